Source: an optimization exercise on an open RTL-to-GDS flow (aim: small area, a short achievable clock period and few clock cycles per item). Production flows keep margins and buffers that such runs may drop. At most, simulation tests tie the RTL to the original design; equivalence was not proved. Order is by start time. A run may have started before the one above it ended, and the first run may already hold edits. The series may have gaps, and a smaller design here may also do less where the tests do not look. Function not checked in runs 3 to 6: the RTL went through the layout flow alone. No activity file was given, so power comes from the tool's default toggle rates.

## design/flow/run.sh

```bash
#!/bin/bash
# synth_recipe.tcl (not shown) runs the flow's synth.tcl, then flattens the netlist and writes it again
# the make line also repeats each setting of config.mk as NAME=value (left out here)
make -C /OpenROAD-flow-scripts/flow DESIGN_CONFIG=/design/flow/config.mk WORK_HOME=/design/flow/orfs CLKGATE_MAP_FILE= SYNTH_SCRIPT=/design/flow/synth_recipe.tcl finish
```

## design/flow/config.mk

```make
export PLATFORM = sky130hd
export DESIGN_NAME = bcta
export DESIGN_NICKNAME = bcta
export VERILOG_FILES = /design/flow/design.v
export SDC_FILE = /design/flow/constraint.sdc
export NUM_CORES = 4
export LEC_CHECK = 0
export CAP_MARGIN = 20
export CORE_MARGIN = 2
export CORE_UTILIZATION = 20
export SLEW_MARGIN = 20
```

## design/flow/constraint.sdc

```tcl
create_clock -name core_clock -period 10.0 [get_ports {clk}]
set_input_delay 2.0000 -clock core_clock [delete_from_list [all_inputs] [get_ports {clk}]]
set_output_delay 2.0000 -clock core_clock [all_outputs]
set_load 0.01 [all_outputs]
```

## design/flow/design.v

```verilog
module bcta (
    input  wire        clk,
    input  wire        rst,         
    input  wire        cmd_valid,
    output wire        cmd_ready,
    input  wire [63:0] cmd,
    output wire        rsp_valid,
    input  wire        rsp_ready,
    output wire [39:0] rsp
);
    localparam integer CAP   = 64;          
    localparam integer NBITS = 8 * CAP;     
    localparam [7:0] OP_RD     = 8'h01;
    localparam [7:0] OP_WR     = 8'h02;
    localparam [7:0] OP_SEEK   = 8'h03;
    localparam [7:0] OP_POS    = 8'h04;
    localparam [7:0] OP_LEN    = 8'h05;
    localparam [7:0] OP_CLR    = 8'h06;
    localparam [7:0] OP_ENC    = 8'h10;
    localparam [7:0] OP_DEC    = 8'h11;
    localparam [7:0] OP_LRCCLR = 8'h12;
    localparam [7:0] OP_LRCADD = 8'h13;
    localparam [7:0] OP_LRCGET = 8'h14;
    localparam [7:0] ST_OK      = 8'h00;
    localparam [7:0] ST_EOD     = 8'h01;
    localparam [7:0] ST_INVALID = 8'h02;
    localparam [7:0] ST_OVERFLOW= 8'h03;
    localparam [7:0] ST_ILLEGAL = 8'h04;
    reg [0:NBITS-1] stream;     
    reg [7:0]       len;        
    reg [10:0]      cursor;     
    reg [6:0]       acc;        
    reg             rsp_valid_q;
    reg [39:0]      rsp_q;
    assign cmd_ready = ~rsp_valid_q;
    assign rsp_valid = rsp_valid_q;
    assign rsp       = rsp_q;
    wire take = cmd_valid & cmd_ready;
    function [6:0] iso7;
        input [5:0] i;
        iso7 = {i[0], i[1], i[2], i[3], i[4], i[5], ~^i};
    endfunction
    function [4:0] iso5;
        input [3:0] i;
        iso5 = {i[0], i[1], i[2], i[3], ~^i};
    endfunction
    wire [7:0]  op  = cmd[63:56];
    wire [7:0]  mdf = cmd[55:48];
    wire [15:0] rsv = cmd[47:32];
    wire [31:0] arg = cmd[31:0];
    wire        tsel = mdf[0];
    wire [5:0]  n    = {1'b0, mdf[4:0]} + 6'd1;    
    wire rsv_zero  = (rsv == 16'd0);
    wire arg_zero  = (arg == 32'd0);
    wire fmt_n_ok  = rsv_zero && (mdf[7:5] == 3'd0);
    wire fmt_t_ok  = rsv_zero && (mdf[7:1] == 7'd0);
    wire fmt_z_ok  = rsv_zero && (mdf == 8'd0);
    reg legal;
    always @(*) begin
        case (op)
            OP_RD:     legal = fmt_n_ok && arg_zero;
            OP_WR:     legal = fmt_n_ok;
            OP_SEEK:   legal = fmt_z_ok;
            OP_POS,
            OP_LEN,
            OP_CLR,
            OP_LRCCLR: legal = fmt_z_ok && arg_zero;
            OP_ENC,
            OP_DEC,
            OP_LRCADD: legal = fmt_t_ok;
            OP_LRCGET: legal = fmt_t_ok && arg_zero;
            default:   legal = 1'b0;
        endcase
    end
    localparam integer NW = NBITS / 32;
    localparam integer QW = $clog2(NW);
    wire [4:0]    kl = cursor[4:0];
    wire [QW-1:0] q0 = cursor[QW+4:5];
    wire [QW-1:0] q1 = q0 + 1'b1;
    reg [31:0] gath;
    integer r;
    always @(*) begin
        for (r = 0; r < 32; r = r + 1)
            gath[31 - r] = (r >= kl) ? stream[32 * q0 + r] : stream[32 * q1 + r];
    end
    wire [63:0] gath2     = {gath, gath} << kl;
    wire [31:0] rd_window = gath2[63:32];
    wire [31:0] rd_value  = rd_window >> (6'd32 - n);
    wire [11:0]       end_bit    = {1'b0, cursor} + {6'd0, n};    
    wire              rd_eod     = end_bit > {1'b0, len, 3'b000};
    wire [31:0] wr_data32 = arg << (6'd32 - n);
    wire [63:0] wr_rot2   = {wr_data32, wr_data32} >> kl;
    wire [31:0] wr_rot    = wr_rot2[31:0];
    wire [4:0]  el    = end_bit[4:0];
    wire        same  = (end_bit[11:5] == cursor[10:5]);
    wire        spill = !same && (el != 5'd0);
    reg  [31:0] m_first, m_second;
    integer rr;
    always @(*) begin
        for (rr = 0; rr < 32; rr = rr + 1) begin
            m_first[31 - rr]  = (rr >= kl) && (!same || (rr < el));
            m_second[31 - rr] = spill && (rr < el);
        end
    end
    reg [0:NBITS-1] stream_written;
    integer bi;
    always @(*) begin
        for (bi = 0; bi < NBITS; bi = bi + 1) begin
            if (((bi / 32) == q0 && m_first[31 - (bi % 32)]) ||
                ((bi / 32) == q1 && m_second[31 - (bi % 32)]))
                stream_written[bi] = wr_rot[31 - (bi % 32)];
            else
                stream_written[bi] = stream[bi];
        end
    end
    wire              wr_overflow = end_bit > NBITS;
    wire [8:0]        wr_end_len  = (end_bit + 12'd7) >> 3;       
    wire [7:0]        wr_new_len  = (wr_end_len > {1'b0, len}) ? wr_end_len[7:0] : len;
    wire signed [33:0] seek_sum = $signed({23'd0, cursor}) + $signed({{2{arg[31]}}, arg});
    wire signed [33:0] seek_max = $signed({23'd0, len, 3'b000});
    wire [10:0] seek_cursor = (seek_sum < 0)        ? 11'd0 :
                              (seek_sum > seek_max) ? {len, 3'b000} :
                                                      seek_sum[10:0];
    wire enc_in7 = (arg >= 32'h20) && (arg <= 32'h5F);
    wire enc_in5 = (arg >= 32'h30) && (arg <= 32'h3F);
    wire enc_ok  = tsel ? enc_in5 : enc_in7;
    wire [31:0] ch_off = arg - (tsel ? 32'h30 : 32'h20);
    wire [6:0]  enc_code = tsel ? {2'b00, iso5(ch_off[3:0])} : iso7(ch_off[5:0]);
    reg [7:0] dec_char;
    integer i;
    always @(*) begin
        dec_char = 8'h7E;
        if (tsel) begin
            for (i = 0; i < 16; i = i + 1)
                if (arg == {27'd0, iso5(i[3:0])}) dec_char = 8'h30 + i[7:0];
        end else begin
            for (i = 0; i < 64; i = i + 1)
                if (arg == {25'd0, iso7(i[5:0])}) dec_char = 8'h20 + i[7:0];
        end
    end
    wire [6:0] lrc_word = tsel ? {2'b00, acc[4:1], ^acc[4:1]}
                               : {acc[6:1], ^acc[6:1]};
    reg [7:0]       status;
    reg [31:0]      data;
    reg [0:NBITS-1] stream_n;
    reg [7:0]       len_n;
    reg [10:0]      cursor_n;
    reg [6:0]       acc_n;
    always @(*) begin
        status   = ST_OK;
        data     = 32'd0;
        stream_n = stream;
        len_n    = len;
        cursor_n = cursor;
        acc_n    = acc;
        if (!legal) begin
            status = ST_ILLEGAL;
        end else begin
            case (op)
                OP_RD: begin
                    if (rd_eod) status = ST_EOD;
                    else begin
                        data     = rd_value;
                        cursor_n = end_bit[10:0];
                    end
                end
                OP_WR: begin
                    if (wr_overflow) status = ST_OVERFLOW;
                    else begin
                        stream_n = stream_written;
                        len_n    = wr_new_len;
                        cursor_n = end_bit[10:0];
                    end
                end
                OP_SEEK: cursor_n = seek_cursor;
                OP_POS:  data = {21'd0, cursor};
                OP_LEN:  data = {24'd0, len};
                OP_CLR: begin
                    stream_n = {NBITS{1'b0}};
                    len_n    = 8'd0;
                    cursor_n = 11'd0;
                end
                OP_ENC: begin
                    if (enc_ok) data = {25'd0, enc_code};
                    else status = ST_INVALID;
                end
                OP_DEC:    data = {24'd0, dec_char};
                OP_LRCCLR: acc_n = 7'd0;
                OP_LRCADD: begin
                    if (enc_ok) acc_n = acc ^ enc_code;
                    else status = ST_INVALID;
                end
                OP_LRCGET: data = {25'd0, lrc_word};
                default: ;
            endcase
        end
    end
    always @(posedge clk) begin
        if (rst) begin
            stream      <= {NBITS{1'b0}};
            len         <= 8'd0;
            cursor      <= 11'd0;
            acc         <= 7'd0;
            rsp_valid_q <= 1'b0;
            rsp_q       <= 40'd0;
        end else begin
            if (take) begin
                stream      <= stream_n;
                len         <= len_n;
                cursor      <= cursor_n;
                acc         <= acc_n;
                rsp_valid_q <= 1'b1;
                rsp_q       <= {status, data};
            end else if (rsp_valid_q && rsp_ready) begin
                rsp_valid_q <= 1'b0;
            end
        end
    end
endmodule
```

==> impl_metrics.sql, run 1 <==
INSERT INTO impl_metrics (metric_group, metric, value, unit) VALUES
('clocking', 'cts_made_buffers', '73', ''),
('sta', 'worst_pin_slew', '1.45', 'ns'),
('sta', 'post-route-period-util', '0.855', ''),
('routing', 'remaining_drc_errors', '0', ''),
('yosys', 'synthesis.area', '52800', 'µm²'),
('yosys', 'seq_area_frac_synth', '0.217', ''),
('final_layout', 'design_area', '59600', 'µm²'),
('routing', 'top_layer', 'met5', ''),
('final_layout', 'multiInputGateArea', '38200', 'µm²'),
('hold_path', 'class_of_the_tightest_hold_or_removal_check', 'reg2reg', ''),
('floorplan', 'die_w', '518', 'µm'),
('grt', 'grt_antenna_before_repair', '16', ''),
('final_layout', 'final_cell_mix', 'sky130_fd_sc_hd__nor2_1 (911), sky130_fd_sc_hd__mux2i_1 (708), sky130_fd_sc_hd__nand2_1 (592), sky130_fd_sc_hd__dfxtp_1 (564), sky130_fd_sc_hd__o21ai_0 (555)', ''),
('yosys', 'post_synth_inst_count', '7021', ''),
('sta', 'slew_viol_final', '0', ''),
('grt', 'largest_net_degree_at_the_start_of_global_routing', '222', ''),
('clocking', 'cts_setup_buffers', '0', ''),
('grt', 'grt_usage', '0.200', ''),
('routing', 'ant_nets', '0', ''),
('routing', 'routed_via_density', '5.99', ''),
('sta', 'finalSetupTns', '0', 'ns'),
('routing', 'wire_length_on_met2', '109000', 'µm'),
('routing', 'detailedRoute.firstIterationViolations', '11800', ''),
('floorplan', 'placement_rows', '188', ''),
('setup_path', 'critical-path-max-stage-delay', '0.95', 'ns'),
('routing', 'number_of_search_and_repair_iterations_in_the_first_detailed_routing_pass', '9', ''),
('clocking', 'cts_htree_levels', '3', ''),
('clocking', 'cts-root-to-sink-buffers', '3', ''),
('setup_path', 'worst_setup_path_start_kind', 'register', ''),
('final_layout', 'final_core_utilization', '0.227', ''),
('clocking', 'cts.root.buffer_cell', 'sky130_fd_sc_hd__clkbuf_16', ''),
('floorplan', 'pin_count', '110', ''),
('yosys', 'synth.distinct_cells', '132', ''),
('routing', 'vias', '61400', ''),
('final_layout', 'layout_commonest_cell', 'sky130_fd_sc_hd__nor2_1', ''),
('final_layout', 'drive_above_1_share', '0.107', ''),
('final_layout', 'area.sequential', '11500', 'µm²'),
('grt', 'number_of_global_route_vias_before_repair', '54900', ''),
('setup_path', 'cp_num_buf_inv', '2', ''),
('floorplan', 'fp.dieArea', '268000', 'µm²'),
('pwr', 'vdd_ir_drop_max', '107', 'µV'),
('clocking', 'cts-resized-gates', '0', ''),
('final_layout', 'final_net_count', '6797', ''),
('yosys', 'yosys_warnings', '1', ''),
('setup_path', 'critical_path.max_fanout', '39', ''),
('routing', 'detail_route.wirelength.met1', '112000', 'µm'),
('final_layout', 'final.fill_count', '29200', ''),
('setup_path', 'data_required_time_of_the_critical_path', '10.65', 'ns'),
('clocking', 'cts_tree', 'built', ''),
('yosys', 'number_of_flops_mapped_to_enable_cells_by_yosys', '0', ''),
('sta', 'final_critical_path_setup_slack', '1.45', 'ns'),
('setup_path', 'cp_common_cell', 'sky130_fd_sc_hd__a221oi_1', ''),
('floorplan', 'floorplan.die.height', '518', 'µm'),
('setup_path', 'critical-path-slowest-cell', 'sky130_fd_sc_hd__a221oi_1', ''),
('clocking', 'cts.reportedPaths.clkPinSlew', '0.06', 'ns'),
('sta', 'report.final.setup_viol', '0', ''),
('sta', 'slew-limit-headroom', '0.0258', ''),
('place', 'gpl_wtd_cong', '1.07', ''),
('yosys', 'syn_area_per_cell', '7.53', 'µm²'),
('final_layout', 'area_growth_syn_to_layout', '12.9', '%'),
('place', 'port_buffers', '104', ''),
('place', 'pre_cts_ws', '1.62', 'ns'),
('pwr', 'leakage', '21.8', 'nW'),
('routing', 'wl_per_cell', '27.9', 'µm'),
('setup_path', 'crit_path_end_kind', 'register', ''),
('setup_path', 'worst-setup-path-type', 'reg2reg', ''),
('yosys', 'synthArstFlopShare', '0', ''),
('setup_path', 'critical_path_arrival', '9.21', 'ns'),
('run_status', 'outcome', 'complete, no violations', ''),
('setup_path', 'path_delay_family', 'compound AO/OA/AOI/OAI gates', ''),
('yosys', 'synth.top_cell.area_share', '0.217', '');
## worst reg2reg max path, cell delays in order (launching register included)
cell and delay (ns):
sky130_fd_sc_hd__dfxtp_4 0.48, sky130_fd_sc_hd__buf_4 0.65, sky130_fd_sc_hd__ha_1 0.80, sky130_fd_sc_hd__nor2b_4 0.70
sky130_fd_sc_hd__xnor2_4 0.46, sky130_fd_sc_hd__buf_4 0.40, sky130_fd_sc_hd__o31ai_1 0.12, sky130_fd_sc_hd__a221oi_1 0.95
sky130_fd_sc_hd__nand3_1 0.37, sky130_fd_sc_hd__o21ai_1 0.48, sky130_fd_sc_hd__a221oi_1 0.38, sky130_fd_sc_hd__a221oi_1 0.95
sky130_fd_sc_hd__o32ai_1 0.30, sky130_fd_sc_hd__a21oi_1 0.36, sky130_fd_sc_hd__o32ai_1 0.27, sky130_fd_sc_hd__mux4_2 0.58
sky130_fd_sc_hd__nand2_1 0.12, sky130_fd_sc_hd__a31o_1 0.13
## through the flow
stage | hold WS (ns) | power, mW | instances
6_report | 0.452 | 6.20 | 10300
5_1_grt | 0.474 | 6.33 | 10200
4_1_cts | 0.453 | 6.16 | 10200
3_5_place_dp | 0.445 | 3.31 | 10100
3_3_place_gp | 0.442 | 3.31 | 10100
2_1_floorplan | 0.432 | 2.96 | 7025
## Yosys cell counts (105+ instances only)
| library cell | n |
|---|---|
| sky130_fd_sc_hd__nor2_1 | 928 |
| sky130_fd_sc_hd__mux2i_1 | 708 |
| sky130_fd_sc_hd__nand2_1 | 593 |
| sky130_fd_sc_hd__dfxtp_1 | 573 |
| sky130_fd_sc_hd__o21ai_0 | 559 |
| sky130_fd_sc_hd__clkbuf_1 | 521 |
| sky130_fd_sc_hd__o22ai_1 | 452 |
| sky130_fd_sc_hd__a21oi_1 | 377 |
| sky130_fd_sc_hd__nand3_1 | 198 |
| sky130_fd_sc_hd__nor3_1 | 164 |
| sky130_fd_sc_hd__mux4_2 | 131 |
| sky130_fd_sc_hd__buf_2 | 114 |
| sky130_fd_sc_hd__a221oi_1 | 105 |
## metal layers
metal  track usage  vias to the layer above
met2         0.270                     5048
met5       0.00160                        -
li1              -                    25800
met1         0.266                    29400
met3        0.0792                     1193
met4         0.116                       18
## final cells by class
cell class | instances | area share
tap | 3515 | 0.0737
multi-input combinational | 5639 | 0.640
inverter | 69 | 0.00434
antenna | 11 | 0.000462
clock buffer | 103 | 0.0357
timing repair buffer | 313 | 0.0455
sequential | 573 | 0.193
clock inverter | 31 | 0.00701
## path summary, 6_finish.rpt
path                                   from          end  slack, ns  depth (start not counted)
worst max register to register    cursor[6]     rsp_q[0]       1.45                         17
worst max-delay path              cursor[6]     rsp_q[0]       1.45                         17
worst min register to register  stream[263]  stream[263]       0.45                          2
worst min-delay path            stream[263]  stream[263]       0.45                          2
## where the power goes
part	switching (mW)	leakage, nW	internal, mW
Clock	1.25	1.24	1.64
Combinational	0.739	16.0	0.296
Sequential	0.000465	4.62	2.28
Total	1.99	21.8	4.21
## registers in the layout (all words and copies together) (netlist names)
signal / cells
acc: 6
stream: 512
len: 8
rsp_q: 35
rsp_valid_q: 1
cursor: 11
## logic make-up after synthesis
group,count (synthesis),synth area share
other cells,1,0.0000710
buf+inv,813,0.0661
fa+ha+maj,61,0.0147
flops,573,0.217
simple gates,2280,0.195
mux,907,0.204
compound gates,2297,0.288
xor+xnor,89,0.0154
Testbench counts, summed over its fixed seeds: cycles 30,810, items 15,405.
==> run 2, diff against run 1 <==
==> design/flow/design.v (replaced) <==
module bcta (
    input  wire        clk,
    input  wire        rst,         
    input  wire        cmd_valid,
    output wire        cmd_ready,
    input  wire [63:0] cmd,
    output wire        rsp_valid,
    input  wire        rsp_ready,
    output wire [39:0] rsp
);
    wire [7:0]  op  = cmd[63:56];
    wire [7:0]  mdf = cmd[55:48];
    wire [15:0] rsv = cmd[47:32];
    wire [31:0] arg = cmd[31:0];
    wire        tsel = mdf[0];
    wire rsv_zero = (rsv == 16'd0);
    wire arg_zero = (arg == 32'd0);
    wire fmt_n_ok = rsv_zero && (mdf[7:5] == 3'd0);
    wire fmt_t_ok = rsv_zero && (mdf[7:1] == 7'd0);
    wire fmt_z_ok = rsv_zero && (mdf == 8'd0);
    wire is_rd  = (op == 8'h01) && fmt_n_ok && arg_zero;
    wire is_wr  = (op == 8'h02) && fmt_n_ok;
    wire is_sk  = (op == 8'h03) && fmt_z_ok;
    wire is_pos = (op == 8'h04) && fmt_z_ok && arg_zero;
    wire is_len = (op == 8'h05) && fmt_z_ok && arg_zero;
    wire is_clr = (op == 8'h06) && fmt_z_ok && arg_zero;
    wire is_enc = (op == 8'h10) && fmt_t_ok;
    wire is_dec = (op == 8'h11) && fmt_t_ok;
    wire is_lcl = (op == 8'h12) && fmt_z_ok && arg_zero;
    wire is_lad = (op == 8'h13) && fmt_t_ok;
    wire is_lgt = (op == 8'h14) && fmt_t_ok && arg_zero;
    wire legal  = is_rd | is_wr | is_sk | is_pos | is_len | is_clr |
                  is_enc | is_dec | is_lcl | is_lad | is_lgt;
    wire hi7_zero = (arg[31:7] == 25'd0);
    wire enc_ok0  = hi7_zero && (arg[6] ^ arg[5]);             
    wire enc_ok1  = (arg[31:4] == 28'd3);                      
    wire enc_ok   = tsel ? enc_ok1 : enc_ok0;
    wire [5:0] i7 = {arg[6], arg[4:0]};
    wire [3:0] i5 = arg[3:0];
    wire [6:0] enc_code = tsel ? {2'b00, i5[0], i5[1], i5[2], i5[3], ~^i5}
                               : {i7[0], i7[1], i7[2], i7[3], i7[4], i7[5], ~^i7};
    wire dec_ok0 = hi7_zero && (^arg[6:0]);
    wire dec_ok1 = (arg[31:5] == 27'd0) && (^arg[4:0]);
    wire [7:0] dec_char = tsel ? (dec_ok1 ? {4'h3, arg[1], arg[2], arg[3], arg[4]} : 8'h7E)
                               : (dec_ok0 ? (8'h20 + {2'b00, arg[1], arg[2], arg[3], arg[4], arg[5], arg[6]}) : 8'h7E);
    wire sk_fits = (arg[31:11] == 21'd0) || (arg[31:11] == 21'h1FFFFF);
    wire [11:0] sk_delta = sk_fits ? arg[11:0] : {arg[31], {11{~arg[31]}}};
    reg        v0;
    reg        r_rd, r_wr, r_sk, r_pos, r_len, r_clr, r_dat, r_lcl, r_lad, r_lgt;
    reg        r_t;
    reg        r_bad;        
    reg [2:0]  r_badst;
    reg [4:0]  r_nm1;
    reg [31:0] r_pay;
    wire bad_in = !legal || ((is_enc || is_lad) && !enc_ok);
    reg [255:0] bank_e;      
    reg [255:0] bank_o;      
    reg [6:0]   len;         
    reg [9:0]   cursor;      
    reg [6:0]   acc;
    reg         v1, v2;
    reg [34:0]  rsp_q;       
    reg [34:0]  skid_q;
    wire exec = v0 & ~v2;
    assign cmd_ready = ~v0 | ~v2;
    assign rsp_valid = v1;
    assign rsp       = {5'd0, rsp_q};
    wire [5:0]  n   = {1'b0, r_nm1} + 6'd1;
    wire [4:0]  kl  = cursor[4:0];
    wire [3:0]  q0  = cursor[8:5];
    wire [10:0] e   = {1'b0, cursor} + {5'd0, n};       
    wire [9:0]  l8  = {len, 3'b000};
    wire        beyond = e > {1'b0, l8};               
    wire        ovf    = e > 11'd512;
    wire [6:0]  wr_len = beyond ? e[9:3] + (e[2:0] != 3'd0) : len;
    wire [5:0]  a   = {1'b0, kl} + n;                  
    wire [4:0]  s   = a[4:0];
    wire [2:0]  oidx = q0[3:1];
    wire [3:0]  eidx = {1'b0, q0[3:1]} + q0[0];
    function [31:0] row8;
        input [255:0] b;
        input [2:0]   i;
        reg   [127:0] l1;
        reg   [63:0]  l2;
        begin
            l1 = i[2] ? b[255:128] : b[127:0];
            l2 = i[1] ? l1[127:64] : l1[63:0];
            row8 = i[0] ? l2[63:32] : l2[31:0];
        end
    endfunction
    wire [31:0] we = row8(bank_e, eidx[2:0]);
    wire [31:0] wo = row8(bank_o, oidx);
    reg [31:0] t_kl, t_a;
    integer r;
    always @(*) begin
        for (r = 0; r < 32; r = r + 1) begin
            t_kl[r] = (r >= kl);
            t_a[r]  = (r < s);
        end
    end
    wire [31:0] la1 = t_a | {32{a[5]}};                
    wire [31:0] la2 = t_a & {32{a[5]}};                
    wire [31:0] gath = (t_kl ^ {32{q0[0]}}) & we | ~(t_kl ^ {32{q0[0]}}) & wo;
    wire [31:0] xin = r_rd ? gath : r_pay;
    reg  [31:0] xr;
    always @(*) for (r = 0; r < 32; r = r + 1) xr[r] = xin[31 - r];
    wire [31:0] x1 = s[0] ? {xr[30:0], xr[31]}    : xr;
    wire [31:0] x2 = s[1] ? {x1[29:0], x1[31:30]} : x1;
    wire [31:0] x3 = s[2] ? {x2[27:0], x2[31:28]} : x2;
    wire [31:0] x4 = s[3] ? {x3[23:0], x3[31:24]} : x3;
    wire [31:0] xo = s[4] ? {x4[15:0], x4[31:16]} : x4;
    reg [31:0] nmask;
    always @(*) for (r = 0; r < 32; r = r + 1) nmask[r] = (r <= r_nm1);
    wire [31:0] rd_val = xo & nmask;
    wire [31:0] wf = t_kl & la1;
    wire [31:0] zf = t_kl & ~la1 & {32{beyond}};
    wire [31:0] ws = la2;
    wire [31:0] zs = ~la2 & {32{beyond}};
    wire [31:0] wme = q0[0] ? ws : wf;
    wire [31:0] zme = q0[0] ? zs : zf;
    wire [31:0] wmo = q0[0] ? wf : ws;
    wire [31:0] zmo = q0[0] ? zf : zs;
    wire [31:0] new_e = wme & xo | ~wme & ~zme & we;
    wire [31:0] new_o = wmo & xo | ~wmo & ~zmo & wo;
    wire wr_do = exec & r_wr & ~ovf;
    wire signed [12:0] sk_sum = $signed({3'd0, cursor}) + $signed({r_pay[11], r_pay[11:0]});
    wire [9:0] sk_cur = sk_sum[12] ? 10'd0 :
                        (sk_sum[11:0] > {2'd0, l8}) ? l8 : sk_sum[9:0];
    wire [6:0] lrc_word = r_t ? {2'b00, acc[4:1], ^acc[4:1]} : {acc[6:1], ^acc[6:1]};
    reg [2:0]  st;
    reg [31:0] dat;
    always @(*) begin
        st  = 3'd0;
        dat = 32'd0;
        if (r_bad)              st = r_badst;
        else if (r_rd & beyond) st = 3'd1;
        else if (r_wr & ovf)    st = 3'd3;
        else begin
            if (r_rd)  dat = rd_val;
            if (r_pos) dat = {22'd0, cursor};
            if (r_len) dat = {25'd0, len};
            if (r_dat) dat = {24'd0, r_pay[7:0]};
            if (r_lgt) dat = {25'd0, lrc_word};
        end
    end
    always @(posedge clk) begin
        if (cmd_ready) begin
            r_rd   <= is_rd;
            r_wr   <= is_wr;
            r_sk   <= is_sk;
            r_pos  <= is_pos;
            r_len  <= is_len;
            r_clr  <= is_clr;
            r_dat  <= is_enc | is_dec;
            r_lcl  <= is_lcl;
            r_lad  <= is_lad;
            r_lgt  <= is_lgt;
            r_t    <= tsel;
            r_bad  <= bad_in;
            r_badst <= legal ? 3'd2 : 3'd4;
            r_nm1  <= mdf[4:0];
            r_pay  <= is_sk  ? {20'd0, sk_delta} :
                      is_enc ? {25'd0, enc_code} :
                      is_lad ? {25'd0, enc_code} :
                      is_dec ? {24'd0, dec_char} : arg;
        end
    end
    integer k;
    always @(posedge clk) begin
        for (k = 0; k < 8; k = k + 1) begin
            if (wr_do && eidx == k) bank_e[32*k +: 32] <= new_e;
            if (wr_do && oidx == k) bank_o[32*k +: 32] <= new_o;
        end
    end
    always @(posedge clk) begin
        if (rst) begin
            v0     <= 1'b0;
            v1     <= 1'b0;
            v2     <= 1'b0;
            len    <= 7'd0;
            cursor <= 10'd0;
            acc    <= 7'd0;
        end else begin
            if (cmd_ready) v0 <= cmd_valid;
            if (exec && !r_bad) begin
                if (r_rd && !beyond) cursor <= e[9:0];
                if (r_wr && !ovf) begin
                    cursor <= e[9:0];
                    len    <= wr_len;
                end
                if (r_sk)  cursor <= sk_cur;
                if (r_clr) begin
                    cursor <= 10'd0;
                    len    <= 7'd0;
                end
                if (r_lcl) acc <= 7'd0;
                if (r_lad) acc <= acc ^ r_pay[6:0];
            end
            if (v1 && rsp_ready) begin
                v1 <= v2 | exec;
                v2 <= 1'b0;
            end else if (exec) begin
                v1 <= 1'b1;
                v2 <= v1;
            end
        end
    end
    always @(posedge clk) begin
        if (v1 && rsp_ready) begin
            if (v2) rsp_q <= skid_q;
            else    rsp_q <= {st, dat};
        end else if (exec) begin
            if (v1) skid_q <= {st, dat};
            else    rsp_q  <= {st, dat};
        end
    end
endmodule
==> run 2 against run 1 <==
Clock power fell by 2%. Die area is 28% lower. Highest routed layer unchanged. Largest power group is now sequential cells. Clock skew fell by 0.018 ns. Largest cell class is now registers. Still clean on timing, DRC and antenna. Maximum frequency up 12%.
==> impl_metrics.sql, run 2 <==
INSERT INTO impl_metrics (metric_group, metric, value, unit) VALUES
('sta', 'slew_viol_final', '0', ''),
('yosys', 'synthesis.area', '37800', 'µm²'),
('place', 'port_buffers', '104', ''),
('yosys', 'yosys_warnings', '1', ''),
('setup_path', 'cp_num_buf_inv', '1', ''),
('setup_path', 'critical_path.max_fanout', '29', ''),
('grt', 'number_of_global_route_vias_before_repair', '28700', ''),
('clocking', 'cts_sinks', '658', ''),
('yosys', 'number_of_flops_mapped_to_enable_cells_by_yosys', '632', ''),
('floorplan', 'floorplan.initialDensity', '0.201', ''),
('setup_path', 'worst-setup-path-type', 'reg2reg', ''),
('setup_path', 'critical-path-slowest-cell', 'sky130_fd_sc_hd__nor3b_1', ''),
('final_layout', 'final_net_count', '3563', ''),
('final_layout', 'multiInputGateArea', '17100', 'µm²'),
('sta', 'report.final.setup_viol', '0', ''),
('yosys', 'synth.top_cells.by_area', 'sky130_fd_sc_hd__edfxtp_1 (50%), sky130_fd_sc_hd__mux2i_1 (6.0%), sky130_fd_sc_hd__nor3b_1 (2.6%)', ''),
('place', 'dpl.hpwl', '108000', 'µm'),
('floorplan', 'fp.dieArea', '192000', 'µm²'),
('grt', 'grt_usage', '0.150', ''),
('clocking', 'cts.reportedPaths.clkPinSlew', '0.05', 'ns'),
('grt', 'largest_net_degree_at_the_start_of_global_routing', '159', ''),
('grt', 'grt_antenna_before_repair', '4', ''),
('routing', 'ant_nets', '0', ''),
('setup_path', 'cp_common_cell', 'sky130_fd_sc_hd__ha_1', ''),
('routing', 'sum_of_routed_wire_length_over_all_layers', '150000', 'µm'),
('setup_path', 'critical-path-max-stage-delay', '1.06', 'ns'),
('routing', 'remaining_drc_errors', '0', ''),
('yosys', 'synth.distinct_cells', '94', ''),
('final_layout', 'reg_top3', 'bank_e: 256 flops, bank_o: 256 flops', ''),
('sta', 'timing.final.hold_violations', '0', ''),
('setup_path', 'path_delay_family', 'simple AND/OR/NAND/NOR gates', ''),
('yosys', 'synthArstFlopShare', '0', ''),
('clocking', 'cts_setup_buffers', '0', ''),
('grt', 'globalRouteOverflowTotal', '0', ''),
('setup_path', 'worst_setup_path_start_kind', 'register', ''),
('clocking', 'cts.root.buffer_cell', 'sky130_fd_sc_hd__clkbuf_16', ''),
('routing', 'routed_via_density', '5.11', ''),
('routing', 'detailedRoute.firstIterationViolations', '4329', ''),
('yosys', 'post_synth_inst_count', '3414', ''),
('sta', 'post-route-period-util', '0.766', ''),
('run_status', 'outcome', 'complete, no violations', ''),
('yosys', 'synth.top_cell.area_share', '0.503', ''),
('clocking', 'worstSkewPairLatency', '0.67', 'ns'),
('sta', 'min_clock_period_post_route', '7.66', 'ns'),
('floorplan', 'placement_rows', '159', ''),
('routing', 'wl_per_cell', '24.9', 'µm'),
('routing', 'number_of_search_and_repair_iterations_in_the_first_detailed_routing_pass', '6', ''),
('yosys', 'synth_top_cell_by_area', 'sky130_fd_sc_hd__edfxtp_1', ''),
('grt', 'first_pass_grt_wire_length', '213000', 'µm'),
('yosys', 'syn_area_per_cell', '11.1', 'µm²'),
('clocking', 'cts_htree_levels', '3', ''),
('setup_path', 'crit_chain', 'ha_1 > xor2_1 > ha_1 > nor2b_1 > o21ai_0 > a21boi_0 > o21ai_0 > a21oi_1 > xnor2_1 > ha_1 > nand3_1 > or3_1 > nand2_1 > a21oi_1 > a211oi_4 > buf_4 > and3_1 > nand3b_1 > nor3b_1 > mux2_2', ''),
('yosys', 'post-synth-top-count-cell', 'sky130_fd_sc_hd__edfxtp_1', ''),
('yosys', 'seq_area_frac_synth', '0.516', ''),
('yosys', 'synthTopCellsByCount', 'sky130_fd_sc_hd__edfxtp_1 (632), sky130_fd_sc_hd__nor2_1 (251), sky130_fd_sc_hd__nand2_1 (244), sky130_fd_sc_hd__mux2i_1 (226), sky130_fd_sc_hd__o21ai_0 (175)', ''),
('yosys', 'ys_ff_latch', '658', ''),
('sta', 'finalSetupTns', '0', 'ns'),
('clocking', 'cts-resized-gates', '0', ''),
('clocking', 'cts_made_buffers', '73', ''),
('pwr', 'leakage', '14.7', 'nW'),
('floorplan', 'pin_count', '110', ''),
('final_layout', 'area.sequential', '19500', 'µm²'),
('setup_path', 'critical_path_arrival', '8.16', 'ns'),
('hold_path', 'class_of_the_tightest_hold_or_removal_check', 'reg2reg', ''),
('yosys', 'synth_top_flop_cell', 'sky130_fd_sc_hd__edfxtp_1', ''),
('sta', 'worst_pin_slew', '1.28', 'ns'),
('clocking', 'cts-root-to-sink-buffers', '3', ''),
('sta', 'rsz0062_at_grt', 'no', ''),
('final_layout', 'drive_above_1_share', '0.120', ''),
('final_layout', 'area_growth_syn_to_layout', '17.5', '%'),
('run', 'cap_violations', '0', ''),
('pwr', 'power.density', '155', 'nW/µm²'),
('pwr', 'vdd_ir_drop_max', '116', 'µV'),
('sta', 'slew-limit-headroom', '0.146', ''),
('routing', 'vias', '30600', ''),
('pwr', 'post-layout-total-power', '6.90', 'mW'),
('setup_path', 'crit_path_end_kind', 'register', ''),
('floorplan', 'floorplan.die.height', '439', 'µm'),
('final_layout', 'layout_commonest_cell', 'sky130_fd_sc_hd__edfxtp_1', ''),
('place', 'gpl_wtd_cong', '1.07', ''),
('clocking', 'cts_tree', 'built', ''),
('clocking', 'post_cts_hold_buffer_count', '0', ''),
('floorplan', 'area_of_the_placeable_core', '188000', 'µm²'),
('floorplan', 'die_w', '439', 'µm'),
('final_layout', 'final.fill_count', '19800', ''),
('setup_path', 'data_required_time_of_the_critical_path', '10.50', 'ns'),
('final_layout', 'final_cell_mix', 'sky130_fd_sc_hd__edfxtp_1 (632), sky130_fd_sc_hd__nand2_1 (243), sky130_fd_sc_hd__nor2_1 (239), sky130_fd_sc_hd__mux2i_1 (226), sky130_fd_sc_hd__o21ai_0 (171)', ''),
('sta', 'fin_skew', '0.0384', 'ns'),
('sta', 'fmax', '0.130', 'GHz');
[run 2: cell count changes in the layout (fill, tap and decap cells not counted), sizes merged, moves of 96 or more]
cell	delta
edfxtp	+632
nor3b	+121
nand2	-351
dfxtp	-547
a21oi	-225
buf	-100
mux2i	-482
nand3	-148
mux4	-96
o21ai	-407
o22ai	-406
nor2	-680
[run 2: path summary, 6_finish.rpt]
path,start,to,slack [ns],depth (start not counted)
worst max-delay path,r_nm1[0],rsp_q[20],2.34,20
worst min-delay path,len[4],len[4],0.50,2
worst max register to register,r_nm1[0],rsp_q[20],2.34,20
worst min register to register,len[4],len[4],0.50,2
[run 2: logic make-up after synthesis]
family	Yosys count	synth area share
and+or+nand+nor	1135	0.158
muxes	343	0.105
DFF	658	0.516
xor gates and xnor gates	55	0.0130
buffers and inverters	331	0.0388
adders and majority gates	45	0.0153
other	1	0.0000993
AOI/OAI and AO/OA	846	0.154
[run 2: metrics by stage]
stage / utilization / instance area (µm²) / cells / setup slack, ns / hold slack [ns]
after floorplan: - / 37800 / 3418 / 3.75 / 0.444
after global placement: 0.223 / 41800 / 5866 / 2.58 / 0.473
after detailed placement: 0.223 / 41900 / 5868 / 2.62 / 0.493
after CTS: 0.236 / 44300 / 6000 / 2.53 / 0.504
after global routing: 0.237 / 44400 / 6002 / 2.01 / 0.528
final: 0.237 / 44400 / 6003 / 2.34 / 0.498
[run 2: power breakdown]
group / internal (mW) / switching [mW] / leakage (nW) / total [mW]
Combinational: 0.271 / 0.690 / 7.42 / 0.961
Sequential: 3.10 / 0.0232 / 6.09 / 3.13
Clock: 1.67 / 1.14 / 1.19 / 2.81
[run 2: cell type report]
cell class              count  share of cell area
clock buffers              86              0.0432
repair buffers            215              0.0432
clock inverters            46              0.0126
multi-input cells        2429               0.385
inverters                  73             0.00617
flip-flops and latches    658               0.440
diodes                      1           0.0000564
well taps                2495              0.0703
[run 2: layer usage]
layer / global-route usage / vias to the layer above / routed length [µm]
met5: 0 / - / 33
met4: 0.0795 / 4 / 9240
met3: 0.0326 / 402 / 13500
met2: 0.223 / 1626 / 63500
met1: 0.202 / 15300 / 63400
li1: - / 13300 / -
[run 2: worst reg2reg max path, delay by kind of cell, from the launching register on]
family	cells	cell delay [ns]
and+or+nand+nor	7	2.78
AOI/OAI and AO/OA	6	1.67
adders and majority gates	3	1.06
xor gates and xnor gates	2	0.72
DFF	1	0.51
buffers and inverters	1	0.45
muxes	1	0.33
Testbench counts for the RTL of run 2, summed over its fixed seeds: cycles 15,421, items 15,405.
==> run 3, diff against run 2 <==
==> design/flow/design.v (replaced) <==
module bcta_rdmux(input [255:0] b, input [7:0] sel, output reg [31:0] w);
    integer j;
    always @(*) begin
        w = 32'd0;
        for (j = 0; j < 8; j = j + 1) w = w | (b[32*j +: 32] & {32{sel[j]}});
    end
endmodule
module bcta_rot(input [31:0] xin, input [4:0] s, output [31:0] xo);
    reg  [31:0] xr; integer r;
    always @(*) for (r = 0; r < 32; r = r + 1) xr[r] = xin[31 - r];
    wire [31:0] x1 = s[0] ? {xr[30:0], xr[31]}    : xr;
    wire [31:0] x2 = s[1] ? {x1[29:0], x1[31:30]} : x1;
    wire [31:0] x3 = s[2] ? {x2[27:0], x2[31:28]} : x2;
    wire [31:0] x4 = s[3] ? {x3[23:0], x3[31:24]} : x3;
    assign xo = s[4] ? {x4[15:0], x4[31:16]} : x4;
endmodule
module bcta_merge(input [4:0] kl, input [5:0] a, input q0odd, input clr, input rd,
                  input [31:0] we, input [31:0] wo, input [31:0] xo, input [31:0] pay,
                  output [31:0] new_e, output [31:0] new_o, output [31:0] xin);
    wire [7:0] eqh, gth, lth;
    wire [3:0] gel, ltl, tal;
    wire [7:0] aeqh, alth;
    genvar h, l;
    generate
        for (h = 0; h < 8; h = h + 1) begin : gh
            assign eqh[h] = (kl[4:2] == h);
            assign gth[h] = (h > kl[4:2]);
            assign lth[h] = (h < kl[4:2]);
            assign aeqh[h] = (a[4:2] == h);
            assign alth[h] = (h < a[4:2]);
        end
        for (l = 0; l < 4; l = l + 1) begin : gl
            assign gel[l] = (l >= kl[1:0]);
            assign ltl[l] = (l < kl[1:0]);
            assign tal[l] = (l < a[1:0]);
        end
    endgenerate
    wire [7:0] fa = q0odd ? lth : gth;
    wire [3:0] fb = q0odd ? ltl : gel;
    reg [31:0] fbe, tkl, ta;
    integer r;
    always @(*) begin
        for (r = 0; r < 32; r = r + 1) begin
            fbe[r] = fa[r/4] | (eqh[r/4] & fb[r%4]);
            tkl[r] = gth[r/4] | (eqh[r/4] & gel[r%4]);
            ta[r]  = alth[r/4] | (aeqh[r/4] & tal[r%4]);
        end
    end
    wire [31:0] gath = fbe & we | ~fbe & wo;
    assign xin = rd ? gath : pay;
    wire [31:0] inwin = a[5] ? (tkl | ta) : (tkl & ta);
    wire [31:0] w_e = fbe & inwin;
    wire [31:0] w_o = ~fbe & inwin;
    assign new_e = (w_e & xo | ~w_e & we) & ~{32{clr}};
    assign new_o = (w_o & xo | ~w_o & wo) & ~{32{clr}};
endmodule
module bcta_dec(input [63:0] cmd, output [9:0] cls, output t, output bad, output [2:0] badst,
                output [4:0] nm1, output [31:0] pay);
    wire [7:0]  op  = cmd[63:56];
    wire [7:0]  mdf = cmd[55:48];
    wire [15:0] rsv = cmd[47:32];
    wire [31:0] arg = cmd[31:0];
    wire        tsel = mdf[0];
    wire rsv_zero = (rsv == 16'd0);
    wire arg_zero = (arg == 32'd0);
    wire fmt_n_ok = rsv_zero && (mdf[7:5] == 3'd0);
    wire fmt_t_ok = rsv_zero && (mdf[7:1] == 7'd0);
    wire fmt_z_ok = rsv_zero && (mdf == 8'd0);
    wire is_rd  = (op == 8'h01) && fmt_n_ok && arg_zero;
    wire is_wr  = (op == 8'h02) && fmt_n_ok;
    wire is_sk  = (op == 8'h03) && fmt_z_ok;
    wire is_pos = (op == 8'h04) && fmt_z_ok && arg_zero;
    wire is_len = (op == 8'h05) && fmt_z_ok && arg_zero;
    wire is_clr = (op == 8'h06) && fmt_z_ok && arg_zero;
    wire is_enc = (op == 8'h10) && fmt_t_ok;
    wire is_dec = (op == 8'h11) && fmt_t_ok;
    wire is_lcl = (op == 8'h12) && fmt_z_ok && arg_zero;
    wire is_lad = (op == 8'h13) && fmt_t_ok;
    wire is_lgt = (op == 8'h14) && fmt_t_ok && arg_zero;
    wire legal  = is_rd | is_wr | is_sk | is_pos | is_len | is_clr |
                  is_enc | is_dec | is_lcl | is_lad | is_lgt;
    wire hi7_zero = (arg[31:7] == 25'd0);
    wire enc_ok0  = hi7_zero && (arg[6] ^ arg[5]);
    wire enc_ok1  = (arg[31:4] == 28'd3);
    wire enc_ok   = tsel ? enc_ok1 : enc_ok0;
    wire [5:0] i7 = {arg[6], arg[4:0]};
    wire [3:0] i5 = arg[3:0];
    wire [6:0] enc_code = tsel ? {2'b00, i5[0], i5[1], i5[2], i5[3], ~^i5}
                               : {i7[0], i7[1], i7[2], i7[3], i7[4], i7[5], ~^i7};
    wire dec_ok0 = hi7_zero && (^arg[6:0]);
    wire dec_ok1 = (arg[31:5] == 27'd0) && (^arg[4:0]);
    wire [7:0] dec_char = tsel ? (dec_ok1 ? {4'h3, arg[1], arg[2], arg[3], arg[4]} : 8'h7E)
                               : (dec_ok0 ? (8'h20 + {2'b00, arg[1], arg[2], arg[3], arg[4], arg[5], arg[6]}) : 8'h7E);
    wire sk_fits = (arg[31:11] == 21'd0) || (arg[31:11] == 21'h1FFFFF);
    wire [11:0] sk_delta = sk_fits ? arg[11:0] : {arg[31], {11{~arg[31]}}};
    assign cls = {is_rd, is_wr, is_sk, is_pos, is_len, is_clr, is_enc|is_dec, is_lcl, is_lad, is_lgt};
    assign t = tsel;
    assign bad = !legal || ((is_enc || is_lad) && !enc_ok);
    assign badst = legal ? 3'd2 : 3'd4;
    assign nm1 = mdf[4:0];
    assign pay = is_sk  ? {20'd0, sk_delta} :
                 is_enc ? {25'd0, enc_code} :
                 is_lad ? {25'd0, enc_code} :
                 is_dec ? {24'd0, dec_char} : arg;
endmodule
module bcta (
    input  wire        clk,
    input  wire        rst,
    input  wire        cmd_valid,
    output wire        cmd_ready,
    input  wire [63:0] cmd,
    output wire        rsp_valid,
    input  wire        rsp_ready,
    output wire [39:0] rsp
);
    wire [9:0] cls; wire t_i, bad_i; wire [2:0] badst_i; wire [4:0] nm1_i; wire [31:0] pay_i;
    bcta_dec u_dec(.cmd(cmd), .cls(cls), .t(t_i), .bad(bad_i), .badst(badst_i), .nm1(nm1_i), .pay(pay_i));
    reg        v0;
    reg        r_rd, r_wr, r_sk, r_pos, r_len, r_clr, r_dat, r_lcl, r_lad, r_lgt;
    reg        r_t, r_bad;
    reg [2:0]  r_badst;
    reg [4:0]  r_nm1;
    reg [31:0] r_pay;
    reg [255:0] bank_e, bank_o;
    reg [6:0]   len;
    reg [9:0]   cursor;
    reg [6:0]   acc;
    reg [7:0]   oh_e, oh_o;
    reg         v1, v2;
    reg [34:0]  rsp_q, skid_q;
    wire exec = v0 & ~v2;
    assign cmd_ready = ~v0 | ~v2;
    assign rsp_valid = v1;
    assign rsp       = {5'd0, rsp_q};
    wire [5:0]  n   = {1'b0, r_nm1} + 6'd1;
    wire [4:0]  kl  = cursor[4:0];
    wire [3:0]  q0  = cursor[8:5];
    wire [10:0] e   = {1'b0, cursor} + {5'd0, n};
    wire [9:0]  l8  = {len, 3'b000};
    wire        beyond = e > {1'b0, l8};
    wire        ovf    = e > 11'd512;
    wire [6:0]  wr_len = beyond ? e[9:3] + (e[2:0] != 3'd0) : len;
    wire [5:0]  a   = {1'b0, kl} + n;
    wire [4:0]  s   = a[4:0];
    wire [31:0] we, wo, xo, xin, new_e, new_o;
    wire clr_all;
    bcta_rdmux u_re(.b(bank_e), .sel(oh_e), .w(we));
    bcta_rdmux u_ro(.b(bank_o), .sel(oh_o), .w(wo));
    bcta_rot u_rot(.xin(xin), .s(s), .xo(xo));
    bcta_merge u_m(.kl(kl), .a(a), .q0odd(q0[0]), .clr(clr_all), .rd(r_rd), .we(we), .wo(wo),
                   .xo(xo), .pay(r_pay), .new_e(new_e), .new_o(new_o), .xin(xin));
    reg [31:0] nmask;
    integer r, j, k;
    always @(*) for (r = 0; r < 32; r = r + 1) nmask[r] = (r <= r_nm1);
    wire [31:0] rd_val = xo & nmask;
    assign clr_all = rst | (exec & r_clr & ~r_bad);
    wire wr_do = exec & r_wr & ~ovf;
    wire signed [12:0] sk_sum = $signed({3'd0, cursor}) + $signed({r_pay[11], r_pay[11:0]});
    wire [9:0] sk_cur = sk_sum[12] ? 10'd0 :
                        (sk_sum[11:0] > {2'd0, l8}) ? l8 : sk_sum[9:0];
    reg [9:0] cur_n;
    always @(*) begin
        cur_n = cursor;
        if (exec && !r_bad) begin
            if ((r_rd && !beyond) || (r_wr && !ovf)) cur_n = e[9:0];
            if (r_sk)  cur_n = sk_cur;
            if (r_clr) cur_n = 10'd0;
        end
    end
    reg [7:0] oh_e_n, oh_o_n;
    always @(*) begin
        for (j = 0; j < 8; j = j + 1) begin
            oh_e_n[j] = (cur_n[9:5] == 2 * j) || (cur_n[9:5] == 2 * j - 1);
            oh_o_n[j] = (cur_n[9:5] == 2 * j) || (cur_n[9:5] == 2 * j + 1);
        end
    end
    wire [6:0] lrc_word = r_t ? {2'b00, acc[4:1], ^acc[4:1]} : {acc[6:1], ^acc[6:1]};
    reg [2:0]  st;
    reg [31:0] dat;
    always @(*) begin
        st  = 3'd0;
        dat = 32'd0;
        if (r_bad)              st = r_badst;
        else if (r_rd & beyond) st = 3'd1;
        else if (r_wr & ovf)    st = 3'd3;
        else begin
            if (r_rd)  dat = rd_val;
            if (r_pos) dat = {22'd0, cursor};
            if (r_len) dat = {25'd0, len};
            if (r_dat) dat = {24'd0, r_pay[7:0]};
            if (r_lgt) dat = {25'd0, lrc_word};
        end
    end
    always @(posedge clk) begin
        if (cmd_ready) begin
            {r_rd, r_wr, r_sk, r_pos, r_len, r_clr, r_dat, r_lcl, r_lad, r_lgt} <= cls;
            r_t <= t_i; r_bad <= bad_i; r_badst <= badst_i; r_nm1 <= nm1_i; r_pay <= pay_i;
        end
    end
    always @(posedge clk) begin
        for (k = 0; k < 8; k = k + 1) begin
            if (clr_all || (wr_do && oh_e[k])) bank_e[32*k +: 32] <= new_e;
            if (clr_all || (wr_do && oh_o[k])) bank_o[32*k +: 32] <= new_o;
        end
    end
    always @(posedge clk) begin
        if (rst) begin
            v0 <= 1'b0; v1 <= 1'b0; v2 <= 1'b0;
            len <= 7'd0; cursor <= 10'd0; oh_e <= 8'd1; oh_o <= 8'd1; acc <= 7'd0;
        end else begin
            if (cmd_ready) v0 <= cmd_valid;
            cursor <= cur_n; oh_e <= oh_e_n; oh_o <= oh_o_n;
            if (exec && !r_bad) begin
                if (r_wr && !ovf) len <= wr_len;
                if (r_clr)        len <= 7'd0;
                if (r_lcl) acc <= 7'd0;
                if (r_lad) acc <= acc ^ r_pay[6:0];
            end
            if (v1 && rsp_ready) begin
                v1 <= v2 | exec;
                v2 <= 1'b0;
            end else if (exec) begin
                v1 <= 1'b1;
                v2 <= v1;
            end
        end
    end
    always @(posedge clk) begin
        if (v1 && rsp_ready) begin
            if (v2) rsp_q <= skid_q;
            else    rsp_q <= {st, dat};
        end else if (exec) begin
            if (v1) skid_q <= {st, dat};
            else    rsp_q  <= {st, dat};
        end
    end
endmodule
--- a/design/flow/config.mk
+++ b/design/flow/config.mk
@@ -7,5 +7,7 @@
 export LEC_CHECK = 0
+export ABC_CLOCK_PERIOD_IN_PS = 4000
 export CAP_MARGIN = 20
 export CORE_MARGIN = 2
-export CORE_UTILIZATION = 20
+export CORE_UTILIZATION = 50
+export SETUP_SLACK_MARGIN = 5
 export SLEW_MARGIN = 20
==> run 3 against run 2 <==
Still clean. Critical endpoint is now bank_o[220]. Largest power group unchanged. Sequential power rose by 8.3%. Largest cell class unchanged. Sequential share of layout area up 7.1 points. Critical path type unchanged. Worst hold slack worse by 0.047 ns. Synthesized cell count down 21%.
==> impl_metrics.sql, run 3 <==
INSERT INTO impl_metrics (metric_group, metric, value, unit) VALUES
('yosys', 'post-synth-top-count-cell', 'sky130_fd_sc_hd__edfxtp_1', ''),
('clocking', 'cts_made_buffers', '70', ''),
('hold_path', 'hold_depth', '2', ''),
('setup_path', 'crit_chain', 'buf_4 > ha_4 > xor2_1 > ha_4 > a211oi_1 > nor2_1 > or2_1 > buf_12 > clkinv_16 > a211oi_1 > a211o_1 > and2_1 > mux2_2 > nor2_1 > o21ai_1 > o31ai_1', ''),
('floorplan', 'area_of_the_placeable_core', '65900', 'µm²'),
('setup_path', 'worst-r2r-cell-count', '16', ''),
('sta', 'fin_skew', '0.0318', 'ns'),
('pwr', 'vdd_ir_drop_max', '159', 'µV'),
('final_layout', 'area_growth_syn_to_layout', '16.6', '%'),
('setup_path', 'path_delay_family', 'compound AO/OA/AOI/OAI gates', ''),
('clocking', 'cts_tree', 'built', ''),
('place', 'port_buffers', '104', ''),
('grt', 'grt_antenna_before_repair', '4', ''),
('yosys', 'synth.distinct_cells', '106', ''),
('place', 'dpl-instance-area', '35300', 'µm²'),
('final_layout', 'design_area', '38900', 'µm²'),
('routing', 'remaining_drc_errors', '0', ''),
('grt', 'largest_net_degree_at_the_start_of_global_routing', '57', ''),
('sta', 'rsz0062_at_grt', 'yes', ''),
('clocking', 'cts.reportedPaths.clkPinSlew', '0.06', 'ns'),
('grt', 'number_of_global_route_vias_before_repair', '23100', ''),
('clocking', 'worstSkewPairLatency', '0.63', 'ns'),
('yosys', 'synth.top_cell.area_share', '0.569', ''),
('hold_path', 'min_to', 'len[4]', ''),
('sta', 'slew_viol_final', '0', ''),
('sta', 'hold_slack', '0.451', 'ns'),
('floorplan', 'floorplan.initialDensity', '0.506', ''),
('clocking', 'cts_htree_levels', '3', ''),
('floorplan', 'fp.dieArea', '68800', 'µm²'),
('clocking', 'cts_sinks', '674', ''),
('yosys', 'yosys_warnings', '4', ''),
('yosys', 'synth.top_cells.by_area', 'sky130_fd_sc_hd__edfxtp_1 (57%), sky130_fd_sc_hd__a22oi_1 (6.3%), sky130_fd_sc_hd__mux2i_1 (3.2%)', ''),
('setup_path', 'worst_setup_path_start_kind', 'register', ''),
('routing', 'ant_nets', '0', ''),
('yosys', 'syn_area_per_cell', '12.3', 'µm²'),
('routing', 'vias', '25000', ''),
('sta', 'timing.final.hold_violations', '0', ''),
('setup_path', 'rrSetupSlack', '4.99', 'ns'),
('yosys', 'post_synth_inst_count', '2705', ''),
('yosys', 'synthTopCellsByCount', 'sky130_fd_sc_hd__edfxtp_1 (632), sky130_fd_sc_hd__a22oi_1 (279), sky130_fd_sc_hd__nand2_1 (226), sky130_fd_sc_hd__nor2_1 (180), sky130_fd_sc_hd__clkbuf_1 (141)', ''),
('grt', 'first_pass_grt_wire_length', '163000', 'µm'),
('run_status', 'outcome', 'complete, no violations', ''),
('setup_path', 'cp_num_buf_inv', '3', ''),
('setup_path', 'worst-setup-path-type', 'reg2reg', ''),
('hold_path', 'holdCritStartpoint', 'len[4]', ''),
('setup_path', 'critical-path-max-stage-delay', '0.95', 'ns'),
('clocking', 'cts-root-to-sink-buffers', '3', ''),
('yosys', 'synth_top_cell_by_area', 'sky130_fd_sc_hd__edfxtp_1', ''),
('floorplan', 'pin_count', '110', ''),
('pwr', 'power.density', '176', 'nW/µm²'),
('yosys', 'synthArstFlopShare', '0', ''),
('clocking', 'post_cts_hold_buffer_count', '0', ''),
('yosys', 'seq_area_frac_synth', '0.594', ''),
('sta', 'finalSetupTns', '0', 'ns'),
('sta', 'report.final.setup_viol', '0', ''),
('run', 'cap_violations', '0', ''),
('routing', 'wl_per_cell', '30.5', 'µm'),
('setup_path', 'critical_path_arrival', '5.27', 'ns'),
('routing', 'number_of_search_and_repair_iterations_in_the_first_detailed_routing_pass', '6', ''),
('floorplan', 'placement_rows', '94', ''),
('hold_path', 'class_of_the_tightest_hold_or_removal_check', 'reg2reg', ''),
('place', 'gpl_wtd_cong', '0.993', ''),
('setup_path', 'critical_path.max_fanout', '45', ''),
('setup_path', 'data_required_time_of_the_critical_path', '10.26', 'ns'),
('setup_path', 'crit_path_end_kind', 'register', ''),
('yosys', 'synth_top_flop_cell', 'sky130_fd_sc_hd__edfxtp_1', ''),
('routing', 'detailedRoute.firstIterationViolations', '3578', ''),
('routing', 'routed_via_density', '6.67', ''),
('routing', 'sum_of_routed_wire_length_over_all_layers', '114000', 'µm'),
('setup_path', 'timing.rr.end', 'bank_o[220]', ''),
('sta', 'min_clock_period_post_route', '5.01', 'ns'),
('yosys', 'ys_ff_latch', '674', ''),
('clocking', 'cts.root.buffer_cell', 'sky130_fd_sc_hd__clkbuf_16', ''),
('sta', 'worst_pin_slew', '1.20', 'ns'),
('final_layout', 'layout_commonest_cell', 'sky130_fd_sc_hd__edfxtp_1', ''),
('setup_path', 'critical-path-slowest-cell', 'sky130_fd_sc_hd__o31ai_1', ''),
('final_layout', 'reg_top3', 'bank_e: 256 flops, bank_o: 256 flops', ''),
('floorplan', 'die_w', '262', 'µm'),
('grt', 'grt_usage', '0.320', ''),
('sta', 'slew-limit-headroom', '0.198', ''),
('final_layout', 'drive_above_1_share', '0.163', ''),
('final_layout', 'final_cell_mix', 'sky130_fd_sc_hd__edfxtp_1 (632), sky130_fd_sc_hd__a22oi_1 (279), sky130_fd_sc_hd__nand2_1 (219), sky130_fd_sc_hd__nor2_1 (172), sky130_fd_sc_hd__buf_4 (111)', ''),
('sta', 'post-route-period-util', '0.501', ''),
('yosys', 'synthesis.area', '33400', 'µm²'),
('pwr', 'leakage', '13.6', 'nW'),
('final_layout', 'final_net_count', '2938', ''),
('yosys', 'number_of_flops_mapped_to_enable_cells_by_yosys', '632', ''),
('place', 'dpl.hpwl', '75100', 'µm'),
('floorplan', 'floorplan.die.height', '262', 'µm'),
('grt', 'globalRouteOverflowTotal', '0', ''),
('setup_path', 'startpoint_of_the_worst_slack_reg_to_reg_timing_path', 'r_nm1[0]', ''),
('sta', 'fmax', '0.200', 'GHz');
## run 3: through the flow
stage | instances | total power [mW] | util | setup WS (ns)
2_1_floorplan | 2709 | 3.90 | - | 5.03
3_3_place_gp | 3548 | 4.27 | 0.535 | 3.37
3_5_place_dp | 3549 | 4.29 | 0.536 | 3.07
4_1_cts | 3704 | 6.83 | 0.580 | 4.98
5_1_grt | 3745 | 7.04 | 0.590 | 4.86
6_report | 3746 | 6.85 | 0.590 | 4.99
## run 3: area by class of cell
class	instances	area (µm²)
Clock buffer	87	1870
Sequential cell	674	19800
Inverter	50	223
Antenna cell	1	2.50
Fill cell	5327	27000
Timing Repair Buffer	235	2270
Tap cell	864	1080
Clock inverter	39	365
Multi-Input combinational cell	1796	13200
## run 3: per-layer routing
layer,up-vias,wire [µm],GRT usage
met1,12500,47900,0.476
met2,1437,49600,0.465
met4,4,4090,0.113
met3,187,12600,0.0655
li1,10900,-,-
met5,-,16,0
## run 3: how the worst max path moves through the flow
stage | depth (start not counted) | start | slack, ns | endpoint
5_1_grt | 16 | r_nm1[0] | 4.86 | bank_o[124]
3_3_place_gp | 18 | r_nm1[0] | 3.37 | oh_e[5]
2_1_floorplan | 24 | r_nm1[3] | 5.03 | oh_e[4]
3_5_place_dp | 18 | r_nm1[0] | 3.07 | oh_e[1]
4_1_cts | 18 | r_nm1[0] | 4.98 | rsp_q[23]
6_report | 16 | r_nm1[0] | 4.99 | bank_o[220]
## run 3: cells by family after synthesis
kind of cell             share of synthesized area
buffers and inverters                       0.0297
flip-flops                                   0.594
AND/OR/NAND/NOR                              0.113
adder cells (fa/ha/maj)                     0.0193
AO/OA/AOI/OAI                                0.156
XOR/XNOR                                    0.0144
other                                     0.000112
multiplexers                                0.0731
## run 3: worst register-to-register path: stages, from the launching register on
cell                        delay (ns)
sky130_fd_sc_hd__edfxtp_1         0.44
sky130_fd_sc_hd__buf_4            0.18
sky130_fd_sc_hd__ha_4             0.16
sky130_fd_sc_hd__xor2_1           0.24
sky130_fd_sc_hd__ha_4             0.29
sky130_fd_sc_hd__a211oi_1         0.37
sky130_fd_sc_hd__nor2_1           0.11
sky130_fd_sc_hd__or2_1            0.29
sky130_fd_sc_hd__buf_12           0.17
sky130_fd_sc_hd__clkinv_16        0.15
sky130_fd_sc_hd__a211oi_1         0.10
sky130_fd_sc_hd__a211o_1          0.32
sky130_fd_sc_hd__and2_1           0.18
sky130_fd_sc_hd__mux2_2           0.30
sky130_fd_sc_hd__nor2_1           0.09
sky130_fd_sc_hd__o21ai_1          0.29
sky130_fd_sc_hd__o31ai_1          0.95
## run 3: repair_timing
item | CTS | global route
setup endpoints to repair | 1099 | 435
hold endpoints to repair | 0 | 0
gates resized for setup | 93 | 66
gates cloned | 1 | 4
setup buffers | 28 | 37
pin swaps | 15 | 20
## run 3: where the power goes
group,switching [mW],internal (mW)
clock,1.09,1.44
combinational,0.631,0.290
sequential,0.0626,3.33
total,1.78,5.06
==> run 4, diff against run 3 <==
--- a/design/flow/config.mk
+++ b/design/flow/config.mk
@@ -7,3 +7,2 @@
 export LEC_CHECK = 0
-export ABC_CLOCK_PERIOD_IN_PS = 4000
 export CAP_MARGIN = 20
@@ -11,3 +10,2 @@
 export CORE_UTILIZATION = 50
-export SETUP_SLACK_MARGIN = 5
 export SLEW_MARGIN = 20
==> run 4 against run 3 <==
Clock power up 6%. First-iteration DRC count down 6.6%. Cell count down 1.6%. Critical path type unchanged. Critical endpoint is now oh_e[2].
==> impl_metrics.sql, run 4 <==
INSERT INTO impl_metrics (metric_group, metric, value, unit) VALUES
('floorplan', 'die_w', '262', 'µm'),
('sta', 'final_critical_path_setup_slack', '3.56', 'ns'),
('setup_path', 'cp_num_buf_inv', '2', ''),
('grt', 'largest_net_degree_at_the_start_of_global_routing', '57', ''),
('pwr', 'post-layout-total-power', '6.94', 'mW'),
('routing', 'vias', '24400', ''),
('place', 'gpl_wtd_cong', '1.00', ''),
('routing', 'routed_via_density', '6.63', ''),
('clocking', 'cts_sinks', '674', ''),
('sta', 'finalSetupTns', '0', 'ns'),
('setup_path', 'data_required_time_of_the_critical_path', '10.53', 'ns'),
('yosys', 'synth_top_flop_cell', 'sky130_fd_sc_hd__edfxtp_1', ''),
('final_layout', 'drive_above_1_share', '0.113', ''),
('sta', 'slew_viol_final', '0', ''),
('hold_path', 'class_of_the_tightest_hold_or_removal_check', 'reg2reg', ''),
('yosys', 'number_of_flops_mapped_to_enable_cells_by_yosys', '632', ''),
('setup_path', 'critical_path_arrival', '6.96', 'ns'),
('yosys', 'post_synth_inst_count', '2705', ''),
('final_layout', 'area.sequential', '19800', 'µm²'),
('place', 'dpl-instance-area', '35300', 'µm²'),
('yosys', 'synth_top_cell_by_area', 'sky130_fd_sc_hd__edfxtp_1', ''),
('floorplan', 'placement_rows', '94', ''),
('setup_path', 'critical-path-max-stage-delay', '0.71', 'ns'),
('yosys', 'ys_ff_latch', '674', ''),
('setup_path', 'crit_path_end_kind', 'register', ''),
('yosys', 'synth.top_cells.by_area', 'sky130_fd_sc_hd__edfxtp_1 (57%), sky130_fd_sc_hd__a22oi_1 (6.3%), sky130_fd_sc_hd__mux2i_1 (3.2%)', ''),
('clocking', 'cts_tree', 'built', ''),
('routing', 'ant_nets', '0', ''),
('clocking', 'cts.reportedPaths.clkPinSlew', '0.07', 'ns'),
('final_layout', 'final_cell_mix', 'sky130_fd_sc_hd__edfxtp_1 (632), sky130_fd_sc_hd__a22oi_1 (279), sky130_fd_sc_hd__nand2_1 (225), sky130_fd_sc_hd__nor2_1 (179), sky130_fd_sc_hd__mux2i_1 (108)', ''),
('pwr', 'leakage', '13.2', 'nW'),
('place', 'pre_cts_ws', '3.62', 'ns'),
('final_layout', 'final.fill_count', '5433', ''),
('routing', 'number_of_search_and_repair_iterations_in_the_first_detailed_routing_pass', '6', ''),
('setup_path', 'worst-setup-path-type', 'reg2reg', ''),
('setup_path', 'critical_path.max_fanout', '18', ''),
('yosys', 'seq_area_frac_synth', '0.594', ''),
('final_layout', 'finish.cell_count_without_fillers', '3685', ''),
('routing', 'sum_of_routed_wire_length_over_all_layers', '111000', 'µm'),
('floorplan', 'fp.dieArea', '68800', 'µm²'),
('grt', 'first_pass_grt_wire_length', '160000', 'µm'),
('yosys', 'synth.top_cell.area_share', '0.569', ''),
('final_layout', 'reg_top3', 'bank_e: 256 flops, bank_o: 256 flops', ''),
('floorplan', 'area_of_the_placeable_core', '65900', 'µm²'),
('grt', 'number_of_global_route_vias_before_repair', '22800', ''),
('final_layout', 'design_area', '37700', 'µm²'),
('yosys', 'synthesis.area', '33400', 'µm²'),
('setup_path', 'crit_chain', 'and2_0 > nand3_1 > inv_1 > ha_1 > o21ai_0 > nor3b_1 > a221o_1 > nor2_1 > inv_1 > ha_1 > or4_1 > o22ai_1 > o21ai_0 > a21o_1 > a31o_1 > o2bb2ai_1 > a211oi_2 > or3b_2 > a21oi_1', ''),
('clocking', 'post_cts_hold_buffer_count', '0', ''),
('setup_path', 'worst_setup_path_start_kind', 'register', ''),
('setup_path', 'path_delay_family', 'compound AO/OA/AOI/OAI gates', ''),
('place', 'port_buffers', '104', ''),
('grt', 'grt_usage', '0.316', ''),
('clocking', 'cts_made_buffers', '73', ''),
('yosys', 'syn_area_per_cell', '12.3', 'µm²'),
('clocking', 'cts_htree_levels', '3', ''),
('sta', 'post-route-period-util', '0.644', ''),
('yosys', 'post-synth-top-count-cell', 'sky130_fd_sc_hd__edfxtp_1', ''),
('routing', 'detailedRoute.firstIterationViolations', '3343', ''),
('final_layout', 'multiInputGateArea', '12700', 'µm²'),
('floorplan', 'floorplan.die.height', '262', 'µm'),
('yosys', 'yosys_warnings', '4', ''),
('final_layout', 'area_growth_syn_to_layout', '13.0', '%'),
('routing', 'remaining_drc_errors', '0', ''),
('sta', 'report.final.setup_viol', '0', ''),
('final_layout', 'final_net_count', '2874', ''),
('clocking', 'cts-root-to-sink-buffers', '3', ''),
('sta', 'fin_skew', '0.0460', 'ns'),
('sta', 'rsz0062_at_grt', 'no', ''),
('clocking', 'worstSkewPairLatency', '0.64', 'ns'),
('place', 'dpl.hpwl', '75400', 'µm'),
('grt', 'grt_antenna_before_repair', '3', ''),
('final_layout', 'layout_commonest_cell', 'sky130_fd_sc_hd__edfxtp_1', ''),
('sta', 'worst_pin_slew', '1.26', 'ns'),
('clocking', 'cts.root.buffer_cell', 'sky130_fd_sc_hd__clkbuf_16', ''),
('sta', 'slew-limit-headroom', '0.149', ''),
('floorplan', 'floorplan.initialDensity', '0.506', ''),
('setup_path', 'critical-path-slowest-cell', 'sky130_fd_sc_hd__edfxtp_1', ''),
('sta', 'fmax', '0.155', 'GHz'),
('yosys', 'synthTopCellsByCount', 'sky130_fd_sc_hd__edfxtp_1 (632), sky130_fd_sc_hd__a22oi_1 (279), sky130_fd_sc_hd__nand2_1 (226), sky130_fd_sc_hd__nor2_1 (180), sky130_fd_sc_hd__clkbuf_1 (141)', ''),
('pwr', 'power.density', '184', 'nW/µm²'),
('final_layout', 'final_core_utilization', '0.572', ''),
('floorplan', 'pin_count', '110', ''),
('run_status', 'outcome', 'complete, no violations', ''),
('sta', 'min_clock_period_post_route', '6.44', 'ns'),
('run', 'cap_violations', '0', ''),
('grt', 'globalRouteOverflowTotal', '0', ''),
('yosys', 'synth.distinct_cells', '106', ''),
('sta', 'hold_slack', '0.452', 'ns'),
('clocking', 'cts-resized-gates', '0', ''),
('yosys', 'synthArstFlopShare', '0', ''),
('clocking', 'cts_setup_buffers', '0', ''),
('routing', 'wl_per_cell', '30.1', 'µm'),
('place', 'cell_count_after_placement', '3551', ''),
('sta', 'timing.final.hold_violations', '0', ''),
('pwr', 'vdd_ir_drop_max', '174', 'µV');
==> run 4: worst min-delay path, cell delays in order, from the launching register on <==
cell and delay, ns:
sky130_fd_sc_hd__dfxtp_1 0.30, sky130_fd_sc_hd__nand2_1 0.05, sky130_fd_sc_hd__a21oi_1 0.05
==> run 4: metal layers <==
metal / wire (µm) / GRT usage
met1: 48800 / 0.480
met2: 47100 / 0.447
met3: 10300 / 0.0534
met4: 4830 / 0.131
met5: 16 / 0
==> run 4: worst paths after layout <==
| path | startpoint | to | slack (ns) | depth (start not counted) |
|---|---|---|---|---|
| setup / recovery | r_nm1[3] | oh_e[2] | 3.56 | 19 |
| hold / removal | len[4] | len[4] | 0.45 | 2 |
| setup reg to reg | r_nm1[3] | oh_e[2] | 3.56 | 19 |
| hold reg to reg | len[4] | len[4] | 0.45 | 2 |
==> run 4: area by class of cell <==
| cell class | instances | share of cell area |
|---|---|---|
| flip-flops and latches | 674 | 0.526 |
| multi-input cells | 1796 | 0.336 |
| clock buffers | 81 | 0.0495 |
| repair buffers | 168 | 0.0408 |
| well taps | 864 | 0.0287 |
| clock inverters | 50 | 0.0139 |
| inverters | 50 | 0.00498 |
| diodes | 2 | 0.000133 |
==> run 4: power breakdown <==
part	switching, mW	total, mW	leakage (nW)	internal, mW
Sequential	0.0693	3.40	6.78	3.33
Combinational	0.604	0.868	5.22	0.264
Clock	1.14	2.67	1.16	1.53
Total	1.81	6.94	13.2	5.12
==> run 4: cells by family (layout without fill, tap and decap cells) <==
kind of cell | count (synthesis) | after routing | share of synthesized area
muxes | 192 | 192 | 0.0731
buffers and inverters | 239 | 349 | 0.0297
and+or+nand+nor | 767 | 767 | 0.113
other | 1 | 7 | 0.000112
xor gates and xnor gates | 53 | 53 | 0.0144
AOI/OAI and AO/OA | 727 | 727 | 0.156
DFF | 674 | 674 | 0.594
adders and majority gates | 52 | 52 | 0.0193
==> run 5, diff against run 4 <==
--- a/design/flow/design.v
+++ b/design/flow/design.v
@@ -48,4 +48,2 @@
     end
-    wire [31:0] gath = fbe & we | ~fbe & wo;
-    assign xin = rd ? gath : pay;
     wire [31:0] inwin = a[5] ? (tkl | ta) : (tkl & ta);
@@ -53,2 +51,3 @@
     wire [31:0] w_o = ~fbe & inwin;
+    assign xin = rd ? (w_e & we | w_o & wo) : pay;
     assign new_e = (w_e & xo | ~w_e & we) & ~{32{clr}};
@@ -57,3 +56,3 @@
 module bcta_dec(input [63:0] cmd, output [9:0] cls, output t, output bad, output [2:0] badst,
-                output [4:0] nm1, output [31:0] pay);
+                output [5:0] n, output [31:0] pay);
     wire [7:0]  op  = cmd[63:56];
@@ -99,3 +98,3 @@
     assign badst = legal ? 3'd2 : 3'd4;
-    assign nm1 = mdf[4:0];
+    assign n = {1'b0, mdf[4:0]} + 6'd1;
     assign pay = is_sk  ? {20'd0, sk_delta} :
@@ -115,4 +114,4 @@
 );
-    wire [9:0] cls; wire t_i, bad_i; wire [2:0] badst_i; wire [4:0] nm1_i; wire [31:0] pay_i;
-    bcta_dec u_dec(.cmd(cmd), .cls(cls), .t(t_i), .bad(bad_i), .badst(badst_i), .nm1(nm1_i), .pay(pay_i));
+    wire [9:0] cls; wire t_i, bad_i; wire [2:0] badst_i; wire [5:0] n_i; wire [31:0] pay_i;
+    bcta_dec u_dec(.cmd(cmd), .cls(cls), .t(t_i), .bad(bad_i), .badst(badst_i), .n(n_i), .pay(pay_i));
     reg        v0;
@@ -121,3 +120,3 @@
     reg [2:0]  r_badst;
-    reg [4:0]  r_nm1;
+    reg [5:0]  r_n;
     reg [31:0] r_pay;
@@ -126,11 +125,13 @@
     reg [9:0]   cursor;
+    reg [9:0]   room;        
     reg [6:0]   acc;
     reg [7:0]   oh_e, oh_o;
-    reg         v1, v2;
-    reg [34:0]  rsp_q, skid_q;
-    wire exec = v0 & ~v2;
-    assign cmd_ready = ~v0 | ~v2;
-    assign rsp_valid = v1;
-    assign rsp       = {5'd0, rsp_q};
-    wire [5:0]  n   = {1'b0, r_nm1} + 6'd1;
+    reg         nonempty, full, rp, wp;
+    reg [34:0]  slot_a, slot_b;
+    wire exec = v0 & ~full;
+    wire pop  = nonempty & rsp_ready;
+    assign cmd_ready = ~v0 | ~full;
+    assign rsp_valid = nonempty;
+    assign rsp       = {5'd0, rp ? slot_b : slot_a};
+    wire [5:0]  n   = r_n;
     wire [4:0]  kl  = cursor[4:0];
@@ -138,8 +139,8 @@
     wire [10:0] e   = {1'b0, cursor} + {5'd0, n};
-    wire [9:0]  l8  = {len, 3'b000};
-    wire        beyond = e > {1'b0, l8};
-    wire        ovf    = e > 11'd512;
-    wire [6:0]  wr_len = beyond ? e[9:3] + (e[2:0] != 3'd0) : len;
     wire [5:0]  a   = {1'b0, kl} + n;
     wire [4:0]  s   = a[4:0];
+    wire [9:0]  l8  = {len, 3'b000};
+    wire        beyond = {4'd0, n} > room;             
+    wire        ovf    = cursor[9] | (&cursor[8:5] & a[5] & (a[4:0] != 5'd0));   
+    wire [6:0]  wr_len = beyond ? e[9:3] + (e[2:0] != 3'd0) : len;
     wire [31:0] we, wo, xo, xin, new_e, new_o;
@@ -151,6 +152,3 @@
                    .xo(xo), .pay(r_pay), .new_e(new_e), .new_o(new_o), .xin(xin));
-    reg [31:0] nmask;
-    integer r, j, k;
-    always @(*) for (r = 0; r < 32; r = r + 1) nmask[r] = (r <= r_nm1);
-    wire [31:0] rd_val = xo & nmask;
+    integer j, k;
     assign clr_all = rst | (exec & r_clr & ~r_bad);
@@ -160,9 +158,26 @@
                         (sk_sum[11:0] > {2'd0, l8}) ? l8 : sk_sum[9:0];
-    reg [9:0] cur_n;
-    always @(*) begin
-        cur_n = cursor;
+    wire signed [12:0] rm_sum = $signed({3'd0, room}) - $signed({r_pay[11], r_pay[11:0]});
+    wire [9:0] sk_room = rm_sum[12] ? 10'd0 :
+                         (rm_sum[11:0] > {2'd0, l8}) ? l8 : rm_sum[9:0];
+    reg [9:0] cur_n, room_n;
+    always @(*) begin
+        cur_n  = cursor;
+        room_n = room;
         if (exec && !r_bad) begin
-            if ((r_rd && !beyond) || (r_wr && !ovf)) cur_n = e[9:0];
-            if (r_sk)  cur_n = sk_cur;
-            if (r_clr) cur_n = 10'd0;
+            if (r_rd && !beyond) begin
+                cur_n  = e[9:0];
+                room_n = room - {4'd0, n};
+            end
+            if (r_wr && !ovf) begin
+                cur_n  = e[9:0];
+                room_n = beyond ? {7'd0, -e[2:0]} : room - {4'd0, n};
+            end
+            if (r_sk) begin
+                cur_n  = sk_cur;
+                room_n = sk_room;
+            end
+            if (r_clr) begin
+                cur_n  = 10'd0;
+                room_n = 10'd0;
+            end
         end
@@ -177,7 +192,8 @@
     wire [6:0] lrc_word = r_t ? {2'b00, acc[4:1], ^acc[4:1]} : {acc[6:1], ^acc[6:1]};
+    wire rd_ok = r_rd & ~r_bad & ~beyond;
     reg [2:0]  st;
-    reg [31:0] dat;
+    reg [31:0] oth;
     always @(*) begin
         st  = 3'd0;
-        dat = 32'd0;
+        oth = 32'd0;
         if (r_bad)              st = r_badst;
@@ -185,10 +201,10 @@
         else if (r_wr & ovf)    st = 3'd3;
-        else begin
-            if (r_rd)  dat = rd_val;
-            if (r_pos) dat = {22'd0, cursor};
-            if (r_len) dat = {25'd0, len};
-            if (r_dat) dat = {24'd0, r_pay[7:0]};
-            if (r_lgt) dat = {25'd0, lrc_word};
-        end
-    end
+        if (!r_bad) begin
+            if (r_pos) oth = {22'd0, cursor};
+            if (r_len) oth = {25'd0, len};
+            if (r_dat) oth = {24'd0, r_pay[7:0]};
+            if (r_lgt) oth = {25'd0, lrc_word};
+        end
+    end
+    wire [31:0] dat = (xo & {32{rd_ok}}) | oth;
     always @(posedge clk) begin
@@ -196,3 +212,3 @@
             {r_rd, r_wr, r_sk, r_pos, r_len, r_clr, r_dat, r_lcl, r_lad, r_lgt} <= cls;
-            r_t <= t_i; r_bad <= bad_i; r_badst <= badst_i; r_nm1 <= nm1_i; r_pay <= pay_i;
+            r_t <= t_i; r_bad <= bad_i; r_badst <= badst_i; r_n <= n_i; r_pay <= pay_i;
         end
@@ -207,7 +223,7 @@
         if (rst) begin
-            v0 <= 1'b0; v1 <= 1'b0; v2 <= 1'b0;
-            len <= 7'd0; cursor <= 10'd0; oh_e <= 8'd1; oh_o <= 8'd1; acc <= 7'd0;
+            v0 <= 1'b0; nonempty <= 1'b0; full <= 1'b0; rp <= 1'b0; wp <= 1'b0;
+            len <= 7'd0; cursor <= 10'd0; room <= 10'd0; oh_e <= 8'd1; oh_o <= 8'd1; acc <= 7'd0;
         end else begin
             if (cmd_ready) v0 <= cmd_valid;
-            cursor <= cur_n; oh_e <= oh_e_n; oh_o <= oh_o_n;
+            cursor <= cur_n; room <= room_n; oh_e <= oh_e_n; oh_o <= oh_o_n;
             if (exec && !r_bad) begin
@@ -218,20 +234,17 @@
             end
-            if (v1 && rsp_ready) begin
-                v1 <= v2 | exec;
-                v2 <= 1'b0;
-            end else if (exec) begin
-                v1 <= 1'b1;
-                v2 <= v1;
-            end
-        end
-    end
-    always @(posedge clk) begin
-        if (v1 && rsp_ready) begin
-            if (v2) rsp_q <= skid_q;
-            else    rsp_q <= {st, dat};
-        end else if (exec) begin
-            if (v1) skid_q <= {st, dat};
-            else    rsp_q  <= {st, dat};
-        end
-    end
-endmodule
+            if (exec) wp <= ~wp;
+            if (pop)  rp <= ~rp;
+            if (exec && !pop) begin
+                nonempty <= 1'b1;
+                full     <= nonempty;
+            end else if (pop && !exec) begin
+                nonempty <= full;
+                full     <= 1'b0;
+            end
+        end
+    end
+    always @(posedge clk) begin
+        if (exec && !wp) slot_a <= {st, dat};
+        if (exec &&  wp) slot_b <= {st, dat};
+    end
+endmodule
--- a/design/flow/config.mk
+++ b/design/flow/config.mk
@@ -7,2 +7,3 @@
 export LEC_CHECK = 0
+export ABC_CLOCK_PERIOD_IN_PS = 4000
 export CAP_MARGIN = 20
@@ -10,2 +11,4 @@
 export CORE_UTILIZATION = 50
+export SETUP_SLACK_MARGIN = 5
 export SLEW_MARGIN = 20
+export SYNTH_HIERARCHICAL = 1
==> run 5 against run 4 <==
Still clean. Sequential share of layout area decreased by 2.1 points. Worst hold slack improved by 0.060 ns. Sequential power increased by 1%. Total power increased by 0.47%. Global-route usage decreased by 0.80 points. Synthesized area increased by 4.0%. Die area increased by 3.9%. Critical path type unchanged. Critical endpoint is now bank_e[84]. Largest cell class unchanged. Highest routed layer is now met4.
==> impl_metrics.sql, run 5 <==
INSERT INTO impl_metrics (metric_group, metric, value, unit) VALUES
('sta', 'report.final.setup_viol', '0', ''),
('clocking', 'worstSkewPairLatency', '0.63', 'ns'),
('yosys', 'simple_gate_area_share_of_the_yosys_netlist', '0.106', ''),
('grt', 'largest_net_degree_at_the_start_of_global_routing', '67', ''),
('setup_path', 'critical-path-slowest-cell', 'sky130_fd_sc_hd__mux4_2', ''),
('final_layout', 'layout_commonest_cell', 'sky130_fd_sc_hd__edfxtp_1', ''),
('setup_path', 'critical-path-max-stage-delay', '0.62', 'ns'),
('routing', 'detailedRoute.firstIterationViolations', '2640', ''),
('yosys', 'synthesis.area', '34700', 'µm²'),
('yosys', 'synth-adder-area-share', '0.0293', ''),
('sta', 'slew-limit-headroom', '0.282', ''),
('setup_path', 'crit_path_end_kind', 'register', ''),
('setup_path', 'crit_chain', 'ha_2 > fa_2 > xnor2_2 > inv_2 > buf_12 > o311a_1 > maj3_1 > nand2_1 > o22ai_1 > mux4_2 > mux4_2 > mux2_4 > and3_4 > a221oi_2 > a31o_2 > a21oi_4', ''),
('yosys', 'dominant_combinational_cell_family_by_area_after_synthesis', 'compound AO/OA/AOI/OAI gates', ''),
('place', 'port_buffers', '104', ''),
('sta', 'timing.final.hold_violations', '0', ''),
('yosys', 'post-synth-top-count-cell', 'sky130_fd_sc_hd__edfxtp_1', ''),
('setup_path', 'worst_setup_path_start_kind', 'register', ''),
('yosys', 'seq_area_frac_synth', '0.581', ''),
('pwr', 'leakage', '13.8', 'nW'),
('yosys', 'number_of_flops_mapped_to_enable_cells_by_yosys', '635', ''),
('yosys', 'synthXorXnorAreaFrac', '0.0173', ''),
('routing', 'vias', '24500', ''),
('sta', 'slew_viol_final', '0', ''),
('yosys', 'yosys_warnings', '10', ''),
('final_layout', 'final_cell_mix', 'sky130_fd_sc_hd__edfxtp_1 (635), sky130_fd_sc_hd__a22oi_1 (280), sky130_fd_sc_hd__nand2_1 (188), sky130_fd_sc_hd__nor2_1 (145), sky130_fd_sc_hd__clkdlybuf4s50_1 (103)', ''),
('yosys', 'ys_ff_latch', '689', ''),
('sta', 'final_critical_path_setup_slack', '4.94', 'ns'),
('sta', 'post-route-period-util', '0.506', ''),
('grt', 'met2_usage', '0.506', ''),
('routing', 'number_of_search_and_repair_iterations_in_the_first_detailed_routing_pass', '8', ''),
('pwr', 'vdd_ir_drop_max', '144', 'µV'),
('sta', 'worst_pin_slew', '1.07', 'ns'),
('run', 'cap_violations', '0', ''),
('place', 'pre_cts_ws', '4.08', 'ns'),
('routing', 'sum_of_routed_wire_length_over_all_layers', '111000', 'µm'),
('yosys', 'post_synth_inst_count', '2688', ''),
('run_status', 'outcome', 'complete, no violations', ''),
('grt', 'grt_usage', '0.308', ''),
('grt', 'grt_antenna_before_repair', '1', ''),
('final_layout', 'reg_top3', 'bank_e: 256 flops, bank_o: 256 flops', ''),
('pwr', 'post-layout-total-power', '6.97', 'mW'),
('yosys', 'synth_top_cell_by_area', 'sky130_fd_sc_hd__edfxtp_1', ''),
('yosys', 'synthTopCellsByCount', 'sky130_fd_sc_hd__edfxtp_1 (635), sky130_fd_sc_hd__a22oi_1 (282), sky130_fd_sc_hd__nand2_1 (192), sky130_fd_sc_hd__nor2_1 (151), sky130_fd_sc_hd__a21oi_1 (94)', ''),
('clocking', 'cts_htree_levels', '3', ''),
('final_layout', 'final_net_count', '2925', ''),
('routing', 'wl_per_cell', '29.3', 'µm'),
('setup_path', 'critical_path_arrival', '5.37', 'ns'),
('floorplan', 'placement_rows', '96', ''),
('yosys', 'synth.distinct_cells', '118', ''),
('yosys', 'synth_top_flop_cell', 'sky130_fd_sc_hd__edfxtp_1', ''),
('routing', 'remaining_drc_errors', '0', ''),
('setup_path', 'worst-setup-path-type', 'reg2reg', ''),
('sta', 'min_clock_period_post_route', '5.06', 'ns'),
('setup_path', 'cp_common_cell', 'sky130_fd_sc_hd__mux4_2', ''),
('routing', 'routed_via_density', '6.48', ''),
('yosys', 'syn_area_per_cell', '12.9', 'µm²'),
('place', 'gpl_wtd_cong', '0.951', ''),
('clocking', 'cts_made_buffers', '72', ''),
('grt', 'globalRouteOverflowTotal', '0', ''),
('place', 'dpl.hpwl', '72800', 'µm'),
('grt', 'globalRouteMet3Util', '0.0447', ''),
('final_layout', 'multiInputGateArea', '13900', 'µm²'),
('sta', 'rsz0062_at_grt', 'yes', ''),
('yosys', 'synth.top_cell.area_share', '0.550', ''),
('final_layout', 'final.fill_count', '5524', ''),
('yosys', 'synth.top_cells.by_area', 'sky130_fd_sc_hd__edfxtp_1 (55%), sky130_fd_sc_hd__a22oi_1 (6.1%), sky130_fd_sc_hd__mux4_2 (4.0%)', ''),
('final_layout', 'drive_above_1_share', '0.181', ''),
('place', 'cell_count_after_placement', '3614', ''),
('yosys', 'synthArstFlopShare', '0', ''),
('final_layout', 'area_growth_syn_to_layout', '15.2', '%'),
('grt', 'layer_with_the_highest_usage', 'met2', ''),
('grt', 'number_of_global_route_vias_before_repair', '24100', ''),
('sta', 'fmax', '0.197', 'GHz'),
('sta', 'finalSetupTns', '0', 'ns'),
('setup_path', 'data_required_time_of_the_critical_path', '10.30', 'ns'),
('setup_path', 'rrSetupSlack', '4.94', 'ns'),
('floorplan', 'floorplan.die.height', '267', 'µm'),
('setup_path', 'critical_path.max_fanout', '58', ''),
('yosys', 'multiplexer_share_of_the_synthesized_area', '0.0898', ''),
('floorplan', 'pin_count', '110', ''),
('floorplan', 'area_of_the_placeable_core', '68600', 'µm²'),
('floorplan', 'die_w', '267', 'µm'),
('floorplan', 'fp.dieArea', '71500', 'µm²'),
('setup_path', 'path_delay_family', 'multiplexers', ''),
('routing', 'ant_nets', '0', ''),
('grt', 'first_pass_grt_wire_length', '160000', 'µm'),
('floorplan', 'floorplan.initialDensity', '0.506', ''),
('clocking', 'cts-root-to-sink-buffers', '3', ''),
('clocking', 'cts.reportedPaths.clkPinSlew', '0.07', 'ns'),
('final_layout', 'insertedDiodeCount', '0', ''),
('setup_path', 'cp_num_buf_inv', '2', ''),
('hold_path', 'class_of_the_tightest_hold_or_removal_check', 'reg2reg', ''),
('clocking', 'cts.root.buffer_cell', 'sky130_fd_sc_hd__clkbuf_16', ''),
('grt', 'global_route.usage.met1', '0.400', ''),
('pwr', 'power.density', '174', 'nW/µm²'),
('final_layout', 'finish.cell_count_without_fillers', '3780', ''),
('sta', 'fin_skew', '0.0317', 'ns'),
('clocking', 'cts_sinks', '689', ''),
('yosys', 'synth_compound_area_frac', '0.137', ''),
('final_layout', 'area.sequential', '20200', 'µm²'),
('clocking', 'cts_tree', 'built', '');
-- run 5: cells by family (layout without fill, tap and decap cells) --
logic type | count (synthesis) | in the layout
AND/OR/NAND/NOR | 711 | 711
flip-flops | 689 | 689
AO/OA/AOI/OAI | 653 | 653
buffers and inverters | 264 | 421
multiplexers | 221 | 221
adder cells (fa/ha/maj) | 82 | 82
XOR/XNOR | 66 | 66
other | 2 | 6
-- run 5: metrics by stage --
stage | cell area [µm²] | utilization | hold WS (ns)
global route | 40000 | 0.583 | 0.552
global placement | 36400 | 0.530 | 0.480
CTS | 39200 | 0.572 | 0.505
finish | 40000 | 0.583 | 0.511
detailed placement | 36400 | 0.530 | 0.486
floorplan | 34700 | - | 0.457
-- run 5: layout make-up --
cell class	count	area share
multi-input cells	1739	0.348
inverters	93	0.00883
flip-flops and latches	689	0.504
repair buffers	200	0.0508
well taps	931	0.0292
clock buffers	88	0.0476
clock inverters	40	0.0113
-- run 5: final timing paths --
kind / start / to / cells after the start
worst max-delay path: r_n[0] / bank_e[84] / 16
worst max register to register: r_n[0] / bank_e[84] / 16
worst min-delay path: room[0] / room[0] / 2
worst min register to register: room[0] / room[0] / 2
-- run 5: routing by layer --
| layer | part of all wire | wire length [µm] | up-vias |
|---|---|---|---|
| met3 | 0.072 | 8010 | 250 |
| met1 | 0.39 | 43600 | 12300 |
| met2 | 0.48 | 53200 | 1141 |
| met5 | 0 | 0 | - |
| li1 | - | - | 10800 |
| met4 | 0.053 | 5900 | 0 |
-- run 5: modules after synthesis, one instance, submodules excluded --
module | copies in the design | flip-flops and latches
bcta | 1 | 689
bcta_dec | 1 | 0
bcta_merge | 1 | 0
bcta_rdmux | 2 | 0
bcta_rot | 1 | 0
-- run 5: power breakdown --
| part | internal (mW) | switching (mW) |
|---|---|---|
| Sequential | 3.39 | 0.0605 |
| Clock | 1.53 | 1.13 |
| Combinational | 0.323 | 0.539 |
| Total | 5.24 | 1.73 |
-- run 5: repair_timing --
| action | 4_1_cts | 5_1_grt |
|---|---|---|
| setup endpoints to repair | 591 | 506 |
| gates resized for setup | 72 | 97 |
| hold buffers | 0 | 0 |
| pin swaps | 4 | 17 |
| setup buffers | 5 | 26 |
| gates cloned | 5 | 1 |
-- run 5: worst reg2reg max path, delay by kind of cell (launching register included) --
family	cells	cell delay (ns)
XOR/XNOR	1	0.22
flip-flops	1	0.40
adder cells (fa/ha/maj)	3	1.02
multiplexers	3	1.43
AND/OR/NAND/NOR	2	0.27
AO/OA/AOI/OAI	5	1.19
buffers and inverters	2	0.25
==> run 6, diff against run 5 <==
==> design/flow/flow/run.sh (new file) <==
#!/bin/bash
set -euo pipefail
bash standard.sh SETUP_SLACK_MARGIN=6 finish > standard.log 2>&1
==> design/flow/standard.sh (new file) <==
#!/bin/bash
# synth_recipe.tcl (not shown) runs the flow's synth.tcl, then flattens the netlist and writes it again
# the make line also repeats each setting of config.mk as NAME=value (left out here)
make -C /OpenROAD-flow-scripts/flow DESIGN_CONFIG=/design/flow/config.mk WORK_HOME=/design/flow/orfs CLKGATE_MAP_FILE= SYNTH_SCRIPT=/design/flow/synth_recipe.tcl "${@:-finish}"
--- a/design/flow/config.mk
+++ b/design/flow/config.mk
@@ -11,3 +11,2 @@
 export CORE_UTILIZATION = 50
-export SETUP_SLACK_MARGIN = 5
 export SLEW_MARGIN = 20
removed: design/flow/run.sh
==> run 6 against run 5 <==
Critical path type unchanged. Sequential cell count unchanged. Clock power about the same. Largest cell class unchanged. Highest routed layer is now met5. Still clean on timing, DRC and antenna. Register-to-register slack better by 0.15 ns. Sequential share of layout area down 3.5 points. First-iteration DRC count up 1.3%.
==> impl_metrics.sql, run 6 <==
INSERT INTO impl_metrics (metric_group, metric, value, unit) VALUES
('run_status', 'outcome', 'complete, no violations', ''),
('setup_path', 'crit_chain', 'buf_12 > ha_4 > nand3_2 > buf_4 > a21oi_4 > nor2_4 > or4_4 > a311oi_2 > nor2_1 > nand2_1 > o22ai_4 > buf_6 > mux4_2 > mux4_2 > mux2_4 > o211ai_1 > a32o_2 > a21oi_4', ''),
('routing', 'sum_of_routed_wire_length_over_all_layers', '116000', 'µm'),
('setup_path', 'rrSetupSlack', '5.08', 'ns'),
('floorplan', 'pin_count', '110', ''),
('hold_path', 'holdCritStartpoint', 'room[2]', ''),
('floorplan', 'area_of_the_placeable_core', '68600', 'µm²'),
('clocking', 'cts_sinks', '689', ''),
('clocking', 'worstSkewPairLatency', '0.64', 'ns'),
('routing', 'wl_per_cell', '29.8', 'µm'),
('clocking', 'cts_made_buffers', '73', ''),
('clocking', 'cts_tree', 'built', ''),
('setup_path', 'critical_path_arrival', '5.23', 'ns'),
('hold_path', 'class_of_the_tightest_hold_or_removal_check', 'reg2reg', ''),
('setup_path', 'worst-r2r-cell-count', '18', ''),
('yosys', 'synthesis.area', '34700', 'µm²'),
('grt', 'number_of_global_route_vias_before_repair', '24600', ''),
('yosys', 'ys_ff_latch', '689', ''),
('sta', 'report.final.setup_viol', '0', ''),
('setup_path', 'data_required_time_of_the_critical_path', '10.31', 'ns'),
('sta', 'timing.final.hold_violations', '0', ''),
('hold_path', 'hold_depth', '2', ''),
('pwr', 'leakage', '14.9', 'nW'),
('sta', 'finalSetupTns', '0', 'ns'),
('yosys', 'synth.top_cell.area_share', '0.550', ''),
('grt', 'grt_usage', '0.321', ''),
('setup_path', 'crit_path_end_kind', 'register', ''),
('setup_path', 'worst-setup-path-type', 'reg2reg', ''),
('place', 'dpl-instance-area', '37000', 'µm²'),
('yosys', 'syn_area_per_cell', '12.9', 'µm²'),
('floorplan', 'floorplan.die.height', '267', 'µm'),
('pwr', 'power.density', '168', 'nW/µm²'),
('sta', 'min_clock_period_post_route', '4.92', 'ns'),
('final_layout', 'final.fill_count', '5220', ''),
('setup_path', 'worst_setup_path_start_kind', 'register', ''),
('yosys', 'synthTopCellsByCount', 'sky130_fd_sc_hd__edfxtp_1 (635), sky130_fd_sc_hd__a22oi_1 (282), sky130_fd_sc_hd__nand2_1 (192), sky130_fd_sc_hd__nor2_1 (151), sky130_fd_sc_hd__a21oi_1 (94)', ''),
('yosys', 'post_synth_inst_count', '2688', ''),
('grt', 'first_pass_grt_wire_length', '167000', 'µm'),
('clocking', 'cts.reportedPaths.clkPinSlew', '0.06', 'ns'),
('routing', 'ant_nets', '0', ''),
('final_layout', 'finish.cell_count_without_fillers', '3894', ''),
('final_layout', 'area.sequential', '20200', 'µm²'),
('final_layout', 'area_growth_syn_to_layout', '23.9', '%'),
('floorplan', 'die_w', '267', 'µm'),
('setup_path', 'critical-path-slowest-cell', 'sky130_fd_sc_hd__or4_4', ''),
('sta', 'rsz0062_at_grt', 'yes', ''),
('yosys', 'yosys_warnings', '10', ''),
('sta', 'worst_pin_slew', '1.11', 'ns'),
('place', 'port_buffers', '104', ''),
('final_layout', 'insertedDiodeCount', '0', ''),
('place', 'cell_count_after_placement', '3613', ''),
('floorplan', 'placement_rows', '96', ''),
('sta', 'final_critical_path_setup_slack', '5.08', 'ns'),
('clocking', 'post_cts_hold_buffer_count', '0', ''),
('grt', 'largest_net_degree_at_the_start_of_global_routing', '67', ''),
('routing', 'number_of_search_and_repair_iterations_in_the_first_detailed_routing_pass', '6', ''),
('place', 'dpl.hpwl', '75900', 'µm'),
('grt', 'globalRouteOverflowTotal', '0', ''),
('yosys', 'synth.distinct_cells', '118', ''),
('sta', 'slew_viol_final', '0', ''),
('final_layout', 'layout_commonest_cell', 'sky130_fd_sc_hd__edfxtp_1', ''),
('routing', 'remaining_drc_errors', '0', ''),
('yosys', 'number_of_flops_mapped_to_enable_cells_by_yosys', '635', ''),
('clocking', 'cts_htree_levels', '3', ''),
('yosys', 'synth_top_flop_cell', 'sky130_fd_sc_hd__edfxtp_1', ''),
('final_layout', 'design_area', '43000', 'µm²'),
('final_layout', 'multiInputGateArea', '15700', 'µm²'),
('setup_path', 'path_delay_family', 'multiplexers', ''),
('yosys', 'synth_top_cell_by_area', 'sky130_fd_sc_hd__edfxtp_1', ''),
('sta', 'slew-limit-headroom', '0.254', ''),
('run', 'cap_violations', '0', ''),
('routing', 'detailedRoute.firstIterationViolations', '2673', ''),
('place', 'pre_cts_ws', '4.16', 'ns'),
('setup_path', 'critical_path.max_fanout', '16', ''),
('grt', 'grt_antenna_before_repair', '1', ''),
('hold_path', 'min_to', 'room[2]', ''),
('setup_path', 'timing.rr.end', 'bank_o[202]', ''),
('floorplan', 'floorplan.initialDensity', '0.506', ''),
('final_layout', 'final_net_count', '3034', ''),
('setup_path', 'cp_num_buf_inv', '3', ''),
('final_layout', 'reg_top3', 'bank_e: 256 flops, bank_o: 256 flops', ''),
('pwr', 'vdd_ir_drop_max', '120', 'µV'),
('place', 'gpl_wtd_cong', '0.976', ''),
('routing', 'vias', '25400', ''),
('routing', 'routed_via_density', '6.51', ''),
('sta', 'fin_skew', '0.0483', 'ns'),
('floorplan', 'fp.dieArea', '71500', 'µm²'),
('final_layout', 'final_cell_mix', 'sky130_fd_sc_hd__edfxtp_1 (635), sky130_fd_sc_hd__a22oi_1 (274), sky130_fd_sc_hd__nand2_1 (173), sky130_fd_sc_hd__buf_4 (136), sky130_fd_sc_hd__nor2_1 (106)', ''),
('final_layout', 'drive_above_1_share', '0.280', ''),
('setup_path', 'startpoint_of_the_worst_slack_reg_to_reg_timing_path', 'cursor[3]', ''),
('yosys', 'seq_area_frac_synth', '0.581', ''),
('clocking', 'cts.root.buffer_cell', 'sky130_fd_sc_hd__clkbuf_16', ''),
('sta', 'post-route-period-util', '0.492', ''),
('yosys', 'post-synth-top-count-cell', 'sky130_fd_sc_hd__edfxtp_1', ''),
('sta', 'fmax', '0.203', 'GHz'),
('yosys', 'synth.top_cells.by_area', 'sky130_fd_sc_hd__edfxtp_1 (55%), sky130_fd_sc_hd__a22oi_1 (6.1%), sky130_fd_sc_hd__mux4_2 (4.0%)', ''),
('yosys', 'synthArstFlopShare', '0', ''),
('setup_path', 'critical-path-max-stage-delay', '0.54', 'ns'),
('clocking', 'cts-root-to-sink-buffers', '3', '');
==> run 6: worst register-to-register path, delay by kind of cell, from the launching register on <==
kind	cells	cell delay [ns]
buffers and inverters	3	0.50
DFF	1	0.36
AOI/OAI and AO/OA	6	1.08
adders and majority gates	1	0.32
muxes	3	1.40
and+or+nand+nor	5	0.96
==> run 6: per-module statistics from Yosys (local to each module, per instance) <==
module,cell area (µm²),flip-flops and latches,cells inside,times used
bcta_dec,1360,0,216,1
bcta_merge,3760,0,567,1
bcta_rdmux,1320,0,184,2
bcta,25000,689,1421,1
bcta_rot,1950,0,116,1
==> run 6: cell type report <==
cell class                      instances  share of cell area
Clock buffer                           96              0.0450
Clock inverter                         38              0.0101
Inverter                               93             0.00859
Multi-Input combinational cell       1740               0.366
Sequential cell                       689               0.469
Tap cell                              931              0.0271
Timing Repair Buffer                  307              0.0741
==> run 6: cells by family after synthesis <==
group	after synthesis	share of synthesized area
simple gates	711	0.106
compound gates	653	0.137
flops	689	0.581
other cells	2	0.000217
buf+inv	264	0.0397
mux	221	0.0898
fa+ha+maj	82	0.0293
xor+xnor	66	0.0173
==> run 6: through the flow <==
| stage | hold slack, ns | util | total power, mW |
|---|---|---|---|
| after floorplan | 0.457 | - | 4.01 |
| after global placement | 0.482 | 0.540 | 4.32 |
| after detailed placement | 0.517 | 0.540 | 4.35 |
| after CTS | 0.533 | 0.617 | 7.18 |
| after global routing | 0.545 | 0.626 | 7.41 |
| final | 0.522 | 0.626 | 7.21 |
==> run 6: power breakdown <==
group	switching, mW	internal, mW	leakage, nW
clock network	1.13	1.54	1.13
registers	0.0610	3.39	6.89
logic	0.642	0.448	6.91
total	1.83	5.37	14.9
==> run 6: how the worst max path moves through the flow <==
stage / startpoint / to / slack, ns / depth (start not counted)
floorplan: r_n[1] / bank_e[116] / 5.56 / 19
global placement: cursor[1] / bank_o[133] / 4.10 / 14
detailed placement: cursor[1] / bank_e[234] / 4.16 / 15
CTS: r_n[0] / bank_e[212] / 5.12 / 16
global route: r_n[0] / bank_e[212] / 5.00 / 17
finish: cursor[3] / bank_o[202] / 5.08 / 18
==> run 6: what timing repair did <==
action / CTS / global route
gates resized for setup: 383 / 86
endpoints found under the setup margin: 916 / 693
setup buffers: 108 / 25
cloned: 11 / 2
pin swaps: 68 / 74
==> run 6: layer usage <==
layer	GRT usage	vias up	wire length, µm
met1	0.424	12900	46100
met5	0	-	49
li1	-	11000	-
met3	0.0536	261	8640
met2	0.528	1170	55800
met4	0.135	2	5620
==> run 7, diff against run 6 <==
--- a/design/flow/design.v
+++ b/design/flow/design.v
@@ -55,3 +55,3 @@
 endmodule
-module bcta_dec(input [63:0] cmd, output [9:0] cls, output t, output bad, output [2:0] badst,
+module bcta_dec(input [63:0] cmd, output [10:0] cls, output t, output bad, output ill, output fit,
                 output [5:0] n, output [31:0] pay);
@@ -84,21 +84,10 @@
     wire enc_ok   = tsel ? enc_ok1 : enc_ok0;
-    wire [5:0] i7 = {arg[6], arg[4:0]};
-    wire [3:0] i5 = arg[3:0];
-    wire [6:0] enc_code = tsel ? {2'b00, i5[0], i5[1], i5[2], i5[3], ~^i5}
-                               : {i7[0], i7[1], i7[2], i7[3], i7[4], i7[5], ~^i7};
-    wire dec_ok0 = hi7_zero && (^arg[6:0]);
-    wire dec_ok1 = (arg[31:5] == 27'd0) && (^arg[4:0]);
-    wire [7:0] dec_char = tsel ? (dec_ok1 ? {4'h3, arg[1], arg[2], arg[3], arg[4]} : 8'h7E)
-                               : (dec_ok0 ? (8'h20 + {2'b00, arg[1], arg[2], arg[3], arg[4], arg[5], arg[6]}) : 8'h7E);
     wire sk_fits = (arg[31:11] == 21'd0) || (arg[31:11] == 21'h1FFFFF);
-    wire [11:0] sk_delta = sk_fits ? arg[11:0] : {arg[31], {11{~arg[31]}}};
-    assign cls = {is_rd, is_wr, is_sk, is_pos, is_len, is_clr, is_enc|is_dec, is_lcl, is_lad, is_lgt};
+    assign cls = {is_rd, is_wr, is_sk, is_pos, is_len, is_clr, is_enc, is_dec, is_lcl, is_lad, is_lgt};
     assign t = tsel;
     assign bad = !legal || ((is_enc || is_lad) && !enc_ok);
-    assign badst = legal ? 3'd2 : 3'd4;
+    assign ill = !legal;
+    assign fit = sk_fits;
     assign n = {1'b0, mdf[4:0]} + 6'd1;
-    assign pay = is_sk  ? {20'd0, sk_delta} :
-                 is_enc ? {25'd0, enc_code} :
-                 is_lad ? {25'd0, enc_code} :
-                 is_dec ? {24'd0, dec_char} : arg;
+    assign pay = arg;
 endmodule
@@ -114,9 +103,9 @@
 );
-    wire [9:0] cls; wire t_i, bad_i; wire [2:0] badst_i; wire [5:0] n_i; wire [31:0] pay_i;
-    bcta_dec u_dec(.cmd(cmd), .cls(cls), .t(t_i), .bad(bad_i), .badst(badst_i), .n(n_i), .pay(pay_i));
+    wire [10:0] cls; wire t_i, bad_i, ill_i, fit_i; wire [5:0] n_i; wire [31:0] pay_i;
+    bcta_dec u_dec(.cmd(cmd), .cls(cls), .t(t_i), .bad(bad_i), .ill(ill_i), .fit(fit_i), .n(n_i), .pay(pay_i));
     reg        v0;
-    reg        r_rd, r_wr, r_sk, r_pos, r_len, r_clr, r_dat, r_lcl, r_lad, r_lgt;
-    reg        r_t, r_bad;
-    reg [2:0]  r_badst;
+    reg        r_rd, r_wr, r_sk, r_pos, r_len, r_clr, r_enc, r_dec, r_lcl, r_lad, r_lgt;
+    reg        r_t, r_bad, r_ill, r_fit;
     reg [5:0]  r_n;
+    reg [5:0]  r_a;
     reg [31:0] r_pay;
@@ -138,4 +127,4 @@
     wire [3:0]  q0  = cursor[8:5];
-    wire [10:0] e   = {1'b0, cursor} + {5'd0, n};
-    wire [5:0]  a   = {1'b0, kl} + n;
+    wire [5:0]  a   = r_a;
+    wire [9:0]  e   = {cursor[9:5] + {4'd0, a[5]}, a[4:0]};   
     wire [4:0]  s   = a[4:0];
@@ -144,3 +133,3 @@
     wire        ovf    = cursor[9] | (&cursor[8:5] & a[5] & (a[4:0] != 5'd0));   
-    wire [6:0]  wr_len = beyond ? e[9:3] + (e[2:0] != 3'd0) : len;
+    wire [6:0]  wr_len = beyond ? e[9:3] + {6'd0, e[2:0] != 3'd0} : len;
     wire [31:0] we, wo, xo, xin, new_e, new_o;
@@ -155,8 +144,16 @@
     wire wr_do = exec & r_wr & ~ovf;
-    wire signed [12:0] sk_sum = $signed({3'd0, cursor}) + $signed({r_pay[11], r_pay[11:0]});
-    wire [9:0] sk_cur = sk_sum[12] ? 10'd0 :
-                        (sk_sum[11:0] > {2'd0, l8}) ? l8 : sk_sum[9:0];
-    wire signed [12:0] rm_sum = $signed({3'd0, room}) - $signed({r_pay[11], r_pay[11:0]});
-    wire [9:0] sk_room = rm_sum[12] ? 10'd0 :
-                         (rm_sum[11:0] > {2'd0, l8}) ? l8 : rm_sum[9:0];
+    wire [5:0] i7 = {r_pay[6], r_pay[4:0]};
+    wire [3:0] i5 = r_pay[3:0];
+    wire [6:0] enc_code = r_t ? {2'b00, i5[0], i5[1], i5[2], i5[3], ~^i5}
+                              : {i7[0], i7[1], i7[2], i7[3], i7[4], i7[5], ~^i7};
+    wire hi7_zero = (r_pay[31:7] == 25'd0);
+    wire dec_ok0  = hi7_zero && (^r_pay[6:0]);
+    wire dec_ok1  = hi7_zero && (r_pay[6:5] == 2'd0) && (^r_pay[4:0]);
+    wire [7:0] dec_char = r_t ? (dec_ok1 ? {4'h3, r_pay[1], r_pay[2], r_pay[3], r_pay[4]} : 8'h7E)
+                              : (dec_ok0 ? (8'h20 + {2'b00, r_pay[1], r_pay[2], r_pay[3], r_pay[4], r_pay[5], r_pay[6]}) : 8'h7E);
+    wire [11:0] sk_d = r_fit ? r_pay[11:0] : {r_pay[31], {11{~r_pay[31]}}};
+    wire signed [12:0] sk_sum = $signed({3'd0, cursor}) + $signed({sk_d[11], sk_d});
+    wire signed [12:0] rm_sum = $signed({3'd0, room}) - $signed({sk_d[11], sk_d});
+    wire [9:0] sk_cur  = sk_sum[12] ? 10'd0 : rm_sum[12] ? l8    : sk_sum[9:0];
+    wire [9:0] sk_room = sk_sum[12] ? l8    : rm_sum[12] ? 10'd0 : rm_sum[9:0];
     reg [9:0] cur_n, room_n;
@@ -167,3 +164,3 @@
             if (r_rd && !beyond) begin
-                cur_n  = e[9:0];
+                cur_n  = e;
                 room_n = room - {4'd0, n};
@@ -171,3 +168,3 @@
             if (r_wr && !ovf) begin
-                cur_n  = e[9:0];
+                cur_n  = e;
                 room_n = beyond ? {7'd0, -e[2:0]} : room - {4'd0, n};
@@ -198,3 +195,3 @@
         oth = 32'd0;
-        if (r_bad)              st = r_badst;
+        if (r_bad)              st = r_ill ? 3'd4 : 3'd2;
         else if (r_rd & beyond) st = 3'd1;
@@ -204,3 +201,4 @@
             if (r_len) oth = {25'd0, len};
-            if (r_dat) oth = {24'd0, r_pay[7:0]};
+            if (r_enc) oth = {25'd0, enc_code};
+            if (r_dec) oth = {24'd0, dec_char};
             if (r_lgt) oth = {25'd0, lrc_word};
@@ -211,5 +209,6 @@
         if (cmd_ready) begin
-            {r_rd, r_wr, r_sk, r_pos, r_len, r_clr, r_dat, r_lcl, r_lad, r_lgt} <= cls;
-            r_t <= t_i; r_bad <= bad_i; r_badst <= badst_i; r_n <= n_i; r_pay <= pay_i;
-        end
+            {r_rd, r_wr, r_sk, r_pos, r_len, r_clr, r_enc, r_dec, r_lcl, r_lad, r_lgt} <= cls;
+            r_t <= t_i; r_bad <= bad_i; r_ill <= ill_i; r_fit <= fit_i; r_n <= n_i; r_pay <= pay_i;
+        end
+        r_a <= {1'b0, rst ? 5'd0 : cur_n[4:0]} + (cmd_ready ? n_i : r_n);
     end
@@ -232,3 +231,3 @@
                 if (r_lcl) acc <= 7'd0;
-                if (r_lad) acc <= acc ^ r_pay[6:0];
+                if (r_lad) acc <= acc ^ enc_code;
             end
==> design/flow/run.sh (new file) <==
#!/bin/bash
# synth_recipe.tcl (not shown) runs the flow's synth.tcl, then flattens the netlist and writes it again
# the make line also repeats each setting of config.mk as NAME=value (left out here)
make -C /OpenROAD-flow-scripts/flow DESIGN_CONFIG=/design/flow/config.mk WORK_HOME=/design/flow/orfs CLKGATE_MAP_FILE= SYNTH_SCRIPT=/design/flow/synth_recipe.tcl finish
--- a/design/flow/config.mk
+++ b/design/flow/config.mk
@@ -11,2 +11,3 @@
 export CORE_UTILIZATION = 50
+export SETUP_SLACK_MARGIN = 5
 export SLEW_MARGIN = 20
removed: design/flow/flow/run.sh
removed: design/flow/standard.sh
==> run 7 against run 6 <==
Still clean on timing, DRC and antenna. Design area is 12% lower. Die area is 2.3% lower. Clock power is 4% higher. Worst hold slack worse by 0.010 ns. Non-clock buffer count is 145 lower. Maximum frequency is 0.36% lower. Sequential share of layout area is 6.5 points higher. Wire length is 12% lower. Critical endpoint is now bank_o[231]. Largest power group unchanged.
==> impl_metrics.sql, run 7 <==
INSERT INTO impl_metrics (metric_group, metric, value, unit) VALUES
('run_status', 'outcome', 'complete, no violations', ''),
('final_layout', 'final_core_utilization', '0.563', ''),
('pwr', 'share_of_power_burned_in_registers', '0.498', ''),
('pwr', 'share_clk_of_total_power', '0.397', ''),
('yosys', 'synthesis.area', '33900', 'µm²'),
('grt', 'largest_net_degree_at_the_start_of_global_routing', '79', ''),
('sta', 'final_critical_path_setup_slack', '5.07', 'ns'),
('sta', 'timing.final.hold_violations', '0', ''),
('final_layout', 'finish.cell_count_without_fillers', '3555', ''),
('sta', 'report.final.setup_viol', '0', ''),
('pwr', 'relative_contribution_of_combinational_cells_to_total_power', '0.104', ''),
('yosys', 'synth.distinct_cells', '101', ''),
('setup_path', 'crit_chain', 'buf_4 > clkinvlp_4 > xnor2_1 > mux2i_1 > o22ai_1 > mux4_2 > mux4_2 > mux2_2 > mux2i_1 > nor2_1', ''),
('final_layout', 'drive_above_1_share', '0.132', ''),
('setup_path', 'worst-r2r-cell-count', '10', ''),
('yosys', 'synth_compound_area_frac', '0.130', ''),
('floorplan', 'pin_count', '110', ''),
('yosys', 'multiplexer_share_of_the_synthesized_area', '0.0882', ''),
('place', 'dpl.hpwl', '67100', 'µm'),
('sta', 'min_clock_period_post_route', '4.93', 'ns'),
('routing', 'routed_via_density', '6.48', ''),
('setup_path', 'worst-setup-path-type', 'reg2reg', ''),
('final_layout', 'insertedDiodeCount', '0', ''),
('hold_path', 'hold_depth', '2', ''),
('yosys', 'synth_top_flop_cell', 'sky130_fd_sc_hd__edfxtp_1', ''),
('yosys', 'yosys_warnings', '10', ''),
('routing', 'remaining_drc_errors', '0', ''),
('final_layout', 'area_growth_syn_to_layout', '11.6', '%'),
('final_layout', 'layout_commonest_cell', 'sky130_fd_sc_hd__edfxtp_1', ''),
('floorplan', 'placement_rows', '95', ''),
('routing', 'sum_of_routed_wire_length_over_all_layers', '103000', 'µm'),
('place', 'port_buffers', '104', ''),
('grt', 'grt_antenna_before_repair', '0', ''),
('clocking', 'cts-root-to-sink-buffers', '3', ''),
('final_layout', 'final_net_count', '2739', ''),
('yosys', 'post-synth-top-count-cell', 'sky130_fd_sc_hd__edfxtp_1', ''),
('setup_path', 'data_required_time_of_the_critical_path', '10.25', 'ns'),
('floorplan', 'area_of_the_placeable_core', '67200', 'µm²'),
('sta', 'fin_skew', '0.0310', 'ns'),
('yosys', 'synthXorXnorAreaFrac', '0.0199', ''),
('clocking', 'cts_made_buffers', '74', ''),
('setup_path', 'cp_num_buf_inv', '2', ''),
('final_layout', 'final_cell_mix', 'sky130_fd_sc_hd__edfxtp_1 (629), sky130_fd_sc_hd__a22oi_1 (272), sky130_fd_sc_hd__nand2_1 (166), sky130_fd_sc_hd__nor2_1 (125), sky130_fd_sc_hd__clkdlybuf4s50_1 (103)', ''),
('routing', 'number_of_search_and_repair_iterations_in_the_first_detailed_routing_pass', '5', ''),
('yosys', 'synthTopCellsByCount', 'sky130_fd_sc_hd__edfxtp_1 (629), sky130_fd_sc_hd__a22oi_1 (272), sky130_fd_sc_hd__nand2_1 (167), sky130_fd_sc_hd__nor2_1 (128), sky130_fd_sc_hd__a21oi_1 (97)', ''),
('grt', 'grt_usage', '0.291', ''),
('final_layout', 'reg_top3', 'bank_e: 256 flops, bank_o: 256 flops', ''),
('place', 'pre_cts_ws', '4.94', 'ns'),
('setup_path', 'crit_path_end_kind', 'register', ''),
('grt', 'globalRouteOverflowTotal', '0', ''),
('floorplan', 'die_w', '264', 'µm'),
('place', 'gpl_wtd_cong', '0.976', ''),
('routing', 'wl_per_cell', '28.9', 'µm'),
('yosys', 'seq_area_frac_synth', '0.597', ''),
('pwr', 'vdd_ir_drop_max', '135', 'µV'),
('clocking', 'worstSkewPairLatency', '0.62', 'ns'),
('clocking', 'cts_tree', 'built', ''),
('floorplan', 'fp.dieArea', '69800', 'µm²'),
('pwr', 'internal_power', '5.29', 'mW'),
('pwr', 'post-layout-total-power', '6.96', 'mW'),
('clocking', 'cts_sinks', '695', ''),
('clocking', 'cts.reportedPaths.clkPinSlew', '0.06', 'ns'),
('clocking', 'cts.root.buffer_cell', 'sky130_fd_sc_hd__clkbuf_16', ''),
('sta', 'finalSetupTns', '0', 'ns'),
('floorplan', 'floorplan.die.height', '264', 'µm'),
('clocking', 'cts_htree_levels', '3', ''),
('pwr', 'switching_share_of_power', '0.241', ''),
('sta', 'hold_slack', '0.512', 'ns'),
('yosys', 'number_of_flops_mapped_to_enable_cells_by_yosys', '629', ''),
('yosys', 'syn_area_per_cell', '13.1', 'µm²'),
('sta', 'post-route-period-util', '0.493', ''),
('place', 'dpl-instance-area', '35300', 'µm²'),
('yosys', 'synthArstFlopShare', '0', ''),
('setup_path', 'worst_setup_path_start_kind', 'register', ''),
('pwr', 'p_switching', '1.68', 'mW'),
('grt', 'number_of_global_route_vias_before_repair', '22400', ''),
('yosys', 'ys_ff_latch', '695', ''),
('setup_path', 'critical_path_arrival', '5.18', 'ns'),
('floorplan', 'floorplan.initialDensity', '0.504', ''),
('yosys', 'simple_gate_area_share_of_the_yosys_netlist', '0.0983', ''),
('yosys', 'synth.top_cells.by_area', 'sky130_fd_sc_hd__edfxtp_1 (56%), sky130_fd_sc_hd__a22oi_1 (6.0%), sky130_fd_sc_hd__mux4_2 (4.1%)', ''),
('grt', 'first_pass_grt_wire_length', '150000', 'µm'),
('yosys', 'synth-adder-area-share', '0.0243', ''),
('sta', 'rsz0062_at_grt', 'yes', ''),
('setup_path', 'critical-path-max-stage-delay', '0.62', 'ns'),
('place', 'cell_count_after_placement', '3418', ''),
('pwr', 'power.density', '184', 'nW/µm²'),
('routing', 'detailedRoute.firstIterationViolations', '2428', ''),
('setup_path', 'path_delay_family', 'multiplexers', ''),
('yosys', 'synth.top_cell.area_share', '0.558', ''),
('final_layout', 'design_area', '37800', 'µm²'),
('sta', 'slew_viol_final', '0', ''),
('setup_path', 'crit_cells', '10', ''),
('yosys', 'dominant_combinational_cell_family_by_area_after_synthesis', 'compound AO/OA/AOI/OAI gates', ''),
('sta', 'slew-limit-headroom', '0.296', ''),
('yosys', 'post_synth_inst_count', '2586', ''),
('setup_path', 'critical_path.max_fanout', '35', ''),
('sta', 'fmax', '0.203', 'GHz'),
('yosys', 'synth_top_cell_by_area', 'sky130_fd_sc_hd__edfxtp_1', ''),
('routing', 'ant_nets', '0', ''),
('sta', 'worst_pin_slew', '1.06', 'ns'),
('routing', 'vias', '23000', ''),
('hold_path', 'class_of_the_tightest_hold_or_removal_check', 'reg2reg', ''),
('run', 'cap_violations', '0', ''),
('setup_path', 'critical-path-slowest-cell', 'sky130_fd_sc_hd__xnor2_1', ''),
('pwr', 'leakage', '13.2', 'nW');
[run 7: cell types whose count changed in the layout (fill, tap and decap cells not counted), moves of 33 or more]
| cell | change |
|---|---|
| sky130_fd_sc_hd__buf_4 | -79 |
| sky130_fd_sc_hd__mux2i_4 | -43 |
| sky130_fd_sc_hd__a21oi_1 | +40 |
| sky130_fd_sc_hd__buf_6 | -37 |
| sky130_fd_sc_hd__clkdlybuf4s50_1 | +34 |
| sky130_fd_sc_hd__mux2_4 | -34 |
| sky130_fd_sc_hd__mux2_2 | +33 |
[run 7: routing by layer]
metal,GRT usage,share of wire,vias to the layer above
li1,-,-,10200
met1,0.388,0.40,11600
met2,0.477,0.48,1013
met3,0.0405,0.072,195
met4,0.126,0.043,0
met5,0,0,-
[run 7: modules after synthesis (local to each module, per instance)]
| module | times used | flip-flops and latches | cell area (µm²) |
|---|---|---|---|
| bcta | 1 | 695 | 24900 |
| bcta_dec | 1 | 0 | 912 |
| bcta_merge | 1 | 0 | 3500 |
| bcta_rdmux | 2 | 0 | 1320 |
| bcta_rot | 1 | 0 | 1950 |
[run 7: logic make-up (layout without fill, tap and decap cells)]
kind of cell	Yosys count	after routing
buffers and inverters	272	364
adders and majority gates	68	68
DFF	695	695
muxes	207	207
other	1	5
and+or+nand+nor	651	651
xor gates and xnor gates	77	77
AOI/OAI and AO/OA	615	615
[run 7: worst min-delay path, cell delays in order (launching register included)]
cell                      delay (ns)
sky130_fd_sc_hd__dfxtp_1        0.34
sky130_fd_sc_hd__nand2_1        0.07
sky130_fd_sc_hd__a21oi_1        0.05
[run 7: final cells by class]
type | instances | area (µm²)
inverters | 70 | 267
clock inverters | 43 | 473
repair buffers | 162 | 1480
flip-flops and latches | 695 | 20200
clock buffers | 88 | 2000
multi-input cells | 1623 | 12300
fillers | 5402 | 29400
well taps | 873 | 1090
repair inverters | 1 | 7.51
[run 7: path summary, 6_finish.rpt]
check / slack (ns) / startpoint / to
min reg2reg: 0.51 / room[4] / room[4]
max reg2reg: 5.07 / cursor[5] / bank_o[231]
min: 0.51 / room[4] / room[4]
max: 5.07 / cursor[5] / bank_o[231]
[run 7: timing repair]
action | 4_1_cts | 5_1_grt
setup endpoints to repair | 2 | 103
resized for setup | 1 | 3
setup buffers | 0 | 4
cloned | 0 | 1
hold buffers | 0 | 0
[run 7: power groups by stage]
stage	Sequential, mW	Clock [mW]	Combinational, mW
final	3.47	2.77	0.727
after global routing	3.49	2.92	0.760
after CTS	3.47	2.81	0.717
after detailed placement	3.53	0	0.714
after global placement	3.52	0	0.707
after floorplan	3.51	0	0.442
Testbench counts for the RTL of run 7, summed over its fixed seeds: cycles 15,421, items 15,405.
==> run 8, diff against run 7 <==
--- a/design/flow/config.mk
+++ b/design/flow/config.mk
@@ -11,2 +11,3 @@
 export CORE_UTILIZATION = 50
+export CTS_BUF_LIST = sky130_fd_sc_hd__clkbuf_4
 export SETUP_SLACK_MARGIN = 5
==> run 8 against run 7 <==
Count of clock-buffer cells in the layout grew 164. Non-clock buffer count unchanged. Global-route usage grew 0.50 points. Via count is 3.3% higher. Design area shrank 0.62%. Worst setup slack improved by 0.015 ns. Combinational power is essentially flat. Clock skew increased by 0.035 ns. Total power fell by 5.5%. Still clean on timing, DRC and antenna.
==> impl_metrics.sql, run 8 <==
INSERT INTO impl_metrics (metric_group, metric, value, unit) VALUES
('clocking', 'cts-root-to-sink-buffers', '3', ''),
('sta', 'fin_skew', '0.0659', 'ns'),
('routing', 'wl_per_cell', '27.8', 'µm'),
('sta', 'finalSetupTns', '0', 'ns'),
('setup_path', 'critical_path_arrival', '5.59', 'ns'),
('yosys', 'synth_top_cell_by_area', 'sky130_fd_sc_hd__edfxtp_1', ''),
('floorplan', 'fp.dieArea', '69800', 'µm²'),
('floorplan', 'pin_count', '110', ''),
('yosys', 'synthesis.area', '33900', 'µm²'),
('yosys', 'synthTopCellsByCount', 'sky130_fd_sc_hd__edfxtp_1 (629), sky130_fd_sc_hd__a22oi_1 (272), sky130_fd_sc_hd__nand2_1 (167), sky130_fd_sc_hd__nor2_1 (128), sky130_fd_sc_hd__a21oi_1 (97)', ''),
('setup_path', 'crit_path_end_kind', 'register', ''),
('run_status', 'outcome', 'complete, no violations', ''),
('yosys', 'number_of_flops_mapped_to_enable_cells_by_yosys', '629', ''),
('yosys', 'multiplexer_share_of_the_synthesized_area', '0.0882', ''),
('routing', 'vias', '23800', ''),
('floorplan', 'placement_rows', '95', ''),
('pwr', 'post-layout-total-power', '6.58', 'mW'),
('final_layout', 'area.sequential', '20200', 'µm²'),
('setup_path', 'path_delay_family', 'multiplexers', ''),
('clocking', 'cts.root.buffer_cell', 'sky130_fd_sc_hd__clkbuf_4', ''),
('pwr', 'leakage', '13.3', 'nW'),
('final_layout', 'multiInputGateArea', '12300', 'µm²'),
('clocking', 'post_cts_hold_buffer_count', '0', ''),
('sta', 'rsz0062_at_grt', 'yes', ''),
('yosys', 'synthXorXnorAreaFrac', '0.0199', ''),
('yosys', 'post-synth-top-count-cell', 'sky130_fd_sc_hd__edfxtp_1', ''),
('routing', 'sum_of_routed_wire_length_over_all_layers', '104000', 'µm'),
('sta', 'report.final.setup_viol', '0', ''),
('yosys', 'synthArstFlopShare', '0', ''),
('grt', 'first_pass_grt_wire_length', '152000', 'µm'),
('yosys', 'synth_compound_area_frac', '0.130', ''),
('final_layout', 'layout_commonest_cell', 'sky130_fd_sc_hd__edfxtp_1', ''),
('yosys', 'synth.distinct_cells', '101', ''),
('setup_path', 'critical_path.max_fanout', '35', ''),
('setup_path', 'critical-path-max-stage-delay', '0.60', 'ns'),
('final_layout', 'drive_above_1_share', '0.178', ''),
('floorplan', 'floorplan.initialDensity', '0.504', ''),
('final_layout', 'final_cell_mix', 'sky130_fd_sc_hd__edfxtp_1 (629), sky130_fd_sc_hd__a22oi_1 (272), sky130_fd_sc_hd__clkbuf_4 (252), sky130_fd_sc_hd__nand2_1 (166), sky130_fd_sc_hd__nor2_1 (125)', ''),
('clocking', 'worstSkewPairLatency', '1.03', 'ns'),
('floorplan', 'die_w', '264', 'µm'),
('setup_path', 'worst_setup_path_start_kind', 'register', ''),
('setup_path', 'crit_chain', 'buf_4 > clkinvlp_4 > xnor2_1 > mux2i_1 > o22ai_1 > mux4_2 > mux4_2 > mux2_2 > mux2i_1 > nor2_1', ''),
('yosys', 'seq_area_frac_synth', '0.597', ''),
('setup_path', 'worst-setup-path-type', 'reg2reg', ''),
('clocking', 'cts_sinks', '695', ''),
('run', 'cap_violations', '0', ''),
('yosys', 'post_synth_inst_count', '2586', ''),
('place', 'gpl_wtd_cong', '0.976', ''),
('routing', 'number_of_search_and_repair_iterations_in_the_first_detailed_routing_pass', '6', ''),
('place', 'port_buffers', '104', ''),
('final_layout', 'area_growth_syn_to_layout', '10.9', '%'),
('yosys', 'ys_ff_latch', '695', ''),
('final_layout', 'reg_top3', 'bank_e: 256 flops, bank_o: 256 flops', ''),
('setup_path', 'critical-path-slowest-cell', 'sky130_fd_sc_hd__mux4_2', ''),
('sta', 'min_clock_period_post_route', '4.92', 'ns'),
('hold_path', 'class_of_the_tightest_hold_or_removal_check', 'reg2reg', ''),
('routing', 'ant_nets', '0', ''),
('grt', 'globalRouteOverflowTotal', '0', ''),
('grt', 'largest_net_degree_at_the_start_of_global_routing', '79', ''),
('routing', 'detailedRoute.firstIterationViolations', '2378', ''),
('routing', 'routed_via_density', '6.38', ''),
('clocking', 'cts_tree', 'built', ''),
('final_layout', 'final_net_count', '2840', ''),
('sta', 'worst_pin_slew', '1.08', 'ns'),
('yosys', 'synth-adder-area-share', '0.0243', ''),
('grt', 'number_of_global_route_vias_before_repair', '23300', ''),
('clocking', 'cts.reportedPaths.clkPinSlew', '0.06', 'ns'),
('yosys', 'dominant_combinational_cell_family_by_area_after_synthesis', 'compound AO/OA/AOI/OAI gates', ''),
('sta', 'post-route-period-util', '0.492', ''),
('clocking', 'cts_made_buffers', '175', ''),
('floorplan', 'floorplan.die.height', '264', 'µm'),
('yosys', 'synth.top_cells.by_area', 'sky130_fd_sc_hd__edfxtp_1 (56%), sky130_fd_sc_hd__a22oi_1 (6.0%), sky130_fd_sc_hd__mux4_2 (4.1%)', ''),
('yosys', 'synth.top_cell.area_share', '0.558', ''),
('grt', 'grt_usage', '0.296', ''),
('grt', 'grt_antenna_before_repair', '2', ''),
('setup_path', 'cp_num_buf_inv', '2', ''),
('setup_path', 'data_required_time_of_the_critical_path', '10.67', 'ns'),
('sta', 'slew_viol_final', '0', ''),
('yosys', 'simple_gate_area_share_of_the_yosys_netlist', '0.0983', ''),
('pwr', 'power.density', '175', 'nW/µm²'),
('sta', 'slew-limit-headroom', '0.280', ''),
('final_layout', 'final.fill_count', '5527', ''),
('clocking', 'cts_htree_levels', '4', ''),
('sta', 'fmax', '0.203', 'GHz'),
('sta', 'timing.final.hold_violations', '0', ''),
('floorplan', 'area_of_the_placeable_core', '67200', 'µm²'),
('routing', 'remaining_drc_errors', '0', ''),
('place', 'dpl.hpwl', '67100', 'µm'),
('yosys', 'synth_top_flop_cell', 'sky130_fd_sc_hd__edfxtp_1', ''),
('yosys', 'syn_area_per_cell', '13.1', 'µm²'),
('yosys', 'yosys_warnings', '10', ''),
('pwr', 'vdd_ir_drop_max', '85.7', 'µV');
run 8: cell count changes in the layout (fill, tap and decap cells not counted), sizes merged:
| cell | change |
|---|---|
| diode | +5 |
| clkbuf | +164 |
| bufinv | -4 |
| clkinvlp | -6 |
| clkinv | +12 |
| inv | +4 |
run 8: where the power goes:
| part | internal [mW] | total (mW) | switching (mW) |
|---|---|---|---|
| registers | 3.40 | 3.47 | 0.0649 |
| clock network | 1.24 | 2.38 | 1.14 |
| logic | 0.258 | 0.728 | 0.470 |
run 8: repair_timing:
item                                    in CTS  in global routing
cloned                                       0                  1
resized for setup                            1                  3
setup buffers                                0                  4
endpoints found under the setup margin       2                139
run 8: worst paths after layout:
check             from           to  slack (ns)  cells past startpoint
max reg2reg  cursor[5]  bank_e[142]        5.08                     10
max          cursor[5]  bank_e[142]        5.08                     10
min reg2reg    room[3]      room[3]        0.52                      2
min            room[3]      room[3]        0.52                      2
run 8: cell families after synthesis:
kind of cell,count (synthesis)
flip-flops,695
adder cells (fa/ha/maj),68
multiplexers,207
XOR/XNOR,77
buffers and inverters,272
other,1
AO/OA/AOI/OAI,615
AND/OR/NAND/NOR,651
run 8: cell type report:
class	instances	area share
Sequential cell	695	0.538
Clock buffer	252	0.0504
Tap cell	873	0.0291
Timing Repair inverter	1	0.000200
Antenna cell	5	0.000333
Clock inverter	49	0.00899
Inverter	70	0.00709
Timing Repair Buffer	162	0.0395
Multi-Input combinational cell	1623	0.326
run 8: modules after synthesis (local to each module, per instance):
module / flip-flops and latches / area, µm² / times used / cells
bcta: 695 / 24900 / 1 / 1413
bcta_dec: 0 / 912 / 1 / 134
bcta_merge: 0 / 3500 / 1 / 555
bcta_rdmux: 0 / 1320 / 2 / 184
bcta_rot: 0 / 1950 / 1 / 116
run 8: worst min-delay path: cells and delay by family, from the launching register on:
family,cells,cell delay (ns)
compound gates,1,0.06
flops,1,0.35
simple gates,1,0.07
run 8: metal layers:
metal  vias to the layer above  part of all wire  wire length [µm]  global-route usage
li1                      10500                 -                 -                   -
met1                     11900              0.40             41500               0.387
met2                      1132              0.49             50900               0.491
met3                       196             0.073              7570              0.0521
met4                         0             0.036              3690               0.118
met5                         -                 0                 0                   0
run 8: metrics by stage:
step	area (µm²)	setup WS [ns]	hold slack [ns]	utilization	std cells
2_1_floorplan	33900	5.84	0.458	-	2590
3_3_place_gp	35300	5.12	0.496	0.525	3418
3_5_place_dp	35300	4.94	0.502	0.525	3418
4_1_cts	37500	5.08	0.512	0.558	3719
5_1_grt	37600	4.98	0.529	0.559	3730
6_report	37600	5.08	0.516	0.559	3730
==> run 9, diff against run 8 <==
--- a/design/flow/config.mk
+++ b/design/flow/config.mk
@@ -11,3 +11,3 @@
 export CORE_UTILIZATION = 50
-export CTS_BUF_LIST = sky130_fd_sc_hd__clkbuf_4
+export CTS_BUF_LIST = sky130_fd_sc_hd__clkbuf_8
 export SETUP_SLACK_MARGIN = 5
==> run 9 against run 8 <==
Still clean. Clock power shrank 3%. Utilization shrank 0.22 points. First-iteration DRC count shrank 8.5%. Largest cell class unchanged.
==> impl_metrics.sql, run 9 <==
INSERT INTO impl_metrics (metric_group, metric, value, unit) VALUES
('run_status', 'outcome', 'complete, no violations', ''),
('sta', 'slew-limit-headroom', '0.305', ''),
('clocking', 'cts_made_buffers', '112', ''),
('pwr', 'power.density', '174', 'nW/µm²'),
('final_layout', 'final_cell_mix', 'sky130_fd_sc_hd__edfxtp_1 (629), sky130_fd_sc_hd__a22oi_1 (272), sky130_fd_sc_hd__nand2_1 (166), sky130_fd_sc_hd__nor2_1 (125), sky130_fd_sc_hd__clkbuf_8 (118)', ''),
('final_layout', 'layout_commonest_cell', 'sky130_fd_sc_hd__edfxtp_1', ''),
('routing', 'ant_nets', '0', ''),
('yosys', 'synth.distinct_cells', '101', ''),
('yosys', 'synth.top_cell.area_share', '0.558', ''),
('setup_path', 'data_required_time_of_the_critical_path', '10.37', 'ns'),
('sta', 'worst_pin_slew', '1.04', 'ns'),
('clocking', 'cts.root.buffer_cell', 'sky130_fd_sc_hd__clkbuf_8', ''),
('floorplan', 'fp.dieArea', '69800', 'µm²'),
('yosys', 'synth_top_flop_cell', 'sky130_fd_sc_hd__edfxtp_1', ''),
('clocking', 'cts-root-to-sink-buffers', '3', ''),
('yosys', 'seq_area_frac_synth', '0.597', ''),
('pwr', 'vdd_ir_drop_max', '97.8', 'µV'),
('floorplan', 'pin_count', '110', ''),
('setup_path', 'critical_path.max_fanout', '35', ''),
('yosys', 'synthTopCellsByCount', 'sky130_fd_sc_hd__edfxtp_1 (629), sky130_fd_sc_hd__a22oi_1 (272), sky130_fd_sc_hd__nand2_1 (167), sky130_fd_sc_hd__nor2_1 (128), sky130_fd_sc_hd__a21oi_1 (97)', ''),
('place', 'port_buffers', '104', ''),
('clocking', 'cts_sinks', '695', ''),
('setup_path', 'critical-path-max-stage-delay', '0.60', 'ns'),
('grt', 'grt_usage', '0.291', ''),
('place', 'cell_count_after_placement', '3418', ''),
('yosys', 'post-synth-top-count-cell', 'sky130_fd_sc_hd__edfxtp_1', ''),
('grt', 'grt_antenna_before_repair', '1', ''),
('routing', 'number_of_search_and_repair_iterations_in_the_first_detailed_routing_pass', '6', ''),
('place', 'dpl.hpwl', '67100', 'µm'),
('routing', 'remaining_drc_errors', '0', ''),
('routing', 'vias', '23300', ''),
('setup_path', 'worst-setup-path-type', 'reg2reg', ''),
('final_layout', 'finish.cell_count_without_fillers', '3621', ''),
('sta', 'post-route-period-util', '0.493', ''),
('hold_path', 'class_of_the_tightest_hold_or_removal_check', 'reg2reg', ''),
('sta', 'finalSetupTns', '0', 'ns'),
('final_layout', 'final.fill_count', '5487', ''),
('clocking', 'cts_tree', 'built', ''),
('floorplan', 'die_w', '264', 'µm'),
('floorplan', 'area_of_the_placeable_core', '67200', 'µm²'),
('routing', 'detailedRoute.firstIterationViolations', '2175', ''),
('sta', 'hold_slack', '0.513', 'ns'),
('setup_path', 'cp_num_buf_inv', '2', ''),
('yosys', 'number_of_flops_mapped_to_enable_cells_by_yosys', '629', ''),
('place', 'pre_cts_ws', '4.94', 'ns'),
('setup_path', 'startpoint_of_the_worst_slack_reg_to_reg_timing_path', 'cursor[5]', ''),
('final_layout', 'reg_top3', 'bank_e: 256 flops, bank_o: 256 flops', ''),
('yosys', 'ys_ff_latch', '695', ''),
('sta', 'fin_skew', '0.0327', 'ns'),
('clocking', 'worstSkewPairLatency', '0.74', 'ns'),
('grt', 'number_of_global_route_vias_before_repair', '22700', ''),
('sta', 'rsz0062_at_grt', 'no', ''),
('pwr', 'leakage', '13.2', 'nW'),
('yosys', 'post_synth_inst_count', '2586', ''),
('sta', 'min_clock_period_post_route', '4.93', 'ns'),
('floorplan', 'floorplan.die.height', '264', 'µm'),
('sta', 'report.final.setup_viol', '0', ''),
('setup_path', 'cp-startpoint', 'cursor[5]', ''),
('yosys', 'synth.top_cells.by_area', 'sky130_fd_sc_hd__edfxtp_1 (56%), sky130_fd_sc_hd__a22oi_1 (6.0%), sky130_fd_sc_hd__mux4_2 (4.1%)', ''),
('run', 'cap_violations', '0', ''),
('final_layout', 'area_growth_syn_to_layout', '10.5', '%'),
('setup_path', 'worst_setup_path_start_kind', 'register', ''),
('setup_path', 'path_delay_family', 'multiplexers', ''),
('sta', 'final_critical_path_setup_slack', '5.07', 'ns'),
('grt', 'globalRouteOverflowTotal', '0', ''),
('sta', 'fmax', '0.203', 'GHz'),
('yosys', 'synthArstFlopShare', '0', ''),
('floorplan', 'placement_rows', '95', ''),
('yosys', 'syn_area_per_cell', '13.1', 'µm²'),
('clocking', 'cts.reportedPaths.clkPinSlew', '0.06', 'ns'),
('grt', 'largest_net_degree_at_the_start_of_global_routing', '79', ''),
('setup_path', 'critical-path-slowest-cell', 'sky130_fd_sc_hd__xnor2_1', ''),
('clocking', 'cts_htree_levels', '3', ''),
('routing', 'sum_of_routed_wire_length_over_all_layers', '103000', 'µm'),
('routing', 'wl_per_cell', '28.5', 'µm'),
('grt', 'first_pass_grt_wire_length', '150000', 'µm'),
('routing', 'routed_via_density', '6.44', ''),
('yosys', 'synth_top_cell_by_area', 'sky130_fd_sc_hd__edfxtp_1', ''),
('setup_path', 'crit_chain', 'buf_4 > clkinvlp_4 > xnor2_1 > mux2i_1 > o22ai_1 > mux4_2 > mux4_2 > mux2_2 > mux2i_1 > nor2_1', ''),
('floorplan', 'floorplan.initialDensity', '0.504', ''),
('setup_path', 'crit_path_end_kind', 'register', ''),
('yosys', 'synthesis.area', '33900', 'µm²'),
('final_layout', 'final_net_count', '2777', ''),
('sta', 'timing.final.hold_violations', '0', ''),
('setup_path', 'critical_path_arrival', '5.30', 'ns'),
('clocking', 'post_cts_hold_buffer_count', '0', ''),
('place', 'gpl_wtd_cong', '0.976', ''),
('hold_path', 'holdCritStartpoint', 'room[4]', ''),
('final_layout', 'drive_above_1_share', '0.138', ''),
('yosys', 'yosys_warnings', '10', ''),
('sta', 'slew_viol_final', '0', '');
run 9: kinds of logic after synthesis:
family / Yosys count / synth area share
and+or+nand+nor: 651 / 0.0983
DFF: 695 / 0.597
muxes: 207 / 0.0882
adders and majority gates: 68 / 0.0243
other: 1 / 0.000111
xor gates and xnor gates: 77 / 0.0199
AOI/OAI and AO/OA: 615 / 0.130
buffers and inverters: 272 / 0.0424
run 9: layer usage:
layer  part of all wire  vias to the layer above  track usage
met5                  0                        -            0
met1               0.40                    11700        0.386
met3              0.072                      200       0.0413
met2               0.48                     1101        0.484
li1                   -                    10300            -
met4              0.041                        0        0.120
run 9: report_power, final:
part / total [mW] / leakage [nW] / internal [mW] / switching [mW]
Sequential: 3.47 / 6.92 / 3.41 / 0.0650
Combinational: 0.728 / 5.06 / 0.259 / 0.469
Clock: 2.30 / 1.18 / 1.19 / 1.10
Total: 6.49 / 13.2 / 4.86 / 1.64
run 9: final timing paths:
path | endpoint | slack, ns | cells past startpoint
min | room[4] | 0.51 | 2
max reg2reg | bank_o[135] | 5.07 | 10
min reg2reg | room[4] | 0.51 | 2
max | bank_o[135] | 5.07 | 10
run 9: final cells by class:
class	count	area (µm²)	area share
Sequential cell	695	20200	0.540
Multi-Input combinational cell	1623	12300	0.328
Clock buffer	118	1620	0.0434
Timing Repair Buffer	162	1480	0.0396
Tap cell	873	1090	0.0292
Clock inverter	77	459	0.0123
Inverter	70	267	0.00712
Timing Repair inverter	1	7.51	0.000201
Antenna cell	2	5.00	0.000134
run 9: what timing repair did:
item                                    4_1_cts  5_1_grt
pin swaps                                     0        0
endpoints found under the setup margin        2       78
cloned                                        0        1
gates resized for setup                       1        4
setup buffers                                 0        4
run 9: Yosys stat by module (local to each module, per instance):
module | flip-flops and latches | cell area (µm²)
bcta | 695 | 24900
bcta_dec | 0 | 912
bcta_merge | 0 | 3500
bcta_rdmux | 0 | 1320
bcta_rot | 0 | 1950
run 9: tightest hold or removal path, delay by kind of cell, from the launching register on:
kind | cells | cell delay (ns)
AND/OR/NAND/NOR | 1 | 0.07
AO/OA/AOI/OAI | 1 | 0.06
flip-flops | 1 | 0.35
run 9: metrics by stage:
stage / total power [mW] / instance area (µm²) / util
floorplan: 3.95 / 33900 / -
global placement: 4.23 / 35300 / 0.525
detailed placement: 4.25 / 35300 / 0.525
CTS: 6.53 / 37300 / 0.556
global route: 6.71 / 37400 / 0.557
finish: 6.49 / 37400 / 0.557
==> run 10, diff against run 9 <==
--- a/design/flow/design.v
+++ b/design/flow/design.v
@@ -8,3 +8,4 @@
 module bcta_rot(input [31:0] xin, input [4:0] s, output [31:0] xo);
-    reg  [31:0] xr; integer r;
+    reg  [31:0] xr;
+    integer r;
     always @(*) for (r = 0; r < 32; r = r + 1) xr[r] = xin[31 - r];
@@ -16,7 +17,7 @@
 endmodule
-module bcta_merge(input [4:0] kl, input [5:0] a, input q0odd, input clr, input rd,
+module bcta_merge(input [4:0] kl, input [5:0] a, input [7:0] fa, input [3:0] fb, input clr, input rd,
                   input [31:0] we, input [31:0] wo, input [31:0] xo, input [31:0] pay,
                   output [31:0] new_e, output [31:0] new_o, output [31:0] xin);
-    wire [7:0] eqh, gth, lth;
-    wire [3:0] gel, ltl, tal;
+    wire [7:0] eqh, gth;
+    wire [3:0] gel, tal;
     wire [7:0] aeqh, alth;
@@ -25,5 +26,4 @@
         for (h = 0; h < 8; h = h + 1) begin : gh
-            assign eqh[h] = (kl[4:2] == h);
-            assign gth[h] = (h > kl[4:2]);
-            assign lth[h] = (h < kl[4:2]);
+            assign eqh[h]  = (kl[4:2] == h);
+            assign gth[h]  = (h > kl[4:2]);
             assign aeqh[h] = (a[4:2] == h);
@@ -33,3 +33,2 @@
             assign gel[l] = (l >= kl[1:0]);
-            assign ltl[l] = (l < kl[1:0]);
             assign tal[l] = (l < a[1:0]);
@@ -37,5 +36,3 @@
     endgenerate
-    wire [7:0] fa = q0odd ? lth : gth;
-    wire [3:0] fb = q0odd ? ltl : gel;
-    reg [31:0] fbe, tkl, ta;
+    reg  [31:0] fbe, tkl, ta;
     integer r;
@@ -51,3 +48,3 @@
     wire [31:0] w_o = ~fbe & inwin;
-    assign xin = rd ? (w_e & we | w_o & wo) : pay;
+    assign xin   = rd ? (w_e & we | w_o & wo) : pay;
     assign new_e = (w_e & xo | ~w_e & we) & ~{32{clr}};
@@ -55,3 +52,3 @@
 endmodule
-module bcta_dec(input [63:0] cmd, output [10:0] cls, output t, output bad, output ill, output fit,
+module bcta_dec(input [63:0] cmd, output [10:0] cls, output t, output bad, output ill,
                 output [5:0] n, output [31:0] pay);
@@ -86,8 +83,7 @@
     assign cls = {is_rd, is_wr, is_sk, is_pos, is_len, is_clr, is_enc, is_dec, is_lcl, is_lad, is_lgt};
-    assign t = tsel;
+    assign t   = tsel;
     assign bad = !legal || ((is_enc || is_lad) && !enc_ok);
     assign ill = !legal;
-    assign fit = sk_fits;
-    assign n = {1'b0, mdf[4:0]} + 6'd1;
-    assign pay = arg;
+    assign n   = {1'b0, mdf[4:0]} + 6'd1;
+    assign pay = {arg[31:12], (is_sk && !sk_fits) ? {arg[31], {11{~arg[31]}}} : arg[11:0]};
 endmodule
@@ -95,3 +91,3 @@
     input  wire        clk,
-    input  wire        rst,
+    input  wire        rst,         
     input  wire        cmd_valid,
@@ -103,10 +99,13 @@
 );
-    wire [10:0] cls; wire t_i, bad_i, ill_i, fit_i; wire [5:0] n_i; wire [31:0] pay_i;
-    bcta_dec u_dec(.cmd(cmd), .cls(cls), .t(t_i), .bad(bad_i), .ill(ill_i), .fit(fit_i), .n(n_i), .pay(pay_i));
+    wire [10:0] cls;
+    wire        t_i, bad_i, ill_i;
+    wire [5:0]  n_i;
+    wire [31:0] pay_i;
+    bcta_dec u_dec(.cmd(cmd), .cls(cls), .t(t_i), .bad(bad_i), .ill(ill_i), .n(n_i), .pay(pay_i));
     reg        v0;
     reg        r_rd, r_wr, r_sk, r_pos, r_len, r_clr, r_enc, r_dec, r_lcl, r_lad, r_lgt;
-    reg        r_t, r_bad, r_ill, r_fit;
+    reg        r_t, r_bad, r_ill;
     reg [5:0]  r_n;
-    reg [5:0]  r_a;
     reg [31:0] r_pay;
+    reg [5:0]  r_a;          
     reg [255:0] bank_e, bank_o;
@@ -116,3 +115,5 @@
     reg [6:0]   acc;
-    reg [7:0]   oh_e, oh_o;
+    reg [7:0]   oh_e, oh_o;  
+    reg [7:0]   r_fa;        
+    reg [3:0]   r_fb;        
     reg         nonempty, full, rp, wp;
@@ -126,20 +127,17 @@
     wire [4:0]  kl  = cursor[4:0];
-    wire [3:0]  q0  = cursor[8:5];
     wire [5:0]  a   = r_a;
-    wire [9:0]  e   = {cursor[9:5] + {4'd0, a[5]}, a[4:0]};   
-    wire [4:0]  s   = a[4:0];
+    wire [9:0]  e   = {cursor[9:5] + {4'd0, a[5]}, a[4:0]};      
     wire [9:0]  l8  = {len, 3'b000};
-    wire        beyond = {4'd0, n} > room;             
+    wire        beyond = {4'd0, n} > room;                        
     wire        ovf    = cursor[9] | (&cursor[8:5] & a[5] & (a[4:0] != 5'd0));   
     wire [6:0]  wr_len = beyond ? e[9:3] + {6'd0, e[2:0] != 3'd0} : len;
+    wire        ok      = exec & ~r_bad;
+    wire        clr_all = rst | (ok & r_clr);
+    wire        wr_do   = ok & r_wr & ~ovf;
     wire [31:0] we, wo, xo, xin, new_e, new_o;
-    wire clr_all;
     bcta_rdmux u_re(.b(bank_e), .sel(oh_e), .w(we));
     bcta_rdmux u_ro(.b(bank_o), .sel(oh_o), .w(wo));
-    bcta_rot u_rot(.xin(xin), .s(s), .xo(xo));
-    bcta_merge u_m(.kl(kl), .a(a), .q0odd(q0[0]), .clr(clr_all), .rd(r_rd), .we(we), .wo(wo),
+    bcta_rot   u_rot(.xin(xin), .s(a[4:0]), .xo(xo));
+    bcta_merge u_m(.kl(kl), .a(a), .fa(r_fa), .fb(r_fb), .clr(clr_all), .rd(r_rd), .we(we), .wo(wo),
                    .xo(xo), .pay(r_pay), .new_e(new_e), .new_o(new_o), .xin(xin));
-    integer j, k;
-    assign clr_all = rst | (exec & r_clr & ~r_bad);
-    wire wr_do = exec & r_wr & ~ovf;
     wire [5:0] i7 = {r_pay[6], r_pay[4:0]};
@@ -153,7 +151,10 @@
                               : (dec_ok0 ? (8'h20 + {2'b00, r_pay[1], r_pay[2], r_pay[3], r_pay[4], r_pay[5], r_pay[6]}) : 8'h7E);
-    wire [11:0] sk_d = r_fit ? r_pay[11:0] : {r_pay[31], {11{~r_pay[31]}}};
+    wire [6:0] lrc_word = r_t ? {2'b00, acc[4:1], ^acc[4:1]} : {acc[6:1], ^acc[6:1]};
+    wire [11:0] sk_d = r_pay[11:0];
     wire signed [12:0] sk_sum = $signed({3'd0, cursor}) + $signed({sk_d[11], sk_d});
     wire signed [12:0] rm_sum = $signed({3'd0, room}) - $signed({sk_d[11], sk_d});
-    wire [9:0] sk_cur  = sk_sum[12] ? 10'd0 : rm_sum[12] ? l8    : sk_sum[9:0];
-    wire [9:0] sk_room = sk_sum[12] ? l8    : rm_sum[12] ? 10'd0 : rm_sum[9:0];
+    wire sk_lo = sk_sum[12];
+    wire sk_hi = rm_sum[12];
+    wire [9:0] sk_cur  = sk_lo ? 10'd0 : sk_hi ? l8    : sk_sum[9:0];
+    wire [9:0] sk_room = sk_lo ? l8    : sk_hi ? 10'd0 : rm_sum[9:0];
     reg [9:0] cur_n, room_n;
@@ -162,3 +163,3 @@
         room_n = room;
-        if (exec && !r_bad) begin
+        if (ok) begin
             if (r_rd && !beyond) begin
@@ -182,2 +183,3 @@
     reg [7:0] oh_e_n, oh_o_n;
+    integer j, k;
     always @(*) begin
@@ -188,4 +190,21 @@
     end
-    wire [6:0] lrc_word = r_t ? {2'b00, acc[4:1], ^acc[4:1]} : {acc[6:1], ^acc[6:1]};
-    wire rd_ok = r_rd & ~r_bad & ~beyond;
+    reg [7:0] fa_n;
+    reg [3:0] fb_n;
+    always @(*) begin
+        for (j = 0; j < 8; j = j + 1)
+            fa_n[j] = cur_n[5] ? (j < cur_n[4:2]) : (j > cur_n[4:2]);
+        for (j = 0; j < 4; j = j + 1)
+            fb_n[j] = cur_n[5] ? (j < cur_n[1:0]) : (j >= cur_n[1:0]);
+    end
+    wire [5:0] n_nx   = cmd_ready ? n_i : r_n;
+    wire       sk_go  = ok & r_sk;
+    wire [4:0] base_e = (ok & r_clr) ? 5'd0 :
+                        (ok & ((r_rd & ~beyond) | (r_wr & ~ovf))) ? a[4:0] : kl;
+    wire [5:0] a_e    = {1'b0, base_e} + n_nx;
+    wire [5:0] a_s    = {1'b0, sk_sum[4:0]} + n_nx;
+    wire [5:0] a_h    = {1'b0, l8[4:0]} + n_nx;
+    wire [5:0] a_nx   = rst   ? n_nx :
+                        !sk_go ? a_e :
+                        sk_lo ? n_nx : sk_hi ? a_h : a_s;
+    wire rd_ok = ok & r_rd & ~beyond;
     reg [2:0]  st;
@@ -210,5 +229,11 @@
             {r_rd, r_wr, r_sk, r_pos, r_len, r_clr, r_enc, r_dec, r_lcl, r_lad, r_lgt} <= cls;
-            r_t <= t_i; r_bad <= bad_i; r_ill <= ill_i; r_fit <= fit_i; r_n <= n_i; r_pay <= pay_i;
-        end
-        r_a <= {1'b0, rst ? 5'd0 : cur_n[4:0]} + (cmd_ready ? n_i : r_n);
+            r_bad <= bad_i;
+            r_pay <= pay_i;
+        end
+        if (cmd_ready) begin
+            r_t <= t_i;
+            r_ill <= ill_i;
+            r_n <= n_i;
+        end
+        r_a <= a_nx;
     end
@@ -224,6 +249,12 @@
             len <= 7'd0; cursor <= 10'd0; room <= 10'd0; oh_e <= 8'd1; oh_o <= 8'd1; acc <= 7'd0;
+            r_fa <= 8'hFE; r_fb <= 4'hF;
         end else begin
             if (cmd_ready) v0 <= cmd_valid;
-            cursor <= cur_n; room <= room_n; oh_e <= oh_e_n; oh_o <= oh_o_n;
-            if (exec && !r_bad) begin
+            cursor <= cur_n;
+            room   <= room_n;
+            oh_e   <= oh_e_n;
+            oh_o   <= oh_o_n;
+            r_fa   <= fa_n;
+            r_fb   <= fb_n;
+            if (ok) begin
                 if (r_wr && !ovf) len <= wr_len;
--- a/design/flow/config.mk
+++ b/design/flow/config.mk
@@ -11,3 +11,3 @@
 export CORE_UTILIZATION = 50
-export CTS_BUF_LIST = sky130_fd_sc_hd__clkbuf_8
+export CTS_BUF_LIST = sky130_fd_sc_hd__clkbuf_4
 export SETUP_SLACK_MARGIN = 5
==> run 10 against run 9 <==
Cell count is 8.3% higher. Synthesized area is 3.5% higher. Non-clock buffer count is 7 higher. Design area is 3.8% higher. Register-to-register slack hardly changed. First-iteration DRC count is 41% higher.
==> impl_metrics.sql, run 10 <==
INSERT INTO impl_metrics (metric_group, metric, value, unit) VALUES
('yosys', 'number_of_flops_mapped_to_enable_cells_by_yosys', '628', ''),
('pwr', 'relative_contribution_of_combinational_cells_to_total_power', '0.126', ''),
('yosys', 'synth_top_flop_cell', 'sky130_fd_sc_hd__edfxtp_1', ''),
('clocking', 'cts-root-to-sink-buffers', '3', ''),
('final_layout', 'area.sequential', '20400', 'µm²'),
('final_layout', 'final_net_count', '2973', ''),
('pwr', 'internal_power', '4.97', 'mW'),
('sta', 'fin_skew', '0.0789', 'ns'),
('hold_path', 'class_of_the_tightest_hold_or_removal_check', 'reg2reg', ''),
('yosys', 'yosys_warnings', '10', ''),
('clocking', 'cts_made_buffers', '180', ''),
('sta', 'report.final.setup_viol', '0', ''),
('pwr', 'p_switching', '1.80', 'mW'),
('sta', 'post-route-period-util', '0.492', ''),
('pwr', 'share_clk_of_total_power', '0.351', ''),
('yosys', 'post-synth-top-count-cell', 'sky130_fd_sc_hd__edfxtp_1', ''),
('final_layout', 'drive_above_1_share', '0.187', ''),
('sta', 'rsz0062_at_grt', 'no', ''),
('place', 'dpl.hpwl', '74400', 'µm'),
('clocking', 'cts_tree', 'built', ''),
('setup_path', 'critical-path-max-stage-delay', '0.92', 'ns'),
('clocking', 'cts.root.buffer_cell', 'sky130_fd_sc_hd__clkbuf_4', ''),
('setup_path', 'critical_path.max_fanout', '36', ''),
('pwr', 'power.density', '174', 'nW/µm²'),
('pwr', 'leakage', '13.8', 'nW'),
('setup_path', 'data_required_time_of_the_critical_path', '10.68', 'ns'),
('sta', 'final_critical_path_setup_slack', '5.08', 'ns'),
('floorplan', 'fp.dieArea', '72200', 'µm²'),
('routing', 'number_of_search_and_repair_iterations_in_the_first_detailed_routing_pass', '6', ''),
('clocking', 'cts_sinks', '706', ''),
('run_status', 'outcome', 'complete, no violations', ''),
('sta', 'hold_slack', '0.521', 'ns'),
('setup_path', 'critical-path-slowest-cell', 'sky130_fd_sc_hd__o41ai_1', ''),
('sta', 'slew_viol_final', '0', ''),
('sta', 'min_clock_period_post_route', '4.92', 'ns'),
('pwr', 'vdd_ir_drop_max', '112', 'µV'),
('yosys', 'synth_top_cell_by_area', 'sky130_fd_sc_hd__edfxtp_1', ''),
('setup_path', 'worst-r2r-cell-count', '9', ''),
('grt', 'number_of_global_route_vias_before_repair', '24200', ''),
('yosys', 'synthesis.area', '35000', 'µm²'),
('grt', 'largest_net_degree_at_the_start_of_global_routing', '64', ''),
('setup_path', 'critical_path_arrival', '5.59', 'ns'),
('sta', 'slew-limit-headroom', '0.222', ''),
('place', 'port_buffers', '104', ''),
('run', 'cap_violations', '0', ''),
('routing', 'sum_of_routed_wire_length_over_all_layers', '113000', 'µm'),
('floorplan', 'area_of_the_placeable_core', '69700', 'µm²'),
('clocking', 'post_cts_hold_buffer_count', '0', ''),
('grt', 'first_pass_grt_wire_length', '163000', 'µm'),
('routing', 'remaining_drc_errors', '0', ''),
('routing', 'vias', '25800', ''),
('yosys', 'synth.distinct_cells', '107', ''),
('place', 'pre_cts_ws', '3.58', 'ns'),
('pwr', 'switching_share_of_power', '0.266', ''),
('routing', 'ant_nets', '0', ''),
('pwr', 'share_of_power_burned_in_registers', '0.522', ''),
('yosys', 'ys_ff_latch', '706', ''),
('final_layout', 'layout_commonest_cell', 'sky130_fd_sc_hd__edfxtp_1', ''),
('yosys', 'synth.top_cell.area_share', '0.538', ''),
('floorplan', 'die_w', '269', 'µm'),
('setup_path', 'worst_setup_path_start_kind', 'register', ''),
('routing', 'routed_via_density', '6.57', ''),
('final_layout', 'area_growth_syn_to_layout', '10.9', '%'),
('clocking', 'cts.reportedPaths.clkPinSlew', '0.07', 'ns'),
('final_layout', 'reg_top3', 'bank_e: 256 flops, bank_o: 256 flops', ''),
('yosys', 'post_synth_inst_count', '2702', ''),
('floorplan', 'floorplan.initialDensity', '0.503', ''),
('yosys', 'synth.top_cells.by_area', 'sky130_fd_sc_hd__edfxtp_1 (54%), sky130_fd_sc_hd__a22oi_1 (6.0%), sky130_fd_sc_hd__dfxtp_1 (4.5%)', ''),
('yosys', 'syn_area_per_cell', '13.0', 'µm²'),
('sta', 'finalSetupTns', '0', 'ns'),
('floorplan', 'floorplan.die.height', '269', 'µm'),
('final_layout', 'multiInputGateArea', '13300', 'µm²'),
('setup_path', 'worst-setup-path-type', 'reg2reg', ''),
('place', 'gpl_wtd_cong', '0.948', ''),
('yosys', 'synthArstFlopShare', '0', ''),
('yosys', 'synthTopCellsByCount', 'sky130_fd_sc_hd__edfxtp_1 (628), sky130_fd_sc_hd__a22oi_1 (278), sky130_fd_sc_hd__nand2_1 (211), sky130_fd_sc_hd__nor2_1 (118), sky130_fd_sc_hd__mux2i_1 (92)', ''),
('grt', 'grt_usage', '0.313', ''),
('routing', 'wl_per_cell', '28.9', 'µm'),
('final_layout', 'final.fill_count', '5866', ''),
('yosys', 'seq_area_frac_synth', '0.583', ''),
('floorplan', 'pin_count', '110', ''),
('grt', 'grt_antenna_before_repair', '6', ''),
('setup_path', 'crit_chain', 'buf_4 > inv_1 > buf_4 > o41ai_1 > mux4_2 > mux4_2 > mux2_2 > nand3b_1 > a21oi_1', ''),
('sta', 'worst_pin_slew', '1.15', 'ns'),
('grt', 'globalRouteOverflowTotal', '0', ''),
('final_layout', 'final_cell_mix', 'sky130_fd_sc_hd__edfxtp_1 (628), sky130_fd_sc_hd__a22oi_1 (278), sky130_fd_sc_hd__clkbuf_4 (245), sky130_fd_sc_hd__nand2_1 (210), sky130_fd_sc_hd__nor2_1 (117)', ''),
('sta', 'fmax', '0.203', 'GHz'),
('clocking', 'cts_htree_levels', '4', ''),
('hold_path', 'hold_depth', '2', ''),
('floorplan', 'placement_rows', '97', ''),
('setup_path', 'crit_path_end_kind', 'register', ''),
('sta', 'timing.final.hold_violations', '0', ''),
('clocking', 'worstSkewPairLatency', '1.06', 'ns'),
('routing', 'detailedRoute.firstIterationViolations', '3066', '');
run 10: modules after synthesis (local to each module, per instance):
| module | copies in the design | flops+latches |
|---|---|---|
| bcta | 1 | 706 |
| bcta_rot | 1 | 0 |
| bcta_rdmux | 2 | 0 |
| bcta_dec | 1 | 0 |
| bcta_merge | 1 | 0 |
run 10: worst paths after layout:
kind,start,endpoint,slack (ns)
setup reg to reg,r_rd,bank_e[87],5.08
hold / removal,room[0],room[0],0.52
hold reg to reg,room[0],room[0],0.52
setup / recovery,r_rd,bank_e[87],5.08
run 10: worst max-delay path: cells and delay by family (launching register included):
| kind | cells | cell delay, ns |
|---|---|---|
| AO/OA/AOI/OAI | 2 | 1.67 |
| buffers and inverters | 3 | 1.30 |
| flip-flops | 1 | 0.33 |
| multiplexers | 3 | 1.07 |
| AND/OR/NAND/NOR | 1 | 0.11 |
run 10: kinds of logic (layout without fill, tap and decap cells):
family / after synthesis / after routing / synth area share
AND/OR/NAND/NOR: 683 / 683 / 0.100
flip-flops: 706 / 706 / 0.583
XOR/XNOR: 52 / 52 / 0.0130
adder cells (fa/ha/maj): 68 / 68 / 0.0245
other: 1 / 8 / 0.000107
buffers and inverters: 265 / 537 / 0.0407
AO/OA/AOI/OAI: 684 / 684 / 0.143
multiplexers: 243 / 243 / 0.0958
run 10: per-stage QoR:
step	cells	total power [mW]	cell area, µm²	utilization
3_5_place_dp	3610	4.43	36600	0.525
6_report	3921	6.78	38900	0.558
4_1_cts	3917	6.81	38800	0.557
3_3_place_gp	3610	4.41	36600	0.525
5_1_grt	3921	7.03	38900	0.558
2_1_floorplan	2706	4.07	35100	-
run 10: cell type report:
class	instances	share of cell area
sequential	706	0.526
multi-input combinational	1735	0.342
clock buffer	245	0.0473
timing repair buffer	169	0.0395
tap	940	0.0303
clock inverter	62	0.00915
inverter	61	0.00599
antenna	3	0.000193
run 10: timing repair:
item                       CTS  global route
setup endpoints to repair  276           266
gates resized for setup      4             9
setup buffers                0             1
pin swaps                    0             1
run 10: power groups by stage:
stage	combinational (mW)	clock, mW	sequential [mW]
after global placement	0.818	0	3.59
after detailed placement	0.829	0	3.60
final	0.857	2.38	3.54
after global routing	0.886	2.59	3.55
after CTS	0.832	2.43	3.54
after floorplan	0.502	0	3.57
run 10: routing by layer:
| metal | global-route usage | wire length (µm) | vias to the layer above | share of wire |
|---|---|---|---|---|
| li1 | - | - | 11100 | - |
| met1 | 0.441 | 47100 | 12900 | 0.42 |
| met2 | 0.465 | 50100 | 1443 | 0.44 |
| met3 | 0.0683 | 10900 | 264 | 0.096 |
| met4 | 0.147 | 5330 | 2 | 0.047 |
| met5 | 0 | 13 | - | 0.00011 |
Testbench counts for the RTL of run 10, summed over its fixed seeds: cycles 15,421, items 15,405.
==> run 11, diff against run 10 <==
--- a/design/flow/design.v
+++ b/design/flow/design.v
@@ -110,2 +110,3 @@
     reg [5:0]  r_a;          
+    reg        clr_pend;     
     reg [255:0] bank_e, bank_o;
@@ -134,3 +135,3 @@
     wire        ok      = exec & ~r_bad;
-    wire        clr_all = rst | (ok & r_clr);
+    wire        clr_all = clr_pend | (ok & r_clr);    
     wire        wr_do   = ok & r_wr & ~ovf;
@@ -246,2 +247,3 @@
     always @(posedge clk) begin
+        clr_pend <= rst;
         if (rst) begin
==> run 11 against run 10 <==
First-iteration DRC count fell by 3.5%. Non-clock buffer count fell by 1. Wire length fell by 0.34%. Largest cell class unchanged. Die area rose by 0.22%. Utilization rose by 0.066 points. Clock skew fell by 0.025 ns. Total power rose by 0.72%. Global-route usage barely moved. Critical path depth did not move. Count of clock-buffer cells in the layout rose by 16.
==> impl_metrics.sql, run 11 <==
INSERT INTO impl_metrics (metric_group, metric, value, unit) VALUES
('yosys', 'synth.top_cell.area_share', '0.537', ''),
('routing', 'number_of_search_and_repair_iterations_in_the_first_detailed_routing_pass', '5', ''),
('sta', 'report.final.setup_viol', '0', ''),
('routing', 'top_layer', 'met4', ''),
('setup_path', 'critical-path-slowest-cell', 'sky130_fd_sc_hd__o41ai_1', ''),
('grt', 'grt_antenna_before_repair', '4', ''),
('yosys', 'post-synth-top-count-cell', 'sky130_fd_sc_hd__edfxtp_1', ''),
('routing', 'vias', '25600', ''),
('place', 'pre_cts_ws', '4.80', 'ns'),
('grt', 'globalRouteOverflowTotal', '0', ''),
('clocking', 'post_cts_hold_buffer_count', '0', ''),
('sta', 'worst_pin_slew', '1.11', 'ns'),
('setup_path', 'critical_path.max_fanout', '42', ''),
('clocking', 'cts_made_buffers', '180', ''),
('setup_path', 'crit_path_end_kind', 'register', ''),
('setup_path', 'cp_common_cell', 'sky130_fd_sc_hd__mux4_2', ''),
('floorplan', 'floorplan.initialDensity', '0.503', ''),
('sta', 'post-route-period-util', '0.494', ''),
('yosys', 'post_synth_inst_count', '2690', ''),
('routing', 'routed_via_density', '6.54', ''),
('setup_path', 'critical_path_arrival', '5.57', 'ns'),
('routing', 'detail_route.wirelength.met1', '45900', 'µm'),
('yosys', 'syn_area_per_cell', '13.1', 'µm²'),
('place', 'dpl-instance-area', '36700', 'µm²'),
('final_layout', 'design_area', '39000', 'µm²'),
('final_layout', 'reg_top3', 'bank_e: 256 flops, bank_o: 256 flops', ''),
('sta', 'fmax', '0.202', 'GHz'),
('yosys', 'ys_ff_latch', '707', ''),
('sta', 'slew-limit-headroom', '0.241', ''),
('pwr', 'power.density', '175', 'nW/µm²'),
('floorplan', 'floorplan.die.height', '269', 'µm'),
('sta', 'final_critical_path_setup_slack', '5.06', 'ns'),
('clocking', 'cts.root.buffer_cell', 'sky130_fd_sc_hd__clkbuf_4', ''),
('place', 'port_buffers', '104', ''),
('sta', 'fin_skew', '0.0534', 'ns'),
('hold_path', 'class_of_the_tightest_hold_or_removal_check', 'reg2reg', ''),
('place', 'cell_count_after_placement', '3598', ''),
('yosys', 'yosys_warnings', '10', ''),
('sta', 'rsz0062_at_grt', 'yes', ''),
('pwr', 'vdd_ir_drop_max', '119', 'µV'),
('sta', 'timing.final.hold_violations', '0', ''),
('floorplan', 'area_of_the_placeable_core', '69800', 'µm²'),
('clocking', 'cts_tree', 'built', ''),
('sta', 'min_clock_period_post_route', '4.94', 'ns'),
('setup_path', 'worst-setup-path-type', 'reg2reg', ''),
('place', 'dpl.hpwl', '76000', 'µm'),
('floorplan', 'fp.dieArea', '72400', 'µm²'),
('final_layout', 'area_growth_syn_to_layout', '11.0', '%'),
('setup_path', 'path_delay_family', 'multiplexers', ''),
('setup_path', 'critical-path-max-stage-delay', '0.94', 'ns'),
('final_layout', 'final.fill_count', '5828', ''),
('clocking', 'cts_setup_buffers', '0', ''),
('setup_path', 'worst_setup_path_start_kind', 'register', ''),
('pwr', 'post-layout-total-power', '6.83', 'mW'),
('clocking', 'cts.reportedPaths.clkPinSlew', '0.06', 'ns'),
('clocking', 'worstSkewPairLatency', '1.01', 'ns'),
('yosys', 'synthTopCellsByCount', 'sky130_fd_sc_hd__edfxtp_1 (628), sky130_fd_sc_hd__a22oi_1 (275), sky130_fd_sc_hd__nand2_1 (211), sky130_fd_sc_hd__nor2_1 (109), sky130_fd_sc_hd__a21oi_1 (95)', ''),
('place', 'gpl_wtd_cong', '0.973', ''),
('final_layout', 'final_core_utilization', '0.558', ''),
('yosys', 'synthesis.area', '35100', 'µm²'),
('grt', 'first_pass_grt_wire_length', '164000', 'µm'),
('grt', 'largest_net_degree_at_the_start_of_global_routing', '64', ''),
('sta', 'hold_slack', '0.504', 'ns'),
('routing', 'ant_nets', '0', ''),
('sta', 'slew_viol_final', '0', ''),
('yosys', 'synth_top_flop_cell', 'sky130_fd_sc_hd__edfxtp_1', ''),
('setup_path', 'cp_num_buf_inv', '2', ''),
('yosys', 'seq_area_frac_synth', '0.582', ''),
('run_status', 'outcome', 'complete, no violations', ''),
('routing', 'wire_length_on_met2', '51500', 'µm'),
('grt', 'number_of_global_route_vias_before_repair', '24300', ''),
('routing', 'wl_per_cell', '28.8', 'µm'),
('clocking', 'cts-resized-gates', '0', ''),
('final_layout', 'layout_commonest_cell', 'sky130_fd_sc_hd__edfxtp_1', ''),
('routing', 'remaining_drc_errors', '0', ''),
('final_layout', 'final_net_count', '2960', ''),
('yosys', 'synth_top_cell_by_area', 'sky130_fd_sc_hd__edfxtp_1', ''),
('yosys', 'synth.top_cells.by_area', 'sky130_fd_sc_hd__edfxtp_1 (54%), sky130_fd_sc_hd__a22oi_1 (5.9%), sky130_fd_sc_hd__dfxtp_1 (4.5%)', ''),
('run', 'cap_violations', '0', ''),
('clocking', 'cts_sinks', '707', ''),
('final_layout', 'finish.cell_count_without_fillers', '3917', ''),
('floorplan', 'pin_count', '110', ''),
('routing', 'detailedRoute.firstIterationViolations', '2959', ''),
('pwr', 'leakage', '13.9', 'nW'),
('yosys', 'synth.distinct_cells', '121', ''),
('final_layout', 'final_cell_mix', 'sky130_fd_sc_hd__edfxtp_1 (628), sky130_fd_sc_hd__a22oi_1 (275), sky130_fd_sc_hd__clkbuf_4 (261), sky130_fd_sc_hd__nand2_1 (210), sky130_fd_sc_hd__nor2_1 (109)', ''),
('clocking', 'cts-root-to-sink-buffers', '3', ''),
('sta', 'finalSetupTns', '0', 'ns'),
('setup_path', 'data_required_time_of_the_critical_path', '10.63', 'ns'),
('grt', 'grt_usage', '0.313', ''),
('routing', 'sum_of_routed_wire_length_over_all_layers', '113000', 'µm'),
('clocking', 'cts_htree_levels', '4', ''),
('routing', 'amount_of_wire_on_met3_after_detailed_routing', '10800', 'µm'),
('final_layout', 'drive_above_1_share', '0.191', ''),
('floorplan', 'die_w', '269', 'µm'),
('yosys', 'synthArstFlopShare', '0', ''),
('yosys', 'number_of_flops_mapped_to_enable_cells_by_yosys', '628', ''),
('floorplan', 'placement_rows', '97', ''),
('setup_path', 'crit_chain', 'buf_4 > clkinv_1 > and2_1 > o41ai_1 > mux4_2 > mux4_2 > mux2_2 > nand2_1 > mux2i_1', '');
-- run 11: logic make-up after synthesis --
logic type	count (synthesis)	synth area share
AOI/OAI and AO/OA	688	0.146
muxes	242	0.0953
xor gates and xnor gates	54	0.0143
other	1	0.000107
adders and majority gates	68	0.0244
DFF	707	0.582
buffers and inverters	271	0.0413
and+or+nand+nor	659	0.0968
-- run 11: per-module statistics from Yosys (local to each module, per instance) --
module,flip-flops and latches,cells
bcta,707,1491
bcta_merge,0,567
bcta_rot,0,116
bcta_rdmux,0,184
bcta_dec,0,148
-- run 11: metal layers --
metal  vias to the layer above  track usage
met4                         0        0.146
met1                     12800        0.432
li1                      11100            -
met3                       266       0.0698
met2                      1425        0.474
met5                         -     0.000676
-- run 11: worst reg2reg max path: cells and delay by family, from the launching register on --
family | cells | cell delay [ns]
compound gates | 1 | 0.94
mux | 4 | 1.84
simple gates | 2 | 0.45
buf+inv | 2 | 1.03
flops | 1 | 0.32
-- run 11: report_power, final --
group | switching [mW] | total [mW] | internal [mW]
registers | 0.0715 | 3.55 | 3.48
clock network | 1.17 | 2.45 | 1.28
logic | 0.533 | 0.832 | 0.300
-- run 11: worst paths after layout --
path | start | to | slack (ns) | depth (start not counted)
setup reg to reg | r_a[5] | bank_e[250] | 5.06 | 9
setup / recovery | r_a[5] | bank_e[250] | 5.06 | 9
hold / removal | room[9] | room[9] | 0.50 | 2
hold reg to reg | room[9] | room[9] | 0.50 | 2
-- run 11: area by class of cell --
type / instances / area [µm²] / share of cell area
well taps: 940 / 1180 / 0.0302
multi-input cells: 1716 / 13300 / 0.341
flip-flops and latches: 707 / 20400 / 0.525
clock buffers: 261 / 1960 / 0.0503
inverters: 67 / 251 / 0.00645
diodes: 5 / 12.5 / 0.000321
clock inverters: 53 / 329 / 0.00844
repair buffers: 168 / 1520 / 0.0390
Testbench counts for the RTL of run 11, summed over its fixed seeds: cycles 15,421, items 15,405.
==> run 12, diff against run 11 <==
--- a/design/flow/design.v
+++ b/design/flow/design.v
@@ -87,3 +87,3 @@
     assign n   = {1'b0, mdf[4:0]} + 6'd1;
-    assign pay = {arg[31:12], (is_sk && !sk_fits) ? {arg[31], {11{~arg[31]}}} : arg[11:0]};
+    assign pay = {arg[31:12], (op == 8'h03 && !sk_fits) ? {arg[31], {11{~arg[31]}}} : arg[11:0]};
 endmodule
@@ -199,3 +199,3 @@
     end
-    wire [5:0] n_nx   = cmd_ready ? n_i : r_n;
+    wire [4:0] m_nx   = cmd_ready ? cmd[52:48] : r_n[4:0] - 5'd1;
     wire       sk_go  = ok & r_sk;
@@ -203,8 +203,9 @@
                         (ok & ((r_rd & ~beyond) | (r_wr & ~ovf))) ? a[4:0] : kl;
-    wire [5:0] a_e    = {1'b0, base_e} + n_nx;
-    wire [5:0] a_s    = {1'b0, sk_sum[4:0]} + n_nx;
-    wire [5:0] a_h    = {1'b0, l8[4:0]} + n_nx;
+    wire [6:0] a_e    = {1'b0, base_e, 1'b1} + {1'b0, m_nx, 1'b1};
+    wire [6:0] a_s    = {1'b0, sk_sum[4:0], 1'b1} + {1'b0, m_nx, 1'b1};
+    wire [6:0] a_h    = {1'b0, l8[4:0], 1'b1} + {1'b0, m_nx, 1'b1};
+    wire [5:0] n_nx   = {1'b0, m_nx} + 6'd1;
     wire [5:0] a_nx   = rst   ? n_nx :
-                        !sk_go ? a_e :
-                        sk_lo ? n_nx : sk_hi ? a_h : a_s;
+                        !sk_go ? a_e[6:1] :
+                        sk_lo ? n_nx : sk_hi ? a_h[6:1] : a_s[6:1];
     wire rd_ok = ok & r_rd & ~beyond;
==> run 12 against run 11 <==
Global-route usage fell by 0.090 points. Synthesized area up 0.73%. Worst hold slack got worse by 0.0078 ns. Sequential power hardly changed. Maximum frequency increased by 0.23%. Wire length is 1.8% higher. Register-to-register slack about the same. Synthesized cell count up 0.89%. Non-clock buffer count up 2. Clock power barely moved. Cell count grew 0.56%. Sequential cell count is the same. Highest routed layer is now met5.
==> impl_metrics.sql, run 12 <==
INSERT INTO impl_metrics (metric_group, metric, value, unit) VALUES
('clocking', 'cts.root.buffer_cell', 'sky130_fd_sc_hd__clkbuf_4', ''),
('yosys', 'post-synth-top-count-cell', 'sky130_fd_sc_hd__edfxtp_1', ''),
('place', 'dpl.hpwl', '77800', 'µm'),
('grt', 'globalRouteOverflowTotal', '0', ''),
('place', 'gpl_wtd_cong', '0.977', ''),
('yosys', 'dominant_combinational_cell_family_by_area_after_synthesis', 'compound AO/OA/AOI/OAI gates', ''),
('grt', 'first_pass_grt_wire_length', '167000', 'µm'),
('yosys', 'seq_area_frac_synth', '0.579', ''),
('routing', 'detail_route.wirelength.met1', '46500', 'µm'),
('run', 'cap_violations', '0', ''),
('routing', 'top_layer', 'met5', ''),
('setup_path', 'crit_path_end_kind', 'register', ''),
('sta', 'slew-limit-headroom', '0.261', ''),
('sta', 'slew_viol_final', '0', ''),
('floorplan', 'pin_count', '110', ''),
('final_layout', 'reg_top3', 'bank_e: 256 flops, bank_o: 256 flops', ''),
('yosys', 'syn_area_per_cell', '13.0', 'µm²'),
('yosys', 'simple_gate_area_share_of_the_yosys_netlist', '0.0983', ''),
('sta', 'worst_pin_slew', '1.08', 'ns'),
('sta', 'finalSetupTns', '0', 'ns'),
('yosys', 'synth.top_cell.area_share', '0.538', ''),
('pwr', 'relative_contribution_of_combinational_cells_to_total_power', '0.126', ''),
('sta', 'timing.final.hold_violations', '0', ''),
('pwr', 'switching_share_of_power', '0.264', ''),
('clocking', 'cts-root-to-sink-buffers', '3', ''),
('yosys', 'synth_compound_area_frac', '0.151', ''),
('yosys', 'number_of_flops_mapped_to_enable_cells_by_yosys', '634', ''),
('routing', 'vias', '25600', ''),
('floorplan', 'placement_rows', '97', ''),
('sta', 'fmax', '0.203', 'GHz'),
('final_layout', 'design_area', '39200', 'µm²'),
('pwr', 'share_clk_of_total_power', '0.357', ''),
('pwr', 'leakage', '13.9', 'nW'),
('setup_path', 'critical_path_arrival', '5.63', 'ns'),
('pwr', 'vdd_ir_drop_max', '156', 'µV'),
('final_layout', 'area_growth_syn_to_layout', '10.9', '%'),
('routing', 'detailedRoute.firstIterationViolations', '2777', ''),
('final_layout', 'final_net_count', '2976', ''),
('yosys', 'synthTopCellsByCount', 'sky130_fd_sc_hd__edfxtp_1 (634), sky130_fd_sc_hd__a22oi_1 (267), sky130_fd_sc_hd__nand2_1 (199), sky130_fd_sc_hd__nor2_1 (111), sky130_fd_sc_hd__a21oi_1 (109)', ''),
('clocking', 'cts_htree_levels', '4', ''),
('grt', 'grt_usage', '0.313', ''),
('final_layout', 'final.fill_count', '5895', ''),
('routing', 'number_of_search_and_repair_iterations_in_the_first_detailed_routing_pass', '6', ''),
('sta', 'post-route-period-util', '0.493', ''),
('yosys', 'synthesis.area', '35400', 'µm²'),
('pwr', 'power.density', '176', 'nW/µm²'),
('clocking', 'cts_setup_buffers', '0', ''),
('place', 'port_buffers', '104', ''),
('yosys', 'ys_ff_latch', '707', ''),
('routing', 'wire_length_on_met2', '52300', 'µm'),
('yosys', 'synth.distinct_cells', '121', ''),
('floorplan', 'fp.dieArea', '72900', 'µm²'),
('floorplan', 'area_of_the_placeable_core', '70000', 'µm²'),
('yosys', 'synthXorXnorAreaFrac', '0.0147', ''),
('clocking', 'cts.reportedPaths.clkPinSlew', '0.07', 'ns'),
('pwr', 'share_of_power_burned_in_registers', '0.517', ''),
('floorplan', 'floorplan.initialDensity', '0.505', ''),
('routing', 'wl_per_cell', '29.2', 'µm'),
('setup_path', 'worst-setup-path-type', 'reg2reg', ''),
('sta', 'rsz0062_at_grt', 'no', ''),
('sta', 'fin_skew', '0.0667', 'ns'),
('pwr', 'post-layout-total-power', '6.91', 'mW'),
('floorplan', 'die_w', '270', 'µm'),
('yosys', 'synth_top_cell_by_area', 'sky130_fd_sc_hd__edfxtp_1', ''),
('routing', 'sum_of_routed_wire_length_over_all_layers', '115000', 'µm'),
('setup_path', 'data_required_time_of_the_critical_path', '10.70', 'ns'),
('pwr', 'internal_power', '5.09', 'mW'),
('yosys', 'synth-adder-area-share', '0.0250', ''),
('place', 'dpl-instance-area', '36800', 'µm²'),
('final_layout', 'layout_commonest_cell', 'sky130_fd_sc_hd__edfxtp_1', ''),
('final_layout', 'drive_above_1_share', '0.199', ''),
('pwr', 'p_switching', '1.82', 'mW'),
('yosys', 'post_synth_inst_count', '2714', ''),
('yosys', 'synth.top_cells.by_area', 'sky130_fd_sc_hd__edfxtp_1 (54%), sky130_fd_sc_hd__a22oi_1 (5.7%), sky130_fd_sc_hd__dfxtp_1 (4.1%)', ''),
('setup_path', 'worst_setup_path_start_kind', 'register', ''),
('place', 'cell_count_after_placement', '3613', ''),
('sta', 'report.final.setup_viol', '0', ''),
('setup_path', 'critical_path.max_fanout', '67', ''),
('clocking', 'worstSkewPairLatency', '1.05', 'ns'),
('grt', 'largest_net_degree_at_the_start_of_global_routing', '68', ''),
('yosys', 'multiplexer_share_of_the_synthesized_area', '0.0900', ''),
('clocking', 'cts_tree', 'built', ''),
('routing', 'routed_via_density', '6.49', ''),
('final_layout', 'finish.cell_count_without_fillers', '3939', ''),
('final_layout', 'final_cell_mix', 'sky130_fd_sc_hd__edfxtp_1 (634), sky130_fd_sc_hd__clkbuf_4 (270), sky130_fd_sc_hd__a22oi_1 (267), sky130_fd_sc_hd__nand2_1 (198), sky130_fd_sc_hd__nor2_1 (110)', ''),
('yosys', 'yosys_warnings', '10', ''),
('grt', 'grt_antenna_before_repair', '5', ''),
('yosys', 'synthArstFlopShare', '0', ''),
('clocking', 'cts_made_buffers', '176', ''),
('hold_path', 'class_of_the_tightest_hold_or_removal_check', 'reg2reg', ''),
('routing', 'ant_nets', '0', ''),
('run_status', 'outcome', 'complete, no violations', ''),
('routing', 'remaining_drc_errors', '0', ''),
('sta', 'min_clock_period_post_route', '4.93', 'ns'),
('yosys', 'synth_top_flop_cell', 'sky130_fd_sc_hd__edfxtp_1', ''),
('sta', 'hold_slack', '0.497', 'ns'),
('grt', 'number_of_global_route_vias_before_repair', '24700', ''),
('floorplan', 'floorplan.die.height', '270', 'µm'),
('routing', 'amount_of_wire_on_met3_after_detailed_routing', '11400', 'µm'),
('clocking', 'post_cts_hold_buffer_count', '0', ''),
('clocking', 'cts_sinks', '707', '');
run 12: cell types whose count changed after synthesis, moves of 8 or more:
| cell | previous run | this run |
|---|---|---|
| sky130_fd_sc_hd__a21oi_1 | 95 | 109 |
| sky130_fd_sc_hd__xnor2_1 | 32 | 42 |
| sky130_fd_sc_hd__nand2_1 | 211 | 199 |
| sky130_fd_sc_hd__a22o_1 | 4 | 12 |
| sky130_fd_sc_hd__nor2b_1 | 39 | 30 |
| sky130_fd_sc_hd__a21o_1 | 25 | 37 |
| sky130_fd_sc_hd__mux2i_1 | 90 | 77 |
| sky130_fd_sc_hd__nand2b_1 | 16 | 25 |
| sky130_fd_sc_hd__nand3_1 | 21 | 36 |
| sky130_fd_sc_hd__a22oi_1 | 275 | 267 |
| sky130_fd_sc_hd__inv_1 | 66 | 49 |
run 12: per-module statistics from Yosys (local to each module, per instance):
module / cells / flops+latches
bcta_dec: 137 / 0
bcta: 1517 / 707
bcta_rdmux: 184 / 0
bcta_rot: 116 / 0
bcta_merge: 576 / 0
run 12: logic make-up after synthesis:
group | count (synthesis)
AO/OA/AOI/OAI | 717
XOR/XNOR | 58
adder cells (fa/ha/maj) | 70
buffers and inverters | 264
flip-flops | 707
multiplexers | 226
other | 1
AND/OR/NAND/NOR | 671
run 12: metal layers:
layer | GRT usage | up-vias
li1 | - | 11200
met1 | 0.425 | 12800
met2 | 0.478 | 1378
met3 | 0.0780 | 227
met4 | 0.135 | 4
met5 | 0 | -
run 12: repair_timing:
| action | CTS | global route |
|---|---|---|
| endpoints found under the setup margin | 0 | 110 |
| endpoints found under the hold margin | 0 | 0 |
| resized for setup | 0 | 6 |
run 12: critical path, stage by stage, from the launching register on:
cell and delay [ns]:
sky130_fd_sc_hd__dfxtp_2 0.31, sky130_fd_sc_hd__buf_4 0.66, sky130_fd_sc_hd__nand3_1 0.26, sky130_fd_sc_hd__a211oi_1 0.34, sky130_fd_sc_hd__o21ba_2 0.20, sky130_fd_sc_hd__o2bb2ai_1 0.65, sky130_fd_sc_hd__mux4_2 0.47, sky130_fd_sc_hd__mux4_2 0.29
sky130_fd_sc_hd__mux2_2 0.22, sky130_fd_sc_hd__or4b_1 0.45, sky130_fd_sc_hd__a21oi_1 0.66
run 12: area by class of cell:
class,count,area [µm²],share of cell area
Multi-Input combinational cell,1747,13500,0.343
Inverter,51,195,0.00497
Tap cell,940,1180,0.0300
Clock inverter,50,297,0.00756
Antenna cell,4,10.0,0.000255
Sequential cell,707,20500,0.523
Clock buffer,270,2030,0.0517
Timing Repair Buffer,170,1560,0.0397
run 12: through the flow:
step           setup slack [ns]   util
2_1_floorplan              6.09      -
3_3_place_gp               5.02  0.526
5_1_grt                    5.01  0.560
6_report                   5.07  0.560
4_1_cts                    5.00  0.559
3_5_place_dp               5.09  0.526
run 12: worst paths after layout:
kind                 from        end  slack, ns  cells past startpoint
hold / removal    room[0]    room[0]       0.50                      1
setup reg to reg   r_a[2]  bank_e[3]       5.07                     10
setup / recovery   r_a[2]  bank_e[3]       5.07                     10
hold reg to reg   room[0]    room[0]       0.50                      1
run 12: power by group through the flow:
stage               registers, mW  clock network (mW)  logic, mW
detailed placement           3.64                   0      0.844
finish                       3.57                2.47      0.869
CTS                          3.57                2.53      0.847
floorplan                    3.60                   0      0.527
global route                 3.59                2.68      0.905
global placement             3.62                   0      0.834
Testbench counts for the RTL of run 12, summed over its fixed seeds: cycles 15,421, items 15,405.
==> run 13, diff against run 12 <==
==> design/flow/flow/run.sh (new file) <==
#!/bin/bash
set -euo pipefail
bash standard.sh SETUP_SLACK_MARGIN=5.6 finish > standard.log 2>&1
==> design/flow/standard.sh (new file) <==
#!/bin/bash
# synth_recipe.tcl (not shown) runs the flow's synth.tcl, then flattens the netlist and writes it again
# the make line also repeats each setting of config.mk as NAME=value (left out here)
make -C /OpenROAD-flow-scripts/flow DESIGN_CONFIG=/design/flow/config.mk WORK_HOME=/design/flow/orfs CLKGATE_MAP_FILE= SYNTH_SCRIPT=/design/flow/synth_recipe.tcl "${@:-finish}"
--- a/design/flow/config.mk
+++ b/design/flow/config.mk
@@ -7,3 +7,2 @@
 export LEC_CHECK = 0
-export ABC_CLOCK_PERIOD_IN_PS = 4000
 export CAP_MARGIN = 20
@@ -12,3 +11,2 @@
 export CTS_BUF_LIST = sky130_fd_sc_hd__clkbuf_4
-export SETUP_SLACK_MARGIN = 5
 export SLEW_MARGIN = 20
removed: design/flow/run.sh
==> run 13 against run 12 <==
Combinational power is 2% higher. Via count is 1.4% higher. Global-route usage is 0.054 points higher. Wire length is 0.68% higher. Total power is 0.23% higher. Largest cell class unchanged. Largest power group unchanged.
==> impl_metrics.sql, run 13 <==
INSERT INTO impl_metrics (metric_group, metric, value, unit) VALUES
('run_status', 'outcome', 'complete, no violations', ''),
('pwr', 'post-layout-total-power', '6.92', 'mW'),
('final_layout', 'final_cell_mix', 'sky130_fd_sc_hd__edfxtp_1 (634), sky130_fd_sc_hd__clkbuf_4 (270), sky130_fd_sc_hd__a22oi_1 (267), sky130_fd_sc_hd__nand2_1 (198), sky130_fd_sc_hd__nor2_1 (110)', ''),
('clocking', 'worstSkewPairLatency', '1.06', 'ns'),
('yosys', 'synthesis.area', '35400', 'µm²'),
('sta', 'post-route-period-util', '0.436', ''),
('place', 'pre_cts_ws', '5.09', 'ns'),
('run', 'cap_violations', '0', ''),
('final_layout', 'reg_top3', 'bank_e: 256 flops, bank_o: 256 flops', ''),
('setup_path', 'crit_path_end_kind', 'register', ''),
('final_layout', 'area_growth_syn_to_layout', '12.3', '%'),
('setup_path', 'cp_num_buf_inv', '1', ''),
('yosys', 'synth.distinct_cells', '121', ''),
('sta', 'fmax', '0.229', 'GHz'),
('yosys', 'ys_ff_latch', '707', ''),
('sta', 'slew-limit-headroom', '0.315', ''),
('sta', 'slew_viol_final', '0', ''),
('setup_path', 'cp_common_cell', 'sky130_fd_sc_hd__mux4_2', ''),
('yosys', 'post_synth_inst_count', '2714', ''),
('floorplan', 'pin_count', '110', ''),
('yosys', 'seq_area_frac_synth', '0.579', ''),
('setup_path', 'rrSetupSlack', '5.64', 'ns'),
('yosys', 'synth.top_cells.by_area', 'sky130_fd_sc_hd__edfxtp_1 (54%), sky130_fd_sc_hd__a22oi_1 (5.7%), sky130_fd_sc_hd__dfxtp_1 (4.1%)', ''),
('final_layout', 'layout_commonest_cell', 'sky130_fd_sc_hd__edfxtp_1', ''),
('clocking', 'cts_sinks', '707', ''),
('yosys', 'synth.top_cell.area_share', '0.538', ''),
('clocking', 'cts_htree_levels', '4', ''),
('yosys', 'synthArstFlopShare', '0', ''),
('yosys', 'yosys_warnings', '10', ''),
('routing', 'ant_nets', '0', ''),
('routing', 'routed_via_density', '6.54', ''),
('final_layout', 'drive_above_1_share', '0.220', ''),
('setup_path', 'critical-path-slowest-cell', 'sky130_fd_sc_hd__o31ai_1', ''),
('pwr', 'leakage', '14.1', 'nW'),
('setup_path', 'crit_chain', 'buf_4 > a22oi_1 > nand4_1 > mux2i_1 > o31ai_1 > mux4_2 > mux4_2 > mux2_2 > or4b_1 > a21oi_2', ''),
('grt', 'grt_usage', '0.313', ''),
('clocking', 'cts_made_buffers', '176', ''),
('setup_path', 'path_delay_family', 'compound AO/OA/AOI/OAI gates', ''),
('clocking', 'cts.reportedPaths.clkPinSlew', '0.07', 'ns'),
('setup_path', 'critical_path_arrival', '5.13', 'ns'),
('floorplan', 'floorplan.initialDensity', '0.505', ''),
('pwr', 'power.density', '174', 'nW/µm²'),
('yosys', 'number_of_flops_mapped_to_enable_cells_by_yosys', '634', ''),
('setup_path', 'worst-setup-path-type', 'reg2reg', ''),
('floorplan', 'fp.dieArea', '72900', 'µm²'),
('yosys', 'synth_top_flop_cell', 'sky130_fd_sc_hd__edfxtp_1', ''),
('place', 'gpl_wtd_cong', '0.977', ''),
('grt', 'grt_antenna_before_repair', '6', ''),
('floorplan', 'placement_rows', '97', ''),
('routing', 'wl_per_cell', '29.2', 'µm'),
('clocking', 'cts-root-to-sink-buffers', '3', ''),
('grt', 'globalRouteOverflowTotal', '0', ''),
('setup_path', 'worst_setup_path_start_kind', 'register', ''),
('yosys', 'synth_top_cell_by_area', 'sky130_fd_sc_hd__edfxtp_1', ''),
('floorplan', 'die_w', '270', 'µm'),
('grt', 'first_pass_grt_wire_length', '167000', 'µm'),
('yosys', 'syn_area_per_cell', '13.0', 'µm²'),
('final_layout', 'final_net_count', '2998', ''),
('floorplan', 'area_of_the_placeable_core', '70000', 'µm²'),
('floorplan', 'floorplan.die.height', '270', 'µm'),
('sta', 'fin_skew', '0.0691', 'ns'),
('clocking', 'cts.root.buffer_cell', 'sky130_fd_sc_hd__clkbuf_4', ''),
('sta', 'worst_pin_slew', '1.03', 'ns'),
('routing', 'number_of_search_and_repair_iterations_in_the_first_detailed_routing_pass', '7', ''),
('place', 'dpl.hpwl', '77800', 'µm'),
('sta', 'finalSetupTns', '0', 'ns'),
('clocking', 'cts_tree', 'built', ''),
('setup_path', 'critical_path.max_fanout', '33', ''),
('final_layout', 'design_area', '39700', 'µm²'),
('sta', 'report.final.setup_viol', '0', ''),
('routing', 'remaining_drc_errors', '0', ''),
('sta', 'min_clock_period_post_route', '4.36', 'ns'),
('final_layout', 'final_core_utilization', '0.567', ''),
('place', 'dpl-instance-area', '36800', 'µm²'),
('place', 'port_buffers', '104', ''),
('hold_path', 'class_of_the_tightest_hold_or_removal_check', 'reg2reg', ''),
('routing', 'detailedRoute.firstIterationViolations', '2894', ''),
('setup_path', 'critical-path-max-stage-delay', '0.67', 'ns'),
('sta', 'final_critical_path_setup_slack', '5.64', 'ns'),
('grt', 'number_of_global_route_vias_before_repair', '24900', ''),
('yosys', 'synthTopCellsByCount', 'sky130_fd_sc_hd__edfxtp_1 (634), sky130_fd_sc_hd__a22oi_1 (267), sky130_fd_sc_hd__nand2_1 (199), sky130_fd_sc_hd__nor2_1 (111), sky130_fd_sc_hd__a21oi_1 (109)', ''),
('pwr', 'vdd_ir_drop_max', '155', 'µV'),
('setup_path', 'data_required_time_of_the_critical_path', '10.76', 'ns'),
('sta', 'timing.final.hold_violations', '0', ''),
('yosys', 'post-synth-top-count-cell', 'sky130_fd_sc_hd__edfxtp_1', ''),
('grt', 'largest_net_degree_at_the_start_of_global_routing', '68', ''),
('sta', 'rsz0062_at_grt', 'yes', ''),
('routing', 'sum_of_routed_wire_length_over_all_layers', '116000', 'µm'),
('routing', 'vias', '25900', '');
==> run 13: cell types whose count changed in the layout (fill, tap and decap cells not counted), moves of 6 or more <==
cell                              change
sky130_fd_sc_hd__clkdlybuf4s50_1     -35
sky130_fd_sc_hd__dlygate4sd2_1       +34
sky130_fd_sc_hd__mux2i_1             -26
sky130_fd_sc_hd__mux2i_2             +26
sky130_fd_sc_hd__buf_4               +10
sky130_fd_sc_hd__a21oi_1              -7
sky130_fd_sc_hd__a21oi_2              +7
sky130_fd_sc_hd__buf_12               +6
sky130_fd_sc_hd__dfxtp_4              +6
==> run 13: logic make-up after synthesis <==
kind of cell / share of synthesized area
xor+xnor: 0.0147
flops: 0.579
other cells: 0.000106
fa+ha+maj: 0.0250
simple gates: 0.0983
mux: 0.0900
buf+inv: 0.0416
compound gates: 0.151
==> run 13: timing repair <==
item,CTS,global route
hold buffers,0,0
pin swaps,1,5
gates resized for setup,84,41
setup buffers,5,17
gates cloned,1,0
endpoints found under the setup margin,577,332
==> run 13: final timing paths <==
path	from	end	depth (start not counted)
setup / recovery	oh_o[0]	bank_e[3]	10
hold / removal	room[0]	room[0]	1
setup reg to reg	oh_o[0]	bank_e[3]	10
hold reg to reg	room[0]	room[0]	1
==> run 13: where the power goes <==
part	internal (mW)	switching (mW)
registers	3.49	0.0822
clock network	1.29	1.18
logic	0.315	0.569
total	5.09	1.83
==> run 13: layout make-up <==
type                    instances  area [µm²]
clock buffers                 270        2030
repair buffers                192        1810
inverters                      51         196
fillers                      5865       30300
clock inverters                50         297
diodes                          6        15.0
multi-input cells            1747       13700
well taps                     940        1180
flip-flops and latches        707       20500
==> run 13: metrics by stage <==
stage	hold slack, ns	cells
2_1_floorplan	0.449	2718
3_3_place_gp	0.464	3612
3_5_place_dp	0.481	3613
4_1_cts	0.502	3939
5_1_grt	0.519	3962
6_report	0.494	3963
==> run 13: per-layer routing <==
metal / routed length (µm) / part of all wire / GRT usage / vias to the layer above
met5: 13 / 0.00011 / 0 / -
met4: 4660 / 0.040 / 0.133 / 2
met3: 11500 / 0.099 / 0.0722 / 224
met2: 52800 / 0.46 / 0.482 / 1476
met1: 46800 / 0.40 / 0.428 / 13000
li1: - / - / - / 11200
==> run 13: modules after synthesis, one instance, submodules excluded <==
module,flip-flops and latches,cells,copies in the design
bcta,707,1517,1
bcta_merge,0,576,1
bcta_rot,0,116,1
bcta_rdmux,0,184,2
bcta_dec,0,137,1
==> run 14, diff against run 13 <==
==> design/flow/design.v: back to that of run 7 <==
==> design/flow/run.sh (new file) <==
#!/bin/bash
# synth_recipe.tcl (not shown) runs the flow's synth.tcl, then flattens the netlist and writes it again
# the make line also repeats each setting of config.mk as NAME=value (left out here)
make -C /OpenROAD-flow-scripts/flow DESIGN_CONFIG=/design/flow/config.mk WORK_HOME=/design/flow/orfs CLKGATE_MAP_FILE= SYNTH_SCRIPT=/design/flow/synth_recipe.tcl finish
--- a/design/flow/config.mk
+++ b/design/flow/config.mk
@@ -10,3 +10,6 @@
 export CORE_UTILIZATION = 50
-export CTS_BUF_LIST = sky130_fd_sc_hd__clkbuf_4
+export CTS_BUF_LIST = sky130_fd_sc_hd__clkbuf_8
+export CTS_CLUSTER_DIAMETER = 45
+export CTS_CLUSTER_SIZE = 16
+export SETUP_SLACK_MARGIN = 5
 export SLEW_MARGIN = 20
removed: design/flow/flow/run.sh
removed: design/flow/standard.sh
==> run 14 against run 13 <==
Total power is 9.2% lower. Wire length fell by 12%. Largest power group unchanged. Utilization down 1.5 points. Clock skew is 0.015 ns lower. Count of clock-buffer cells in the layout shrank 184. Synthesized area fell by 4.3%. First-iteration DRC count fell by 18%. Still clean. Via count down 11%. Cell count down 9.8%. Sequential power down 3%. Combinational power decreased by 18%. Highest routed layer is now met4. Critical path depth unchanged.
==> impl_metrics.sql, run 14 <==
INSERT INTO impl_metrics (metric_group, metric, value, unit) VALUES
('sta', 'report.final.setup_viol', '0', ''),
('yosys', 'simple_gate_area_share_of_the_yosys_netlist', '0.0983', ''),
('final_layout', 'drive_above_1_share', '0.140', ''),
('place', 'cell_count_after_placement', '3418', ''),
('setup_path', 'critical_path.max_fanout', '35', ''),
('floorplan', 'floorplan.initialDensity', '0.504', ''),
('setup_path', 'startpoint_of_the_worst_slack_reg_to_reg_timing_path', 'cursor[5]', ''),
('yosys', 'synthArstFlopShare', '0', ''),
('yosys', 'seq_area_frac_synth', '0.597', ''),
('clocking', 'cts_made_buffers', '81', ''),
('pwr', 'power.density', '169', 'nW/µm²'),
('routing', 'vias', '23100', ''),
('final_layout', 'reg_top3', 'bank_e: 256 flops, bank_o: 256 flops', ''),
('sta', 'slew-limit-headroom', '0.289', ''),
('grt', 'first_pass_grt_wire_length', '149000', 'µm'),
('floorplan', 'area_of_the_placeable_core', '67200', 'µm²'),
('routing', 'wl_per_cell', '28.6', 'µm'),
('routing', 'sum_of_routed_wire_length_over_all_layers', '102000', 'µm'),
('hold_path', 'class_of_the_tightest_hold_or_removal_check', 'reg2reg', ''),
('yosys', 'synthXorXnorAreaFrac', '0.0199', ''),
('yosys', 'synth_top_cell_by_area', 'sky130_fd_sc_hd__edfxtp_1', ''),
('final_layout', 'finish.cell_count_without_fillers', '3575', ''),
('yosys', 'synth.distinct_cells', '101', ''),
('final_layout', 'area_growth_syn_to_layout', '9.53', '%'),
('sta', 'slew_viol_final', '0', ''),
('hold_path', 'holdCritStartpoint', 'room[4]', ''),
('floorplan', 'placement_rows', '95', ''),
('clocking', 'cts-root-to-sink-buffers', '3', ''),
('final_layout', 'layout_commonest_cell', 'sky130_fd_sc_hd__edfxtp_1', ''),
('floorplan', 'pin_count', '110', ''),
('yosys', 'synth_top_flop_cell', 'sky130_fd_sc_hd__edfxtp_1', ''),
('yosys', 'synthesis.area', '33900', 'µm²'),
('routing', 'detailedRoute.firstIterationViolations', '2387', ''),
('sta', 'fmax', '0.203', 'GHz'),
('pwr', 'leakage', '12.9', 'nW'),
('routing', 'number_of_search_and_repair_iterations_in_the_first_detailed_routing_pass', '5', ''),
('yosys', 'dominant_combinational_cell_family_by_area_after_synthesis', 'compound AO/OA/AOI/OAI gates', ''),
('setup_path', 'worst_setup_path_start_kind', 'register', ''),
('sta', 'finalSetupTns', '0', 'ns'),
('clocking', 'cts_htree_levels', '3', ''),
('yosys', 'number_of_flops_mapped_to_enable_cells_by_yosys', '629', ''),
('grt', 'grt_usage', '0.290', ''),
('final_layout', 'final_net_count', '2746', ''),
('final_layout', 'final_cell_mix', 'sky130_fd_sc_hd__edfxtp_1 (629), sky130_fd_sc_hd__a22oi_1 (272), sky130_fd_sc_hd__nand2_1 (166), sky130_fd_sc_hd__nor2_1 (125), sky130_fd_sc_hd__clkdlybuf4s50_1 (103)', ''),
('yosys', 'synthTopCellsByCount', 'sky130_fd_sc_hd__edfxtp_1 (629), sky130_fd_sc_hd__a22oi_1 (272), sky130_fd_sc_hd__nand2_1 (167), sky130_fd_sc_hd__nor2_1 (128), sky130_fd_sc_hd__a21oi_1 (97)', ''),
('sta', 'timing.final.hold_violations', '0', ''),
('setup_path', 'worst-setup-path-type', 'reg2reg', ''),
('clocking', 'cts_sinks', '695', ''),
('grt', 'number_of_global_route_vias_before_repair', '22400', ''),
('yosys', 'post_synth_inst_count', '2586', ''),
('setup_path', 'cp-startpoint', 'cursor[5]', ''),
('setup_path', 'crit_path_end_kind', 'register', ''),
('yosys', 'post-synth-top-count-cell', 'sky130_fd_sc_hd__edfxtp_1', ''),
('run', 'cap_violations', '0', ''),
('sta', 'worst_pin_slew', '1.07', 'ns'),
('sta', 'min_clock_period_post_route', '4.93', 'ns'),
('floorplan', 'die_w', '264', 'µm'),
('yosys', 'multiplexer_share_of_the_synthesized_area', '0.0882', ''),
('sta', 'post-route-period-util', '0.493', ''),
('yosys', 'synth.top_cell.area_share', '0.558', ''),
('grt', 'grt_antenna_before_repair', '3', ''),
('clocking', 'cts.root.buffer_cell', 'sky130_fd_sc_hd__clkbuf_8', ''),
('yosys', 'syn_area_per_cell', '13.1', 'µm²'),
('run_status', 'outcome', 'complete, no violations', ''),
('setup_path', 'data_required_time_of_the_critical_path', '10.34', 'ns'),
('place', 'port_buffers', '104', ''),
('routing', 'routed_via_density', '6.45', ''),
('grt', 'globalRouteOverflowTotal', '0', ''),
('floorplan', 'fp.dieArea', '69800', 'µm²'),
('place', 'dpl.hpwl', '67100', 'µm'),
('setup_path', 'critical_path_arrival', '5.27', 'ns'),
('routing', 'ant_nets', '0', ''),
('routing', 'remaining_drc_errors', '0', ''),
('yosys', 'ys_ff_latch', '695', ''),
('yosys', 'synth.top_cells.by_area', 'sky130_fd_sc_hd__edfxtp_1 (56%), sky130_fd_sc_hd__a22oi_1 (6.0%), sky130_fd_sc_hd__mux4_2 (4.1%)', ''),
('grt', 'largest_net_degree_at_the_start_of_global_routing', '79', ''),
('yosys', 'yosys_warnings', '10', ''),
('yosys', 'synth-adder-area-share', '0.0243', ''),
('clocking', 'cts_tree', 'built', ''),
('sta', 'rsz0062_at_grt', 'yes', ''),
('yosys', 'synth_compound_area_frac', '0.130', ''),
('pwr', 'vdd_ir_drop_max', '106', 'µV'),
('sta', 'fin_skew', '0.0540', 'ns'),
('clocking', 'worstSkewPairLatency', '0.70', 'ns'),
('clocking', 'cts.reportedPaths.clkPinSlew', '0.07', 'ns'),
('floorplan', 'floorplan.die.height', '264', 'µm'),
('place', 'gpl_wtd_cong', '0.976', '');
==> run 14: metrics by stage <==
step / setup slack [ns] / util / hold slack [ns] / power, mW / cell area (µm²)
after floorplan: 5.84 / - / 0.458 / 3.95 / 33900
after detailed placement: 4.94 / 0.525 / 0.502 / 4.25 / 35300
after global placement: 5.12 / 0.525 / 0.496 / 4.23 / 35300
final: 5.07 / 0.552 / 0.512 / 6.28 / 37100
after global routing: 4.92 / 0.552 / 0.530 / 6.49 / 37100
after CTS: 5.05 / 0.551 / 0.514 / 6.31 / 37000
==> run 14: kinds of logic after synthesis <==
logic type | Yosys count
xor gates and xnor gates | 77
muxes | 207
other | 1
adders and majority gates | 68
AOI/OAI and AO/OA | 615
buffers and inverters | 272
and+or+nand+nor | 651
DFF | 695
==> run 14: area by class of cell <==
cell class	instances	area (µm²)
diodes	2	5.00
clock buffers	86	1180
clock inverters	63	573
fillers	5490	30100
inverters	70	267
multi-input cells	1623	12300
flip-flops and latches	695	20200
well taps	873	1090
repair buffers	162	1480
repair inverters	1	7.51
==> run 14: power by group <==
part	switching [mW]	internal (mW)
Sequential	0.0648	3.40
Clock	1.13	0.964
Combinational	0.469	0.259
Total	1.66	4.62
==> run 14: critical path, cell delays in order, from the launching register on <==
cell                         delay (ns)
sky130_fd_sc_hd__dfxtp_2           0.32
sky130_fd_sc_hd__buf_4             0.50
sky130_fd_sc_hd__clkinvlp_4        0.58
sky130_fd_sc_hd__xnor2_1           0.60
sky130_fd_sc_hd__mux2i_1           0.24
sky130_fd_sc_hd__o22ai_1           0.19
sky130_fd_sc_hd__mux4_2            0.60
sky130_fd_sc_hd__mux4_2            0.51
sky130_fd_sc_hd__mux2_2            0.33
sky130_fd_sc_hd__mux2i_1           0.44
sky130_fd_sc_hd__nor2_1            0.25
==> run 14: worst paths after layout <==
path	endpoint	slack (ns)	cells after the start
setup / recovery	bank_e[46]	5.07	10
hold / removal	room[4]	0.51	2
hold reg to reg	room[4]	0.51	2
setup reg to reg	bank_e[46]	5.07	10
==> run 14: timing repair <==
action / 4_1_cts / 5_1_grt
resized for setup: 1 / 2
setup buffers: 0 / 4
gates cloned: 0 / 1
hold endpoints to repair: 0 / 0
setup endpoints to repair: 2 / 104
hold buffers: 0 / 0
==> run 14: layer usage <==
metal  GRT usage  share of wire
met2       0.479           0.48
met3      0.0391          0.070
met4       0.115          0.040
met1       0.390           0.41
met5           0              0
==> run 14: modules after synthesis, one instance, submodules excluded <==
module	flip-flops and latches	copies in the design	cells inside
bcta_merge	0	1	555
bcta_rdmux	0	2	184
bcta	695	1	1413
bcta_dec	0	1	134
bcta_rot	0	1	116
Testbench counts for the RTL of run 14, summed over its fixed seeds: cycles 15,421, items 15,405.
==> run 15, diff against run 14 <==
==> design/flow/design.v: back to that of run 12 <==
==> design/flow/flow/run.sh (new file) <==
#!/bin/bash
set -euo pipefail
bash standard.sh SETUP_SLACK_MARGIN=6.0 finish > standard.log 2>&1
==> design/flow/standard.sh (new file) <==
#!/bin/bash
# synth_recipe.tcl (not shown) runs the flow's synth.tcl, then flattens the netlist and writes it again
# the make line also repeats each setting of config.mk as NAME=value (left out here)
make -C /OpenROAD-flow-scripts/flow DESIGN_CONFIG=/design/flow/config.mk WORK_HOME=/design/flow/orfs CLKGATE_MAP_FILE= SYNTH_SCRIPT=/design/flow/synth_recipe.tcl "${@:-finish}"
--- a/design/flow/config.mk
+++ b/design/flow/config.mk
@@ -10,6 +10,3 @@
 export CORE_UTILIZATION = 50
-export CTS_BUF_LIST = sky130_fd_sc_hd__clkbuf_8
-export CTS_CLUSTER_DIAMETER = 45
-export CTS_CLUSTER_SIZE = 16
-export SETUP_SLACK_MARGIN = 5
+export CTS_BUF_LIST = sky130_fd_sc_hd__clkbuf_4
 export SLEW_MARGIN = 20
removed: design/flow/run.sh
==> run 15 against run 14 <==
Still clean on timing, DRC and antenna. Design area grew 12%. Via count rose by 14%. Die area rose by 4.4%. Register-to-register slack better by 0.83 ns. Sequential power is 3% higher. Utilization increased by 4.2 points. Wire length up 18%. Global-route usage is 3.0 points higher. Non-clock buffer count up 84. Synthesized area up 4.5%. Clock power increased by 18%. Count of clock-buffer cells in the layout grew 184. Largest cell class unchanged. Largest power group unchanged.
==> impl_metrics.sql, run 15 <==
INSERT INTO impl_metrics (metric_group, metric, value, unit) VALUES
('sta', 'fin_skew', '0.0665', 'ns'),
('routing', 'sum_of_routed_wire_length_over_all_layers', '121000', 'µm'),
('floorplan', 'fp.dieArea', '72900', 'µm²'),
('final_layout', 'final.fill_count', '5673', ''),
('yosys', 'post_synth_inst_count', '2714', ''),
('final_layout', 'final_cell_mix', 'sky130_fd_sc_hd__edfxtp_1 (634), sky130_fd_sc_hd__clkbuf_4 (270), sky130_fd_sc_hd__a22oi_1 (250), sky130_fd_sc_hd__nand2_1 (192), sky130_fd_sc_hd__nor2_1 (107)', ''),
('grt', 'grt_usage', '0.319', ''),
('setup_path', 'path_delay_family', 'flip-flops', ''),
('setup_path', 'worst-r2r-cell-count', '11', ''),
('setup_path', 'critical-path-max-stage-delay', '0.42', 'ns'),
('hold_path', 'class_of_the_tightest_hold_or_removal_check', 'reg2reg', ''),
('yosys', 'synthTopCellsByCount', 'sky130_fd_sc_hd__edfxtp_1 (634), sky130_fd_sc_hd__a22oi_1 (267), sky130_fd_sc_hd__nand2_1 (199), sky130_fd_sc_hd__nor2_1 (111), sky130_fd_sc_hd__a21oi_1 (109)', ''),
('clocking', 'cts_sinks', '707', ''),
('setup_path', 'critical_path_arrival', '2.14', 'ns'),
('sta', 'rsz0062_at_grt', 'yes', ''),
('yosys', 'syn_area_per_cell', '13.0', 'µm²'),
('pwr', 'power.density', '169', 'nW/µm²'),
('run', 'cap_violations', '0', ''),
('sta', 'slew-limit-headroom', '0.312', ''),
('setup_path', 'cp_common_cell', 'sky130_fd_sc_hd__buf_12', ''),
('yosys', 'synthXorXnorAreaFrac', '0.0147', ''),
('yosys', 'synth.top_cells.by_area', 'sky130_fd_sc_hd__edfxtp_1 (54%), sky130_fd_sc_hd__a22oi_1 (5.7%), sky130_fd_sc_hd__dfxtp_1 (4.1%)', ''),
('final_layout', 'final_core_utilization', '0.595', ''),
('grt', 'number_of_global_route_vias_before_repair', '25400', ''),
('clocking', 'worstSkewPairLatency', '1.05', 'ns'),
('place', 'dpl-instance-area', '36800', 'µm²'),
('yosys', 'synthArstFlopShare', '0', ''),
('final_layout', 'layout_commonest_cell', 'sky130_fd_sc_hd__edfxtp_1', ''),
('setup_path', 'worst_setup_path_start_kind', 'register', ''),
('sta', 'fmax', '0.242', 'GHz'),
('sta', 'post-route-period-util', '0.414', ''),
('yosys', 'synth_compound_area_frac', '0.151', ''),
('grt', 'globalRouteOverflowTotal', '0', ''),
('yosys', 'synth_top_flop_cell', 'sky130_fd_sc_hd__edfxtp_1', ''),
('routing', 'wl_per_cell', '30.1', 'µm'),
('floorplan', 'floorplan.initialDensity', '0.505', ''),
('routing', 'vias', '26400', ''),
('hold_path', 'hold_depth', '1', ''),
('yosys', 'post-synth-top-count-cell', 'sky130_fd_sc_hd__edfxtp_1', ''),
('yosys', 'synth.distinct_cells', '121', ''),
('setup_path', 'data_required_time_of_the_critical_path', '8.00', 'ns'),
('yosys', 'seq_area_frac_synth', '0.579', ''),
('final_layout', 'design_area', '41600', 'µm²'),
('clocking', 'cts.reportedPaths.clkPinSlew', '0.07', 'ns'),
('grt', 'grt_antenna_before_repair', '3', ''),
('yosys', 'synth-adder-area-share', '0.0250', ''),
('floorplan', 'floorplan.die.height', '270', 'µm'),
('routing', 'ant_nets', '0', ''),
('yosys', 'synth_top_cell_by_area', 'sky130_fd_sc_hd__edfxtp_1', ''),
('run_status', 'outcome', 'complete, no violations', ''),
('sta', 'slew_viol_final', '0', ''),
('yosys', 'multiplexer_share_of_the_synthesized_area', '0.0900', ''),
('routing', 'number_of_search_and_repair_iterations_in_the_first_detailed_routing_pass', '5', ''),
('sta', 'min_clock_period_post_route', '4.14', 'ns'),
('grt', 'largest_net_degree_at_the_start_of_global_routing', '68', ''),
('routing', 'remaining_drc_errors', '0', ''),
('setup_path', 'cp_num_buf_inv', '3', ''),
('clocking', 'cts_made_buffers', '176', ''),
('yosys', 'synth.top_cell.area_share', '0.538', ''),
('sta', 'report.final.setup_viol', '0', ''),
('floorplan', 'pin_count', '110', ''),
('sta', 'finalSetupTns', '0', 'ns'),
('setup_path', 'crit_chain', 'buf_12 > buf_12 > mux2_4 > buf_6', ''),
('setup_path', 'worst-setup-path-type', 'reg2out', ''),
('setup_path', 'critical-path-slowest-cell', 'sky130_fd_sc_hd__dfxtp_4', ''),
('yosys', 'yosys_warnings', '10', ''),
('pwr', 'leakage', '14.7', 'nW'),
('yosys', 'number_of_flops_mapped_to_enable_cells_by_yosys', '634', ''),
('sta', 'worst_pin_slew', '1.03', 'ns'),
('clocking', 'cts.root.buffer_cell', 'sky130_fd_sc_hd__clkbuf_4', ''),
('final_layout', 'final_net_count', '3052', ''),
('setup_path', 'crit_path_end_kind', 'output pin', ''),
('pwr', 'vdd_ir_drop_max', '153', 'µV'),
('sta', 'hold_slack', '0.519', 'ns'),
('routing', 'detailedRoute.firstIterationViolations', '2832', ''),
('final_layout', 'drive_above_1_share', '0.275', ''),
('floorplan', 'die_w', '270', 'µm'),
('final_layout', 'area_growth_syn_to_layout', '17.7', '%'),
('place', 'port_buffers', '104', ''),
('final_layout', 'reg_top3', 'bank_e: 256 flops, bank_o: 256 flops', ''),
('place', 'gpl_wtd_cong', '0.977', ''),
('setup_path', 'critical_path.max_fanout', '6', ''),
('yosys', 'simple_gate_area_share_of_the_yosys_netlist', '0.0983', ''),
('setup_path', 'rrSetupSlack', '5.90', 'ns'),
('floorplan', 'area_of_the_placeable_core', '70000', 'µm²'),
('grt', 'first_pass_grt_wire_length', '171000', 'µm'),
('clocking', 'cts_htree_levels', '4', ''),
('clocking', 'cts_tree', 'built', ''),
('place', 'dpl.hpwl', '77800', 'µm'),
('routing', 'routed_via_density', '6.58', ''),
('yosys', 'synthesis.area', '35400', 'µm²'),
('setup_path', 'crit_cells', '4', ''),
('clocking', 'post_cts_hold_buffer_count', '0', ''),
('sta', 'timing.final.hold_violations', '0', ''),
('clocking', 'cts-root-to-sink-buffers', '3', ''),
('yosys', 'ys_ff_latch', '707', ''),
('floorplan', 'placement_rows', '97', ''),
('yosys', 'dominant_combinational_cell_family_by_area_after_synthesis', 'compound AO/OA/AOI/OAI gates', '');
==> run 15: modules after synthesis, one instance, submodules excluded <==
module,cells inside,flops+latches
bcta_rot,116,0
bcta_rdmux,184,0
bcta,1517,707
bcta_dec,137,0
bcta_merge,576,0
==> run 15: area by class of cell <==
cell class | instances | area (µm²) | share of cell area
antenna | 2 | 5.00 | 0.000120
clock buffer | 270 | 2030 | 0.0487
clock inverter | 50 | 297 | 0.00712
inverter | 51 | 205 | 0.00493
multi-input combinational | 1747 | 14500 | 0.347
sequential | 707 | 20600 | 0.493
tap | 940 | 1180 | 0.0282
timing repair buffer | 246 | 2930 | 0.0705
==> run 15: timing repair <==
item                                    in CTS  in global routing
gates cloned                                 6                  9
endpoints found under the setup margin     747                500
resized for setup                          378                135
pin swaps                                   20                 22
setup buffers                               36                 26
==> run 15: logic make-up (layout without fill, tap and decap cells) <==
kind of cell	after synthesis	count (layout)
compound gates	717	717
buf+inv	264	617
simple gates	671	671
fa+ha+maj	70	70
xor+xnor	58	58
other cells	1	7
mux	226	226
flops	707	707
==> run 15: path summary, 6_finish.rpt <==
kind	end	startpoint
worst max-delay path	rsp[19]	rp
worst min-delay path	room[0]	room[0]
worst max register to register	bank_o[85]	oh_e[0]
worst min register to register	room[0]	room[0]
==> run 15: where the power goes <==
group	internal, mW	switching (mW)	total (mW)	leakage, nW
combinational	0.370	0.611	0.981	6.33
clock	1.29	1.19	2.47	1.38
sequential	3.49	0.0807	3.57	7.03
==> run 15: worst reg2reg max path: cells and delay by family, from the launching register on <==
kind | cells | cell delay (ns)
muxes | 4 | 1.78
DFF | 1 | 0.33
and+or+nand+nor | 2 | 0.45
AOI/OAI and AO/OA | 4 | 0.99
buffers and inverters | 1 | 0.19
==> run 15: through the flow <==
| stage | instances | worst slack [ns] | total power [mW] |
|---|---|---|---|
| after floorplan | 2718 | 6.09 | 4.12 |
| after global placement | 3612 | 5.02 | 4.46 |
| after detailed placement | 3613 | 5.09 | 4.48 |
| after CTS | 3975 | 5.72 | 7.01 |
| after global routing | 4013 | 5.78 | 7.28 |
| final | 4013 | 5.86 | 7.02 |
==> run 15: per-layer routing <==
metal	global-route usage	up-vias	wire length (µm)	part of all wire
met2	0.493	1522	55100	0.46
li1	-	11300	-	-
met4	0.137	4	5100	0.042
met1	0.433	13300	48000	0.40
met3	0.0752	257	12400	0.10
met5	0	-	115	0.00095
Testbench counts for the RTL of run 15, summed over its fixed seeds: cycles 15,421, items 15,405.
==> run 16, diff against run 15 <==
--- a/design/flow/design.v
+++ b/design/flow/design.v
@@ -8,4 +8,3 @@
 module bcta_rot(input [31:0] xin, input [4:0] s, output [31:0] xo);
-    reg  [31:0] xr;
-    integer r;
+    reg  [31:0] xr; integer r;
     always @(*) for (r = 0; r < 32; r = r + 1) xr[r] = xin[31 - r];
@@ -17,22 +16,12 @@
 endmodule
-module bcta_merge(input [4:0] kl, input [5:0] a, input [7:0] fa, input [3:0] fb, input clr, input rd,
+module bcta_merge(input [4:0] kl, input [5:0] a, input q0odd, input clr, input rd,
                   input [31:0] we, input [31:0] wo, input [31:0] xo, input [31:0] pay,
                   output [31:0] new_e, output [31:0] new_o, output [31:0] xin);
-    wire [7:0] eqh, gth;
-    wire [3:0] gel, tal;
-    wire [7:0] aeqh, alth;
-    genvar h, l;
-    generate
-        for (h = 0; h < 8; h = h + 1) begin : gh
-            assign eqh[h]  = (kl[4:2] == h);
-            assign gth[h]  = (h > kl[4:2]);
-            assign aeqh[h] = (a[4:2] == h);
-            assign alth[h] = (h < a[4:2]);
-        end
-        for (l = 0; l < 4; l = l + 1) begin : gl
-            assign gel[l] = (l >= kl[1:0]);
-            assign tal[l] = (l < a[1:0]);
-        end
-    endgenerate
-    reg  [31:0] fbe, tkl, ta;
+    wire [4:0] lb_e = q0odd ? 5'd0 : kl;
+    wire [4:0] lb_o = q0odd ? kl : 5'd0;
+    wire [5:0] ub_f = a[5] ? 6'd32 : a;
+    wire [5:0] ub_s = a[5] ? {1'b0, a[4:0]} : 6'd0;
+    wire [5:0] ub_e = q0odd ? ub_s : ub_f;
+    wire [5:0] ub_o = q0odd ? ub_f : ub_s;
+    reg [31:0] w_e, w_o;
     integer r;
@@ -40,11 +29,7 @@
         for (r = 0; r < 32; r = r + 1) begin
-            fbe[r] = fa[r/4] | (eqh[r/4] & fb[r%4]);
-            tkl[r] = gth[r/4] | (eqh[r/4] & gel[r%4]);
-            ta[r]  = alth[r/4] | (aeqh[r/4] & tal[r%4]);
-        end
-    end
-    wire [31:0] inwin = a[5] ? (tkl | ta) : (tkl & ta);
-    wire [31:0] w_e = fbe & inwin;
-    wire [31:0] w_o = ~fbe & inwin;
-    assign xin   = rd ? (w_e & we | w_o & wo) : pay;
+            w_e[r] = (r >= lb_e) && (r < ub_e);
+            w_o[r] = (r >= lb_o) && (r < ub_o);
+        end
+    end
+    assign xin = rd ? (w_e & we | w_o & wo) : pay;
     assign new_e = (w_e & xo | ~w_e & we) & ~{32{clr}};
@@ -52,3 +37,3 @@
 endmodule
-module bcta_dec(input [63:0] cmd, output [10:0] cls, output t, output bad, output ill,
+module bcta_dec(input [63:0] cmd, output [10:0] cls, output t, output bad, output ill, output fit,
                 output [5:0] n, output [31:0] pay);
@@ -83,7 +68,8 @@
     assign cls = {is_rd, is_wr, is_sk, is_pos, is_len, is_clr, is_enc, is_dec, is_lcl, is_lad, is_lgt};
-    assign t   = tsel;
+    assign t = tsel;
     assign bad = !legal || ((is_enc || is_lad) && !enc_ok);
     assign ill = !legal;
-    assign n   = {1'b0, mdf[4:0]} + 6'd1;
-    assign pay = {arg[31:12], (op == 8'h03 && !sk_fits) ? {arg[31], {11{~arg[31]}}} : arg[11:0]};
+    assign fit = sk_fits;
+    assign n = {1'b0, mdf[4:0]} + 6'd1;
+    assign pay = arg;
 endmodule
@@ -91,3 +77,3 @@
     input  wire        clk,
-    input  wire        rst,         
+    input  wire        rst,
     input  wire        cmd_valid,
@@ -99,14 +85,10 @@
 );
-    wire [10:0] cls;
-    wire        t_i, bad_i, ill_i;
-    wire [5:0]  n_i;
-    wire [31:0] pay_i;
-    bcta_dec u_dec(.cmd(cmd), .cls(cls), .t(t_i), .bad(bad_i), .ill(ill_i), .n(n_i), .pay(pay_i));
+    wire [10:0] cls; wire t_i, bad_i, ill_i, fit_i; wire [5:0] n_i; wire [31:0] pay_i;
+    bcta_dec u_dec(.cmd(cmd), .cls(cls), .t(t_i), .bad(bad_i), .ill(ill_i), .fit(fit_i), .n(n_i), .pay(pay_i));
     reg        v0;
     reg        r_rd, r_wr, r_sk, r_pos, r_len, r_clr, r_enc, r_dec, r_lcl, r_lad, r_lgt;
-    reg        r_t, r_bad, r_ill;
+    reg        r_t, r_bad, r_ill, r_fit;
     reg [5:0]  r_n;
+    reg [5:0]  r_a;
     reg [31:0] r_pay;
-    reg [5:0]  r_a;          
-    reg        clr_pend;     
     reg [255:0] bank_e, bank_o;
@@ -116,5 +98,3 @@
     reg [6:0]   acc;
-    reg [7:0]   oh_e, oh_o;  
-    reg [7:0]   r_fa;        
-    reg [3:0]   r_fb;        
+    reg [7:0]   oh_e, oh_o;
     reg         nonempty, full, rp, wp;
@@ -128,17 +108,20 @@
     wire [4:0]  kl  = cursor[4:0];
+    wire [3:0]  q0  = cursor[8:5];
     wire [5:0]  a   = r_a;
-    wire [9:0]  e   = {cursor[9:5] + {4'd0, a[5]}, a[4:0]};      
+    wire [9:0]  e   = {cursor[9:5] + {4'd0, a[5]}, a[4:0]};   
+    wire [4:0]  s   = a[4:0];
     wire [9:0]  l8  = {len, 3'b000};
-    wire        beyond = {4'd0, n} > room;                        
+    wire        beyond = {4'd0, n} > room;             
     wire        ovf    = cursor[9] | (&cursor[8:5] & a[5] & (a[4:0] != 5'd0));   
     wire [6:0]  wr_len = beyond ? e[9:3] + {6'd0, e[2:0] != 3'd0} : len;
-    wire        ok      = exec & ~r_bad;
-    wire        clr_all = clr_pend | (ok & r_clr);    
-    wire        wr_do   = ok & r_wr & ~ovf;
     wire [31:0] we, wo, xo, xin, new_e, new_o;
+    wire clr_all;
     bcta_rdmux u_re(.b(bank_e), .sel(oh_e), .w(we));
     bcta_rdmux u_ro(.b(bank_o), .sel(oh_o), .w(wo));
-    bcta_rot   u_rot(.xin(xin), .s(a[4:0]), .xo(xo));
-    bcta_merge u_m(.kl(kl), .a(a), .fa(r_fa), .fb(r_fb), .clr(clr_all), .rd(r_rd), .we(we), .wo(wo),
+    bcta_rot u_rot(.xin(xin), .s(s), .xo(xo));
+    bcta_merge u_m(.kl(kl), .a(a), .q0odd(q0[0]), .clr(clr_all), .rd(r_rd), .we(we), .wo(wo),
                    .xo(xo), .pay(r_pay), .new_e(new_e), .new_o(new_o), .xin(xin));
+    integer j, k;
+    assign clr_all = rst | (exec & r_clr & ~r_bad);
+    wire wr_do = exec & r_wr & ~ovf;
     wire [5:0] i7 = {r_pay[6], r_pay[4:0]};
@@ -152,10 +135,7 @@
                               : (dec_ok0 ? (8'h20 + {2'b00, r_pay[1], r_pay[2], r_pay[3], r_pay[4], r_pay[5], r_pay[6]}) : 8'h7E);
-    wire [6:0] lrc_word = r_t ? {2'b00, acc[4:1], ^acc[4:1]} : {acc[6:1], ^acc[6:1]};
-    wire [11:0] sk_d = r_pay[11:0];
+    wire [11:0] sk_d = r_fit ? r_pay[11:0] : {r_pay[31], {11{~r_pay[31]}}};
     wire signed [12:0] sk_sum = $signed({3'd0, cursor}) + $signed({sk_d[11], sk_d});
     wire signed [12:0] rm_sum = $signed({3'd0, room}) - $signed({sk_d[11], sk_d});
-    wire sk_lo = sk_sum[12];
-    wire sk_hi = rm_sum[12];
-    wire [9:0] sk_cur  = sk_lo ? 10'd0 : sk_hi ? l8    : sk_sum[9:0];
-    wire [9:0] sk_room = sk_lo ? l8    : sk_hi ? 10'd0 : rm_sum[9:0];
+    wire [9:0] sk_cur  = sk_sum[12] ? 10'd0 : rm_sum[12] ? l8    : sk_sum[9:0];
+    wire [9:0] sk_room = sk_sum[12] ? l8    : rm_sum[12] ? 10'd0 : rm_sum[9:0];
     reg [9:0] cur_n, room_n;
@@ -164,3 +144,3 @@
         room_n = room;
-        if (ok) begin
+        if (exec && !r_bad) begin
             if (r_rd && !beyond) begin
@@ -184,3 +164,2 @@
     reg [7:0] oh_e_n, oh_o_n;
-    integer j, k;
     always @(*) begin
@@ -191,22 +170,4 @@
     end
-    reg [7:0] fa_n;
-    reg [3:0] fb_n;
-    always @(*) begin
-        for (j = 0; j < 8; j = j + 1)
-            fa_n[j] = cur_n[5] ? (j < cur_n[4:2]) : (j > cur_n[4:2]);
-        for (j = 0; j < 4; j = j + 1)
-            fb_n[j] = cur_n[5] ? (j < cur_n[1:0]) : (j >= cur_n[1:0]);
-    end
-    wire [4:0] m_nx   = cmd_ready ? cmd[52:48] : r_n[4:0] - 5'd1;
-    wire       sk_go  = ok & r_sk;
-    wire [4:0] base_e = (ok & r_clr) ? 5'd0 :
-                        (ok & ((r_rd & ~beyond) | (r_wr & ~ovf))) ? a[4:0] : kl;
-    wire [6:0] a_e    = {1'b0, base_e, 1'b1} + {1'b0, m_nx, 1'b1};
-    wire [6:0] a_s    = {1'b0, sk_sum[4:0], 1'b1} + {1'b0, m_nx, 1'b1};
-    wire [6:0] a_h    = {1'b0, l8[4:0], 1'b1} + {1'b0, m_nx, 1'b1};
-    wire [5:0] n_nx   = {1'b0, m_nx} + 6'd1;
-    wire [5:0] a_nx   = rst   ? n_nx :
-                        !sk_go ? a_e[6:1] :
-                        sk_lo ? n_nx : sk_hi ? a_h[6:1] : a_s[6:1];
-    wire rd_ok = ok & r_rd & ~beyond;
+    wire [6:0] lrc_word = r_t ? {2'b00, acc[4:1], ^acc[4:1]} : {acc[6:1], ^acc[6:1]};
+    wire rd_ok = r_rd & ~r_bad & ~beyond;
     reg [2:0]  st;
@@ -231,11 +192,5 @@
             {r_rd, r_wr, r_sk, r_pos, r_len, r_clr, r_enc, r_dec, r_lcl, r_lad, r_lgt} <= cls;
-            r_bad <= bad_i;
-            r_pay <= pay_i;
-        end
-        if (cmd_ready) begin
-            r_t <= t_i;
-            r_ill <= ill_i;
-            r_n <= n_i;
-        end
-        r_a <= a_nx;
+            r_t <= t_i; r_bad <= bad_i; r_ill <= ill_i; r_fit <= fit_i; r_n <= n_i; r_pay <= pay_i;
+        end
+        r_a <= {1'b0, rst ? 5'd0 : cur_n[4:0]} + (cmd_ready ? n_i : r_n);
     end
@@ -248,3 +203,2 @@
     always @(posedge clk) begin
-        clr_pend <= rst;
         if (rst) begin
@@ -252,12 +206,6 @@
             len <= 7'd0; cursor <= 10'd0; room <= 10'd0; oh_e <= 8'd1; oh_o <= 8'd1; acc <= 7'd0;
-            r_fa <= 8'hFE; r_fb <= 4'hF;
         end else begin
             if (cmd_ready) v0 <= cmd_valid;
-            cursor <= cur_n;
-            room   <= room_n;
-            oh_e   <= oh_e_n;
-            oh_o   <= oh_o_n;
-            r_fa   <= fa_n;
-            r_fb   <= fb_n;
-            if (ok) begin
+            cursor <= cur_n; room <= room_n; oh_e <= oh_e_n; oh_o <= oh_o_n;
+            if (exec && !r_bad) begin
                 if (r_wr && !ovf) len <= wr_len;
==> design/flow/flow/run.sh (replaced) <==
#!/bin/bash
set -euo pipefail
bash standard.sh SETUP_SLACK_MARGIN=5.8 finish > standard.log 2>&1
--- a/design/flow/config.mk
+++ b/design/flow/config.mk
@@ -10,3 +10,5 @@
 export CORE_UTILIZATION = 50
-export CTS_BUF_LIST = sky130_fd_sc_hd__clkbuf_4
+export CTS_BUF_LIST = sky130_fd_sc_hd__clkbuf_8
+export CTS_CLUSTER_DIAMETER = 45
+export CTS_CLUSTER_SIZE = 16
 export SLEW_MARGIN = 20
==> run 16 against run 15 <==
Cell count fell by 11%. Synthesized cell count fell by 5.7%. Critical endpoint is now bank_o[126]. Sequential cell count fell by 12. Highest routed layer is now met4. Critical path type is now reg2reg.
==> impl_metrics.sql, run 16 <==
INSERT INTO impl_metrics (metric_group, metric, value, unit) VALUES
('run_status', 'outcome', 'complete, no violations', ''),
('yosys', 'synth.distinct_cells', '100', ''),
('yosys', 'post_synth_inst_count', '2560', ''),
('yosys', 'number_of_flops_mapped_to_enable_cells_by_yosys', '629', ''),
('final_layout', 'final_cell_mix', 'sky130_fd_sc_hd__edfxtp_1 (629), sky130_fd_sc_hd__a22oi_1 (276), sky130_fd_sc_hd__nor2_1 (164), sky130_fd_sc_hd__nand2_1 (112), sky130_fd_sc_hd__clkdlybuf4s50_1 (100)', ''),
('routing', 'ant_nets', '0', ''),
('pwr', 'leakage', '13.1', 'nW'),
('setup_path', 'crit_chain', 'buf_6 > nand2_1 > o221ai_1 > o31ai_1 > a22oi_1 > a21oi_1 > mux4_2 > mux4_2 > mux2_4 > mux2i_4 > nor2_4', ''),
('setup_path', 'worst_setup_path_start_kind', 'register', ''),
('yosys', 'seq_area_frac_synth', '0.600', ''),
('final_layout', 'final_net_count', '2749', ''),
('final_layout', 'reg_top3', 'bank_e: 256 flops, bank_o: 256 flops', ''),
('sta', 'min_clock_period_post_route', '4.25', 'ns'),
('setup_path', 'worst-setup-path-type', 'reg2reg', ''),
('floorplan', 'floorplan.initialDensity', '0.503', ''),
('clocking', 'cts-root-to-sink-buffers', '3', ''),
('setup_path', 'critical_path_arrival', '4.64', 'ns'),
('yosys', 'syn_area_per_cell', '13.1', 'µm²'),
('clocking', 'cts_htree_levels', '3', ''),
('grt', 'number_of_global_route_vias_before_repair', '22500', ''),
('setup_path', 'cp_num_buf_inv', '1', ''),
('grt', 'grt_antenna_before_repair', '1', ''),
('final_layout', 'final.fill_count', '5403', ''),
('clocking', 'cts_tree', 'built', ''),
('place', 'dpl.hpwl', '71000', 'µm'),
('floorplan', 'area_of_the_placeable_core', '66900', 'µm²'),
('routing', 'vias', '23800', ''),
('clocking', 'cts.root.buffer_cell', 'sky130_fd_sc_hd__clkbuf_8', ''),
('yosys', 'synthTopCellsByCount', 'sky130_fd_sc_hd__edfxtp_1 (629), sky130_fd_sc_hd__a22oi_1 (287), sky130_fd_sc_hd__nor2_1 (215), sky130_fd_sc_hd__nand2_1 (114), sky130_fd_sc_hd__a21oi_1 (96)', ''),
('setup_path', 'startpoint_of_the_worst_slack_reg_to_reg_timing_path', 'cursor[3]', ''),
('setup_path', 'critical_path.max_fanout', '29', ''),
('yosys', 'synthArstFlopShare', '0', ''),
('yosys', 'synth.top_cells.by_area', 'sky130_fd_sc_hd__edfxtp_1 (56%), sky130_fd_sc_hd__a22oi_1 (6.4%), sky130_fd_sc_hd__mux4_2 (4.1%)', ''),
('setup_path', 'critical-path-slowest-cell', 'sky130_fd_sc_hd__mux4_2', ''),
('place', 'gpl_wtd_cong', '1.02', ''),
('sta', 'timing.final.hold_violations', '0', ''),
('hold_path', 'class_of_the_tightest_hold_or_removal_check', 'reg2reg', ''),
('floorplan', 'die_w', '263', 'µm'),
('yosys', 'synth.top_cell.area_share', '0.561', ''),
('clocking', 'post_cts_hold_buffer_count', '0', ''),
('place', 'port_buffers', '104', ''),
('floorplan', 'placement_rows', '95', ''),
('setup_path', 'crit_path_end_kind', 'register', ''),
('sta', 'slew_viol_final', '0', ''),
('hold_path', 'holdCritStartpoint', 'room[0]', ''),
('clocking', 'worstSkewPairLatency', '0.70', 'ns'),
('routing', 'detailedRoute.firstIterationViolations', '3054', ''),
('yosys', 'ys_ff_latch', '695', ''),
('clocking', 'cts_made_buffers', '74', ''),
('routing', 'remaining_drc_errors', '0', ''),
('yosys', 'post-synth-top-count-cell', 'sky130_fd_sc_hd__edfxtp_1', ''),
('yosys', 'yosys_warnings', '10', ''),
('floorplan', 'pin_count', '110', ''),
('yosys', 'synthesis.area', '33700', 'µm²'),
('final_layout', 'area.sequential', '20200', 'µm²'),
('routing', 'sum_of_routed_wire_length_over_all_layers', '107000', 'µm'),
('setup_path', 'cp-startpoint', 'cursor[3]', ''),
('yosys', 'synth_top_flop_cell', 'sky130_fd_sc_hd__edfxtp_1', ''),
('setup_path', 'path_delay_family', 'multiplexers', ''),
('clocking', 'cts_sinks', '695', ''),
('final_layout', 'layout_commonest_cell', 'sky130_fd_sc_hd__edfxtp_1', ''),
('final_layout', 'drive_above_1_share', '0.221', ''),
('floorplan', 'fp.dieArea', '69400', 'µm²'),
('grt', 'first_pass_grt_wire_length', '154000', 'µm'),
('routing', 'number_of_search_and_repair_iterations_in_the_first_detailed_routing_pass', '6', ''),
('setup_path', 'critical-path-max-stage-delay', '0.59', 'ns'),
('grt', 'globalRouteOverflowTotal', '0', ''),
('sta', 'slew-limit-headroom', '0.284', ''),
('sta', 'fin_skew', '0.0418', 'ns'),
('final_layout', 'multiInputGateArea', '13400', 'µm²'),
('routing', 'wl_per_cell', '29.9', 'µm'),
('sta', 'post-route-period-util', '0.425', ''),
('setup_path', 'cp_common_cell', 'sky130_fd_sc_hd__mux4_2', ''),
('grt', 'largest_net_degree_at_the_start_of_global_routing', '65', ''),
('routing', 'routed_via_density', '6.66', ''),
('run', 'cap_violations', '0', ''),
('setup_path', 'data_required_time_of_the_critical_path', '10.39', 'ns'),
('sta', 'report.final.setup_viol', '0', ''),
('floorplan', 'floorplan.die.height', '263', 'µm'),
('yosys', 'synth_top_cell_by_area', 'sky130_fd_sc_hd__edfxtp_1', ''),
('sta', 'fmax', '0.235', 'GHz'),
('sta', 'worst_pin_slew', '1.07', 'ns'),
('grt', 'grt_usage', '0.302', ''),
('sta', 'hold_slack', '0.470', 'ns'),
('pwr', 'vdd_ir_drop_max', '88.2', 'µV'),
('pwr', 'power.density', '165', 'nW/µm²'),
('clocking', 'cts.reportedPaths.clkPinSlew', '0.10', 'ns'),
('sta', 'finalSetupTns', '0', 'ns'),
('setup_path', 'rrSetupSlack', '5.75', 'ns'),
('sta', 'rsz0062_at_grt', 'yes', ''),
('final_layout', 'area_growth_syn_to_layout', '14.7', '%');
run 16: changes by cell type after synthesis, moves of 9 or more:
cell                        before  now
sky130_fd_sc_hd__buf_2          73   60
sky130_fd_sc_hd__a31o_2         16    2
sky130_fd_sc_hd__clkbuf_1       56   66
sky130_fd_sc_hd__a22oi_1       267  287
sky130_fd_sc_hd__ha_1           50   40
sky130_fd_sc_hd__nor2_1        111  215
sky130_fd_sc_hd__o32ai_1         0   14
sky130_fd_sc_hd__nor2b_1        30   17
sky130_fd_sc_hd__o2bb2ai_1      10    0
sky130_fd_sc_hd__a21oi_1       109   96
sky130_fd_sc_hd__nand2_1       199  114
sky130_fd_sc_hd__buf_6          27   18
sky130_fd_sc_hd__a21o_1         37   27
run 16: power by group:
group	total, mW	switching [mW]	internal (mW)	leakage, nW
Clock	1.99	1.11	0.878	0.817
Combinational	0.927	0.583	0.344	5.35
Sequential	3.47	0.0647	3.40	6.93
run 16: kinds of logic after synthesis:
group / synth area share
flops: 0.600
simple gates: 0.0946
xor+xnor: 0.0135
mux: 0.0928
other cells: 0.000111
compound gates: 0.140
fa+ha+maj: 0.0178
buf+inv: 0.0406
run 16: modules after synthesis, one instance, submodules excluded:
module,cells inside,copies in the design,flip-flops and latches
bcta_dec,131,1,0
bcta,1416,1,695
bcta_merge,529,1,0
bcta_rdmux,184,2,0
bcta_rot,116,1,0
run 16: per-layer routing:
metal  GRT usage  wire (µm)
met1       0.411      42500
met2       0.471      49300
met3      0.0618      10100
met4       0.129       4890
met5           0          0
run 16: metrics by stage:
step / area (µm²) / total power, mW / utilization / setup slack [ns] / instances
finish: 38600 / 6.38 / 0.577 / 5.75 / 3567
CTS: 37600 / 6.34 / 0.562 / 5.71 / 3538
global route: 38600 / 6.59 / 0.577 / 5.75 / 3567
detailed placement: 35000 / 4.29 / 0.524 / 4.94 / 3388
floorplan: 33700 / 3.96 / - / 5.88 / 2564
global placement: 35000 / 4.27 / 0.524 / 4.93 / 3388
run 16: worst reg2reg max path, cell delays in order, from the launching register on:
cell and delay, ns:
sky130_fd_sc_hd__dfxtp_1 0.34, sky130_fd_sc_hd__buf_6 0.31, sky130_fd_sc_hd__nand2_1 0.21, sky130_fd_sc_hd__o221ai_1 0.23, sky130_fd_sc_hd__o31ai_1 0.17, sky130_fd_sc_hd__a22oi_1 0.50
sky130_fd_sc_hd__a21oi_1 0.26, sky130_fd_sc_hd__mux4_2 0.59, sky130_fd_sc_hd__mux4_2 0.55, sky130_fd_sc_hd__mux2_4 0.36, sky130_fd_sc_hd__mux2i_4 0.32, sky130_fd_sc_hd__nor2_4 0.10
run 16: cell type report:
type                            count  area share
Sequential cell                   695       0.524
Multi-Input combinational cell   1617       0.347
Timing Repair Buffer              204      0.0541
Tap cell                          873      0.0283
Clock buffer                       75      0.0267
Clock inverter                     57      0.0150
Inverter                           45     0.00444
Antenna cell                        1   0.0000648
run 16: path summary, 6_finish.rpt:
check / end / cells past startpoint
hold reg to reg: room[0] / 2
setup reg to reg: bank_o[126] / 11
hold / removal: room[0] / 2
setup / recovery: bank_o[126] / 11
run 16: timing repair:
item / CTS / global route
endpoints found under the hold margin: 0 / 0
setup buffers: 16 / 23
cloned: 2 / 4
pin swaps: 6 / 16
gates resized for setup: 197 / 143
setup endpoints to repair: 627 / 542
Testbench counts for the RTL of run 16, summed over its fixed seeds: cycles 15,421, items 15,405.
==> run 17, diff against run 16 <==
--- a/design/flow/design.v
+++ b/design/flow/design.v
@@ -8,3 +8,4 @@
 module bcta_rot(input [31:0] xin, input [4:0] s, output [31:0] xo);
-    reg  [31:0] xr; integer r;
+    reg  [31:0] xr;
+    integer r;
     always @(*) for (r = 0; r < 32; r = r + 1) xr[r] = xin[31 - r];
@@ -33,3 +34,5 @@
     end
-    assign xin = rd ? (w_e & we | w_o & wo) : pay;
+    wire [31:0] g_e = w_e & {32{rd}};
+    wire [31:0] g_o = w_o & {32{rd}};
+    assign xin   = g_e & we | g_o & wo | {32{~rd}} & pay;
     assign new_e = (w_e & xo | ~w_e & we) & ~{32{clr}};
@@ -37,3 +40,3 @@
 endmodule
-module bcta_dec(input [63:0] cmd, output [10:0] cls, output t, output bad, output ill, output fit,
+module bcta_dec(input [63:0] cmd, output [10:0] cls, output t, output bad, output ill,
                 output [5:0] n, output [31:0] pay);
@@ -68,8 +71,7 @@
     assign cls = {is_rd, is_wr, is_sk, is_pos, is_len, is_clr, is_enc, is_dec, is_lcl, is_lad, is_lgt};
-    assign t = tsel;
+    assign t   = tsel;
     assign bad = !legal || ((is_enc || is_lad) && !enc_ok);
     assign ill = !legal;
-    assign fit = sk_fits;
-    assign n = {1'b0, mdf[4:0]} + 6'd1;
-    assign pay = arg;
+    assign n   = {1'b0, mdf[4:0]} + 6'd1;
+    assign pay = {arg[31:12], (op == 8'h03 && !sk_fits) ? {arg[31], {11{~arg[31]}}} : arg[11:0]};
 endmodule
@@ -77,3 +79,3 @@
     input  wire        clk,
-    input  wire        rst,
+    input  wire        rst,         
     input  wire        cmd_valid,
@@ -85,10 +87,14 @@
 );
-    wire [10:0] cls; wire t_i, bad_i, ill_i, fit_i; wire [5:0] n_i; wire [31:0] pay_i;
-    bcta_dec u_dec(.cmd(cmd), .cls(cls), .t(t_i), .bad(bad_i), .ill(ill_i), .fit(fit_i), .n(n_i), .pay(pay_i));
+    wire [10:0] cls;
+    wire        t_i, bad_i, ill_i;
+    wire [5:0]  n_i;
+    wire [31:0] pay_i;
+    bcta_dec u_dec(.cmd(cmd), .cls(cls), .t(t_i), .bad(bad_i), .ill(ill_i), .n(n_i), .pay(pay_i));
     reg        v0;
     reg        r_rd, r_wr, r_sk, r_pos, r_len, r_clr, r_enc, r_dec, r_lcl, r_lad, r_lgt;
-    reg        r_t, r_bad, r_ill, r_fit;
+    reg        r_t, r_bad, r_ill;
     reg [5:0]  r_n;
-    reg [5:0]  r_a;
     reg [31:0] r_pay;
+    reg [5:0]  r_a;          
+    reg        clr_pend;     
     reg [255:0] bank_e, bank_o;
@@ -98,3 +104,3 @@
     reg [6:0]   acc;
-    reg [7:0]   oh_e, oh_o;
+    reg [7:0]   oh_e, oh_o;  
     reg         nonempty, full, rp, wp;
@@ -108,20 +114,17 @@
     wire [4:0]  kl  = cursor[4:0];
-    wire [3:0]  q0  = cursor[8:5];
     wire [5:0]  a   = r_a;
-    wire [9:0]  e   = {cursor[9:5] + {4'd0, a[5]}, a[4:0]};   
-    wire [4:0]  s   = a[4:0];
+    wire [9:0]  e   = {cursor[9:5] + {4'd0, a[5]}, a[4:0]};      
     wire [9:0]  l8  = {len, 3'b000};
-    wire        beyond = {4'd0, n} > room;             
+    wire        beyond = {4'd0, n} > room;                        
     wire        ovf    = cursor[9] | (&cursor[8:5] & a[5] & (a[4:0] != 5'd0));   
     wire [6:0]  wr_len = beyond ? e[9:3] + {6'd0, e[2:0] != 3'd0} : len;
+    wire        ok      = exec & ~r_bad;
+    wire        clr_all = clr_pend | (ok & r_clr);    
+    wire        wr_do   = ok & r_wr & ~ovf;
     wire [31:0] we, wo, xo, xin, new_e, new_o;
-    wire clr_all;
     bcta_rdmux u_re(.b(bank_e), .sel(oh_e), .w(we));
     bcta_rdmux u_ro(.b(bank_o), .sel(oh_o), .w(wo));
-    bcta_rot u_rot(.xin(xin), .s(s), .xo(xo));
-    bcta_merge u_m(.kl(kl), .a(a), .q0odd(q0[0]), .clr(clr_all), .rd(r_rd), .we(we), .wo(wo),
+    bcta_rot   u_rot(.xin(xin), .s(a[4:0]), .xo(xo));
+    bcta_merge u_m(.kl(kl), .a(a), .q0odd(cursor[5]), .clr(clr_all), .rd(r_rd), .we(we), .wo(wo),
                    .xo(xo), .pay(r_pay), .new_e(new_e), .new_o(new_o), .xin(xin));
-    integer j, k;
-    assign clr_all = rst | (exec & r_clr & ~r_bad);
-    wire wr_do = exec & r_wr & ~ovf;
     wire [5:0] i7 = {r_pay[6], r_pay[4:0]};
@@ -135,7 +138,10 @@
                               : (dec_ok0 ? (8'h20 + {2'b00, r_pay[1], r_pay[2], r_pay[3], r_pay[4], r_pay[5], r_pay[6]}) : 8'h7E);
-    wire [11:0] sk_d = r_fit ? r_pay[11:0] : {r_pay[31], {11{~r_pay[31]}}};
+    wire [6:0] lrc_word = r_t ? {2'b00, acc[4:1], ^acc[4:1]} : {acc[6:1], ^acc[6:1]};
+    wire [11:0] sk_d = r_pay[11:0];
     wire signed [12:0] sk_sum = $signed({3'd0, cursor}) + $signed({sk_d[11], sk_d});
     wire signed [12:0] rm_sum = $signed({3'd0, room}) - $signed({sk_d[11], sk_d});
-    wire [9:0] sk_cur  = sk_sum[12] ? 10'd0 : rm_sum[12] ? l8    : sk_sum[9:0];
-    wire [9:0] sk_room = sk_sum[12] ? l8    : rm_sum[12] ? 10'd0 : rm_sum[9:0];
+    wire sk_lo = sk_sum[12];
+    wire sk_hi = rm_sum[12];
+    wire [9:0] sk_cur  = sk_lo ? 10'd0 : sk_hi ? l8    : sk_sum[9:0];
+    wire [9:0] sk_room = sk_lo ? l8    : sk_hi ? 10'd0 : rm_sum[9:0];
     reg [9:0] cur_n, room_n;
@@ -144,3 +150,3 @@
         room_n = room;
-        if (exec && !r_bad) begin
+        if (ok) begin
             if (r_rd && !beyond) begin
@@ -164,2 +170,3 @@
     reg [7:0] oh_e_n, oh_o_n;
+    integer j, k;
     always @(*) begin
@@ -170,4 +177,14 @@
     end
-    wire [6:0] lrc_word = r_t ? {2'b00, acc[4:1], ^acc[4:1]} : {acc[6:1], ^acc[6:1]};
-    wire rd_ok = r_rd & ~r_bad & ~beyond;
+    wire [4:0] m_nx   = cmd_ready ? cmd[52:48] : r_n[4:0] - 5'd1;
+    wire       sk_go  = ok & r_sk;
+    wire [4:0] base_e = (ok & r_clr) ? 5'd0 :
+                        (ok & ((r_rd & ~beyond) | (r_wr & ~ovf))) ? a[4:0] : kl;
+    wire [6:0] a_e    = {1'b0, base_e, 1'b1} + {1'b0, m_nx, 1'b1};
+    wire [6:0] a_s    = {1'b0, sk_sum[4:0], 1'b1} + {1'b0, m_nx, 1'b1};
+    wire [6:0] a_h    = {1'b0, l8[4:0], 1'b1} + {1'b0, m_nx, 1'b1};
+    wire [5:0] n_nx   = {1'b0, m_nx} + 6'd1;
+    wire [5:0] a_nx   = rst   ? n_nx :
+                        !sk_go ? a_e[6:1] :
+                        sk_lo ? n_nx : sk_hi ? a_h[6:1] : a_s[6:1];
+    wire rd_ok = ok & r_rd & ~beyond;
     reg [2:0]  st;
@@ -192,5 +209,11 @@
             {r_rd, r_wr, r_sk, r_pos, r_len, r_clr, r_enc, r_dec, r_lcl, r_lad, r_lgt} <= cls;
-            r_t <= t_i; r_bad <= bad_i; r_ill <= ill_i; r_fit <= fit_i; r_n <= n_i; r_pay <= pay_i;
-        end
-        r_a <= {1'b0, rst ? 5'd0 : cur_n[4:0]} + (cmd_ready ? n_i : r_n);
+            r_bad <= bad_i;
+            r_pay <= pay_i;
+        end
+        if (cmd_ready) begin
+            r_t <= t_i;
+            r_ill <= ill_i;
+            r_n <= n_i;
+        end
+        r_a <= a_nx;
     end
@@ -203,2 +226,3 @@
     always @(posedge clk) begin
+        clr_pend <= rst;
         if (rst) begin
@@ -208,4 +232,7 @@
             if (cmd_ready) v0 <= cmd_valid;
-            cursor <= cur_n; room <= room_n; oh_e <= oh_e_n; oh_o <= oh_o_n;
-            if (exec && !r_bad) begin
+            cursor <= cur_n;
+            room   <= room_n;
+            oh_e   <= oh_e_n;
+            oh_o   <= oh_o_n;
+            if (ok) begin
                 if (r_wr && !ovf) len <= wr_len;
==> design/flow/flow/run.sh (replaced) <==
#!/bin/bash
set -euo pipefail
bash standard.sh SETUP_SLACK_MARGIN=5.9 'BUFFER_PORTS_ARGS=-buffer_cell sky130_fd_sc_hd__buf_2' finish > standard.log 2>&1
==> run 17 against run 16 <==
Synthesized cell count increased by 0.90%. Synthesized area grew 1.3%. Cell count grew 1.1%. Design area down 0.60%. Worst hold slack hardly changed. Sequential share of layout area rose by 0.42 points. Combinational power rose by 4.9%. Global-route usage grew 1.6 points. Critical path depth unchanged. Register-to-register slack improved by 0.05 ns. Critical endpoint is now bank_o[116]. Largest power group unchanged. Highest routed layer unchanged.
==> impl_metrics.sql, run 17 <==
INSERT INTO impl_metrics (metric_group, metric, value, unit) VALUES
('setup_path', 'path_delay_family', 'multiplexers', ''),
('grt', 'first_pass_grt_wire_length', '163000', 'µm'),
('sta', 'fmax', '0.238', 'GHz'),
('yosys', 'synth.distinct_cells', '113', ''),
('setup_path', 'rrSetupSlack', '5.80', 'ns'),
('grt', 'grt_usage', '0.318', ''),
('grt', 'grt_antenna_before_repair', '1', ''),
('setup_path', 'critical_path_arrival', '4.58', 'ns'),
('yosys', 'synthXorXnorAreaFrac', '0.0163', ''),
('yosys', 'synthArstFlopShare', '0', ''),
('grt', 'largest_net_degree_at_the_start_of_global_routing', '64', ''),
('clocking', 'cts_made_buffers', '79', ''),
('setup_path', 'worst-r2r-cell-count', '11', ''),
('sta', 'post-route-period-util', '0.420', ''),
('place', 'gpl_wtd_cong', '1.02', ''),
('floorplan', 'floorplan.die.height', '265', 'µm'),
('grt', 'globalRouteOverflowTotal', '0', ''),
('yosys', 'synthTopCellsByCount', 'sky130_fd_sc_hd__edfxtp_1 (634), sky130_fd_sc_hd__a22oi_1 (280), sky130_fd_sc_hd__nor2_1 (234), sky130_fd_sc_hd__nand2_1 (100), sky130_fd_sc_hd__mux2i_1 (81)', ''),
('final_layout', 'reg_top3', 'bank_e: 256 flops, bank_o: 256 flops', ''),
('yosys', 'synth_compound_area_frac', '0.143', ''),
('final_layout', 'final.fill_count', '5470', ''),
('yosys', 'synth-adder-area-share', '0.0219', ''),
('grt', 'layer_with_the_highest_usage', 'met2', ''),
('floorplan', 'floorplan.initialDensity', '0.507', ''),
('yosys', 'seq_area_frac_synth', '0.594', ''),
('sta', 'fin_skew', '0.0517', 'ns'),
('floorplan', 'area_of_the_placeable_core', '67300', 'µm²'),
('yosys', 'ys_ff_latch', '695', ''),
('routing', 'sum_of_routed_wire_length_over_all_layers', '113000', 'µm'),
('place', 'port_buffers', '104', ''),
('clocking', 'cts.root.buffer_cell', 'sky130_fd_sc_hd__clkbuf_8', ''),
('final_layout', 'area_growth_syn_to_layout', '12.6', '%'),
('sta', 'min_clock_period_post_route', '4.20', 'ns'),
('hold_path', 'min_to', 'room[0]', ''),
('setup_path', 'timing.rr.end', 'bank_o[116]', ''),
('sta', 'worst_pin_slew', '1.06', 'ns'),
('yosys', 'syn_area_per_cell', '13.2', 'µm²'),
('yosys', 'synth.top_cell.area_share', '0.559', ''),
('setup_path', 'cp_common_cell', 'sky130_fd_sc_hd__mux4_2', ''),
('hold_path', 'class_of_the_tightest_hold_or_removal_check', 'reg2reg', ''),
('routing', 'routed_via_density', '6.81', ''),
('setup_path', 'startpoint_of_the_worst_slack_reg_to_reg_timing_path', 'cursor[5]', ''),
('place', 'dpl-instance-area', '35000', 'µm²'),
('routing', 'detailedRoute.firstIterationViolations', '3404', ''),
('run', 'cap_violations', '0', ''),
('routing', 'remaining_drc_errors', '0', ''),
('clocking', 'cts_tree', 'built', ''),
('hold_path', 'hold_depth', '2', ''),
('yosys', 'synth_top_cell_by_area', 'sky130_fd_sc_hd__edfxtp_1', ''),
('yosys', 'synth_top_flop_cell', 'sky130_fd_sc_hd__edfxtp_1', ''),
('setup_path', 'critical_path.max_fanout', '14', ''),
('sta', 'report.final.setup_viol', '0', ''),
('pwr', 'leakage', '13.5', 'nW'),
('routing', 'number_of_search_and_repair_iterations_in_the_first_detailed_routing_pass', '6', ''),
('setup_path', 'critical-path-slowest-cell', 'sky130_fd_sc_hd__mux4_2', ''),
('setup_path', 'worst_setup_path_start_kind', 'register', ''),
('yosys', 'multiplexer_share_of_the_synthesized_area', '0.0914', ''),
('clocking', 'cts_htree_levels', '3', ''),
('hold_path', 'holdCritStartpoint', 'room[0]', ''),
('sta', 'slew_viol_final', '0', ''),
('yosys', 'post_synth_inst_count', '2583', ''),
('final_layout', 'final_cell_mix', 'sky130_fd_sc_hd__edfxtp_1 (634), sky130_fd_sc_hd__a22oi_1 (277), sky130_fd_sc_hd__nor2_1 (199), sky130_fd_sc_hd__buf_2 (104), sky130_fd_sc_hd__nand2_1 (99)', ''),
('run_status', 'outcome', 'complete, no violations', ''),
('sta', 'finalSetupTns', '0', 'ns'),
('clocking', 'cts_sinks', '695', ''),
('yosys', 'synthesis.area', '34100', 'µm²'),
('setup_path', 'data_required_time_of_the_critical_path', '10.38', 'ns'),
('setup_path', 'crit_path_end_kind', 'register', ''),
('final_layout', 'layout_commonest_cell', 'sky130_fd_sc_hd__edfxtp_1', ''),
('final_layout', 'final_net_count', '2789', ''),
('yosys', 'dominant_combinational_cell_family_by_area_after_synthesis', 'compound AO/OA/AOI/OAI gates', ''),
('grt', 'globalRouteMet3Util', '0.0716', ''),
('routing', 'wl_per_cell', '31.4', 'µm'),
('grt', 'met2_usage', '0.485', ''),
('sta', 'slew-limit-headroom', '0.294', ''),
('yosys', 'post-synth-top-count-cell', 'sky130_fd_sc_hd__edfxtp_1', ''),
('sta', 'rsz0062_at_grt', 'yes', ''),
('pwr', 'power.density', '173', 'nW/µm²'),
('yosys', 'synth.top_cells.by_area', 'sky130_fd_sc_hd__edfxtp_1 (56%), sky130_fd_sc_hd__a22oi_1 (6.2%), sky130_fd_sc_hd__mux4_2 (4.0%)', ''),
('setup_path', 'cp_num_buf_inv', '1', ''),
('routing', 'ant_nets', '0', ''),
('grt', 'number_of_global_route_vias_before_repair', '23400', ''),
('setup_path', 'worst-setup-path-type', 'reg2reg', ''),
('floorplan', 'pin_count', '110', ''),
('clocking', 'cts.reportedPaths.clkPinSlew', '0.10', 'ns'),
('yosys', 'number_of_flops_mapped_to_enable_cells_by_yosys', '634', ''),
('place', 'dpl.hpwl', '74000', 'µm'),
('final_layout', 'design_area', '38400', 'µm²'),
('setup_path', 'cp-startpoint', 'cursor[5]', ''),
('floorplan', 'fp.dieArea', '70300', 'µm²'),
('setup_path', 'critical-path-max-stage-delay', '0.61', 'ns'),
('yosys', 'simple_gate_area_share_of_the_yosys_netlist', '0.0937', ''),
('routing', 'vias', '24600', ''),
('yosys', 'yosys_warnings', '10', ''),
('clocking', 'post_cts_hold_buffer_count', '0', ''),
('final_layout', 'drive_above_1_share', '0.246', ''),
('pwr', 'vdd_ir_drop_max', '111', 'µV'),
('setup_path', 'crit_chain', 'buf_12 > xor2_4 > nand3_2 > o221a_2 > a221oi_4 > nor2_1 > mux4_2 > mux4_2 > mux2_2 > mux2i_2 > nor2_2', ''),
('sta', 'timing.final.hold_violations', '0', ''),
('floorplan', 'die_w', '265', 'µm'),
('floorplan', 'placement_rows', '95', ''),
('grt', 'global_route.usage.met1', '0.452', ''),
('clocking', 'worstSkewPairLatency', '0.72', 'ns'),
('clocking', 'cts-root-to-sink-buffers', '3', '');
## run 17: through the flow
step | setup WS (ns) | power (mW) | utilization | std cells | hold slack (ns)
floorplan | 6.10 | 4.03 | - | 2587 | 0.425
finish | 5.80 | 6.65 | 0.571 | 3607 | 0.470
global placement | 4.95 | 4.34 | 0.520 | 3424 | 0.445
CTS | 5.87 | 6.59 | 0.562 | 3594 | 0.475
detailed placement | 5.04 | 4.36 | 0.520 | 3424 | 0.457
global route | 5.78 | 6.85 | 0.571 | 3607 | 0.529
## run 17: what timing repair did
action                                 in CTS  in global routing
setup endpoints to repair                 750                600
endpoints found under the hold margin       0                  0
gates cloned                                6                  1
pin swaps                                  10                 15
setup buffers                              16                 10
resized for setup                         170                103
## run 17: layout make-up
type | instances | area, µm² | share of cell area
sequential | 695 | 20300 | 0.528
clock inverter | 66 | 699 | 0.0182
timing repair inverter | 1 | 7.51 | 0.000196
tap | 873 | 1090 | 0.0285
timing repair buffer | 189 | 1460 | 0.0381
multi-input combinational | 1647 | 13500 | 0.352
clock buffer | 82 | 1130 | 0.0294
inverter | 53 | 203 | 0.00528
antenna | 1 | 2.50 | 0.0000652
## run 17: metal layers
layer | wire length [µm] | vias up
li1 | - | 10400
met1 | 46100 | 12400
met2 | 50800 | 1515
met3 | 12500 | 224
met4 | 3950 | 0
met5 | 0 | -
## run 17: how the worst max path moves through the flow
stage | endpoint | slack [ns] | depth (start not counted)
6_report | bank_o[116] | 5.80 | 11
4_1_cts | bank_o[95] | 5.87 | 11
3_3_place_gp | bank_o[15] | 4.95 | 11
2_1_floorplan | r_a[5] | 6.10 | 10
5_1_grt | bank_e[206] | 5.78 | 11
3_5_place_dp | bank_e[131] | 5.04 | 11
## run 17: modules after synthesis, one instance, submodules excluded
module / cells inside / copies in the design / flip-flops and latches
bcta_rot: 116 / 1 / 0
bcta_merge: 504 / 1 / 0
bcta_dec: 137 / 1 / 0
bcta: 1458 / 1 / 695
bcta_rdmux: 184 / 2 / 0
## run 17: kinds of logic after synthesis
kind of cell,Yosys count
AND/OR/NAND/NOR,644
adder cells (fa/ha/maj),57
AO/OA/AOI/OAI,660
multiplexers,220
buffers and inverters,246
other,1
flip-flops,695
XOR/XNOR,60
## run 17: power by group
group,total [mW],internal (mW),switching [mW]
combinational,0.972,0.348,0.624
sequential,3.49,3.42,0.0725
clock,2.18,1.06,1.12
## run 17: worst register-to-register path, cell delays in order, from the launching register on
cell,delay (ns)
sky130_fd_sc_hd__dfxtp_2,0.43
sky130_fd_sc_hd__buf_12,0.21
sky130_fd_sc_hd__xor2_4,0.24
sky130_fd_sc_hd__nand3_2,0.15
sky130_fd_sc_hd__o221a_2,0.37
sky130_fd_sc_hd__a221oi_4,0.35
sky130_fd_sc_hd__nor2_1,0.20
sky130_fd_sc_hd__mux4_2,0.61
sky130_fd_sc_hd__mux4_2,0.54
sky130_fd_sc_hd__mux2_2,0.36
sky130_fd_sc_hd__mux2i_2,0.23
sky130_fd_sc_hd__nor2_2,0.15
Testbench counts for the RTL of run 17, summed over its fixed seeds: cycles 15,421, items 15,405.
==> run 18, diff against run 17 <==
==> design/flow/design.v: back to that of run 16 <==
==> design/flow/flow/run.sh (replaced) <==
#!/bin/bash
set -euo pipefail
bash standard.sh SETUP_SLACK_MARGIN=6.0 'BUFFER_PORTS_ARGS=-buffer_cell sky130_fd_sc_hd__buf_2' finish > standard.log 2>&1
--- a/design/flow/config.mk
+++ b/design/flow/config.mk
@@ -9,3 +9,3 @@
 export CORE_MARGIN = 2
-export CORE_UTILIZATION = 50
+export CORE_UTILIZATION = 65
 export CTS_BUF_LIST = sky130_fd_sc_hd__clkbuf_8
==> run 18 against run 17 <==
Largest power group unchanged. Sequential share of layout area shrank 0.23 points. Worst hold slack gained 0.0017 ns. Synthesized cell count shrank 0.89%. Wire length shrank 6.8%. Worst setup slack gained 0.041 ns. Sequential power is essentially flat. Maximum frequency grew 0.99%. Critical path depth is the same. Total power shrank 5.6%.
==> impl_metrics.sql, run 18 <==
INSERT INTO impl_metrics (metric_group, metric, value, unit) VALUES
('run_status', 'outcome', 'complete, no violations', ''),
('setup_path', 'rrSetupSlack', '5.84', 'ns'),
('grt', 'layer_with_the_highest_usage', 'met2', ''),
('sta', 'slew-limit-headroom', '0.306', ''),
('grt', 'globalRouteMet3Util', '0.106', ''),
('routing', 'detailedRoute.firstIterationViolations', '3238', ''),
('hold_path', 'class_of_the_tightest_hold_or_removal_check', 'reg2reg', ''),
('clocking', 'cts_tree', 'built', ''),
('grt', 'grt_usage', '0.395', ''),
('final_layout', 'finish.cell_count_without_fillers', '3379', ''),
('yosys', 'number_of_flops_mapped_to_enable_cells_by_yosys', '629', ''),
('sta', 'min_clock_period_post_route', '4.16', 'ns'),
('routing', 'number_of_search_and_repair_iterations_in_the_first_detailed_routing_pass', '7', ''),
('grt', 'first_pass_grt_wire_length', '154000', 'µm'),
('routing', 'sum_of_routed_wire_length_over_all_layers', '106000', 'µm'),
('clocking', 'cts.reportedPaths.clkPinSlew', '0.09', 'ns'),
('grt', 'met2_usage', '0.585', ''),
('setup_path', 'cp-startpoint', 'cursor[4]', ''),
('grt', 'number_of_global_route_vias_before_repair', '23100', ''),
('floorplan', 'fp.dieArea', '53600', 'µm²'),
('grt', 'globalRouteOverflowTotal', '0', ''),
('clocking', 'cts-root-to-sink-buffers', '3', ''),
('sta', 'post-route-period-util', '0.416', ''),
('setup_path', 'critical_path.max_fanout', '17', ''),
('floorplan', 'pin_count', '110', ''),
('grt', 'global_route.usage.met1', '0.544', ''),
('place', 'dpl.hpwl', '69500', 'µm'),
('yosys', 'ys_ff_latch', '695', ''),
('yosys', 'seq_area_frac_synth', '0.600', ''),
('setup_path', 'crit_path_end_kind', 'register', ''),
('yosys', 'yosys_warnings', '10', ''),
('clocking', 'cts_sinks', '695', ''),
('sta', 'rsz0062_at_grt', 'yes', ''),
('floorplan', 'area_of_the_placeable_core', '51300', 'µm²'),
('clocking', 'cts_made_buffers', '67', ''),
('place', 'cell_count_after_placement', '3197', ''),
('final_layout', 'reg_top3', 'bank_e: 256 flops, bank_o: 256 flops', ''),
('place', 'dpl-instance-area', '34300', 'µm²'),
('final_layout', 'final_core_utilization', '0.750', ''),
('yosys', 'synth_top_cell_by_area', 'sky130_fd_sc_hd__edfxtp_1', ''),
('pwr', 'power.density', '163', 'nW/µm²'),
('setup_path', 'critical_path_arrival', '4.56', 'ns'),
('setup_path', 'data_required_time_of_the_critical_path', '10.40', 'ns'),
('sta', 'slew_viol_final', '0', ''),
('yosys', 'synthTopCellsByCount', 'sky130_fd_sc_hd__edfxtp_1 (629), sky130_fd_sc_hd__a22oi_1 (287), sky130_fd_sc_hd__nor2_1 (215), sky130_fd_sc_hd__nand2_1 (114), sky130_fd_sc_hd__a21oi_1 (96)', ''),
('clocking', 'post_cts_hold_buffer_count', '0', ''),
('routing', 'ant_nets', '0', ''),
('yosys', 'post_synth_inst_count', '2560', ''),
('setup_path', 'startpoint_of_the_worst_slack_reg_to_reg_timing_path', 'cursor[4]', ''),
('sta', 'timing.final.hold_violations', '0', ''),
('pwr', 'vdd_ir_drop_max', '123', 'µV'),
('routing', 'vias', '24500', ''),
('yosys', 'synth.top_cells.by_area', 'sky130_fd_sc_hd__edfxtp_1 (56%), sky130_fd_sc_hd__a22oi_1 (6.4%), sky130_fd_sc_hd__mux4_2 (4.1%)', ''),
('grt', 'largest_net_degree_at_the_start_of_global_routing', '68', ''),
('floorplan', 'placement_rows', '83', ''),
('floorplan', 'die_w', '232', 'µm'),
('setup_path', 'capture_point_of_the_worst_path', 'slot_a[5]', ''),
('yosys', 'synth_top_flop_cell', 'sky130_fd_sc_hd__edfxtp_1', ''),
('clocking', 'cts_htree_levels', '3', ''),
('run', 'cap_violations', '0', ''),
('final_layout', 'area_growth_syn_to_layout', '14.3', '%'),
('sta', 'fmax', '0.240', 'GHz'),
('final_layout', 'final_cell_mix', 'sky130_fd_sc_hd__edfxtp_1 (629), sky130_fd_sc_hd__a22oi_1 (274), sky130_fd_sc_hd__nor2_1 (148), sky130_fd_sc_hd__nand2_1 (106), sky130_fd_sc_hd__buf_2 (104)', ''),
('place', 'gpl_wtd_cong', '1.04', ''),
('yosys', 'synth.top_cell.area_share', '0.561', ''),
('yosys', 'synth.distinct_cells', '100', ''),
('pwr', 'leakage', '13.3', 'nW'),
('yosys', 'syn_area_per_cell', '13.1', 'µm²'),
('final_layout', 'drive_above_1_share', '0.287', ''),
('setup_path', 'worst_setup_path_start_kind', 'register', ''),
('yosys', 'synthArstFlopShare', '0', ''),
('final_layout', 'final_net_count', '2762', ''),
('routing', 'routed_via_density', '7.25', ''),
('final_layout', 'final.fill_count', '3277', ''),
('clocking', 'worstSkewPairLatency', '0.70', 'ns'),
('floorplan', 'floorplan.initialDensity', '0.656', ''),
('setup_path', 'worst-setup-path-type', 'reg2reg', ''),
('final_layout', 'design_area', '38500', 'µm²'),
('floorplan', 'floorplan.die.height', '232', 'µm'),
('sta', 'worst_pin_slew', '1.04', 'ns'),
('place', 'port_buffers', '104', ''),
('routing', 'wl_per_cell', '31.3', 'µm'),
('routing', 'remaining_drc_errors', '0', ''),
('sta', 'finalSetupTns', '0', 'ns'),
('clocking', 'cts.root.buffer_cell', 'sky130_fd_sc_hd__clkbuf_8', ''),
('sta', 'fin_skew', '0.0468', 'ns'),
('setup_path', 'timing.rr.end', 'slot_a[5]', ''),
('setup_path', 'worst-r2r-cell-count', '11', ''),
('grt', 'grt_antenna_before_repair', '0', ''),
('sta', 'report.final.setup_viol', '0', ''),
('yosys', 'post-synth-top-count-cell', 'sky130_fd_sc_hd__edfxtp_1', ''),
('sta', 'hold_slack', '0.472', 'ns'),
('final_layout', 'layout_commonest_cell', 'sky130_fd_sc_hd__edfxtp_1', ''),
('yosys', 'synthesis.area', '33700', 'µm²');
## run 18: cell types whose count changed after synthesis, sizes merged, moves of 9 or more
cell    change
nand2      +12
nand3      -17
a221oi     -12
a21oi      +19
a21o       -23
nor2       -19
ha         -10
clkbuf      +9
## run 18: Yosys stat by module, one instance, submodules excluded
module	cells	flops+latches	area, µm²
bcta	1416	695	24800
bcta_dec	131	0	881
bcta_merge	529	0	3350
bcta_rdmux	184	0	1320
bcta_rot	116	0	1950
## run 18: routing by layer
| layer | up-vias | routed length [µm] |
|---|---|---|
| met5 | - | 0 |
| met4 | 0 | 6230 |
| met3 | 333 | 13500 |
| met2 | 1764 | 46700 |
| met1 | 12100 | 39400 |
| li1 | 10300 | - |
## run 18: worst min path at each step
stage | from | cells past startpoint | end | slack (ns)
4_1_cts | room[0] | 2 | room[0] | 0.47
3_3_place_gp | room[0] | 2 | room[0] | 0.44
2_1_floorplan | room[0] | 2 | room[0] | 0.44
3_5_place_dp | room[0] | 2 | room[0] | 0.46
6_report | room[0] | 2 | room[0] | 0.47
5_1_grt | room[0] | 2 | room[0] | 0.51
## run 18: cell type report
class	count	area, µm²	area share
inverters	45	171	0.00446
well taps	680	851	0.0221
multi-input cells	1617	13900	0.362
repair buffers	224	1850	0.0481
flip-flops and latches	695	20200	0.526
diodes	1	2.50	0.0000650
clock buffers	69	950	0.0247
clock inverters	48	507	0.0132
## run 18: through the flow
stage,power (mW),setup slack [ns]
finish,6.28,5.84
global route,6.43,5.83
CTS,6.19,5.93
detailed placement,4.25,4.80
global placement,4.23,4.77
floorplan,3.96,6.01
## run 18: cell families (layout without fill, tap and decap cells)
kind of cell    after synthesis  after routing  share of synthesized area
compound gates              653            653                      0.140
simple gates                640            640                     0.0946
other cells                   1              6                   0.000111
mux                         221            221                     0.0928
flops                       695            695                      0.600
fa+ha+maj                    46             46                     0.0178
xor+xnor                     52             52                     0.0135
buf+inv                     252            386                     0.0406
## run 18: critical path: stages (launching register included)
cell	delay [ns]
sky130_fd_sc_hd__dfxtp_2	0.43
sky130_fd_sc_hd__buf_6	0.24
sky130_fd_sc_hd__inv_1	0.21
sky130_fd_sc_hd__o22a_1	0.24
sky130_fd_sc_hd__mux2_2	0.38
sky130_fd_sc_hd__nand2_2	0.18
sky130_fd_sc_hd__a31oi_1	0.20
sky130_fd_sc_hd__mux4_2	0.64
sky130_fd_sc_hd__mux4_2	0.51
sky130_fd_sc_hd__mux2_4	0.36
sky130_fd_sc_hd__a221oi_4	0.37
sky130_fd_sc_hd__nor2_2	0.09
## run 18: repair_timing
action                                  CTS  global route
resized for setup                       347           106
setup buffers                            41            17
endpoints found under the setup margin  751           600
pin swaps                                33            37
gates cloned                              5             1
## run 18: power by group
group | internal [mW] | switching (mW) | leakage, nW
sequential | 3.40 | 0.0670 | 6.93
clock | 0.821 | 1.03 | 0.744
combinational | 0.351 | 0.601 | 5.61
Testbench counts for the RTL of run 18, summed over its fixed seeds: cycles 15,421, items 15,405.
==> run 19, diff against run 18 <==
--- a/design/flow/config.mk
+++ b/design/flow/config.mk
@@ -9,3 +9,3 @@
 export CORE_MARGIN = 2
-export CORE_UTILIZATION = 65
+export CORE_UTILIZATION = 50
 export CTS_BUF_LIST = sky130_fd_sc_hd__clkbuf_8
==> run 19 against run 18 <==
Still clean on timing, DRC and antenna. Design area up 1.6%. Sequential share of layout area is 0.83 points lower. First-iteration DRC count is 9.4% lower. Synthesized area unchanged. Critical path type unchanged. Largest power group unchanged.
==> impl_metrics.sql, run 19 <==
INSERT INTO impl_metrics (metric_group, metric, value, unit) VALUES
('run_status', 'outcome', 'complete, no violations', ''),
('yosys', 'yosys_warnings', '10', ''),
('setup_path', 'path_delay_family', 'multiplexers', ''),
('place', 'dpl-instance-area', '34600', 'µm²'),
('pwr', 'share_clk_of_total_power', '0.321', ''),
('routing', 'remaining_drc_errors', '0', ''),
('final_layout', 'area_growth_syn_to_layout', '16.1', '%'),
('routing', 'sum_of_routed_wire_length_over_all_layers', '108000', 'µm'),
('grt', 'grt_antenna_before_repair', '2', ''),
('final_layout', 'final.fill_count', '5305', ''),
('sta', 'rsz0062_at_grt', 'yes', ''),
('clocking', 'cts_tree', 'built', ''),
('place', 'gpl_wtd_cong', '1.06', ''),
('setup_path', 'worst-r2r-cell-count', '11', ''),
('pwr', 'leakage', '13.5', 'nW'),
('sta', 'slew-limit-headroom', '0.356', ''),
('final_layout', 'reg_top3', 'bank_e: 256 flops, bank_o: 256 flops', ''),
('sta', 'finalSetupTns', '0', 'ns'),
('setup_path', 'critical-path-slowest-cell', 'sky130_fd_sc_hd__mux4_2', ''),
('hold_path', 'holdCritStartpoint', 'room[4]', ''),
('floorplan', 'die_w', '263', 'µm'),
('setup_path', 'cp_num_buf_inv', '1', ''),
('yosys', 'post_synth_inst_count', '2560', ''),
('final_layout', 'final_net_count', '2780', ''),
('setup_path', 'critical-path-max-stage-delay', '0.61', 'ns'),
('pwr', 'relative_contribution_of_combinational_cells_to_total_power', '0.144', ''),
('final_layout', 'drive_above_1_share', '0.294', ''),
('sta', 'report.final.setup_viol', '0', ''),
('setup_path', 'worst_setup_path_start_kind', 'register', ''),
('clocking', 'cts_htree_levels', '3', ''),
('pwr', 'internal_power', '4.73', 'mW'),
('yosys', 'synth_top_cell_by_area', 'sky130_fd_sc_hd__edfxtp_1', ''),
('floorplan', 'floorplan.die.height', '263', 'µm'),
('sta', 'post-route-period-util', '0.414', ''),
('setup_path', 'data_required_time_of_the_critical_path', '10.44', 'ns'),
('yosys', 'synth.distinct_cells', '100', ''),
('grt', 'grt_usage', '0.305', ''),
('yosys', 'number_of_flops_mapped_to_enable_cells_by_yosys', '629', ''),
('floorplan', 'area_of_the_placeable_core', '66900', 'µm²'),
('pwr', 'vdd_ir_drop_max', '121', 'µV'),
('yosys', 'synth_top_flop_cell', 'sky130_fd_sc_hd__edfxtp_1', ''),
('sta', 'fmax', '0.242', 'GHz'),
('setup_path', 'rrSetupSlack', '5.86', 'ns'),
('hold_path', 'hold_depth', '2', ''),
('clocking', 'cts-root-to-sink-buffers', '3', ''),
('yosys', 'synth.top_cell.area_share', '0.561', ''),
('routing', 'number_of_search_and_repair_iterations_in_the_first_detailed_routing_pass', '9', ''),
('yosys', 'ys_ff_latch', '695', ''),
('routing', 'vias', '24200', ''),
('yosys', 'post-synth-top-count-cell', 'sky130_fd_sc_hd__edfxtp_1', ''),
('routing', 'detailedRoute.firstIterationViolations', '2933', ''),
('clocking', 'worstSkewPairLatency', '0.73', 'ns'),
('clocking', 'cts_sinks', '695', ''),
('pwr', 'p_switching', '1.76', 'mW'),
('clocking', 'post_cts_hold_buffer_count', '0', ''),
('floorplan', 'floorplan.initialDensity', '0.503', ''),
('grt', 'largest_net_degree_at_the_start_of_global_routing', '71', ''),
('pwr', 'post-layout-total-power', '6.49', 'mW'),
('pwr', 'share_of_power_burned_in_registers', '0.535', ''),
('grt', 'globalRouteOverflowTotal', '0', ''),
('setup_path', 'crit_chain', 'buf_8 > nand2_1 > o221ai_1 > o31ai_2 > a22oi_2 > a21oi_1 > mux4_2 > mux4_2 > mux2_4 > a221oi_4 > nor2_2', ''),
('setup_path', 'timing.rr.end', 'slot_b[1]', ''),
('yosys', 'synth.top_cells.by_area', 'sky130_fd_sc_hd__edfxtp_1 (56%), sky130_fd_sc_hd__a22oi_1 (6.4%), sky130_fd_sc_hd__mux4_2 (4.1%)', ''),
('grt', 'first_pass_grt_wire_length', '156000', 'µm'),
('yosys', 'synthTopCellsByCount', 'sky130_fd_sc_hd__edfxtp_1 (629), sky130_fd_sc_hd__a22oi_1 (287), sky130_fd_sc_hd__nor2_1 (215), sky130_fd_sc_hd__nand2_1 (114), sky130_fd_sc_hd__a21oi_1 (96)', ''),
('sta', 'slew_viol_final', '0', ''),
('routing', 'routed_via_density', '6.72', ''),
('pwr', 'switching_share_of_power', '0.271', ''),
('clocking', 'cts.root.buffer_cell', 'sky130_fd_sc_hd__clkbuf_8', ''),
('clocking', 'cts_made_buffers', '76', ''),
('final_layout', 'layout_commonest_cell', 'sky130_fd_sc_hd__edfxtp_1', ''),
('hold_path', 'min_to', 'room[4]', ''),
('routing', 'wl_per_cell', '30.0', 'µm'),
('floorplan', 'placement_rows', '95', ''),
('yosys', 'seq_area_frac_synth', '0.600', ''),
('final_layout', 'design_area', '39100', 'µm²'),
('sta', 'fin_skew', '0.0471', 'ns'),
('setup_path', 'crit_path_end_kind', 'register', ''),
('place', 'dpl.hpwl', '69300', 'µm'),
('sta', 'min_clock_period_post_route', '4.14', 'ns'),
('yosys', 'synthesis.area', '33700', 'µm²'),
('place', 'port_buffers', '104', ''),
('pwr', 'power.density', '166', 'nW/µm²'),
('routing', 'ant_nets', '0', ''),
('run', 'cap_violations', '0', ''),
('setup_path', 'worst-setup-path-type', 'reg2reg', ''),
('hold_path', 'class_of_the_tightest_hold_or_removal_check', 'reg2reg', ''),
('setup_path', 'critical_path.max_fanout', '26', ''),
('sta', 'timing.final.hold_violations', '0', ''),
('floorplan', 'pin_count', '110', ''),
('sta', 'worst_pin_slew', '0.956', 'ns'),
('floorplan', 'fp.dieArea', '69400', 'µm²'),
('grt', 'number_of_global_route_vias_before_repair', '23400', ''),
('final_layout', 'final_cell_mix', 'sky130_fd_sc_hd__edfxtp_1 (629), sky130_fd_sc_hd__a22oi_1 (268), sky130_fd_sc_hd__nor2_1 (141), sky130_fd_sc_hd__nand2_1 (109), sky130_fd_sc_hd__buf_2 (104)', ''),
('setup_path', 'startpoint_of_the_worst_slack_reg_to_reg_timing_path', 'cursor[3]', ''),
('yosys', 'synthArstFlopShare', '0', ''),
('clocking', 'cts.reportedPaths.clkPinSlew', '0.08', 'ns'),
('setup_path', 'cp_common_cell', 'sky130_fd_sc_hd__mux4_2', ''),
('yosys', 'syn_area_per_cell', '13.1', 'µm²'),
('setup_path', 'critical_path_arrival', '4.58', 'ns');
run 19: cell counts after synthesis:
No cell type changed its count.
run 19: area by class of cell:
| cell class | count | area (µm²) | area share |
|---|---|---|---|
| diodes | 1 | 2.50 | 0.0000640 |
| clock buffers | 78 | 1070 | 0.0275 |
| clock inverters | 62 | 644 | 0.0165 |
| inverters | 45 | 175 | 0.00448 |
| multi-input cells | 1617 | 13900 | 0.356 |
| flip-flops and latches | 695 | 20200 | 0.518 |
| well taps | 873 | 1090 | 0.0279 |
| repair buffers | 233 | 1960 | 0.0501 |
run 19: logic make-up after synthesis:
logic type,after synthesis,synth area share
other,1,0.000111
xor gates and xnor gates,52,0.0135
adders and majority gates,46,0.0178
muxes,221,0.0928
DFF,695,0.600
and+or+nand+nor,640,0.0946
AOI/OAI and AO/OA,653,0.140
buffers and inverters,252,0.0406
run 19: worst min-delay path, stage by stage (launching register included):
cell                      delay (ns)
sky130_fd_sc_hd__dfxtp_1        0.33
sky130_fd_sc_hd__nand2_1        0.06
sky130_fd_sc_hd__a21oi_1        0.05
run 19: how the worst max path moves through the flow:
stage,start,cells past startpoint,to
2_1_floorplan,r_fit,19,r_a[4]
3_3_place_gp,rst,12,r_a[5]
3_5_place_dp,r_a[1],11,bank_e[170]
4_1_cts,r_a[4],11,slot_a[5]
5_1_grt,oh_e[6],11,slot_a[5]
6_report,cursor[3],11,slot_b[1]
run 19: per-layer routing:
| layer | up-vias | part of all wire | track usage |
|---|---|---|---|
| met4 | 2 | 0.064 | 0.177 |
| met1 | 12100 | 0.38 | 0.395 |
| met3 | 352 | 0.093 | 0.0592 |
| li1 | 10300 | - | - |
| met2 | 1385 | 0.46 | 0.483 |
| met5 | - | 0.000083 | 0 |
run 19: per-stage QoR:
step                      setup WS, ns  hold WS (ns)  utilization  instances
after global routing              5.83         0.518        0.584       3604
after CTS                         5.94         0.488        0.569       3568
after floorplan                   6.01         0.436            -       2564
final                             5.86         0.490        0.584       3604
after global placement            4.49         0.445        0.516       3390
after detailed placement          4.86         0.476        0.516       3390
run 19: modules after synthesis, one instance, submodules excluded:
module | times used | cell area, µm² | flip-flops and latches
bcta_rdmux | 2 | 1320 | 0
bcta | 1 | 24800 | 695
bcta_rot | 1 | 1950 | 0
bcta_dec | 1 | 881 | 0
bcta_merge | 1 | 3350 | 0
run 19: repair_timing:
item	in CTS	in global routing
cloned	8	0
setup buffers	30	34
endpoints found under the setup margin	632	542
pin swaps	21	38
gates resized for setup	305	164
run 19: power groups by stage:
stage                     sequential (mW)  combinational (mW)  clock, mW
after global routing                 3.49               0.958       2.23
after CTS                            3.47               0.853       2.12
after global placement               3.52               0.695          0
after floorplan                      3.51               0.450          0
final                                3.47               0.931       2.08
after detailed placement             3.54               0.703          0
==> run 20, diff against run 19 <==
==> design/flow/design.v: back to that of run 17 <==
--- a/design/flow/config.mk
+++ b/design/flow/config.mk
@@ -9,3 +9,3 @@
 export CORE_MARGIN = 2
-export CORE_UTILIZATION = 50
+export CORE_UTILIZATION = 65
 export CTS_BUF_LIST = sky130_fd_sc_hd__clkbuf_8
==> run 20 against run 19 <==
Highest routed layer unchanged. Synthesized cell count is 0.90% higher. Still clean. First-iteration DRC count is 34% higher. Design area is 0.41% lower.
==> impl_metrics.sql, run 20 <==
INSERT INTO impl_metrics (metric_group, metric, value, unit) VALUES
('run_status', 'outcome', 'complete, no violations', ''),
('yosys', 'ys_ff_latch', '695', ''),
('clocking', 'cts.reportedPaths.clkPinSlew', '0.08', 'ns'),
('final_layout', 'layout_commonest_cell', 'sky130_fd_sc_hd__edfxtp_1', ''),
('sta', 'min_clock_period_post_route', '4.14', 'ns'),
('routing', 'ant_nets', '0', ''),
('yosys', 'post-synth-top-count-cell', 'sky130_fd_sc_hd__edfxtp_1', ''),
('yosys', 'seq_area_frac_synth', '0.594', ''),
('routing', 'routed_via_density', '7.35', ''),
('yosys', 'yosys_warnings', '10', ''),
('grt', 'grt_usage', '0.394', ''),
('setup_path', 'critical-path-max-stage-delay', '0.58', 'ns'),
('routing', 'sum_of_routed_wire_length_over_all_layers', '108000', 'µm'),
('clocking', 'cts_made_buffers', '68', ''),
('grt', 'number_of_global_route_vias_before_repair', '23300', ''),
('clocking', 'worstSkewPairLatency', '0.72', 'ns'),
('pwr', 'relative_contribution_of_combinational_cells_to_total_power', '0.169', ''),
('final_layout', 'final_net_count', '2809', ''),
('setup_path', 'cp_num_buf_inv', '1', ''),
('pwr', 'internal_power', '4.67', 'mW'),
('routing', 'wl_per_cell', '31.8', 'µm'),
('setup_path', 'crit_chain', 'buf_12 > or3b_4 > nor2_1 > a21oi_1 > a221oi_4 > nor2_4 > mux4_2 > mux4_2 > mux2_4 > mux2i_1 > nor2_1', ''),
('pwr', 'switching_share_of_power', '0.276', ''),
('yosys', 'synth.top_cells.by_area', 'sky130_fd_sc_hd__edfxtp_1 (56%), sky130_fd_sc_hd__a22oi_1 (6.2%), sky130_fd_sc_hd__mux4_2 (4.0%)', ''),
('sta', 'fmax', '0.241', 'GHz'),
('sta', 'hold_slack', '0.473', 'ns'),
('pwr', 'p_switching', '1.78', 'mW'),
('sta', 'rsz0062_at_grt', 'yes', ''),
('final_layout', 'final.fill_count', '3226', ''),
('sta', 'report.final.setup_viol', '0', ''),
('floorplan', 'die_w', '233', 'µm'),
('final_layout', 'reg_top3', 'bank_e: 256 flops, bank_o: 256 flops', ''),
('routing', 'remaining_drc_errors', '0', ''),
('yosys', 'synthesis.area', '34100', 'µm²'),
('sta', 'slew_viol_final', '0', ''),
('clocking', 'cts_htree_levels', '3', ''),
('sta', 'post-route-period-util', '0.414', ''),
('setup_path', 'critical-path-slowest-cell', 'sky130_fd_sc_hd__mux4_2', ''),
('final_layout', 'area_growth_syn_to_layout', '14.2', '%'),
('yosys', 'synthArstFlopShare', '0', ''),
('yosys', 'synth.top_cell.area_share', '0.559', ''),
('grt', 'first_pass_grt_wire_length', '154000', 'µm'),
('grt', 'grt_antenna_before_repair', '1', ''),
('place', 'port_buffers', '104', ''),
('sta', 'slew-limit-headroom', '0.299', ''),
('final_layout', 'final_cell_mix', 'sky130_fd_sc_hd__edfxtp_1 (634), sky130_fd_sc_hd__a22oi_1 (277), sky130_fd_sc_hd__nor2_1 (167), sky130_fd_sc_hd__buf_2 (104), sky130_fd_sc_hd__nand2_1 (96)', ''),
('pwr', 'vdd_ir_drop_max', '172', 'µV'),
('final_layout', 'insertedDiodeCount', '0', ''),
('place', 'dpl.hpwl', '70100', 'µm'),
('yosys', 'synthTopCellsByCount', 'sky130_fd_sc_hd__edfxtp_1 (634), sky130_fd_sc_hd__a22oi_1 (280), sky130_fd_sc_hd__nor2_1 (234), sky130_fd_sc_hd__nand2_1 (100), sky130_fd_sc_hd__mux2i_1 (81)', ''),
('setup_path', 'worst_setup_path_start_kind', 'register', ''),
('sta', 'finalSetupTns', '0', 'ns'),
('yosys', 'syn_area_per_cell', '13.2', 'µm²'),
('sta', 'timing.final.hold_violations', '0', ''),
('setup_path', 'worst-setup-path-type', 'reg2reg', ''),
('run', 'cap_violations', '0', ''),
('setup_path', 'data_required_time_of_the_critical_path', '10.39', 'ns'),
('grt', 'largest_net_degree_at_the_start_of_global_routing', '60', ''),
('yosys', 'number_of_flops_mapped_to_enable_cells_by_yosys', '634', ''),
('clocking', 'cts_sinks', '695', ''),
('yosys', 'synth_top_flop_cell', 'sky130_fd_sc_hd__edfxtp_1', ''),
('clocking', 'cts_tree', 'built', ''),
('pwr', 'leakage', '13.6', 'nW'),
('setup_path', 'critical_path_arrival', '4.53', 'ns'),
('floorplan', 'pin_count', '110', ''),
('yosys', 'post_synth_inst_count', '2583', ''),
('clocking', 'post_cts_hold_buffer_count', '0', ''),
('setup_path', 'crit_path_end_kind', 'register', ''),
('sta', 'worst_pin_slew', '1.05', 'ns'),
('place', 'gpl_wtd_cong', '1.04', ''),
('pwr', 'power.density', '166', 'nW/µm²'),
('floorplan', 'placement_rows', '83', ''),
('clocking', 'cts.root.buffer_cell', 'sky130_fd_sc_hd__clkbuf_8', ''),
('grt', 'globalRouteOverflowTotal', '0', ''),
('pwr', 'share_clk_of_total_power', '0.288', ''),
('pwr', 'share_of_power_burned_in_registers', '0.543', ''),
('hold_path', 'class_of_the_tightest_hold_or_removal_check', 'reg2reg', ''),
('final_layout', 'drive_above_1_share', '0.272', ''),
('floorplan', 'floorplan.die.height', '233', 'µm'),
('sta', 'fin_skew', '0.0559', 'ns'),
('yosys', 'synth.distinct_cells', '113', ''),
('routing', 'detailedRoute.firstIterationViolations', '3932', ''),
('routing', 'vias', '25100', ''),
('floorplan', 'floorplan.initialDensity', '0.660', ''),
('setup_path', 'path_delay_family', 'multiplexers', ''),
('floorplan', 'fp.dieArea', '54300', 'µm²'),
('setup_path', 'critical_path.max_fanout', '28', ''),
('yosys', 'synth_top_cell_by_area', 'sky130_fd_sc_hd__edfxtp_1', ''),
('clocking', 'cts-root-to-sink-buffers', '3', ''),
('floorplan', 'area_of_the_placeable_core', '51600', 'µm²'),
('routing', 'number_of_search_and_repair_iterations_in_the_first_detailed_routing_pass', '6', '');
==> run 20: worst paths after layout <==
kind                            startpoint         end  slack [ns]  depth (start not counted)
worst min register to register     room[0]     room[0]        0.47                          2
worst max-delay path                r_a[3]  bank_o[38]        5.86                         11
worst min-delay path               room[0]     room[0]        0.47                          2
worst max register to register      r_a[3]  bank_o[38]        5.86                         11
==> run 20: power groups by stage <==
stage / logic (mW) / clock network, mW / registers [mW]
after global routing: 1.11 / 1.98 / 3.51
after detailed placement: 0.776 / 0 / 3.56
after CTS: 0.991 / 1.87 / 3.50
after global placement: 0.768 / 0 / 3.55
after floorplan: 0.503 / 0 / 3.53
final: 1.09 / 1.86 / 3.50
==> run 20: what timing repair did <==
action	in CTS	in global routing
endpoints found under the setup margin	802	636
cloned	9	5
gates resized for setup	299	145
setup buffers	24	28
pin swaps	17	44
==> run 20: final cells by class <==
type	count	area, µm²	area share
clock inverter	46	465	0.0120
sequential	695	20300	0.521
multi-input combinational	1648	14300	0.367
clock buffer	71	977	0.0251
inverter	53	214	0.00550
tap	680	851	0.0219
timing repair buffer	219	1860	0.0479
timing repair inverter	1	7.51	0.000193
==> run 20: Yosys stat by module (local to each module, per instance) <==
module / area [µm²] / flops+latches / times used / cells inside
bcta_rdmux: 1320 / 0 / 2 / 184
bcta_dec: 948 / 0 / 1 / 137
bcta_merge: 3080 / 0 / 1 / 504
bcta_rot: 1950 / 0 / 1 / 116
bcta: 25500 / 695 / 1 / 1458
==> run 20: through the flow <==
stage	setup WS (ns)	cell area, µm²	util	std cells	total power [mW]
3_3_place_gp	4.83	34700	0.673	3230	4.32
4_1_cts	5.91	38000	0.736	3380	6.36
5_1_grt	5.86	38900	0.754	3413	6.61
3_5_place_dp	4.86	34700	0.673	3230	4.34
2_1_floorplan	6.10	34100	-	2587	4.03
6_report	5.86	38900	0.754	3413	6.45
==> run 20: tightest hold or removal path: cells and delay by family, from the launching register on <==
kind               cells  cell delay, ns
DFF                    1            0.33
AOI/OAI and AO/OA      1            0.06
and+or+nand+nor        1            0.05
==> run 20: routing by layer <==
layer / part of all wire / GRT usage / up-vias
li1: - / - / 10400
met1: 0.36 / 0.557 / 12300
met2: 0.43 / 0.564 / 2039
met3: 0.15 / 0.119 / 334
met4: 0.057 / 0.184 / 2
met5: 0.00010 / 0 / -
==> run 20: kinds of logic (layout without fill, tap and decap cells) <==
kind of cell	Yosys count	after routing	share of synthesized area
simple gates	644	645	0.0937
xor+xnor	60	60	0.0163
flops	695	695	0.594
other cells	1	5	0.000110
fa+ha+maj	57	57	0.0219
buf+inv	246	390	0.0395
compound gates	660	661	0.143
mux	220	220	0.0914
Testbench counts for the RTL of run 20, summed over its fixed seeds: cycles 15,421, items 15,405.
==> run 21, diff against run 20 <==
==> design/flow/flow/run.sh (replaced) <==
#!/bin/bash
set -euo pipefail
bash standard.sh SETUP_SLACK_MARGIN=6.2 'BUFFER_PORTS_ARGS=-buffer_cell sky130_fd_sc_hd__buf_2' finish > standard.log 2>&1
--- a/design/flow/config.mk
+++ b/design/flow/config.mk
@@ -11,4 +11,4 @@
 export CTS_BUF_LIST = sky130_fd_sc_hd__clkbuf_8
-export CTS_CLUSTER_DIAMETER = 45
-export CTS_CLUSTER_SIZE = 16
+export CTS_CLUSTER_DIAMETER = 50
+export CTS_CLUSTER_SIZE = 20
 export SLEW_MARGIN = 20
==> run 21 against run 20 <==
Design area rose by 4.2%. Utilization rose by 3.2 points. Sequential share of layout area fell by 2.0 points. Cell count rose by 1.5%. Register-to-register slack got worse by 0.15 ns. Clock skew fell by 0.022 ns. Largest cell class unchanged. Sequential power barely moved.
==> impl_metrics.sql, run 21 <==
INSERT INTO impl_metrics (metric_group, metric, value, unit) VALUES
('run_status', 'outcome', 'complete, no violations', ''),
('routing', 'detailedRoute.firstIterationViolations', '4604', ''),
('run', 'cap_violations', '0', ''),
('grt', 'grt_usage', '0.407', ''),
('pwr', 'switching_share_of_power', '0.288', ''),
('sta', 'post-route-period-util', '0.429', ''),
('yosys', 'seq_area_frac_synth', '0.594', ''),
('yosys', 'syn_area_per_cell', '13.2', 'µm²'),
('final_layout', 'drive_above_1_share', '0.314', ''),
('clocking', 'cts_made_buffers', '54', ''),
('final_layout', 'final.fill_count', '2936', ''),
('yosys', 'synthArstFlopShare', '0', ''),
('final_layout', 'final_net_count', '2867', ''),
('yosys', 'number_of_flops_mapped_to_enable_cells_by_yosys', '634', ''),
('final_layout', 'design_area', '40600', 'µm²'),
('setup_path', 'crit_path_end_kind', 'register', ''),
('yosys', 'synth.distinct_cells', '113', ''),
('sta', 'fmax', '0.233', 'GHz'),
('routing', 'ant_nets', '0', ''),
('setup_path', 'critical-path-max-stage-delay', '0.62', 'ns'),
('yosys', 'synth.top_cells.by_area', 'sky130_fd_sc_hd__edfxtp_1 (56%), sky130_fd_sc_hd__a22oi_1 (6.2%), sky130_fd_sc_hd__mux4_2 (4.0%)', ''),
('yosys', 'synthTopCellsByCount', 'sky130_fd_sc_hd__edfxtp_1 (634), sky130_fd_sc_hd__a22oi_1 (280), sky130_fd_sc_hd__nor2_1 (234), sky130_fd_sc_hd__nand2_1 (100), sky130_fd_sc_hd__mux2i_1 (81)', ''),
('grt', 'largest_net_degree_at_the_start_of_global_routing', '60', ''),
('yosys', 'synth-adder-area-share', '0.0219', ''),
('sta', 'slew-limit-headroom', '0.314', ''),
('sta', 'report.final.setup_viol', '0', ''),
('floorplan', 'floorplan.die.height', '233', 'µm'),
('yosys', 'post-synth-top-count-cell', 'sky130_fd_sc_hd__edfxtp_1', ''),
('hold_path', 'class_of_the_tightest_hold_or_removal_check', 'reg2reg', ''),
('grt', 'globalRouteOverflowTotal', '0', ''),
('clocking', 'cts_tree', 'built', ''),
('place', 'dpl-instance-area', '34700', 'µm²'),
('clocking', 'cts.root.buffer_cell', 'sky130_fd_sc_hd__clkbuf_8', ''),
('yosys', 'synthXorXnorAreaFrac', '0.0163', ''),
('routing', 'routed_via_density', '7.62', ''),
('sta', 'hold_slack', '0.492', 'ns'),
('sta', 'min_clock_period_post_route', '4.29', 'ns'),
('pwr', 'internal_power', '4.53', 'mW'),
('routing', 'top_layer', 'met5', ''),
('yosys', 'synth_top_cell_by_area', 'sky130_fd_sc_hd__edfxtp_1', ''),
('pwr', 'vdd_ir_drop_max', '183', 'µV'),
('clocking', 'post_cts_hold_buffer_count', '0', ''),
('clocking', 'cts_sinks', '695', ''),
('sta', 'fin_skew', '0.0340', 'ns'),
('floorplan', 'placement_rows', '83', ''),
('pwr', 'post-layout-total-power', '6.36', 'mW'),
('final_layout', 'reg_top3', 'bank_e: 256 flops, bank_o: 256 flops', ''),
('yosys', 'ys_ff_latch', '695', ''),
('setup_path', 'timing.rr.end', 'bank_e[128]', ''),
('yosys', 'post_synth_inst_count', '2583', ''),
('clocking', 'cts_htree_levels', '2', ''),
('sta', 'rsz0062_at_grt', 'yes', ''),
('routing', 'amount_of_wire_on_met3_after_detailed_routing', '19600', 'µm'),
('place', 'gpl_wtd_cong', '1.04', ''),
('place', 'dpl.hpwl', '70200', 'µm'),
('pwr', 'p_switching', '1.83', 'mW'),
('clocking', 'cts-root-to-sink-buffers', '3', ''),
('yosys', 'multiplexer_share_of_the_synthesized_area', '0.0914', ''),
('yosys', 'yosys_warnings', '10', ''),
('routing', 'wire_length_on_met2', '49900', 'µm'),
('routing', 'vias', '26400', ''),
('pwr', 'share_clk_of_total_power', '0.266', ''),
('setup_path', 'critical_path.max_fanout', '26', ''),
('yosys', 'synth_compound_area_frac', '0.143', ''),
('setup_path', 'crit_chain', 'buf_8 > nand2_1 > nor2_1 > o32ai_2 > a221oi_2 > nor2_2 > mux4_2 > mux4_2 > mux2_4 > mux2i_1 > nor2_2', ''),
('grt', 'first_pass_grt_wire_length', '159000', 'µm'),
('yosys', 'synth_top_flop_cell', 'sky130_fd_sc_hd__edfxtp_1', ''),
('setup_path', 'rrSetupSlack', '5.71', 'ns'),
('floorplan', 'floorplan.initialDensity', '0.660', ''),
('final_layout', 'layout_commonest_cell', 'sky130_fd_sc_hd__edfxtp_1', ''),
('pwr', 'power.density', '157', 'nW/µm²'),
('sta', 'timing.final.hold_violations', '0', ''),
('hold_path', 'min_to', 'room[0]', ''),
('yosys', 'synth.top_cell.area_share', '0.559', ''),
('place', 'port_buffers', '104', ''),
('floorplan', 'pin_count', '110', ''),
('clocking', 'worstSkewPairLatency', '0.73', 'ns'),
('floorplan', 'die_w', '233', 'µm'),
('setup_path', 'worst_setup_path_start_kind', 'register', ''),
('sta', 'worst_pin_slew', '1.03', 'ns'),
('yosys', 'synthesis.area', '34100', 'µm²'),
('setup_path', 'worst-setup-path-type', 'reg2reg', ''),
('setup_path', 'path_delay_family', 'multiplexers', ''),
('setup_path', 'cp_num_buf_inv', '1', ''),
('pwr', 'relative_contribution_of_combinational_cells_to_total_power', '0.185', ''),
('final_layout', 'final_cell_mix', 'sky130_fd_sc_hd__edfxtp_1 (634), sky130_fd_sc_hd__a22oi_1 (269), sky130_fd_sc_hd__nor2_1 (158), sky130_fd_sc_hd__buf_4 (106), sky130_fd_sc_hd__nand2_1 (91)', ''),
('routing', 'wl_per_cell', '34.7', 'µm'),
('floorplan', 'fp.dieArea', '54300', 'µm²'),
('routing', 'detail_route.wirelength.met1', '41500', 'µm'),
('yosys', 'simple_gate_area_share_of_the_yosys_netlist', '0.0937', ''),
('setup_path', 'critical_path_arrival', '4.71', 'ns'),
('floorplan', 'area_of_the_placeable_core', '51600', 'µm²'),
('hold_path', 'holdCritStartpoint', 'room[0]', ''),
('sta', 'slew_viol_final', '0', ''),
('setup_path', 'startpoint_of_the_worst_slack_reg_to_reg_timing_path', 'cursor[3]', ''),
('setup_path', 'data_required_time_of_the_critical_path', '10.42', 'ns'),
('hold_path', 'hold_depth', '2', ''),
('setup_path', 'critical-path-slowest-cell', 'sky130_fd_sc_hd__mux4_2', ''),
('grt', 'number_of_global_route_vias_before_repair', '24100', ''),
('pwr', 'share_of_power_burned_in_registers', '0.549', ''),
('sta', 'finalSetupTns', '0', 'ns'),
('yosys', 'dominant_combinational_cell_family_by_area_after_synthesis', 'compound AO/OA/AOI/OAI gates', ''),
('clocking', 'cts.reportedPaths.clkPinSlew', '0.11', 'ns'),
('routing', 'sum_of_routed_wire_length_over_all_layers', '120000', 'µm'),
('setup_path', 'worst-r2r-cell-count', '11', ''),
('grt', 'grt_antenna_before_repair', '5', ''),
('pwr', 'leakage', '14.4', 'nW'),
('routing', 'number_of_search_and_repair_iterations_in_the_first_detailed_routing_pass', '14', ''),
('final_layout', 'area_growth_syn_to_layout', '19.1', '%'),
('routing', 'remaining_drc_errors', '0', '');
==> run 21: cell counts after synthesis <==
No cell type changed its count.
==> run 21: kinds of logic after synthesis <==
group                      Yosys count
AOI/OAI and AO/OA                  660
adders and majority gates           57
other                                1
buffers and inverters              246
muxes                              220
and+or+nand+nor                    644
DFF                                695
xor gates and xnor gates            60
==> run 21: per-module statistics from Yosys, one instance, submodules excluded <==
module | area (µm²) | cells inside
bcta | 25500 | 1458
bcta_dec | 948 | 137
bcta_merge | 3080 | 504
bcta_rdmux | 1320 | 184
bcta_rot | 1950 | 116
==> run 21: worst max-delay path by stage <==
stage                   start          end  cells past startpoint
floorplan             cmd[48]       r_a[4]                     11
global placement    cursor[5]  bank_e[158]                     11
detailed placement  cursor[5]   bank_e[62]                     11
CTS                    r_a[3]  bank_e[239]                     11
global route        cursor[3]   bank_e[64]                     11
finish              cursor[3]  bank_e[128]                     11
==> run 21: power by group through the flow <==
stage / combinational (mW) / clock [mW] / sequential, mW
floorplan: 0.503 / 0 / 3.53
global placement: 0.738 / 0 / 3.55
detailed placement: 0.752 / 0 / 3.57
CTS: 0.969 / 1.68 / 3.50
global route: 1.18 / 1.79 / 3.51
finish: 1.17 / 1.69 / 3.50
==> run 21: layout make-up <==
type	count	area (µm²)	area share
Sequential cell	695	20300	0.501
Multi-Input combinational cell	1648	14800	0.365
Inverter	53	206	0.00509
Clock buffer	58	798	0.0197
Timing Repair inverter	1	7.51	0.000185
Clock inverter	37	413	0.0102
Tap cell	680	851	0.0210
Timing Repair Buffer	291	3160	0.0778
Antenna cell	2	5.00	0.000123
==> run 21: per-layer routing <==
| metal | vias up | global-route usage |
|---|---|---|
| met5 | - | 0 |
| met2 | 2379 | 0.589 |
| met3 | 638 | 0.144 |
| li1 | 10500 | - |
| met4 | 6 | 0.209 |
| met1 | 12800 | 0.547 |
==> run 21: per-stage QoR <==
step	worst slack [ns]	util	instances
global route	5.67	0.786	3464
floorplan	6.21	-	2587
detailed placement	4.79	0.673	3230
finish	5.71	0.786	3465
CTS	6.04	0.747	3387
global placement	4.80	0.673	3230
==> run 21: worst min-delay path, delay by kind of cell, from the launching register on <==
family	cells	cell delay [ns]
compound gates	1	0.07
flops	1	0.35
simple gates	1	0.04
==> run 21: repair_timing <==
| item | CTS | global route |
|---|---|---|
| pin swaps | 48 | 50 |
| hold endpoints to repair | 0 | 0 |
| gates resized for setup | 431 | 256 |
| endpoints found under the setup margin | 885 | 709 |
| setup buffers | 46 | 61 |
| gates cloned | 16 | 15 |
==> run 22, diff against run 21 <==
==> design/flow/design.v: back to that of run 16 <==
==> design/flow/flow/run.sh (replaced) <==
#!/bin/bash
set -euo pipefail
bash standard.sh SETUP_SLACK_MARGIN=6.0 'BUFFER_PORTS_ARGS=-buffer_cell sky130_fd_sc_hd__buf_2' finish > standard.log 2>&1
--- a/design/flow/config.mk
+++ b/design/flow/config.mk
@@ -9,6 +9,6 @@
 export CORE_MARGIN = 2
-export CORE_UTILIZATION = 65
+export CORE_UTILIZATION = 75
 export CTS_BUF_LIST = sky130_fd_sc_hd__clkbuf_8
-export CTS_CLUSTER_DIAMETER = 50
-export CTS_CLUSTER_SIZE = 20
+export CTS_CLUSTER_DIAMETER = 45
+export CTS_CLUSTER_SIZE = 16
 export SLEW_MARGIN = 20
==> run 22 against run 21 <==
Critical path type unchanged. Combinational power shrank about 20%. Highest routed layer unchanged. Still clean on timing, DRC and antenna. First-iteration DRC count shrank 6.1%. Global-route usage rose by 5.7 points. Sequential cell count is the same. Critical endpoint is now bank_e[234].
==> impl_metrics.sql, run 22 <==
INSERT INTO impl_metrics (metric_group, metric, value, unit) VALUES
('setup_path', 'crit_path_end_kind', 'register', ''),
('final_layout', 'area.sequential', '20200', 'µm²'),
('grt', 'grt_usage', '0.464', ''),
('final_layout', 'area_growth_syn_to_layout', '12.6', '%'),
('sta', 'finalSetupTns', '0', 'ns'),
('routing', 'wl_per_cell', '33.4', 'µm'),
('final_layout', 'drive_above_1_share', '0.270', ''),
('final_layout', 'reg_top3', 'bank_e: 256 flops, bank_o: 256 flops', ''),
('sta', 'fin_skew', '0.0548', 'ns'),
('routing', 'remaining_drc_errors', '0', ''),
('setup_path', 'critical_path.max_fanout', '41', ''),
('yosys', 'seq_area_frac_synth', '0.600', ''),
('sta', 'post-route-period-util', '0.449', ''),
('yosys', 'synthTopCellsByCount', 'sky130_fd_sc_hd__edfxtp_1 (629), sky130_fd_sc_hd__a22oi_1 (287), sky130_fd_sc_hd__nor2_1 (215), sky130_fd_sc_hd__nand2_1 (114), sky130_fd_sc_hd__a21oi_1 (96)', ''),
('routing', 'ant_nets', '0', ''),
('setup_path', 'critical_path_arrival', '4.98', 'ns'),
('grt', 'layer_with_the_highest_usage', 'met2', ''),
('clocking', 'post_cts_hold_buffer_count', '0', ''),
('grt', 'globalRouteMet3Util', '0.141', ''),
('grt', 'number_of_global_route_vias_before_repair', '24500', ''),
('final_layout', 'layout_commonest_cell', 'sky130_fd_sc_hd__edfxtp_1', ''),
('sta', 'report.final.setup_viol', '0', ''),
('clocking', 'cts_made_buffers', '61', ''),
('place', 'port_buffers', '104', ''),
('routing', 'routed_via_density', '7.85', ''),
('clocking', 'cts-root-to-sink-buffers', '3', ''),
('yosys', 'dominant_combinational_cell_family_by_area_after_synthesis', 'compound AO/OA/AOI/OAI gates', ''),
('clocking', 'worstSkewPairLatency', '0.75', 'ns'),
('grt', 'largest_net_degree_at_the_start_of_global_routing', '69', ''),
('yosys', 'syn_area_per_cell', '13.1', 'µm²'),
('yosys', 'post-synth-top-count-cell', 'sky130_fd_sc_hd__edfxtp_1', ''),
('setup_path', 'worst-r2r-cell-count', '11', ''),
('hold_path', 'class_of_the_tightest_hold_or_removal_check', 'reg2reg', ''),
('routing', 'number_of_search_and_repair_iterations_in_the_first_detailed_routing_pass', '8', ''),
('run_status', 'outcome', 'complete, no violations', ''),
('setup_path', 'worst_setup_path_start_kind', 'register', ''),
('place', 'pre_cts_ws', '4.77', 'ns'),
('floorplan', 'fp.dieArea', '46600', 'µm²'),
('yosys', 'synth_top_cell_by_area', 'sky130_fd_sc_hd__edfxtp_1', ''),
('place', 'gpl_wtd_cong', '1.09', ''),
('grt', 'first_pass_grt_wire_length', '158000', 'µm'),
('grt', 'met2_usage', '0.711', ''),
('clocking', 'cts.root.buffer_cell', 'sky130_fd_sc_hd__clkbuf_8', ''),
('floorplan', 'placement_rows', '77', ''),
('sta', 'rsz0062_at_grt', 'yes', ''),
('routing', 'vias', '25700', ''),
('floorplan', 'area_of_the_placeable_core', '44200', 'µm²'),
('sta', 'final_critical_path_setup_slack', '5.51', 'ns'),
('setup_path', 'worst-setup-path-type', 'reg2reg', ''),
('pwr', 'vdd_ir_drop_max', '259', 'µV'),
('yosys', 'synth.distinct_cells', '100', ''),
('yosys', 'post_synth_inst_count', '2560', ''),
('pwr', 'power.density', '164', 'nW/µm²'),
('sta', 'min_clock_period_post_route', '4.49', 'ns'),
('routing', 'sum_of_routed_wire_length_over_all_layers', '109000', 'µm'),
('floorplan', 'floorplan.initialDensity', '0.761', ''),
('sta', 'fmax', '0.223', 'GHz'),
('yosys', 'simple_gate_area_share_of_the_yosys_netlist', '0.0946', ''),
('yosys', 'synthesis.area', '33700', 'µm²'),
('yosys', 'synth-adder-area-share', '0.0178', ''),
('floorplan', 'floorplan.die.height', '216', 'µm'),
('final_layout', 'final.fill_count', '2005', ''),
('yosys', 'yosys_warnings', '10', ''),
('pwr', 'post-layout-total-power', '6.23', 'mW'),
('clocking', 'cts_sinks', '695', ''),
('place', 'dpl.hpwl', '69500', 'µm'),
('clocking', 'cts_htree_levels', '2', ''),
('yosys', 'synth.top_cells.by_area', 'sky130_fd_sc_hd__edfxtp_1 (56%), sky130_fd_sc_hd__a22oi_1 (6.4%), sky130_fd_sc_hd__mux4_2 (4.1%)', ''),
('final_layout', 'final_cell_mix', 'sky130_fd_sc_hd__edfxtp_1 (629), sky130_fd_sc_hd__a22oi_1 (271), sky130_fd_sc_hd__nor2_1 (158), sky130_fd_sc_hd__nand2_1 (112), sky130_fd_sc_hd__buf_2 (104)', ''),
('sta', 'timing.final.hold_violations', '0', ''),
('yosys', 'synthArstFlopShare', '0', ''),
('setup_path', 'data_required_time_of_the_critical_path', '10.49', 'ns'),
('grt', 'grt_antenna_before_repair', '1', ''),
('yosys', 'synth_compound_area_frac', '0.140', ''),
('yosys', 'multiplexer_share_of_the_synthesized_area', '0.0928', ''),
('yosys', 'synth_top_flop_cell', 'sky130_fd_sc_hd__edfxtp_1', ''),
('grt', 'global_route.usage.met1', '0.603', ''),
('yosys', 'ys_ff_latch', '695', ''),
('floorplan', 'die_w', '216', 'µm'),
('pwr', 'leakage', '13.2', 'nW'),
('final_layout', 'final_net_count', '2751', ''),
('clocking', 'cts_tree', 'built', ''),
('sta', 'hold_slack', '0.504', 'ns'),
('clocking', 'cts.reportedPaths.clkPinSlew', '0.10', 'ns'),
('routing', 'detailedRoute.firstIterationViolations', '4324', ''),
('final_layout', 'multiInputGateArea', '13700', 'µm²'),
('final_layout', 'insertedDiodeCount', '0', ''),
('sta', 'worst_pin_slew', '1.06', 'ns'),
('floorplan', 'pin_count', '110', ''),
('yosys', 'number_of_flops_mapped_to_enable_cells_by_yosys', '629', ''),
('hold_path', 'hold_depth', '2', ''),
('sta', 'slew_viol_final', '0', ''),
('grt', 'globalRouteOverflowTotal', '0', ''),
('yosys', 'synthXorXnorAreaFrac', '0.0135', ''),
('run', 'cap_violations', '0', ''),
('yosys', 'synth.top_cell.area_share', '0.561', ''),
('sta', 'slew-limit-headroom', '0.295', '');
-- run 22: changes by cell type after synthesis, sizes merged, moves of 7 or more --
cell	previous run	this run
ha	50	40
nor2	234	215
nor3	50	43
a22oi	280	287
o32ai	7	14
nand3	56	39
a21o	50	27
o22ai	19	11
a221oi	27	15
clkbuf	57	66
a21oi	77	96
nor2b	9	17
o31ai	3	10
nand2	102	114
-- run 22: path summary, 6_finish.rpt --
kind / startpoint / to / slack (ns)
max: cursor[5] / bank_e[234] / 5.51
min reg2reg: room[0] / room[0] / 0.50
max reg2reg: cursor[5] / bank_e[234] / 5.51
min: room[0] / room[0] / 0.50
-- run 22: cell families (layout without fill, tap and decap cells) --
kind of cell	after synthesis	after routing
buf+inv	252	370
xor+xnor	52	52
compound gates	653	653
fa+ha+maj	46	46
simple gates	640	640
flops	695	695
mux	221	221
other cells	1	5
-- run 22: timing repair --
action | in CTS | in global routing
cloned | 3 | 1
pin swaps | 26 | 40
setup endpoints to repair | 651 | 606
resized for setup | 255 | 145
setup buffers | 38 | 18
-- run 22: stage by stage --
| stage | utilization | instances | instance area, µm² |
|---|---|---|---|
| 2_1_floorplan | - | 2564 | 33700 |
| 6_report | 0.857 | 3274 | 37900 |
| 5_1_grt | 0.857 | 3274 | 37900 |
| 3_5_place_dp | 0.774 | 3107 | 34200 |
| 4_1_cts | 0.838 | 3254 | 37000 |
| 3_3_place_gp | 0.773 | 3106 | 34200 |
-- run 22: per-layer routing --
metal / wire [µm] / up-vias
met5: 18 / -
met4: 8360 / 2
met3: 17600 / 580
met2: 48700 / 2601
met1: 34900 / 12300
li1: - / 10300
-- run 22: per-module statistics from Yosys, one instance, submodules excluded --
module,flops+latches,area [µm²]
bcta_dec,0,881
bcta,695,24800
bcta_rot,0,1950
bcta_merge,0,3350
bcta_rdmux,0,1320
-- run 22: worst max-delay path: stages, from the launching register on --
cell and delay (ns):
sky130_fd_sc_hd__dfxtp_4 0.39, sky130_fd_sc_hd__buf_12 0.19, sky130_fd_sc_hd__nand2_1 0.55, sky130_fd_sc_hd__a211oi_1 0.17, sky130_fd_sc_hd__a211oi_1 0.52, sky130_fd_sc_hd__nand2_1 0.17
sky130_fd_sc_hd__a31oi_1 0.49, sky130_fd_sc_hd__mux4_2 0.39, sky130_fd_sc_hd__mux4_2 0.28, sky130_fd_sc_hd__mux2_2 0.20, sky130_fd_sc_hd__or4b_1 0.50, sky130_fd_sc_hd__a21oi_4 0.37
-- run 22: where the power goes --
group | leakage (nW) | total [mW] | internal [mW] | switching [mW]
Combinational | 5.51 | 0.934 | 0.338 | 0.596
Clock | 0.712 | 1.81 | 0.785 | 1.02
Sequential | 6.93 | 3.49 | 3.40 | 0.0812
Total | 13.2 | 6.23 | 4.53 | 1.70
-- run 22: final cells by class --
type,count,area share
tap,592,0.0195
clock inverter,42,0.0122
timing repair buffer,219,0.0442
multi-input combinational,1617,0.363
inverter,45,0.00459
sequential,695,0.534
clock buffer,64,0.0232
Testbench counts for the RTL of run 22, summed over its fixed seeds: cycles 15,421, items 15,405.
==> run 23, diff against run 22 <==
--- a/design/flow/config.mk
+++ b/design/flow/config.mk
@@ -9,3 +9,3 @@
 export CORE_MARGIN = 2
-export CORE_UTILIZATION = 75
+export CORE_UTILIZATION = 65
 export CTS_BUF_LIST = sky130_fd_sc_hd__clkbuf_8
@@ -15 +15,2 @@
 export SYNTH_HIERARCHICAL = 1
+export TNS_END_PERCENT = 30
==> run 23 against run 22 <==
Still clean on timing, DRC and antenna. Maximum frequency is 8.4% higher. Worst hold slack worse by 0.027 ns. Die area is 15% higher. Critical path depth stayed put. Synthesized area stayed put. Clock skew is 0.0071 ns lower. Clock power is 3% higher. Total power is 0.65% higher. Highest routed layer unchanged.
==> impl_metrics.sql, run 23 <==
INSERT INTO impl_metrics (metric_group, metric, value, unit) VALUES
('yosys', 'synth.top_cells.by_area', 'sky130_fd_sc_hd__edfxtp_1 (56%), sky130_fd_sc_hd__a22oi_1 (6.4%), sky130_fd_sc_hd__mux4_2 (4.1%)', ''),
('sta', 'finalSetupTns', '0', 'ns'),
('setup_path', 'crit_path_end_kind', 'register', ''),
('routing', 'detailedRoute.firstIterationViolations', '3514', ''),
('floorplan', 'fp.dieArea', '53600', 'µm²'),
('setup_path', 'worst-setup-path-type', 'reg2reg', ''),
('yosys', 'synthTopCellsByCount', 'sky130_fd_sc_hd__edfxtp_1 (629), sky130_fd_sc_hd__a22oi_1 (287), sky130_fd_sc_hd__nor2_1 (215), sky130_fd_sc_hd__nand2_1 (114), sky130_fd_sc_hd__a21oi_1 (96)', ''),
('grt', 'number_of_global_route_vias_before_repair', '23000', ''),
('clocking', 'cts_sinks', '695', ''),
('routing', 'remaining_drc_errors', '0', ''),
('setup_path', 'worst_setup_path_start_kind', 'register', ''),
('routing', 'routed_via_density', '7.24', ''),
('clocking', 'cts_htree_levels', '3', ''),
('final_layout', 'drive_above_1_share', '0.287', ''),
('sta', 'slew-limit-headroom', '0.271', ''),
('final_layout', 'reg_top3', 'bank_e: 256 flops, bank_o: 256 flops', ''),
('routing', 'wl_per_cell', '31.3', 'µm'),
('sta', 'worst_pin_slew', '1.09', 'ns'),
('place', 'dpl.hpwl', '69500', 'µm'),
('clocking', 'cts.reportedPaths.clkPinSlew', '0.09', 'ns'),
('sta', 'min_clock_period_post_route', '4.14', 'ns'),
('clocking', 'cts-root-to-sink-buffers', '3', ''),
('floorplan', 'placement_rows', '83', ''),
('setup_path', 'timing.rr.end', 'bank_e[194]', ''),
('floorplan', 'floorplan.die.height', '232', 'µm'),
('yosys', 'synth.top_cell.area_share', '0.561', ''),
('routing', 'ant_nets', '0', ''),
('pwr', 'vdd_ir_drop_max', '123', 'µV'),
('place', 'gpl_wtd_cong', '1.04', ''),
('final_layout', 'final_cell_mix', 'sky130_fd_sc_hd__edfxtp_1 (629), sky130_fd_sc_hd__a22oi_1 (271), sky130_fd_sc_hd__nor2_1 (153), sky130_fd_sc_hd__nand2_1 (108), sky130_fd_sc_hd__buf_2 (104)', ''),
('sta', 'rsz0062_at_grt', 'yes', ''),
('routing', 'number_of_search_and_repair_iterations_in_the_first_detailed_routing_pass', '7', ''),
('clocking', 'worstSkewPairLatency', '0.71', 'ns'),
('yosys', 'synth_top_cell_by_area', 'sky130_fd_sc_hd__edfxtp_1', ''),
('setup_path', 'data_required_time_of_the_critical_path', '10.36', 'ns'),
('yosys', 'seq_area_frac_synth', '0.600', ''),
('floorplan', 'die_w', '232', 'µm'),
('setup_path', 'rrSetupSlack', '5.86', 'ns'),
('setup_path', 'cp-startpoint', 'r_a[0]', ''),
('final_layout', 'design_area', '38500', 'µm²'),
('clocking', 'cts_tree', 'built', ''),
('sta', 'fmax', '0.242', 'GHz'),
('yosys', 'synthesis.area', '33700', 'µm²'),
('yosys', 'syn_area_per_cell', '13.1', 'µm²'),
('setup_path', 'worst-r2r-cell-count', '11', ''),
('routing', 'sum_of_routed_wire_length_over_all_layers', '106000', 'µm'),
('pwr', 'post-layout-total-power', '6.27', 'mW'),
('place', 'port_buffers', '104', ''),
('setup_path', 'critical_path.max_fanout', '45', ''),
('setup_path', 'startpoint_of_the_worst_slack_reg_to_reg_timing_path', 'r_a[0]', ''),
('sta', 'timing.final.hold_violations', '0', ''),
('yosys', 'yosys_warnings', '10', ''),
('clocking', 'post_cts_hold_buffer_count', '0', ''),
('floorplan', 'pin_count', '110', ''),
('yosys', 'ys_ff_latch', '695', ''),
('clocking', 'cts_made_buffers', '67', ''),
('sta', 'post-route-period-util', '0.414', ''),
('final_layout', 'final_net_count', '2773', ''),
('pwr', 'leakage', '13.3', 'nW'),
('final_layout', 'area_growth_syn_to_layout', '14.4', '%'),
('floorplan', 'floorplan.initialDensity', '0.656', ''),
('setup_path', 'critical_path_arrival', '4.50', 'ns'),
('yosys', 'synthArstFlopShare', '0', ''),
('place', 'dpl-instance-area', '34300', 'µm²'),
('final_layout', 'finish.cell_count_without_fillers', '3390', ''),
('run_status', 'outcome', 'complete, no violations', ''),
('grt', 'first_pass_grt_wire_length', '154000', 'µm'),
('sta', 'report.final.setup_viol', '0', ''),
('place', 'cell_count_after_placement', '3197', ''),
('clocking', 'cts.root.buffer_cell', 'sky130_fd_sc_hd__clkbuf_8', ''),
('setup_path', 'capture_point_of_the_worst_path', 'bank_e[194]', ''),
('yosys', 'synth_top_flop_cell', 'sky130_fd_sc_hd__edfxtp_1', ''),
('yosys', 'synth.distinct_cells', '100', ''),
('grt', 'globalRouteOverflowTotal', '0', ''),
('yosys', 'post_synth_inst_count', '2560', ''),
('grt', 'grt_usage', '0.395', ''),
('floorplan', 'area_of_the_placeable_core', '51300', 'µm²'),
('hold_path', 'class_of_the_tightest_hold_or_removal_check', 'reg2reg', ''),
('yosys', 'post-synth-top-count-cell', 'sky130_fd_sc_hd__edfxtp_1', ''),
('run', 'cap_violations', '0', ''),
('yosys', 'number_of_flops_mapped_to_enable_cells_by_yosys', '629', ''),
('grt', 'largest_net_degree_at_the_start_of_global_routing', '68', ''),
('final_layout', 'layout_commonest_cell', 'sky130_fd_sc_hd__edfxtp_1', ''),
('sta', 'fin_skew', '0.0477', 'ns'),
('grt', 'grt_antenna_before_repair', '2', ''),
('sta', 'slew_viol_final', '0', ''),
('pwr', 'power.density', '163', 'nW/µm²'),
('routing', 'vias', '24500', '');
## run 23: cell type report
cell class	instances	area [µm²]
inverter	45	175
clock inverter	48	507
antenna	1	2.50
timing repair buffer	235	1960
multi-input combinational	1617	13800
tap	680	851
sequential	695	20200
clock buffer	69	950
fill	3289	12800
## run 23: modules after synthesis (local to each module, per instance)
module | cells inside | flops+latches
bcta | 1416 | 695
bcta_merge | 529 | 0
bcta_rot | 116 | 0
bcta_rdmux | 184 | 0
bcta_dec | 131 | 0
## run 23: critical path, stage by stage (launching register included)
cell and delay [ns]:
sky130_fd_sc_hd__dfxtp_2 0.33, sky130_fd_sc_hd__buf_8 0.20, sky130_fd_sc_hd__or2_4 0.36, sky130_fd_sc_hd__a21oi_2 0.22, sky130_fd_sc_hd__o22ai_2 0.20, sky130_fd_sc_hd__a22oi_2 0.36, sky130_fd_sc_hd__a21oi_2 0.18, sky130_fd_sc_hd__mux4_2 0.60
sky130_fd_sc_hd__mux4_2 0.55, sky130_fd_sc_hd__mux2_4 0.36, sky130_fd_sc_hd__mux2i_4 0.25, sky130_fd_sc_hd__nor2_2 0.13
## run 23: kinds of logic (layout without fill, tap and decap cells)
kind of cell             Yosys count  count (layout)  share of synthesized area
AND/OR/NAND/NOR                  640             640                     0.0946
flip-flops                       695             695                      0.600
buffers and inverters            252             397                     0.0406
XOR/XNOR                          52              52                     0.0135
adder cells (fa/ha/maj)           46              46                     0.0178
AO/OA/AOI/OAI                    653             653                      0.140
multiplexers                     221             221                     0.0928
other                              1               6                   0.000111
## run 23: power by group
group / internal (mW) / switching, mW
logic: 0.344 / 0.596
clock network: 0.820 / 1.04
registers: 3.40 / 0.0680
## run 23: what timing repair did
item                                   CTS  global route
setup endpoints to repair              751           604
setup buffers                           39            29
pin swaps                               32            40
endpoints found under the hold margin    0             0
gates cloned                             4             3
gates resized for setup                325           110
## run 23: layer usage
metal | up-vias | wire length (µm) | share of wire | GRT usage
li1 | 10300 | - | - | -
met1 | 12100 | 40100 | 0.38 | 0.549
met2 | 1808 | 47200 | 0.44 | 0.588
met3 | 336 | 12800 | 0.12 | 0.100
met4 | 4 | 5900 | 0.056 | 0.186
met5 | - | 94 | 0.00089 | 0
## run 23: through the flow
step                      hold WS, ns  utilization  setup slack (ns)
after floorplan                 0.436            -              6.01
final                           0.477        0.750              5.86
after global routing            0.506        0.750              5.84
after global placement          0.444        0.669              4.77
after CTS                       0.474        0.734              5.92
after detailed placement        0.460        0.669              4.80
## run 23: how the worst min path moves through the flow
stage | slack [ns] | cells after the start | startpoint | end
final | 0.48 | 2 | room[0] | room[0]
after global routing | 0.51 | 2 | room[0] | room[0]
after CTS | 0.47 | 2 | room[0] | room[0]
after detailed placement | 0.46 | 2 | room[0] | room[0]
after global placement | 0.44 | 2 | room[0] | room[0]
after floorplan | 0.44 | 2 | room[0] | room[0]
==> run 24, diff against run 23 <==
==> design/flow/flow/run.sh (replaced) <==
#!/bin/bash
set -euo pipefail
bash standard.sh SETUP_SLACK_MARGIN=6.1 'BUFFER_PORTS_ARGS=-buffer_cell sky130_fd_sc_hd__buf_2' finish > standard.log 2>&1
--- a/design/flow/config.mk
+++ b/design/flow/config.mk
@@ -15,2 +15 @@
 export SYNTH_HIERARCHICAL = 1
-export TNS_END_PERCENT = 30
==> run 24 against run 23 <==
Design area grew 2.3%. Count of clock-buffer cells in the layout increased by 4. Still clean. Critical path depth is the same. Largest power group unchanged. Total power up 1.8%. Synthesized area did not move. Utilization grew 1.7 points. Global-route usage down 0.39 points. Sequential power barely moved. Largest cell class unchanged.
==> impl_metrics.sql, run 24 <==
INSERT INTO impl_metrics (metric_group, metric, value, unit) VALUES
('hold_path', 'hold_depth', '2', ''),
('setup_path', 'worst-r2r-cell-count', '11', ''),
('hold_path', 'class_of_the_tightest_hold_or_removal_check', 'reg2reg', ''),
('routing', 'number_of_search_and_repair_iterations_in_the_first_detailed_routing_pass', '6', ''),
('grt', 'grt_antenna_before_repair', '0', ''),
('sta', 'finalSetupTns', '0', 'ns'),
('yosys', 'ys_ff_latch', '695', ''),
('sta', 'fmax', '0.245', 'GHz'),
('clocking', 'cts_htree_levels', '3', ''),
('routing', 'detailedRoute.firstIterationViolations', '3629', ''),
('yosys', 'synth_top_flop_cell', 'sky130_fd_sc_hd__edfxtp_1', ''),
('floorplan', 'placement_rows', '83', ''),
('sta', 'slew-limit-headroom', '0.317', ''),
('run_status', 'outcome', 'complete, no violations', ''),
('floorplan', 'area_of_the_placeable_core', '51300', 'µm²'),
('routing', 'sum_of_routed_wire_length_over_all_layers', '106000', 'µm'),
('clocking', 'post_cts_hold_buffer_count', '0', ''),
('grt', 'number_of_global_route_vias_before_repair', '23300', ''),
('sta', 'rsz0062_at_grt', 'yes', ''),
('hold_path', 'holdCritStartpoint', 'room[0]', ''),
('clocking', 'cts.root.buffer_cell', 'sky130_fd_sc_hd__clkbuf_8', ''),
('final_layout', 'reg_top3', 'bank_e: 256 flops, bank_o: 256 flops', ''),
('yosys', 'synthArstFlopShare', '0', ''),
('pwr', 'power.density', '162', 'nW/µm²'),
('routing', 'ant_nets', '0', ''),
('yosys', 'synth.top_cell.area_share', '0.561', ''),
('sta', 'post-route-period-util', '0.408', ''),
('final_layout', 'drive_above_1_share', '0.302', ''),
('place', 'gpl_wtd_cong', '1.01', ''),
('yosys', 'synth.top_cells.by_area', 'sky130_fd_sc_hd__edfxtp_1 (56%), sky130_fd_sc_hd__a22oi_1 (6.4%), sky130_fd_sc_hd__mux4_2 (4.1%)', ''),
('floorplan', 'die_w', '232', 'µm'),
('yosys', 'post-synth-top-count-cell', 'sky130_fd_sc_hd__edfxtp_1', ''),
('sta', 'slew_viol_final', '0', ''),
('sta', 'timing.final.hold_violations', '0', ''),
('yosys', 'seq_area_frac_synth', '0.600', ''),
('pwr', 'vdd_ir_drop_max', '138', 'µV'),
('setup_path', 'data_required_time_of_the_critical_path', '10.41', 'ns'),
('setup_path', 'worst_setup_path_start_kind', 'register', ''),
('yosys', 'synth_top_cell_by_area', 'sky130_fd_sc_hd__edfxtp_1', ''),
('setup_path', 'startpoint_of_the_worst_slack_reg_to_reg_timing_path', 'cursor[3]', ''),
('run', 'cap_violations', '0', ''),
('sta', 'worst_pin_slew', '1.02', 'ns'),
('clocking', 'cts-root-to-sink-buffers', '3', ''),
('routing', 'wl_per_cell', '31.1', 'µm'),
('floorplan', 'fp.dieArea', '53600', 'µm²'),
('setup_path', 'rrSetupSlack', '5.92', 'ns'),
('setup_path', 'worst-setup-path-type', 'reg2reg', ''),
('setup_path', 'critical_path.max_fanout', '26', ''),
('yosys', 'synthTopCellsByCount', 'sky130_fd_sc_hd__edfxtp_1 (629), sky130_fd_sc_hd__a22oi_1 (287), sky130_fd_sc_hd__nor2_1 (215), sky130_fd_sc_hd__nand2_1 (114), sky130_fd_sc_hd__a21oi_1 (96)', ''),
('yosys', 'syn_area_per_cell', '13.1', 'µm²'),
('yosys', 'synthesis.area', '33700', 'µm²'),
('grt', 'globalRouteOverflowTotal', '0', ''),
('clocking', 'cts_made_buffers', '73', ''),
('grt', 'grt_usage', '0.391', ''),
('clocking', 'cts.reportedPaths.clkPinSlew', '0.09', 'ns'),
('floorplan', 'floorplan.die.height', '232', 'µm'),
('yosys', 'yosys_warnings', '10', ''),
('sta', 'report.final.setup_viol', '0', ''),
('floorplan', 'pin_count', '110', ''),
('hold_path', 'min_to', 'room[0]', ''),
('setup_path', 'timing.rr.end', 'slot_b[0]', ''),
('final_layout', 'final_cell_mix', 'sky130_fd_sc_hd__edfxtp_1 (629), sky130_fd_sc_hd__a22oi_1 (269), sky130_fd_sc_hd__nor2_1 (145), sky130_fd_sc_hd__nand2_1 (110), sky130_fd_sc_hd__buf_2 (104)', ''),
('routing', 'routed_via_density', '7.25', ''),
('clocking', 'cts_sinks', '695', ''),
('sta', 'min_clock_period_post_route', '4.08', 'ns'),
('place', 'port_buffers', '104', ''),
('final_layout', 'final_net_count', '2798', ''),
('setup_path', 'critical_path_arrival', '4.49', 'ns'),
('pwr', 'leakage', '13.6', 'nW'),
('final_layout', 'area_growth_syn_to_layout', '17.0', '%'),
('grt', 'first_pass_grt_wire_length', '152000', 'µm'),
('yosys', 'number_of_flops_mapped_to_enable_cells_by_yosys', '629', ''),
('yosys', 'synth.distinct_cells', '100', ''),
('routing', 'vias', '24800', ''),
('routing', 'remaining_drc_errors', '0', ''),
('grt', 'largest_net_degree_at_the_start_of_global_routing', '63', ''),
('place', 'dpl.hpwl', '66700', 'µm'),
('yosys', 'post_synth_inst_count', '2560', ''),
('setup_path', 'crit_path_end_kind', 'register', ''),
('clocking', 'cts_tree', 'built', ''),
('floorplan', 'floorplan.initialDensity', '0.656', ''),
('final_layout', 'layout_commonest_cell', 'sky130_fd_sc_hd__edfxtp_1', ''),
('clocking', 'worstSkewPairLatency', '0.70', 'ns'),
('sta', 'fin_skew', '0.0298', 'ns'),
('sta', 'hold_slack', '0.475', 'ns');
-- run 24: area by class of cell --
cell class                      count  area, µm²
Clock buffer                       73       1000
Fill cell                        3117      11900
Antenna cell                        1       2.50
Multi-Input combinational cell   1617      14300
Tap cell                          680        851
Inverter                           45        190
Sequential cell                   695      20200
Clock inverter                     51        499
Timing Repair Buffer              254       2330
-- run 24: cells by family (layout without fill, tap and decap cells) --
group,count (synthesis),after routing,synth area share
AND/OR/NAND/NOR,640,640,0.0946
other,1,6,0.000111
AO/OA/AOI/OAI,653,653,0.140
buffers and inverters,252,423,0.0406
adder cells (fa/ha/maj),46,46,0.0178
multiplexers,221,221,0.0928
XOR/XNOR,52,52,0.0135
flip-flops,695,695,0.600
-- run 24: worst max-delay path by stage --
stage	from	endpoint	slack (ns)	cells after the start
detailed placement	rst	r_a[4]	4.67	12
global route	r_a[4]	bank_e[237]	5.87	11
global placement	rst	r_a[4]	4.77	12
finish	cursor[3]	slot_b[0]	5.92	11
CTS	r_a[3]	bank_o[201]	6.05	11
floorplan	r_fit	r_a[4]	6.04	19
-- run 24: timing repair --
item                                    4_1_cts  5_1_grt
pin swaps                                    33       47
endpoints found under the setup margin      642      590
resized for setup                           372      176
cloned                                        8        6
setup buffers                                48       34
-- run 24: critical path: stages, from the launching register on --
cell and delay (ns):
sky130_fd_sc_hd__dfxtp_2 0.44, sky130_fd_sc_hd__buf_8 0.26, sky130_fd_sc_hd__nand2_1 0.19, sky130_fd_sc_hd__o22a_1 0.23, sky130_fd_sc_hd__mux2_2 0.40, sky130_fd_sc_hd__nand2_1 0.19
sky130_fd_sc_hd__a31oi_1 0.19, sky130_fd_sc_hd__mux4_2 0.62, sky130_fd_sc_hd__mux4_2 0.56, sky130_fd_sc_hd__mux2_4 0.34, sky130_fd_sc_hd__a32oi_4 0.21, sky130_fd_sc_hd__o41ai_4 0.16
-- run 24: power breakdown --
part	switching (mW)	internal (mW)	total (mW)
sequential	0.0689	3.40	3.47
clock	1.08	0.823	1.91
combinational	0.618	0.384	1.00
total	1.77	4.61	6.38
-- run 24: per-module statistics from Yosys (local to each module, per instance) --
| module | copies in the design | cell area [µm²] | flip-flops and latches | cells inside |
|---|---|---|---|---|
| bcta | 1 | 24800 | 695 | 1416 |
| bcta_rot | 1 | 1950 | 0 | 116 |
| bcta_merge | 1 | 3350 | 0 | 529 |
| bcta_rdmux | 2 | 1320 | 0 | 184 |
| bcta_dec | 1 | 881 | 0 | 131 |
-- run 24: metal layers --
metal,share of wire,GRT usage
met5,0,0
met4,0.060,0.190
met3,0.12,0.0866
met2,0.45,0.592
met1,0.37,0.541
-- run 24: per-stage QoR --
stage	cell area, µm²	util	setup WS (ns)	std cells	power (mW)
2_1_floorplan	33700	-	6.04	2564	3.96
3_3_place_gp	34300	0.669	4.77	3194	4.22
3_5_place_dp	34300	0.669	4.67	3194	4.24
4_1_cts	38100	0.742	6.05	3374	6.26
5_1_grt	39400	0.768	5.87	3415	6.54
6_report	39400	0.768	5.92	3416	6.38

-- what the ideal ports hide --
No port has a modelled driver above. Below, the same layouts with a new extraction and two added sets of constraints.
Step 1 assumes that a clkbuf_16 drives the clock port and a buf_2 every other input.
Step 2 times the ports against the registers' clock, not the clock port: input delays grow and output delays shrink by t, the midpoint of the rising clock arrivals with the driver on.
Slacks: no drivers / after step 1 / after step 2; pairs: no drivers / after step 1.
run	shift t [ns]	slack for setup (ns)	worst hold slack (ns)	worst slew at a driven data input, ns	cell pins on the clock port's net
run 1	0.796	1.447 / 1.447 / 1.125	0.452 / 0.452 / 0.452	0.06	1
run 2	0.715	2.336 / 2.336 / 2.336	0.498 / 0.498 / 0.498	0.06	1
run 3	0.675	4.988 / 4.988 / 4.539	0.451 / 0.451 / 0.451	0.04	1
run 4	0.683	3.563 / 3.563 / 3.563	0.452 / 0.452 / 0.452	0.04	1
run 5	0.684	4.936 / 4.936 / 4.935	0.511 / 0.511 / 0.511	0.05	1
run 6	0.684	5.084 / 5.084 / 4.667	0.522 / 0.522 / 0.522	0.04	1
run 7	0.672	5.066 / 5.066 / 5.066	0.512 / 0.512 / 0.512	0.04	1
run 8	1.060	5.081 / 5.081 / 5.081	0.516 / 0.516 / 0.516	0.04	1
run 9	0.784	5.071 / 5.071 / 5.071	0.513 / 0.513 / 0.513	0.04	1
run 10	1.079	5.085 / 5.085 / 4.251	0.521 / 0.521 / 0.521	0.04	1
run 11	1.048	5.057 / 5.057 / 4.821	0.504 / 0.504 / 0.504	0.04	1
run 12	1.087	5.068 / 5.068 / 5.063	0.497 / 0.497 / 0.497	0.04	1
run 13	1.089	5.636 / 5.611 / 5.065	0.494 / 0.494 / 0.494	0.04	1
run 14	0.733	5.074 / 5.074 / 5.074	0.512 / 0.512 / 0.512	0.04	1
run 15	1.089	5.861 / 5.793 / 5.078	0.519 / 0.519 / 0.519	0.04	1
run 16	0.744	5.751 / 5.751 / 5.142	0.470 / 0.470 / 0.470	0.04	1
run 17	0.758	5.796 / 5.796 / 5.509	0.470 / 0.470 / 0.470	0.05	1
run 18	0.738	5.838 / 5.838 / 5.438	0.472 / 0.472 / 0.472	0.05	1
run 19	0.778	5.861 / 5.861 / 5.328	0.490 / 0.490 / 0.490	0.06	1
run 20	0.751	5.858 / 5.858 / 5.448	0.473 / 0.473 / 0.473	0.05	1
run 21	0.783	5.713 / 5.713 / 5.686	0.492 / 0.492 / 0.492	0.07	1
run 22	0.785	5.515 / 5.515 / 5.365	0.504 / 0.504 / 0.504	0.05	1
run 23	0.744	5.862 / 5.862 / 5.429	0.477 / 0.477 / 0.477	0.05	1
run 24	0.743	5.919 / 5.919 / 5.336	0.475 / 0.475 / 0.475	0.05	1
After both steps every run listed still meets setup and hold. For run 10, which loses most, drivers alone change the setup slack by 0.000 ns; drivers and shift together by -0.834 ns.
